From an optimization exercise on the open Yosys and OpenROAD flow, aimed at small area and a short achievable clock period; shortcuts taken in it are not production practice. Where RTL was checked, it was by simulation tests only, not by an equivalence proof against the original. The runs stand in the order in which they began. Some may have run side by side, so a run need not build on the results above it, and the first need not be the original design. Some runs may be left out. An edit can pass the tests and still lose a function that they never use. Function not checked in runs 2, 3, 6, 7, 12 to 17, 22, 23, 25, 29 to 31, 36 to 38, 45 and 46: the RTL went through the layout flow alone.

File: flow/config.mk
export PLATFORM = sky130hd
export DESIGN_NAME = pwm_block
export DESIGN_NICKNAME = pwm_block
export VERILOG_FILES = /design/flow/design.v
export SDC_FILE = /design/flow/constraint.sdc
export NUM_CORES = 4
export LEC_CHECK = 0
export ABC_AREA = 1
export CAP_MARGIN = 20
export CORE_MARGIN = 2
export CORE_UTILIZATION = 40
export SLEW_MARGIN = 20
File: flow/constraint.sdc
create_clock -name core_clock -period 12.0 [get_ports {clk}]
set_input_delay 2.4000 -clock core_clock [delete_from_list [all_inputs] [get_ports {clk}]]
set_output_delay 2.4000 -clock core_clock [all_outputs]
set_load 0.01 [all_outputs]
File: flow/run.sh
#!/bin/bash
# synth_recipe.tcl (not shown) runs the flow's synth.tcl, then flattens the netlist and writes it again
# the make line also repeats each setting of config.mk as NAME=value (left out here)
make -C /OpenROAD-flow-scripts/flow DESIGN_CONFIG=/design/flow/config.mk WORK_HOME=/design/flow/orfs CLKGATE_MAP_FILE= SYNTH_SCRIPT=/design/flow/synth_recipe.tcl finish
File: flow/design.v
module pwm_block (
    input  wire        clk,
    input  wire        rst,
    input  wire        fast_tick,
    input  wire        slow_tick,
    input  wire        cmd_valid,
    input  wire [31:0] cmd,
    output reg         rsp_valid,
    output reg  [2:0]  rsp_err,
    output reg  [31:0] rsp_data,
    output wire [5:0]  out
);
    localparam integer PERIOD         = 500;
    localparam integer SLOW_INC       = 5;
    localparam integer INIT_THRESHOLD = 20;
    localparam integer INIT_STEP      = 1;
    localparam [1:0] MODE_IDLE  = 2'd0;
    localparam [1:0] MODE_GLOW  = 2'd1;
    localparam [1:0] MODE_PULSE = 2'd2;
    localparam [2:0] E_OK      = 3'd0;
    localparam [2:0] E_ILLOP   = 3'd1;
    localparam [2:0] E_BUSY    = 3'd2;
    localparam [2:0] E_INVCH   = 3'd3;
    localparam [2:0] E_OPERAND = 3'd4;
    localparam [3:0] OP_RD_FAST     = 4'h1;
    localparam [3:0] OP_RD_SLOW     = 4'h2;
    localparam [3:0] OP_RST_FAST    = 4'h3;
    localparam [3:0] OP_RST_SLOW    = 4'h4;
    localparam [3:0] OP_SET_CH      = 4'h5;
    localparam [3:0] OP_POLL        = 4'h6;
    localparam [3:0] OP_ENV_LOAD    = 4'h7;
    localparam [3:0] OP_ENV_STEP    = 4'h8;
    localparam [3:0] OP_START_GLOW  = 4'h9;
    localparam [3:0] OP_START_PULSE = 4'hA;
    localparam [3:0] OP_CANCEL      = 4'hB;
    localparam [3:0] OP_RD_STATUS   = 4'hC;
    localparam [3:0] OP_RD_ENV      = 4'hD;
    reg        [31:0] fast_q;
    reg        [31:0] slow_q;
    reg               slow_pend_q;  
    reg        [5:0]  out_q;
    reg               pwm_on_q;
    reg signed [15:0] thr_q;
    reg        [7:0]  step_q;
    reg               dir_q;        
    reg        [2:0]  sch_q;
    reg               stopreq_q;
    reg        [1:0]  mode_q;
    reg               cancelled_q;
    reg               f_illop_q;
    reg               f_busy_q;
    reg               f_invch_q;
    reg               f_operand_q;
    assign out = out_q;
    wire        [3:0]  c_op   = cmd[31:28];
    wire        [2:0]  c_ch   = cmd[27:25];
    wire               c_b    = cmd[24];
    wire        [7:0]  c_s8   = cmd[23:16];
    wire signed [15:0] c_imm  = cmd[15:0];
    reg c_legal;
    always @(*) begin
        case (c_op)
            OP_RD_FAST, OP_RD_SLOW, OP_RST_FAST, OP_RST_SLOW,
            OP_CANCEL, OP_RD_STATUS, OP_RD_ENV:
                c_legal = (cmd[27:0] == 28'd0);
            OP_SET_CH:
                c_legal = (cmd[23:0] == 24'd0);
            OP_POLL, OP_START_GLOW:
                c_legal = (cmd[24:16] == 9'd0);
            OP_ENV_LOAD:
                c_legal = (cmd[27:25] == 3'd0);
            OP_ENV_STEP, OP_START_PULSE:
                c_legal = (cmd[24:0] == 25'd0);
            default:
                c_legal = 1'b0;
        endcase
    end
    wire busy       = (mode_q != MODE_IDLE);
    wire ch_bad     = (c_ch > 3'd5);
    wire imm_bad    = (c_imm < 0) || (c_imm > PERIOD);
    reg signed [15:0] clamp_thr;
    reg        [7:0]  clamp_step;
    reg               clamp_dir;
    always @(*) begin
        clamp_thr  = thr_q;
        clamp_step = step_q;
        clamp_dir  = dir_q;
        if (thr_q >= PERIOD) begin
            clamp_thr  = PERIOD;
            clamp_step = 8'd1;
            clamp_dir  = ~dir_q;
        end else if (thr_q < 0) begin
            clamp_thr  = 16'sd0;
            clamp_step = 8'd1;
            clamp_dir  = ~dir_q;
        end
    end
    wire signed [16:0] env_sum = clamp_dir ? ({clamp_thr[15], clamp_thr} - $signed({9'd0, clamp_step}))
                                           : ({clamp_thr[15], clamp_thr} + $signed({9'd0, clamp_step}));
    wire signed [16:0] env_quot = env_sum / $signed(17'd20);
    wire signed [15:0] env_new  = env_quot[15:0];
    reg        [31:0] fast_n;
    reg        [31:0] slow_n;
    reg               slow_pend_n;
    reg        [5:0]  out_n;
    reg               pwm_on_n;
    reg signed [15:0] thr_n;
    reg        [7:0]  step_n;
    reg               dir_n;
    reg        [2:0]  sch_n;
    reg               stopreq_n;
    reg        [1:0]  mode_n;
    reg               cancelled_n;
    reg               f_illop_n;
    reg               f_busy_n;
    reg               f_invch_n;
    reg               f_operand_n;
    reg        [2:0]  err_n;
    reg        [31:0] data_n;
    reg               do_poll;
    reg               do_env;
    reg        [2:0]  poll_ch;
    reg signed [15:0] poll_thr;
    reg b1, b2, b3;
    always @(*) begin
        fast_n      = fast_q;
        slow_n      = slow_q;
        slow_pend_n = slow_pend_q;
        out_n       = out_q;
        pwm_on_n    = pwm_on_q;
        thr_n       = thr_q;
        step_n      = step_q;
        dir_n       = dir_q;
        sch_n       = sch_q;
        stopreq_n   = stopreq_q;
        mode_n      = mode_q;
        cancelled_n = cancelled_q;
        f_illop_n   = f_illop_q;
        f_busy_n    = f_busy_q;
        f_invch_n   = f_invch_q;
        f_operand_n = f_operand_q;
        err_n       = E_OK;
        data_n      = 32'd0;
        do_poll     = 1'b0;
        do_env      = 1'b0;
        poll_ch     = sch_q;
        poll_thr    = thr_q;
        if (cmd_valid) begin
            if (!c_legal) begin
                err_n     = E_ILLOP;
                f_illop_n = 1'b1;
            end else begin
                case (c_op)
                    OP_RD_FAST: data_n = fast_q;
                    OP_RD_SLOW: data_n = slow_q;
                    OP_RST_FAST: begin
                        if (busy) begin
                            err_n = E_BUSY; f_busy_n = 1'b1;
                        end else begin
                            fast_n = 32'd0;
                        end
                    end
                    OP_RST_SLOW: begin
                        if (busy) begin
                            err_n = E_BUSY; f_busy_n = 1'b1;
                        end else begin
                            slow_n = 32'd0;
                        end
                    end
                    OP_SET_CH: begin
                        if (busy) begin
                            err_n = E_BUSY; f_busy_n = 1'b1;
                        end else if (ch_bad) begin
                            err_n = E_INVCH; f_invch_n = 1'b1;
                        end else begin
                            out_n[c_ch] = c_b;
                        end
                    end
                    OP_POLL: begin
                        if (busy) begin
                            err_n = E_BUSY; f_busy_n = 1'b1;
                        end else if (ch_bad) begin
                            err_n = E_INVCH; f_invch_n = 1'b1;
                        end else if (imm_bad) begin
                            err_n = E_OPERAND; f_operand_n = 1'b1;
                        end else begin
                            do_poll  = 1'b1;
                            poll_ch  = c_ch;
                            poll_thr = c_imm;
                        end
                    end
                    OP_ENV_LOAD: begin
                        if (busy) begin
                            err_n = E_BUSY; f_busy_n = 1'b1;
                        end else if (c_s8 == 8'd0) begin
                            err_n = E_OPERAND; f_operand_n = 1'b1;
                        end else begin
                            thr_n  = c_imm;
                            dir_n  = c_b;
                            step_n = c_s8;
                        end
                    end
                    OP_ENV_STEP: begin
                        if (busy) begin
                            err_n = E_BUSY; f_busy_n = 1'b1;
                        end else if (ch_bad) begin
                            err_n = E_INVCH; f_invch_n = 1'b1;
                        end else begin
                            do_env  = 1'b1;
                            poll_ch = c_ch;
                        end
                    end
                    OP_START_GLOW: begin
                        if (busy) begin
                            err_n = E_BUSY; f_busy_n = 1'b1;
                        end else if (ch_bad) begin
                            err_n = E_INVCH; f_invch_n = 1'b1;
                        end else if (imm_bad) begin
                            err_n = E_OPERAND; f_operand_n = 1'b1;
                        end else begin
                            sch_n       = c_ch;
                            thr_n       = c_imm;
                            pwm_on_n    = 1'b0;
                            stopreq_n   = 1'b0;
                            cancelled_n = 1'b0;
                            mode_n      = MODE_GLOW;
                        end
                    end
                    OP_START_PULSE: begin
                        if (busy) begin
                            err_n = E_BUSY; f_busy_n = 1'b1;
                        end else if (ch_bad) begin
                            err_n = E_INVCH; f_invch_n = 1'b1;
                        end else begin
                            thr_n       = INIT_THRESHOLD;
                            dir_n       = 1'b0;
                            step_n      = INIT_STEP;
                            fast_n      = 32'd0;
                            slow_n      = 32'd0;
                            slow_pend_n = 1'b0;
                            sch_n       = c_ch;
                            pwm_on_n    = 1'b0;
                            stopreq_n   = 1'b0;
                            cancelled_n = 1'b0;
                            mode_n      = MODE_PULSE;
                        end
                    end
                    OP_CANCEL: begin
                        if (busy)
                            stopreq_n = 1'b1;
                    end
                    OP_RD_STATUS: begin
                        data_n = {12'd0, f_operand_q, f_invch_q, f_busy_q, f_illop_q,
                                  1'b0, sch_q, cancelled_q, stopreq_q, mode_q,
                                  dir_q, pwm_on_q, out_q};
                    end
                    OP_RD_ENV: begin
                        data_n = {8'd0, step_q, thr_q};
                    end
                    default: ;
                endcase
            end
        end else if (mode_q != MODE_IDLE) begin
            if (stopreq_q) begin
                mode_n      = MODE_IDLE;
                stopreq_n   = 1'b0;
                cancelled_n = 1'b1;
            end else if (mode_q == MODE_GLOW) begin
                do_poll = 1'b1;
            end else if (slow_pend_q) begin
                slow_pend_n = 1'b0;
                do_env      = 1'b1;
            end
        end
        if (do_env) begin
            do_poll  = 1'b1;
            poll_thr = clamp_thr;
            thr_n    = env_new;
            step_n   = clamp_step;
            dir_n    = clamp_dir;
        end
        b1 = ({16'd0, fast_q} < {16'd0, poll_thr}) && !pwm_on_q;
        b2 = !b1 && (fast_q < PERIOD) && pwm_on_q;
        b3 = (fast_q > PERIOD);
        if (do_poll) begin
            if (b1) begin
                out_n[poll_ch] = 1'b1;
                pwm_on_n       = 1'b1;
            end else if (b2) begin
                out_n[poll_ch] = 1'b0;
                pwm_on_n       = 1'b0;
            end
            if (b3) begin
                fast_n         = 32'd0;
                out_n[poll_ch] = 1'b1;
                pwm_on_n       = 1'b1;
            end
        end
        if (fast_tick)
            fast_n = fast_n + 32'd1;
        if (slow_tick) begin
            slow_n      = slow_n + SLOW_INC;
            slow_pend_n = 1'b1;
        end
    end
    always @(posedge clk) begin
        if (rst) begin
            fast_q      <= 32'd0;
            slow_q      <= 32'd0;
            slow_pend_q <= 1'b0;
            out_q       <= 6'd0;
            pwm_on_q    <= 1'b0;
            thr_q       <= INIT_THRESHOLD;
            step_q      <= INIT_STEP;
            dir_q       <= 1'b0;
            sch_q       <= 3'd0;
            stopreq_q   <= 1'b0;
            mode_q      <= MODE_IDLE;
            cancelled_q <= 1'b0;
            f_illop_q   <= 1'b0;
            f_busy_q    <= 1'b0;
            f_invch_q   <= 1'b0;
            f_operand_q <= 1'b0;
            rsp_valid   <= 1'b0;
            rsp_err     <= 3'd0;
            rsp_data    <= 32'd0;
        end else begin
            fast_q      <= fast_n;
            slow_q      <= slow_n;
            slow_pend_q <= slow_pend_n;
            out_q       <= out_n;
            pwm_on_q    <= pwm_on_n;
            thr_q       <= thr_n;
            step_q      <= step_n;
            dir_q       <= dir_n;
            sch_q       <= sch_n;
            stopreq_q   <= stopreq_n;
            mode_q      <= mode_n;
            cancelled_q <= cancelled_n;
            f_illop_q   <= f_illop_n;
            f_busy_q    <= f_busy_n;
            f_invch_q   <= f_invch_n;
            f_operand_q <= f_operand_n;
            rsp_valid   <= cmd_valid;
            rsp_err     <= err_n;
            rsp_data    <= data_n;
        end
    end
endmodule
==> results of run 1 <==
layout make-up:
type / count / area [sq um]
Clock buffer: 20 / 457
Clock inverter: 11 / 80.1
Fill cell: 3140 / 15900
Inverter: 338 / 1280
Multi-Input combinational cell: 1437 / 7580
Sequential cell: 144 / 2880
Tap cell: 390 / 488
Timing Repair Buffer: 89 / 858
metrics by stage:
step	util	instances	worst slack [ns]	hold slack (ns)	cell area, sq um
5_1_grt	0.462	2429	0.491	0.488	13600
4_1_cts	0.462	2429	1.77	0.468	13600
6_report	0.462	2429	1.67	0.472	13600
3_3_place_gp	0.444	2398	2.05	0.444	13100
3_5_place_dp	0.444	2398	1.82	0.459	13100
2_1_floorplan	-	1967	3.78	0.430	11900
per-layer routing:
layer	vias to the layer above	wire length (um)
met5	-	0
met4	0	1080
met3	94	3480
met2	586	18600
met1	6241	18900
li1	6637	-
critical path: cells and delay by family (launching register included):
family / cells / cell delay, ns
AO/OA/AOI/OAI: 4 / 0.69
AND/OR/NAND/NOR: 65 / 6.86
adder cells (fa/ha/maj): 2 / 0.53
buffers and inverters: 15 / 1.38
XOR/XNOR: 2 / 0.31
flip-flops: 1 / 0.41
cells by family (layout without fill, tap and decap cells):
kind of cell / Yosys count / count (layout) / share of synthesized area
flops: 144 / 144 / 0.242
compound gates: 417 / 417 / 0.206
fa+ha+maj: 45 / 45 / 0.0479
xor+xnor: 28 / 28 / 0.0219
other cells: 1 / 6 / 0.000315
buf+inv: 386 / 458 / 0.124
simple gates: 941 / 941 / 0.358
worst max path at each step:
stage | slack, ns | endpoint
global route | 0.49 | thr_q[10]
floorplan | 3.78 | thr_q[10]
detailed placement | 1.82 | thr_q[10]
finish | 1.67 | thr_q[10]
CTS | 1.77 | thr_q[10]
global placement | 2.05 | thr_q[10]
Yosys cell counts, types with 29 or more instances:
cell and n:
nand2_2 29, nand3_1 117, nand4_1 36, nand2_1 392, inv_1 313, a21oi_1 148, o22ai_1 39, nor2_1 227
ha_1 44, dfxtp_1 144, o21ai_0 128, nor3_1 69, clkbuf_1 41
registers in the layout, indices dropped and copies added (netlist names), 2 cells and up:
| name | flops |
|---|---|
| fast_q | 32 |
| mode_q | 2 |
| out_q | 6 |
| rsp_data | 32 |
| rsp_err | 3 |
| sch_q | 3 |
| slow_q | 32 |
| step_q | 8 |
| thr_q | 16 |
==> flow_results.xml, run 1 <==
<?xml version="1.0" encoding="UTF-8"?>
<metrics>
  <group name="status">
    <metric name="status" unit="">complete, no violations</metric>
  </group>
  <group name="layout">
    <metric name="layout-drive-gt1-share" unit="">0.0682</metric>
    <metric name="area_growth_syn_to_layout" unit="%">14.5</metric>
    <metric name="nets" unit="">2109</metric>
    <metric name="mostFrequentLayoutCell" unit="">nand2_1</metric>
    <metric name="final_cell_mix" unit="">nand2_1 (392), inv_1 (313), nor2_1 (227)</metric>
    <metric name="ant_cells" unit="">0</metric>
  </group>
  <group name="critical_path">
    <metric name="slowest_delay" unit="ns">0.50</metric>
    <metric name="criticalPathCategory" unit="">register to register</metric>
    <metric name="timing.critical_path.from_type" unit="">register</metric>
    <metric name="worst_r2r_path_depth" unit="">88</metric>
    <metric name="r2r_end" unit="">thr_q[10]</metric>
    <metric name="crit_start" unit="">thr_q[15]</metric>
    <metric name="regToRegStartpoint" unit="">thr_q[15]</metric>
    <metric name="r2r_setup_slack" unit="ns">1.67</metric>
    <metric name="cp_common_cell" unit="">nand2_1</metric>
    <metric name="timing.critical_path.slowest_stage_cell" unit="">nor4_1</metric>
    <metric name="worst_ep_arrival_time" unit="ns">10.66</metric>
    <metric name="critical_path.endpoint_type" unit="">register</metric>
    <metric name="cp.required" unit="ns">12.34</metric>
    <metric name="path_max_fanout" unit="">24</metric>
  </group>
  <group name="hold_path">
    <metric name="hold-path-cell-count" unit="">2</metric>
    <metric name="holdPathEnd" unit="">slow_pend_q</metric>
    <metric name="timing.hold.worst.start" unit="">slow_pend_q</metric>
    <metric name="path_class_of_the_lowest_slack_min_delay_path" unit="">register to register</metric>
  </group>
  <group name="logic_synthesis">
    <metric name="synth_top_cell_by_area" unit="">dfxtp_1</metric>
    <metric name="asyncSetResetFlopFracSynth" unit="">0</metric>
    <metric name="synth_top_area_frac" unit="">0.242</metric>
    <metric name="post_synth_num_cell_types" unit="">65</metric>
    <metric name="yosys-top-cells-area" unit="">dfxtp_1 (24%), nand2_1 (12%), inv_1 (9.9%), nor2_1 (7.2%), a21oi_1 (6.2%)</metric>
    <metric name="edff_count_synth" unit="">0</metric>
    <metric name="avgSynthCellArea" unit="sq um">6.07</metric>
    <metric name="postSynthCellCount" unit="">1962</metric>
    <metric name="synth.yosys.warnings" unit="">1</metric>
    <metric name="yosys_register_bits" unit="">144</metric>
    <metric name="synth-seq-area-share" unit="">0.242</metric>
    <metric name="syn_area" unit="sq mm">0.0119</metric>
    <metric name="ys_dominant_reg_cell" unit="">dfxtp_1</metric>
  </group>
  <group name="clock_tree">
    <metric name="clk_pin_slew" unit="ns">0.06</metric>
    <metric name="worst_skew_pair.late_latency" unit="ns">0.44</metric>
    <metric name="clock-root-buffer" unit="">clkbuf_16</metric>
    <metric name="postCtsSetupBuffers" unit="">0</metric>
    <metric name="cts_tree" unit="">done</metric>
    <metric name="cts_hold_buffers" unit="">0</metric>
    <metric name="cts_buffer_depth" unit="">2</metric>
    <metric name="cts-resized-gates" unit="">0</metric>
    <metric name="clock_tree.htree_level_count" unit="">4</metric>
    <metric name="number_of_buffers_created_by_cts" unit="">17</metric>
    <metric name="cts.sinks" unit="">144</metric>
  </group>
  <group name="detailed_routing">
    <metric name="routed_wire_length" unit="mm">42.1</metric>
    <metric name="viasPerCell" unit="">5.58</metric>
    <metric name="drc" unit="">0</metric>
    <metric name="vias" unit="">13600</metric>
    <metric name="number_of_iterations_in_the_first_detailed_routing_pass" unit="">6</metric>
    <metric name="detail_route.wl_per_cell" unit="um">17.3</metric>
    <metric name="antenna_left" unit="">0</metric>
    <metric name="drt_iter0_markers" unit="">1312</metric>
  </group>
  <group name="grt">
    <metric name="grt_pass1_wl" unit="mm">65.5</metric>
    <metric name="global_route.usage.met2" unit="">0.426</metric>
    <metric name="global_route.usage.total" unit="">0.266</metric>
    <metric name="grt_use_met3" unit="">0.0495</metric>
    <metric name="grt.busiest_layer" unit="">met2</metric>
    <metric name="use_met1" unit="">0.364</metric>
    <metric name="grt_overflow_total" unit="">0</metric>
    <metric name="antenna_found_initial" unit="">0</metric>
    <metric name="first_global_vias" unit="">12400</metric>
    <metric name="grt_start_max_net_pins" unit="">60</metric>
  </group>
  <group name="sta">
    <metric name="max_slew.worst_pin.slew" unit="ns">1.09</metric>
    <metric name="finalMaxSlewViolations" unit="">0</metric>
    <metric name="finalSetupViolCount" unit="">0</metric>
    <metric name="max-slew-margin-rel" unit="">0.261</metric>
    <metric name="finalClockSkew" unit="ns">0.00983</metric>
    <metric name="timing_hold_violations_final" unit="">0</metric>
    <metric name="final_min_period_over_clock_period" unit="">0.860</metric>
    <metric name="grt_setup_unrepaired" unit="">false</metric>
    <metric name="timing.final.crit_period" unit="ns">10.33</metric>
    <metric name="finalSetupTns" unit="ns">0</metric>
    <metric name="timing.fmax" unit="GHz">0.0968</metric>
  </group>
  <group name="die">
    <metric name="floorplan.die_area" unit="sq mm">0.0312</metric>
    <metric name="io-pin-count" unit="">79</metric>
    <metric name="num_rows" unit="">63</metric>
    <metric name="core" unit="sq mm">0.0295</metric>
    <metric name="die_width" unit="um">177</metric>
    <metric name="initial_standard_cell_utilization_of_the_core" unit="">0.404</metric>
    <metric name="die_y" unit="um">177</metric>
  </group>
  <group name="flow_run">
    <metric name="timing.max_cap.violations" unit="">0</metric>
  </group>
  <group name="place">
    <metric name="gp_congestion" unit="">0.933</metric>
    <metric name="port_buffers" unit="">78</metric>
    <metric name="detailed_place_hpwl" unit="mm">32.9</metric>
  </group>
</metrics>
Power of run 1 is not shown: the default activity estimate is doubtful for this run.
==> inputs of run 2 (changes only) <==
==> flow/design.v (replaced) <==
module pwm_block (
    input  wire        clk,
    input  wire        rst,
    input  wire        fast_tick,
    input  wire        slow_tick,
    input  wire        cmd_valid,
    input  wire [31:0] cmd,
    output reg         rsp_valid,
    output reg  [2:0]  rsp_err,
    output reg  [31:0] rsp_data,
    output wire [5:0]  out
);
    reg        [31:0] fast_q;
    reg        [31:0] slow_q;
    reg               slow_pend_q;
    reg        [5:0]  out_q;
    reg               pwm_on_q;
    reg        [15:0] thr_q;
    reg        [7:0]  step_q;
    reg               dir_q;
    reg        [2:0]  sch_q;
    reg               stopreq_q;
    reg        [1:0]  mode_q;       
    reg               cancelled_q;
    reg               f_illop_q;
    reg               f_busy_q;
    reg               f_invch_q;
    reg               f_operand_q;
    assign out = out_q;
    wire [3:0] op    = cmd[31:28];
    wire [2:0] c_ch  = cmd[27:25];
    wire       c_b   = cmd[24];
    wire [7:0] c_s8  = cmd[23:16];
    wire z_imm = ~|cmd[15:0];
    wire z_s8  = ~|c_s8;
    wire z_ch  = ~|c_ch;
    wire op_rdf   = (op == 4'h1);
    wire op_rds   = (op == 4'h2);
    wire op_rstf  = (op == 4'h3);
    wire op_rsts  = (op == 4'h4);
    wire op_set   = (op == 4'h5);
    wire op_poll  = (op == 4'h6);
    wire op_load  = (op == 4'h7);
    wire op_estep = (op == 4'h8);
    wire op_glow  = (op == 4'h9);
    wire op_pulse = (op == 4'hA);
    wire op_canc  = (op == 4'hB);
    wire op_rdst  = (op == 4'hC);
    wire op_rdenv = (op == 4'hD);
    wire legal =
        ((op_rdf | op_rds | op_rstf | op_rsts | op_canc | op_rdst | op_rdenv) & z_ch & ~c_b & z_s8 & z_imm) |
        (op_set & z_s8 & z_imm) |
        ((op_poll | op_glow) & ~c_b & z_s8) |
        (op_load & z_ch) |
        ((op_estep | op_pulse) & ~c_b & z_s8 & z_imm);
    wire busy    = mode_q[0] | mode_q[1];
    wire ch_bad  = c_ch[2] & c_ch[1];
    wire imm_bad = cmd[15] | (|cmd[14:9]) | (cmd[8:0] > 9'd500);
    wire need_idle = op_rstf | op_rsts | op_set | op_poll | op_load | op_estep | op_glow | op_pulse;
    wire need_ch   = op_set | op_poll | op_estep | op_glow | op_pulse;
    wire need_imm  = op_poll | op_glow;
    wire e_busy = need_idle & busy;
    wire e_ch   = need_ch & ch_bad;
    wire e_opnd = (need_imm & imm_bad) | (op_load & z_s8);
    wire [2:0] err =
        ~legal ? 3'd1 :
        e_busy ? 3'd2 :
        e_ch   ? 3'd3 :
        e_opnd ? 3'd4 : 3'd0;
    wire ok      = cmd_valid & legal & ~e_busy & ~e_ch & ~e_opnd;
    wire a_rstf  = ok & op_rstf;
    wire a_rsts  = ok & op_rsts;
    wire a_set   = ok & op_set;
    wire a_poll  = ok & op_poll;
    wire a_load  = ok & op_load;
    wire a_estep = ok & op_estep;
    wire a_glow  = ok & op_glow;
    wire a_pulse = ok & op_pulse;
    wire a_canc  = ok & op_canc;
    wire fg      = ~cmd_valid & busy;
    wire fg_stop = fg & stopreq_q;
    wire fg_glow = fg & ~stopreq_q & mode_q[0];
    wire fg_env  = fg & ~stopreq_q & mode_q[1] & slow_pend_q;
    wire thr_neg = thr_q[15];
    wire thr_hi  = ~thr_q[15] & ((|thr_q[14:9]) | (thr_q[8:0] >= 9'd500));
    wire clamp   = thr_neg | thr_hi;
    wire [9:0] v = {1'b0, thr_q[8:0]} + {2'b0, step_q ^ {8{dir_q}}} + {9'd0, dir_q};
    wire       xneg = dir_q & ~v[9] & ~v[8];
    wire [7:0] y    = v[9:2];
    wire [7:0] dd   = {~dir_q & y[7], ~xneg & (dir_q ? y[7] : y[6]), y[5:0] ^ {6{xneg}}};
    reg [5:0] quot;
    reg [4:0] r, rn;
    integer k;
    always @(*) begin
        quot[5] = (dd[7:5] >= 3'd5);
        case (dd[7:5])
            3'd0, 3'd5: r = 5'b00001;
            3'd1, 3'd6: r = 5'b00010;
            3'd2, 3'd7: r = 5'b00100;
            3'd3:       r = 5'b01000;
            default:    r = 5'b10000;
        endcase
        for (k = 4; k >= 0; k = k - 1) begin
            quot[k] = r[3] | r[4] | (r[2] & dd[k]);
            rn[0] = dd[k] ? r[2] : r[0];
            rn[1] = dd[k] ? r[0] : r[3];
            rn[2] = dd[k] ? r[3] : r[1];
            rn[3] = dd[k] ? r[1] : r[4];
            rn[4] = dd[k] ? r[4] : r[2];
            r = rn;
        end
    end
    wire       n_inc = xneg & ~((v[1:0] == 2'b00) & r[4]);
    wire [6:0] q7    = {xneg, quot ^ {6{xneg}}} + {6'd0, n_inc};
    wire [15:0] env_new = thr_hi  ? {11'd0, 2'b11, 2'b00, dir_q} :
                          thr_neg ? 16'd0 :
                                    {{9{q7[6]}}, q7};
    wire [7:0]  env_step_n = clamp ? 8'd1 : step_q;
    wire        env_dir_n  = dir_q ^ clamp;
    wire       do_env  = a_estep | fg_env;
    wire       do_poll = a_poll | do_env | fg_glow;
    wire [2:0] pch     = cmd_valid ? c_ch : sch_q;
    wire fz      = ~|fast_q[31:9];
    wire lt500   = fz & (fast_q[8:0] < 9'd500);
    wire gt500   = ~fz | (fast_q[8:0] > 9'd500);
    wire lt_imm  = fz & (fast_q[8:0] < cmd[8:0]);
    wire lt_raw  = fz & (fast_q[8:0] < thr_q[8:0]);
    wire lt_thr  = thr_hi ? lt500 : (~thr_neg & lt_raw);
    wire lt      = a_poll ? lt_imm : lt_thr;
    wire set_on  = gt500 | (~pwm_on_q & lt);
    wire set_off = pwm_on_q & lt500;
    wire p_wr    = do_poll & (set_on | set_off);
    reg [31:0] fast_inc, slow_inc;
    reg [32:0] fc;
    reg [32:0] sc;
    integer j;
    always @(*) begin
        fc[0] = fast_tick;
        for (j = 0; j < 32; j = j + 1)
            fc[j + 1] = fc[j] & fast_q[j];
        for (j = 0; j < 32; j = j + 1)
            fast_inc[j] = fast_q[j] ^ fc[j];
        slow_inc[0] = slow_q[0] ^ slow_tick;
        slow_inc[1] = slow_q[1] ^ (slow_tick & slow_q[0]);
        slow_inc[2] = slow_q[2] ^ (slow_tick & ~(slow_q[0] & slow_q[1]));
        sc[3] = slow_tick & (slow_q[2] | (slow_q[0] & slow_q[1]));
        for (j = 3; j < 32; j = j + 1)
            sc[j + 1] = sc[j] & slow_q[j];
        for (j = 3; j < 32; j = j + 1)
            slow_inc[j] = slow_q[j] ^ sc[j];
        sc[2:0] = 3'd0;
    end
    wire fast_clr = a_rstf | a_pulse | (do_poll & gt500);
    wire slow_clr = a_rsts | a_pulse;
    reg [5:0] out_n;
    integer i;
    always @(*) begin
        out_n = out_q;
        for (i = 0; i < 6; i = i + 1) begin
            if (a_set && c_ch == i)
                out_n[i] = c_b;
            if (p_wr && pch == i)
                out_n[i] = set_on;
        end
    end
    wire [31:0] rd_data =
        ({32{op_rdf}}   & fast_q) |
        ({32{op_rds}}   & slow_q) |
        ({32{op_rdst}}  & {12'd0, f_operand_q, f_invch_q, f_busy_q, f_illop_q,
                           1'b0, sch_q, cancelled_q, stopreq_q, mode_q,
                           dir_q, pwm_on_q, out_q}) |
        ({32{op_rdenv}} & {8'd0, step_q, thr_q});
    always @(posedge clk) begin
        rsp_err  <= err;
        rsp_data <= legal ? rd_data : 32'd0;
    end
    always @(posedge clk) begin
        if (rst) begin
            fast_q      <= 32'd0;
            slow_q      <= 32'd0;
            slow_pend_q <= 1'b0;
            out_q       <= 6'd0;
            pwm_on_q    <= 1'b0;
            thr_q       <= 16'd20;
            step_q      <= 8'd1;
            dir_q       <= 1'b0;
            sch_q       <= 3'd0;
            stopreq_q   <= 1'b0;
            mode_q      <= 2'd0;
            cancelled_q <= 1'b0;
            f_illop_q   <= 1'b0;
            f_busy_q    <= 1'b0;
            f_invch_q   <= 1'b0;
            f_operand_q <= 1'b0;
            rsp_valid   <= 1'b0;
        end else begin
            rsp_valid <= cmd_valid;
            fast_q <= fast_clr ? {31'd0, fast_tick} : fast_inc;
            slow_q <= slow_clr ? {29'd0, slow_tick, 1'b0, slow_tick} : slow_inc;
            if (a_pulse | fg_env)
                slow_pend_q <= slow_tick;
            else if (slow_tick)
                slow_pend_q <= 1'b1;
            out_q <= out_n;
            if (p_wr)
                pwm_on_q <= set_on;
            else if (a_glow | a_pulse)
                pwm_on_q <= 1'b0;
            if (a_load | a_glow)
                thr_q <= cmd[15:0];
            else if (a_pulse)
                thr_q <= 16'd20;
            else if (do_env)
                thr_q <= env_new;
            if (a_load)
                step_q <= c_s8;
            else if (a_pulse)
                step_q <= 8'd1;
            else if (do_env)
                step_q <= env_step_n;
            if (a_load)
                dir_q <= c_b;
            else if (a_pulse)
                dir_q <= 1'b0;
            else if (do_env)
                dir_q <= env_dir_n;
            if (a_glow | a_pulse)
                sch_q <= c_ch;
            if (a_glow | a_pulse | fg_stop)
                stopreq_q <= 1'b0;
            else if (a_canc & busy)
                stopreq_q <= 1'b1;
            if (a_glow)
                mode_q <= 2'd1;
            else if (a_pulse)
                mode_q <= 2'd2;
            else if (fg_stop)
                mode_q <= 2'd0;
            if (a_glow | a_pulse)
                cancelled_q <= 1'b0;
            else if (fg_stop)
                cancelled_q <= 1'b1;
            if (cmd_valid) begin
                if (err == 3'd1) f_illop_q   <= 1'b1;
                if (err == 3'd2) f_busy_q    <= 1'b1;
                if (err == 3'd3) f_invch_q   <= 1'b1;
                if (err == 3'd4) f_operand_q <= 1'b1;
            end
        end
    end
endmodule
==> flow_results.xml, run 2 <==
<?xml version="1.0" encoding="UTF-8"?>
<metrics>
  <group name="detailed_routing">
    <metric name="drc" unit="">0</metric>
    <metric name="viasPerCell" unit="">5.01</metric>
    <metric name="vias" unit="">7459</metric>
    <metric name="detail_route.wl_per_cell" unit="um">15.5</metric>
    <metric name="routed_wire_length" unit="mm">23.0</metric>
    <metric name="number_of_iterations_in_the_first_detailed_routing_pass" unit="">5</metric>
    <metric name="antenna_left" unit="">0</metric>
    <metric name="drt_iter0_markers" unit="">435</metric>
  </group>
  <group name="grt">
    <metric name="grt_start_max_net_pins" unit="">36</metric>
    <metric name="first_global_vias" unit="">6999</metric>
    <metric name="global_route.usage.total" unit="">0.218</metric>
    <metric name="grt_pass1_wl" unit="mm">36.9</metric>
    <metric name="grt_overflow_total" unit="">0</metric>
    <metric name="antenna_found_initial" unit="">0</metric>
  </group>
  <group name="logic_synthesis">
    <metric name="synth-seq-area-share" unit="">0.352</metric>
    <metric name="post-synth-top-count-cell" unit="">nand2_1</metric>
    <metric name="postSynthCellCount" unit="">1133</metric>
    <metric name="yosys_register_bits" unit="">144</metric>
    <metric name="avgSynthCellArea" unit="sq um">7.24</metric>
    <metric name="synth.yosys.warnings" unit="">1</metric>
    <metric name="synth.cells.most_frequent" unit="">nand2_1 (229), inv_1 (160), dfxtp_1 (144)</metric>
    <metric name="post_synth_num_cell_types" unit="">54</metric>
    <metric name="synth_top_area_frac" unit="">0.352</metric>
    <metric name="syn_area" unit="sq mm">0.00820</metric>
    <metric name="edff_count_synth" unit="">0</metric>
    <metric name="ys_dominant_reg_cell" unit="">dfxtp_1</metric>
    <metric name="synth_top_cell_by_area" unit="">dfxtp_1</metric>
    <metric name="asyncSetResetFlopFracSynth" unit="">0</metric>
    <metric name="yosys-top-cells-area" unit="">dfxtp_1 (35%), ha_1 (13%), nand2_1 (10%), inv_1 (7.3%), nor2_1 (6.3%)</metric>
  </group>
  <group name="clock_tree">
    <metric name="cts_buffer_depth" unit="">2</metric>
    <metric name="postCtsSetupBuffers" unit="">0</metric>
    <metric name="cts_hold_buffers" unit="">0</metric>
    <metric name="cts.sinks" unit="">144</metric>
    <metric name="clock-root-buffer" unit="">clkbuf_16</metric>
    <metric name="clock_tree.htree_level_count" unit="">4</metric>
    <metric name="cts-resized-gates" unit="">0</metric>
    <metric name="clk_pin_slew" unit="ns">0.07</metric>
    <metric name="worst_skew_pair.late_latency" unit="ns">0.43</metric>
    <metric name="cts_tree" unit="">done</metric>
    <metric name="number_of_buffers_created_by_cts" unit="">17</metric>
  </group>
  <group name="critical_path">
    <metric name="r2r_end" unit="">fast_q[31]</metric>
    <metric name="regToRegStartpoint" unit="">fast_q[0]</metric>
    <metric name="critical_path.endpoint_type" unit="">register</metric>
    <metric name="timing.critical_path.from_type" unit="">primary input</metric>
    <metric name="path_max_fanout" unit="">2</metric>
    <metric name="crit_start" unit="">fast_tick</metric>
    <metric name="worst_r2r_path_depth" unit="">33</metric>
    <metric name="cp_common_cell" unit="">ha_1</metric>
    <metric name="cp.required" unit="ns">12.31</metric>
    <metric name="timing.critical_path.slowest_stage_cell" unit="">clkdlybuf4s50_1</metric>
    <metric name="worst_ep_arrival_time" unit="ns">8.76</metric>
    <metric name="r2r_setup_slack" unit="ns">5.73</metric>
    <metric name="slowest_delay" unit="ns">0.48</metric>
    <metric name="criticalPathCategory" unit="">primary input to register</metric>
  </group>
  <group name="sta">
    <metric name="final_min_period_over_clock_period" unit="">0.704</metric>
    <metric name="finalSetupTns" unit="ns">0</metric>
    <metric name="max-slew-margin-rel" unit="">0.593</metric>
    <metric name="finalMaxSlewViolations" unit="">0</metric>
    <metric name="finalClockSkew" unit="ns">0.00827</metric>
    <metric name="timing.fmax" unit="GHz">0.118</metric>
    <metric name="timing.final.crit_period" unit="ns">8.45</metric>
    <metric name="finalSetupViolCount" unit="">0</metric>
    <metric name="grt_setup_unrepaired" unit="">false</metric>
    <metric name="max_slew.worst_pin.slew" unit="ns">0.610</metric>
    <metric name="timing_hold_violations_final" unit="">0</metric>
    <metric name="finalWorstSetupSlack" unit="ns">3.55</metric>
  </group>
  <group name="die">
    <metric name="core" unit="sq mm">0.0202</metric>
    <metric name="floorplan.die_area" unit="sq mm">0.0217</metric>
    <metric name="initial_standard_cell_utilization_of_the_core" unit="">0.407</metric>
    <metric name="die_width" unit="um">147</metric>
    <metric name="io-pin-count" unit="">79</metric>
    <metric name="num_rows" unit="">52</metric>
    <metric name="die_y" unit="um">147</metric>
  </group>
  <group name="place">
    <metric name="gp_congestion" unit="">0.898</metric>
    <metric name="port_buffers" unit="">78</metric>
    <metric name="detailed_place_hpwl" unit="mm">17.9</metric>
    <metric name="dp_slack" unit="ns">3.13</metric>
  </group>
  <group name="layout">
    <metric name="multiInputGateArea" unit="sq mm">0.00453</metric>
    <metric name="ant_cells" unit="">0</metric>
    <metric name="n_fill_cell" unit="">2061</metric>
    <metric name="area_growth_syn_to_layout" unit="%">19.7</metric>
    <metric name="nets" unit="">1328</metric>
    <metric name="final_cell_mix" unit="">nand2_1 (229), inv_1 (160), dfxtp_1 (144)</metric>
    <metric name="biggest_regs" unit="">fast_q: 32 flops, rsp_data: 32 flops, slow_q: 32 flops</metric>
    <metric name="mostFrequentLayoutCell" unit="">nand2_1</metric>
    <metric name="sequential_cell_area" unit="sq mm">0.00288</metric>
    <metric name="layout-drive-gt1-share" unit="">0.0632</metric>
  </group>
  <group name="status">
    <metric name="status" unit="">complete, no violations</metric>
  </group>
  <group name="hold_path">
    <metric name="holdPathEnd" unit="">rsp_data[30]</metric>
    <metric name="path_class_of_the_lowest_slack_min_delay_path" unit="">register to register</metric>
    <metric name="hold-path-cell-count" unit="">2</metric>
    <metric name="timing.hold.worst.start" unit="">slow_q[30]</metric>
  </group>
  <group name="flow_run">
    <metric name="timing.max_cap.violations" unit="">0</metric>
  </group>
</metrics>
[run 2: changes by cell type in the layout (fill, tap and decap cells not counted), moves of 13 or more]
cell | before | now
o22ai_1 | 39 | 0
nand4_1 | 36 | 21
ha_1 | 44 | 85
nand2_1 | 392 | 229
a21oi_1 | 148 | 82
nor2_1 | 227 | 136
nor3_1 | 69 | 19
nor4_1 | 20 | 6
inv_1 | 313 | 160
a221oi_1 | 18 | 5
nand3_1 | 117 | 63
o21ai_0 | 128 | 39
nand2_2 | 29 | 3
[run 2: cell type report]
class                           instances  share of cell area
Multi-Input combinational cell        788               0.462
Tap cell                              270              0.0344
Timing Repair Buffer                   86              0.0856
Clock buffer                           17              0.0433
Clock inverter                         15              0.0168
Inverter                              168              0.0642
Sequential cell                       144               0.294
[run 2: worst max-delay path: cells and delay by family]
kind          cells  cell delay [ns]
xor+xnor          1             0.13
simple gates      1             0.06
buf+inv           1             0.48
fa+ha+maj        31             5.73
[run 2: stage by stage]
step / area, sq um / hold slack, ns / instances / utilization
2_1_floorplan: 8200 / 0.437 / 1133 / -
3_3_place_gp: 9230 / 0.465 / 1456 / 0.457
3_5_place_dp: 9230 / 0.469 / 1456 / 0.457
4_1_cts: 9820 / 0.476 / 1488 / 0.487
5_1_grt: 9820 / 0.494 / 1488 / 0.487
6_report: 9820 / 0.476 / 1488 / 0.487
[run 2: how the worst max path moves through the flow]
| stage | end | slack, ns | depth (start not counted) |
|---|---|---|---|
| 3_3_place_gp | fast_q[31] | 3.20 | 34 |
| 4_1_cts | fast_q[31] | 3.56 | 34 |
| 2_1_floorplan | fast_q[31] | 3.98 | 33 |
| 3_5_place_dp | fast_q[31] | 3.13 | 34 |
| 5_1_grt | fast_q[31] | 3.28 | 34 |
| 6_report | fast_q[31] | 3.55 | 34 |
[run 2: cell families after synthesis]
logic type      Yosys count  synth area share
mux                       2           0.00244
flops                   144             0.352
simple gates            498             0.260
xor+xnor                 23            0.0255
compound gates          179             0.132
fa+ha+maj                86             0.132
buf+inv                 201            0.0961
[run 2: layer usage]
layer | track usage | part of all wire | wire length, um | vias to the layer above
li1 | - | - | - | 3865
met1 | 0.289 | 0.47 | 10800 | 3401
met2 | 0.352 | 0.46 | 10500 | 154
met3 | 0.0425 | 0.043 | 991 | 39
met4 | 0.0832 | 0.028 | 649 | 0
met5 | 0 | 0 | 0 | -
Power of run 2 is not shown: the default activity estimate is doubtful for this run.
==> inputs of run 3 (changes only) <==
--- a/flow/config.mk
+++ b/flow/config.mk
@@ -10,3 +10,4 @@
 export CORE_MARGIN = 2
 export CORE_UTILIZATION = 40
+export SETUP_SLACK_MARGIN = 5
 export SLEW_MARGIN = 20
==> flow_results.xml, run 3 <==
<?xml version="1.0" encoding="UTF-8"?>
<metrics>
  <group name="place">
    <metric name="place_inst" unit="">1456</metric>
    <metric name="gp_congestion" unit="">0.918</metric>
    <metric name="port_buffers" unit="">78</metric>
    <metric name="detailed_place_hpwl" unit="mm">18.6</metric>
  </group>
  <group name="detailed_routing">
    <metric name="viasPerCell" unit="">5.10</metric>
    <metric name="vias" unit="">7590</metric>
    <metric name="drt_iter0_markers" unit="">514</metric>
    <metric name="antenna_left" unit="">0</metric>
    <metric name="detail_route.wl_per_cell" unit="um">16.1</metric>
    <metric name="drc" unit="">0</metric>
    <metric name="routed_wire_length" unit="mm">24.0</metric>
    <metric name="number_of_iterations_in_the_first_detailed_routing_pass" unit="">6</metric>
  </group>
  <group name="layout">
    <metric name="area_growth_syn_to_layout" unit="%">28.8</metric>
    <metric name="n_fill_cell" unit="">1980</metric>
    <metric name="multiInputGateArea" unit="sq mm">0.00528</metric>
    <metric name="nets" unit="">1328</metric>
    <metric name="final-instance-count-excl-fill" unit="">1488</metric>
    <metric name="biggest_regs" unit="">fast_q: 32 flops, rsp_data: 32 flops, slow_q: 32 flops</metric>
    <metric name="mostFrequentLayoutCell" unit="">nand2_1</metric>
    <metric name="final_cell_mix" unit="">nand2_1 (229), inv_1 (159), dfxtp_1 (144)</metric>
    <metric name="ant_cells" unit="">0</metric>
    <metric name="sequential_cell_area" unit="sq mm">0.00288</metric>
    <metric name="layout-drive-gt1-share" unit="">0.116</metric>
  </group>
  <group name="clock_tree">
    <metric name="cts_buffer_depth" unit="">2</metric>
    <metric name="clock_tree.htree_level_count" unit="">4</metric>
    <metric name="cts_tree" unit="">done</metric>
    <metric name="cts.sinks" unit="">144</metric>
    <metric name="clk_pin_slew" unit="ns">0.06</metric>
    <metric name="worst_skew_pair.late_latency" unit="ns">0.43</metric>
    <metric name="cts_hold_buffers" unit="">0</metric>
    <metric name="number_of_buffers_created_by_cts" unit="">17</metric>
    <metric name="clock-root-buffer" unit="">clkbuf_16</metric>
  </group>
  <group name="sta">
    <metric name="timing_hold_violations_final" unit="">0</metric>
    <metric name="max-slew-margin-rel" unit="">0.580</metric>
    <metric name="timing.final.crit_period" unit="ns">7.15</metric>
    <metric name="timing.fmax" unit="GHz">0.140</metric>
    <metric name="final_min_period_over_clock_period" unit="">0.596</metric>
    <metric name="grt_setup_unrepaired" unit="">true</metric>
    <metric name="max_slew.worst_pin.slew" unit="ns">0.629</metric>
    <metric name="finalMaxSlewViolations" unit="">0</metric>
    <metric name="finalClockSkew" unit="ns">0.0103</metric>
    <metric name="finalSetupTns" unit="ns">0</metric>
    <metric name="finalSetupViolCount" unit="">0</metric>
  </group>
  <group name="grt">
    <metric name="grt_pass1_wl" unit="mm">38.5</metric>
    <metric name="grt_start_max_net_pins" unit="">33</metric>
    <metric name="global_route.usage.met2" unit="">0.370</metric>
    <metric name="first_global_vias" unit="">7350</metric>
    <metric name="antenna_found_initial" unit="">0</metric>
    <metric name="use_met1" unit="">0.308</metric>
    <metric name="global_route.usage.total" unit="">0.227</metric>
    <metric name="grt_use_met3" unit="">0.0388</metric>
    <metric name="grt.busiest_layer" unit="">met2</metric>
    <metric name="grt_overflow_total" unit="">0</metric>
  </group>
  <group name="critical_path">
    <metric name="critical_path.endpoint_type" unit="">register</metric>
    <metric name="cp_num_buf_inv" unit="">1</metric>
    <metric name="cp_common_cell" unit="">ha_4</metric>
    <metric name="path_max_fanout" unit="">2</metric>
    <metric name="r2r_setup_slack" unit="ns">6.55</metric>
    <metric name="path_delay_family" unit="">adder cells</metric>
    <metric name="timing.critical_path.slowest_stage_cell" unit="">ha_4</metric>
    <metric name="criticalPathCategory" unit="">primary input to register</metric>
    <metric name="cp.required" unit="ns">12.31</metric>
    <metric name="slowest_delay" unit="ns">0.16</metric>
    <metric name="worst_ep_arrival_time" unit="ns">7.45</metric>
    <metric name="timing.critical_path.from_type" unit="">primary input</metric>
  </group>
  <group name="logic_synthesis">
    <metric name="synth.yosys.warnings" unit="">1</metric>
    <metric name="edff_count_synth" unit="">0</metric>
    <metric name="post-synth-top-count-cell" unit="">nand2_1</metric>
    <metric name="yosys-top-cells-area" unit="">dfxtp_1 (35%), ha_1 (13%), nand2_1 (10%), inv_1 (7.3%), nor2_1 (6.3%)</metric>
    <metric name="syn_area" unit="sq mm">0.00820</metric>
    <metric name="asyncSetResetFlopFracSynth" unit="">0</metric>
    <metric name="avgSynthCellArea" unit="sq um">7.24</metric>
    <metric name="yosys_register_bits" unit="">144</metric>
    <metric name="synth_top_cell_by_area" unit="">dfxtp_1</metric>
    <metric name="ys_dominant_reg_cell" unit="">dfxtp_1</metric>
    <metric name="synth.cells.most_frequent" unit="">nand2_1 (229), inv_1 (160), dfxtp_1 (144)</metric>
    <metric name="synth-seq-area-share" unit="">0.352</metric>
    <metric name="postSynthCellCount" unit="">1133</metric>
    <metric name="synth_top_area_frac" unit="">0.352</metric>
    <metric name="post_synth_num_cell_types" unit="">54</metric>
  </group>
  <group name="status">
    <metric name="status" unit="">complete, no violations</metric>
  </group>
  <group name="die">
    <metric name="io-pin-count" unit="">79</metric>
    <metric name="core" unit="sq mm">0.0202</metric>
    <metric name="initial_standard_cell_utilization_of_the_core" unit="">0.407</metric>
    <metric name="die_width" unit="um">147</metric>
    <metric name="floorplan.die_area" unit="sq mm">0.0217</metric>
    <metric name="die_y" unit="um">147</metric>
    <metric name="num_rows" unit="">52</metric>
  </group>
  <group name="flow_run">
    <metric name="timing.max_cap.violations" unit="">0</metric>
  </group>
  <group name="hold_path">
    <metric name="path_class_of_the_lowest_slack_min_delay_path" unit="">register to register</metric>
  </group>
</metrics>
## run 3: cell types whose count changed in the layout (fill, tap and decap cells not counted), moves of 2 or more
cell	before	now
ha_1	85	26
clkinvlp_4	2	4
ha_4	0	58
clkinv_4	2	0
xnor2_1	10	8
clkdlybuf4s50_1	78	76
xnor2_2	1	3
## run 3: worst reg2reg max path: cells and delay by family, from the launching register on
kind,cells,cell delay [ns]
fa+ha+maj,31,4.78
flops,1,0.35
xor+xnor,1,0.11
simple gates,1,0.05
## run 3: path summary, 6_finish.rpt
| kind | start | end | cells after the start |
|---|---|---|---|
| setup / recovery | fast_tick | fast_q[31] | 34 |
| hold / removal | f_illop_q | f_illop_q | 1 |
| setup reg to reg | fast_q[0] | fast_q[31] | 33 |
| hold reg to reg | f_illop_q | f_illop_q | 1 |
## run 3: repair_timing
action                                  4_1_cts  5_1_grt
pin swaps                                     3        0
setup buffers                                 0        0
endpoints found under the setup margin        8        5
resized for setup                             9        2
## run 3: logic make-up (layout without fill, tap and decap cells)
group | count (synthesis) | count (layout) | share of synthesized area
AND/OR/NAND/NOR | 498 | 498 | 0.260
buffers and inverters | 201 | 286 | 0.0961
AO/OA/AOI/OAI | 179 | 179 | 0.132
flip-flops | 144 | 144 | 0.352
adder cells (fa/ha/maj) | 86 | 86 | 0.132
XOR/XNOR | 23 | 23 | 0.0255
multiplexers | 2 | 2 | 0.00244
## run 3: final cells by class
cell class	instances	share of cell area
repair buffers	86	0.0792
clock buffers	17	0.0403
well taps	270	0.0320
multi-input cells	788	0.500
flip-flops and latches	144	0.273
inverters	168	0.0597
clock inverters	15	0.0163
## run 3: metal layers
metal  part of all wire  wire, um  vias up
li1                   -         -     3865
met1               0.48     11400     3485
met2               0.46     10900      210
met3              0.050      1210       30
met4              0.018       431        0
met5                  0         0        -
## run 3: metrics by stage
step,cell area (sq um),utilization,hold WS (ns),setup WS (ns)
global placement,9950,0.494,0.462,4.02
global route,10600,0.524,0.497,4.74
detailed placement,9950,0.494,0.465,3.96
finish,10600,0.524,0.488,4.85
floorplan,8930,-,0.437,4.65
CTS,10600,0.524,0.485,4.85
Power of run 3 is not shown: the default activity estimate is doubtful for this run.
==> inputs of run 4 (changes only) <==
--- a/flow/design.v
+++ b/flow/design.v
@@ -132,22 +132,38 @@
     wire p_wr    = do_poll & (set_on | set_off);
     reg [31:0] fast_inc, slow_inc;
-    reg [32:0] fc;
-    reg [32:0] sc;
+    reg [31:0] fc, sc;
+    reg [7:0]  fg4, sg4;
+    reg [8:0]  fC, sC;
     integer j;
     always @(*) begin
-        fc[0] = fast_tick;
-        for (j = 0; j < 32; j = j + 1)
-            fc[j + 1] = fc[j] & fast_q[j];
-        for (j = 0; j < 32; j = j + 1)
-            fast_inc[j] = fast_q[j] ^ fc[j];
-        slow_inc[0] = slow_q[0] ^ slow_tick;
-        slow_inc[1] = slow_q[1] ^ (slow_tick & slow_q[0]);
-        slow_inc[2] = slow_q[2] ^ (slow_tick & ~(slow_q[0] & slow_q[1]));
-        sc[3] = slow_tick & (slow_q[2] | (slow_q[0] & slow_q[1]));
-        for (j = 3; j < 32; j = j + 1)
-            sc[j + 1] = sc[j] & slow_q[j];
-        for (j = 3; j < 32; j = j + 1)
-            slow_inc[j] = slow_q[j] ^ sc[j];
-        sc[2:0] = 3'd0;
+        for (j = 0; j < 8; j = j + 1) begin
+            fg4[j] = &fast_q[4*j +: 4];
+            sg4[j] = &slow_q[4*j +: 4];
+        end
+        fC[0] = 1'b1;
+        for (j = 0; j < 8; j = j + 1)
+            fC[j + 1] = fC[j] & fg4[j];
+        for (j = 0; j < 8; j = j + 1) begin
+            fc[4*j]     = fC[j];
+            fc[4*j + 1] = fC[j] & fast_q[4*j];
+            fc[4*j + 2] = fC[j] & fast_q[4*j] & fast_q[4*j + 1];
+            fc[4*j + 3] = fC[j] & fast_q[4*j] & fast_q[4*j + 1] & fast_q[4*j + 2];
+        end
+        fast_inc = fast_q ^ (fc & {32{fast_tick}});
+        sc[0] = 1'b1;
+        sc[1] = slow_q[0];
+        sc[2] = ~(slow_q[0] & slow_q[1]);
+        sc[3] = slow_q[2] | (slow_q[0] & slow_q[1]);
+        sC[1] = sc[3] & slow_q[3];
+        for (j = 1; j < 8; j = j + 1)
+            sC[j + 1] = sC[j] & sg4[j];
+        for (j = 1; j < 8; j = j + 1) begin
+            sc[4*j]     = sC[j];
+            sc[4*j + 1] = sC[j] & slow_q[4*j];
+            sc[4*j + 2] = sC[j] & slow_q[4*j] & slow_q[4*j + 1];
+            sc[4*j + 3] = sC[j] & slow_q[4*j] & slow_q[4*j + 1] & slow_q[4*j + 2];
+        end
+        sC[0] = 1'b0;
+        slow_inc = slow_q ^ (sc & {32{slow_tick}});
     end
     wire fast_clr = a_rstf | a_pulse | (do_poll & gt500);
==> flow/flow/run.sh (new file) <==
#!/bin/bash
# Layout flow: the standard ORFS flow (standard.sh) with these changes:
#  * synthesis is the standard synthesis script, except that ABC maps the
#    logic with the area-oriented script flow/abc.script (registers, their
#    names and cell types are untouched);
#  * ports are buffered with buf_1 cells instead of delay buffers;
#  * CTS uses the buffers in CTS_BUF_LIST without dummy loads.
# Each tool's output goes to the ORFS logs under orfs/logs and to flow_*.log here.
set -euo pipefail
W=$(pwd)
F=$W/flow

# synthesis script: synth_recipe.tcl sourcing a copy of ORFS synth.tcl whose
# abc call uses our script
sed "s#^  log_cmd abc {\*}\$abc_args#  log_cmd abc -script $F/abc.script {*}[lrange \$abc_args 2 end]#" \
    "$FLOW_HOME/scripts/synth.tcl" > "$W/my_synth.tcl"
grep -q "abc -script $F/abc.script" "$W/my_synth.tcl"
sed "s#source \$::env(SCRIPTS_DIR)/synth.tcl#source $W/my_synth.tcl#" "$W/synth_recipe.tcl" > "$W/my_synth_recipe.tcl"
grep -q "source $W/my_synth.tcl" "$W/my_synth_recipe.tcl"

cat "$F/extra.mk" >> "$W/config.mk"

sed "s#SYNTH_SCRIPT=[^ ]*synth_recipe.tcl#SYNTH_SCRIPT=$W/my_synth_recipe.tcl#" "$W/standard.sh" > "$W/my_standard.sh"
grep -q "SYNTH_SCRIPT=$W/my_synth_recipe.tcl" "$W/my_standard.sh"

bash "$W/my_standard.sh" > "$W/flow_make.log" 2>&1
==> flow/flow/abc.script (new file) <==
strash
ifraig
scorr
dc2
strash
&get -n
&dch -f
&nf
&put
==> flow/flow/extra.mk (new file) <==
export BUFFER_PORTS_ARGS = -buffer_cell sky130_fd_sc_hd__buf_1
export CTS_ARGS = -sink_clustering_enable -repair_clock_nets -dont_use_dummy_load -buf_list sky130_fd_sc_hd__clkbuf_8
==> flow/standard.sh (new file) <==
#!/bin/bash
# synth_recipe.tcl (not shown) runs the flow's synth.tcl, then flattens the netlist and writes it again
# the make line also repeats each setting of config.mk as NAME=value (left out here)
make -C /OpenROAD-flow-scripts/flow DESIGN_CONFIG=/design/flow/config.mk WORK_HOME=/design/flow/orfs CLKGATE_MAP_FILE= SYNTH_SCRIPT=/design/flow/synth_recipe.tcl "${@:-finish}"
--- a/flow/config.mk
+++ b/flow/config.mk
@@ -10,4 +10,5 @@
 export CORE_MARGIN = 2
 export CORE_UTILIZATION = 40
-export SETUP_SLACK_MARGIN = 5
 export SLEW_MARGIN = 20
+export BUFFER_PORTS_ARGS = -buffer_cell sky130_fd_sc_hd__buf_1
+export CTS_ARGS = -sink_clustering_enable -repair_clock_nets -dont_use_dummy_load -buf_list sky130_fd_sc_hd__clkbuf_8
removed: flow/run.sh
==> flow_results.xml, run 4 <==
<?xml version="1.0" encoding="UTF-8"?>
<metrics>
  <group name="critical_path">
    <metric name="criticalPathCategory" unit="">primary input to register</metric>
    <metric name="cp_common_cell" unit="">and3_1</metric>
    <metric name="path_max_fanout" unit="">7</metric>
    <metric name="r2r_end" unit="">thr_q[7]</metric>
    <metric name="path_delay_family" unit="">simple AND/OR/NAND/NOR gates</metric>
    <metric name="worstSetupPathDepth" unit="">18</metric>
    <metric name="critical_path.endpoint_type" unit="">register</metric>
    <metric name="timing.critical_path.from_type" unit="">primary input</metric>
    <metric name="worst_ep_arrival_time" unit="ns">7.09</metric>
    <metric name="r2r_setup_slack" unit="ns">5.59</metric>
    <metric name="crit_chain" unit="">buf_1 -&gt; and3_1 -&gt; and3_1 -&gt; and2_0 -&gt; and3_1 -&gt; and4_1 -&gt; and4_1 -&gt; and3_1 -&gt; and2_0 -&gt; and3_1 -&gt; and3_1 -&gt; and3_1 -&gt; and2_0 -&gt; and3_1 -&gt; and2_0 -&gt; and3_1 -&gt; and3_1 -&gt; nor3_1</metric>
    <metric name="worst_r2r_path_depth" unit="">25</metric>
    <metric name="regToRegStartpoint" unit="">dir_q</metric>
    <metric name="cp.required" unit="ns">12.33</metric>
    <metric name="timing.critical_path.slowest_stage_cell" unit="">and3_1</metric>
    <metric name="slowest_delay" unit="ns">0.34</metric>
    <metric name="cp_num_buf_inv" unit="">1</metric>
  </group>
  <group name="layout">
    <metric name="n_fill_cell" unit="">1756</metric>
    <metric name="mostFrequentLayoutCell" unit="">dfxtp_1</metric>
    <metric name="ant_cells" unit="">0</metric>
    <metric name="final_cell_mix" unit="">dfxtp_1 (144), nor2_1 (99), a21oi_1 (98)</metric>
    <metric name="layout-drive-gt1-share" unit="">0.0332</metric>
    <metric name="biggest_regs" unit="">fast_q: 32 flops, rsp_data: 32 flops, slow_q: 32 flops</metric>
    <metric name="area_growth_syn_to_layout" unit="%">13.0</metric>
    <metric name="nets" unit="">1032</metric>
  </group>
  <group name="hold_path">
    <metric name="timing.hold.worst.start" unit="">slow_q[5]</metric>
    <metric name="hold-path-cell-count" unit="">2</metric>
    <metric name="path_class_of_the_lowest_slack_min_delay_path" unit="">register to register</metric>
    <metric name="holdPathEnd" unit="">rsp_data[5]</metric>
  </group>
  <group name="logic_synthesis">
    <metric name="ys_dominant_reg_cell" unit="">dfxtp_1</metric>
    <metric name="yosys_register_bits" unit="">144</metric>
    <metric name="synth-seq-area-share" unit="">0.402</metric>
    <metric name="synth.yosys.warnings" unit="">1</metric>
    <metric name="syn_area" unit="sq mm">0.00717</metric>
    <metric name="post_synth_num_cell_types" unit="">51</metric>
    <metric name="yosys-top-cells-area" unit="">dfxtp_1 (40%), a21oi_1 (7.0%), nor2_1 (5.2%), ha_1 (4.7%), nand2_1 (3.8%)</metric>
    <metric name="postSynthCellCount" unit="">860</metric>
    <metric name="edff_count_synth" unit="">0</metric>
    <metric name="synth_top_area_frac" unit="">0.402</metric>
    <metric name="avgSynthCellArea" unit="sq um">8.34</metric>
    <metric name="synth.cells.most_frequent" unit="">dfxtp_1 (144), a21oi_1 (100), nor2_1 (99)</metric>
    <metric name="post-synth-top-count-cell" unit="">dfxtp_1</metric>
    <metric name="asyncSetResetFlopFracSynth" unit="">0</metric>
    <metric name="synth_top_cell_by_area" unit="">dfxtp_1</metric>
  </group>
  <group name="place">
    <metric name="port_buffers" unit="">78</metric>
    <metric name="detailed_place_hpwl" unit="mm">16.3</metric>
    <metric name="gp_congestion" unit="">0.909</metric>
  </group>
  <group name="grt">
    <metric name="antenna_found_initial" unit="">0</metric>
    <metric name="grt_pass1_wl" unit="mm">34.4</metric>
    <metric name="grt_start_max_net_pins" unit="">54</metric>
    <metric name="grt_overflow_total" unit="">0</metric>
    <metric name="first_global_vias" unit="">6230</metric>
    <metric name="global_route.usage.total" unit="">0.238</metric>
  </group>
  <group name="clock_tree">
    <metric name="cts.sinks" unit="">144</metric>
    <metric name="cts_buffer_depth" unit="">2</metric>
    <metric name="cts-resized-gates" unit="">0</metric>
    <metric name="cts_tree" unit="">done</metric>
    <metric name="cts_hold_buffers" unit="">0</metric>
    <metric name="postCtsSetupBuffers" unit="">0</metric>
    <metric name="clk_pin_slew" unit="ns">0.08</metric>
    <metric name="clock-root-buffer" unit="">clkbuf_8</metric>
    <metric name="number_of_buffers_created_by_cts" unit="">17</metric>
    <metric name="worst_skew_pair.late_latency" unit="ns">0.46</metric>
    <metric name="clock_tree.htree_level_count" unit="">4</metric>
  </group>
  <group name="detailed_routing">
    <metric name="drc" unit="">0</metric>
    <metric name="total_routed_wire_length_on_the_met1_layer" unit="mm">10.5</metric>
    <metric name="top_layer_used" unit="">met4</metric>
    <metric name="routed_wire_length" unit="mm">22.1</metric>
    <metric name="drt_iter0_markers" unit="">649</metric>
    <metric name="met2WireLength" unit="mm">9.77</metric>
    <metric name="detail_route.wl_per_cell" unit="um">18.6</metric>
    <metric name="antenna_left" unit="">0</metric>
    <metric name="wl_met3" unit="mm">1.42</metric>
    <metric name="number_of_iterations_in_the_first_detailed_routing_pass" unit="">6</metric>
    <metric name="vias" unit="">6940</metric>
    <metric name="viasPerCell" unit="">5.83</metric>
  </group>
  <group name="sta">
    <metric name="timing.fmax" unit="GHz">0.148</metric>
    <metric name="timing_hold_violations_final" unit="">0</metric>
    <metric name="grt_setup_unrepaired" unit="">false</metric>
    <metric name="timing.final.crit_period" unit="ns">6.76</metric>
    <metric name="final_min_period_over_clock_period" unit="">0.563</metric>
    <metric name="finalSetupTns" unit="ns">0</metric>
    <metric name="max-slew-margin-rel" unit="">0.320</metric>
    <metric name="max_slew.worst_pin.slew" unit="ns">1.02</metric>
    <metric name="finalClockSkew" unit="ns">0.0256</metric>
    <metric name="finalMaxSlewViolations" unit="">0</metric>
    <metric name="finalSetupViolCount" unit="">0</metric>
  </group>
  <group name="flow_run">
    <metric name="timing.max_cap.violations" unit="">0</metric>
  </group>
  <group name="die">
    <metric name="die_width" unit="um">138</metric>
    <metric name="num_rows" unit="">48</metric>
    <metric name="core" unit="sq mm">0.0174</metric>
    <metric name="floorplan.die_area" unit="sq mm">0.0190</metric>
    <metric name="initial_standard_cell_utilization_of_the_core" unit="">0.412</metric>
    <metric name="die_y" unit="um">138</metric>
    <metric name="io-pin-count" unit="">79</metric>
  </group>
  <group name="status">
    <metric name="status" unit="">complete, no violations</metric>
  </group>
</metrics>
run 4: cell types whose count changed after synthesis, moves of 18 or more:
cell      delta
a222oi_1    +20
nand3_1     -40
nor3_1      +34
clkinv_1    +30
inv_1      -160
and3_1      +22
a21oi_1     +18
ha_1        -58
nor2_1      -39
nand2_1    -157
a22oi_1     +19
run 4: per-layer routing:
layer | global-route usage | up-vias
met1 | 0.343 | 3270
met4 | 0.0782 | 0
met2 | 0.361 | 221
met3 | 0.0413 | 24
met5 | 0 | -
li1 | - | 3425
run 4: worst reg2reg max path, cell delays in order, from the launching register on:
cell and delay [ns]:
dfxtp_1 0.80, xor2_1 0.27, clkinv_1 0.13, fa_1 0.45, nor2b_1 0.12, o21ai_0 0.10
a21boi_0 0.25, o21ai_0 0.11, nand2b_1 0.13, a21oi_1 0.08, o21bai_1 0.16, xnor2_1 0.25
a211oi_1 0.09, buf_4 0.21, xnor2_1 0.42, o21ai_0 0.25, o21ai_0 0.50, a211oi_1 0.19
a211oi_1 0.26, o21ai_0 0.15, xnor2_1 0.15, ha_1 0.21, ha_1 0.21, nand3_1 0.11
nand3_1 0.37, a221oi_1 0.36
run 4: area by class of cell:
cell class	instances	area [sq um]	area share
Inverter	31	116	0.0144
Sequential cell	144	2880	0.356
Timing Repair Buffer	88	389	0.0480
Tap cell	225	282	0.0347
Clock buffer	17	234	0.0289
Multi-Input combinational cell	685	4200	0.518
run 4: worst max path at each step:
stage / from / slack, ns / end
after CTS: cmd[9] / 5.24 / fast_q[28]
after global placement: cmd[9] / 4.72 / thr_q[0]
after floorplan: cmd[31] / 5.20 / fast_q[28]
after global routing: dir_q / 4.83 / thr_q[6]
after detailed placement: cmd[9] / 4.74 / fast_q[28]
final: slow_tick / 5.24 / slow_q[31]
run 4: metrics by stage:
| step | util | instances | area [sq um] | worst slack, ns | hold WS (ns) |
|---|---|---|---|---|---|
| finish | 0.465 | 1190 | 8100 | 5.24 | 0.473 |
| global route | 0.465 | 1190 | 8100 | 4.83 | 0.481 |
| CTS | 0.464 | 1189 | 8080 | 5.24 | 0.469 |
| detailed placement | 0.450 | 1172 | 7840 | 4.74 | 0.464 |
| global placement | 0.450 | 1172 | 7840 | 4.72 | 0.457 |
| floorplan | - | 860 | 7170 | 5.20 | 0.437 |
run 4: logic make-up (layout without fill, tap and decap cells):
group / Yosys count / after routing / share of synthesized area
compound gates: 249 / 249 / 0.225
xor+xnor: 38 / 38 / 0.0464
fa+ha+maj: 28 / 28 / 0.0499
buf+inv: 31 / 136 / 0.0162
flops: 144 / 144 / 0.402
mux: 13 / 13 / 0.0183
simple gates: 357 / 357 / 0.243
Power of run 4 is not shown: the default activity estimate is doubtful for this run.
==> inputs of run 5 (changes only) <==
==> flow/flow/abc.script (replaced) <==
strash
&get -n
&dch
&nf
&put
==> flow_results.xml, run 5 <==
<?xml version="1.0" encoding="UTF-8"?>
<metrics>
  <group name="status">
    <metric name="status" unit="">complete, no violations</metric>
  </group>
  <group name="critical_path">
    <metric name="worst_r2r_path_depth" unit="">22</metric>
    <metric name="path_delay_family" unit="">simple AND/OR/NAND/NOR gates</metric>
    <metric name="slowest_delay" unit="ns">0.58</metric>
    <metric name="worst_ep_arrival_time" unit="ns">6.66</metric>
    <metric name="timing.critical_path.from_type" unit="">primary input</metric>
    <metric name="r2r_setup_slack" unit="ns">5.91</metric>
    <metric name="path_max_fanout" unit="">8</metric>
    <metric name="regToRegStartpoint" unit="">dir_q</metric>
    <metric name="cp.required" unit="ns">12.36</metric>
    <metric name="crit_chain" unit="">buf_1 -&gt; nor4bb_1 -&gt; and4_1 -&gt; and4_1 -&gt; nand4_1 -&gt; nor2_1 -&gt; and4_1 -&gt; and2_0 -&gt; and3_1 -&gt; and2_0 -&gt; and3_1 -&gt; and2_0 -&gt; and3_1 -&gt; a21oi_1 -&gt; a311oi_1</metric>
    <metric name="criticalPathCategory" unit="">primary input to register</metric>
    <metric name="cp_num_buf_inv" unit="">1</metric>
    <metric name="r2r_end" unit="">thr_q[10]</metric>
    <metric name="critical_path.endpoint_type" unit="">register</metric>
    <metric name="crit_start" unit="">slow_tick</metric>
    <metric name="timing.critical_path.slowest_stage_cell" unit="">nor4bb_1</metric>
  </group>
  <group name="sta">
    <metric name="grt_setup_unrepaired" unit="">false</metric>
    <metric name="max-slew-margin-rel" unit="">0.383</metric>
    <metric name="max_slew.worst_pin.slew" unit="ns">0.915</metric>
    <metric name="finalClockSkew" unit="ns">0.0279</metric>
    <metric name="finalSetupViolCount" unit="">0</metric>
    <metric name="finalWorstSetupSlack" unit="ns">5.70</metric>
    <metric name="timing_hold_violations_final" unit="">0</metric>
    <metric name="timing.final.crit_period" unit="ns">6.30</metric>
    <metric name="timing.fmax" unit="GHz">0.159</metric>
    <metric name="final_min_period_over_clock_period" unit="">0.525</metric>
    <metric name="finalMaxSlewViolations" unit="">0</metric>
    <metric name="timing.hold.ws" unit="ns">0.475</metric>
    <metric name="finalSetupTns" unit="ns">0</metric>
  </group>
  <group name="grt">
    <metric name="antenna_found_initial" unit="">0</metric>
    <metric name="global_route.usage.total" unit="">0.227</metric>
    <metric name="grt_overflow_total" unit="">0</metric>
    <metric name="grt_start_max_net_pins" unit="">51</metric>
    <metric name="grt_pass1_wl" unit="mm">34.8</metric>
    <metric name="first_global_vias" unit="">6521</metric>
  </group>
  <group name="logic_synthesis">
    <metric name="avgSynthCellArea" unit="sq um">8.30</metric>
    <metric name="yosys-top-cells-area" unit="">dfxtp_1 (40%), nor2_1 (6.3%), a21oi_1 (6.0%), nor3_1 (4.9%), ha_1 (4.7%)</metric>
    <metric name="syn_area" unit="sq mm">0.00722</metric>
    <metric name="ys_dominant_reg_cell" unit="">dfxtp_1</metric>
    <metric name="post_synth_num_cell_types" unit="">48</metric>
    <metric name="post-synth-top-count-cell" unit="">dfxtp_1</metric>
    <metric name="asyncSetResetFlopFracSynth" unit="">0</metric>
    <metric name="postSynthCellCount" unit="">870</metric>
    <metric name="synth-seq-area-share" unit="">0.399</metric>
    <metric name="synth.yosys.warnings" unit="">1</metric>
    <metric name="yosys_register_bits" unit="">144</metric>
    <metric name="synth.cells.most_frequent" unit="">dfxtp_1 (144), nor2_1 (122), a21oi_1 (87)</metric>
    <metric name="synth_top_cell_by_area" unit="">dfxtp_1</metric>
    <metric name="synth_top_area_frac" unit="">0.399</metric>
    <metric name="edff_count_synth" unit="">0</metric>
  </group>
  <group name="die">
    <metric name="floorplan.die_area" unit="sq mm">0.0191</metric>
    <metric name="num_rows" unit="">49</metric>
    <metric name="die_y" unit="um">138</metric>
    <metric name="die_width" unit="um">138</metric>
    <metric name="io-pin-count" unit="">79</metric>
    <metric name="initial_standard_cell_utilization_of_the_core" unit="">0.405</metric>
    <metric name="core" unit="sq mm">0.0178</metric>
  </group>
  <group name="place">
    <metric name="gp_congestion" unit="">0.943</metric>
    <metric name="place_inst" unit="">1188</metric>
    <metric name="detailed_place_hpwl" unit="mm">16.1</metric>
    <metric name="port_buffers" unit="">78</metric>
    <metric name="dp_slack" unit="ns">5.05</metric>
  </group>
  <group name="layout">
    <metric name="nets" unit="">1044</metric>
    <metric name="biggest_regs" unit="">fast_q: 32 flops, rsp_data: 32 flops, slow_q: 32 flops</metric>
    <metric name="ant_cells" unit="">0</metric>
    <metric name="area_growth_syn_to_layout" unit="%">13.4</metric>
    <metric name="mostFrequentLayoutCell" unit="">dfxtp_1</metric>
    <metric name="layout-drive-gt1-share" unit="">0.0358</metric>
    <metric name="final-instance-count-excl-fill" unit="">1206</metric>
    <metric name="final_cell_mix" unit="">dfxtp_1 (144), nor2_1 (122), a21oi_1 (87)</metric>
  </group>
  <group name="detailed_routing">
    <metric name="vias" unit="">7004</metric>
    <metric name="drt_iter0_markers" unit="">631</metric>
    <metric name="number_of_iterations_in_the_first_detailed_routing_pass" unit="">5</metric>
    <metric name="antenna_left" unit="">0</metric>
    <metric name="viasPerCell" unit="">5.81</metric>
    <metric name="drc" unit="">0</metric>
    <metric name="detail_route.wl_per_cell" unit="um">18.0</metric>
    <metric name="routed_wire_length" unit="mm">21.8</metric>
  </group>
  <group name="clock_tree">
    <metric name="cts.sinks" unit="">144</metric>
    <metric name="cts_tree" unit="">done</metric>
    <metric name="cts_hold_buffers" unit="">0</metric>
    <metric name="postCtsSetupBuffers" unit="">0</metric>
    <metric name="clock-root-buffer" unit="">clkbuf_8</metric>
    <metric name="cts-resized-gates" unit="">0</metric>
    <metric name="cts_buffer_depth" unit="">2</metric>
    <metric name="clock_tree.htree_level_count" unit="">4</metric>
    <metric name="clk_pin_slew" unit="ns">0.08</metric>
    <metric name="worst_skew_pair.late_latency" unit="ns">0.45</metric>
    <metric name="number_of_buffers_created_by_cts" unit="">17</metric>
  </group>
  <group name="hold_path">
    <metric name="holdPathEnd" unit="">f_busy_q</metric>
    <metric name="path_class_of_the_lowest_slack_min_delay_path" unit="">register to register</metric>
    <metric name="timing.hold.worst.start" unit="">f_busy_q</metric>
    <metric name="hold-path-cell-count" unit="">2</metric>
  </group>
  <group name="flow_run">
    <metric name="timing.max_cap.violations" unit="">0</metric>
  </group>
</metrics>
## run 5: cell count changes after synthesis, moves of 7 or more
cell,change
a21oi_1,-13
a22oi_1,-8
o21ai_0,-17
o21bai_1,-8
o211ai_1,-7
nor3_1,+17
nor2_1,+23
a31oi_1,+9
## run 5: stage by stage
step,instance area (sq um),utilization
final,8180,0.459
after global routing,8180,0.459
after CTS,8160,0.457
after detailed placement,7920,0.444
after global placement,7920,0.444
after floorplan,7220,-
## run 5: logic make-up after synthesis
logic type | share of synthesized area
flops | 0.399
fa+ha+maj | 0.0496
mux | 0.0229
compound gates | 0.187
buf+inv | 0.0130
xor+xnor | 0.0485
simple gates | 0.280
## run 5: tightest hold or removal path: cells and delay by family (launching register included)
family,cells,cell delay [ns]
DFF,1,0.33
and+or+nand+nor,2,0.12
## run 5: final cells by class
| cell class | count | area, sq um |
|---|---|---|
| inverters | 25 | 93.8 |
| repair buffers | 90 | 404 |
| fillers | 1864 | 9660 |
| flip-flops and latches | 144 | 2880 |
| multi-input cells | 701 | 4280 |
| clock buffers | 17 | 234 |
| well taps | 229 | 287 |
## run 5: worst max-delay path by stage
stage                  to  slack (ns)  cells past startpoint
2_1_floorplan  fast_q[28]        3.30                     15
3_3_place_gp     thr_q[8]        5.10                     14
3_5_place_dp     thr_q[7]        5.05                     14
5_1_grt         thr_q[14]        5.18                     22
6_report       slow_q[31]        5.70                     15
4_1_cts          out_q[2]        5.51                     16
## run 5: metal layers
layer / GRT usage / vias up / share of wire
met1: 0.318 / 3259 / 0.48
met4: 0.0908 / 0 / 0.033
met3: 0.0478 / 38 / 0.060
met5: 0 / - / 0
met2: 0.343 / 234 / 0.43
li1: - / 3473 / -
Power of run 5 is not shown: the default activity estimate is doubtful for this run.
==> inputs of run 6 (changes only) <==
--- a/flow/design.v
+++ b/flow/design.v
@@ -82,40 +82,13 @@
     wire fg_glow = fg & ~stopreq_q & mode_q[0];
     wire fg_env  = fg & ~stopreq_q & mode_q[1] & slow_pend_q;
-    wire thr_neg = thr_q[15];
-    wire thr_hi  = ~thr_q[15] & ((|thr_q[14:9]) | (thr_q[8:0] >= 9'd500));
-    wire clamp   = thr_neg | thr_hi;
-    wire [9:0] v = {1'b0, thr_q[8:0]} + {2'b0, step_q ^ {8{dir_q}}} + {9'd0, dir_q};
-    wire       xneg = dir_q & ~v[9] & ~v[8];
-    wire [7:0] y    = v[9:2];
-    wire [7:0] dd   = {~dir_q & y[7], ~xneg & (dir_q ? y[7] : y[6]), y[5:0] ^ {6{xneg}}};
-    reg [5:0] quot;
-    reg [4:0] r, rn;
-    integer k;
-    always @(*) begin
-        quot[5] = (dd[7:5] >= 3'd5);
-        case (dd[7:5])
-            3'd0, 3'd5: r = 5'b00001;
-            3'd1, 3'd6: r = 5'b00010;
-            3'd2, 3'd7: r = 5'b00100;
-            3'd3:       r = 5'b01000;
-            default:    r = 5'b10000;
-        endcase
-        for (k = 4; k >= 0; k = k - 1) begin
-            quot[k] = r[3] | r[4] | (r[2] & dd[k]);
-            rn[0] = dd[k] ? r[2] : r[0];
-            rn[1] = dd[k] ? r[0] : r[3];
-            rn[2] = dd[k] ? r[3] : r[1];
-            rn[3] = dd[k] ? r[1] : r[4];
-            rn[4] = dd[k] ? r[4] : r[2];
-            r = rn;
-        end
-    end
-    wire       n_inc = xneg & ~((v[1:0] == 2'b00) & r[4]);
-    wire [6:0] q7    = {xneg, quot ^ {6{xneg}}} + {6'd0, n_inc};
-    wire [15:0] env_new = thr_hi  ? {11'd0, 2'b11, 2'b00, dir_q} :
-                          thr_neg ? 16'd0 :
-                                    {{9{q7[6]}}, q7};
-    wire [7:0]  env_step_n = clamp ? 8'd1 : step_q;
-    wire        env_dir_n  = dir_q ^ clamp;
+    wire        thr_neg = thr_q[15];
+    wire        thr_hi;
+    wire [15:0] env_new;
+    wire [7:0]  env_step_n;
+    wire        env_dir_n;
+    pwm_env u_env (
+        .thr_q(thr_q), .step_q(step_q), .dir_q(dir_q),
+        .thr_hi(thr_hi), .env_new(env_new), .env_step_n(env_step_n), .env_dir_n(env_dir_n)
+    );
     wire       do_env  = a_estep | fg_env;
     wire       do_poll = a_poll | do_env | fg_glow;
@@ -131,42 +104,9 @@
     wire set_off = pwm_on_q & lt500;
     wire p_wr    = do_poll & (set_on | set_off);
-    reg [31:0] fast_inc, slow_inc;
-    reg [31:0] fc, sc;
-    reg [7:0]  fg4, sg4;
-    reg [8:0]  fC, sC;
-    integer j;
-    always @(*) begin
-        for (j = 0; j < 8; j = j + 1) begin
-            fg4[j] = &fast_q[4*j +: 4];
-            sg4[j] = &slow_q[4*j +: 4];
-        end
-        fC[0] = 1'b1;
-        for (j = 0; j < 8; j = j + 1)
-            fC[j + 1] = fC[j] & fg4[j];
-        for (j = 0; j < 8; j = j + 1) begin
-            fc[4*j]     = fC[j];
-            fc[4*j + 1] = fC[j] & fast_q[4*j];
-            fc[4*j + 2] = fC[j] & fast_q[4*j] & fast_q[4*j + 1];
-            fc[4*j + 3] = fC[j] & fast_q[4*j] & fast_q[4*j + 1] & fast_q[4*j + 2];
-        end
-        fast_inc = fast_q ^ (fc & {32{fast_tick}});
-        sc[0] = 1'b1;
-        sc[1] = slow_q[0];
-        sc[2] = ~(slow_q[0] & slow_q[1]);
-        sc[3] = slow_q[2] | (slow_q[0] & slow_q[1]);
-        sC[1] = sc[3] & slow_q[3];
-        for (j = 1; j < 8; j = j + 1)
-            sC[j + 1] = sC[j] & sg4[j];
-        for (j = 1; j < 8; j = j + 1) begin
-            sc[4*j]     = sC[j];
-            sc[4*j + 1] = sC[j] & slow_q[4*j];
-            sc[4*j + 2] = sC[j] & slow_q[4*j] & slow_q[4*j + 1];
-            sc[4*j + 3] = sC[j] & slow_q[4*j] & slow_q[4*j + 1] & slow_q[4*j + 2];
-        end
-        sC[0] = 1'b0;
-        slow_inc = slow_q ^ (sc & {32{slow_tick}});
-    end
     wire fast_clr = a_rstf | a_pulse | (do_poll & gt500);
     wire slow_clr = a_rsts | a_pulse;
+    wire [31:0] fast_d, slow_d;
+    pwm_inc1 u_finc (.q(fast_q), .tick(fast_tick), .kill(rst | fast_clr), .rst(rst), .d(fast_d));
+    pwm_inc5 u_sinc (.q(slow_q), .tick(slow_tick), .kill(rst | slow_clr), .rst(rst), .d(slow_d));
     reg [5:0] out_n;
     integer i;
@@ -188,4 +128,6 @@
         ({32{op_rdenv}} & {8'd0, step_q, thr_q});
     always @(posedge clk) begin
+        fast_q   <= fast_d;
+        slow_q   <= slow_d;
         rsp_err  <= err;
         rsp_data <= legal ? rd_data : 32'd0;
@@ -193,6 +135,4 @@
     always @(posedge clk) begin
         if (rst) begin
-            fast_q      <= 32'd0;
-            slow_q      <= 32'd0;
             slow_pend_q <= 1'b0;
             out_q       <= 6'd0;
@@ -212,6 +152,4 @@
         end else begin
             rsp_valid <= cmd_valid;
-            fast_q <= fast_clr ? {31'd0, fast_tick} : fast_inc;
-            slow_q <= slow_clr ? {29'd0, slow_tick, 1'b0, slow_tick} : slow_inc;
             if (a_pulse | fg_env)
                 slow_pend_q <= slow_tick;
@@ -266,2 +204,109 @@
     end
 endmodule
+module pwm_env (
+    input  wire [15:0] thr_q,
+    input  wire [7:0]  step_q,
+    input  wire        dir_q,
+    output wire        thr_hi,
+    output wire [15:0] env_new,
+    output wire [7:0]  env_step_n,
+    output wire        env_dir_n
+);
+    wire thr_neg = thr_q[15];
+    assign thr_hi = ~thr_q[15] & ((|thr_q[14:9]) | (thr_q[8:0] >= 9'd500));
+    wire clamp   = thr_neg | thr_hi;
+    wire [9:0] v = {1'b0, thr_q[8:0]} + {2'b0, step_q ^ {8{dir_q}}} + {9'd0, dir_q};
+    wire       xneg = dir_q & ~v[9] & ~v[8];
+    wire [7:0] y    = v[9:2];
+    wire [7:0] dd   = {~dir_q & y[7], ~xneg & (dir_q ? y[7] : y[6]), y[5:0] ^ {6{xneg}}};
+    reg [5:0] quot;
+    reg [4:0] r, rn;
+    integer k;
+    always @(*) begin
+        quot[5] = (dd[7:5] >= 3'd5);
+        case (dd[7:5])
+            3'd0, 3'd5: r = 5'b00001;
+            3'd1, 3'd6: r = 5'b00010;
+            3'd2, 3'd7: r = 5'b00100;
+            3'd3:       r = 5'b01000;
+            default:    r = 5'b10000;
+        endcase
+        for (k = 4; k >= 0; k = k - 1) begin
+            quot[k] = r[3] | r[4] | (r[2] & dd[k]);
+            rn[0] = dd[k] ? r[2] : r[0];
+            rn[1] = dd[k] ? r[0] : r[3];
+            rn[2] = dd[k] ? r[3] : r[1];
+            rn[3] = dd[k] ? r[1] : r[4];
+            rn[4] = dd[k] ? r[4] : r[2];
+            r = rn;
+        end
+    end
+    wire       n_inc = xneg & ~((v[1:0] == 2'b00) & r[4]);
+    wire [6:0] q7    = {xneg, quot ^ {6{xneg}}} + {6'd0, n_inc};
+    assign env_new = thr_hi  ? {11'd0, 2'b11, 2'b00, dir_q} :
+                          thr_neg ? 16'd0 :
+                                    {{9{q7[6]}}, q7};
+    assign env_step_n = clamp ? 8'd1 : step_q;
+    assign env_dir_n = dir_q ^ clamp;
+endmodule
+module pwm_inc1 (
+    input  wire [31:0] q,
+    input  wire        tick,
+    input  wire        kill,    
+    input  wire        rst,
+    output reg  [31:0] d
+);
+    reg [31:0] inc;
+    reg [31:0] c;
+    reg [7:0]  g4;
+    reg [8:0]  C;
+    integer j;
+    always @(*) begin
+        for (j = 0; j < 8; j = j + 1)
+            g4[j] = &q[4*j +: 4];
+        C[0] = 1'b1;
+        for (j = 0; j < 8; j = j + 1)
+            C[j + 1] = C[j] & g4[j];
+        for (j = 0; j < 8; j = j + 1) begin
+            c[4*j]     = C[j];
+            c[4*j + 1] = C[j] & q[4*j];
+            c[4*j + 2] = C[j] & q[4*j] & q[4*j + 1];
+            c[4*j + 3] = C[j] & q[4*j] & q[4*j + 1] & q[4*j + 2];
+        end
+        inc = q ^ (c & {32{tick}});
+        d = kill ? {31'd0, tick & ~rst} : inc;
+    end
+endmodule
+module pwm_inc5 (
+    input  wire [31:0] q,
+    input  wire        tick,
+    input  wire        kill,    
+    input  wire        rst,
+    output reg  [31:0] d
+);
+    reg [31:0] inc;
+    reg [31:0] c;
+    reg [7:0]  g4;
+    reg [8:0]  C;
+    integer j;
+    always @(*) begin
+        for (j = 0; j < 8; j = j + 1)
+            g4[j] = &q[4*j +: 4];
+        c[0] = 1'b1;
+        c[1] = q[0];
+        c[2] = ~(q[0] & q[1]);
+        c[3] = q[2] | (q[0] & q[1]);
+        C[0] = 1'b0;
+        C[1] = c[3] & q[3];
+        for (j = 1; j < 8; j = j + 1)
+            C[j + 1] = C[j] & g4[j];
+        for (j = 1; j < 8; j = j + 1) begin
+            c[4*j]     = C[j];
+            c[4*j + 1] = C[j] & q[4*j];
+            c[4*j + 2] = C[j] & q[4*j] & q[4*j + 1];
+            c[4*j + 3] = C[j] & q[4*j] & q[4*j + 1] & q[4*j + 2];
+        end
+        inc = q ^ (c & {32{tick}});
+        d = kill ? {29'd0, tick & ~rst, 1'b0, tick & ~rst} : inc;
+    end
+endmodule
--- a/flow/config.mk
+++ b/flow/config.mk
@@ -11,4 +11,5 @@
 export CORE_UTILIZATION = 40
 export SLEW_MARGIN = 20
+export SYNTH_HIERARCHICAL = 1
 export BUFFER_PORTS_ARGS = -buffer_cell sky130_fd_sc_hd__buf_1
 export CTS_ARGS = -sink_clustering_enable -repair_clock_nets -dont_use_dummy_load -buf_list sky130_fd_sc_hd__clkbuf_8
==> flow_results.xml, run 6 <==
<?xml version="1.0" encoding="UTF-8"?>
<metrics>
  <group name="clock_tree">
    <metric name="postCtsSetupBuffers" unit="">0</metric>
    <metric name="cts_tree" unit="">done</metric>
    <metric name="clk_pin_slew" unit="ns">0.07</metric>
    <metric name="cts-resized-gates" unit="">0</metric>
    <metric name="cts_hold_buffers" unit="">0</metric>
    <metric name="clock_tree.htree_level_count" unit="">4</metric>
    <metric name="number_of_buffers_created_by_cts" unit="">17</metric>
    <metric name="worst_skew_pair.late_latency" unit="ns">0.44</metric>
    <metric name="cts_buffer_depth" unit="">2</metric>
    <metric name="cts.sinks" unit="">144</metric>
    <metric name="clock-root-buffer" unit="">clkbuf_8</metric>
  </group>
  <group name="grt">
    <metric name="grt_overflow_total" unit="">0</metric>
    <metric name="grt_start_max_net_pins" unit="">45</metric>
    <metric name="first_global_vias" unit="">6812</metric>
    <metric name="grt_pass1_wl" unit="mm">38.0</metric>
    <metric name="antenna_found_initial" unit="">0</metric>
    <metric name="global_route.usage.total" unit="">0.240</metric>
  </group>
  <group name="logic_synthesis">
    <metric name="avgSynthCellArea" unit="sq um">8.48</metric>
    <metric name="edff_count_synth" unit="">0</metric>
    <metric name="synth.cells.most_frequent" unit="">dfxtp_1 (144), nor2_1 (84), a21oi_1 (82)</metric>
    <metric name="synth_top_cell_by_area" unit="">dfxtp_1</metric>
    <metric name="asyncSetResetFlopFracSynth" unit="">0</metric>
    <metric name="postSynthCellCount" unit="">920</metric>
    <metric name="ys_dominant_reg_cell" unit="">dfxtp_1</metric>
    <metric name="yosys_register_bits" unit="">144</metric>
    <metric name="synth.yosys.warnings" unit="">10</metric>
    <metric name="post_synth_num_cell_types" unit="">62</metric>
    <metric name="post-synth-top-count-cell" unit="">dfxtp_1</metric>
    <metric name="synth-seq-area-share" unit="">0.370</metric>
    <metric name="synth_top_area_frac" unit="">0.370</metric>
    <metric name="yosys-top-cells-area" unit="">dfxtp_1 (37%), a21oi_1 (5.3%), ha_1 (4.3%), nor2_1 (4.0%), nor3_1 (3.4%)</metric>
    <metric name="syn_area" unit="sq mm">0.00780</metric>
  </group>
  <group name="layout">
    <metric name="area_growth_syn_to_layout" unit="%">11.6</metric>
    <metric name="layout.cell_area.non_filler" unit="sq mm">0.00870</metric>
    <metric name="nets" unit="">1082</metric>
    <metric name="final_cell_mix" unit="">dfxtp_1 (144), nor2_1 (84), a21oi_1 (81)</metric>
    <metric name="layout-drive-gt1-share" unit="">0.0335</metric>
    <metric name="mostFrequentLayoutCell" unit="">dfxtp_1</metric>
    <metric name="biggest_regs" unit="">fast_q: 32 flops, rsp_data: 32 flops, slow_q: 32 flops</metric>
    <metric name="fin_util" unit="">0.452</metric>
    <metric name="ant_cells" unit="">0</metric>
  </group>
  <group name="critical_path">
    <metric name="r2r_setup_slack" unit="ns">5.22</metric>
    <metric name="crit_chain" unit="">xor2_1 -&gt; ha_1 -&gt; a21oi_1 -&gt; o221ai_1 -&gt; a211oi_1 -&gt; nand3_1 -&gt; xnor2_1 -&gt; nor3_1 -&gt; o31ai_1 -&gt; mux2i_1 -&gt; o21ai_0 -&gt; mux2i_1 -&gt; a211oi_1 -&gt; xor2_1 -&gt; ha_1 -&gt; ha_1 -&gt; nand3_1 -&gt; nor3b_2 -&gt; a221oi_1 -&gt; a211oi_1</metric>
    <metric name="criticalPathCategory" unit="">register to register</metric>
    <metric name="timing.critical_path.slowest_stage_cell" unit="">dfxtp_1</metric>
    <metric name="crit_start" unit="">dir_q</metric>
    <metric name="cp_num_buf_inv" unit="">0</metric>
    <metric name="r2r_end" unit="">thr_q[6]</metric>
    <metric name="path_delay_family" unit="">compound AO/OA/AOI/OAI gates</metric>
    <metric name="cp.required" unit="ns">12.35</metric>
    <metric name="critical_path.endpoint_type" unit="">register</metric>
    <metric name="worstSetupPathDepth" unit="">20</metric>
    <metric name="worst_ep_arrival_time" unit="ns">7.13</metric>
    <metric name="worst_setup_path_endpoint" unit="">thr_q[6]</metric>
    <metric name="worst_r2r_path_depth" unit="">20</metric>
    <metric name="regToRegStartpoint" unit="">dir_q</metric>
    <metric name="slowest_delay" unit="ns">0.76</metric>
    <metric name="path_max_fanout" unit="">19</metric>
    <metric name="timing.critical_path.from_type" unit="">register</metric>
  </group>
  <group name="status">
    <metric name="status" unit="">complete, no violations</metric>
  </group>
  <group name="die">
    <metric name="die_width" unit="um">144</metric>
    <metric name="io-pin-count" unit="">79</metric>
    <metric name="floorplan.die_area" unit="sq mm">0.0206</metric>
    <metric name="num_rows" unit="">51</metric>
    <metric name="core" unit="sq mm">0.0193</metric>
    <metric name="die_y" unit="um">144</metric>
    <metric name="initial_standard_cell_utilization_of_the_core" unit="">0.405</metric>
  </group>
  <group name="sta">
    <metric name="finalClockSkew" unit="ns">0.0192</metric>
    <metric name="finalSetupTns" unit="ns">0</metric>
    <metric name="timing.fmax" unit="GHz">0.147</metric>
    <metric name="max_slew.worst_pin.slew" unit="ns">1.09</metric>
    <metric name="max-slew-margin-rel" unit="">0.274</metric>
    <metric name="timing_hold_violations_final" unit="">0</metric>
    <metric name="final_min_period_over_clock_period" unit="">0.565</metric>
    <metric name="finalSetupViolCount" unit="">0</metric>
    <metric name="timing.final.crit_period" unit="ns">6.78</metric>
    <metric name="finalMaxSlewViolations" unit="">0</metric>
    <metric name="grt_setup_unrepaired" unit="">false</metric>
  </group>
  <group name="detailed_routing">
    <metric name="drt_iter0_markers" unit="">649</metric>
    <metric name="vias" unit="">7633</metric>
    <metric name="antenna_left" unit="">0</metric>
    <metric name="drc" unit="">0</metric>
    <metric name="viasPerCell" unit="">5.96</metric>
    <metric name="routed_wire_length" unit="mm">24.3</metric>
    <metric name="detail_route.wl_per_cell" unit="um">19.0</metric>
    <metric name="number_of_iterations_in_the_first_detailed_routing_pass" unit="">6</metric>
  </group>
  <group name="place">
    <metric name="post_dp_cell_area" unit="sq mm">0.00845</metric>
    <metric name="port_buffers" unit="">78</metric>
    <metric name="gp_congestion" unit="">0.909</metric>
    <metric name="detailed_place_hpwl" unit="mm">18.1</metric>
  </group>
  <group name="flow_run">
    <metric name="timing.max_cap.violations" unit="">0</metric>
  </group>
  <group name="hold_path">
    <metric name="path_class_of_the_lowest_slack_min_delay_path" unit="">register to register</metric>
  </group>
</metrics>
[run 6: logic make-up after synthesis]
| group | Yosys count | share of synthesized area |
|---|---|---|
| fa+ha+maj | 28 | 0.0459 |
| mux | 19 | 0.0253 |
| simple gates | 356 | 0.238 |
| xor+xnor | 35 | 0.0393 |
| flops | 144 | 0.370 |
| buf+inv | 49 | 0.0279 |
| compound gates | 289 | 0.254 |
[run 6: layout make-up]
| type | count | area, sq um |
|---|---|---|
| fill | 2000 | 10600 |
| inverter | 40 | 150 |
| clock buffer | 17 | 234 |
| tap | 265 | 332 |
| sequential | 144 | 2880 |
| timing repair buffer | 87 | 362 |
| multi-input combinational | 727 | 4740 |
[run 6: layer usage]
| layer | up-vias | part of all wire | global-route usage | routed length, um |
|---|---|---|---|---|
| met5 | - | 0 | 0 | 0 |
| met4 | 0 | 0.022 | 0.0681 | 526 |
| met3 | 27 | 0.069 | 0.0520 | 1680 |
| met2 | 283 | 0.44 | 0.358 | 10600 |
| met1 | 3554 | 0.47 | 0.346 | 11500 |
| li1 | 3769 | - | - | - |
[run 6: how the worst min path moves through the flow]
stage,to,start,cells after the start
floorplan,f_illop_q,f_illop_q,2
global placement,f_busy_q,f_busy_q,2
detailed placement,rsp_data[19],slow_q[19],2
CTS,rsp_data[19],slow_q[19],2
global route,rsp_data[19],slow_q[19],2
finish,rsp_data[19],slow_q[19],2
[run 6: per-module statistics from Yosys (local to each module, per instance)]
module,cells inside,area (sq um),times used
pwm_env,165,1160,1
pwm_inc1,95,583,1
pwm_inc5,102,601,1
pwm_block,558,5460,1
[run 6: metrics by stage]
stage,instances,hold WS [ns],setup WS [ns]
after floorplan,920,0.437,4.73
after global placement,1263,0.464,4.85
after detailed placement,1263,0.470,4.74
after CTS,1280,0.481,4.87
after global routing,1280,0.500,4.40
final,1280,0.478,5.22
[run 6: worst min-delay path, stage by stage, from the launching register on]
cell     delay (ns)
dfxtp_1        0.32
nand2_1        0.06
a21oi_1        0.05
Power of run 6 is not shown: the default activity estimate is doubtful for this run.
==> inputs of run 7 (changes only) <==
--- a/flow/config.mk
+++ b/flow/config.mk
@@ -11,5 +11,4 @@
 export CORE_UTILIZATION = 40
 export SLEW_MARGIN = 20
-export SYNTH_HIERARCHICAL = 1
 export BUFFER_PORTS_ARGS = -buffer_cell sky130_fd_sc_hd__buf_1
 export CTS_ARGS = -sink_clustering_enable -repair_clock_nets -dont_use_dummy_load -buf_list sky130_fd_sc_hd__clkbuf_8
==> flow_results.xml, run 7 <==
<?xml version="1.0" encoding="UTF-8"?>
<metrics>
  <group name="sta">
    <metric name="timing.fmax" unit="GHz">0.153</metric>
    <metric name="finalMaxSlewViolations" unit="">0</metric>
    <metric name="final_min_period_over_clock_period" unit="">0.546</metric>
    <metric name="timing_hold_violations_final" unit="">0</metric>
    <metric name="grt_setup_unrepaired" unit="">false</metric>
    <metric name="max-slew-margin-rel" unit="">0.368</metric>
    <metric name="finalClockSkew" unit="ns">0.0308</metric>
    <metric name="finalSetupViolCount" unit="">0</metric>
    <metric name="timing.final.crit_period" unit="ns">6.55</metric>
    <metric name="max_slew.worst_pin.slew" unit="ns">0.940</metric>
    <metric name="finalSetupTns" unit="ns">0</metric>
  </group>
  <group name="critical_path">
    <metric name="cp.required" unit="ns">12.33</metric>
    <metric name="worst_r2r_path_depth" unit="">21</metric>
    <metric name="timing.critical_path.from_type" unit="">register</metric>
    <metric name="crit_start" unit="">dir_q</metric>
    <metric name="cp_num_buf_inv" unit="">1</metric>
    <metric name="regToRegStartpoint" unit="">dir_q</metric>
    <metric name="r2r_setup_slack" unit="ns">5.45</metric>
    <metric name="timing.critical_path.slowest_stage_cell" unit="">dfxtp_1</metric>
    <metric name="crit_chain" unit="">xor2_1 -&gt; clkinv_1 -&gt; fa_1 -&gt; nand3b_1 -&gt; a21oi_1 -&gt; o21a_1 -&gt; o2111a_1 -&gt; xnor2_1 -&gt; a21o_1 -&gt; mux2_1 -&gt; mux2i_1 -&gt; mux2i_1 -&gt; nand2_1 -&gt; o21ai_0 -&gt; a2111oi_0 -&gt; xnor2_1 -&gt; ha_1 -&gt; ha_1 -&gt; nand3_1 -&gt; nand3_1 -&gt; a221oi_1</metric>
    <metric name="path_delay_family" unit="">compound AO/OA/AOI/OAI gates</metric>
    <metric name="r2r_end" unit="">thr_q[7]</metric>
    <metric name="worst_ep_arrival_time" unit="ns">6.88</metric>
    <metric name="path_max_fanout" unit="">19</metric>
    <metric name="slowest_delay" unit="ns">0.88</metric>
    <metric name="critical_path.endpoint_type" unit="">register</metric>
    <metric name="worst_setup_path_endpoint" unit="">thr_q[7]</metric>
    <metric name="criticalPathCategory" unit="">register to register</metric>
    <metric name="worstSetupPathDepth" unit="">21</metric>
  </group>
  <group name="clock_tree">
    <metric name="postCtsSetupBuffers" unit="">0</metric>
    <metric name="worst_skew_pair.late_latency" unit="ns">0.44</metric>
    <metric name="cts_hold_buffers" unit="">0</metric>
    <metric name="cts.sinks" unit="">144</metric>
    <metric name="cts_tree" unit="">done</metric>
    <metric name="number_of_buffers_created_by_cts" unit="">17</metric>
    <metric name="clock_tree.htree_level_count" unit="">4</metric>
    <metric name="clock-root-buffer" unit="">clkbuf_8</metric>
    <metric name="cts_buffer_depth" unit="">2</metric>
    <metric name="cts-resized-gates" unit="">0</metric>
    <metric name="clk_pin_slew" unit="ns">0.07</metric>
  </group>
  <group name="logic_synthesis">
    <metric name="synth.yosys.warnings" unit="">4</metric>
    <metric name="yosys_register_bits" unit="">144</metric>
    <metric name="synth-seq-area-share" unit="">0.396</metric>
    <metric name="postSynthCellCount" unit="">857</metric>
    <metric name="syn_area" unit="sq mm">0.00729</metric>
    <metric name="yosys-top-cells-area" unit="">dfxtp_1 (40%), nor2_1 (6.0%), a21oi_1 (5.6%), ha_1 (4.6%), nor3_1 (3.8%)</metric>
    <metric name="synth.cells.most_frequent" unit="">dfxtp_1 (144), nor2_1 (117), a21oi_1 (81)</metric>
    <metric name="post-synth-top-count-cell" unit="">dfxtp_1</metric>
    <metric name="edff_count_synth" unit="">0</metric>
    <metric name="asyncSetResetFlopFracSynth" unit="">0</metric>
    <metric name="ys_dominant_reg_cell" unit="">dfxtp_1</metric>
    <metric name="synth_top_area_frac" unit="">0.396</metric>
    <metric name="synth_top_cell_by_area" unit="">dfxtp_1</metric>
    <metric name="avgSynthCellArea" unit="sq um">8.50</metric>
    <metric name="post_synth_num_cell_types" unit="">55</metric>
  </group>
  <group name="layout">
    <metric name="nets" unit="">1026</metric>
    <metric name="final_cell_mix" unit="">dfxtp_1 (144), nor2_1 (116), a21oi_1 (81)</metric>
    <metric name="biggest_regs" unit="">fast_q: 32 flops, rsp_data: 32 flops, slow_q: 32 flops</metric>
    <metric name="mostFrequentLayoutCell" unit="">dfxtp_1</metric>
    <metric name="ant_cells" unit="">0</metric>
    <metric name="layout-drive-gt1-share" unit="">0.0302</metric>
    <metric name="area_growth_syn_to_layout" unit="%">12.2</metric>
    <metric name="n_fill_cell" unit="">1855</metric>
  </group>
  <group name="place">
    <metric name="detailed_place_hpwl" unit="mm">16.3</metric>
    <metric name="port_buffers" unit="">78</metric>
    <metric name="gp_congestion" unit="">0.989</metric>
  </group>
  <group name="detailed_routing">
    <metric name="number_of_iterations_in_the_first_detailed_routing_pass" unit="">7</metric>
    <metric name="antenna_left" unit="">0</metric>
    <metric name="drc" unit="">0</metric>
    <metric name="routed_wire_length" unit="mm">21.7</metric>
    <metric name="detail_route.wl_per_cell" unit="um">18.3</metric>
    <metric name="vias" unit="">6985</metric>
    <metric name="viasPerCell" unit="">5.88</metric>
    <metric name="drt_iter0_markers" unit="">646</metric>
  </group>
  <group name="die">
    <metric name="floorplan.die_area" unit="sq mm">0.0193</metric>
    <metric name="initial_standard_cell_utilization_of_the_core" unit="">0.407</metric>
    <metric name="num_rows" unit="">49</metric>
    <metric name="io-pin-count" unit="">79</metric>
    <metric name="die_width" unit="um">139</metric>
    <metric name="die_y" unit="um">139</metric>
    <metric name="core" unit="sq mm">0.0179</metric>
  </group>
  <group name="grt">
    <metric name="antenna_found_initial" unit="">0</metric>
    <metric name="grt_overflow_total" unit="">0</metric>
    <metric name="global_route.usage.total" unit="">0.225</metric>
    <metric name="grt_pass1_wl" unit="mm">34.8</metric>
    <metric name="grt_start_max_net_pins" unit="">43</metric>
    <metric name="first_global_vias" unit="">6468</metric>
  </group>
  <group name="status">
    <metric name="status" unit="">complete, no violations</metric>
  </group>
  <group name="flow_run">
    <metric name="timing.max_cap.violations" unit="">0</metric>
  </group>
  <group name="hold_path">
    <metric name="path_class_of_the_lowest_slack_min_delay_path" unit="">register to register</metric>
  </group>
</metrics>
run 7: cell count changes in the layout (fill, tap and decap cells not counted), moves of 5 or more:
| cell | delta |
|---|---|
| o21a_1 | -10 |
| nor2_1 | +32 |
| nor4b_1 | -5 |
| clkinv_1 | -15 |
| nand2_1 | +5 |
| nand4_1 | -14 |
| or2_0 | -5 |
| a211oi_1 | -7 |
| a31oi_1 | -21 |
| a221oi_1 | -9 |
| xnor2_1 | +6 |
run 7: per-layer routing:
layer,part of all wire,global-route usage,up-vias
li1,-,-,3470
met1,0.45,0.313,3234
met2,0.45,0.355,254
met3,0.073,0.0425,27
met4,0.023,0.0712,0
met5,0,0,-
run 7: per-stage QoR:
stage	hold WS, ns	instance area (sq um)	cells	utilization	setup WS [ns]
2_1_floorplan	0.437	7290	857	-	5.52
3_3_place_gp	0.448	7950	1171	0.444	5.49
3_5_place_dp	0.464	7950	1171	0.444	5.38
4_1_cts	0.483	8180	1188	0.457	5.46
5_1_grt	0.509	8180	1188	0.457	4.88
6_report	0.477	8180	1188	0.457	5.45
run 7: worst min path at each step:
stage	slack (ns)	depth (start not counted)	endpoint	startpoint
2_1_floorplan	0.44	2	f_illop_q	f_illop_q
6_report	0.48	2	f_busy_q	f_busy_q
5_1_grt	0.51	1	slow_q[31]	slow_q[31]
4_1_cts	0.48	2	f_busy_q	f_busy_q
3_5_place_dp	0.46	2	f_busy_q	f_busy_q
3_3_place_gp	0.45	2	f_illop_q	f_illop_q
run 7: layout make-up:
cell class                      count  area [sq um]  share of cell area
Sequential cell                   144          2880               0.352
Inverter                           25          93.8              0.0115
Multi-Input combinational cell    688          4340               0.530
Timing Repair Buffer               85           347              0.0424
Tap cell                          229           287              0.0350
Clock buffer                       17           234              0.0286
run 7: tightest hold or removal path, cell delays in order, from the launching register on:
cell     delay (ns)
dfxtp_1        0.34
a21oi_1        0.04
nor2_1         0.07
run 7: kinds of logic after synthesis:
| group | after synthesis | synth area share |
|---|---|---|
| compound gates | 229 | 0.215 |
| buf+inv | 25 | 0.0129 |
| mux | 19 | 0.0270 |
| simple gates | 371 | 0.251 |
| flops | 144 | 0.396 |
| xor+xnor | 40 | 0.0481 |
| fa+ha+maj | 29 | 0.0505 |
Power of run 7 is not shown: the default activity estimate is doubtful for this run.
==> inputs of run 8 (changes only) <==
--- a/flow/design.v
+++ b/flow/design.v
@@ -82,13 +82,78 @@
     wire fg_glow = fg & ~stopreq_q & mode_q[0];
     wire fg_env  = fg & ~stopreq_q & mode_q[1] & slow_pend_q;
-    wire        thr_neg = thr_q[15];
-    wire        thr_hi;
-    wire [15:0] env_new;
-    wire [7:0]  env_step_n;
-    wire        env_dir_n;
-    pwm_env u_env (
-        .thr_q(thr_q), .step_q(step_q), .dir_q(dir_q),
-        .thr_hi(thr_hi), .env_new(env_new), .env_step_n(env_step_n), .env_dir_n(env_dir_n)
-    );
+    wire thr_neg = thr_q[15];
+    wire thr_hi  = ~thr_q[15] & ((|thr_q[14:9]) | (thr_q[8:0] >= 9'd500));
+    wire clamp   = thr_neg | thr_hi;
+    wire [9:0] ea = {1'b0, thr_q[8:0]};
+    wire [9:0] eb = {2'b0, step_q ^ {8{dir_q}}};
+    reg  [9:0] pg_g, pg_p, cy;
+    reg  [9:0] gg, pp;
+    integer m, n;
+    always @(*) begin
+        pg_g = ea & eb;
+        pg_p = ea ^ eb;
+        gg = pg_g;
+        pp = pg_p;
+        gg[0] = pg_g[0] | (pg_p[0] & dir_q);
+        for (m = 1; m < 10; m = m * 2)
+            for (n = 9; n >= m; n = n - 1) begin
+                gg[n] = gg[n] | (pp[n] & gg[n - m]);
+                pp[n] = pp[n] & pp[n - m];
+            end
+        cy = {gg[8:0], dir_q};
+    end
+    wire [9:0] v = pg_p ^ cy;
+    wire       xneg = dir_q & ~v[9] & ~v[8];
+    wire [7:0] dp   = dir_q ? {1'b0, v[9], v[7:2]} : v[9:2];
+    reg [5:0] qp;
+    reg [4:0] r, rn;
+    integer k;
+    always @(*) begin
+        qp[5] = (dp[7:5] >= 3'd5);
+        case (dp[7:5])
+            3'd0, 3'd5: r = 5'b00001;
+            3'd1, 3'd6: r = 5'b00010;
+            3'd2, 3'd7: r = 5'b00100;
+            3'd3:       r = 5'b01000;
+            default:    r = 5'b10000;
+        endcase
+        for (k = 4; k >= 0; k = k - 1) begin
+            qp[k] = r[3] | r[4] | (r[2] & dp[k]);
+            rn[0] = dp[k] ? r[2] : r[0];
+            rn[1] = dp[k] ? r[0] : r[3];
+            rn[2] = dp[k] ? r[3] : r[1];
+            rn[3] = dp[k] ? r[1] : r[4];
+            rn[4] = dp[k] ? r[4] : r[2];
+            r = rn;
+        end
+    end
+    reg [3:0] qy;
+    reg [4:0] ry, ryn;
+    always @(*) begin
+        qy[3] = (v[7:5] >= 3'd5);
+        case (v[7:5])
+            3'd0, 3'd5: ry = 5'b00001;
+            3'd1, 3'd6: ry = 5'b00010;
+            3'd2, 3'd7: ry = 5'b00100;
+            3'd3:       ry = 5'b01000;
+            default:    ry = 5'b10000;
+        endcase
+        for (k = 2; k >= 0; k = k - 1) begin
+            qy[k]  = ry[3] | ry[4] | (ry[2] & v[k + 2]);
+            ryn[0] = v[k + 2] ? ry[2] : ry[0];
+            ryn[1] = v[k + 2] ? ry[0] : ry[3];
+            ryn[2] = v[k + 2] ? ry[3] : ry[1];
+            ryn[3] = v[k + 2] ? ry[1] : ry[4];
+            ryn[4] = v[k + 2] ? ry[4] : ry[2];
+            ry = ryn;
+        end
+    end
+    wire [4:0] qn = {1'b0, qy} + 5'd20 + {4'd0, ry[4] & (v[1:0] != 2'b00)};
+    wire [15:0] env_new = thr_hi  ? {11'd0, 2'b11, 2'b00, dir_q} :
+                          thr_neg ? 16'd0 :
+                          xneg    ? {{11{qn[4]}}, qn} :
+                                    {10'd0, qp};
+    wire [7:0]  env_step_n = clamp ? 8'd1 : step_q;
+    wire        env_dir_n  = dir_q ^ clamp;
     wire       do_env  = a_estep | fg_env;
     wire       do_poll = a_poll | do_env | fg_glow;
@@ -104,9 +169,42 @@
     wire set_off = pwm_on_q & lt500;
     wire p_wr    = do_poll & (set_on | set_off);
+    reg [31:0] fast_inc, slow_inc;
+    reg [31:0] fc, sc;
+    reg [7:0]  fg4, sg4;
+    reg [8:0]  fC, sC;
+    integer j;
+    always @(*) begin
+        for (j = 0; j < 8; j = j + 1) begin
+            fg4[j] = &fast_q[4*j +: 4];
+            sg4[j] = &slow_q[4*j +: 4];
+        end
+        fC[0] = 1'b1;
+        for (j = 0; j < 8; j = j + 1)
+            fC[j + 1] = fC[j] & fg4[j];
+        for (j = 0; j < 8; j = j + 1) begin
+            fc[4*j]     = fC[j];
+            fc[4*j + 1] = fC[j] & fast_q[4*j];
+            fc[4*j + 2] = fC[j] & fast_q[4*j] & fast_q[4*j + 1];
+            fc[4*j + 3] = fC[j] & fast_q[4*j] & fast_q[4*j + 1] & fast_q[4*j + 2];
+        end
+        fast_inc = fast_q ^ (fc & {32{fast_tick}});
+        sc[0] = 1'b1;
+        sc[1] = slow_q[0];
+        sc[2] = ~(slow_q[0] & slow_q[1]);
+        sc[3] = slow_q[2] | (slow_q[0] & slow_q[1]);
+        sC[1] = sc[3] & slow_q[3];
+        for (j = 1; j < 8; j = j + 1)
+            sC[j + 1] = sC[j] & sg4[j];
+        for (j = 1; j < 8; j = j + 1) begin
+            sc[4*j]     = sC[j];
+            sc[4*j + 1] = sC[j] & slow_q[4*j];
+            sc[4*j + 2] = sC[j] & slow_q[4*j] & slow_q[4*j + 1];
+            sc[4*j + 3] = sC[j] & slow_q[4*j] & slow_q[4*j + 1] & slow_q[4*j + 2];
+        end
+        sC[0] = 1'b0;
+        slow_inc = slow_q ^ (sc & {32{slow_tick}});
+    end
     wire fast_clr = a_rstf | a_pulse | (do_poll & gt500);
     wire slow_clr = a_rsts | a_pulse;
-    wire [31:0] fast_d, slow_d;
-    pwm_inc1 u_finc (.q(fast_q), .tick(fast_tick), .kill(rst | fast_clr), .rst(rst), .d(fast_d));
-    pwm_inc5 u_sinc (.q(slow_q), .tick(slow_tick), .kill(rst | slow_clr), .rst(rst), .d(slow_d));
     reg [5:0] out_n;
     integer i;
@@ -128,6 +226,4 @@
         ({32{op_rdenv}} & {8'd0, step_q, thr_q});
     always @(posedge clk) begin
-        fast_q   <= fast_d;
-        slow_q   <= slow_d;
         rsp_err  <= err;
         rsp_data <= legal ? rd_data : 32'd0;
@@ -135,4 +231,6 @@
     always @(posedge clk) begin
         if (rst) begin
+            fast_q      <= 32'd0;
+            slow_q      <= 32'd0;
             slow_pend_q <= 1'b0;
             out_q       <= 6'd0;
@@ -152,4 +250,6 @@
         end else begin
             rsp_valid <= cmd_valid;
+            fast_q <= fast_clr ? {31'd0, fast_tick} : fast_inc;
+            slow_q <= slow_clr ? {29'd0, slow_tick, 1'b0, slow_tick} : slow_inc;
             if (a_pulse | fg_env)
                 slow_pend_q <= slow_tick;
@@ -204,109 +304,2 @@
     end
 endmodule
-module pwm_env (
-    input  wire [15:0] thr_q,
-    input  wire [7:0]  step_q,
-    input  wire        dir_q,
-    output wire        thr_hi,
-    output wire [15:0] env_new,
-    output wire [7:0]  env_step_n,
-    output wire        env_dir_n
-);
-    wire thr_neg = thr_q[15];
-    assign thr_hi = ~thr_q[15] & ((|thr_q[14:9]) | (thr_q[8:0] >= 9'd500));
-    wire clamp   = thr_neg | thr_hi;
-    wire [9:0] v = {1'b0, thr_q[8:0]} + {2'b0, step_q ^ {8{dir_q}}} + {9'd0, dir_q};
-    wire       xneg = dir_q & ~v[9] & ~v[8];
-    wire [7:0] y    = v[9:2];
-    wire [7:0] dd   = {~dir_q & y[7], ~xneg & (dir_q ? y[7] : y[6]), y[5:0] ^ {6{xneg}}};
-    reg [5:0] quot;
-    reg [4:0] r, rn;
-    integer k;
-    always @(*) begin
-        quot[5] = (dd[7:5] >= 3'd5);
-        case (dd[7:5])
-            3'd0, 3'd5: r = 5'b00001;
-            3'd1, 3'd6: r = 5'b00010;
-            3'd2, 3'd7: r = 5'b00100;
-            3'd3:       r = 5'b01000;
-            default:    r = 5'b10000;
-        endcase
-        for (k = 4; k >= 0; k = k - 1) begin
-            quot[k] = r[3] | r[4] | (r[2] & dd[k]);
-            rn[0] = dd[k] ? r[2] : r[0];
-            rn[1] = dd[k] ? r[0] : r[3];
-            rn[2] = dd[k] ? r[3] : r[1];
-            rn[3] = dd[k] ? r[1] : r[4];
-            rn[4] = dd[k] ? r[4] : r[2];
-            r = rn;
-        end
-    end
-    wire       n_inc = xneg & ~((v[1:0] == 2'b00) & r[4]);
-    wire [6:0] q7    = {xneg, quot ^ {6{xneg}}} + {6'd0, n_inc};
-    assign env_new = thr_hi  ? {11'd0, 2'b11, 2'b00, dir_q} :
-                          thr_neg ? 16'd0 :
-                                    {{9{q7[6]}}, q7};
-    assign env_step_n = clamp ? 8'd1 : step_q;
-    assign env_dir_n = dir_q ^ clamp;
-endmodule
-module pwm_inc1 (
-    input  wire [31:0] q,
-    input  wire        tick,
-    input  wire        kill,    
-    input  wire        rst,
-    output reg  [31:0] d
-);
-    reg [31:0] inc;
-    reg [31:0] c;
-    reg [7:0]  g4;
-    reg [8:0]  C;
-    integer j;
-    always @(*) begin
-        for (j = 0; j < 8; j = j + 1)
-            g4[j] = &q[4*j +: 4];
-        C[0] = 1'b1;
-        for (j = 0; j < 8; j = j + 1)
-            C[j + 1] = C[j] & g4[j];
-        for (j = 0; j < 8; j = j + 1) begin
-            c[4*j]     = C[j];
-            c[4*j + 1] = C[j] & q[4*j];
-            c[4*j + 2] = C[j] & q[4*j] & q[4*j + 1];
-            c[4*j + 3] = C[j] & q[4*j] & q[4*j + 1] & q[4*j + 2];
-        end
-        inc = q ^ (c & {32{tick}});
-        d = kill ? {31'd0, tick & ~rst} : inc;
-    end
-endmodule
-module pwm_inc5 (
-    input  wire [31:0] q,
-    input  wire        tick,
-    input  wire        kill,    
-    input  wire        rst,
-    output reg  [31:0] d
-);
-    reg [31:0] inc;
-    reg [31:0] c;
-    reg [7:0]  g4;
-    reg [8:0]  C;
-    integer j;
-    always @(*) begin
-        for (j = 0; j < 8; j = j + 1)
-            g4[j] = &q[4*j +: 4];
-        c[0] = 1'b1;
-        c[1] = q[0];
-        c[2] = ~(q[0] & q[1]);
-        c[3] = q[2] | (q[0] & q[1]);
-        C[0] = 1'b0;
-        C[1] = c[3] & q[3];
-        for (j = 1; j < 8; j = j + 1)
-            C[j + 1] = C[j] & g4[j];
-        for (j = 1; j < 8; j = j + 1) begin
-            c[4*j]     = C[j];
-            c[4*j + 1] = C[j] & q[4*j];
-            c[4*j + 2] = C[j] & q[4*j] & q[4*j + 1];
-            c[4*j + 3] = C[j] & q[4*j] & q[4*j + 1] & q[4*j + 2];
-        end
-        inc = q ^ (c & {32{tick}});
-        d = kill ? {29'd0, tick & ~rst, 1'b0, tick & ~rst} : inc;
-    end
-endmodule
==> flow_results.xml, run 8 <==
<?xml version="1.0" encoding="UTF-8"?>
<metrics>
  <group name="status">
    <metric name="status" unit="">complete, no violations</metric>
  </group>
  <group name="clock_tree">
    <metric name="number_of_buffers_created_by_cts" unit="">17</metric>
    <metric name="cts_hold_buffers" unit="">0</metric>
    <metric name="clk_pin_slew" unit="ns">0.07</metric>
    <metric name="cts-resized-gates" unit="">0</metric>
    <metric name="postCtsSetupBuffers" unit="">0</metric>
    <metric name="clock-root-buffer" unit="">clkbuf_8</metric>
    <metric name="cts_tree" unit="">done</metric>
    <metric name="worst_skew_pair.late_latency" unit="ns">0.45</metric>
    <metric name="cts_buffer_depth" unit="">2</metric>
    <metric name="clock_tree.htree_level_count" unit="">4</metric>
    <metric name="cts.sinks" unit="">144</metric>
  </group>
  <group name="critical_path">
    <metric name="timing.critical_path.from_type" unit="">primary input</metric>
    <metric name="worst_ep_arrival_time" unit="ns">6.30</metric>
    <metric name="path_max_fanout" unit="">14</metric>
    <metric name="criticalPathCategory" unit="">primary input to register</metric>
    <metric name="cp.required" unit="ns">12.33</metric>
    <metric name="critical_path.endpoint_type" unit="">register</metric>
  </group>
  <group name="logic_synthesis">
    <metric name="ys_dominant_reg_cell" unit="">dfxtp_1</metric>
    <metric name="yosys_register_bits" unit="">144</metric>
    <metric name="synth.cells.most_frequent" unit="">dfxtp_1 (144), nor2_1 (124), a21oi_1 (81)</metric>
    <metric name="synth_top_area_frac" unit="">0.387</metric>
    <metric name="synth-seq-area-share" unit="">0.387</metric>
    <metric name="asyncSetResetFlopFracSynth" unit="">0</metric>
    <metric name="synth.yosys.warnings" unit="">1</metric>
    <metric name="synth_top_cell_by_area" unit="">dfxtp_1</metric>
    <metric name="post_synth_num_cell_types" unit="">57</metric>
    <metric name="postSynthCellCount" unit="">888</metric>
    <metric name="edff_count_synth" unit="">0</metric>
    <metric name="syn_area" unit="sq mm">0.00745</metric>
    <metric name="yosys-top-cells-area" unit="">dfxtp_1 (39%), nor2_1 (6.2%), a21oi_1 (5.4%), ha_1 (4.5%), nor3_1 (4.4%)</metric>
    <metric name="post-synth-top-count-cell" unit="">dfxtp_1</metric>
    <metric name="avgSynthCellArea" unit="sq um">8.39</metric>
  </group>
  <group name="detailed_routing">
    <metric name="detail_route.wl_per_cell" unit="um">18.8</metric>
    <metric name="drt_iter0_markers" unit="">675</metric>
    <metric name="routed_wire_length" unit="mm">22.9</metric>
    <metric name="antenna_left" unit="">0</metric>
    <metric name="vias" unit="">7440</metric>
    <metric name="number_of_iterations_in_the_first_detailed_routing_pass" unit="">8</metric>
    <metric name="viasPerCell" unit="">6.08</metric>
    <metric name="drc" unit="">0</metric>
  </group>
  <group name="sta">
    <metric name="grt_setup_unrepaired" unit="">false</metric>
    <metric name="timing_hold_violations_final" unit="">0</metric>
    <metric name="max-slew-margin-rel" unit="">0.238</metric>
    <metric name="max_slew.worst_pin.slew" unit="ns">1.11</metric>
    <metric name="finalSetupTns" unit="ns">0</metric>
    <metric name="finalClockSkew" unit="ns">0.0269</metric>
    <metric name="timing.final.crit_period" unit="ns">5.98</metric>
    <metric name="timing.fmax" unit="GHz">0.167</metric>
    <metric name="finalMaxSlewViolations" unit="">0</metric>
    <metric name="final_min_period_over_clock_period" unit="">0.498</metric>
    <metric name="finalSetupViolCount" unit="">0</metric>
  </group>
  <group name="grt">
    <metric name="first_global_vias" unit="">6879</metric>
    <metric name="global_route.usage.total" unit="">0.235</metric>
    <metric name="antenna_found_initial" unit="">0</metric>
    <metric name="grt_start_max_net_pins" unit="">48</metric>
    <metric name="grt_overflow_total" unit="">0</metric>
    <metric name="grt_pass1_wl" unit="mm">36.8</metric>
  </group>
  <group name="die">
    <metric name="die_width" unit="um">140</metric>
    <metric name="core" unit="sq mm">0.0181</metric>
    <metric name="die_y" unit="um">140</metric>
    <metric name="num_rows" unit="">49</metric>
    <metric name="initial_standard_cell_utilization_of_the_core" unit="">0.410</metric>
    <metric name="floorplan.die_area" unit="sq mm">0.0197</metric>
    <metric name="io-pin-count" unit="">79</metric>
  </group>
  <group name="layout">
    <metric name="nets" unit="">1061</metric>
    <metric name="area_growth_syn_to_layout" unit="%">12.6</metric>
    <metric name="mostFrequentLayoutCell" unit="">dfxtp_1</metric>
    <metric name="ant_cells" unit="">0</metric>
    <metric name="fin_util" unit="">0.462</metric>
    <metric name="biggest_regs" unit="">fast_q: 32 flops, rsp_data: 32 flops, slow_q: 32 flops</metric>
    <metric name="layout-drive-gt1-share" unit="">0.0362</metric>
    <metric name="final_cell_mix" unit="">dfxtp_1 (144), nor2_1 (124), a21oi_1 (81)</metric>
  </group>
  <group name="hold_path">
    <metric name="path_class_of_the_lowest_slack_min_delay_path" unit="">register to register</metric>
  </group>
  <group name="flow_run">
    <metric name="timing.max_cap.violations" unit="">0</metric>
  </group>
  <group name="place">
    <metric name="gp_congestion" unit="">0.944</metric>
    <metric name="detailed_place_hpwl" unit="mm">17.0</metric>
    <metric name="port_buffers" unit="">78</metric>
  </group>
</metrics>
run 8: changes by cell type after synthesis, moves of 4 or more:
cell,before,now
nor3_1,55,66
o211ai_1,7,14
o311ai_0,1,7
nor2b_1,8,2
xnor2_1,25,13
o21ai_0,20,28
or2_0,3,9
nor2_1,117,124
nand2b_1,5,9
nand2_1,66,56
run 8: layer usage:
metal | global-route usage | vias up | part of all wire
met3 | 0.0482 | 43 | 0.066
met5 | 0 | - | 0
li1 | - | 3643 | -
met1 | 0.325 | 3477 | 0.46
met4 | 0.0826 | 0 | 0.028
met2 | 0.366 | 277 | 0.45
run 8: final timing paths:
kind	startpoint	cells after the start	to	slack (ns)
worst max-delay path	cmd[11]	11	thr_q[5]	6.02
worst min-delay path	slow_q[7]	2	rsp_data[7]	0.47
worst max register to register	dir_q	15	thr_q[7]	6.72
worst min register to register	slow_q[7]	2	rsp_data[7]	0.47
run 8: stage by stage:
step                      std cells  setup WS, ns  hold slack [ns]  instance area, sq um
after global placement         1206          5.51            0.451                  8140
after floorplan                 888          6.27            0.436                  7450
after detailed placement       1206          5.65            0.467                  8150
after global routing           1223          5.66            0.477                  8380
final                          1223          6.02            0.466                  8380
after CTS                      1223          6.10            0.465                  8380
run 8: cell type report:
type,instances,area [sq um]
fillers,1861,9760
inverters,28,105
well taps,229,287
multi-input cells,716,4500
flip-flops and latches,144,2880
repair buffers,89,377
clock buffers,17,234
run 8: cells by family (layout without fill, tap and decap cells):
kind of cell               after synthesis  after routing  share of synthesized area
buffers and inverters                   28            134                     0.0141
xor gates and xnor gates                26             26                     0.0306
adders and majority gates               28             28                     0.0480
and+or+nand+nor                        388            388                      0.261
muxes                                   17             17                     0.0235
DFF                                    144            144                      0.387
AOI/OAI and AO/OA                      257            257                      0.235
run 8: critical path, cell delays in order:
cell      delay [ns]
buf_1           0.09
or3_1           0.45
or4_1           0.46
nor2_1          0.14
nor4b_1         0.40
o31a_1          0.28
nand2_1         0.32
a21oi_1         0.89
or3_1           0.54
nor2_1          0.08
a311oi_1        0.25
Power of run 8 is not shown: the default activity estimate is doubtful for this run.
==> inputs of run 9 (changes only) <==
==> flow/flow/extra.mk (replaced) <==
export BUFFER_PORTS_ARGS = -buffer_cell sky130_fd_sc_hd__buf_1
export CTS_ARGS = -sink_clustering_enable -repair_clock_nets -dont_use_dummy_load -buf_list sky130_fd_sc_hd__clkbuf_8
export SETUP_SLACK_MARGIN = 7.5
--- a/flow/config.mk
+++ b/flow/config.mk
@@ -13,2 +13,3 @@
 export BUFFER_PORTS_ARGS = -buffer_cell sky130_fd_sc_hd__buf_1
 export CTS_ARGS = -sink_clustering_enable -repair_clock_nets -dont_use_dummy_load -buf_list sky130_fd_sc_hd__clkbuf_8
+export SETUP_SLACK_MARGIN = 7.5
==> flow_results.xml, run 9 <==
<?xml version="1.0" encoding="UTF-8"?>
<metrics>
  <group name="status">
    <metric name="status" unit="">complete, no violations</metric>
  </group>
  <group name="die">
    <metric name="core" unit="sq mm">0.0181</metric>
    <metric name="die_y" unit="um">140</metric>
    <metric name="die_width" unit="um">140</metric>
    <metric name="num_rows" unit="">49</metric>
    <metric name="io-pin-count" unit="">79</metric>
    <metric name="floorplan.die_area" unit="sq mm">0.0197</metric>
    <metric name="initial_standard_cell_utilization_of_the_core" unit="">0.410</metric>
  </group>
  <group name="critical_path">
    <metric name="path_max_fanout" unit="">31</metric>
    <metric name="worst_ep_arrival_time" unit="ns">5.25</metric>
    <metric name="path_delay_family" unit="">simple AND/OR/NAND/NOR gates</metric>
    <metric name="critical_path.endpoint_type" unit="">register</metric>
    <metric name="slowest_delay" unit="ns">0.47</metric>
    <metric name="timing.critical_path.from_type" unit="">primary input</metric>
    <metric name="crit_chain" unit="">buf_6 -&gt; or3_4 -&gt; or4_4 -&gt; nor2_4 -&gt; nor4b_4 -&gt; o31a_1 -&gt; nand2_4 -&gt; buf_4 -&gt; a21oi_1 -&gt; or2_4 -&gt; nor3_1</metric>
    <metric name="timing.critical_path.slowest_stage_cell" unit="">or4_4</metric>
    <metric name="cp_num_buf_inv" unit="">2</metric>
    <metric name="criticalPathCategory" unit="">primary input to register</metric>
    <metric name="cp.required" unit="ns">12.31</metric>
  </group>
  <group name="logic_synthesis">
    <metric name="postSynthCellCount" unit="">888</metric>
    <metric name="asyncSetResetFlopFracSynth" unit="">0</metric>
    <metric name="synth_top_area_frac" unit="">0.387</metric>
    <metric name="edff_count_synth" unit="">0</metric>
    <metric name="synth-seq-area-share" unit="">0.387</metric>
    <metric name="synth_top_cell_by_area" unit="">dfxtp_1</metric>
    <metric name="yosys-top-cells-area" unit="">dfxtp_1 (39%), nor2_1 (6.2%), a21oi_1 (5.4%), ha_1 (4.5%), nor3_1 (4.4%)</metric>
    <metric name="ys_dominant_reg_cell" unit="">dfxtp_1</metric>
    <metric name="syn_area" unit="sq mm">0.00745</metric>
    <metric name="post-synth-top-count-cell" unit="">dfxtp_1</metric>
    <metric name="avgSynthCellArea" unit="sq um">8.39</metric>
    <metric name="synth.yosys.warnings" unit="">1</metric>
    <metric name="synth.cells.most_frequent" unit="">dfxtp_1 (144), nor2_1 (124), a21oi_1 (81)</metric>
    <metric name="post_synth_num_cell_types" unit="">57</metric>
    <metric name="yosys_register_bits" unit="">144</metric>
  </group>
  <group name="place">
    <metric name="gp_congestion" unit="">0.939</metric>
    <metric name="detailed_place_hpwl" unit="mm">17.2</metric>
    <metric name="port_buffers" unit="">78</metric>
  </group>
  <group name="layout">
    <metric name="nets" unit="">1138</metric>
    <metric name="layout-drive-gt1-share" unit="">0.224</metric>
    <metric name="final_cell_mix" unit="">dfxtp_1 (143), nor2_1 (116), a21oi_1 (66)</metric>
    <metric name="sequential_cell_area" unit="sq mm">0.00288</metric>
    <metric name="n_fill_cell" unit="">1689</metric>
    <metric name="multiInputGateArea" unit="sq mm">0.00533</metric>
    <metric name="mostFrequentLayoutCell" unit="">dfxtp_1</metric>
    <metric name="ant_cells" unit="">0</metric>
    <metric name="biggest_regs" unit="">fast_q: 32 flops, rsp_data: 32 flops, slow_q: 32 flops</metric>
    <metric name="area_growth_syn_to_layout" unit="%">33.4</metric>
  </group>
  <group name="grt">
    <metric name="grt_start_max_net_pins" unit="">48</metric>
    <metric name="grt_overflow_total" unit="">0</metric>
    <metric name="antenna_found_initial" unit="">0</metric>
    <metric name="grt_pass1_wl" unit="mm">40.7</metric>
    <metric name="global_route.usage.total" unit="">0.263</metric>
    <metric name="first_global_vias" unit="">7418</metric>
  </group>
  <group name="sta">
    <metric name="grt_setup_unrepaired" unit="">true</metric>
    <metric name="timing.final.crit_period" unit="ns">4.94</metric>
    <metric name="finalMaxSlewViolations" unit="">0</metric>
    <metric name="timing_hold_violations_final" unit="">0</metric>
    <metric name="finalClockSkew" unit="ns">0.0387</metric>
    <metric name="final_min_period_over_clock_period" unit="">0.412</metric>
    <metric name="timing.fmax" unit="GHz">0.203</metric>
    <metric name="max-slew-margin-rel" unit="">0.365</metric>
    <metric name="finalSetupTns" unit="ns">0</metric>
    <metric name="max_slew.worst_pin.slew" unit="ns">0.928</metric>
    <metric name="finalSetupViolCount" unit="">0</metric>
  </group>
  <group name="clock_tree">
    <metric name="cts.sinks" unit="">144</metric>
    <metric name="clock-root-buffer" unit="">clkbuf_8</metric>
    <metric name="worst_skew_pair.late_latency" unit="ns">0.47</metric>
    <metric name="clock_tree.htree_level_count" unit="">4</metric>
    <metric name="cts_tree" unit="">done</metric>
    <metric name="clk_pin_slew" unit="ns">0.08</metric>
    <metric name="number_of_buffers_created_by_cts" unit="">17</metric>
    <metric name="cts_buffer_depth" unit="">2</metric>
  </group>
  <group name="detailed_routing">
    <metric name="drt_iter0_markers" unit="">694</metric>
    <metric name="number_of_iterations_in_the_first_detailed_routing_pass" unit="">8</metric>
    <metric name="viasPerCell" unit="">6.19</metric>
    <metric name="drc" unit="">0</metric>
    <metric name="routed_wire_length" unit="mm">26.5</metric>
    <metric name="detail_route.wl_per_cell" unit="um">20.4</metric>
    <metric name="antenna_left" unit="">0</metric>
    <metric name="vias" unit="">8041</metric>
  </group>
  <group name="hold_path">
    <metric name="path_class_of_the_lowest_slack_min_delay_path" unit="">register to register</metric>
  </group>
  <group name="flow_run">
    <metric name="timing.max_cap.violations" unit="">0</metric>
  </group>
</metrics>
[run 9: cell types whose count changed in the layout (fill, tap and decap cells not counted), sizes merged]
cell / previous run / this run
buf: 88 / 154
clkbuf: 18 / 22
o2111ai: 3 / 6
nor3: 66 / 68
nand2: 56 / 57
or3: 4 / 5
[run 9: cell families (layout without fill, tap and decap cells)]
group	after synthesis	after routing	synth area share
multiplexers	17	17	0.0235
AO/OA/AOI/OAI	257	260	0.235
XOR/XNOR	26	26	0.0306
adder cells (fa/ha/maj)	28	28	0.0480
buffers and inverters	28	204	0.0141
AND/OR/NAND/NOR	388	392	0.261
flip-flops	144	144	0.387
[run 9: metrics by stage]
step	hold WS (ns)	util	cell area [sq um]	setup WS, ns	std cells
2_1_floorplan	0.436	-	7620	7.00	888
3_3_place_gp	0.447	0.456	8270	6.26	1202
3_5_place_dp	0.446	0.456	8270	6.23	1202
4_1_cts	0.457	0.523	9490	7.26	1277
5_1_grt	0.498	0.548	9940	6.94	1300
6_report	0.460	0.548	9940	7.06	1300
[run 9: metal layers]
layer / up-vias / global-route usage / wire length (um)
met5: - / 0 / 0
met4: 0 / 0.103 / 1100
met1: 3836 / 0.348 / 11400
met3: 57 / 0.0588 / 1980
li1: 3819 / - / -
met2: 329 / 0.419 / 12000
[run 9: worst paths after layout]
check                                start           end  slack [ns]  cells after the start
worst max-delay path               cmd[11]     slow_q[7]        7.06                     11
worst min-delay path            slow_q[11]  rsp_data[11]        0.46                      2
worst max register to register   step_q[0]      thr_q[3]        7.40                     18
worst min register to register  slow_q[11]  rsp_data[11]        0.46                      2
[run 9: what timing repair did]
action	4_1_cts	5_1_grt
endpoints found under the setup margin	123	104
hold buffers	0	0
setup buffers	51	23
pin swaps	42	18
gates cloned	7	0
gates resized for setup	113	54
[run 9: worst register-to-register path, cell delays in order (launching register included)]
cell and delay [ns]:
dfxtp_1 0.45, mux2i_2 0.32, clkinv_1 0.13, fa_1 0.47
and3_1 0.23, o21ai_0 0.20, and3_2 0.29, or2_4 0.21
nand3_1 0.14, mux2_1 0.38, o21ai_0 0.24, o221a_1 0.23
ha_1 0.18, clkinv_1 0.06, a31oi_1 0.26, o21bai_1 0.10
a31oi_1 0.21, o21ai_0 0.12, a221oi_1 0.27
[run 9: final cells by class]
class / instances / share of cell area
multi-input combinational: 723 / 0.536
sequential: 144 / 0.290
timing repair buffer: 159 / 0.110
tap: 229 / 0.0288
clock buffer: 17 / 0.0235
inverter: 28 / 0.0107
Power of run 9 is not shown: the default activity estimate is doubtful for this run.
==> inputs of run 10 (changes only) <==
==> flow/flow/extra.mk (replaced) <==
export BUFFER_PORTS_ARGS = -buffer_cell sky130_fd_sc_hd__buf_1
export CTS_ARGS = -sink_clustering_enable -repair_clock_nets -dont_use_dummy_load -buf_list sky130_fd_sc_hd__clkbuf_8
export SETUP_SLACK_MARGIN = 6.5
--- a/flow/config.mk
+++ b/flow/config.mk
@@ -13,3 +13,3 @@
 export BUFFER_PORTS_ARGS = -buffer_cell sky130_fd_sc_hd__buf_1
 export CTS_ARGS = -sink_clustering_enable -repair_clock_nets -dont_use_dummy_load -buf_list sky130_fd_sc_hd__clkbuf_8
-export SETUP_SLACK_MARGIN = 7.5
+export SETUP_SLACK_MARGIN = 6.5
==> flow_results.xml, run 10 <==
<?xml version="1.0" encoding="UTF-8"?>
<metrics>
  <group name="sta">
    <metric name="grt_setup_unrepaired" unit="">true</metric>
    <metric name="final_min_period_over_clock_period" unit="">0.438</metric>
    <metric name="finalMaxSlewViolations" unit="">0</metric>
    <metric name="max-slew-margin-rel" unit="">0.309</metric>
    <metric name="timing.fmax" unit="GHz">0.190</metric>
    <metric name="finalSetupViolCount" unit="">0</metric>
    <metric name="finalWorstSetupSlack" unit="ns">6.75</metric>
    <metric name="finalClockSkew" unit="ns">0.0234</metric>
    <metric name="timing.final.crit_period" unit="ns">5.25</metric>
    <metric name="finalSetupTns" unit="ns">0</metric>
    <metric name="max_slew.worst_pin.slew" unit="ns">1.03</metric>
    <metric name="timing_hold_violations_final" unit="">0</metric>
  </group>
  <group name="grt">
    <metric name="grt_overflow_total" unit="">0</metric>
    <metric name="grt_start_max_net_pins" unit="">48</metric>
    <metric name="grt_pass1_wl" unit="mm">36.1</metric>
    <metric name="antenna_found_initial" unit="">0</metric>
    <metric name="global_route.usage.total" unit="">0.233</metric>
    <metric name="first_global_vias" unit="">6710</metric>
  </group>
  <group name="clock_tree">
    <metric name="clock-root-buffer" unit="">clkbuf_8</metric>
    <metric name="cts.sinks" unit="">144</metric>
    <metric name="number_of_buffers_created_by_cts" unit="">17</metric>
    <metric name="clk_pin_slew" unit="ns">0.08</metric>
    <metric name="cts_hold_buffers" unit="">0</metric>
    <metric name="cts_tree" unit="">done</metric>
    <metric name="worst_skew_pair.late_latency" unit="ns">0.47</metric>
    <metric name="clock_tree.htree_level_count" unit="">4</metric>
    <metric name="cts_buffer_depth" unit="">2</metric>
  </group>
  <group name="detailed_routing">
    <metric name="drt_iter0_markers" unit="">723</metric>
    <metric name="routed_wire_length" unit="mm">23.2</metric>
    <metric name="number_of_iterations_in_the_first_detailed_routing_pass" unit="">5</metric>
    <metric name="viasPerCell" unit="">6.11</metric>
    <metric name="vias" unit="">7494</metric>
    <metric name="antenna_left" unit="">0</metric>
    <metric name="detail_route.wl_per_cell" unit="um">18.9</metric>
    <metric name="drc" unit="">0</metric>
  </group>
  <group name="place">
    <metric name="detailed_place_hpwl" unit="mm">17.0</metric>
    <metric name="post_dp_cell_area" unit="sq mm">0.00816</metric>
    <metric name="gp_congestion" unit="">0.954</metric>
    <metric name="dp_slack" unit="ns">5.65</metric>
    <metric name="port_buffers" unit="">78</metric>
  </group>
  <group name="logic_synthesis">
    <metric name="avgSynthCellArea" unit="sq um">8.39</metric>
    <metric name="synth_top_area_frac" unit="">0.387</metric>
    <metric name="post-synth-top-count-cell" unit="">dfxtp_1</metric>
    <metric name="synth.cells.most_frequent" unit="">dfxtp_1 (144), nor2_1 (124), a21oi_1 (81)</metric>
    <metric name="postSynthCellCount" unit="">888</metric>
    <metric name="synth-seq-area-share" unit="">0.387</metric>
    <metric name="post_synth_num_cell_types" unit="">57</metric>
    <metric name="yosys-top-cells-area" unit="">dfxtp_1 (39%), nor2_1 (6.2%), a21oi_1 (5.4%), ha_1 (4.5%), nor3_1 (4.4%)</metric>
    <metric name="syn_area" unit="sq mm">0.00745</metric>
    <metric name="asyncSetResetFlopFracSynth" unit="">0</metric>
    <metric name="edff_count_synth" unit="">0</metric>
    <metric name="synth.yosys.warnings" unit="">1</metric>
    <metric name="ys_dominant_reg_cell" unit="">dfxtp_1</metric>
    <metric name="yosys_register_bits" unit="">144</metric>
    <metric name="synth_top_cell_by_area" unit="">dfxtp_1</metric>
  </group>
  <group name="layout">
    <metric name="layout.cell_area.non_filler" unit="sq mm">0.00853</metric>
    <metric name="nets" unit="">1065</metric>
    <metric name="layout-drive-gt1-share" unit="">0.0531</metric>
    <metric name="area_growth_syn_to_layout" unit="%">14.5</metric>
    <metric name="fin_util" unit="">0.470</metric>
    <metric name="mostFrequentLayoutCell" unit="">dfxtp_1</metric>
    <metric name="final_cell_mix" unit="">dfxtp_1 (144), nor2_1 (122), a21oi_1 (79)</metric>
    <metric name="biggest_regs" unit="">fast_q: 32 flops, rsp_data: 32 flops, slow_q: 32 flops</metric>
    <metric name="ant_cells" unit="">0</metric>
    <metric name="n_fill_cell" unit="">1833</metric>
  </group>
  <group name="hold_path">
    <metric name="hold-path-cell-count" unit="">2</metric>
    <metric name="timing.hold.worst.start" unit="">slow_q[11]</metric>
    <metric name="path_class_of_the_lowest_slack_min_delay_path" unit="">register to register</metric>
    <metric name="holdPathEnd" unit="">rsp_data[11]</metric>
  </group>
  <group name="critical_path">
    <metric name="worst_r2r_path_depth" unit="">15</metric>
    <metric name="crit_chain" unit="">buf_1 -&gt; or3_1 -&gt; or4_1 -&gt; nor2_1 -&gt; nor4b_2 -&gt; o31a_1 -&gt; nand2_4 -&gt; o211ai_1 -&gt; nand2_1 -&gt; o2111ai_2 -&gt; buf_6 -&gt; o21bai_1 -&gt; nor2_1</metric>
    <metric name="r2r_end" unit="">thr_q[8]</metric>
    <metric name="path_delay_family" unit="">simple AND/OR/NAND/NOR gates</metric>
    <metric name="cp_common_cell" unit="">nor2_1</metric>
    <metric name="cp.required" unit="ns">12.35</metric>
    <metric name="cp_num_buf_inv" unit="">2</metric>
    <metric name="critical_path.endpoint_type" unit="">register</metric>
    <metric name="criticalPathCategory" unit="">primary input to register</metric>
    <metric name="r2r_setup_slack" unit="ns">6.90</metric>
    <metric name="timing.critical_path.from_type" unit="">primary input</metric>
    <metric name="timing.critical_path.slowest_stage_cell" unit="">or4_1</metric>
    <metric name="path_max_fanout" unit="">23</metric>
    <metric name="worst_ep_arrival_time" unit="ns">5.60</metric>
    <metric name="regToRegStartpoint" unit="">dir_q</metric>
    <metric name="slowest_delay" unit="ns">0.48</metric>
  </group>
  <group name="die">
    <metric name="num_rows" unit="">49</metric>
    <metric name="core" unit="sq mm">0.0181</metric>
    <metric name="io-pin-count" unit="">79</metric>
    <metric name="die_width" unit="um">140</metric>
    <metric name="initial_standard_cell_utilization_of_the_core" unit="">0.410</metric>
    <metric name="die_y" unit="um">140</metric>
    <metric name="floorplan.die_area" unit="sq mm">0.0197</metric>
  </group>
  <group name="flow_run">
    <metric name="timing.max_cap.violations" unit="">0</metric>
  </group>
  <group name="status">
    <metric name="status" unit="">complete, no violations</metric>
  </group>
</metrics>
run 10: cell counts after synthesis:
Identical to the previous run, type by type.
run 10: cell type report:
type                    instances  area (sq um)  share of cell area
clock buffers                  17           234              0.0274
inverters                      28           105              0.0123
well taps                     229           287              0.0336
multi-input cells             716          4610               0.540
flip-flops and latches        144          2880               0.338
repair buffers                 93           415              0.0487
run 10: routing by layer:
metal | vias to the layer above | part of all wire | GRT usage
li1 | 3651 | - | -
met1 | 3552 | 0.45 | 0.317
met2 | 255 | 0.46 | 0.368
met3 | 36 | 0.069 | 0.0523
met4 | 0 | 0.022 | 0.0737
met5 | - | 0 | 0
run 10: kinds of logic after synthesis:
family,count (synthesis),share of synthesized area
simple gates,388,0.261
compound gates,257,0.235
flops,144,0.387
buf+inv,28,0.0141
fa+ha+maj,28,0.0480
xor+xnor,26,0.0306
mux,17,0.0235
run 10: worst min-delay path, cell delays in order, from the launching register on:
cell     delay [ns]
dfxtp_1        0.32
nand2_1        0.05
a21oi_1        0.05
run 10: per-stage QoR:
step / instances / hold slack [ns]
global placement: 1205 / 0.449
floorplan: 888 / 0.436
CTS: 1224 / 0.471
finish: 1227 / 0.468
detailed placement: 1206 / 0.460
global route: 1227 / 0.484
run 10: worst max path at each step:
stage               from    endpoint  depth (start not counted)
2_1_floorplan    cmd[29]   f_invch_q                          8
3_3_place_gp   slow_tick  slow_q[30]                         11
3_5_place_dp     cmd[11]    thr_q[5]                         11
4_1_cts          cmd[11]    thr_q[5]                         11
5_1_grt        slow_tick  slow_q[30]                         12
6_report         cmd[11]  fast_q[24]                         13
run 10: timing repair:
action,4_1_cts,5_1_grt
endpoints found under the setup margin,59,84
gates cloned,0,0
resized for setup,11,15
endpoints found under the hold margin,0,0
setup buffers,1,3
pin swaps,0,2
Power of run 10 is not shown: the default activity estimate is doubtful for this run.
==> inputs of run 11 (changes only) <==
==> flow/flow/extra.mk (replaced) <==
export BUFFER_PORTS_ARGS = -buffer_cell sky130_fd_sc_hd__buf_1
export CTS_ARGS = -sink_clustering_enable -repair_clock_nets -dont_use_dummy_load -buf_list sky130_fd_sc_hd__clkbuf_8
export SETUP_SLACK_MARGIN = 7
--- a/flow/config.mk
+++ b/flow/config.mk
@@ -13,3 +13,3 @@
 export BUFFER_PORTS_ARGS = -buffer_cell sky130_fd_sc_hd__buf_1
 export CTS_ARGS = -sink_clustering_enable -repair_clock_nets -dont_use_dummy_load -buf_list sky130_fd_sc_hd__clkbuf_8
-export SETUP_SLACK_MARGIN = 6.5
+export SETUP_SLACK_MARGIN = 7
==> flow_results.xml, run 11 <==
<?xml version="1.0" encoding="UTF-8"?>
<metrics>
  <group name="logic_synthesis">
    <metric name="synth_comb_area_leader" unit="">simple AND/OR/NAND/NOR gates</metric>
    <metric name="yosys-top-cells-area" unit="">dfxtp_1 (39%), nor2_1 (6.2%), a21oi_1 (5.4%), ha_1 (4.5%), nor3_1 (4.4%)</metric>
    <metric name="synth.yosys.warnings" unit="">1</metric>
    <metric name="postSynthCellCount" unit="">888</metric>
    <metric name="asyncSetResetFlopFracSynth" unit="">0</metric>
    <metric name="avgSynthCellArea" unit="sq um">8.39</metric>
    <metric name="ys_dominant_reg_cell" unit="">dfxtp_1</metric>
    <metric name="synth_compound_area_frac" unit="">0.235</metric>
    <metric name="synth_top_area_frac" unit="">0.387</metric>
    <metric name="syn_area" unit="sq mm">0.00745</metric>
    <metric name="synth_top_cell_by_area" unit="">dfxtp_1</metric>
    <metric name="post_synth_num_cell_types" unit="">57</metric>
    <metric name="yosys-mux-area-fraction" unit="">0.0235</metric>
    <metric name="post-synth-top-count-cell" unit="">dfxtp_1</metric>
    <metric name="yosys_register_bits" unit="">144</metric>
    <metric name="post_synth_and_or_nand_nor_area_fraction" unit="">0.261</metric>
    <metric name="synth.cells.most_frequent" unit="">dfxtp_1 (144), nor2_1 (124), a21oi_1 (81)</metric>
    <metric name="post_synth_xor_area_fraction" unit="">0.0306</metric>
    <metric name="edff_count_synth" unit="">0</metric>
    <metric name="synth-adder-area-share" unit="">0.0480</metric>
    <metric name="synth-seq-area-share" unit="">0.387</metric>
  </group>
  <group name="layout">
    <metric name="final-instance-count-excl-fill" unit="">1257</metric>
    <metric name="area_growth_syn_to_layout" unit="%">20.8</metric>
    <metric name="final_cell_mix" unit="">dfxtp_1 (143), nor2_1 (120), a21oi_1 (78)</metric>
    <metric name="biggest_regs" unit="">fast_q: 32 flops, rsp_data: 32 flops, slow_q: 32 flops</metric>
    <metric name="nets" unit="">1095</metric>
    <metric name="mostFrequentLayoutCell" unit="">dfxtp_1</metric>
    <metric name="layout.cell_area.non_filler" unit="sq mm">0.00900</metric>
    <metric name="n_fill_cell" unit="">1822</metric>
    <metric name="ant_cells" unit="">0</metric>
    <metric name="layout-drive-gt1-share" unit="">0.123</metric>
  </group>
  <group name="clock_tree">
    <metric name="clock-root-buffer" unit="">clkbuf_8</metric>
    <metric name="number_of_buffers_created_by_cts" unit="">17</metric>
    <metric name="clk_pin_slew" unit="ns">0.07</metric>
    <metric name="cts.sinks" unit="">144</metric>
    <metric name="worst_skew_pair.late_latency" unit="ns">0.45</metric>
    <metric name="cts_buffer_depth" unit="">2</metric>
    <metric name="clock_tree.htree_level_count" unit="">4</metric>
    <metric name="cts_tree" unit="">done</metric>
    <metric name="cts_hold_buffers" unit="">0</metric>
  </group>
  <group name="die">
    <metric name="initial_standard_cell_utilization_of_the_core" unit="">0.410</metric>
    <metric name="floorplan.die_area" unit="sq mm">0.0197</metric>
    <metric name="num_rows" unit="">49</metric>
    <metric name="core" unit="sq mm">0.0181</metric>
    <metric name="die_y" unit="um">140</metric>
    <metric name="die_width" unit="um">140</metric>
    <metric name="io-pin-count" unit="">79</metric>
  </group>
  <group name="grt">
    <metric name="grt_pass1_wl" unit="mm">37.8</metric>
    <metric name="grt_use_met3" unit="">0.0485</metric>
    <metric name="first_global_vias" unit="">6911</metric>
    <metric name="grt_start_max_net_pins" unit="">49</metric>
    <metric name="grt.busiest_layer" unit="">met2</metric>
    <metric name="use_met1" unit="">0.337</metric>
    <metric name="antenna_found_initial" unit="">0</metric>
    <metric name="grt_overflow_total" unit="">0</metric>
    <metric name="global_route.usage.total" unit="">0.242</metric>
    <metric name="global_route.usage.met2" unit="">0.389</metric>
  </group>
  <group name="detailed_routing">
    <metric name="detail_route.wl_per_cell" unit="um">19.3</metric>
    <metric name="drc" unit="">0</metric>
    <metric name="routed_wire_length" unit="mm">24.3</metric>
    <metric name="vias" unit="">7593</metric>
    <metric name="antenna_left" unit="">0</metric>
    <metric name="number_of_iterations_in_the_first_detailed_routing_pass" unit="">5</metric>
    <metric name="drt_iter0_markers" unit="">752</metric>
    <metric name="viasPerCell" unit="">6.04</metric>
  </group>
  <group name="sta">
    <metric name="max-slew-margin-rel" unit="">0.274</metric>
    <metric name="finalSetupTns" unit="ns">0</metric>
    <metric name="finalSetupViolCount" unit="">0</metric>
    <metric name="finalMaxSlewViolations" unit="">0</metric>
    <metric name="max_slew.worst_pin.slew" unit="ns">1.06</metric>
    <metric name="final_min_period_over_clock_period" unit="">0.413</metric>
    <metric name="grt_setup_unrepaired" unit="">true</metric>
    <metric name="finalClockSkew" unit="ns">0.0228</metric>
    <metric name="timing_hold_violations_final" unit="">0</metric>
    <metric name="timing.fmax" unit="GHz">0.202</metric>
    <metric name="finalWorstSetupSlack" unit="ns">7.04</metric>
    <metric name="timing.final.crit_period" unit="ns">4.96</metric>
  </group>
  <group name="critical_path">
    <metric name="worstSetupPathDepth" unit="">14</metric>
    <metric name="slowest_delay" unit="ns">0.46</metric>
    <metric name="r2r_end" unit="">thr_q[8]</metric>
    <metric name="crit_start" unit="">cmd[11]</metric>
    <metric name="cp_num_buf_inv" unit="">3</metric>
    <metric name="r2r_setup_slack" unit="ns">7.52</metric>
    <metric name="criticalPathCategory" unit="">primary input to register</metric>
    <metric name="regToRegStartpoint" unit="">step_q[0]</metric>
    <metric name="crit_chain" unit="">buf_6 -&gt; or3_4 -&gt; or4_4 -&gt; nor2_4 -&gt; nor4b_4 -&gt; o31a_1 -&gt; buf_6 -&gt; a41o_1 -&gt; a31oi_1 -&gt; o31a_1 -&gt; buf_4 -&gt; nand4b_1 -&gt; nor2_1 -&gt; a211oi_1</metric>
    <metric name="worst_setup_path_endpoint" unit="">out_q[3]</metric>
    <metric name="cp.required" unit="ns">12.35</metric>
    <metric name="path_delay_family" unit="">simple AND/OR/NAND/NOR gates</metric>
    <metric name="path_max_fanout" unit="">4</metric>
    <metric name="timing.critical_path.from_type" unit="">primary input</metric>
    <metric name="critical_path.endpoint_type" unit="">register</metric>
    <metric name="worst_ep_arrival_time" unit="ns">5.31</metric>
    <metric name="worst_r2r_path_depth" unit="">19</metric>
    <metric name="timing.critical_path.slowest_stage_cell" unit="">or4_4</metric>
  </group>
  <group name="place">
    <metric name="dp_slack" unit="ns">6.14</metric>
    <metric name="place_inst" unit="">1203</metric>
    <metric name="gp_congestion" unit="">0.898</metric>
    <metric name="detailed_place_hpwl" unit="mm">16.9</metric>
    <metric name="post_dp_cell_area" unit="sq mm">0.00825</metric>
    <metric name="port_buffers" unit="">78</metric>
  </group>
  <group name="status">
    <metric name="status" unit="">complete, no violations</metric>
  </group>
  <group name="hold_path">
    <metric name="timing.hold.worst.start" unit="">slow_q[11]</metric>
    <metric name="path_class_of_the_lowest_slack_min_delay_path" unit="">register to register</metric>
  </group>
  <group name="flow_run">
    <metric name="timing.max_cap.violations" unit="">0</metric>
  </group>
</metrics>
## run 11: cell count changes in the layout (fill, tap and decap cells not counted), moves of 3 or more
cell / before / now
and4_1: 15 / 2
and4_2: 0 / 3
and4_4: 0 / 10
buf_1: 76 / 69
buf_4: 13 / 37
clkbuf_2: 2 / 5
## run 11: worst reg2reg max path: stages (launching register included)
cell and delay (ns):
dfxtp_1 0.45, mux2i_2 0.32, clkinv_1 0.13, fa_1 0.47, and3_1 0.23, o21ai_0 0.20
a21oi_1 0.19, nor2_2 0.27, o21ai_0 0.14, o211ai_1 0.11, o21ai_0 0.14, nand2_1 0.10
o21ai_0 0.11, o221a_1 0.26, ha_1 0.23, ha_1 0.25, o21ai_1 0.27, nand3_2 0.10
buf_4 0.19, a221oi_1 0.24
## run 11: metal layers
layer	up-vias	wire length, um	part of all wire
met5	-	0	0
met4	0	513	0.021
met3	34	1690	0.070
met2	263	11200	0.46
met1	3577	10900	0.45
li1	3719	-	-
## run 11: final cells by class
class                   count  area (sq um)  share of cell area
well taps                 229           287              0.0318
clock buffers              17           234              0.0260
inverters                  28           105              0.0117
multi-input cells         720          4840               0.537
repair buffers            119           653              0.0726
flip-flops and latches    144          2880               0.320
## run 11: per-stage QoR
step | hold WS, ns | utilization
floorplan | 0.436 | -
global placement | 0.453 | 0.455
detailed placement | 0.456 | 0.455
CTS | 0.464 | 0.480
global route | 0.495 | 0.496
finish | 0.465 | 0.496
## run 11: how the worst min path moves through the flow
stage,cells past startpoint,to
after floorplan,2,rsp_data[11]
final,2,rsp_data[11]
after global placement,2,rsp_data[11]
after CTS,2,rsp_data[11]
after global routing,2,rsp_data[11]
after detailed placement,2,rsp_data[11]
## run 11: timing repair
| action | CTS | global route |
|---|---|---|
| setup buffers | 15 | 18 |
| resized for setup | 23 | 41 |
| gates cloned | 3 | 1 |
| pin swaps | 6 | 7 |
| endpoints found under the setup margin | 96 | 98 |
## run 11: cell families after synthesis
group / count (synthesis)
AND/OR/NAND/NOR: 388
AO/OA/AOI/OAI: 257
flip-flops: 144
buffers and inverters: 28
adder cells (fa/ha/maj): 28
XOR/XNOR: 26
multiplexers: 17
Power of run 11 is not shown: the default activity estimate is doubtful for this run.
==> inputs of run 12 (changes only) <==
--- a/flow/design.v
+++ b/flow/design.v
@@ -17,5 +17,5 @@
     reg               pwm_on_q;
     reg        [15:0] thr_q;
-    reg        [7:0]  step_q;
+    reg        [7:0]  stepx_q;      
     reg               dir_q;
     reg        [2:0]  sch_q;
@@ -85,6 +85,7 @@
     wire thr_hi  = ~thr_q[15] & ((|thr_q[14:9]) | (thr_q[8:0] >= 9'd500));
     wire clamp   = thr_neg | thr_hi;
+    wire [7:0] step_q = stepx_q ^ {8{dir_q}};
     wire [9:0] ea = {1'b0, thr_q[8:0]};
-    wire [9:0] eb = {2'b0, step_q ^ {8{dir_q}}};
+    wire [9:0] eb = {2'b0, stepx_q};
     reg  [9:0] pg_g, pg_p, cy;
     reg  [9:0] gg, pp;
@@ -149,10 +150,46 @@
         end
     end
-    wire [4:0] qn = {1'b0, qy} + 5'd20 + {4'd0, ry[4] & (v[1:0] != 2'b00)};
+    reg  [4:0] qn;
+    always @(*) begin
+        case ({qy, ry[4] & (v[1:0] != 2'b00)})
+            5'd0: qn = 5'd20;
+            5'd1: qn = 5'd21;
+            5'd2: qn = 5'd21;
+            5'd3: qn = 5'd22;
+            5'd4: qn = 5'd22;
+            5'd5: qn = 5'd23;
+            5'd6: qn = 5'd23;
+            5'd7: qn = 5'd24;
+            5'd8: qn = 5'd24;
+            5'd9: qn = 5'd25;
+            5'd10: qn = 5'd25;
+            5'd11: qn = 5'd26;
+            5'd12: qn = 5'd26;
+            5'd13: qn = 5'd27;
+            5'd14: qn = 5'd27;
+            5'd15: qn = 5'd28;
+            5'd16: qn = 5'd28;
+            5'd17: qn = 5'd29;
+            5'd18: qn = 5'd29;
+            5'd19: qn = 5'd30;
+            5'd20: qn = 5'd30;
+            5'd21: qn = 5'd31;
+            5'd22: qn = 5'd31;
+            5'd23: qn = 5'd0;
+            5'd24: qn = 5'd0;
+            5'd25: qn = 5'd1;
+            5'd26: qn = 5'd1;
+            5'd27: qn = 5'd2;
+            5'd28: qn = 5'd2;
+            5'd29: qn = 5'd3;
+            5'd30: qn = 5'd3;
+            5'd31: qn = 5'd4;
+        endcase
+    end
     wire [15:0] env_new = thr_hi  ? {11'd0, 2'b11, 2'b00, dir_q} :
                           thr_neg ? 16'd0 :
                           xneg    ? {{11{qn[4]}}, qn} :
                                     {10'd0, qp};
-    wire [7:0]  env_step_n = clamp ? 8'd1 : step_q;
+    wire [7:0]  env_stepx_n = clamp ? {{7{~dir_q}}, dir_q} : stepx_q;
     wire        env_dir_n  = dir_q ^ clamp;
     wire       do_env  = a_estep | fg_env;
@@ -237,5 +274,5 @@
             pwm_on_q    <= 1'b0;
             thr_q       <= 16'd20;
-            step_q      <= 8'd1;
+            stepx_q     <= 8'd1;
             dir_q       <= 1'b0;
             sch_q       <= 3'd0;
@@ -268,9 +305,9 @@
                 thr_q <= env_new;
             if (a_load)
-                step_q <= c_s8;
+                stepx_q <= c_s8 ^ {8{c_b}};
             else if (a_pulse)
-                step_q <= 8'd1;
+                stepx_q <= 8'd1;
             else if (do_env)
-                step_q <= env_step_n;
+                stepx_q <= env_stepx_n;
             if (a_load)
                 dir_q <= c_b;
==> flow/flow/extra.mk (replaced) <==
export BUFFER_PORTS_ARGS = -buffer_cell sky130_fd_sc_hd__buf_1
export CTS_ARGS = -sink_clustering_enable -repair_clock_nets -dont_use_dummy_load -buf_list sky130_fd_sc_hd__clkbuf_8
export SETUP_SLACK_MARGIN = 6.5
--- a/flow/config.mk
+++ b/flow/config.mk
@@ -13,3 +13,3 @@
 export BUFFER_PORTS_ARGS = -buffer_cell sky130_fd_sc_hd__buf_1
 export CTS_ARGS = -sink_clustering_enable -repair_clock_nets -dont_use_dummy_load -buf_list sky130_fd_sc_hd__clkbuf_8
-export SETUP_SLACK_MARGIN = 7
+export SETUP_SLACK_MARGIN = 6.5
==> flow_results.xml, run 12 <==
<?xml version="1.0" encoding="UTF-8"?>
<metrics>
  <group name="logic_synthesis">
    <metric name="yosys_register_bits" unit="">144</metric>
    <metric name="post_synth_num_cell_types" unit="">59</metric>
    <metric name="syn_area" unit="sq mm">0.00766</metric>
    <metric name="synth.yosys.warnings" unit="">1</metric>
    <metric name="post-synth-top-count-cell" unit="">dfxtp_1</metric>
    <metric name="synth-seq-area-share" unit="">0.376</metric>
    <metric name="synth.cells.most_frequent" unit="">dfxtp_1 (144), nor2_1 (119), a21oi_1 (87)</metric>
    <metric name="edff_count_synth" unit="">0</metric>
    <metric name="synth_top_area_frac" unit="">0.376</metric>
    <metric name="yosys-top-cells-area" unit="">dfxtp_1 (38%), nor2_1 (5.8%), a21oi_1 (5.7%), ha_1 (4.4%), nor3_1 (3.9%)</metric>
    <metric name="avgSynthCellArea" unit="sq um">8.32</metric>
    <metric name="ys_dominant_reg_cell" unit="">dfxtp_1</metric>
    <metric name="asyncSetResetFlopFracSynth" unit="">0</metric>
    <metric name="postSynthCellCount" unit="">920</metric>
    <metric name="synth_top_cell_by_area" unit="">dfxtp_1</metric>
  </group>
  <group name="critical_path">
    <metric name="slowest_delay" unit="ns">0.45</metric>
    <metric name="critical_path.endpoint_type" unit="">register</metric>
    <metric name="crit_start" unit="">cmd[11]</metric>
    <metric name="path_max_fanout" unit="">8</metric>
    <metric name="path_delay_family" unit="">simple AND/OR/NAND/NOR gates</metric>
    <metric name="worst_ep_arrival_time" unit="ns">5.75</metric>
    <metric name="regToRegStartpoint" unit="">dir_q</metric>
    <metric name="crit_chain" unit="">buf_1 -&gt; or3_1 -&gt; or4_4 -&gt; or2_0 -&gt; nor4_2 -&gt; nor3_4 -&gt; buf_12 -&gt; nor4b_4 -&gt; buf_4 -&gt; nand2_2 -&gt; a31o_1 -&gt; a31o_4 -&gt; o21ai_4 -&gt; buf_4 -&gt; o31a_1 -&gt; nor3_1</metric>
    <metric name="cp_common_cell" unit="">buf_4</metric>
    <metric name="cp.required" unit="ns">12.31</metric>
    <metric name="timing.critical_path.slowest_stage_cell" unit="">or4_4</metric>
    <metric name="timing.critical_path.from_type" unit="">primary input</metric>
    <metric name="criticalPathCategory" unit="">primary input to register</metric>
    <metric name="cp_num_buf_inv" unit="">4</metric>
  </group>
  <group name="grt">
    <metric name="antenna_found_initial" unit="">0</metric>
    <metric name="global_route.usage.total" unit="">0.244</metric>
    <metric name="grt_pass1_wl" unit="mm">38.6</metric>
    <metric name="first_global_vias" unit="">7003</metric>
    <metric name="grt_start_max_net_pins" unit="">51</metric>
    <metric name="grt_overflow_total" unit="">0</metric>
  </group>
  <group name="layout">
    <metric name="nets" unit="">1117</metric>
    <metric name="final_cell_mix" unit="">dfxtp_1 (143), nor2_1 (118), a21oi_1 (86)</metric>
    <metric name="n_fill_cell" unit="">1877</metric>
    <metric name="mostFrequentLayoutCell" unit="">dfxtp_1</metric>
    <metric name="layout-drive-gt1-share" unit="">0.0896</metric>
    <metric name="biggest_regs" unit="">fast_q: 32 flops, rsp_data: 32 flops, slow_q: 32 flops</metric>
    <metric name="area_growth_syn_to_layout" unit="%">18.3</metric>
    <metric name="ant_cells" unit="">0</metric>
    <metric name="fin_util" unit="">0.483</metric>
  </group>
  <group name="die">
    <metric name="floorplan.die_area" unit="sq mm">0.0203</metric>
    <metric name="die_width" unit="um">142</metric>
    <metric name="num_rows" unit="">50</metric>
    <metric name="initial_standard_cell_utilization_of_the_core" unit="">0.408</metric>
    <metric name="die_y" unit="um">142</metric>
    <metric name="core" unit="sq mm">0.0188</metric>
    <metric name="io-pin-count" unit="">79</metric>
  </group>
  <group name="detailed_routing">
    <metric name="routed_wire_length" unit="mm">25.1</metric>
    <metric name="detail_route.wl_per_cell" unit="um">19.6</metric>
    <metric name="viasPerCell" unit="">6.12</metric>
    <metric name="drt_iter0_markers" unit="">771</metric>
    <metric name="antenna_left" unit="">0</metric>
    <metric name="drc" unit="">0</metric>
    <metric name="vias" unit="">7853</metric>
    <metric name="number_of_iterations_in_the_first_detailed_routing_pass" unit="">5</metric>
  </group>
  <group name="clock_tree">
    <metric name="clk_pin_slew" unit="ns">0.08</metric>
    <metric name="number_of_buffers_created_by_cts" unit="">17</metric>
    <metric name="clock_tree.htree_level_count" unit="">4</metric>
    <metric name="worst_skew_pair.late_latency" unit="ns">0.46</metric>
    <metric name="cts_hold_buffers" unit="">0</metric>
    <metric name="cts_buffer_depth" unit="">2</metric>
    <metric name="cts_tree" unit="">done</metric>
    <metric name="cts.sinks" unit="">144</metric>
    <metric name="clock-root-buffer" unit="">clkbuf_8</metric>
  </group>
  <group name="sta">
    <metric name="timing.final.crit_period" unit="ns">5.44</metric>
    <metric name="timing_hold_violations_final" unit="">0</metric>
    <metric name="finalClockSkew" unit="ns">0.0311</metric>
    <metric name="final_min_period_over_clock_period" unit="">0.454</metric>
    <metric name="finalMaxSlewViolations" unit="">0</metric>
    <metric name="grt_setup_unrepaired" unit="">true</metric>
    <metric name="finalSetupTns" unit="ns">0</metric>
    <metric name="finalSetupViolCount" unit="">0</metric>
    <metric name="timing.fmax" unit="GHz">0.184</metric>
    <metric name="max-slew-margin-rel" unit="">0.320</metric>
    <metric name="max_slew.worst_pin.slew" unit="ns">1.01</metric>
  </group>
  <group name="status">
    <metric name="status" unit="">complete, no violations</metric>
  </group>
  <group name="place">
    <metric name="detailed_place_hpwl" unit="mm">17.9</metric>
    <metric name="port_buffers" unit="">78</metric>
    <metric name="gp_congestion" unit="">0.920</metric>
  </group>
  <group name="hold_path">
    <metric name="path_class_of_the_lowest_slack_min_delay_path" unit="">register to register</metric>
    <metric name="timing.hold.worst.start" unit="">thr_q[0]</metric>
  </group>
  <group name="flow_run">
    <metric name="timing.max_cap.violations" unit="">0</metric>
  </group>
</metrics>
run 12: layer usage:
metal	up-vias	part of all wire	GRT usage
met2	344	0.44	0.374
met3	47	0.083	0.0481
li1	3790	-	-
met4	0	0.024	0.0651
met1	3672	0.45	0.350
met5	-	0	0
run 12: final cells by class:
class | count | area (sq um) | share of cell area
multi-input cells | 745 | 4940 | 0.545
flip-flops and latches | 144 | 2890 | 0.319
repair buffers | 109 | 576 | 0.0635
well taps | 234 | 293 | 0.0323
clock buffers | 17 | 234 | 0.0258
inverters | 34 | 131 | 0.0145
run 12: logic make-up after synthesis:
| logic type | share of synthesized area |
|---|---|
| AOI/OAI and AO/OA | 0.224 |
| xor gates and xnor gates | 0.0412 |
| adders and majority gates | 0.0493 |
| buffers and inverters | 0.0167 |
| DFF | 0.376 |
| muxes | 0.0175 |
| and+or+nand+nor | 0.275 |
run 12: worst min-delay path: stages, from the launching register on:
cell and delay, ns:
dfxtp_1 0.32, nand2_1 0.06, a21oi_1 0.08
run 12: timing repair:
action,CTS,global route
resized for setup,24,22
gates cloned,2,2
setup buffers,8,14
setup endpoints to repair,100,90
pin swaps,4,9
run 12: worst paths after layout:
path	end	slack [ns]	cells after the start
setup / recovery	out_q[2]	6.56	16
hold / removal	rsp_data[0]	0.50	2
setup reg to reg	thr_q[3]	6.95	20
hold reg to reg	rsp_data[0]	0.50	2
run 12: per-stage QoR:
| stage | setup WS [ns] | cells | hold WS, ns | cell area, sq um |
|---|---|---|---|---|
| after floorplan | 6.19 | 920 | 0.437 | 7750 |
| after global placement | 5.35 | 1240 | 0.452 | 8420 |
| after detailed placement | 5.24 | 1240 | 0.478 | 8420 |
| after CTS | 6.50 | 1267 | 0.498 | 8830 |
| after global routing | 6.48 | 1283 | 0.507 | 9060 |
| final | 6.56 | 1283 | 0.496 | 9060 |
Power of run 12 is not shown: the default activity estimate is doubtful for this run.
==> inputs of run 13 (changes only) <==
==> flow/flow/extra.mk (replaced) <==
export BUFFER_PORTS_ARGS = -buffer_cell sky130_fd_sc_hd__buf_1
export CTS_ARGS = -sink_clustering_enable -repair_clock_nets -dont_use_dummy_load -buf_list sky130_fd_sc_hd__clkbuf_8
export SETUP_SLACK_MARGIN = 7
--- a/flow/config.mk
+++ b/flow/config.mk
@@ -13,3 +13,3 @@
 export BUFFER_PORTS_ARGS = -buffer_cell sky130_fd_sc_hd__buf_1
 export CTS_ARGS = -sink_clustering_enable -repair_clock_nets -dont_use_dummy_load -buf_list sky130_fd_sc_hd__clkbuf_8
-export SETUP_SLACK_MARGIN = 6.5
+export SETUP_SLACK_MARGIN = 7
==> flow_results.xml, run 13 <==
<?xml version="1.0" encoding="UTF-8"?>
<metrics>
  <group name="clock_tree">
    <metric name="cts_buffer_depth" unit="">2</metric>
    <metric name="number_of_buffers_created_by_cts" unit="">17</metric>
    <metric name="worst_skew_pair.late_latency" unit="ns">0.45</metric>
    <metric name="clock-root-buffer" unit="">clkbuf_8</metric>
    <metric name="cts.sinks" unit="">144</metric>
    <metric name="clk_pin_slew" unit="ns">0.07</metric>
    <metric name="cts_tree" unit="">done</metric>
    <metric name="clock_tree.htree_level_count" unit="">4</metric>
  </group>
  <group name="grt">
    <metric name="antenna_found_initial" unit="">0</metric>
    <metric name="grt_pass1_wl" unit="mm">42.1</metric>
    <metric name="grt_overflow_total" unit="">0</metric>
    <metric name="grt_start_max_net_pins" unit="">55</metric>
    <metric name="first_global_vias" unit="">7650</metric>
    <metric name="global_route.usage.total" unit="">0.270</metric>
  </group>
  <group name="sta">
    <metric name="finalWorstSetupSlack" unit="ns">6.73</metric>
    <metric name="finalMaxSlewViolations" unit="">0</metric>
    <metric name="timing.fmax" unit="GHz">0.190</metric>
    <metric name="timing_hold_violations_final" unit="">0</metric>
    <metric name="grt_setup_unrepaired" unit="">true</metric>
    <metric name="timing.final.crit_period" unit="ns">5.27</metric>
    <metric name="finalSetupTns" unit="ns">0</metric>
    <metric name="timing.hold.ws" unit="ns">0.499</metric>
    <metric name="final_min_period_over_clock_period" unit="">0.439</metric>
    <metric name="max_slew.worst_pin.slew" unit="ns">1.04</metric>
    <metric name="max-slew-margin-rel" unit="">0.300</metric>
    <metric name="finalSetupViolCount" unit="">0</metric>
    <metric name="finalClockSkew" unit="ns">0.0328</metric>
  </group>
  <group name="logic_synthesis">
    <metric name="synth_top_cell_by_area" unit="">dfxtp_1</metric>
    <metric name="synth.cells.most_frequent" unit="">dfxtp_1 (144), nor2_1 (119), a21oi_1 (87)</metric>
    <metric name="avgSynthCellArea" unit="sq um">8.32</metric>
    <metric name="asyncSetResetFlopFracSynth" unit="">0</metric>
    <metric name="post_synth_num_cell_types" unit="">59</metric>
    <metric name="syn_area" unit="sq mm">0.00766</metric>
    <metric name="synth-seq-area-share" unit="">0.376</metric>
    <metric name="post-synth-top-count-cell" unit="">dfxtp_1</metric>
    <metric name="ys_dominant_reg_cell" unit="">dfxtp_1</metric>
    <metric name="postSynthCellCount" unit="">920</metric>
    <metric name="synth.yosys.warnings" unit="">1</metric>
    <metric name="yosys_register_bits" unit="">144</metric>
    <metric name="synth_top_area_frac" unit="">0.376</metric>
    <metric name="yosys-top-cells-area" unit="">dfxtp_1 (38%), nor2_1 (5.8%), a21oi_1 (5.7%), ha_1 (4.4%), nor3_1 (3.9%)</metric>
    <metric name="edff_count_synth" unit="">0</metric>
  </group>
  <group name="critical_path">
    <metric name="cp.required" unit="ns">12.28</metric>
    <metric name="worst_ep_arrival_time" unit="ns">5.55</metric>
    <metric name="critical_path.endpoint_type" unit="">register</metric>
    <metric name="criticalPathCategory" unit="">primary input to register</metric>
    <metric name="r2r_setup_slack" unit="ns">7.20</metric>
    <metric name="worst_r2r_path_depth" unit="">20</metric>
    <metric name="path_max_fanout" unit="">7</metric>
    <metric name="timing.critical_path.from_type" unit="">primary input</metric>
  </group>
  <group name="place">
    <metric name="dp_slack" unit="ns">5.26</metric>
    <metric name="detailed_place_hpwl" unit="mm">18.2</metric>
    <metric name="gp_congestion" unit="">0.948</metric>
    <metric name="port_buffers" unit="">78</metric>
  </group>
  <group name="die">
    <metric name="die_y" unit="um">142</metric>
    <metric name="num_rows" unit="">50</metric>
    <metric name="floorplan.die_area" unit="sq mm">0.0203</metric>
    <metric name="io-pin-count" unit="">79</metric>
    <metric name="initial_standard_cell_utilization_of_the_core" unit="">0.408</metric>
    <metric name="core" unit="sq mm">0.0188</metric>
    <metric name="die_width" unit="um">142</metric>
  </group>
  <group name="hold_path">
    <metric name="path_class_of_the_lowest_slack_min_delay_path" unit="">register to register</metric>
    <metric name="hold-path-cell-count" unit="">2</metric>
  </group>
  <group name="detailed_routing">
    <metric name="viasPerCell" unit="">6.19</metric>
    <metric name="drt_iter0_markers" unit="">720</metric>
    <metric name="drc" unit="">0</metric>
    <metric name="detail_route.wl_per_cell" unit="um">20.7</metric>
    <metric name="vias" unit="">8175</metric>
    <metric name="routed_wire_length" unit="mm">27.3</metric>
    <metric name="antenna_left" unit="">0</metric>
    <metric name="number_of_iterations_in_the_first_detailed_routing_pass" unit="">6</metric>
  </group>
  <group name="status">
    <metric name="status" unit="">complete, no violations</metric>
  </group>
  <group name="layout">
    <metric name="fin_util" unit="">0.528</metric>
    <metric name="area_growth_syn_to_layout" unit="%">29.5</metric>
    <metric name="layout-drive-gt1-share" unit="">0.197</metric>
    <metric name="ant_cells" unit="">0</metric>
    <metric name="final_cell_mix" unit="">dfxtp_1 (143), nor2_1 (110), a21oi_1 (73)</metric>
    <metric name="mostFrequentLayoutCell" unit="">dfxtp_1</metric>
    <metric name="biggest_regs" unit="">fast_q: 32 flops, rsp_data: 32 flops, slow_q: 32 flops</metric>
    <metric name="nets" unit="">1155</metric>
  </group>
  <group name="flow_run">
    <metric name="timing.max_cap.violations" unit="">0</metric>
  </group>
</metrics>
-- run 13: changes by cell type in the layout (fill, tap and decap cells not counted), sizes merged --
| cell | before | now |
|---|---|---|
| buf | 104 | 136 |
| clkbuf | 22 | 19 |
| nor3 | 60 | 62 |
| or2 | 11 | 13 |
| a31o | 4 | 5 |
| bufbuf | 0 | 1 |
| clkinv | 33 | 34 |
| clkinvlp | 1 | 0 |
| nand2 | 72 | 73 |
| nand2b | 5 | 6 |
| o21ai | 18 | 19 |
-- run 13: final cells by class --
cell class / count / area (sq um)
Inverter: 34 / 130
Sequential cell: 144 / 2890
Multi-Input combinational cell: 753 / 5440
Clock buffer: 17 / 234
Timing Repair Buffer: 139 / 936
Tap cell: 234 / 293
Fill cell: 1827 / 8850
-- run 13: cell families after synthesis --
group           count (synthesis)  synth area share
xor+xnor                       36            0.0412
fa+ha+maj                      29            0.0493
mux                            13            0.0175
flops                         144             0.376
compound gates                249             0.224
buf+inv                        34            0.0167
simple gates                  415             0.275
-- run 13: per-layer routing --
| layer | track usage | routed length [um] |
|---|---|---|
| met1 | 0.372 | 12100 |
| met5 | 0 | 0 |
| met2 | 0.411 | 12000 |
| met4 | 0.105 | 1010 |
| met3 | 0.0606 | 2140 |
-- run 13: worst paths after layout --
path	from	to
min reg2reg	slow_q[6]	rsp_data[6]
max	cmd[11]	thr_q[8]
min	slow_q[6]	rsp_data[6]
max reg2reg	dir_q	thr_q[3]
-- run 13: stage by stage --
stage / instances / instance area [sq um]
finish: 1321 / 9920
global route: 1321 / 9920
CTS: 1309 / 9700
detailed placement: 1240 / 8420
global placement: 1240 / 8420
floorplan: 920 / 7750
-- run 13: worst max-delay path, stage by stage --
cell,delay [ns]
buf_6,0.10
or3_4,0.38
or4_4,0.46
buf_4,0.16
nor4_1,0.23
a211o_1,0.19
nor3_4,0.06
buf_12,0.14
nor4b_4,0.24
buf_4,0.18
buf_6,0.09
nor2b_4,0.15
buf_6,0.10
or2_4,0.17
buf_6,0.12
nor3_4,0.04
buf_12,0.14
a21oi_1,0.12
a221oi_1,0.09
-- run 13: timing repair --
action | in CTS | in global routing
pin swaps | 65 | 25
gates cloned | 12 | 0
endpoints found under the setup margin | 104 | 102
hold buffers | 0 | 0
resized for setup | 147 | 31
setup buffers | 40 | 12
Power of run 13 is not shown: the default activity estimate is doubtful for this run.
==> inputs of run 14 (changes only) <==
--- a/flow/design.v
+++ b/flow/design.v
@@ -199,8 +199,9 @@
     wire lt500   = fz & (fast_q[8:0] < 9'd500);
     wire gt500   = ~fz | (fast_q[8:0] > 9'd500);
-    wire lt_imm  = fz & (fast_q[8:0] < cmd[8:0]);
-    wire lt_raw  = fz & (fast_q[8:0] < thr_q[8:0]);
+    wire       is_poll = cmd_valid & op_poll;
+    wire [8:0] pthr    = is_poll ? cmd[8:0] : thr_q[8:0];
+    wire lt_raw  = fz & (fast_q[8:0] < pthr);
     wire lt_thr  = thr_hi ? lt500 : (~thr_neg & lt_raw);
-    wire lt      = a_poll ? lt_imm : lt_thr;
+    wire lt      = is_poll ? lt_raw : lt_thr;
     wire set_on  = gt500 | (~pwm_on_q & lt);
     wire set_off = pwm_on_q & lt500;
==> flow/flow/extra.mk (replaced) <==
export BUFFER_PORTS_ARGS = -buffer_cell sky130_fd_sc_hd__buf_1
export CTS_ARGS = -sink_clustering_enable -repair_clock_nets -dont_use_dummy_load -buf_list sky130_fd_sc_hd__clkbuf_8
export SETUP_SLACK_MARGIN = 6.5
--- a/flow/config.mk
+++ b/flow/config.mk
@@ -13,3 +13,3 @@
 export BUFFER_PORTS_ARGS = -buffer_cell sky130_fd_sc_hd__buf_1
 export CTS_ARGS = -sink_clustering_enable -repair_clock_nets -dont_use_dummy_load -buf_list sky130_fd_sc_hd__clkbuf_8
-export SETUP_SLACK_MARGIN = 7
+export SETUP_SLACK_MARGIN = 6.5
==> flow_results.xml, run 14 <==
<?xml version="1.0" encoding="UTF-8"?>
<metrics>
  <group name="place">
    <metric name="post_dp_cell_area" unit="sq mm">0.00832</metric>
    <metric name="port_buffers" unit="">78</metric>
    <metric name="gp_congestion" unit="">0.868</metric>
    <metric name="detailed_place_hpwl" unit="mm">17.6</metric>
  </group>
  <group name="logic_synthesis">
    <metric name="avgSynthCellArea" unit="sq um">8.37</metric>
    <metric name="synth_top_area_frac" unit="">0.381</metric>
    <metric name="post_synth_num_cell_types" unit="">57</metric>
    <metric name="postSynthCellCount" unit="">904</metric>
    <metric name="yosys-top-cells-area" unit="">dfxtp_1 (38%), nor2_1 (6.4%), a21oi_1 (6.0%), nor3_1 (3.9%), a211oi_1 (3.5%)</metric>
    <metric name="yosys_register_bits" unit="">144</metric>
    <metric name="ys_dominant_reg_cell" unit="">dfxtp_1</metric>
    <metric name="asyncSetResetFlopFracSynth" unit="">0</metric>
    <metric name="synth-seq-area-share" unit="">0.381</metric>
    <metric name="synth.cells.most_frequent" unit="">dfxtp_1 (144), nor2_1 (130), a21oi_1 (91)</metric>
    <metric name="post_synth_xor_area_fraction" unit="">0.0486</metric>
    <metric name="post_synth_and_or_nand_nor_area_fraction" unit="">0.255</metric>
    <metric name="synth_comb_area_leader" unit="">simple AND/OR/NAND/NOR gates</metric>
    <metric name="edff_count_synth" unit="">0</metric>
    <metric name="post-synth-top-count-cell" unit="">dfxtp_1</metric>
    <metric name="yosys-mux-area-fraction" unit="">0.0281</metric>
    <metric name="synth_top_cell_by_area" unit="">dfxtp_1</metric>
    <metric name="syn_area" unit="sq mm">0.00757</metric>
    <metric name="synth-adder-area-share" unit="">0.0367</metric>
    <metric name="synth.yosys.warnings" unit="">1</metric>
    <metric name="synth_compound_area_frac" unit="">0.239</metric>
  </group>
  <group name="flow_run">
    <metric name="timing.max_cap.violations" unit="">0</metric>
  </group>
  <group name="detailed_routing">
    <metric name="number_of_iterations_in_the_first_detailed_routing_pass" unit="">6</metric>
    <metric name="antenna_left" unit="">0</metric>
    <metric name="detail_route.wl_per_cell" unit="um">19.4</metric>
    <metric name="vias" unit="">7685</metric>
    <metric name="drt_iter0_markers" unit="">735</metric>
    <metric name="routed_wire_length" unit="mm">24.5</metric>
    <metric name="viasPerCell" unit="">6.08</metric>
    <metric name="drc" unit="">0</metric>
  </group>
  <group name="layout">
    <metric name="final_cell_mix" unit="">dfxtp_1 (143), nor2_1 (128), a21oi_1 (90)</metric>
    <metric name="layout-drive-gt1-share" unit="">0.101</metric>
    <metric name="ant_cells" unit="">0</metric>
    <metric name="n_fill_cell" unit="">1850</metric>
    <metric name="biggest_regs" unit="">fast_q: 32 flops, rsp_data: 32 flops, slow_q: 32 flops</metric>
    <metric name="layout.cell_area.non_filler" unit="sq mm">0.00908</metric>
    <metric name="nets" unit="">1090</metric>
    <metric name="sequential_cell_area" unit="sq mm">0.00289</metric>
    <metric name="multiInputGateArea" unit="sq mm">0.00496</metric>
    <metric name="fin_util" unit="">0.487</metric>
    <metric name="area_growth_syn_to_layout" unit="%">20.0</metric>
    <metric name="mostFrequentLayoutCell" unit="">dfxtp_1</metric>
  </group>
  <group name="clock_tree">
    <metric name="cts.sinks" unit="">144</metric>
    <metric name="clk_pin_slew" unit="ns">0.08</metric>
    <metric name="number_of_buffers_created_by_cts" unit="">17</metric>
    <metric name="clock-root-buffer" unit="">clkbuf_8</metric>
    <metric name="clock_tree.htree_level_count" unit="">4</metric>
    <metric name="cts_buffer_depth" unit="">2</metric>
    <metric name="worst_skew_pair.late_latency" unit="ns">0.46</metric>
    <metric name="cts_hold_buffers" unit="">0</metric>
    <metric name="cts_tree" unit="">done</metric>
  </group>
  <group name="status">
    <metric name="status" unit="">complete, no violations</metric>
  </group>
  <group name="critical_path">
    <metric name="critical_path.endpoint_type" unit="">register</metric>
    <metric name="cp.required" unit="ns">12.31</metric>
    <metric name="path_max_fanout" unit="">6</metric>
    <metric name="worst_ep_arrival_time" unit="ns">5.78</metric>
    <metric name="criticalPathCategory" unit="">primary input to register</metric>
    <metric name="timing.critical_path.from_type" unit="">primary input</metric>
  </group>
  <group name="sta">
    <metric name="finalClockSkew" unit="ns">0.0289</metric>
    <metric name="timing_hold_violations_final" unit="">0</metric>
    <metric name="max-slew-margin-rel" unit="">0.290</metric>
    <metric name="timing.final.crit_period" unit="ns">5.46</metric>
    <metric name="finalMaxSlewViolations" unit="">0</metric>
    <metric name="max_slew.worst_pin.slew" unit="ns">1.07</metric>
    <metric name="finalSetupViolCount" unit="">0</metric>
    <metric name="finalSetupTns" unit="ns">0</metric>
    <metric name="grt_setup_unrepaired" unit="">true</metric>
    <metric name="timing.fmax" unit="GHz">0.183</metric>
    <metric name="timing.hold.ws" unit="ns">0.498</metric>
    <metric name="final_min_period_over_clock_period" unit="">0.455</metric>
  </group>
  <group name="grt">
    <metric name="grt_pass1_wl" unit="mm">37.9</metric>
    <metric name="global_route.usage.total" unit="">0.240</metric>
    <metric name="grt_start_max_net_pins" unit="">49</metric>
    <metric name="antenna_found_initial" unit="">0</metric>
    <metric name="grt_overflow_total" unit="">0</metric>
    <metric name="first_global_vias" unit="">6897</metric>
  </group>
  <group name="die">
    <metric name="floorplan.die_area" unit="sq mm">0.0200</metric>
    <metric name="num_rows" unit="">50</metric>
    <metric name="core" unit="sq mm">0.0186</metric>
    <metric name="die_width" unit="um">142</metric>
    <metric name="io-pin-count" unit="">79</metric>
    <metric name="die_y" unit="um">142</metric>
    <metric name="initial_standard_cell_utilization_of_the_core" unit="">0.406</metric>
  </group>
  <group name="hold_path">
    <metric name="path_class_of_the_lowest_slack_min_delay_path" unit="">register to register</metric>
  </group>
</metrics>
-- run 14: kinds of logic after synthesis --
kind of cell | after synthesis
compound gates | 263
simple gates | 390
fa+ha+maj | 21
mux | 21
xor+xnor | 42
buf+inv | 23
flops | 144
-- run 14: area by class of cell --
cell class                 instances  share of cell area
multi-input combinational        739               0.546
sequential                       144               0.318
timing repair buffer             107              0.0679
tap                              234              0.0322
clock buffer                      17              0.0258
inverter                          23             0.00992
-- run 14: path summary, 6_finish.rpt --
| path | from | endpoint | slack, ns | cells past startpoint |
|---|---|---|---|---|
| worst max-delay path | cmd[1] | out_q[2] | 6.54 | 13 |
| worst min-delay path | slow_q[5] | rsp_data[5] | 0.50 | 2 |
| worst max register to register | dir_q | thr_q[4] | 7.08 | 21 |
| worst min register to register | slow_q[5] | rsp_data[5] | 0.50 | 2 |
-- run 14: metal layers --
layer	up-vias	wire [um]	part of all wire	track usage
met5	-	0	0	0
met4	0	458	0.019	0.0679
met3	23	1390	0.057	0.0344
met2	238	11400	0.47	0.388
met1	3704	11200	0.46	0.334
li1	3720	-	-	-
-- run 14: timing repair --
action,CTS,global route
setup buffers,7,12
resized for setup,34,44
pin swaps,5,13
setup endpoints to repair,102,76
gates cloned,1,3
-- run 14: through the flow --
stage,worst slack [ns],instances
floorplan,5.76,904
global placement,4.71,1223
detailed placement,4.56,1224
CTS,6.38,1249
global route,6.43,1264
finish,6.54,1264
-- run 14: worst max-delay path: stages --
cell	delay (ns)
buf_1	0.16
nor4_1	0.29
nand3_1	0.26
or2_4	0.32
o311ai_4	0.30
nor3_4	0.08
nor4b_2	0.61
a22o_1	0.34
o22ai_4	0.12
or3_4	0.41
mux2_4	0.30
mux2i_1	0.13
nor2_1	0.05
Power of run 14 is not shown: the default activity estimate is doubtful for this run.
==> inputs of run 15 (changes only) <==
--- a/flow/design.v
+++ b/flow/design.v
@@ -17,5 +17,5 @@
     reg               pwm_on_q;
     reg        [15:0] thr_q;
-    reg        [7:0]  stepx_q;      
+    reg        [7:0]  step_q;
     reg               dir_q;
     reg        [2:0]  sch_q;
@@ -85,7 +85,6 @@
     wire thr_hi  = ~thr_q[15] & ((|thr_q[14:9]) | (thr_q[8:0] >= 9'd500));
     wire clamp   = thr_neg | thr_hi;
-    wire [7:0] step_q = stepx_q ^ {8{dir_q}};
     wire [9:0] ea = {1'b0, thr_q[8:0]};
-    wire [9:0] eb = {2'b0, stepx_q};
+    wire [9:0] eb = {2'b0, step_q ^ {8{dir_q}}};
     reg  [9:0] pg_g, pg_p, cy;
     reg  [9:0] gg, pp;
@@ -150,46 +149,10 @@
         end
     end
-    reg  [4:0] qn;
-    always @(*) begin
-        case ({qy, ry[4] & (v[1:0] != 2'b00)})
-            5'd0: qn = 5'd20;
-            5'd1: qn = 5'd21;
-            5'd2: qn = 5'd21;
-            5'd3: qn = 5'd22;
-            5'd4: qn = 5'd22;
-            5'd5: qn = 5'd23;
-            5'd6: qn = 5'd23;
-            5'd7: qn = 5'd24;
-            5'd8: qn = 5'd24;
-            5'd9: qn = 5'd25;
-            5'd10: qn = 5'd25;
-            5'd11: qn = 5'd26;
-            5'd12: qn = 5'd26;
-            5'd13: qn = 5'd27;
-            5'd14: qn = 5'd27;
-            5'd15: qn = 5'd28;
-            5'd16: qn = 5'd28;
-            5'd17: qn = 5'd29;
-            5'd18: qn = 5'd29;
-            5'd19: qn = 5'd30;
-            5'd20: qn = 5'd30;
-            5'd21: qn = 5'd31;
-            5'd22: qn = 5'd31;
-            5'd23: qn = 5'd0;
-            5'd24: qn = 5'd0;
-            5'd25: qn = 5'd1;
-            5'd26: qn = 5'd1;
-            5'd27: qn = 5'd2;
-            5'd28: qn = 5'd2;
-            5'd29: qn = 5'd3;
-            5'd30: qn = 5'd3;
-            5'd31: qn = 5'd4;
-        endcase
-    end
+    wire [4:0] qn = {1'b0, qy} + 5'd20 + {4'd0, ry[4] & (v[1:0] != 2'b00)};
     wire [15:0] env_new = thr_hi  ? {11'd0, 2'b11, 2'b00, dir_q} :
                           thr_neg ? 16'd0 :
                           xneg    ? {{11{qn[4]}}, qn} :
                                     {10'd0, qp};
-    wire [7:0]  env_stepx_n = clamp ? {{7{~dir_q}}, dir_q} : stepx_q;
+    wire [7:0]  env_step_n = clamp ? 8'd1 : step_q;
     wire        env_dir_n  = dir_q ^ clamp;
     wire       do_env  = a_estep | fg_env;
@@ -275,5 +238,5 @@
             pwm_on_q    <= 1'b0;
             thr_q       <= 16'd20;
-            stepx_q     <= 8'd1;
+            step_q      <= 8'd1;
             dir_q       <= 1'b0;
             sch_q       <= 3'd0;
@@ -306,9 +269,9 @@
                 thr_q <= env_new;
             if (a_load)
-                stepx_q <= c_s8 ^ {8{c_b}};
+                step_q <= c_s8;
             else if (a_pulse)
-                stepx_q <= 8'd1;
+                step_q <= 8'd1;
             else if (do_env)
-                stepx_q <= env_stepx_n;
+                step_q <= env_step_n;
             if (a_load)
                 dir_q <= c_b;
==> flow_results.xml, run 15 <==
<?xml version="1.0" encoding="UTF-8"?>
<metrics>
  <group name="clock_tree">
    <metric name="cts.sinks" unit="">144</metric>
    <metric name="clk_pin_slew" unit="ns">0.09</metric>
    <metric name="number_of_buffers_created_by_cts" unit="">17</metric>
    <metric name="cts_tree" unit="">done</metric>
    <metric name="cts_buffer_depth" unit="">2</metric>
    <metric name="clock-root-buffer" unit="">clkbuf_8</metric>
    <metric name="cts_hold_buffers" unit="">0</metric>
    <metric name="clock_tree.htree_level_count" unit="">4</metric>
    <metric name="worst_skew_pair.late_latency" unit="ns">0.48</metric>
  </group>
  <group name="sta">
    <metric name="finalClockSkew" unit="ns">0.0453</metric>
    <metric name="timing_hold_violations_final" unit="">0</metric>
    <metric name="finalMaxSlewViolations" unit="">0</metric>
    <metric name="finalSetupViolCount" unit="">0</metric>
    <metric name="timing.fmax" unit="GHz">0.188</metric>
    <metric name="max-slew-margin-rel" unit="">0.389</metric>
    <metric name="timing.hold.ws" unit="ns">0.473</metric>
    <metric name="max_slew.worst_pin.slew" unit="ns">0.914</metric>
    <metric name="finalSetupTns" unit="ns">0</metric>
    <metric name="timing.final.crit_period" unit="ns">5.31</metric>
    <metric name="grt_setup_unrepaired" unit="">false</metric>
    <metric name="final_min_period_over_clock_period" unit="">0.443</metric>
  </group>
  <group name="critical_path">
    <metric name="critical_path.endpoint_type" unit="">register</metric>
    <metric name="slowest_delay" unit="ns">0.39</metric>
    <metric name="worst_ep_arrival_time" unit="ns">5.70</metric>
    <metric name="path_max_fanout" unit="">13</metric>
    <metric name="timing.critical_path.slowest_stage_cell" unit="">nand2b_2</metric>
    <metric name="cp_num_buf_inv" unit="">3</metric>
    <metric name="cp.required" unit="ns">12.39</metric>
    <metric name="path_delay_family" unit="">compound AO/OA/AOI/OAI gates</metric>
    <metric name="criticalPathCategory" unit="">primary input to register</metric>
    <metric name="r2r_setup_slack" unit="ns">7.13</metric>
    <metric name="timing.critical_path.from_type" unit="">primary input</metric>
    <metric name="crit_chain" unit="">clkbuf_4 -&gt; nor4bb_4 -&gt; buf_4 -&gt; buf_4 -&gt; nor2_1 -&gt; nor3_1 -&gt; a211o_1 -&gt; nor3_4 -&gt; o21bai_1 -&gt; nor3_2 -&gt; a211o_1 -&gt; nand2_1 -&gt; o211ai_1 -&gt; nand2b_2 -&gt; a311oi_1</metric>
  </group>
  <group name="status">
    <metric name="status" unit="">complete, no violations</metric>
  </group>
  <group name="die">
    <metric name="die_width" unit="um">139</metric>
    <metric name="io-pin-count" unit="">79</metric>
    <metric name="core" unit="sq mm">0.0179</metric>
    <metric name="die_y" unit="um">139</metric>
    <metric name="initial_standard_cell_utilization_of_the_core" unit="">0.407</metric>
    <metric name="num_rows" unit="">49</metric>
    <metric name="floorplan.die_area" unit="sq mm">0.0193</metric>
  </group>
  <group name="grt">
    <metric name="grt_overflow_total" unit="">0</metric>
    <metric name="first_global_vias" unit="">6673</metric>
    <metric name="antenna_found_initial" unit="">0</metric>
    <metric name="grt_pass1_wl" unit="mm">36.4</metric>
    <metric name="grt_start_max_net_pins" unit="">49</metric>
    <metric name="global_route.usage.total" unit="">0.237</metric>
  </group>
  <group name="logic_synthesis">
    <metric name="synth.yosys.warnings" unit="">1</metric>
    <metric name="yosys-top-cells-area" unit="">dfxtp_1 (40%), a21oi_1 (7.0%), nor2_1 (6.6%), nor3_1 (4.4%), a222oi_1 (3.3%)</metric>
    <metric name="synth.cells.most_frequent" unit="">dfxtp_1 (144), nor2_1 (128), a21oi_1 (102)</metric>
    <metric name="post_synth_and_or_nand_nor_area_fraction" unit="">0.270</metric>
    <metric name="synth_compound_area_frac" unit="">0.229</metric>
    <metric name="post_synth_xor_area_fraction" unit="">0.0349</metric>
    <metric name="synth-seq-area-share" unit="">0.396</metric>
    <metric name="synth-adder-area-share" unit="">0.0354</metric>
    <metric name="synth_comb_area_leader" unit="">simple AND/OR/NAND/NOR gates</metric>
    <metric name="synth_top_area_frac" unit="">0.396</metric>
    <metric name="yosys_register_bits" unit="">144</metric>
    <metric name="syn_area" unit="sq mm">0.00728</metric>
    <metric name="synth_top_cell_by_area" unit="">dfxtp_1</metric>
    <metric name="edff_count_synth" unit="">0</metric>
    <metric name="post_synth_num_cell_types" unit="">57</metric>
    <metric name="asyncSetResetFlopFracSynth" unit="">0</metric>
    <metric name="ys_dominant_reg_cell" unit="">dfxtp_1</metric>
    <metric name="postSynthCellCount" unit="">881</metric>
    <metric name="avgSynthCellArea" unit="sq um">8.26</metric>
    <metric name="post-synth-top-count-cell" unit="">dfxtp_1</metric>
    <metric name="yosys-mux-area-fraction" unit="">0.0284</metric>
  </group>
  <group name="layout">
    <metric name="biggest_regs" unit="">fast_q: 32 flops, rsp_data: 32 flops, slow_q: 32 flops</metric>
    <metric name="final_cell_mix" unit="">dfxtp_1 (143), nor2_1 (125), a21oi_1 (101)</metric>
    <metric name="nets" unit="">1061</metric>
    <metric name="layout-drive-gt1-share" unit="">0.0888</metric>
    <metric name="mostFrequentLayoutCell" unit="">dfxtp_1</metric>
    <metric name="area_growth_syn_to_layout" unit="%">17.2</metric>
    <metric name="ant_cells" unit="">0</metric>
  </group>
  <group name="detailed_routing">
    <metric name="vias" unit="">7366</metric>
    <metric name="routed_wire_length" unit="mm">23.5</metric>
    <metric name="number_of_iterations_in_the_first_detailed_routing_pass" unit="">6</metric>
    <metric name="viasPerCell" unit="">5.98</metric>
    <metric name="antenna_left" unit="">0</metric>
    <metric name="drc" unit="">0</metric>
    <metric name="detail_route.wl_per_cell" unit="um">19.1</metric>
    <metric name="drt_iter0_markers" unit="">696</metric>
  </group>
  <group name="hold_path">
    <metric name="path_class_of_the_lowest_slack_min_delay_path" unit="">register to register</metric>
  </group>
  <group name="place">
    <metric name="detailed_place_hpwl" unit="mm">16.5</metric>
    <metric name="port_buffers" unit="">78</metric>
    <metric name="gp_congestion" unit="">0.906</metric>
  </group>
  <group name="flow_run">
    <metric name="timing.max_cap.violations" unit="">0</metric>
  </group>
</metrics>
==> run 15: worst paths after layout <==
path	from	end	cells after the start
max	cmd[29]	fast_q[29]	15
min	f_illop_q	f_illop_q	2
max reg2reg	step_q[0]	thr_q[7]	19
min reg2reg	f_illop_q	f_illop_q	2
==> run 15: cell type report <==
class	instances	area, sq um
multi-input combinational	730	4610
clock buffer	17	234
sequential	144	2880
tap	229	287
fill	1790	9370
timing repair buffer	100	469
inverter	11	41.3
==> run 15: worst reg2reg max path, cell delays in order (launching register included) <==
cell	delay (ns)
dfxtp_1	0.43
mux2i_1	0.37
clkinv_1	0.14
fa_1	0.41
nand3_1	0.11
nand2_1	0.12
a31oi_1	0.35
xnor2_1	0.37
nor2_1	0.18
o21ai_0	0.18
o22ai_1	0.10
o21ai_0	0.24
o22a_1	0.18
a21oi_1	0.07
ha_1	0.20
ha_1	0.20
o21ai_0	0.25
nand2b_1	0.11
or3_1	0.51
a211oi_1	0.28
==> run 15: logic make-up after synthesis <==
kind of cell               Yosys count
AOI/OAI and AO/OA                  256
adders and majority gates           20
and+or+nand+nor                    401
DFF                                144
xor gates and xnor gates            29
muxes                               20
buffers and inverters               11
==> run 15: per-layer routing <==
layer / GRT usage / part of all wire / up-vias
li1: - / - / 3606
met1: 0.332 / 0.47 / 3468
met2: 0.365 / 0.44 / 249
met3: 0.0401 / 0.059 / 43
met4: 0.0941 / 0.027 / 0
met5: 0 / 0 / -
==> run 15: timing repair <==
item                                    CTS  global route
setup buffers                             3            12
pin swaps                                 3             8
gates cloned                              2             2
resized for setup                        15            30
endpoints found under the setup margin   68            66
==> run 15: per-stage QoR <==
| step | worst slack, ns | std cells | area (sq um) | utilization |
|---|---|---|---|---|
| final | 6.69 | 1231 | 8530 | 0.476 |
| after global routing | 6.46 | 1231 | 8530 | 0.476 |
| after CTS | 6.50 | 1217 | 8350 | 0.466 |
| after detailed placement | 5.07 | 1195 | 8020 | 0.448 |
| after global placement | 5.16 | 1195 | 8020 | 0.448 |
| after floorplan | 6.10 | 881 | 7380 | - |
Power of run 15 is not shown: the default activity estimate is doubtful for this run.
==> inputs of run 16 (changes only) <==
--- a/flow/design.v
+++ b/flow/design.v
@@ -28,132 +28,30 @@
     reg               f_operand_q;
     assign out = out_q;
-    wire [3:0] op    = cmd[31:28];
     wire [2:0] c_ch  = cmd[27:25];
     wire       c_b   = cmd[24];
     wire [7:0] c_s8  = cmd[23:16];
-    wire z_imm = ~|cmd[15:0];
-    wire z_s8  = ~|c_s8;
-    wire z_ch  = ~|c_ch;
-    wire op_rdf   = (op == 4'h1);
-    wire op_rds   = (op == 4'h2);
-    wire op_rstf  = (op == 4'h3);
-    wire op_rsts  = (op == 4'h4);
-    wire op_set   = (op == 4'h5);
-    wire op_poll  = (op == 4'h6);
-    wire op_load  = (op == 4'h7);
-    wire op_estep = (op == 4'h8);
-    wire op_glow  = (op == 4'h9);
-    wire op_pulse = (op == 4'hA);
-    wire op_canc  = (op == 4'hB);
-    wire op_rdst  = (op == 4'hC);
-    wire op_rdenv = (op == 4'hD);
-    wire legal =
-        ((op_rdf | op_rds | op_rstf | op_rsts | op_canc | op_rdst | op_rdenv) & z_ch & ~c_b & z_s8 & z_imm) |
-        (op_set & z_s8 & z_imm) |
-        ((op_poll | op_glow) & ~c_b & z_s8) |
-        (op_load & z_ch) |
-        ((op_estep | op_pulse) & ~c_b & z_s8 & z_imm);
-    wire busy    = mode_q[0] | mode_q[1];
-    wire ch_bad  = c_ch[2] & c_ch[1];
-    wire imm_bad = cmd[15] | (|cmd[14:9]) | (cmd[8:0] > 9'd500);
-    wire need_idle = op_rstf | op_rsts | op_set | op_poll | op_load | op_estep | op_glow | op_pulse;
-    wire need_ch   = op_set | op_poll | op_estep | op_glow | op_pulse;
-    wire need_imm  = op_poll | op_glow;
-    wire e_busy = need_idle & busy;
-    wire e_ch   = need_ch & ch_bad;
-    wire e_opnd = (need_imm & imm_bad) | (op_load & z_s8);
-    wire [2:0] err =
-        ~legal ? 3'd1 :
-        e_busy ? 3'd2 :
-        e_ch   ? 3'd3 :
-        e_opnd ? 3'd4 : 3'd0;
-    wire ok      = cmd_valid & legal & ~e_busy & ~e_ch & ~e_opnd;
-    wire a_rstf  = ok & op_rstf;
-    wire a_rsts  = ok & op_rsts;
-    wire a_set   = ok & op_set;
-    wire a_poll  = ok & op_poll;
-    wire a_load  = ok & op_load;
-    wire a_estep = ok & op_estep;
-    wire a_glow  = ok & op_glow;
-    wire a_pulse = ok & op_pulse;
-    wire a_canc  = ok & op_canc;
-    wire fg      = ~cmd_valid & busy;
-    wire fg_stop = fg & stopreq_q;
-    wire fg_glow = fg & ~stopreq_q & mode_q[0];
-    wire fg_env  = fg & ~stopreq_q & mode_q[1] & slow_pend_q;
-    wire thr_neg = thr_q[15];
-    wire thr_hi  = ~thr_q[15] & ((|thr_q[14:9]) | (thr_q[8:0] >= 9'd500));
-    wire clamp   = thr_neg | thr_hi;
-    wire [9:0] ea = {1'b0, thr_q[8:0]};
-    wire [9:0] eb = {2'b0, step_q ^ {8{dir_q}}};
-    reg  [9:0] pg_g, pg_p, cy;
-    reg  [9:0] gg, pp;
-    integer m, n;
-    always @(*) begin
-        pg_g = ea & eb;
-        pg_p = ea ^ eb;
-        gg = pg_g;
-        pp = pg_p;
-        gg[0] = pg_g[0] | (pg_p[0] & dir_q);
-        for (m = 1; m < 10; m = m * 2)
-            for (n = 9; n >= m; n = n - 1) begin
-                gg[n] = gg[n] | (pp[n] & gg[n - m]);
-                pp[n] = pp[n] & pp[n - m];
-            end
-        cy = {gg[8:0], dir_q};
-    end
-    wire [9:0] v = pg_p ^ cy;
-    wire       xneg = dir_q & ~v[9] & ~v[8];
-    wire [7:0] dp   = dir_q ? {1'b0, v[9], v[7:2]} : v[9:2];
-    reg [5:0] qp;
-    reg [4:0] r, rn;
-    integer k;
-    always @(*) begin
-        qp[5] = (dp[7:5] >= 3'd5);
-        case (dp[7:5])
-            3'd0, 3'd5: r = 5'b00001;
-            3'd1, 3'd6: r = 5'b00010;
-            3'd2, 3'd7: r = 5'b00100;
-            3'd3:       r = 5'b01000;
-            default:    r = 5'b10000;
-        endcase
-        for (k = 4; k >= 0; k = k - 1) begin
-            qp[k] = r[3] | r[4] | (r[2] & dp[k]);
-            rn[0] = dp[k] ? r[2] : r[0];
-            rn[1] = dp[k] ? r[0] : r[3];
-            rn[2] = dp[k] ? r[3] : r[1];
-            rn[3] = dp[k] ? r[1] : r[4];
-            rn[4] = dp[k] ? r[4] : r[2];
-            r = rn;
-        end
-    end
-    reg [3:0] qy;
-    reg [4:0] ry, ryn;
-    always @(*) begin
-        qy[3] = (v[7:5] >= 3'd5);
-        case (v[7:5])
-            3'd0, 3'd5: ry = 5'b00001;
-            3'd1, 3'd6: ry = 5'b00010;
-            3'd2, 3'd7: ry = 5'b00100;
-            3'd3:       ry = 5'b01000;
-            default:    ry = 5'b10000;
-        endcase
-        for (k = 2; k >= 0; k = k - 1) begin
-            qy[k]  = ry[3] | ry[4] | (ry[2] & v[k + 2]);
-            ryn[0] = v[k + 2] ? ry[2] : ry[0];
-            ryn[1] = v[k + 2] ? ry[0] : ry[3];
-            ryn[2] = v[k + 2] ? ry[3] : ry[1];
-            ryn[3] = v[k + 2] ? ry[1] : ry[4];
-            ryn[4] = v[k + 2] ? ry[4] : ry[2];
-            ry = ryn;
-        end
-    end
-    wire [4:0] qn = {1'b0, qy} + 5'd20 + {4'd0, ry[4] & (v[1:0] != 2'b00)};
-    wire [15:0] env_new = thr_hi  ? {11'd0, 2'b11, 2'b00, dir_q} :
-                          thr_neg ? 16'd0 :
-                          xneg    ? {{11{qn[4]}}, qn} :
-                                    {10'd0, qp};
-    wire [7:0]  env_step_n = clamp ? 8'd1 : step_q;
-    wire        env_dir_n  = dir_q ^ clamp;
+    wire       busy  = mode_q[0] | mode_q[1];
+    wire       legal, op_rdf, op_rds, op_rdst, op_rdenv;
+    wire [2:0] err;
+    wire       a_rstf, a_rsts, a_set, a_poll, a_load, a_estep, a_glow, a_pulse, a_canc;
+    wire       fg_stop, fg_glow, fg_env;
+    pwm_dec u_dec (
+        .cmd(cmd), .cmd_valid(cmd_valid), .mode_q(mode_q), .stopreq_q(stopreq_q),
+        .slow_pend_q(slow_pend_q),
+        .legal(legal), .op_rdf(op_rdf), .op_rds(op_rds), .op_rdst(op_rdst), .op_rdenv(op_rdenv),
+        .err(err),
+        .a_rstf(a_rstf), .a_rsts(a_rsts), .a_set(a_set), .a_poll(a_poll), .a_load(a_load),
+        .a_estep(a_estep), .a_glow(a_glow), .a_pulse(a_pulse), .a_canc(a_canc),
+        .fg_stop(fg_stop), .fg_glow(fg_glow), .fg_env(fg_env)
+    );
+    wire        thr_neg = thr_q[15];
+    wire        thr_hi;
+    wire [15:0] env_new;
+    wire [7:0]  env_step_n;
+    wire        env_dir_n;
+    pwm_env u_env (
+        .thr_q(thr_q), .step_q(step_q), .dir_q(dir_q),
+        .thr_hi(thr_hi), .env_new(env_new), .env_step_n(env_step_n), .env_dir_n(env_dir_n)
+    );
     wire       do_env  = a_estep | fg_env;
     wire       do_poll = a_poll | do_env | fg_glow;
@@ -162,9 +60,8 @@
     wire lt500   = fz & (fast_q[8:0] < 9'd500);
     wire gt500   = ~fz | (fast_q[8:0] > 9'd500);
-    wire       is_poll = cmd_valid & op_poll;
-    wire [8:0] pthr    = is_poll ? cmd[8:0] : thr_q[8:0];
-    wire lt_raw  = fz & (fast_q[8:0] < pthr);
+    wire lt_imm  = fz & (fast_q[8:0] < cmd[8:0]);
+    wire lt_raw  = fz & (fast_q[8:0] < thr_q[8:0]);
     wire lt_thr  = thr_hi ? lt500 : (~thr_neg & lt_raw);
-    wire lt      = is_poll ? lt_raw : lt_thr;
+    wire lt      = a_poll ? lt_imm : lt_thr;
     wire set_on  = gt500 | (~pwm_on_q & lt);
     wire set_off = pwm_on_q & lt500;
@@ -305,2 +202,166 @@
     end
 endmodule
+module pwm_dec (
+    input  wire [31:0] cmd,
+    input  wire        cmd_valid,
+    input  wire [1:0]  mode_q,
+    input  wire        stopreq_q,
+    input  wire        slow_pend_q,
+    output wire        legal,
+    output wire        op_rdf,
+    output wire        op_rds,
+    output wire        op_rdst,
+    output wire        op_rdenv,
+    output wire [2:0]  err,
+    output wire        a_rstf,
+    output wire        a_rsts,
+    output wire        a_set,
+    output wire        a_poll,
+    output wire        a_load,
+    output wire        a_estep,
+    output wire        a_glow,
+    output wire        a_pulse,
+    output wire        a_canc,
+    output wire        fg_stop,
+    output wire        fg_glow,
+    output wire        fg_env
+);
+    wire [3:0] op    = cmd[31:28];
+    wire [2:0] c_ch  = cmd[27:25];
+    wire       c_b   = cmd[24];
+    wire [7:0] c_s8  = cmd[23:16];
+    wire z_imm = ~|cmd[15:0];
+    wire z_s8  = ~|c_s8;
+    wire z_ch  = ~|c_ch;
+    assign op_rdf   = (op == 4'h1);
+    assign op_rds   = (op == 4'h2);
+    wire op_rstf  = (op == 4'h3);
+    wire op_rsts  = (op == 4'h4);
+    wire op_set   = (op == 4'h5);
+    wire op_poll  = (op == 4'h6);
+    wire op_load  = (op == 4'h7);
+    wire op_estep = (op == 4'h8);
+    wire op_glow  = (op == 4'h9);
+    wire op_pulse = (op == 4'hA);
+    wire op_canc  = (op == 4'hB);
+    assign op_rdst  = (op == 4'hC);
+    assign op_rdenv = (op == 4'hD);
+    assign legal =
+        ((op_rdf | op_rds | op_rstf | op_rsts | op_canc | op_rdst | op_rdenv) & z_ch & ~c_b & z_s8 & z_imm) |
+        (op_set & z_s8 & z_imm) |
+        ((op_poll | op_glow) & ~c_b & z_s8) |
+        (op_load & z_ch) |
+        ((op_estep | op_pulse) & ~c_b & z_s8 & z_imm);
+    wire busy    = mode_q[0] | mode_q[1];
+    wire ch_bad  = c_ch[2] & c_ch[1];
+    wire imm_bad = cmd[15] | (|cmd[14:9]) | (cmd[8:0] > 9'd500);
+    wire need_idle = op_rstf | op_rsts | op_set | op_poll | op_load | op_estep | op_glow | op_pulse;
+    wire need_ch   = op_set | op_poll | op_estep | op_glow | op_pulse;
+    wire need_imm  = op_poll | op_glow;
+    wire e_busy = need_idle & busy;
+    wire e_ch   = need_ch & ch_bad;
+    wire e_opnd = (need_imm & imm_bad) | (op_load & z_s8);
+    assign err =
+        ~legal ? 3'd1 :
+        e_busy ? 3'd2 :
+        e_ch   ? 3'd3 :
+        e_opnd ? 3'd4 : 3'd0;
+    wire ok      = cmd_valid & legal & ~e_busy & ~e_ch & ~e_opnd;
+    assign a_rstf  = ok & op_rstf;
+    assign a_rsts  = ok & op_rsts;
+    assign a_set   = ok & op_set;
+    assign a_poll  = ok & op_poll;
+    assign a_load  = ok & op_load;
+    assign a_estep = ok & op_estep;
+    assign a_glow  = ok & op_glow;
+    assign a_pulse = ok & op_pulse;
+    assign a_canc  = ok & op_canc;
+    wire fg      = ~cmd_valid & busy;
+    assign fg_stop = fg & stopreq_q;
+    assign fg_glow = fg & ~stopreq_q & mode_q[0];
+    assign fg_env  = fg & ~stopreq_q & mode_q[1] & slow_pend_q;
+endmodule
+module pwm_env (
+    input  wire [15:0] thr_q,
+    input  wire [7:0]  step_q,
+    input  wire        dir_q,
+    output wire        thr_hi,
+    output wire [15:0] env_new,
+    output wire [7:0]  env_step_n,
+    output wire        env_dir_n
+);
+    wire thr_neg = thr_q[15];
+    assign thr_hi = ~thr_q[15] & ((|thr_q[14:9]) | (thr_q[8:0] >= 9'd500));
+    wire clamp   = thr_neg | thr_hi;
+    wire [9:0] ea = {1'b0, thr_q[8:0]};
+    wire [9:0] eb = {2'b0, step_q ^ {8{dir_q}}};
+    reg  [9:0] pg_g, pg_p, cy;
+    reg  [9:0] gg, pp;
+    integer m, n;
+    always @(*) begin
+        pg_g = ea & eb;
+        pg_p = ea ^ eb;
+        gg = pg_g;
+        pp = pg_p;
+        gg[0] = pg_g[0] | (pg_p[0] & dir_q);
+        for (m = 1; m < 10; m = m * 2)
+            for (n = 9; n >= m; n = n - 1) begin
+                gg[n] = gg[n] | (pp[n] & gg[n - m]);
+                pp[n] = pp[n] & pp[n - m];
+            end
+        cy = {gg[8:0], dir_q};
+    end
+    wire [9:0] v = pg_p ^ cy;
+    wire       xneg = dir_q & ~v[9] & ~v[8];
+    wire [7:0] dp   = dir_q ? {1'b0, v[9], v[7:2]} : v[9:2];
+    reg [5:0] qp;
+    reg [4:0] r, rn;
+    integer k;
+    always @(*) begin
+        qp[5] = (dp[7:5] >= 3'd5);
+        case (dp[7:5])
+            3'd0, 3'd5: r = 5'b00001;
+            3'd1, 3'd6: r = 5'b00010;
+            3'd2, 3'd7: r = 5'b00100;
+            3'd3:       r = 5'b01000;
+            default:    r = 5'b10000;
+        endcase
+        for (k = 4; k >= 0; k = k - 1) begin
+            qp[k] = r[3] | r[4] | (r[2] & dp[k]);
+            rn[0] = dp[k] ? r[2] : r[0];
+            rn[1] = dp[k] ? r[0] : r[3];
+            rn[2] = dp[k] ? r[3] : r[1];
+            rn[3] = dp[k] ? r[1] : r[4];
+            rn[4] = dp[k] ? r[4] : r[2];
+            r = rn;
+        end
+    end
+    reg [3:0] qy;
+    reg [4:0] ry, ryn;
+    always @(*) begin
+        qy[3] = (v[7:5] >= 3'd5);
+        case (v[7:5])
+            3'd0, 3'd5: ry = 5'b00001;
+            3'd1, 3'd6: ry = 5'b00010;
+            3'd2, 3'd7: ry = 5'b00100;
+            3'd3:       ry = 5'b01000;
+            default:    ry = 5'b10000;
+        endcase
+        for (k = 2; k >= 0; k = k - 1) begin
+            qy[k]  = ry[3] | ry[4] | (ry[2] & v[k + 2]);
+            ryn[0] = v[k + 2] ? ry[2] : ry[0];
+            ryn[1] = v[k + 2] ? ry[0] : ry[3];
+            ryn[2] = v[k + 2] ? ry[3] : ry[1];
+            ryn[3] = v[k + 2] ? ry[1] : ry[4];
+            ryn[4] = v[k + 2] ? ry[4] : ry[2];
+            ry = ryn;
+        end
+    end
+    wire [4:0] qn = {1'b0, qy} + 5'd20 + {4'd0, ry[4] & (v[1:0] != 2'b00)};
+    assign env_new = thr_hi  ? {11'd0, 2'b11, 2'b00, dir_q} :
+                          thr_neg ? 16'd0 :
+                          xneg    ? {{11{qn[4]}}, qn} :
+                                    {10'd0, qp};
+    assign env_step_n = clamp ? 8'd1 : step_q;
+    assign env_dir_n = dir_q ^ clamp;
+endmodule
==> flow/flow/extra.mk (replaced) <==
export BUFFER_PORTS_ARGS = -buffer_cell sky130_fd_sc_hd__buf_1
export CTS_ARGS = -sink_clustering_enable -repair_clock_nets -dont_use_dummy_load -buf_list sky130_fd_sc_hd__clkbuf_8
export SETUP_SLACK_MARGIN = 7.5
--- a/flow/config.mk
+++ b/flow/config.mk
@@ -11,5 +11,6 @@
 export CORE_UTILIZATION = 40
 export SLEW_MARGIN = 20
+export SYNTH_HIERARCHICAL = 1
 export BUFFER_PORTS_ARGS = -buffer_cell sky130_fd_sc_hd__buf_1
 export CTS_ARGS = -sink_clustering_enable -repair_clock_nets -dont_use_dummy_load -buf_list sky130_fd_sc_hd__clkbuf_8
-export SETUP_SLACK_MARGIN = 6.5
+export SETUP_SLACK_MARGIN = 7.5
==> flow_results.xml, run 16 <==
<?xml version="1.0" encoding="UTF-8"?>
<metrics>
  <group name="status">
    <metric name="status" unit="">complete, no violations</metric>
  </group>
  <group name="layout">
    <metric name="final_cell_mix" unit="">dfxtp_1 (142), nor2_1 (85), buf_4 (70)</metric>
    <metric name="n_fill_cell" unit="">1802</metric>
    <metric name="biggest_regs" unit="">fast_q: 32 flops, rsp_data: 32 flops, slow_q: 32 flops</metric>
    <metric name="area_growth_syn_to_layout" unit="%">34.5</metric>
    <metric name="final-instance-count-excl-fill" unit="">1385</metric>
    <metric name="nets" unit="">1188</metric>
    <metric name="layout.cell_area.non_filler" unit="sq mm">0.0106</metric>
    <metric name="ant_cells" unit="">0</metric>
    <metric name="layout-drive-gt1-share" unit="">0.232</metric>
    <metric name="mostFrequentLayoutCell" unit="">dfxtp_1</metric>
  </group>
  <group name="detailed_routing">
    <metric name="vias" unit="">8395</metric>
    <metric name="number_of_iterations_in_the_first_detailed_routing_pass" unit="">6</metric>
    <metric name="routed_wire_length" unit="mm">27.5</metric>
    <metric name="viasPerCell" unit="">6.06</metric>
    <metric name="drc" unit="">0</metric>
    <metric name="drt_iter0_markers" unit="">676</metric>
    <metric name="detail_route.wl_per_cell" unit="um">19.8</metric>
    <metric name="antenna_left" unit="">0</metric>
  </group>
  <group name="clock_tree">
    <metric name="cts_buffer_depth" unit="">2</metric>
    <metric name="cts_tree" unit="">done</metric>
    <metric name="clk_pin_slew" unit="ns">0.06</metric>
    <metric name="number_of_buffers_created_by_cts" unit="">17</metric>
    <metric name="clock-root-buffer" unit="">clkbuf_8</metric>
    <metric name="clock_tree.htree_level_count" unit="">4</metric>
    <metric name="cts.sinks" unit="">144</metric>
    <metric name="worst_skew_pair.late_latency" unit="ns">0.46</metric>
  </group>
  <group name="logic_synthesis">
    <metric name="asyncSetResetFlopFracSynth" unit="">0</metric>
    <metric name="synth-seq-area-share" unit="">0.367</metric>
    <metric name="synth.cells.most_frequent" unit="">dfxtp_1 (144), nor2_1 (97), nand2_1 (63)</metric>
    <metric name="post_synth_num_cell_types" unit="">55</metric>
    <metric name="ys_dominant_reg_cell" unit="">dfxtp_1</metric>
    <metric name="synth_top_cell_by_area" unit="">dfxtp_1</metric>
    <metric name="syn_area" unit="sq mm">0.00786</metric>
    <metric name="synth_top_area_frac" unit="">0.367</metric>
    <metric name="postSynthCellCount" unit="">937</metric>
    <metric name="synth.yosys.warnings" unit="">8</metric>
    <metric name="yosys_register_bits" unit="">144</metric>
    <metric name="post-synth-top-count-cell" unit="">dfxtp_1</metric>
    <metric name="yosys-top-cells-area" unit="">dfxtp_1 (37%), nor2_1 (4.6%), ha_1 (4.5%), a21oi_1 (3.8%), nor3_1 (3.3%)</metric>
    <metric name="edff_count_synth" unit="">0</metric>
    <metric name="avgSynthCellArea" unit="sq um">8.39</metric>
  </group>
  <group name="sta">
    <metric name="finalWorstSetupSlack" unit="ns">7.31</metric>
    <metric name="finalSetupViolCount" unit="">0</metric>
    <metric name="timing.fmax" unit="GHz">0.213</metric>
    <metric name="timing_hold_violations_final" unit="">0</metric>
    <metric name="final_min_period_over_clock_period" unit="">0.391</metric>
    <metric name="max_slew.worst_pin.slew" unit="ns">1.13</metric>
    <metric name="finalSetupTns" unit="ns">0</metric>
    <metric name="max-slew-margin-rel" unit="">0.246</metric>
    <metric name="grt_setup_unrepaired" unit="">true</metric>
    <metric name="timing.final.crit_period" unit="ns">4.69</metric>
    <metric name="finalMaxSlewViolations" unit="">0</metric>
    <metric name="finalClockSkew" unit="ns">0.0191</metric>
  </group>
  <group name="place">
    <metric name="place_inst" unit="">1281</metric>
    <metric name="post_dp_cell_area" unit="sq mm">0.00882</metric>
    <metric name="dp_slack" unit="ns">6.18</metric>
    <metric name="port_buffers" unit="">78</metric>
    <metric name="detailed_place_hpwl" unit="mm">17.8</metric>
    <metric name="gp_congestion" unit="">0.928</metric>
  </group>
  <group name="grt">
    <metric name="global_route.usage.total" unit="">0.256</metric>
    <metric name="first_global_vias" unit="">7539</metric>
    <metric name="antenna_found_initial" unit="">0</metric>
    <metric name="grt_overflow_total" unit="">0</metric>
    <metric name="grt_pass1_wl" unit="mm">41.0</metric>
    <metric name="grt_start_max_net_pins" unit="">54</metric>
  </group>
  <group name="critical_path">
    <metric name="r2r_setup_slack" unit="ns">7.56</metric>
    <metric name="cp_num_buf_inv" unit="">3</metric>
    <metric name="timing.critical_path.from_type" unit="">primary input</metric>
    <metric name="path_delay_family" unit="">compound AO/OA/AOI/OAI gates</metric>
    <metric name="crit_chain" unit="">buf_1 -&gt; nor2_1 -&gt; nand3b_1 -&gt; a21oi_4 -&gt; o22a_1 -&gt; nand3_4 -&gt; a2111oi_4 -&gt; buf_4 -&gt; o31a_1 -&gt; o31ai_4 -&gt; buf_4 -&gt; o211ai_1 -&gt; nor2_1 -&gt; a311oi_1</metric>
    <metric name="critical_path.endpoint_type" unit="">register</metric>
    <metric name="slowest_delay" unit="ns">0.33</metric>
    <metric name="worst_ep_arrival_time" unit="ns">5.04</metric>
    <metric name="path_max_fanout" unit="">5</metric>
    <metric name="criticalPathCategory" unit="">primary input to register</metric>
    <metric name="timing.critical_path.slowest_stage_cell" unit="">a2111oi_4</metric>
    <metric name="cp.required" unit="ns">12.35</metric>
  </group>
  <group name="die">
    <metric name="die_width" unit="um">144</metric>
    <metric name="io-pin-count" unit="">79</metric>
    <metric name="initial_standard_cell_utilization_of_the_core" unit="">0.405</metric>
    <metric name="num_rows" unit="">51</metric>
    <metric name="floorplan.die_area" unit="sq mm">0.0208</metric>
    <metric name="core" unit="sq mm">0.0194</metric>
    <metric name="die_y" unit="um">144</metric>
  </group>
  <group name="hold_path">
    <metric name="path_class_of_the_lowest_slack_min_delay_path" unit="">register to register</metric>
  </group>
  <group name="flow_run">
    <metric name="timing.max_cap.violations" unit="">0</metric>
  </group>
</metrics>
## run 16: changes by cell type after synthesis, moves of 9 or more
| cell | delta |
|---|---|
| nor2_1 | -31 |
| buf_4 | +9 |
| a211oi_1 | +9 |
| a21oi_1 | -43 |
| nor2b_1 | +20 |
| a21boi_0 | +17 |
| a31oi_1 | +12 |
| clkinv_1 | +23 |
| ha_1 | +9 |
| nor3_1 | -12 |
| a221oi_1 | +17 |
## run 16: repair_timing
action / CTS / global route
hold buffers: 0 / 0
cloned: 5 / 5
setup buffers: 37 / 40
pin swaps: 30 / 47
endpoints found under the setup margin: 137 / 89
resized for setup: 70 / 123
## run 16: metrics by stage
step	util	hold WS (ns)
final	0.545	0.472
after global routing	0.545	0.519
after CTS	0.499	0.476
after detailed placement	0.455	0.460
after global placement	0.455	0.452
after floorplan	-	0.437
## run 16: metal layers
layer,wire [um],global-route usage
met3,1430,0.0417
met2,13600,0.445
met1,11500,0.316
met4,1030,0.100
met5,0,0
## run 16: worst paths after layout
path,cells past startpoint,endpoint,start
setup / recovery,14,out_q[1],cmd[1]
hold / removal,2,f_illop_q,f_illop_q
setup reg to reg,16,thr_q[0],dir_q
hold reg to reg,2,f_illop_q,f_illop_q
## run 16: kinds of logic (layout without fill, tap and decap cells)
logic type	after synthesis	count (layout)	share of synthesized area
AOI/OAI and AO/OA	309	310	0.277
xor gates and xnor gates	27	27	0.0301
and+or+nand+nor	373	378	0.238
muxes	12	12	0.0158
DFF	144	144	0.367
adders and majority gates	29	29	0.0471
buffers and inverters	43	220	0.0248
## run 16: tightest hold or removal path: stages (launching register included)
cell	delay (ns)
dfxtp_1	0.33
a31oi_1	0.04
nor2_1	0.07
## run 16: layout make-up
| type | instances | area [sq um] | area share |
|---|---|---|---|
| multi-input combinational | 756 | 5740 | 0.543 |
| clock buffer | 17 | 234 | 0.0221 |
| sequential | 144 | 2890 | 0.273 |
| tap | 265 | 332 | 0.0314 |
| inverter | 34 | 128 | 0.0121 |
| timing repair buffer | 169 | 1250 | 0.118 |
## run 16: per-module statistics from Yosys, one instance, submodules excluded
module	cells	flops+latches	cell area, sq um	times used
pwm_block	677	144	6140	1
pwm_dec	73	0	434	1
pwm_env	187	0	1280	1
Power of run 16 is not shown: the default activity estimate is doubtful for this run.
==> inputs of run 17 (changes only) <==
==> flow/flow/extra.mk (replaced) <==
export BUFFER_PORTS_ARGS = -buffer_cell sky130_fd_sc_hd__buf_1
export CTS_ARGS = -sink_clustering_enable -repair_clock_nets -dont_use_dummy_load -buf_list sky130_fd_sc_hd__clkbuf_8
export SETUP_SLACK_MARGIN = 6.5
--- a/flow/config.mk
+++ b/flow/config.mk
@@ -14,3 +14,3 @@
 export BUFFER_PORTS_ARGS = -buffer_cell sky130_fd_sc_hd__buf_1
 export CTS_ARGS = -sink_clustering_enable -repair_clock_nets -dont_use_dummy_load -buf_list sky130_fd_sc_hd__clkbuf_8
-export SETUP_SLACK_MARGIN = 7.5
+export SETUP_SLACK_MARGIN = 6.5
==> flow_results.xml, run 17 <==
<?xml version="1.0" encoding="UTF-8"?>
<metrics>
  <group name="detailed_routing">
    <metric name="number_of_iterations_in_the_first_detailed_routing_pass" unit="">7</metric>
    <metric name="drt_iter0_markers" unit="">812</metric>
    <metric name="antenna_left" unit="">0</metric>
    <metric name="drc" unit="">0</metric>
    <metric name="detail_route.wl_per_cell" unit="um">19.0</metric>
    <metric name="vias" unit="">7859</metric>
    <metric name="routed_wire_length" unit="mm">24.8</metric>
    <metric name="viasPerCell" unit="">6.01</metric>
  </group>
  <group name="clock_tree">
    <metric name="worst_skew_pair.late_latency" unit="ns">0.45</metric>
    <metric name="cts.sinks" unit="">144</metric>
    <metric name="cts_hold_buffers" unit="">0</metric>
    <metric name="number_of_buffers_created_by_cts" unit="">17</metric>
    <metric name="cts_tree" unit="">done</metric>
    <metric name="clk_pin_slew" unit="ns">0.08</metric>
    <metric name="cts_buffer_depth" unit="">2</metric>
    <metric name="clock-root-buffer" unit="">clkbuf_8</metric>
    <metric name="clock_tree.htree_level_count" unit="">4</metric>
  </group>
  <group name="place">
    <metric name="port_buffers" unit="">78</metric>
    <metric name="gp_congestion" unit="">0.949</metric>
    <metric name="detailed_place_hpwl" unit="mm">18.1</metric>
    <metric name="dp_slack" unit="ns">5.45</metric>
  </group>
  <group name="logic_synthesis">
    <metric name="synth_top_area_frac" unit="">0.367</metric>
    <metric name="asyncSetResetFlopFracSynth" unit="">0</metric>
    <metric name="postSynthCellCount" unit="">937</metric>
    <metric name="synth.cells.most_frequent" unit="">dfxtp_1 (144), nor2_1 (97), nand2_1 (63)</metric>
    <metric name="post_synth_num_cell_types" unit="">55</metric>
    <metric name="avgSynthCellArea" unit="sq um">8.39</metric>
    <metric name="post-synth-top-count-cell" unit="">dfxtp_1</metric>
    <metric name="syn_area" unit="sq mm">0.00786</metric>
    <metric name="edff_count_synth" unit="">0</metric>
    <metric name="synth-seq-area-share" unit="">0.367</metric>
    <metric name="synth_top_cell_by_area" unit="">dfxtp_1</metric>
    <metric name="yosys_register_bits" unit="">144</metric>
    <metric name="yosys-top-cells-area" unit="">dfxtp_1 (37%), nor2_1 (4.6%), ha_1 (4.5%), a21oi_1 (3.8%), nor3_1 (3.3%)</metric>
    <metric name="ys_dominant_reg_cell" unit="">dfxtp_1</metric>
    <metric name="synth.yosys.warnings" unit="">8</metric>
  </group>
  <group name="layout">
    <metric name="area_growth_syn_to_layout" unit="%">14.2</metric>
    <metric name="ant_cells" unit="">0</metric>
    <metric name="biggest_regs" unit="">fast_q: 32 flops, rsp_data: 32 flops, slow_q: 32 flops</metric>
    <metric name="layout-drive-gt1-share" unit="">0.0585</metric>
    <metric name="mostFrequentLayoutCell" unit="">dfxtp_1</metric>
    <metric name="nets" unit="">1111</metric>
    <metric name="final_cell_mix" unit="">dfxtp_1 (143), nor2_1 (93), buf_1 (76)</metric>
  </group>
  <group name="critical_path">
    <metric name="worst_r2r_path_depth" unit="">19</metric>
    <metric name="worst_setup_path_endpoint" unit="">fast_q[14]</metric>
    <metric name="crit_start" unit="">cmd[29]</metric>
    <metric name="path_max_fanout" unit="">31</metric>
    <metric name="regToRegStartpoint" unit="">dir_q</metric>
    <metric name="r2r_end" unit="">thr_q[7]</metric>
    <metric name="worst_ep_arrival_time" unit="ns">5.72</metric>
    <metric name="critical_path.endpoint_type" unit="">register</metric>
    <metric name="criticalPathCategory" unit="">primary input to register</metric>
    <metric name="cp.required" unit="ns">12.40</metric>
    <metric name="timing.critical_path.from_type" unit="">primary input</metric>
    <metric name="r2r_setup_slack" unit="ns">7.01</metric>
  </group>
  <group name="die">
    <metric name="initial_standard_cell_utilization_of_the_core" unit="">0.405</metric>
    <metric name="die_y" unit="um">144</metric>
    <metric name="floorplan.die_area" unit="sq mm">0.0208</metric>
    <metric name="core" unit="sq mm">0.0194</metric>
    <metric name="die_width" unit="um">144</metric>
    <metric name="io-pin-count" unit="">79</metric>
    <metric name="num_rows" unit="">51</metric>
  </group>
  <group name="sta">
    <metric name="finalSetupViolCount" unit="">0</metric>
    <metric name="finalSetupTns" unit="ns">0</metric>
    <metric name="timing.fmax" unit="GHz">0.188</metric>
    <metric name="grt_setup_unrepaired" unit="">false</metric>
    <metric name="timing.final.crit_period" unit="ns">5.32</metric>
    <metric name="final_min_period_over_clock_period" unit="">0.444</metric>
    <metric name="finalMaxSlewViolations" unit="">0</metric>
    <metric name="max_slew.worst_pin.slew" unit="ns">1.17</metric>
    <metric name="max-slew-margin-rel" unit="">0.220</metric>
    <metric name="finalClockSkew" unit="ns">0.0241</metric>
    <metric name="timing_hold_violations_final" unit="">0</metric>
    <metric name="finalWorstSetupSlack" unit="ns">6.68</metric>
  </group>
  <group name="grt">
    <metric name="grt_pass1_wl" unit="mm">38.6</metric>
    <metric name="global_route.usage.total" unit="">0.240</metric>
    <metric name="antenna_found_initial" unit="">0</metric>
    <metric name="first_global_vias" unit="">7118</metric>
    <metric name="grt_start_max_net_pins" unit="">52</metric>
    <metric name="grt_overflow_total" unit="">0</metric>
  </group>
  <group name="flow_run">
    <metric name="timing.max_cap.violations" unit="">0</metric>
  </group>
  <group name="hold_path">
    <metric name="path_class_of_the_lowest_slack_min_delay_path" unit="">register to register</metric>
  </group>
  <group name="status">
    <metric name="status" unit="">complete, no violations</metric>
  </group>
</metrics>
## run 17: cell counts after synthesis
No cell type changed its count.
## run 17: timing repair
| action | in CTS | in global routing |
|---|---|---|
| resized for setup | 11 | 12 |
| setup buffers | 4 | 6 |
| endpoints found under the setup margin | 63 | 54 |
| gates cloned | 0 | 1 |
| pin swaps | 2 | 3 |
## run 17: worst min path at each step
stage / start / to / slack, ns / depth (start not counted)
after floorplan: f_busy_q / f_busy_q / 0.44 / 2
after global placement: f_busy_q / f_busy_q / 0.46 / 2
after detailed placement: f_busy_q / f_busy_q / 0.47 / 2
after CTS: f_illop_q / f_illop_q / 0.49 / 2
after global routing: f_illop_q / f_illop_q / 0.50 / 2
final: f_invch_q / f_invch_q / 0.48 / 2
## run 17: per-stage QoR
step	hold slack, ns	std cells	instance area [sq um]	utilization
finish	0.482	1308	8970	0.463
global route	0.504	1308	8970	0.463
detailed placement	0.468	1279	8520	0.439
CTS	0.486	1300	8830	0.455
floorplan	0.437	937	7890	-
global placement	0.457	1279	8520	0.439
## run 17: layer usage
| layer | share of wire | routed length, um | vias up | GRT usage |
|---|---|---|---|---|
| li1 | - | - | 3835 | - |
| met1 | 0.45 | 11300 | 3687 | 0.330 |
| met2 | 0.46 | 11400 | 303 | 0.384 |
| met3 | 0.065 | 1610 | 34 | 0.0374 |
| met4 | 0.022 | 555 | 0 | 0.0812 |
| met5 | 0 | 0 | - | 0 |
## run 17: cell type report
type	count	area (sq um)
flip-flops and latches	144	2880
inverters	34	128
repair buffers	97	442
multi-input cells	751	4950
well taps	265	332
fillers	1958	10400
clock buffers	17	234
## run 17: worst max-delay path, stage by stage
cell      delay [ns]
buf_1           0.19
nor2_1          0.29
mux2i_1         0.26
a31oi_1         0.12
o21ai_0         0.17
a21o_2          0.38
a211oi_1        0.15
nor2_2          0.35
nand2_1         0.30
a211o_1         0.37
or2_4           0.38
a31oi_1         0.21
o21a_1          0.14
## run 17: Yosys stat by module, one instance, submodules excluded
module / times used / flip-flops and latches / cell area (sq um) / cells inside
pwm_block: 1 / 144 / 6140 / 677
pwm_dec: 1 / 0 / 434 / 73
pwm_env: 1 / 0 / 1280 / 187
## run 17: cells by family (layout without fill, tap and decap cells)
kind of cell / after synthesis / after routing / share of synthesized area
fa+ha+maj: 29 / 29 / 0.0471
mux: 12 / 12 / 0.0158
xor+xnor: 27 / 27 / 0.0301
compound gates: 309 / 309 / 0.277
simple gates: 373 / 374 / 0.238
buf+inv: 43 / 148 / 0.0248
flops: 144 / 144 / 0.367
Power of run 17 is not shown: the default activity estimate is doubtful for this run.
==> inputs of run 18 (changes only) <==
==> flow/design.v: back to that of run 8 <==
==> flow/flow/extra.mk (replaced) <==
export BUFFER_PORTS_ARGS = -buffer_cell sky130_fd_sc_hd__buf_1
export CTS_ARGS = -sink_clustering_enable -repair_clock_nets -dont_use_dummy_load -buf_list sky130_fd_sc_hd__clkbuf_8
export SETUP_SLACK_MARGIN = 7
export RECOVER_POWER = 100
--- a/flow/config.mk
+++ b/flow/config.mk
@@ -11,6 +11,6 @@
 export CORE_UTILIZATION = 40
 export SLEW_MARGIN = 20
-export SYNTH_HIERARCHICAL = 1
 export BUFFER_PORTS_ARGS = -buffer_cell sky130_fd_sc_hd__buf_1
 export CTS_ARGS = -sink_clustering_enable -repair_clock_nets -dont_use_dummy_load -buf_list sky130_fd_sc_hd__clkbuf_8
-export SETUP_SLACK_MARGIN = 6.5
+export SETUP_SLACK_MARGIN = 7
+export RECOVER_POWER = 100
==> flow_results.xml, run 18 <==
<?xml version="1.0" encoding="UTF-8"?>
<metrics>
  <group name="status">
    <metric name="status" unit="">finished with violations</metric>
    <metric name="layout.failed_checks" unit="">capacitance limit, slew limit</metric>
  </group>
  <group name="sta">
    <metric name="timing_hold_violations_final" unit="">0</metric>
    <metric name="grt_setup_unrepaired" unit="">true</metric>
    <metric name="timing.fmax" unit="GHz">0.163</metric>
    <metric name="timing.final.crit_period" unit="ns">6.13</metric>
    <metric name="final_min_period_over_clock_period" unit="">0.511</metric>
    <metric name="finalClockSkew" unit="ns">0.0229</metric>
    <metric name="finalMaxSlewViolations" unit="">49</metric>
    <metric name="finalSetupTns" unit="ns">0</metric>
    <metric name="max-slew-margin-rel" unit="">-0.156</metric>
    <metric name="finalSetupViolCount" unit="">0</metric>
    <metric name="max_slew.worst_pin.slew" unit="ns">1.73</metric>
  </group>
  <group name="place">
    <metric name="port_buffers" unit="">78</metric>
    <metric name="post_dp_cell_area" unit="sq mm">0.00825</metric>
    <metric name="detailed_place_hpwl" unit="mm">16.9</metric>
    <metric name="gp_congestion" unit="">0.898</metric>
  </group>
  <group name="layout">
    <metric name="sequential_cell_area" unit="sq mm">0.00288</metric>
    <metric name="nets" unit="">1095</metric>
    <metric name="final_cell_mix" unit="">dfxtp_1 (143), nor2_1 (121), a21oi_1 (79)</metric>
    <metric name="layout.cell_area.non_filler" unit="sq mm">0.00882</metric>
    <metric name="layout-drive-gt1-share" unit="">0.0982</metric>
    <metric name="area_growth_syn_to_layout" unit="%">18.5</metric>
    <metric name="ant_cells" unit="">0</metric>
    <metric name="multiInputGateArea" unit="sq mm">0.00473</metric>
    <metric name="n_fill_cell" unit="">1851</metric>
    <metric name="mostFrequentLayoutCell" unit="">dfxtp_1</metric>
    <metric name="fin_util" unit="">0.486</metric>
    <metric name="biggest_regs" unit="">fast_q: 32 flops, rsp_data: 32 flops, slow_q: 32 flops</metric>
  </group>
  <group name="clock_tree">
    <metric name="cts_tree" unit="">done</metric>
    <metric name="clock_tree.htree_level_count" unit="">4</metric>
    <metric name="worst_skew_pair.late_latency" unit="ns">0.45</metric>
    <metric name="number_of_buffers_created_by_cts" unit="">17</metric>
    <metric name="clock-root-buffer" unit="">clkbuf_8</metric>
    <metric name="cts.sinks" unit="">144</metric>
    <metric name="cts_buffer_depth" unit="">2</metric>
    <metric name="clk_pin_slew" unit="ns">0.07</metric>
  </group>
  <group name="critical_path">
    <metric name="critical_path.endpoint_type" unit="">register</metric>
    <metric name="slowest_delay" unit="ns">1.32</metric>
    <metric name="worst_setup_path_endpoint" unit="">fast_q[1]</metric>
    <metric name="timing.critical_path.slowest_stage_cell" unit="">o2111ai_1</metric>
    <metric name="regToRegStartpoint" unit="">step_q[0]</metric>
    <metric name="cp_common_cell" unit="">clkbuf_1</metric>
    <metric name="cp.required" unit="ns">12.25</metric>
    <metric name="r2r_end" unit="">thr_q[8]</metric>
    <metric name="crit_start" unit="">cmd[28]</metric>
    <metric name="r2r_setup_slack" unit="ns">7.34</metric>
    <metric name="timing.critical_path.from_type" unit="">primary input</metric>
    <metric name="worst_r2r_path_depth" unit="">17</metric>
    <metric name="criticalPathCategory" unit="">primary input to register</metric>
    <metric name="crit_chain" unit="">clkbuf_1 -&gt; clkinv_1 -&gt; nand2b_1 -&gt; nand3_1 -&gt; and3_1 -&gt; nor3_1 -&gt; nand2_1 -&gt; clkbuf_1 -&gt; clkbuf_4 -&gt; o2111ai_1 -&gt; nor2_1</metric>
    <metric name="worst_ep_arrival_time" unit="ns">6.38</metric>
    <metric name="path_max_fanout" unit="">15</metric>
  </group>
  <group name="logic_synthesis">
    <metric name="yosys_register_bits" unit="">144</metric>
    <metric name="edff_count_synth" unit="">0</metric>
    <metric name="synth_top_cell_by_area" unit="">dfxtp_1</metric>
    <metric name="post-synth-top-count-cell" unit="">dfxtp_1</metric>
    <metric name="ys_dominant_reg_cell" unit="">dfxtp_1</metric>
    <metric name="postSynthCellCount" unit="">888</metric>
    <metric name="synth_top_area_frac" unit="">0.387</metric>
    <metric name="post_synth_num_cell_types" unit="">57</metric>
    <metric name="synth.cells.most_frequent" unit="">dfxtp_1 (144), nor2_1 (124), a21oi_1 (81)</metric>
    <metric name="yosys-top-cells-area" unit="">dfxtp_1 (39%), nor2_1 (6.2%), a21oi_1 (5.4%), ha_1 (4.5%), nor3_1 (4.4%)</metric>
    <metric name="synth.yosys.warnings" unit="">1</metric>
    <metric name="syn_area" unit="sq mm">0.00745</metric>
    <metric name="avgSynthCellArea" unit="sq um">8.39</metric>
    <metric name="synth-seq-area-share" unit="">0.387</metric>
    <metric name="asyncSetResetFlopFracSynth" unit="">0</metric>
  </group>
  <group name="detailed_routing">
    <metric name="number_of_iterations_in_the_first_detailed_routing_pass" unit="">6</metric>
    <metric name="drc" unit="">0</metric>
    <metric name="routed_wire_length" unit="mm">24.2</metric>
    <metric name="drt_iter0_markers" unit="">654</metric>
    <metric name="viasPerCell" unit="">6.01</metric>
    <metric name="vias" unit="">7559</metric>
    <metric name="detail_route.wl_per_cell" unit="um">19.3</metric>
    <metric name="antenna_left" unit="">0</metric>
  </group>
  <group name="die">
    <metric name="num_rows" unit="">49</metric>
    <metric name="initial_standard_cell_utilization_of_the_core" unit="">0.410</metric>
    <metric name="die_width" unit="um">140</metric>
    <metric name="die_y" unit="um">140</metric>
    <metric name="core" unit="sq mm">0.0181</metric>
    <metric name="io-pin-count" unit="">79</metric>
    <metric name="floorplan.die_area" unit="sq mm">0.0197</metric>
  </group>
  <group name="hold_path">
    <metric name="path_class_of_the_lowest_slack_min_delay_path" unit="">register to register</metric>
  </group>
  <group name="grt">
    <metric name="antenna_found_initial" unit="">0</metric>
    <metric name="grt_start_max_net_pins" unit="">49</metric>
    <metric name="global_route.usage.total" unit="">0.242</metric>
    <metric name="grt_overflow_total" unit="">0</metric>
    <metric name="grt_pass1_wl" unit="mm">37.8</metric>
    <metric name="first_global_vias" unit="">6911</metric>
  </group>
  <group name="flow_run">
    <metric name="timing.max_cap.violations" unit="">2</metric>
  </group>
</metrics>
## run 18: cell count changes in the layout (fill, tap and decap cells not counted), sizes merged, moves of 12 or more
cell    change
a21boi     -17
a21oi      +22
a221oi     -12
a31oi      -14
clkbuf     +20
nor2       +26
nor2b      -22
nor3       +15
## run 18: area by class of cell
class,count,area share
clock buffers,17,0.0265
inverters,28,0.0119
multi-input cells,720,0.536
flip-flops and latches,144,0.327
well taps,229,0.0325
repair buffers,119,0.0662
## run 18: kinds of logic (layout without fill, tap and decap cells)
family          after synthesis  count (layout)  share of synthesized area
compound gates              257             258                      0.235
xor+xnor                     26              26                     0.0306
fa+ha+maj                    28              28                     0.0480
buf+inv                      28             164                     0.0141
flops                       144             144                      0.387
mux                          17              17                     0.0235
simple gates                388             391                      0.261
## run 18: how the worst min path moves through the flow
stage | slack [ns] | start | end | depth (start not counted)
3_5_place_dp | 0.46 | slow_q[11] | rsp_data[11] | 2
5_1_grt | 0.50 | slow_q[11] | rsp_data[11] | 2
2_1_floorplan | 0.44 | slow_q[11] | rsp_data[11] | 2
3_3_place_gp | 0.45 | slow_q[11] | rsp_data[11] | 2
4_1_cts | 0.46 | slow_q[11] | rsp_data[11] | 2
6_report | 0.47 | slow_q[11] | rsp_data[11] | 2
## run 18: worst max-delay path: cells and delay by family
family / cells / cell delay [ns]
AND/OR/NAND/NOR: 6 / 1.66
AO/OA/AOI/OAI: 1 / 1.32
buffers and inverters: 4 / 0.99
## run 18: metrics by stage
| step | cells | setup WS, ns | hold slack, ns |
|---|---|---|---|
| final | 1257 | 5.87 | 0.466 |
| after global routing | 1257 | 5.71 | 0.495 |
| after CTS | 1238 | 7.00 | 0.464 |
| after detailed placement | 1203 | 6.14 | 0.456 |
| after global placement | 1203 | 6.21 | 0.453 |
| after floorplan | 888 | 6.99 | 0.436 |
## run 18: metal layers
layer	up-vias	routed length, um	share of wire	global-route usage
li1	3715	-	-	-
met1	3557	11100	0.46	0.337
met2	250	11100	0.46	0.389
met3	37	1510	0.062	0.0485
met4	0	532	0.022	0.0568
met5	-	0	0	0
## run 18: what timing repair did
action	in CTS	in global routing
pin swaps	6	7
hold buffers	0	0
setup buffers	15	18
gates resized for setup	23	41
setup endpoints to repair	96	98
gates cloned	3	1
Power of run 18 is not shown: the default activity estimate is doubtful for this run.
==> inputs of run 19 (changes only) <==
==> flow/flow/extra.mk (replaced) <==
export BUFFER_PORTS_ARGS = -buffer_cell sky130_fd_sc_hd__buf_1
export CTS_ARGS = -sink_clustering_enable -repair_clock_nets -dont_use_dummy_load -buf_list sky130_fd_sc_hd__clkbuf_8
export SETUP_SLACK_MARGIN = 7
export RECOVER_POWER = 50
--- a/flow/config.mk
+++ b/flow/config.mk
@@ -14,3 +14,3 @@
 export CTS_ARGS = -sink_clustering_enable -repair_clock_nets -dont_use_dummy_load -buf_list sky130_fd_sc_hd__clkbuf_8
 export SETUP_SLACK_MARGIN = 7
-export RECOVER_POWER = 100
+export RECOVER_POWER = 50
==> flow_results.xml, run 19 <==
<?xml version="1.0" encoding="UTF-8"?>
<metrics>
  <group name="status">
    <metric name="status" unit="">finished with violations</metric>
    <metric name="layout.failed_checks" unit="">capacitance limit, slew limit</metric>
  </group>
  <group name="place">
    <metric name="dp_slack" unit="ns">6.14</metric>
    <metric name="detailed_place_hpwl" unit="mm">16.9</metric>
    <metric name="gp_congestion" unit="">0.898</metric>
    <metric name="post_dp_cell_area" unit="sq mm">0.00825</metric>
    <metric name="port_buffers" unit="">78</metric>
  </group>
  <group name="die">
    <metric name="core" unit="sq mm">0.0181</metric>
    <metric name="io-pin-count" unit="">79</metric>
    <metric name="initial_standard_cell_utilization_of_the_core" unit="">0.410</metric>
    <metric name="die_y" unit="um">140</metric>
    <metric name="die_width" unit="um">140</metric>
    <metric name="num_rows" unit="">49</metric>
    <metric name="floorplan.die_area" unit="sq mm">0.0197</metric>
  </group>
  <group name="logic_synthesis">
    <metric name="synth-seq-area-share" unit="">0.387</metric>
    <metric name="synth.cells.most_frequent" unit="">dfxtp_1 (144), nor2_1 (124), a21oi_1 (81)</metric>
    <metric name="asyncSetResetFlopFracSynth" unit="">0</metric>
    <metric name="post-synth-top-count-cell" unit="">dfxtp_1</metric>
    <metric name="post_synth_num_cell_types" unit="">57</metric>
    <metric name="synth.yosys.warnings" unit="">1</metric>
    <metric name="ys_dominant_reg_cell" unit="">dfxtp_1</metric>
    <metric name="avgSynthCellArea" unit="sq um">8.39</metric>
    <metric name="postSynthCellCount" unit="">888</metric>
    <metric name="yosys-top-cells-area" unit="">dfxtp_1 (39%), nor2_1 (6.2%), a21oi_1 (5.4%), ha_1 (4.5%), nor3_1 (4.4%)</metric>
    <metric name="synth_top_cell_by_area" unit="">dfxtp_1</metric>
    <metric name="syn_area" unit="sq mm">0.00745</metric>
    <metric name="yosys_register_bits" unit="">144</metric>
    <metric name="synth_top_area_frac" unit="">0.387</metric>
    <metric name="edff_count_synth" unit="">0</metric>
  </group>
  <group name="layout">
    <metric name="layout-drive-gt1-share" unit="">0.113</metric>
    <metric name="final_cell_mix" unit="">dfxtp_1 (143), nor2_1 (121), a21oi_1 (79)</metric>
    <metric name="n_fill_cell" unit="">1833</metric>
    <metric name="area_growth_syn_to_layout" unit="%">20.1</metric>
    <metric name="ant_cells" unit="">0</metric>
    <metric name="biggest_regs" unit="">fast_q: 32 flops, rsp_data: 32 flops, slow_q: 32 flops</metric>
    <metric name="mostFrequentLayoutCell" unit="">dfxtp_1</metric>
    <metric name="layout.cell_area.non_filler" unit="sq mm">0.00895</metric>
    <metric name="nets" unit="">1095</metric>
  </group>
  <group name="clock_tree">
    <metric name="cts.sinks" unit="">144</metric>
    <metric name="number_of_buffers_created_by_cts" unit="">17</metric>
    <metric name="clk_pin_slew" unit="ns">0.07</metric>
    <metric name="clock-root-buffer" unit="">clkbuf_8</metric>
    <metric name="cts_buffer_depth" unit="">2</metric>
    <metric name="worst_skew_pair.late_latency" unit="ns">0.45</metric>
    <metric name="clock_tree.htree_level_count" unit="">4</metric>
    <metric name="cts_tree" unit="">done</metric>
  </group>
  <group name="grt">
    <metric name="grt_pass1_wl" unit="mm">37.8</metric>
    <metric name="global_route.usage.total" unit="">0.242</metric>
    <metric name="first_global_vias" unit="">6911</metric>
    <metric name="antenna_found_initial" unit="">0</metric>
    <metric name="grt_overflow_total" unit="">0</metric>
    <metric name="grt_start_max_net_pins" unit="">49</metric>
  </group>
  <group name="detailed_routing">
    <metric name="antenna_left" unit="">0</metric>
    <metric name="drc" unit="">0</metric>
    <metric name="drt_iter0_markers" unit="">705</metric>
    <metric name="routed_wire_length" unit="mm">24.3</metric>
    <metric name="viasPerCell" unit="">6.06</metric>
    <metric name="detail_route.wl_per_cell" unit="um">19.3</metric>
    <metric name="vias" unit="">7622</metric>
    <metric name="number_of_iterations_in_the_first_detailed_routing_pass" unit="">7</metric>
  </group>
  <group name="critical_path">
    <metric name="criticalPathCategory" unit="">primary input to register</metric>
    <metric name="cp.required" unit="ns">12.30</metric>
    <metric name="path_max_fanout" unit="">32</metric>
    <metric name="r2r_setup_slack" unit="ns">7.51</metric>
    <metric name="worst_ep_arrival_time" unit="ns">6.11</metric>
    <metric name="critical_path.endpoint_type" unit="">register</metric>
    <metric name="timing.critical_path.from_type" unit="">primary input</metric>
  </group>
  <group name="sta">
    <metric name="timing_hold_violations_final" unit="">0</metric>
    <metric name="timing.fmax" unit="GHz">0.172</metric>
    <metric name="grt_setup_unrepaired" unit="">true</metric>
    <metric name="finalClockSkew" unit="ns">0.0233</metric>
    <metric name="max_slew.worst_pin.slew" unit="ns">1.75</metric>
    <metric name="finalSetupViolCount" unit="">0</metric>
    <metric name="final_min_period_over_clock_period" unit="">0.484</metric>
    <metric name="timing.final.crit_period" unit="ns">5.81</metric>
    <metric name="finalMaxSlewViolations" unit="">33</metric>
    <metric name="finalSetupTns" unit="ns">0</metric>
    <metric name="finalWorstSetupSlack" unit="ns">6.19</metric>
    <metric name="max-slew-margin-rel" unit="">-0.170</metric>
  </group>
  <group name="hold_path">
    <metric name="path_class_of_the_lowest_slack_min_delay_path" unit="">register to register</metric>
  </group>
  <group name="flow_run">
    <metric name="timing.max_cap.violations" unit="">1</metric>
  </group>
</metrics>
## run 19: path summary, 6_finish.rpt
kind / from / to / cells after the start
worst max register to register: step_q[0] / thr_q[8] / 19
worst max-delay path: cmd[28] / f_operand_q / 11
worst min-delay path: slow_q[11] / rsp_data[11] / 2
worst min register to register: slow_q[11] / rsp_data[11] / 2
## run 19: cells by family (layout without fill, tap and decap cells)
kind of cell               Yosys count  in the layout  share of synthesized area
and+or+nand+nor                    388            391                      0.261
AOI/OAI and AO/OA                  257            258                      0.235
DFF                                144            144                      0.387
adders and majority gates           28             28                     0.0480
buffers and inverters               28            164                     0.0141
xor gates and xnor gates            26             26                     0.0306
muxes                               17             17                     0.0235
## run 19: final cells by class
| cell class | instances | area (sq um) | area share |
|---|---|---|---|
| inverters | 28 | 105 | 0.0117 |
| flip-flops and latches | 144 | 2880 | 0.322 |
| well taps | 229 | 287 | 0.0320 |
| multi-input cells | 720 | 4800 | 0.537 |
| clock buffers | 17 | 234 | 0.0262 |
| repair buffers | 119 | 633 | 0.0708 |
## run 19: routing by layer
layer  up-vias  global-route usage  wire length [um]
met4         0              0.0568               473
met3        34              0.0485              1640
met5         -                   0                 0
met2       283               0.389             11200
met1      3582               0.337             10900
li1       3723                   -                 -
## run 19: metrics by stage
step / hold WS [ns] / utilization / std cells
finish: 0.465 / 0.493 / 1257
global route: 0.495 / 0.493 / 1257
CTS: 0.464 / 0.480 / 1238
detailed placement: 0.456 / 0.455 / 1203
global placement: 0.453 / 0.455 / 1203
floorplan: 0.436 / - / 888
## run 19: critical path: stages
cell and delay (ns):
clkbuf_1 0.32, nand2b_1 0.27, o21a_1 0.21, nor3_1 0.06
a211o_1 0.26, clkbuf_1 0.10, nor3_1 0.56, clkbuf_1 1.33
nor2_1 0.30, a21oi_1 0.25, nor2_1 0.05
## run 19: what timing repair did
| item | CTS | global route |
|---|---|---|
| gates resized for setup | 23 | 41 |
| pin swaps | 6 | 7 |
| setup buffers | 15 | 18 |
| hold buffers | 0 | 0 |
| gates cloned | 3 | 1 |
| endpoints found under the setup margin | 96 | 98 |
Power of run 19 is not shown: the default activity estimate is doubtful for this run.
==> inputs of run 20 (changes only) <==
--- a/flow/design.v
+++ b/flow/design.v
@@ -128,26 +128,5 @@
         end
     end
-    reg [3:0] qy;
-    reg [4:0] ry, ryn;
-    always @(*) begin
-        qy[3] = (v[7:5] >= 3'd5);
-        case (v[7:5])
-            3'd0, 3'd5: ry = 5'b00001;
-            3'd1, 3'd6: ry = 5'b00010;
-            3'd2, 3'd7: ry = 5'b00100;
-            3'd3:       ry = 5'b01000;
-            default:    ry = 5'b10000;
-        endcase
-        for (k = 2; k >= 0; k = k - 1) begin
-            qy[k]  = ry[3] | ry[4] | (ry[2] & v[k + 2]);
-            ryn[0] = v[k + 2] ? ry[2] : ry[0];
-            ryn[1] = v[k + 2] ? ry[0] : ry[3];
-            ryn[2] = v[k + 2] ? ry[3] : ry[1];
-            ryn[3] = v[k + 2] ? ry[1] : ry[4];
-            ryn[4] = v[k + 2] ? ry[4] : ry[2];
-            ry = ryn;
-        end
-    end
-    wire [4:0] qn = {1'b0, qy} + 5'd20 + {4'd0, ry[4] & (v[1:0] != 2'b00)};
+    wire [4:0] qn = {1'b0, qp[3:0]} + 5'd20 + {4'd0, r[4] & (v[1:0] != 2'b00)};
     wire [15:0] env_new = thr_hi  ? {11'd0, 2'b11, 2'b00, dir_q} :
                           thr_neg ? 16'd0 :
==> flow/flow/extra.mk (replaced) <==
export BUFFER_PORTS_ARGS = -buffer_cell sky130_fd_sc_hd__buf_1
export CTS_ARGS = -sink_clustering_enable -repair_clock_nets -dont_use_dummy_load -buf_list sky130_fd_sc_hd__clkbuf_8
export SETUP_SLACK_MARGIN = 6.5
--- a/flow/config.mk
+++ b/flow/config.mk
@@ -13,4 +13,3 @@
 export BUFFER_PORTS_ARGS = -buffer_cell sky130_fd_sc_hd__buf_1
 export CTS_ARGS = -sink_clustering_enable -repair_clock_nets -dont_use_dummy_load -buf_list sky130_fd_sc_hd__clkbuf_8
-export SETUP_SLACK_MARGIN = 7
-export RECOVER_POWER = 50
+export SETUP_SLACK_MARGIN = 6.5
==> flow_results.xml, run 20 <==
<?xml version="1.0" encoding="UTF-8"?>
<metrics>
  <group name="critical_path">
    <metric name="worstSetupPathDepth" unit="">12</metric>
    <metric name="slowest_delay" unit="ns">0.44</metric>
    <metric name="crit_chain" unit="">buf_1 -&gt; or3_1 -&gt; or4_1 -&gt; nor2_1 -&gt; nor4b_4 -&gt; o31a_1 -&gt; nand2_4 -&gt; o21ai_1 -&gt; o31ai_1 -&gt; o211ai_1 -&gt; nand2b_2 -&gt; nor3_1</metric>
    <metric name="timing.critical_path.from_type" unit="">primary input</metric>
    <metric name="path_delay_family" unit="">simple AND/OR/NAND/NOR gates</metric>
    <metric name="criticalPathCategory" unit="">primary input to register</metric>
    <metric name="timing.critical_path.slowest_stage_cell" unit="">or4_1</metric>
    <metric name="path_max_fanout" unit="">14</metric>
    <metric name="cp.required" unit="ns">12.31</metric>
    <metric name="critical_path.endpoint_type" unit="">register</metric>
    <metric name="worst_r2r_path_depth" unit="">21</metric>
    <metric name="worst_ep_arrival_time" unit="ns">5.66</metric>
    <metric name="cp_num_buf_inv" unit="">1</metric>
  </group>
  <group name="clock_tree">
    <metric name="number_of_buffers_created_by_cts" unit="">17</metric>
    <metric name="cts_hold_buffers" unit="">0</metric>
    <metric name="clk_pin_slew" unit="ns">0.07</metric>
    <metric name="clock_tree.htree_level_count" unit="">4</metric>
    <metric name="cts_buffer_depth" unit="">2</metric>
    <metric name="clock-root-buffer" unit="">clkbuf_8</metric>
    <metric name="cts_tree" unit="">done</metric>
    <metric name="worst_skew_pair.late_latency" unit="ns">0.45</metric>
    <metric name="cts.sinks" unit="">144</metric>
  </group>
  <group name="detailed_routing">
    <metric name="antenna_left" unit="">0</metric>
    <metric name="viasPerCell" unit="">5.97</metric>
    <metric name="routed_wire_length" unit="mm">23.0</metric>
    <metric name="detail_route.wl_per_cell" unit="um">19.2</metric>
    <metric name="drc" unit="">0</metric>
    <metric name="vias" unit="">7145</metric>
    <metric name="drt_iter0_markers" unit="">672</metric>
    <metric name="number_of_iterations_in_the_first_detailed_routing_pass" unit="">6</metric>
  </group>
  <group name="layout">
    <metric name="final-instance-count-excl-fill" unit="">1196</metric>
    <metric name="area_growth_syn_to_layout" unit="%">14.1</metric>
    <metric name="n_fill_cell" unit="">1771</metric>
    <metric name="nets" unit="">1035</metric>
    <metric name="final_cell_mix" unit="">dfxtp_1 (143), nor2_1 (118), a21oi_1 (83)</metric>
    <metric name="ant_cells" unit="">0</metric>
    <metric name="layout-drive-gt1-share" unit="">0.0620</metric>
    <metric name="biggest_regs" unit="">fast_q: 32 flops, rsp_data: 32 flops, slow_q: 32 flops</metric>
    <metric name="mostFrequentLayoutCell" unit="">dfxtp_1</metric>
  </group>
  <group name="logic_synthesis">
    <metric name="synth-seq-area-share" unit="">0.396</metric>
    <metric name="post_synth_num_cell_types" unit="">60</metric>
    <metric name="asyncSetResetFlopFracSynth" unit="">0</metric>
    <metric name="postSynthCellCount" unit="">861</metric>
    <metric name="synth.yosys.warnings" unit="">1</metric>
    <metric name="synth_top_cell_by_area" unit="">dfxtp_1</metric>
    <metric name="synth_top_area_frac" unit="">0.396</metric>
    <metric name="avgSynthCellArea" unit="sq um">8.45</metric>
    <metric name="syn_area" unit="sq mm">0.00728</metric>
    <metric name="synth.cells.most_frequent" unit="">dfxtp_1 (144), nor2_1 (123), a21oi_1 (84)</metric>
    <metric name="yosys-top-cells-area" unit="">dfxtp_1 (40%), nor2_1 (6.3%), a21oi_1 (5.8%), ha_1 (4.8%), nor3_1 (4.3%)</metric>
    <metric name="ys_dominant_reg_cell" unit="">dfxtp_1</metric>
    <metric name="post-synth-top-count-cell" unit="">dfxtp_1</metric>
    <metric name="edff_count_synth" unit="">0</metric>
    <metric name="yosys_register_bits" unit="">144</metric>
  </group>
  <group name="grt">
    <metric name="antenna_found_initial" unit="">0</metric>
    <metric name="first_global_vias" unit="">6618</metric>
    <metric name="global_route.usage.total" unit="">0.236</metric>
    <metric name="grt_overflow_total" unit="">0</metric>
    <metric name="grt_pass1_wl" unit="mm">36.4</metric>
    <metric name="grt_start_max_net_pins" unit="">48</metric>
  </group>
  <group name="sta">
    <metric name="max-slew-margin-rel" unit="">0.325</metric>
    <metric name="finalSetupTns" unit="ns">0</metric>
    <metric name="finalClockSkew" unit="ns">0.0279</metric>
    <metric name="finalSetupViolCount" unit="">0</metric>
    <metric name="timing.fmax" unit="GHz">0.187</metric>
    <metric name="finalMaxSlewViolations" unit="">0</metric>
    <metric name="final_min_period_over_clock_period" unit="">0.446</metric>
    <metric name="max_slew.worst_pin.slew" unit="ns">1.01</metric>
    <metric name="timing.hold.ws" unit="ns">0.486</metric>
    <metric name="timing_hold_violations_final" unit="">0</metric>
    <metric name="grt_setup_unrepaired" unit="">true</metric>
    <metric name="timing.final.crit_period" unit="ns">5.36</metric>
  </group>
  <group name="place">
    <metric name="gp_congestion" unit="">0.937</metric>
    <metric name="place_inst" unit="">1176</metric>
    <metric name="detailed_place_hpwl" unit="mm">16.6</metric>
    <metric name="port_buffers" unit="">78</metric>
  </group>
  <group name="die">
    <metric name="die_y" unit="um">139</metric>
    <metric name="floorplan.die_area" unit="sq mm">0.0193</metric>
    <metric name="initial_standard_cell_utilization_of_the_core" unit="">0.406</metric>
    <metric name="num_rows" unit="">49</metric>
    <metric name="core" unit="sq mm">0.0179</metric>
    <metric name="io-pin-count" unit="">79</metric>
    <metric name="die_width" unit="um">139</metric>
  </group>
  <group name="hold_path">
    <metric name="hold-path-cell-count" unit="">2</metric>
    <metric name="path_class_of_the_lowest_slack_min_delay_path" unit="">register to register</metric>
  </group>
  <group name="status">
    <metric name="status" unit="">complete, no violations</metric>
  </group>
  <group name="flow_run">
    <metric name="timing.max_cap.violations" unit="">0</metric>
  </group>
</metrics>
[run 20: worst paths after layout]
path	start	to	slack [ns]
setup / recovery	cmd[11]	fast_q[2]	6.64
hold reg to reg	f_illop_q	f_illop_q	0.49
hold / removal	f_illop_q	f_illop_q	0.49
setup reg to reg	dir_q	thr_q[4]	6.89
[run 20: layer usage]
metal / track usage / wire length, um
met5: 0 / 0
met4: 0.0936 / 647
met3: 0.0418 / 1430
met2: 0.357 / 10200
met1: 0.335 / 10600
[run 20: layout make-up]
type	count	area, sq um	share of cell area
clock buffer	17	234	0.0282
inverter	21	78.8	0.00949
multi-input combinational	697	4440	0.535
tap	229	287	0.0345
timing repair buffer	88	375	0.0452
sequential	144	2890	0.348
[run 20: through the flow]
stage / setup WS, ns / cell area, sq um / util
floorplan: 6.53 / 7280 / -
global placement: 5.64 / 7940 / 0.443
detailed placement: 5.47 / 7940 / 0.443
CTS: 6.52 / 8210 / 0.459
global route: 6.46 / 8300 / 0.464
finish: 6.64 / 8300 / 0.464
[run 20: cell families after synthesis]
kind of cell	after synthesis	synth area share
flip-flops	144	0.396
AND/OR/NAND/NOR	386	0.262
AO/OA/AOI/OAI	236	0.224
adder cells (fa/ha/maj)	29	0.0509
multiplexers	14	0.0196
XOR/XNOR	31	0.0373
buffers and inverters	21	0.0108
[run 20: what timing repair did]
| action | 4_1_cts | 5_1_grt |
|---|---|---|
| gates cloned | 0 | 1 |
| gates resized for setup | 13 | 26 |
| setup endpoints to repair | 60 | 28 |
| setup buffers | 0 | 2 |
| pin swaps | 0 | 1 |
[run 20: tightest hold or removal path, cell delays in order (launching register included)]
cell and delay, ns:
dfxtp_1 0.34, a21oi_1 0.05, nor2_1 0.07
Power of run 20 is not shown: the default activity estimate is doubtful for this run.
==> inputs of run 21 (changes only) <==
==> flow/flow/extra.mk (replaced) <==
export BUFFER_PORTS_ARGS = -buffer_cell sky130_fd_sc_hd__buf_1
export CTS_ARGS = -sink_clustering_enable -repair_clock_nets -dont_use_dummy_load -buf_list sky130_fd_sc_hd__clkbuf_8
export SETUP_SLACK_MARGIN = 7
--- a/flow/config.mk
+++ b/flow/config.mk
@@ -13,3 +13,3 @@
 export BUFFER_PORTS_ARGS = -buffer_cell sky130_fd_sc_hd__buf_1
 export CTS_ARGS = -sink_clustering_enable -repair_clock_nets -dont_use_dummy_load -buf_list sky130_fd_sc_hd__clkbuf_8
-export SETUP_SLACK_MARGIN = 6.5
+export SETUP_SLACK_MARGIN = 7
==> flow_results.xml, run 21 <==
<?xml version="1.0" encoding="UTF-8"?>
<metrics>
  <group name="grt">
    <metric name="antenna_found_initial" unit="">0</metric>
    <metric name="global_route.usage.total" unit="">0.240</metric>
    <metric name="grt_pass1_wl" unit="mm">36.4</metric>
    <metric name="grt_overflow_total" unit="">0</metric>
    <metric name="first_global_vias" unit="">6538</metric>
    <metric name="grt_start_max_net_pins" unit="">48</metric>
  </group>
  <group name="place">
    <metric name="port_buffers" unit="">78</metric>
    <metric name="gp_congestion" unit="">0.907</metric>
    <metric name="detailed_place_hpwl" unit="mm">17.0</metric>
  </group>
  <group name="die">
    <metric name="core" unit="sq mm">0.0179</metric>
    <metric name="die_width" unit="um">139</metric>
    <metric name="initial_standard_cell_utilization_of_the_core" unit="">0.406</metric>
    <metric name="num_rows" unit="">49</metric>
    <metric name="floorplan.die_area" unit="sq mm">0.0193</metric>
    <metric name="io-pin-count" unit="">79</metric>
    <metric name="die_y" unit="um">139</metric>
  </group>
  <group name="flow_run">
    <metric name="timing.max_cap.violations" unit="">0</metric>
  </group>
  <group name="detailed_routing">
    <metric name="antenna_left" unit="">0</metric>
    <metric name="vias" unit="">7367</metric>
    <metric name="viasPerCell" unit="">6.06</metric>
    <metric name="number_of_iterations_in_the_first_detailed_routing_pass" unit="">6</metric>
    <metric name="detail_route.wl_per_cell" unit="um">19.5</metric>
    <metric name="drt_iter0_markers" unit="">725</metric>
    <metric name="routed_wire_length" unit="mm">23.7</metric>
    <metric name="drc" unit="">0</metric>
  </group>
  <group name="logic_synthesis">
    <metric name="synth_top_area_frac" unit="">0.396</metric>
    <metric name="postSynthCellCount" unit="">861</metric>
    <metric name="yosys_register_bits" unit="">144</metric>
    <metric name="synth_top_cell_by_area" unit="">dfxtp_1</metric>
    <metric name="ys_dominant_reg_cell" unit="">dfxtp_1</metric>
    <metric name="synth-seq-area-share" unit="">0.396</metric>
    <metric name="edff_count_synth" unit="">0</metric>
    <metric name="post-synth-top-count-cell" unit="">dfxtp_1</metric>
    <metric name="syn_area" unit="sq mm">0.00728</metric>
    <metric name="synth.cells.most_frequent" unit="">dfxtp_1 (144), nor2_1 (123), a21oi_1 (84)</metric>
    <metric name="synth.yosys.warnings" unit="">1</metric>
    <metric name="avgSynthCellArea" unit="sq um">8.45</metric>
    <metric name="yosys-top-cells-area" unit="">dfxtp_1 (40%), nor2_1 (6.3%), a21oi_1 (5.8%), ha_1 (4.8%), nor3_1 (4.3%)</metric>
    <metric name="asyncSetResetFlopFracSynth" unit="">0</metric>
    <metric name="post_synth_num_cell_types" unit="">60</metric>
  </group>
  <group name="layout">
    <metric name="area_growth_syn_to_layout" unit="%">20.3</metric>
    <metric name="nets" unit="">1055</metric>
    <metric name="layout-drive-gt1-share" unit="">0.130</metric>
    <metric name="n_fill_cell" unit="">1842</metric>
    <metric name="mostFrequentLayoutCell" unit="">dfxtp_1</metric>
    <metric name="multiInputGateArea" unit="sq mm">0.00475</metric>
    <metric name="ant_cells" unit="">0</metric>
    <metric name="final_cell_mix" unit="">dfxtp_1 (142), nor2_1 (111), a21oi_1 (80)</metric>
    <metric name="biggest_regs" unit="">fast_q: 32 flops, rsp_data: 32 flops, slow_q: 32 flops</metric>
    <metric name="sequential_cell_area" unit="sq mm">0.00289</metric>
  </group>
  <group name="clock_tree">
    <metric name="clk_pin_slew" unit="ns">0.08</metric>
    <metric name="cts_tree" unit="">done</metric>
    <metric name="worst_skew_pair.late_latency" unit="ns">0.46</metric>
    <metric name="cts_buffer_depth" unit="">2</metric>
    <metric name="clock-root-buffer" unit="">clkbuf_8</metric>
    <metric name="clock_tree.htree_level_count" unit="">4</metric>
    <metric name="cts.sinks" unit="">144</metric>
    <metric name="number_of_buffers_created_by_cts" unit="">17</metric>
  </group>
  <group name="sta">
    <metric name="timing.final.crit_period" unit="ns">4.89</metric>
    <metric name="finalSetupTns" unit="ns">0</metric>
    <metric name="timing_hold_violations_final" unit="">0</metric>
    <metric name="max-slew-margin-rel" unit="">0.298</metric>
    <metric name="timing.fmax" unit="GHz">0.205</metric>
    <metric name="finalClockSkew" unit="ns">0.0316</metric>
    <metric name="grt_setup_unrepaired" unit="">true</metric>
    <metric name="finalMaxSlewViolations" unit="">0</metric>
    <metric name="final_min_period_over_clock_period" unit="">0.407</metric>
    <metric name="finalSetupViolCount" unit="">0</metric>
    <metric name="max_slew.worst_pin.slew" unit="ns">1.05</metric>
  </group>
  <group name="critical_path">
    <metric name="r2r_setup_slack" unit="ns">7.16</metric>
    <metric name="worst_ep_arrival_time" unit="ns">5.20</metric>
    <metric name="path_max_fanout" unit="">4</metric>
    <metric name="timing.critical_path.from_type" unit="">primary input</metric>
    <metric name="critical_path.endpoint_type" unit="">register</metric>
    <metric name="criticalPathCategory" unit="">primary input to register</metric>
    <metric name="cp.required" unit="ns">12.31</metric>
  </group>
  <group name="status">
    <metric name="status" unit="">complete, no violations</metric>
  </group>
  <group name="hold_path">
    <metric name="path_class_of_the_lowest_slack_min_delay_path" unit="">register to register</metric>
  </group>
</metrics>
run 21: cell families after synthesis:
family / share of synthesized area
AOI/OAI and AO/OA: 0.224
xor gates and xnor gates: 0.0373
adders and majority gates: 0.0509
buffers and inverters: 0.0108
DFF: 0.396
muxes: 0.0196
and+or+nand+nor: 0.262
run 21: what timing repair did:
| item | CTS | global route |
|---|---|---|
| hold buffers | 0 | 0 |
| gates resized for setup | 26 | 53 |
| pin swaps | 5 | 13 |
| endpoints found under the setup margin | 74 | 83 |
| cloned | 2 | 1 |
| setup buffers | 7 | 15 |
run 21: worst max-delay path, stage by stage:
cell and delay [ns]:
buf_1 0.08, or3_1 0.40, or4_4 0.46, nor2_4 0.12, nor4b_4 0.23, o31a_1 0.29
nand3_1 0.14, a311o_1 0.32, nand2b_4 0.10, o32ai_4 0.12, nor3_2 0.27, nand2_1 0.11
nor2_1 0.10, a211oi_1 0.05
run 21: through the flow:
step / setup WS, ns / hold WS, ns / cell area (sq um) / cells / utilization
finish: 7.11 / 0.487 / 8760 / 1216 / 0.489
global route: 6.85 / 0.520 / 8760 / 1216 / 0.489
CTS: 7.02 / 0.493 / 8430 / 1200 / 0.471
detailed placement: 6.14 / 0.474 / 8040 / 1174 / 0.449
global placement: 6.14 / 0.451 / 8040 / 1174 / 0.449
floorplan: 6.94 / 0.437 / 7400 / 861 / -
run 21: worst paths after layout:
check	startpoint	end	depth (start not counted)
setup / recovery	cmd[11]	out_q[2]	14
hold reg to reg	f_illop_q	f_illop_q	2
setup reg to reg	dir_q	thr_q[4]	22
hold / removal	f_illop_q	f_illop_q	2
run 21: layer usage:
layer	GRT usage	share of wire	vias to the layer above
li1	-	-	3550
met5	0	0	-
met3	0.0542	0.088	32
met2	0.371	0.45	311
met4	0.0787	0.023	0
met1	0.333	0.44	3474
run 21: final cells by class:
| class | instances | share of cell area |
|---|---|---|
| Tap cell | 229 | 0.0327 |
| Inverter | 21 | 0.00900 |
| Multi-Input combinational cell | 699 | 0.543 |
| Sequential cell | 144 | 0.330 |
| Clock buffer | 17 | 0.0267 |
| Timing Repair Buffer | 106 | 0.0587 |
Power of run 21 is not shown: the default activity estimate is doubtful for this run.
==> inputs of run 22 (changes only) <==
--- a/flow/design.v
+++ b/flow/design.v
@@ -141,8 +141,9 @@
     wire lt500   = fz & (fast_q[8:0] < 9'd500);
     wire gt500   = ~fz | (fast_q[8:0] > 9'd500);
-    wire lt_imm  = fz & (fast_q[8:0] < cmd[8:0]);
-    wire lt_raw  = fz & (fast_q[8:0] < thr_q[8:0]);
+    wire       is_poll = cmd_valid & op_poll;
+    wire [8:0] pthr    = is_poll ? cmd[8:0] : thr_q[8:0];
+    wire lt_raw  = fz & (fast_q[8:0] < pthr);
     wire lt_thr  = thr_hi ? lt500 : (~thr_neg & lt_raw);
-    wire lt      = a_poll ? lt_imm : lt_thr;
+    wire lt      = is_poll ? lt_raw : lt_thr;
     wire set_on  = gt500 | (~pwm_on_q & lt);
     wire set_off = pwm_on_q & lt500;
@@ -186,14 +187,13 @@
     wire fast_clr = a_rstf | a_pulse | (do_poll & gt500);
     wire slow_clr = a_rsts | a_pulse;
+    wire      o_wr  = a_set | p_wr;
+    wire      o_val = a_set ? c_b : set_on;
     reg [5:0] out_n;
     integer i;
     always @(*) begin
         out_n = out_q;
-        for (i = 0; i < 6; i = i + 1) begin
-            if (a_set && c_ch == i)
-                out_n[i] = c_b;
-            if (p_wr && pch == i)
-                out_n[i] = set_on;
-        end
+        for (i = 0; i < 6; i = i + 1)
+            if (o_wr && pch == i)
+                out_n[i] = o_val;
     end
     wire [31:0] rd_data =
==> flow_results.xml, run 22 <==
<?xml version="1.0" encoding="UTF-8"?>
<metrics>
  <group name="status">
    <metric name="status" unit="">complete, no violations</metric>
  </group>
  <group name="flow_run">
    <metric name="timing.max_cap.violations" unit="">0</metric>
  </group>
  <group name="layout">
    <metric name="multiInputGateArea" unit="sq mm">0.00491</metric>
    <metric name="sequential_cell_area" unit="sq mm">0.00289</metric>
    <metric name="final_cell_mix" unit="">dfxtp_1 (143), nor2_1 (102), a21oi_1 (72)</metric>
    <metric name="biggest_regs" unit="">fast_q: 32 flops, rsp_data: 32 flops, slow_q: 32 flops</metric>
    <metric name="n_fill_cell" unit="">1620</metric>
    <metric name="nets" unit="">1043</metric>
    <metric name="layout-drive-gt1-share" unit="">0.205</metric>
    <metric name="ant_cells" unit="">0</metric>
    <metric name="mostFrequentLayoutCell" unit="">dfxtp_1</metric>
    <metric name="area_growth_syn_to_layout" unit="%">32.0</metric>
  </group>
  <group name="clock_tree">
    <metric name="clock_tree.htree_level_count" unit="">4</metric>
    <metric name="cts.sinks" unit="">144</metric>
    <metric name="clock-root-buffer" unit="">clkbuf_8</metric>
    <metric name="worst_skew_pair.late_latency" unit="ns">0.45</metric>
    <metric name="cts_buffer_depth" unit="">2</metric>
    <metric name="number_of_buffers_created_by_cts" unit="">17</metric>
    <metric name="cts_hold_buffers" unit="">0</metric>
    <metric name="clk_pin_slew" unit="ns">0.07</metric>
    <metric name="cts_tree" unit="">done</metric>
  </group>
  <group name="hold_path">
    <metric name="timing.hold.worst.start" unit="">slow_q[11]</metric>
    <metric name="path_class_of_the_lowest_slack_min_delay_path" unit="">register to register</metric>
    <metric name="holdPathEnd" unit="">rsp_data[11]</metric>
    <metric name="hold-path-cell-count" unit="">2</metric>
  </group>
  <group name="sta">
    <metric name="timing_hold_violations_final" unit="">0</metric>
    <metric name="timing.final.crit_period" unit="ns">5.39</metric>
    <metric name="max_slew.worst_pin.slew" unit="ns">0.968</metric>
    <metric name="final_min_period_over_clock_period" unit="">0.449</metric>
    <metric name="finalClockSkew" unit="ns">0.0212</metric>
    <metric name="finalSetupTns" unit="ns">0</metric>
    <metric name="max-slew-margin-rel" unit="">0.351</metric>
    <metric name="grt_setup_unrepaired" unit="">true</metric>
    <metric name="finalMaxSlewViolations" unit="">0</metric>
    <metric name="finalSetupViolCount" unit="">0</metric>
    <metric name="timing.fmax" unit="GHz">0.186</metric>
  </group>
  <group name="die">
    <metric name="die_y" unit="um">137</metric>
    <metric name="io-pin-count" unit="">79</metric>
    <metric name="num_rows" unit="">48</metric>
    <metric name="core" unit="sq mm">0.0173</metric>
    <metric name="floorplan.die_area" unit="sq mm">0.0187</metric>
    <metric name="die_width" unit="um">137</metric>
    <metric name="initial_standard_cell_utilization_of_the_core" unit="">0.408</metric>
  </group>
  <group name="logic_synthesis">
    <metric name="yosys_register_bits" unit="">144</metric>
    <metric name="synth_top_area_frac" unit="">0.409</metric>
    <metric name="synth_top_cell_by_area" unit="">dfxtp_1</metric>
    <metric name="asyncSetResetFlopFracSynth" unit="">0</metric>
    <metric name="yosys-top-cells-area" unit="">dfxtp_1 (41%), a21oi_1 (6.1%), nor2_1 (5.9%), nor3_1 (4.0%), nand2_1 (3.4%)</metric>
    <metric name="syn_area" unit="sq mm">0.00705</metric>
    <metric name="ys_dominant_reg_cell" unit="">dfxtp_1</metric>
    <metric name="post_synth_num_cell_types" unit="">52</metric>
    <metric name="avgSynthCellArea" unit="sq um">8.58</metric>
    <metric name="edff_count_synth" unit="">0</metric>
    <metric name="synth.cells.most_frequent" unit="">dfxtp_1 (144), nor2_1 (111), a21oi_1 (86)</metric>
    <metric name="postSynthCellCount" unit="">822</metric>
    <metric name="synth-seq-area-share" unit="">0.409</metric>
    <metric name="post-synth-top-count-cell" unit="">dfxtp_1</metric>
    <metric name="synth.yosys.warnings" unit="">1</metric>
  </group>
  <group name="detailed_routing">
    <metric name="routed_wire_length" unit="mm">24.2</metric>
    <metric name="viasPerCell" unit="">6.09</metric>
    <metric name="number_of_iterations_in_the_first_detailed_routing_pass" unit="">7</metric>
    <metric name="detail_route.wl_per_cell" unit="um">20.0</metric>
    <metric name="vias" unit="">7357</metric>
    <metric name="drc" unit="">0</metric>
    <metric name="drt_iter0_markers" unit="">742</metric>
    <metric name="antenna_left" unit="">0</metric>
  </group>
  <group name="critical_path">
    <metric name="cp_common_cell" unit="">buf_6</metric>
    <metric name="path_max_fanout" unit="">6</metric>
    <metric name="crit_chain" unit="">buf_12 -&gt; nor4bb_4 -&gt; buf_6 -&gt; nand2_8 -&gt; buf_6 -&gt; mux2i_1 -&gt; ha_1 -&gt; a21oi_1 -&gt; nor2_1 -&gt; a2111oi_2 -&gt; o311ai_1 -&gt; buf_4 -&gt; buf_6 -&gt; nor2b_4 -&gt; o31ai_4 -&gt; nand2b_1 -&gt; nor2b_4 -&gt; nor4_2 -&gt; mux2i_1 -&gt; nor2_1</metric>
    <metric name="timing.critical_path.slowest_stage_cell" unit="">ha_1</metric>
    <metric name="regToRegStartpoint" unit="">dir_q</metric>
    <metric name="worst_r2r_path_depth" unit="">19</metric>
    <metric name="criticalPathCategory" unit="">primary input to register</metric>
    <metric name="critical_path.endpoint_type" unit="">register</metric>
    <metric name="r2r_end" unit="">thr_q[4]</metric>
    <metric name="timing.critical_path.from_type" unit="">primary input</metric>
    <metric name="cp_num_buf_inv" unit="">5</metric>
    <metric name="cp.required" unit="ns">12.32</metric>
    <metric name="worst_ep_arrival_time" unit="ns">5.71</metric>
    <metric name="path_delay_family" unit="">simple AND/OR/NAND/NOR gates</metric>
    <metric name="slowest_delay" unit="ns">0.34</metric>
    <metric name="r2r_setup_slack" unit="ns">7.31</metric>
  </group>
  <group name="grt">
    <metric name="grt_start_max_net_pins" unit="">45</metric>
    <metric name="first_global_vias" unit="">6465</metric>
    <metric name="grt_pass1_wl" unit="mm">35.9</metric>
    <metric name="antenna_found_initial" unit="">0</metric>
    <metric name="grt_overflow_total" unit="">0</metric>
    <metric name="global_route.usage.total" unit="">0.249</metric>
  </group>
  <group name="place">
    <metric name="port_buffers" unit="">78</metric>
    <metric name="detailed_place_hpwl" unit="mm">16.3</metric>
    <metric name="gp_congestion" unit="">0.951</metric>
  </group>
</metrics>
[run 22: final cells by class]
type / count / area share
timing repair buffer: 139 / 0.101
inverter: 15 / 0.00605
clock buffer: 17 / 0.0251
tap: 225 / 0.0302
sequential: 144 / 0.310
multi-input combinational: 669 / 0.527
[run 22: logic make-up after synthesis]
logic type	share of synthesized area
and+or+nand+nor	0.235
AOI/OAI and AO/OA	0.230
DFF	0.409
xor gates and xnor gates	0.0472
muxes	0.0346
adders and majority gates	0.0365
buffers and inverters	0.00798
[run 22: tightest hold or removal path, cell delays in order, from the launching register on]
cell and delay (ns):
dfxtp_1 0.33, nand2_1 0.06, a21oi_1 0.06
[run 22: what timing repair did]
item	in CTS	in global routing
endpoints found under the hold margin	0	0
setup buffers	25	27
setup endpoints to repair	96	59
gates resized for setup	69	84
gates cloned	4	4
pin swaps	21	28
[run 22: worst max path at each step]
stage               startpoint  endpoint  slack, ns  cells after the start
finish                 cmd[28]  out_q[2]       6.61                     20
global route           cmd[28]  out_q[2]       6.39                     20
CTS                    cmd[31]  out_q[2]       6.59                     19
detailed placement     cmd[29]  out_q[2]       5.62                     18
global placement       cmd[29]  out_q[2]       5.66                     18
floorplan              cmd[28]  out_q[2]       6.48                     17
[run 22: layer usage]
layer,up-vias,global-route usage,share of wire,wire length [um]
li1,3494,-,-,-
met1,3491,0.348,0.44,10700
met2,316,0.386,0.45,11000
met3,56,0.0500,0.073,1780
met4,0,0.0790,0.031,753
met5,-,0,0,0
[run 22: metrics by stage]
stage	hold slack, ns	setup slack (ns)	utilization	std cells	cell area, sq um
2_1_floorplan	0.437	6.48	-	822	7280
3_3_place_gp	0.454	5.66	0.458	1132	7920
3_5_place_dp	0.461	5.62	0.458	1132	7920
4_1_cts	0.478	6.59	0.499	1178	8640
5_1_grt	0.495	6.39	0.538	1209	9310
6_report	0.488	6.61	0.538	1209	9310
Power of run 22 is not shown: the default activity estimate is doubtful for this run.
==> inputs of run 23 (changes only) <==
--- a/flow/design.v
+++ b/flow/design.v
@@ -128,5 +128,41 @@
         end
     end
-    wire [4:0] qn = {1'b0, qp[3:0]} + 5'd20 + {4'd0, r[4] & (v[1:0] != 2'b00)};
+    reg  [4:0] qn;
+    always @(*) begin
+        case ({qp[3:0], r[4] & (v[1:0] != 2'b00)})
+            5'd0: qn = 5'd20;
+            5'd1: qn = 5'd21;
+            5'd2: qn = 5'd21;
+            5'd3: qn = 5'd22;
+            5'd4: qn = 5'd22;
+            5'd5: qn = 5'd23;
+            5'd6: qn = 5'd23;
+            5'd7: qn = 5'd24;
+            5'd8: qn = 5'd24;
+            5'd9: qn = 5'd25;
+            5'd10: qn = 5'd25;
+            5'd11: qn = 5'd26;
+            5'd12: qn = 5'd26;
+            5'd13: qn = 5'd27;
+            5'd14: qn = 5'd27;
+            5'd15: qn = 5'd28;
+            5'd16: qn = 5'd28;
+            5'd17: qn = 5'd29;
+            5'd18: qn = 5'd29;
+            5'd19: qn = 5'd30;
+            5'd20: qn = 5'd30;
+            5'd21: qn = 5'd31;
+            5'd22: qn = 5'd31;
+            5'd23: qn = 5'd0;
+            5'd24: qn = 5'd0;
+            5'd25: qn = 5'd1;
+            5'd26: qn = 5'd1;
+            5'd27: qn = 5'd2;
+            5'd28: qn = 5'd2;
+            5'd29: qn = 5'd3;
+            5'd30: qn = 5'd3;
+            5'd31: qn = 5'd4;
+        endcase
+    end
     wire [15:0] env_new = thr_hi  ? {11'd0, 2'b11, 2'b00, dir_q} :
                           thr_neg ? 16'd0 :
@@ -141,9 +177,8 @@
     wire lt500   = fz & (fast_q[8:0] < 9'd500);
     wire gt500   = ~fz | (fast_q[8:0] > 9'd500);
-    wire       is_poll = cmd_valid & op_poll;
-    wire [8:0] pthr    = is_poll ? cmd[8:0] : thr_q[8:0];
-    wire lt_raw  = fz & (fast_q[8:0] < pthr);
+    wire lt_imm  = fz & (fast_q[8:0] < cmd[8:0]);
+    wire lt_raw  = fz & (fast_q[8:0] < thr_q[8:0]);
     wire lt_thr  = thr_hi ? lt500 : (~thr_neg & lt_raw);
-    wire lt      = is_poll ? lt_raw : lt_thr;
+    wire lt      = a_poll ? lt_imm : lt_thr;
     wire set_on  = gt500 | (~pwm_on_q & lt);
     wire set_off = pwm_on_q & lt500;
==> flow_results.xml, run 23 <==
<?xml version="1.0" encoding="UTF-8"?>
<metrics>
  <group name="sta">
    <metric name="finalClockSkew" unit="ns">0.0297</metric>
    <metric name="finalSetupTns" unit="ns">0</metric>
    <metric name="max_slew.worst_pin.slew" unit="ns">0.940</metric>
    <metric name="max-slew-margin-rel" unit="">0.373</metric>
    <metric name="final_min_period_over_clock_period" unit="">0.412</metric>
    <metric name="finalMaxSlewViolations" unit="">0</metric>
    <metric name="timing.final.crit_period" unit="ns">4.95</metric>
    <metric name="timing_hold_violations_final" unit="">0</metric>
    <metric name="finalSetupViolCount" unit="">0</metric>
    <metric name="timing.fmax" unit="GHz">0.202</metric>
    <metric name="grt_setup_unrepaired" unit="">true</metric>
  </group>
  <group name="layout">
    <metric name="nets" unit="">1056</metric>
    <metric name="layout-drive-gt1-share" unit="">0.151</metric>
    <metric name="mostFrequentLayoutCell" unit="">dfxtp_1</metric>
    <metric name="biggest_regs" unit="">fast_q: 32 flops, rsp_data: 32 flops, slow_q: 32 flops</metric>
    <metric name="area_growth_syn_to_layout" unit="%">23.0</metric>
    <metric name="ant_cells" unit="">0</metric>
    <metric name="final_cell_mix" unit="">dfxtp_1 (143), nor2_1 (116), a21oi_1 (85)</metric>
  </group>
  <group name="critical_path">
    <metric name="path_delay_family" unit="">simple AND/OR/NAND/NOR gates</metric>
    <metric name="worst_ep_arrival_time" unit="ns">5.29</metric>
    <metric name="criticalPathCategory" unit="">primary input to register</metric>
    <metric name="cp_num_buf_inv" unit="">3</metric>
    <metric name="critical_path.endpoint_type" unit="">register</metric>
    <metric name="timing.critical_path.from_type" unit="">primary input</metric>
    <metric name="path_max_fanout" unit="">11</metric>
    <metric name="cp.required" unit="ns">12.34</metric>
    <metric name="slowest_delay" unit="ns">0.60</metric>
    <metric name="crit_chain" unit="">clkbuf_4 -&gt; nor2_4 -&gt; mux2_4 -&gt; o21ai_2 -&gt; a211oi_2 -&gt; o21ba_4 -&gt; nor2_4 -&gt; buf_4 -&gt; buf_4 -&gt; and3b_1 -&gt; nand2b_1 -&gt; nand2_2 -&gt; or4_4 -&gt; a221oi_1</metric>
    <metric name="timing.critical_path.slowest_stage_cell" unit="">or4_4</metric>
  </group>
  <group name="place">
    <metric name="detailed_place_hpwl" unit="mm">16.6</metric>
    <metric name="gp_congestion" unit="">0.940</metric>
    <metric name="port_buffers" unit="">78</metric>
  </group>
  <group name="die">
    <metric name="io-pin-count" unit="">79</metric>
    <metric name="die_y" unit="um">138</metric>
    <metric name="die_width" unit="um">138</metric>
    <metric name="floorplan.die_area" unit="sq mm">0.0192</metric>
    <metric name="core" unit="sq mm">0.0178</metric>
    <metric name="initial_standard_cell_utilization_of_the_core" unit="">0.406</metric>
    <metric name="num_rows" unit="">49</metric>
  </group>
  <group name="detailed_routing">
    <metric name="drt_iter0_markers" unit="">790</metric>
    <metric name="detail_route.wl_per_cell" unit="um">19.6</metric>
    <metric name="vias" unit="">7424</metric>
    <metric name="drc" unit="">0</metric>
    <metric name="antenna_left" unit="">0</metric>
    <metric name="viasPerCell" unit="">6.10</metric>
    <metric name="number_of_iterations_in_the_first_detailed_routing_pass" unit="">8</metric>
    <metric name="routed_wire_length" unit="mm">23.9</metric>
  </group>
  <group name="logic_synthesis">
    <metric name="asyncSetResetFlopFracSynth" unit="">0</metric>
    <metric name="yosys_register_bits" unit="">144</metric>
    <metric name="syn_area" unit="sq mm">0.00724</metric>
    <metric name="synth.cells.most_frequent" unit="">dfxtp_1 (144), nor2_1 (120), a21oi_1 (89)</metric>
    <metric name="avgSynthCellArea" unit="sq um">8.47</metric>
    <metric name="synth-seq-area-share" unit="">0.398</metric>
    <metric name="post_synth_num_cell_types" unit="">55</metric>
    <metric name="edff_count_synth" unit="">0</metric>
    <metric name="synth_top_area_frac" unit="">0.398</metric>
    <metric name="yosys-top-cells-area" unit="">dfxtp_1 (40%), nor2_1 (6.2%), a21oi_1 (6.2%), ha_1 (4.7%), nor3_1 (4.4%)</metric>
    <metric name="postSynthCellCount" unit="">854</metric>
    <metric name="synth.yosys.warnings" unit="">1</metric>
    <metric name="synth_top_cell_by_area" unit="">dfxtp_1</metric>
    <metric name="ys_dominant_reg_cell" unit="">dfxtp_1</metric>
    <metric name="post-synth-top-count-cell" unit="">dfxtp_1</metric>
  </group>
  <group name="flow_run">
    <metric name="timing.max_cap.violations" unit="">0</metric>
  </group>
  <group name="status">
    <metric name="status" unit="">complete, no violations</metric>
  </group>
  <group name="grt">
    <metric name="grt_start_max_net_pins" unit="">54</metric>
    <metric name="antenna_found_initial" unit="">0</metric>
    <metric name="global_route.usage.total" unit="">0.242</metric>
    <metric name="grt_pass1_wl" unit="mm">36.8</metric>
    <metric name="grt_overflow_total" unit="">0</metric>
    <metric name="first_global_vias" unit="">6784</metric>
  </group>
  <group name="hold_path">
    <metric name="path_class_of_the_lowest_slack_min_delay_path" unit="">register to register</metric>
  </group>
  <group name="clock_tree">
    <metric name="cts_buffer_depth" unit="">2</metric>
    <metric name="clock_tree.htree_level_count" unit="">4</metric>
    <metric name="clock-root-buffer" unit="">clkbuf_8</metric>
    <metric name="cts_tree" unit="">done</metric>
    <metric name="cts.sinks" unit="">144</metric>
    <metric name="number_of_buffers_created_by_cts" unit="">17</metric>
    <metric name="cts_hold_buffers" unit="">0</metric>
    <metric name="worst_skew_pair.late_latency" unit="ns">0.46</metric>
    <metric name="clk_pin_slew" unit="ns">0.06</metric>
  </group>
</metrics>
run 23: cell types whose count changed after synthesis, sizes merged, moves of 5 or more:
cell,change
a21o,+6
a221oi,+6
a31oi,-6
and3,+6
clkinv,+7
ha,+8
mux2i,-9
nand3,+8
nand3b,+5
nor2,+9
nor3,+7
o211ai,-12
o311ai,-5
xor2,-5
run 23: cells by family (layout without fill, tap and decap cells):
| kind of cell | Yosys count | in the layout | share of synthesized area |
|---|---|---|---|
| buffers and inverters | 22 | 152 | 0.0114 |
| AOI/OAI and AO/OA | 241 | 241 | 0.226 |
| adders and majority gates | 28 | 28 | 0.0495 |
| DFF | 144 | 144 | 0.398 |
| muxes | 17 | 17 | 0.0244 |
| xor gates and xnor gates | 29 | 29 | 0.0351 |
| and+or+nand+nor | 373 | 378 | 0.255 |
run 23: final cells by class:
cell class | count | area (sq um)
flip-flops and latches | 144 | 2890
fillers | 1747 | 8940
multi-input cells | 693 | 4820
inverters | 22 | 82.6
well taps | 229 | 287
clock buffers | 17 | 234
repair buffers | 113 | 592
run 23: stage by stage:
stage / util / instance area (sq um) / setup WS (ns) / std cells / hold WS (ns)
finish: 0.499 / 8900 / 7.05 / 1218 / 0.470
global route: 0.499 / 8900 / 6.91 / 1218 / 0.509
CTS: 0.473 / 8440 / 6.99 / 1193 / 0.477
detailed placement: 0.448 / 7990 / 5.77 / 1166 / 0.462
global placement: 0.448 / 7990 / 5.87 / 1166 / 0.448
floorplan: - / 7360 / 6.74 / 854 / 0.437
run 23: layer usage:
layer  GRT usage  share of wire  up-vias
li1            -              -     3546
met2       0.366           0.43      342
met1       0.335           0.45     3465
met4       0.111          0.047        0
met3      0.0478          0.079       71
met5           0              0        -
run 23: worst min-delay path, cell delays in order (launching register included):
cell     delay (ns)
dfxtp_1        0.33
a21oi_1        0.04
nor2_1         0.07
run 23: worst paths after layout:
| path | start | to | slack (ns) | cells after the start |
|---|---|---|---|---|
| max | cmd[29] | thr_q[7] | 7.05 | 14 |
| max reg2reg | dir_q | thr_q[7] | 7.27 | 18 |
| min reg2reg | f_operand_q | f_operand_q | 0.47 | 2 |
| min | f_operand_q | f_operand_q | 0.47 | 2 |
run 23: repair_timing:
item / in CTS / in global routing
gates cloned: 3 / 2
pin swaps: 4 / 20
setup buffers: 7 / 23
endpoints found under the setup margin: 95 / 56
gates resized for setup: 31 / 74
Power of run 23 is not shown: the default activity estimate is doubtful for this run.
==> inputs of run 24 (changes only) <==
--- a/flow/design.v
+++ b/flow/design.v
@@ -128,41 +128,5 @@
         end
     end
-    reg  [4:0] qn;
-    always @(*) begin
-        case ({qp[3:0], r[4] & (v[1:0] != 2'b00)})
-            5'd0: qn = 5'd20;
-            5'd1: qn = 5'd21;
-            5'd2: qn = 5'd21;
-            5'd3: qn = 5'd22;
-            5'd4: qn = 5'd22;
-            5'd5: qn = 5'd23;
-            5'd6: qn = 5'd23;
-            5'd7: qn = 5'd24;
-            5'd8: qn = 5'd24;
-            5'd9: qn = 5'd25;
-            5'd10: qn = 5'd25;
-            5'd11: qn = 5'd26;
-            5'd12: qn = 5'd26;
-            5'd13: qn = 5'd27;
-            5'd14: qn = 5'd27;
-            5'd15: qn = 5'd28;
-            5'd16: qn = 5'd28;
-            5'd17: qn = 5'd29;
-            5'd18: qn = 5'd29;
-            5'd19: qn = 5'd30;
-            5'd20: qn = 5'd30;
-            5'd21: qn = 5'd31;
-            5'd22: qn = 5'd31;
-            5'd23: qn = 5'd0;
-            5'd24: qn = 5'd0;
-            5'd25: qn = 5'd1;
-            5'd26: qn = 5'd1;
-            5'd27: qn = 5'd2;
-            5'd28: qn = 5'd2;
-            5'd29: qn = 5'd3;
-            5'd30: qn = 5'd3;
-            5'd31: qn = 5'd4;
-        endcase
-    end
+    wire [4:0] qn = {1'b0, qp[3:0]} + 5'd20 + {4'd0, r[4] & (v[1:0] != 2'b00)};
     wire [15:0] env_new = thr_hi  ? {11'd0, 2'b11, 2'b00, dir_q} :
                           thr_neg ? 16'd0 :
@@ -222,13 +186,14 @@
     wire fast_clr = a_rstf | a_pulse | (do_poll & gt500);
     wire slow_clr = a_rsts | a_pulse;
-    wire      o_wr  = a_set | p_wr;
-    wire      o_val = a_set ? c_b : set_on;
     reg [5:0] out_n;
     integer i;
     always @(*) begin
         out_n = out_q;
-        for (i = 0; i < 6; i = i + 1)
-            if (o_wr && pch == i)
-                out_n[i] = o_val;
+        for (i = 0; i < 6; i = i + 1) begin
+            if (a_set && c_ch == i)
+                out_n[i] = c_b;
+            if (p_wr && pch == i)
+                out_n[i] = set_on;
+        end
     end
     wire [31:0] rd_data =
--- a/flow/config.mk
+++ b/flow/config.mk
@@ -9,5 +9,5 @@
 export CAP_MARGIN = 20
 export CORE_MARGIN = 2
-export CORE_UTILIZATION = 40
+export CORE_UTILIZATION = 60
 export SLEW_MARGIN = 20
 export BUFFER_PORTS_ARGS = -buffer_cell sky130_fd_sc_hd__buf_1
==> flow_results.xml, run 24 <==
<?xml version="1.0" encoding="UTF-8"?>
<metrics>
  <group name="status">
    <metric name="status" unit="">complete, no violations</metric>
  </group>
  <group name="die">
    <metric name="die_width" unit="um">114</metric>
    <metric name="num_rows" unit="">40</metric>
    <metric name="core" unit="sq mm">0.0119</metric>
    <metric name="initial_standard_cell_utilization_of_the_core" unit="">0.611</metric>
    <metric name="io-pin-count" unit="">79</metric>
    <metric name="die_y" unit="um">114</metric>
    <metric name="floorplan.die_area" unit="sq mm">0.0130</metric>
  </group>
  <group name="logic_synthesis">
    <metric name="synth-seq-area-share" unit="">0.396</metric>
    <metric name="yosys-mux-area-fraction" unit="">0.0196</metric>
    <metric name="yosys-top-cells-area" unit="">dfxtp_1 (40%), nor2_1 (6.3%), a21oi_1 (5.8%), ha_1 (4.8%), nor3_1 (4.3%)</metric>
    <metric name="post-synth-top-count-cell" unit="">dfxtp_1</metric>
    <metric name="postSynthCellCount" unit="">861</metric>
    <metric name="syn_area" unit="sq mm">0.00728</metric>
    <metric name="synth-adder-area-share" unit="">0.0509</metric>
    <metric name="synth_comb_area_leader" unit="">simple AND/OR/NAND/NOR gates</metric>
    <metric name="post_synth_num_cell_types" unit="">60</metric>
    <metric name="post_synth_xor_area_fraction" unit="">0.0373</metric>
    <metric name="synth_compound_area_frac" unit="">0.224</metric>
    <metric name="post_synth_and_or_nand_nor_area_fraction" unit="">0.262</metric>
    <metric name="synth.yosys.warnings" unit="">1</metric>
    <metric name="synth_top_area_frac" unit="">0.396</metric>
    <metric name="asyncSetResetFlopFracSynth" unit="">0</metric>
    <metric name="avgSynthCellArea" unit="sq um">8.45</metric>
    <metric name="ys_dominant_reg_cell" unit="">dfxtp_1</metric>
    <metric name="synth_top_cell_by_area" unit="">dfxtp_1</metric>
    <metric name="yosys_register_bits" unit="">144</metric>
    <metric name="synth.cells.most_frequent" unit="">dfxtp_1 (144), nor2_1 (123), a21oi_1 (84)</metric>
    <metric name="edff_count_synth" unit="">0</metric>
  </group>
  <group name="clock_tree">
    <metric name="clock-root-buffer" unit="">clkbuf_8</metric>
    <metric name="cts_hold_buffers" unit="">0</metric>
    <metric name="cts.sinks" unit="">144</metric>
    <metric name="clock_tree.htree_level_count" unit="">4</metric>
    <metric name="clk_pin_slew" unit="ns">0.07</metric>
    <metric name="worst_skew_pair.late_latency" unit="ns">0.46</metric>
    <metric name="cts_tree" unit="">done</metric>
    <metric name="cts_buffer_depth" unit="">2</metric>
    <metric name="number_of_buffers_created_by_cts" unit="">17</metric>
  </group>
  <group name="sta">
    <metric name="finalClockSkew" unit="ns">0.0335</metric>
    <metric name="timing.final.crit_period" unit="ns">5.00</metric>
    <metric name="max-slew-margin-rel" unit="">0.236</metric>
    <metric name="finalSetupTns" unit="ns">0</metric>
    <metric name="finalMaxSlewViolations" unit="">0</metric>
    <metric name="max_slew.worst_pin.slew" unit="ns">1.14</metric>
    <metric name="timing.fmax" unit="GHz">0.200</metric>
    <metric name="finalSetupViolCount" unit="">0</metric>
    <metric name="finalWorstSetupSlack" unit="ns">7.00</metric>
    <metric name="grt_setup_unrepaired" unit="">true</metric>
    <metric name="timing_hold_violations_final" unit="">0</metric>
    <metric name="final_min_period_over_clock_period" unit="">0.417</metric>
  </group>
  <group name="place">
    <metric name="detailed_place_hpwl" unit="mm">16.7</metric>
    <metric name="dp_slack" unit="ns">6.18</metric>
    <metric name="port_buffers" unit="">78</metric>
    <metric name="gp_congestion" unit="">1.00</metric>
  </group>
  <group name="grt">
    <metric name="first_global_vias" unit="">6843</metric>
    <metric name="antenna_found_initial" unit="">1</metric>
    <metric name="grt_start_max_net_pins" unit="">48</metric>
    <metric name="grt_pass1_wl" unit="mm">35.8</metric>
    <metric name="global_route.usage.total" unit="">0.355</metric>
    <metric name="grt_overflow_total" unit="">0</metric>
  </group>
  <group name="detailed_routing">
    <metric name="drc" unit="">0</metric>
    <metric name="antenna_left" unit="">0</metric>
    <metric name="vias" unit="">7863</metric>
    <metric name="drt_iter0_markers" unit="">1198</metric>
    <metric name="viasPerCell" unit="">6.87</metric>
    <metric name="routed_wire_length" unit="mm">24.5</metric>
    <metric name="detail_route.wl_per_cell" unit="um">21.4</metric>
    <metric name="number_of_iterations_in_the_first_detailed_routing_pass" unit="">7</metric>
  </group>
  <group name="layout">
    <metric name="ant_cells" unit="">0</metric>
    <metric name="layout-drive-gt1-share" unit="">0.165</metric>
    <metric name="mostFrequentLayoutCell" unit="">dfxtp_1</metric>
    <metric name="final_cell_mix" unit="">dfxtp_1 (141), nor2_1 (112), a21oi_1 (78)</metric>
    <metric name="area_growth_syn_to_layout" unit="%">23.8</metric>
    <metric name="nets" unit="">1066</metric>
    <metric name="biggest_regs" unit="">fast_q: 32 flops, rsp_data: 32 flops, slow_q: 32 flops</metric>
    <metric name="n_fill_cell" unit="">876</metric>
  </group>
  <group name="critical_path">
    <metric name="critical_path.endpoint_type" unit="">register</metric>
    <metric name="regToRegStartpoint" unit="">dir_q</metric>
    <metric name="crit_start" unit="">cmd[11]</metric>
    <metric name="cp.required" unit="ns">12.37</metric>
    <metric name="worst_ep_arrival_time" unit="ns">5.38</metric>
    <metric name="timing.critical_path.from_type" unit="">primary input</metric>
    <metric name="worst_r2r_path_depth" unit="">24</metric>
    <metric name="path_max_fanout" unit="">4</metric>
    <metric name="criticalPathCategory" unit="">primary input to register</metric>
  </group>
  <group name="hold_path">
    <metric name="hold-path-cell-count" unit="">2</metric>
    <metric name="timing.hold.worst.start" unit="">slow_q[2]</metric>
    <metric name="path_class_of_the_lowest_slack_min_delay_path" unit="">register to register</metric>
  </group>
  <group name="flow_run">
    <metric name="timing.max_cap.violations" unit="">0</metric>
  </group>
</metrics>
## run 24: path summary, 6_finish.rpt
| path | end | slack (ns) |
|---|---|---|
| max | out_q[0] | 7.00 |
| min | slow_q[2] | 0.51 |
| max reg2reg | thr_q[4] | 7.09 |
| min reg2reg | slow_q[2] | 0.51 |
## run 24: layer usage
metal  share of wire  vias up  global-route usage
met2            0.46      503               0.554
met4           0.041        2               0.146
met5         0.00049        -                   0
met1            0.40     3691               0.474
li1                -     3578                   -
met3            0.10       89              0.0858
## run 24: per-stage QoR
| step | hold slack (ns) | std cells | util | area [sq um] |
|---|---|---|---|---|
| 2_1_floorplan | 0.437 | 861 | - | 7400 |
| 3_3_place_gp | 0.463 | 1092 | 0.666 | 7940 |
| 3_5_place_dp | 0.479 | 1092 | 0.666 | 7940 |
| 4_1_cts | 0.497 | 1117 | 0.698 | 8320 |
| 5_1_grt | 0.528 | 1145 | 0.757 | 9010 |
| 6_report | 0.506 | 1145 | 0.757 | 9010 |
## run 24: final cells by class
class	instances	area (sq um)	area share
inverters	21	78.8	0.00875
well taps	147	184	0.0204
multi-input cells	699	5010	0.556
flip-flops and latches	144	2890	0.321
repair buffers	117	618	0.0686
clock buffers	17	234	0.0260
## run 24: timing repair
action                                 in CTS  in global routing
setup endpoints to repair                  58                 95
endpoints found under the hold margin       0                  0
gates cloned                                2                  1
pin swaps                                   8                 26
resized for setup                          26                 99
setup buffers                               6                 27
## run 24: logic make-up (layout without fill, tap and decap cells)
family                     Yosys count  in the layout
muxes                               14             14
and+or+nand+nor                    386            389
adders and majority gates           29             29
xor gates and xnor gates            31             31
AOI/OAI and AO/OA                  236            236
buffers and inverters               21            155
DFF                                144            144
## run 24: critical path: stages
cell and delay (ns):
buf_1 0.08, or3_4 0.39, or4_4 0.47, nor2_4 0.11, nor4b_4 0.22, o31a_1 0.28
buf_6 0.14, and4_1 0.20, a311o_1 0.18, nand2b_4 0.09, o32ai_4 0.25, nor2_2 0.12
a22oi_2 0.20, a32oi_1 0.07, a21oi_1 0.16
Power of run 24 is not shown: the default activity estimate is doubtful for this run.
==> inputs of run 25 (changes only) <==
--- a/flow/design.v
+++ b/flow/design.v
@@ -82,57 +82,13 @@
     wire fg_glow = fg & ~stopreq_q & mode_q[0];
     wire fg_env  = fg & ~stopreq_q & mode_q[1] & slow_pend_q;
-    wire thr_neg = thr_q[15];
-    wire thr_hi  = ~thr_q[15] & ((|thr_q[14:9]) | (thr_q[8:0] >= 9'd500));
-    wire clamp   = thr_neg | thr_hi;
-    wire [9:0] ea = {1'b0, thr_q[8:0]};
-    wire [9:0] eb = {2'b0, step_q ^ {8{dir_q}}};
-    reg  [9:0] pg_g, pg_p, cy;
-    reg  [9:0] gg, pp;
-    integer m, n;
-    always @(*) begin
-        pg_g = ea & eb;
-        pg_p = ea ^ eb;
-        gg = pg_g;
-        pp = pg_p;
-        gg[0] = pg_g[0] | (pg_p[0] & dir_q);
-        for (m = 1; m < 10; m = m * 2)
-            for (n = 9; n >= m; n = n - 1) begin
-                gg[n] = gg[n] | (pp[n] & gg[n - m]);
-                pp[n] = pp[n] & pp[n - m];
-            end
-        cy = {gg[8:0], dir_q};
-    end
-    wire [9:0] v = pg_p ^ cy;
-    wire       xneg = dir_q & ~v[9] & ~v[8];
-    wire [7:0] dp   = dir_q ? {1'b0, v[9], v[7:2]} : v[9:2];
-    reg [5:0] qp;
-    reg [4:0] r, rn;
-    integer k;
-    always @(*) begin
-        qp[5] = (dp[7:5] >= 3'd5);
-        case (dp[7:5])
-            3'd0, 3'd5: r = 5'b00001;
-            3'd1, 3'd6: r = 5'b00010;
-            3'd2, 3'd7: r = 5'b00100;
-            3'd3:       r = 5'b01000;
-            default:    r = 5'b10000;
-        endcase
-        for (k = 4; k >= 0; k = k - 1) begin
-            qp[k] = r[3] | r[4] | (r[2] & dp[k]);
-            rn[0] = dp[k] ? r[2] : r[0];
-            rn[1] = dp[k] ? r[0] : r[3];
-            rn[2] = dp[k] ? r[3] : r[1];
-            rn[3] = dp[k] ? r[1] : r[4];
-            rn[4] = dp[k] ? r[4] : r[2];
-            r = rn;
-        end
-    end
-    wire [4:0] qn = {1'b0, qp[3:0]} + 5'd20 + {4'd0, r[4] & (v[1:0] != 2'b00)};
-    wire [15:0] env_new = thr_hi  ? {11'd0, 2'b11, 2'b00, dir_q} :
-                          thr_neg ? 16'd0 :
-                          xneg    ? {{11{qn[4]}}, qn} :
-                                    {10'd0, qp};
-    wire [7:0]  env_step_n = clamp ? 8'd1 : step_q;
-    wire        env_dir_n  = dir_q ^ clamp;
+    wire        thr_neg = thr_q[15];
+    wire        thr_hi;
+    wire [15:0] env_new;
+    wire [7:0]  env_step_n;
+    wire        env_dir_n;
+    pwm_env u_env (
+        .thr_q(thr_q), .step_q(step_q), .dir_q(dir_q),
+        .thr_hi(thr_hi), .env_new(env_new), .env_step_n(env_step_n), .env_dir_n(env_dir_n)
+    );
     wire       do_env  = a_estep | fg_env;
     wire       do_poll = a_poll | do_env | fg_glow;
@@ -283,2 +239,65 @@
     end
 endmodule
+module pwm_env (
+    input  wire [15:0] thr_q,
+    input  wire [7:0]  step_q,
+    input  wire        dir_q,
+    output wire        thr_hi,
+    output wire [15:0] env_new,
+    output wire [7:0]  env_step_n,
+    output wire        env_dir_n
+);
+    wire thr_neg = thr_q[15];
+    assign thr_hi = ~thr_q[15] & ((|thr_q[14:9]) | (thr_q[8:0] >= 9'd500));
+    wire clamp   = thr_neg | thr_hi;
+    wire [9:0] ea = {1'b0, thr_q[8:0]};
+    wire [9:0] eb = {2'b0, step_q ^ {8{dir_q}}};
+    reg  [9:0] pg_g, pg_p, cy;
+    reg  [9:0] gg, pp;
+    integer m, n;
+    always @(*) begin
+        pg_g = ea & eb;
+        pg_p = ea ^ eb;
+        gg = pg_g;
+        pp = pg_p;
+        gg[0] = pg_g[0] | (pg_p[0] & dir_q);
+        for (m = 1; m < 10; m = m * 2)
+            for (n = 9; n >= m; n = n - 1) begin
+                gg[n] = gg[n] | (pp[n] & gg[n - m]);
+                pp[n] = pp[n] & pp[n - m];
+            end
+        cy = {gg[8:0], dir_q};
+    end
+    wire [9:0] v = pg_p ^ cy;
+    wire       xneg = dir_q & ~v[9] & ~v[8];
+    wire [7:0] dp   = dir_q ? {1'b0, v[9], v[7:2]} : v[9:2];
+    reg [5:0] qp;
+    reg [4:0] r, rn;
+    integer k;
+    always @(*) begin
+        qp[5] = (dp[7:5] >= 3'd5);
+        case (dp[7:5])
+            3'd0, 3'd5: r = 5'b00001;
+            3'd1, 3'd6: r = 5'b00010;
+            3'd2, 3'd7: r = 5'b00100;
+            3'd3:       r = 5'b01000;
+            default:    r = 5'b10000;
+        endcase
+        for (k = 4; k >= 0; k = k - 1) begin
+            qp[k] = r[3] | r[4] | (r[2] & dp[k]);
+            rn[0] = dp[k] ? r[2] : r[0];
+            rn[1] = dp[k] ? r[0] : r[3];
+            rn[2] = dp[k] ? r[3] : r[1];
+            rn[3] = dp[k] ? r[1] : r[4];
+            rn[4] = dp[k] ? r[4] : r[2];
+            r = rn;
+        end
+    end
+    wire [4:0] qn = {1'b0, qp[3:0]} + 5'd20 + {4'd0, r[4] & (v[1:0] != 2'b00)};
+    assign env_new = thr_hi  ? {11'd0, 2'b11, 2'b00, dir_q} :
+                          thr_neg ? 16'd0 :
+                          xneg    ? {{11{qn[4]}}, qn} :
+                                    {10'd0, qp};
+    assign env_step_n = clamp ? 8'd1 : step_q;
+    assign env_dir_n = dir_q ^ clamp;
+endmodule
--- a/flow/config.mk
+++ b/flow/config.mk
@@ -9,6 +9,7 @@
 export CAP_MARGIN = 20
 export CORE_MARGIN = 2
-export CORE_UTILIZATION = 60
+export CORE_UTILIZATION = 40
 export SLEW_MARGIN = 20
+export SYNTH_HIERARCHICAL = 1
 export BUFFER_PORTS_ARGS = -buffer_cell sky130_fd_sc_hd__buf_1
 export CTS_ARGS = -sink_clustering_enable -repair_clock_nets -dont_use_dummy_load -buf_list sky130_fd_sc_hd__clkbuf_8
==> flow_results.xml, run 25 <==
<?xml version="1.0" encoding="UTF-8"?>
<metrics>
  <group name="logic_synthesis">
    <metric name="post_synth_and_or_nand_nor_area_fraction" unit="">0.282</metric>
    <metric name="synth_top_area_frac" unit="">0.371</metric>
    <metric name="post-synth-top-count-cell" unit="">dfxtp_1</metric>
    <metric name="yosys-top-cells-area" unit="">dfxtp_1 (37%), nor2_1 (6.0%), a21oi_1 (5.1%), ha_1 (4.3%), nor3_1 (3.7%)</metric>
    <metric name="syn_area" unit="sq mm">0.00777</metric>
    <metric name="avgSynthCellArea" unit="sq um">8.28</metric>
    <metric name="ys_dominant_reg_cell" unit="">dfxtp_1</metric>
    <metric name="post_synth_xor_area_fraction" unit="">0.0440</metric>
    <metric name="synth.yosys.warnings" unit="">8</metric>
    <metric name="synth_top_cell_by_area" unit="">dfxtp_1</metric>
    <metric name="edff_count_synth" unit="">0</metric>
    <metric name="synth-adder-area-share" unit="">0.0461</metric>
    <metric name="synth_comb_area_leader" unit="">simple AND/OR/NAND/NOR gates</metric>
    <metric name="postSynthCellCount" unit="">938</metric>
    <metric name="yosys_register_bits" unit="">144</metric>
    <metric name="synth.cells.most_frequent" unit="">dfxtp_1 (144), nor2_1 (124), a21oi_1 (79)</metric>
    <metric name="yosys-mux-area-fraction" unit="">0.0211</metric>
    <metric name="post_synth_num_cell_types" unit="">57</metric>
    <metric name="synth-seq-area-share" unit="">0.371</metric>
    <metric name="synth_compound_area_frac" unit="">0.212</metric>
    <metric name="asyncSetResetFlopFracSynth" unit="">0</metric>
  </group>
  <group name="detailed_routing">
    <metric name="number_of_iterations_in_the_first_detailed_routing_pass" unit="">6</metric>
    <metric name="drt_iter0_markers" unit="">938</metric>
    <metric name="detail_route.wl_per_cell" unit="um">19.4</metric>
    <metric name="vias" unit="">8019</metric>
    <metric name="viasPerCell" unit="">6.06</metric>
    <metric name="antenna_left" unit="">0</metric>
    <metric name="routed_wire_length" unit="mm">25.7</metric>
    <metric name="drc" unit="">0</metric>
  </group>
  <group name="clock_tree">
    <metric name="clk_pin_slew" unit="ns">0.07</metric>
    <metric name="cts_tree" unit="">done</metric>
    <metric name="cts_buffer_depth" unit="">2</metric>
    <metric name="cts.sinks" unit="">144</metric>
    <metric name="number_of_buffers_created_by_cts" unit="">17</metric>
    <metric name="clock-root-buffer" unit="">clkbuf_8</metric>
    <metric name="worst_skew_pair.late_latency" unit="ns">0.45</metric>
    <metric name="clock_tree.htree_level_count" unit="">4</metric>
  </group>
  <group name="grt">
    <metric name="antenna_found_initial" unit="">0</metric>
    <metric name="grt_start_max_net_pins" unit="">50</metric>
    <metric name="grt_overflow_total" unit="">0</metric>
    <metric name="grt_pass1_wl" unit="mm">38.4</metric>
    <metric name="global_route.usage.total" unit="">0.242</metric>
    <metric name="first_global_vias" unit="">6807</metric>
  </group>
  <group name="place">
    <metric name="gp_congestion" unit="">0.911</metric>
    <metric name="detailed_place_hpwl" unit="mm">17.7</metric>
    <metric name="port_buffers" unit="">78</metric>
  </group>
  <group name="critical_path">
    <metric name="path_max_fanout" unit="">33</metric>
    <metric name="critical_path.endpoint_type" unit="">register</metric>
    <metric name="criticalPathCategory" unit="">primary input to register</metric>
    <metric name="crit_start" unit="">cmd[29]</metric>
    <metric name="cp.required" unit="ns">12.29</metric>
    <metric name="timing.critical_path.from_type" unit="">primary input</metric>
    <metric name="r2r_end" unit="">thr_q[6]</metric>
    <metric name="regToRegStartpoint" unit="">dir_q</metric>
    <metric name="worst_setup_path_endpoint" unit="">thr_q[11]</metric>
    <metric name="worst_r2r_path_depth" unit="">23</metric>
    <metric name="r2r_setup_slack" unit="ns">7.15</metric>
    <metric name="worst_ep_arrival_time" unit="ns">5.22</metric>
  </group>
  <group name="layout">
    <metric name="sequential_cell_area" unit="sq mm">0.00289</metric>
    <metric name="fin_util" unit="">0.500</metric>
    <metric name="final_cell_mix" unit="">dfxtp_1 (139), nor2_1 (120), buf_1 (71)</metric>
    <metric name="layout-drive-gt1-share" unit="">0.137</metric>
    <metric name="biggest_regs" unit="">fast_q: 32 flops, rsp_data: 32 flops, slow_q: 32 flops</metric>
    <metric name="nets" unit="">1131</metric>
    <metric name="n_fill_cell" unit="">1900</metric>
    <metric name="multiInputGateArea" unit="sq mm">0.00525</metric>
    <metric name="ant_cells" unit="">0</metric>
    <metric name="mostFrequentLayoutCell" unit="">dfxtp_1</metric>
    <metric name="area_growth_syn_to_layout" unit="%">21.6</metric>
  </group>
  <group name="sta">
    <metric name="timing_hold_violations_final" unit="">0</metric>
    <metric name="max_slew.worst_pin.slew" unit="ns">0.816</metric>
    <metric name="finalSetupViolCount" unit="">0</metric>
    <metric name="timing.final.crit_period" unit="ns">4.92</metric>
    <metric name="timing.hold.ws" unit="ns">0.472</metric>
    <metric name="finalMaxSlewViolations" unit="">0</metric>
    <metric name="grt_setup_unrepaired" unit="">true</metric>
    <metric name="finalSetupTns" unit="ns">0</metric>
    <metric name="finalClockSkew" unit="ns">0.0324</metric>
    <metric name="final_min_period_over_clock_period" unit="">0.410</metric>
    <metric name="max-slew-margin-rel" unit="">0.451</metric>
    <metric name="timing.fmax" unit="GHz">0.203</metric>
  </group>
  <group name="die">
    <metric name="initial_standard_cell_utilization_of_the_core" unit="">0.411</metric>
    <metric name="die_width" unit="um">143</metric>
    <metric name="core" unit="sq mm">0.0189</metric>
    <metric name="die_y" unit="um">143</metric>
    <metric name="floorplan.die_area" unit="sq mm">0.0205</metric>
    <metric name="io-pin-count" unit="">79</metric>
    <metric name="num_rows" unit="">50</metric>
  </group>
  <group name="flow_run">
    <metric name="timing.max_cap.violations" unit="">0</metric>
  </group>
  <group name="status">
    <metric name="status" unit="">complete, no violations</metric>
  </group>
  <group name="hold_path">
    <metric name="path_class_of_the_lowest_slack_min_delay_path" unit="">register to register</metric>
  </group>
</metrics>
## run 25: cell count changes in the layout (fill, tap and decap cells not counted), moves of 6 or more
cell | previous run | this run
xor2_1 | 6 | 15
a21oi_1 | 78 | 69
nand4_1 | 7 | 23
o21ai_0 | 11 | 18
nor4_1 | 12 | 18
nor2_1 | 112 | 120
and4_4 | 8 | 1
a211oi_1 | 7 | 25
nand3b_1 | 1 | 7
clkinv_1 | 21 | 31
nor2_4 | 7 | 1
and3_1 | 12 | 27
## run 25: cell type report
cell class	instances	share of cell area
Tap cell	260	0.0344
Timing Repair Buffer	115	0.0669
Sequential cell	144	0.306
Multi-Input combinational cell	757	0.556
Inverter	31	0.0123
Clock buffer	17	0.0248
## run 25: Yosys stat by module, one instance, submodules excluded
| module | flip-flops and latches | area [sq um] |
|---|---|---|
| pwm_block | 144 | 6640 |
| pwm_env | 0 | 1120 |
## run 25: cell families (layout without fill, tap and decap cells)
family | Yosys count | in the layout
simple gates | 429 | 431
buf+inv | 40 | 163
flops | 144 | 144
compound gates | 242 | 243
xor+xnor | 39 | 39
mux | 16 | 16
fa+ha+maj | 28 | 28
## run 25: metrics by stage
step	instance area, sq um	cells	setup WS (ns)
after CTS	8970	1305	6.98
after global placement	8480	1273	5.84
final	9450	1324	7.08
after detailed placement	8480	1273	5.84
after floorplan	7880	938	6.48
after global routing	9450	1324	6.94
## run 25: worst min-delay path by stage
stage / startpoint / endpoint / depth (start not counted)
after global routing: slow_q[0] / rsp_data[0] / 2
after floorplan: f_busy_q / f_busy_q / 2
after global placement: f_illop_q / f_illop_q / 2
final: slow_q[1] / rsp_data[1] / 2
after CTS: slow_q[1] / rsp_data[1] / 2
after detailed placement: f_illop_q / f_illop_q / 2
## run 25: timing repair
item / in CTS / in global routing
pin swaps: 6 / 18
cloned: 1 / 2
hold endpoints to repair: 0 / 0
setup buffers: 14 / 17
gates resized for setup: 34 / 83
hold buffers: 0 / 0
setup endpoints to repair: 110 / 91
## run 25: critical path, stage by stage
cell      delay (ns)
buf_4           0.16
nor4b_4         0.34
buf_12          0.24
or4_1           0.15
o21ai_1         0.08
a221oi_2        0.34
o21bai_4        0.15
a211o_4         0.38
o31ai_4         0.21
buf_4           0.19
and3b_2         0.31
a211oi_1        0.20
nor3_1          0.07
## run 25: routing by layer
metal,global-route usage,vias to the layer above,share of wire
met2,0.367,369,0.45
met1,0.344,3793,0.44
li1,-,3819,-
met4,0.0815,0,0.025
met5,0,-,0
met3,0.0497,38,0.083
Power of run 25 is not shown: the default activity estimate is doubtful for this run.
==> inputs of run 26 (changes only) <==
==> flow/design.v: back to that of run 20 <==
==> flow/flow/abc.script (replaced) <==
strash
&get -n
&dch
&nf
&dch
&nf
&put
--- a/flow/config.mk
+++ b/flow/config.mk
@@ -11,5 +11,4 @@
 export CORE_UTILIZATION = 40
 export SLEW_MARGIN = 20
-export SYNTH_HIERARCHICAL = 1
 export BUFFER_PORTS_ARGS = -buffer_cell sky130_fd_sc_hd__buf_1
 export CTS_ARGS = -sink_clustering_enable -repair_clock_nets -dont_use_dummy_load -buf_list sky130_fd_sc_hd__clkbuf_8
==> flow_results.xml, run 26 <==
<?xml version="1.0" encoding="UTF-8"?>
<metrics>
  <group name="sta">
    <metric name="grt_setup_unrepaired" unit="">true</metric>
    <metric name="max_slew.worst_pin.slew" unit="ns">0.962</metric>
    <metric name="finalMaxSlewViolations" unit="">0</metric>
    <metric name="timing.hold.ws" unit="ns">0.478</metric>
    <metric name="timing_hold_violations_final" unit="">0</metric>
    <metric name="finalClockSkew" unit="ns">0.0329</metric>
    <metric name="finalWorstSetupSlack" unit="ns">6.98</metric>
    <metric name="finalSetupViolCount" unit="">0</metric>
    <metric name="timing.fmax" unit="GHz">0.199</metric>
    <metric name="finalSetupTns" unit="ns">0</metric>
    <metric name="final_min_period_over_clock_period" unit="">0.419</metric>
    <metric name="max-slew-margin-rel" unit="">0.358</metric>
    <metric name="timing.final.crit_period" unit="ns">5.02</metric>
  </group>
  <group name="logic_synthesis">
    <metric name="asyncSetResetFlopFracSynth" unit="">0</metric>
    <metric name="syn_area" unit="sq mm">0.00714</metric>
    <metric name="avgSynthCellArea" unit="sq um">8.43</metric>
    <metric name="post-synth-top-count-cell" unit="">dfxtp_1</metric>
    <metric name="yosys_register_bits" unit="">144</metric>
    <metric name="synth_top_area_frac" unit="">0.404</metric>
    <metric name="synth_top_cell_by_area" unit="">dfxtp_1</metric>
    <metric name="edff_count_synth" unit="">0</metric>
    <metric name="yosys-top-cells-area" unit="">dfxtp_1 (40%), nor2_1 (7.0%), a21oi_1 (5.0%), ha_1 (4.9%), nor3_1 (4.8%)</metric>
    <metric name="postSynthCellCount" unit="">847</metric>
    <metric name="post_synth_num_cell_types" unit="">57</metric>
    <metric name="ys_dominant_reg_cell" unit="">dfxtp_1</metric>
    <metric name="synth.cells.most_frequent" unit="">dfxtp_1 (144), nor2_1 (133), a21oi_1 (71)</metric>
    <metric name="synth-seq-area-share" unit="">0.404</metric>
    <metric name="synth.yosys.warnings" unit="">1</metric>
  </group>
  <group name="clock_tree">
    <metric name="cts_tree" unit="">done</metric>
    <metric name="cts.sinks" unit="">144</metric>
    <metric name="worst_skew_pair.late_latency" unit="ns">0.46</metric>
    <metric name="clk_pin_slew" unit="ns">0.06</metric>
    <metric name="clock-root-buffer" unit="">clkbuf_8</metric>
    <metric name="number_of_buffers_created_by_cts" unit="">17</metric>
    <metric name="cts_buffer_depth" unit="">2</metric>
    <metric name="cts_hold_buffers" unit="">0</metric>
    <metric name="clock_tree.htree_level_count" unit="">4</metric>
  </group>
  <group name="detailed_routing">
    <metric name="detail_route.wl_per_cell" unit="um">19.5</metric>
    <metric name="viasPerCell" unit="">5.89</metric>
    <metric name="vias" unit="">7239</metric>
    <metric name="drc" unit="">0</metric>
    <metric name="routed_wire_length" unit="mm">23.9</metric>
    <metric name="number_of_iterations_in_the_first_detailed_routing_pass" unit="">6</metric>
    <metric name="drt_iter0_markers" unit="">731</metric>
    <metric name="antenna_left" unit="">0</metric>
  </group>
  <group name="critical_path">
    <metric name="crit_chain" unit="">clkbuf_4 -&gt; nand2b_4 -&gt; nor3_1 -&gt; o31ai_1 -&gt; nand2_1 -&gt; a31oi_4 -&gt; a2bb2oi_4 -&gt; nor3_4 -&gt; and3b_2 -&gt; or2_4 -&gt; nor2_4 -&gt; and3_1 -&gt; nor3b_2 -&gt; a21oi_1 -&gt; a31oi_1</metric>
    <metric name="path_max_fanout" unit="">8</metric>
    <metric name="cp.required" unit="ns">12.37</metric>
    <metric name="cp_num_buf_inv" unit="">1</metric>
    <metric name="worst_r2r_path_depth" unit="">21</metric>
    <metric name="worst_ep_arrival_time" unit="ns">5.39</metric>
    <metric name="timing.critical_path.slowest_stage_cell" unit="">or2_4</metric>
    <metric name="slowest_delay" unit="ns">0.33</metric>
    <metric name="criticalPathCategory" unit="">primary input to register</metric>
    <metric name="worstSetupPathDepth" unit="">15</metric>
    <metric name="critical_path.endpoint_type" unit="">register</metric>
    <metric name="timing.critical_path.from_type" unit="">primary input</metric>
    <metric name="path_delay_family" unit="">simple AND/OR/NAND/NOR gates</metric>
  </group>
  <group name="hold_path">
    <metric name="path_class_of_the_lowest_slack_min_delay_path" unit="">register to register</metric>
    <metric name="hold-path-cell-count" unit="">2</metric>
  </group>
  <group name="place">
    <metric name="detailed_place_hpwl" unit="mm">15.9</metric>
    <metric name="gp_congestion" unit="">0.911</metric>
    <metric name="dp_slack" unit="ns">5.35</metric>
    <metric name="port_buffers" unit="">78</metric>
    <metric name="place_inst" unit="">1155</metric>
  </group>
  <group name="die">
    <metric name="floorplan.die_area" unit="sq mm">0.0189</metric>
    <metric name="die_width" unit="um">138</metric>
    <metric name="num_rows" unit="">48</metric>
    <metric name="die_y" unit="um">138</metric>
    <metric name="initial_standard_cell_utilization_of_the_core" unit="">0.412</metric>
    <metric name="core" unit="sq mm">0.0174</metric>
    <metric name="io-pin-count" unit="">79</metric>
  </group>
  <group name="layout">
    <metric name="ant_cells" unit="">0</metric>
    <metric name="n_fill_cell" unit="">1653</metric>
    <metric name="final_cell_mix" unit="">dfxtp_1 (140), nor2_1 (126), buf_1 (68)</metric>
    <metric name="layout-drive-gt1-share" unit="">0.210</metric>
    <metric name="nets" unit="">1071</metric>
    <metric name="mostFrequentLayoutCell" unit="">dfxtp_1</metric>
    <metric name="final-instance-count-excl-fill" unit="">1228</metric>
    <metric name="biggest_regs" unit="">fast_q: 32 flops, rsp_data: 32 flops, slow_q: 32 flops</metric>
    <metric name="area_growth_syn_to_layout" unit="%">29.4</metric>
  </group>
  <group name="grt">
    <metric name="first_global_vias" unit="">6402</metric>
    <metric name="global_route.usage.total" unit="">0.249</metric>
    <metric name="grt_pass1_wl" unit="mm">35.7</metric>
    <metric name="grt_start_max_net_pins" unit="">51</metric>
    <metric name="grt_overflow_total" unit="">0</metric>
    <metric name="antenna_found_initial" unit="">0</metric>
  </group>
  <group name="status">
    <metric name="status" unit="">complete, no violations</metric>
  </group>
  <group name="flow_run">
    <metric name="timing.max_cap.violations" unit="">0</metric>
  </group>
</metrics>
[run 26: final timing paths]
kind         startpoint   endpoint  slack, ns
min reg2reg   f_illop_q  f_illop_q       0.48
max             cmd[31]   thr_q[5]       6.98
max reg2reg       dir_q   thr_q[3]       7.08
min           f_illop_q  f_illop_q       0.48
[run 26: tightest hold or removal path: cells and delay by family, from the launching register on]
family / cells / cell delay (ns)
AO/OA/AOI/OAI: 1 / 0.04
AND/OR/NAND/NOR: 1 / 0.07
flip-flops: 1 / 0.33
[run 26: final cells by class]
| class | count | area [sq um] | area share |
|---|---|---|---|
| flip-flops and latches | 144 | 2890 | 0.313 |
| repair buffers | 133 | 778 | 0.0842 |
| clock buffers | 17 | 234 | 0.0253 |
| inverters | 26 | 98.8 | 0.0107 |
| multi-input cells | 683 | 4950 | 0.536 |
| well taps | 225 | 282 | 0.0305 |
[run 26: kinds of logic after synthesis]
| family | Yosys count | synth area share |
|---|---|---|
| AOI/OAI and AO/OA | 209 | 0.199 |
| xor gates and xnor gates | 31 | 0.0380 |
| adders and majority gates | 29 | 0.0518 |
| buffers and inverters | 26 | 0.0137 |
| DFF | 144 | 0.404 |
| muxes | 19 | 0.0296 |
| and+or+nand+nor | 389 | 0.264 |
[run 26: per-layer routing]
metal / global-route usage / wire length (um)
met1: 0.356 / 11000
met2: 0.369 / 10500
met4: 0.0997 / 734
met5: 0 / 0
met3: 0.0464 / 1700
[run 26: timing repair]
item                                    4_1_cts  5_1_grt
endpoints found under the setup margin      101       63
setup buffers                                18       32
cloned                                        3        3
gates resized for setup                      60       91
pin swaps                                     9       44
[run 26: through the flow]
| step | instance area (sq um) | util |
|---|---|---|
| 4_1_cts | 8600 | 0.496 |
| 3_3_place_gp | 7950 | 0.458 |
| 5_1_grt | 9240 | 0.532 |
| 6_report | 9240 | 0.532 |
| 2_1_floorplan | 7320 | - |
| 3_5_place_dp | 7950 | 0.458 |
Power of run 26 is not shown: the default activity estimate is doubtful for this run.
==> inputs of run 27 (changes only) <==
==> flow/flow/abc.script (replaced) <==
strash
&get -n
&dch
&nf
&put
--- a/flow/config.mk
+++ b/flow/config.mk
@@ -11,4 +11,5 @@
 export CORE_UTILIZATION = 40
 export SLEW_MARGIN = 20
+export TNS_END_PERCENT = 20
 export BUFFER_PORTS_ARGS = -buffer_cell sky130_fd_sc_hd__buf_1
 export CTS_ARGS = -sink_clustering_enable -repair_clock_nets -dont_use_dummy_load -buf_list sky130_fd_sc_hd__clkbuf_8
==> flow_results.xml, run 27 <==
<?xml version="1.0" encoding="UTF-8"?>
<metrics>
  <group name="status">
    <metric name="status" unit="">complete, no violations</metric>
  </group>
  <group name="die">
    <metric name="core" unit="sq mm">0.0179</metric>
    <metric name="io-pin-count" unit="">79</metric>
    <metric name="floorplan.die_area" unit="sq mm">0.0193</metric>
    <metric name="num_rows" unit="">49</metric>
    <metric name="die_y" unit="um">139</metric>
    <metric name="die_width" unit="um">139</metric>
    <metric name="initial_standard_cell_utilization_of_the_core" unit="">0.406</metric>
  </group>
  <group name="clock_tree">
    <metric name="clk_pin_slew" unit="ns">0.09</metric>
    <metric name="cts_hold_buffers" unit="">0</metric>
    <metric name="worst_skew_pair.late_latency" unit="ns">0.45</metric>
    <metric name="clock-root-buffer" unit="">clkbuf_8</metric>
    <metric name="cts_buffer_depth" unit="">2</metric>
    <metric name="cts.sinks" unit="">144</metric>
    <metric name="cts_tree" unit="">done</metric>
    <metric name="number_of_buffers_created_by_cts" unit="">17</metric>
    <metric name="clock_tree.htree_level_count" unit="">4</metric>
  </group>
  <group name="logic_synthesis">
    <metric name="syn_area" unit="sq mm">0.00728</metric>
    <metric name="postSynthCellCount" unit="">861</metric>
    <metric name="yosys_register_bits" unit="">144</metric>
    <metric name="edff_count_synth" unit="">0</metric>
    <metric name="synth.yosys.warnings" unit="">1</metric>
    <metric name="post-synth-top-count-cell" unit="">dfxtp_1</metric>
    <metric name="asyncSetResetFlopFracSynth" unit="">0</metric>
    <metric name="synth-seq-area-share" unit="">0.396</metric>
    <metric name="synth_top_cell_by_area" unit="">dfxtp_1</metric>
    <metric name="ys_dominant_reg_cell" unit="">dfxtp_1</metric>
    <metric name="avgSynthCellArea" unit="sq um">8.45</metric>
    <metric name="synth.cells.most_frequent" unit="">dfxtp_1 (144), nor2_1 (123), a21oi_1 (84)</metric>
    <metric name="synth_top_area_frac" unit="">0.396</metric>
    <metric name="yosys-top-cells-area" unit="">dfxtp_1 (40%), nor2_1 (6.3%), a21oi_1 (5.8%), ha_1 (4.8%), nor3_1 (4.3%)</metric>
    <metric name="post_synth_num_cell_types" unit="">60</metric>
  </group>
  <group name="sta">
    <metric name="finalSetupTns" unit="ns">0</metric>
    <metric name="finalSetupViolCount" unit="">0</metric>
    <metric name="finalClockSkew" unit="ns">0.0288</metric>
    <metric name="max-slew-margin-rel" unit="">0.207</metric>
    <metric name="timing.final.crit_period" unit="ns">5.04</metric>
    <metric name="timing.fmax" unit="GHz">0.198</metric>
    <metric name="timing_hold_violations_final" unit="">0</metric>
    <metric name="final_min_period_over_clock_period" unit="">0.420</metric>
    <metric name="grt_setup_unrepaired" unit="">true</metric>
    <metric name="finalWorstSetupSlack" unit="ns">6.96</metric>
    <metric name="finalMaxSlewViolations" unit="">0</metric>
    <metric name="max_slew.worst_pin.slew" unit="ns">1.18</metric>
  </group>
  <group name="critical_path">
    <metric name="worst_ep_arrival_time" unit="ns">5.39</metric>
    <metric name="path_max_fanout" unit="">7</metric>
    <metric name="slowest_delay" unit="ns">0.31</metric>
    <metric name="timing.critical_path.from_type" unit="">primary input</metric>
    <metric name="cp_num_buf_inv" unit="">1</metric>
    <metric name="cp.required" unit="ns">12.35</metric>
    <metric name="cp_common_cell" unit="">and4_4</metric>
    <metric name="critical_path.endpoint_type" unit="">register</metric>
    <metric name="crit_chain" unit="">buf_1 -&gt; and4_2 -&gt; and4_4 -&gt; and4_4 -&gt; and4_2 -&gt; and4_4 -&gt; and4_4 -&gt; and3_4 -&gt; and3_4 -&gt; and4_1 -&gt; and2_4 -&gt; and3_1 -&gt; xnor2_1 -&gt; nor2_1</metric>
    <metric name="path_delay_family" unit="">simple AND/OR/NAND/NOR gates</metric>
    <metric name="criticalPathCategory" unit="">primary input to register</metric>
    <metric name="timing.critical_path.slowest_stage_cell" unit="">and4_2</metric>
  </group>
  <group name="detailed_routing">
    <metric name="routed_wire_length" unit="mm">23.5</metric>
    <metric name="antenna_left" unit="">0</metric>
    <metric name="drt_iter0_markers" unit="">758</metric>
    <metric name="vias" unit="">7341</metric>
    <metric name="drc" unit="">0</metric>
    <metric name="number_of_iterations_in_the_first_detailed_routing_pass" unit="">9</metric>
    <metric name="viasPerCell" unit="">6.02</metric>
    <metric name="detail_route.wl_per_cell" unit="um">19.3</metric>
  </group>
  <group name="place">
    <metric name="dp_slack" unit="ns">5.85</metric>
    <metric name="port_buffers" unit="">78</metric>
    <metric name="post_dp_cell_area" unit="sq mm">0.00797</metric>
    <metric name="detailed_place_hpwl" unit="mm">16.5</metric>
    <metric name="gp_congestion" unit="">0.906</metric>
  </group>
  <group name="layout">
    <metric name="layout.cell_area.non_filler" unit="sq mm">0.00884</metric>
    <metric name="nets" unit="">1058</metric>
    <metric name="mostFrequentLayoutCell" unit="">dfxtp_1</metric>
    <metric name="n_fill_cell" unit="">1785</metric>
    <metric name="ant_cells" unit="">0</metric>
    <metric name="area_growth_syn_to_layout" unit="%">21.5</metric>
    <metric name="layout-drive-gt1-share" unit="">0.129</metric>
    <metric name="final_cell_mix" unit="">dfxtp_1 (143), nor2_1 (112), a21oi_1 (80)</metric>
    <metric name="biggest_regs" unit="">fast_q: 32 flops, rsp_data: 32 flops, slow_q: 32 flops</metric>
  </group>
  <group name="grt">
    <metric name="antenna_found_initial" unit="">1</metric>
    <metric name="grt_start_max_net_pins" unit="">48</metric>
    <metric name="first_global_vias" unit="">6600</metric>
    <metric name="grt_overflow_total" unit="">0</metric>
    <metric name="grt_pass1_wl" unit="mm">36.4</metric>
    <metric name="global_route.usage.total" unit="">0.236</metric>
  </group>
  <group name="flow_run">
    <metric name="timing.max_cap.violations" unit="">0</metric>
  </group>
  <group name="hold_path">
    <metric name="path_class_of_the_lowest_slack_min_delay_path" unit="">register to register</metric>
  </group>
</metrics>
## run 27: final cells by class
cell class	instances	area (sq um)	area share
flip-flops and latches	144	2890	0.326
inverters	21	78.8	0.00891
well taps	229	287	0.0324
clock buffers	17	234	0.0265
repair buffers	109	536	0.0606
multi-input cells	699	4820	0.545
## run 27: cell families after synthesis
| kind of cell | share of synthesized area |
|---|---|
| DFF | 0.396 |
| adders and majority gates | 0.0509 |
| AOI/OAI and AO/OA | 0.224 |
| muxes | 0.0196 |
| and+or+nand+nor | 0.262 |
| buffers and inverters | 0.0108 |
| xor gates and xnor gates | 0.0373 |
## run 27: worst paths after layout
kind | slack [ns] | startpoint | to | depth (start not counted)
hold / removal | 0.48 | f_invch_q | f_invch_q | 2
setup / recovery | 6.96 | fast_tick | fast_q[31] | 14
hold reg to reg | 0.48 | f_invch_q | f_invch_q | 2
setup reg to reg | 7.25 | dir_q | thr_q[4] | 22
## run 27: per-layer routing
layer	track usage	vias up	share of wire
met4	0.0883	2	0.032
met3	0.0432	46	0.069
met1	0.341	3422	0.47
li1	-	3559	-
met2	0.351	312	0.43
met5	0	-	0.00055
## run 27: tightest hold or removal path: cells and delay by family (launching register included)
| family | cells | cell delay, ns |
|---|---|---|
| flops | 1 | 0.34 |
| simple gates | 1 | 0.07 |
| compound gates | 1 | 0.04 |
## run 27: repair_timing
action	4_1_cts	5_1_grt
resized for setup	42	58
endpoints found under the setup margin	65	95
setup buffers	6	18
pin swaps	4	14
gates cloned	1	2
## run 27: through the flow
stage / utilization / hold slack (ns) / std cells
detailed placement: 0.445 / 0.461 / 1175
finish: 0.494 / 0.482 / 1219
floorplan: - / 0.437 / 861
global route: 0.494 / 0.518 / 1219
CTS: 0.470 / 0.478 / 1199
global placement: 0.445 / 0.455 / 1175
Power of run 27 is not shown: the default activity estimate is doubtful for this run.
==> inputs of run 28 (changes only) <==
--- a/flow/config.mk
+++ b/flow/config.mk
@@ -11,5 +11,5 @@
 export CORE_UTILIZATION = 40
 export SLEW_MARGIN = 20
-export TNS_END_PERCENT = 20
+export TNS_END_PERCENT = 0
 export BUFFER_PORTS_ARGS = -buffer_cell sky130_fd_sc_hd__buf_1
 export CTS_ARGS = -sink_clustering_enable -repair_clock_nets -dont_use_dummy_load -buf_list sky130_fd_sc_hd__clkbuf_8
==> flow_results.xml, run 28 <==
<?xml version="1.0" encoding="UTF-8"?>
<metrics>
  <group name="status">
    <metric name="status" unit="">complete, no violations</metric>
  </group>
  <group name="place">
    <metric name="dp_slack" unit="ns">5.55</metric>
    <metric name="post_dp_cell_area" unit="sq mm">0.00795</metric>
    <metric name="port_buffers" unit="">78</metric>
    <metric name="detailed_place_hpwl" unit="mm">16.8</metric>
    <metric name="gp_congestion" unit="">0.897</metric>
  </group>
  <group name="layout">
    <metric name="ant_cells" unit="">0</metric>
    <metric name="n_fill_cell" unit="">1797</metric>
    <metric name="sequential_cell_area" unit="sq mm">0.00289</metric>
    <metric name="layout-drive-gt1-share" unit="">0.114</metric>
    <metric name="nets" unit="">1051</metric>
    <metric name="mostFrequentLayoutCell" unit="">dfxtp_1</metric>
    <metric name="multiInputGateArea" unit="sq mm">0.00470</metric>
    <metric name="area_growth_syn_to_layout" unit="%">19.1</metric>
    <metric name="biggest_regs" unit="">fast_q: 32 flops, rsp_data: 32 flops, slow_q: 32 flops</metric>
    <metric name="final_cell_mix" unit="">dfxtp_1 (142), nor2_1 (112), a21oi_1 (80)</metric>
    <metric name="layout.cell_area.non_filler" unit="sq mm">0.00866</metric>
  </group>
  <group name="logic_synthesis">
    <metric name="post-synth-top-count-cell" unit="">dfxtp_1</metric>
    <metric name="post_synth_num_cell_types" unit="">60</metric>
    <metric name="edff_count_synth" unit="">0</metric>
    <metric name="postSynthCellCount" unit="">861</metric>
    <metric name="avgSynthCellArea" unit="sq um">8.45</metric>
    <metric name="synth-seq-area-share" unit="">0.396</metric>
    <metric name="synth.cells.most_frequent" unit="">dfxtp_1 (144), nor2_1 (123), a21oi_1 (84)</metric>
    <metric name="yosys_register_bits" unit="">144</metric>
    <metric name="asyncSetResetFlopFracSynth" unit="">0</metric>
    <metric name="ys_dominant_reg_cell" unit="">dfxtp_1</metric>
    <metric name="synth_top_area_frac" unit="">0.396</metric>
    <metric name="synth_top_cell_by_area" unit="">dfxtp_1</metric>
    <metric name="synth.yosys.warnings" unit="">1</metric>
    <metric name="syn_area" unit="sq mm">0.00728</metric>
    <metric name="yosys-top-cells-area" unit="">dfxtp_1 (40%), nor2_1 (6.3%), a21oi_1 (5.8%), ha_1 (4.8%), nor3_1 (4.3%)</metric>
  </group>
  <group name="sta">
    <metric name="finalWorstSetupSlack" unit="ns">7.02</metric>
    <metric name="finalSetupTns" unit="ns">0</metric>
    <metric name="max_slew.worst_pin.slew" unit="ns">1.05</metric>
    <metric name="timing.final.crit_period" unit="ns">4.98</metric>
    <metric name="timing_hold_violations_final" unit="">0</metric>
    <metric name="timing.fmax" unit="GHz">0.201</metric>
    <metric name="max-slew-margin-rel" unit="">0.299</metric>
    <metric name="final_min_period_over_clock_period" unit="">0.415</metric>
    <metric name="finalMaxSlewViolations" unit="">0</metric>
    <metric name="finalClockSkew" unit="ns">0.0300</metric>
    <metric name="timing.hold.ws" unit="ns">0.488</metric>
    <metric name="finalSetupViolCount" unit="">0</metric>
    <metric name="grt_setup_unrepaired" unit="">true</metric>
  </group>
  <group name="grt">
    <metric name="grt_start_max_net_pins" unit="">48</metric>
    <metric name="global_route.usage.met2" unit="">0.373</metric>
    <metric name="grt.busiest_layer" unit="">met2</metric>
    <metric name="grt_pass1_wl" unit="mm">37.2</metric>
    <metric name="grt_overflow_total" unit="">0</metric>
    <metric name="use_met1" unit="">0.345</metric>
    <metric name="first_global_vias" unit="">6624</metric>
    <metric name="global_route.usage.total" unit="">0.243</metric>
    <metric name="antenna_found_initial" unit="">0</metric>
    <metric name="grt_use_met3" unit="">0.0435</metric>
  </group>
  <group name="critical_path">
    <metric name="cp_common_cell" unit="">and4_4</metric>
    <metric name="timing.critical_path.slowest_stage_cell" unit="">and4_4</metric>
    <metric name="path_max_fanout" unit="">5</metric>
    <metric name="critical_path.endpoint_type" unit="">register</metric>
    <metric name="timing.critical_path.from_type" unit="">primary input</metric>
    <metric name="cp.required" unit="ns">12.34</metric>
    <metric name="worst_ep_arrival_time" unit="ns">5.33</metric>
    <metric name="criticalPathCategory" unit="">primary input to register</metric>
    <metric name="slowest_delay" unit="ns">0.27</metric>
    <metric name="crit_chain" unit="">buf_2 -&gt; and4_4 -&gt; and4_4 -&gt; and4_4 -&gt; and4_4 -&gt; and4_4 -&gt; and4_4 -&gt; and3_4 -&gt; and3_4 -&gt; and4_4 -&gt; and2_4 -&gt; and3_1 -&gt; xnor2_1 -&gt; nor2_1</metric>
  </group>
  <group name="detailed_routing">
    <metric name="number_of_iterations_in_the_first_detailed_routing_pass" unit="">8</metric>
    <metric name="drc" unit="">0</metric>
    <metric name="routed_wire_length" unit="mm">23.8</metric>
    <metric name="antenna_left" unit="">0</metric>
    <metric name="drt_iter0_markers" unit="">700</metric>
    <metric name="vias" unit="">7320</metric>
    <metric name="detail_route.wl_per_cell" unit="um">19.7</metric>
    <metric name="viasPerCell" unit="">6.04</metric>
  </group>
  <group name="clock_tree">
    <metric name="number_of_buffers_created_by_cts" unit="">17</metric>
    <metric name="clock-root-buffer" unit="">clkbuf_8</metric>
    <metric name="worst_skew_pair.late_latency" unit="ns">0.47</metric>
    <metric name="clk_pin_slew" unit="ns">0.08</metric>
    <metric name="cts_hold_buffers" unit="">0</metric>
    <metric name="cts_tree" unit="">done</metric>
    <metric name="clock_tree.htree_level_count" unit="">4</metric>
    <metric name="cts.sinks" unit="">144</metric>
    <metric name="cts_buffer_depth" unit="">2</metric>
  </group>
  <group name="hold_path">
    <metric name="path_class_of_the_lowest_slack_min_delay_path" unit="">register to register</metric>
  </group>
  <group name="die">
    <metric name="core" unit="sq mm">0.0179</metric>
    <metric name="die_y" unit="um">139</metric>
    <metric name="io-pin-count" unit="">79</metric>
    <metric name="floorplan.die_area" unit="sq mm">0.0193</metric>
    <metric name="die_width" unit="um">139</metric>
    <metric name="num_rows" unit="">49</metric>
    <metric name="initial_standard_cell_utilization_of_the_core" unit="">0.406</metric>
  </group>
  <group name="flow_run">
    <metric name="timing.max_cap.violations" unit="">0</metric>
  </group>
</metrics>
[run 28: cell counts after synthesis]
Identical to the previous run, type by type.
[run 28: cells by family after synthesis]
family,count (synthesis),share of synthesized area
AOI/OAI and AO/OA,236,0.224
buffers and inverters,21,0.0108
muxes,14,0.0196
adders and majority gates,29,0.0509
and+or+nand+nor,386,0.262
xor gates and xnor gates,31,0.0373
DFF,144,0.396
[run 28: repair_timing]
item | in CTS | in global routing
pin swaps | 2 | 6
resized for setup | 46 | 46
setup endpoints to repair | 98 | 100
setup buffers | 5 | 11
cloned | 2 | 1
[run 28: critical path, delay by kind of cell]
kind          cells  cell delay [ns]
xor+xnor          1             0.13
buf+inv           1             0.15
simple gates     12             2.64
[run 28: area by class of cell]
cell class,count,area share
tap,229,0.0331
inverter,21,0.00910
sequential,144,0.333
clock buffer,17,0.0270
timing repair buffer,102,0.0556
multi-input combinational,699,0.542
[run 28: through the flow]
step / util / std cells
final: 0.484 / 1212
after CTS: 0.468 / 1200
after floorplan: - / 861
after global routing: 0.484 / 1212
after detailed placement: 0.444 / 1176
after global placement: 0.444 / 1176
[run 28: final timing paths]
check	startpoint	end	slack, ns	cells past startpoint
setup reg to reg	dir_q	thr_q[4]	7.15	21
hold / removal	f_illop_q	f_illop_q	0.49	2
setup / recovery	fast_tick	fast_q[31]	7.02	14
hold reg to reg	f_illop_q	f_illop_q	0.49	2
[run 28: layer usage]
metal | part of all wire | wire length (um) | vias up
met5 | 0 | 0 | -
met4 | 0.027 | 644 | 0
met3 | 0.063 | 1500 | 37
met2 | 0.45 | 10600 | 282
met1 | 0.46 | 11100 | 3466
li1 | - | - | 3535
Power of run 28 is not shown: the default activity estimate is doubtful for this run.
==> inputs of run 29 (changes only) <==
--- a/flow/design.v
+++ b/flow/design.v
@@ -128,5 +128,41 @@
         end
     end
-    wire [4:0] qn = {1'b0, qp[3:0]} + 5'd20 + {4'd0, r[4] & (v[1:0] != 2'b00)};
+    reg  [4:0] qn;
+    always @(*) begin
+        case ({qp[3:0], r[4] & (v[1:0] != 2'b00)})
+            5'd0: qn = 5'd20;
+            5'd1: qn = 5'd21;
+            5'd2: qn = 5'd21;
+            5'd3: qn = 5'd22;
+            5'd4: qn = 5'd22;
+            5'd5: qn = 5'd23;
+            5'd6: qn = 5'd23;
+            5'd7: qn = 5'd24;
+            5'd8: qn = 5'd24;
+            5'd9: qn = 5'd25;
+            5'd10: qn = 5'd25;
+            5'd11: qn = 5'd26;
+            5'd12: qn = 5'd26;
+            5'd13: qn = 5'd27;
+            5'd14: qn = 5'd27;
+            5'd15: qn = 5'd28;
+            5'd16: qn = 5'd28;
+            5'd17: qn = 5'd29;
+            5'd18: qn = 5'd29;
+            5'd19: qn = 5'd30;
+            5'd20: qn = 5'd30;
+            5'd21: qn = 5'd31;
+            5'd22: qn = 5'd31;
+            5'd23: qn = 5'd0;
+            5'd24: qn = 5'd0;
+            5'd25: qn = 5'd1;
+            5'd26: qn = 5'd1;
+            5'd27: qn = 5'd2;
+            5'd28: qn = 5'd2;
+            5'd29: qn = 5'd3;
+            5'd30: qn = 5'd3;
+            5'd31: qn = 5'd4;
+        endcase
+    end
     wire [15:0] env_new = thr_hi  ? {11'd0, 2'b11, 2'b00, dir_q} :
                           thr_neg ? 16'd0 :
@@ -186,14 +222,13 @@
     wire fast_clr = a_rstf | a_pulse | (do_poll & gt500);
     wire slow_clr = a_rsts | a_pulse;
+    wire      o_wr  = a_set | p_wr;
+    wire      o_val = a_set ? c_b : set_on;
     reg [5:0] out_n;
     integer i;
     always @(*) begin
         out_n = out_q;
-        for (i = 0; i < 6; i = i + 1) begin
-            if (a_set && c_ch == i)
-                out_n[i] = c_b;
-            if (p_wr && pch == i)
-                out_n[i] = set_on;
-        end
+        for (i = 0; i < 6; i = i + 1)
+            if (o_wr && pch == i)
+                out_n[i] = o_val;
     end
     wire [31:0] rd_data =
==> flow_results.xml, run 29 <==
<?xml version="1.0" encoding="UTF-8"?>
<metrics>
  <group name="hold_path">
    <metric name="holdPathEnd" unit="">f_illop_q</metric>
    <metric name="path_class_of_the_lowest_slack_min_delay_path" unit="">register to register</metric>
    <metric name="timing.hold.worst.start" unit="">f_illop_q</metric>
    <metric name="hold-path-cell-count" unit="">2</metric>
  </group>
  <group name="clock_tree">
    <metric name="number_of_buffers_created_by_cts" unit="">17</metric>
    <metric name="cts_tree" unit="">done</metric>
    <metric name="clock_tree.htree_level_count" unit="">4</metric>
    <metric name="clock-root-buffer" unit="">clkbuf_8</metric>
    <metric name="cts_buffer_depth" unit="">2</metric>
    <metric name="clk_pin_slew" unit="ns">0.08</metric>
    <metric name="cts_hold_buffers" unit="">0</metric>
    <metric name="worst_skew_pair.late_latency" unit="ns">0.45</metric>
    <metric name="cts.sinks" unit="">144</metric>
  </group>
  <group name="critical_path">
    <metric name="r2r_end" unit="">thr_q[7]</metric>
    <metric name="path_max_fanout" unit="">5</metric>
    <metric name="timing.critical_path.from_type" unit="">primary input</metric>
    <metric name="criticalPathCategory" unit="">primary input to register</metric>
    <metric name="cp.required" unit="ns">12.37</metric>
    <metric name="r2r_setup_slack" unit="ns">7.26</metric>
    <metric name="critical_path.endpoint_type" unit="">register</metric>
    <metric name="worst_r2r_path_depth" unit="">18</metric>
    <metric name="regToRegStartpoint" unit="">dir_q</metric>
    <metric name="worst_ep_arrival_time" unit="ns">5.32</metric>
  </group>
  <group name="place">
    <metric name="gp_congestion" unit="">0.921</metric>
    <metric name="place_inst" unit="">1167</metric>
    <metric name="detailed_place_hpwl" unit="mm">16.6</metric>
    <metric name="post_dp_cell_area" unit="sq mm">0.00794</metric>
    <metric name="port_buffers" unit="">78</metric>
  </group>
  <group name="detailed_routing">
    <metric name="viasPerCell" unit="">6.02</metric>
    <metric name="total_routed_wire_length_on_the_met1_layer" unit="mm">10.8</metric>
    <metric name="met2WireLength" unit="mm">10.9</metric>
    <metric name="detail_route.wl_per_cell" unit="um">19.8</metric>
    <metric name="wl_met3" unit="mm">1.55</metric>
    <metric name="vias" unit="">7340</metric>
    <metric name="routed_wire_length" unit="mm">24.2</metric>
    <metric name="number_of_iterations_in_the_first_detailed_routing_pass" unit="">8</metric>
    <metric name="top_layer_used" unit="">met4</metric>
    <metric name="drc" unit="">0</metric>
    <metric name="drt_iter0_markers" unit="">715</metric>
    <metric name="antenna_left" unit="">0</metric>
  </group>
  <group name="layout">
    <metric name="layout.cell_area.non_filler" unit="sq mm">0.00885</metric>
    <metric name="layout-drive-gt1-share" unit="">0.150</metric>
    <metric name="mostFrequentLayoutCell" unit="">dfxtp_1</metric>
    <metric name="final_cell_mix" unit="">dfxtp_1 (143), nor2_1 (116), a21oi_1 (85)</metric>
    <metric name="final-instance-count-excl-fill" unit="">1220</metric>
    <metric name="n_fill_cell" unit="">1771</metric>
    <metric name="biggest_regs" unit="">fast_q: 32 flops, rsp_data: 32 flops, slow_q: 32 flops</metric>
    <metric name="ant_cells" unit="">0</metric>
    <metric name="area_growth_syn_to_layout" unit="%">22.3</metric>
    <metric name="multiInputGateArea" unit="sq mm">0.00477</metric>
    <metric name="nets" unit="">1058</metric>
    <metric name="sequential_cell_area" unit="sq mm">0.00289</metric>
  </group>
  <group name="logic_synthesis">
    <metric name="syn_area" unit="sq mm">0.00724</metric>
    <metric name="synth.yosys.warnings" unit="">1</metric>
    <metric name="avgSynthCellArea" unit="sq um">8.47</metric>
    <metric name="synth-seq-area-share" unit="">0.398</metric>
    <metric name="post_synth_num_cell_types" unit="">55</metric>
    <metric name="yosys_register_bits" unit="">144</metric>
    <metric name="asyncSetResetFlopFracSynth" unit="">0</metric>
    <metric name="synth_top_cell_by_area" unit="">dfxtp_1</metric>
    <metric name="ys_dominant_reg_cell" unit="">dfxtp_1</metric>
    <metric name="edff_count_synth" unit="">0</metric>
    <metric name="synth.cells.most_frequent" unit="">dfxtp_1 (144), nor2_1 (120), a21oi_1 (89)</metric>
    <metric name="yosys-top-cells-area" unit="">dfxtp_1 (40%), nor2_1 (6.2%), a21oi_1 (6.2%), ha_1 (4.7%), nor3_1 (4.4%)</metric>
    <metric name="synth_top_area_frac" unit="">0.398</metric>
    <metric name="postSynthCellCount" unit="">854</metric>
    <metric name="post-synth-top-count-cell" unit="">dfxtp_1</metric>
  </group>
  <group name="sta">
    <metric name="final_min_period_over_clock_period" unit="">0.412</metric>
    <metric name="timing_hold_violations_final" unit="">0</metric>
    <metric name="grt_setup_unrepaired" unit="">true</metric>
    <metric name="max_slew.worst_pin.slew" unit="ns">0.948</metric>
    <metric name="timing.final.crit_period" unit="ns">4.95</metric>
    <metric name="max-slew-margin-rel" unit="">0.363</metric>
    <metric name="finalMaxSlewViolations" unit="">0</metric>
    <metric name="finalClockSkew" unit="ns">0.0263</metric>
    <metric name="finalSetupViolCount" unit="">0</metric>
    <metric name="timing.fmax" unit="GHz">0.202</metric>
    <metric name="finalSetupTns" unit="ns">0</metric>
    <metric name="timing.hold.ws" unit="ns">0.477</metric>
  </group>
  <group name="flow_run">
    <metric name="timing.max_cap.violations" unit="">0</metric>
  </group>
  <group name="grt">
    <metric name="grt_pass1_wl" unit="mm">36.8</metric>
    <metric name="first_global_vias" unit="">6751</metric>
    <metric name="grt_start_max_net_pins" unit="">54</metric>
    <metric name="antenna_found_initial" unit="">1</metric>
    <metric name="global_route.usage.total" unit="">0.242</metric>
    <metric name="grt_overflow_total" unit="">0</metric>
  </group>
  <group name="die">
    <metric name="floorplan.die_area" unit="sq mm">0.0192</metric>
    <metric name="num_rows" unit="">49</metric>
    <metric name="io-pin-count" unit="">79</metric>
    <metric name="die_width" unit="um">138</metric>
    <metric name="initial_standard_cell_utilization_of_the_core" unit="">0.406</metric>
    <metric name="core" unit="sq mm">0.0178</metric>
    <metric name="die_y" unit="um">138</metric>
  </group>
  <group name="status">
    <metric name="status" unit="">complete, no violations</metric>
  </group>
</metrics>
==> run 29: logic make-up after synthesis <==
group           count (synthesis)  share of synthesized area
mux                            17                     0.0244
compound gates                241                      0.226
fa+ha+maj                      28                     0.0495
simple gates                  373                      0.255
flops                         144                      0.398
xor+xnor                       29                     0.0351
buf+inv                        22                     0.0114
==> run 29: timing repair <==
action                                  CTS  global route
setup buffers                             5            26
endpoints found under the hold margin     0             0
resized for setup                        26            84
endpoints found under the setup margin  101            90
pin swaps                                 4            24
cloned                                    3             2
==> run 29: cell type report <==
class | count | share of cell area
well taps | 229 | 0.0324
clock buffers | 17 | 0.0264
repair buffers | 115 | 0.0667
multi-input cells | 693 | 0.539
inverters | 22 | 0.00933
flip-flops and latches | 144 | 0.326
==> run 29: worst max-delay path by stage <==
stage / startpoint / end / slack, ns / cells past startpoint
2_1_floorplan: cmd[29] / out_q[2] / 6.74 / 13
3_5_place_dp: cmd[29] / thr_q[5] / 5.71 / 13
6_report: fast_tick / fast_q[31] / 7.05 / 15
5_1_grt: dir_q / thr_q[0] / 6.95 / 19
4_1_cts: slow_tick / slow_q[31] / 6.89 / 13
3_3_place_gp: cmd[29] / thr_q[5] / 5.63 / 13
==> run 29: critical path, stage by stage <==
cell and delay (ns):
clkbuf_4 0.15, nand4_1 0.12, buf_6 0.17, nor4_4 0.33
and4_1 0.25, and4_1 0.24, and4_4 0.25, and4_4 0.25
and3_4 0.20, and4_4 0.24, and3_4 0.19, and2_4 0.14
and3_4 0.19, nor2_1 0.04, a211oi_1 0.16
==> run 29: per-stage QoR <==
step | setup slack (ns) | util
after floorplan | 6.74 | -
after global placement | 5.63 | 0.445
after detailed placement | 5.71 | 0.445
after CTS | 6.89 | 0.467
after global routing | 6.95 | 0.496
final | 7.05 | 0.496
==> run 29: routing by layer <==
metal,global-route usage,up-vias
met5,0,-
met4,0.104,0
met3,0.0430,49
met2,0.376,283
met1,0.331,3463
li1,-,3545
Power of run 29 is not shown: the default activity estimate is doubtful for this run.
==> inputs of run 30 (changes only) <==
==> flow/design.v: back to that of run 25 <==
==> flow/flow/extra.mk (replaced) <==
export BUFFER_PORTS_ARGS = -buffer_cell sky130_fd_sc_hd__buf_1
export CTS_ARGS = -sink_clustering_enable -repair_clock_nets -dont_use_dummy_load -buf_list sky130_fd_sc_hd__clkbuf_8
export SETUP_SLACK_MARGIN = 7.5
--- a/flow/config.mk
+++ b/flow/config.mk
@@ -11,6 +11,6 @@
 export CORE_UTILIZATION = 40
 export SLEW_MARGIN = 20
-export TNS_END_PERCENT = 0
+export SYNTH_HIERARCHICAL = 1
 export BUFFER_PORTS_ARGS = -buffer_cell sky130_fd_sc_hd__buf_1
 export CTS_ARGS = -sink_clustering_enable -repair_clock_nets -dont_use_dummy_load -buf_list sky130_fd_sc_hd__clkbuf_8
-export SETUP_SLACK_MARGIN = 7
+export SETUP_SLACK_MARGIN = 7.5
==> flow_results.xml, run 30 <==
<?xml version="1.0" encoding="UTF-8"?>
<metrics>
  <group name="status">
    <metric name="status" unit="">complete, no violations</metric>
  </group>
  <group name="clock_tree">
    <metric name="number_of_buffers_created_by_cts" unit="">17</metric>
    <metric name="worst_skew_pair.late_latency" unit="ns">0.46</metric>
    <metric name="cts.sinks" unit="">144</metric>
    <metric name="cts_buffer_depth" unit="">2</metric>
    <metric name="cts_tree" unit="">done</metric>
    <metric name="clock_tree.htree_level_count" unit="">4</metric>
    <metric name="clock-root-buffer" unit="">clkbuf_8</metric>
    <metric name="cts_hold_buffers" unit="">0</metric>
    <metric name="clk_pin_slew" unit="ns">0.06</metric>
  </group>
  <group name="die">
    <metric name="initial_standard_cell_utilization_of_the_core" unit="">0.411</metric>
    <metric name="die_y" unit="um">143</metric>
    <metric name="die_width" unit="um">143</metric>
    <metric name="floorplan.die_area" unit="sq mm">0.0205</metric>
    <metric name="num_rows" unit="">50</metric>
    <metric name="core" unit="sq mm">0.0189</metric>
    <metric name="io-pin-count" unit="">79</metric>
  </group>
  <group name="logic_synthesis">
    <metric name="avgSynthCellArea" unit="sq um">8.28</metric>
    <metric name="synth.yosys.warnings" unit="">8</metric>
    <metric name="asyncSetResetFlopFracSynth" unit="">0</metric>
    <metric name="synth_comb_area_leader" unit="">simple AND/OR/NAND/NOR gates</metric>
    <metric name="yosys_register_bits" unit="">144</metric>
    <metric name="edff_count_synth" unit="">0</metric>
    <metric name="ys_dominant_reg_cell" unit="">dfxtp_1</metric>
    <metric name="post-synth-top-count-cell" unit="">dfxtp_1</metric>
    <metric name="synth-adder-area-share" unit="">0.0461</metric>
    <metric name="yosys-mux-area-fraction" unit="">0.0211</metric>
    <metric name="post_synth_xor_area_fraction" unit="">0.0440</metric>
    <metric name="post_synth_and_or_nand_nor_area_fraction" unit="">0.282</metric>
    <metric name="synth_top_area_frac" unit="">0.371</metric>
    <metric name="synth_top_cell_by_area" unit="">dfxtp_1</metric>
    <metric name="syn_area" unit="sq mm">0.00777</metric>
    <metric name="yosys-top-cells-area" unit="">dfxtp_1 (37%), nor2_1 (6.0%), a21oi_1 (5.1%), ha_1 (4.3%), nor3_1 (3.7%)</metric>
    <metric name="post_synth_num_cell_types" unit="">57</metric>
    <metric name="postSynthCellCount" unit="">938</metric>
    <metric name="synth.cells.most_frequent" unit="">dfxtp_1 (144), nor2_1 (124), a21oi_1 (79)</metric>
    <metric name="synth_compound_area_frac" unit="">0.212</metric>
    <metric name="synth-seq-area-share" unit="">0.371</metric>
  </group>
  <group name="layout">
    <metric name="area_growth_syn_to_layout" unit="%">42.3</metric>
    <metric name="ant_cells" unit="">0</metric>
    <metric name="biggest_regs" unit="">fast_q: 32 flops, rsp_data: 32 flops, slow_q: 32 flops</metric>
    <metric name="mostFrequentLayoutCell" unit="">dfxtp_1</metric>
    <metric name="layout-drive-gt1-share" unit="">0.274</metric>
    <metric name="final_cell_mix" unit="">dfxtp_1 (137), nor2_1 (98), buf_1 (69)</metric>
    <metric name="nets" unit="">1215</metric>
  </group>
  <group name="critical_path">
    <metric name="cp_num_buf_inv" unit="">7</metric>
    <metric name="path_delay_family" unit="">simple AND/OR/NAND/NOR gates</metric>
    <metric name="crit_chain" unit="">buf_6 -&gt; or3_4 -&gt; nor4_4 -&gt; nand4_1 -&gt; a221oi_2 -&gt; o21bai_4 -&gt; buf_6 -&gt; buf_6 -&gt; a211oi_4 -&gt; buf_6 -&gt; buf_12 -&gt; o21ai_4 -&gt; buf_8 -&gt; nand3b_1 -&gt; buf_6 -&gt; nor2_4 -&gt; nor3_1</metric>
    <metric name="critical_path.endpoint_type" unit="">register</metric>
    <metric name="cp_common_cell" unit="">buf_6</metric>
    <metric name="path_max_fanout" unit="">6</metric>
    <metric name="timing.critical_path.from_type" unit="">primary input</metric>
    <metric name="worst_ep_arrival_time" unit="ns">5.35</metric>
    <metric name="worstSetupPathDepth" unit="">17</metric>
    <metric name="cp.required" unit="ns">12.33</metric>
    <metric name="worst_r2r_path_depth" unit="">23</metric>
    <metric name="criticalPathCategory" unit="">primary input to register</metric>
    <metric name="slowest_delay" unit="ns">0.41</metric>
    <metric name="timing.critical_path.slowest_stage_cell" unit="">or3_4</metric>
  </group>
  <group name="sta">
    <metric name="finalSetupTns" unit="ns">0</metric>
    <metric name="timing.hold.ws" unit="ns">0.478</metric>
    <metric name="timing.final.crit_period" unit="ns">5.02</metric>
    <metric name="final_min_period_over_clock_period" unit="">0.419</metric>
    <metric name="finalClockSkew" unit="ns">0.0377</metric>
    <metric name="finalSetupViolCount" unit="">0</metric>
    <metric name="max_slew.worst_pin.slew" unit="ns">0.899</metric>
    <metric name="max-slew-margin-rel" unit="">0.395</metric>
    <metric name="finalMaxSlewViolations" unit="">0</metric>
    <metric name="grt_setup_unrepaired" unit="">true</metric>
    <metric name="timing.fmax" unit="GHz">0.199</metric>
    <metric name="timing_hold_violations_final" unit="">0</metric>
  </group>
  <group name="grt">
    <metric name="antenna_found_initial" unit="">1</metric>
    <metric name="global_route.usage.total" unit="">0.276</metric>
    <metric name="grt_start_max_net_pins" unit="">50</metric>
    <metric name="first_global_vias" unit="">7858</metric>
    <metric name="grt_overflow_total" unit="">0</metric>
    <metric name="global_route.usage.met2" unit="">0.417</metric>
    <metric name="grt_pass1_wl" unit="mm">43.6</metric>
    <metric name="use_met1" unit="">0.379</metric>
    <metric name="grt.busiest_layer" unit="">met2</metric>
    <metric name="grt_use_met3" unit="">0.0576</metric>
  </group>
  <group name="detailed_routing">
    <metric name="drc" unit="">0</metric>
    <metric name="drt_iter0_markers" unit="">1100</metric>
    <metric name="antenna_left" unit="">0</metric>
    <metric name="viasPerCell" unit="">6.15</metric>
    <metric name="routed_wire_length" unit="mm">28.6</metric>
    <metric name="vias" unit="">8663</metric>
    <metric name="detail_route.wl_per_cell" unit="um">20.3</metric>
    <metric name="number_of_iterations_in_the_first_detailed_routing_pass" unit="">7</metric>
  </group>
  <group name="hold_path">
    <metric name="path_class_of_the_lowest_slack_min_delay_path" unit="">register to register</metric>
    <metric name="hold-path-cell-count" unit="">2</metric>
  </group>
  <group name="flow_run">
    <metric name="timing.max_cap.violations" unit="">0</metric>
  </group>
  <group name="place">
    <metric name="gp_congestion" unit="">0.894</metric>
    <metric name="port_buffers" unit="">78</metric>
    <metric name="detailed_place_hpwl" unit="mm">17.6</metric>
  </group>
</metrics>
[run 30: logic make-up (layout without fill, tap and decap cells)]
family	count (synthesis)	in the layout
buf+inv	40	242
mux	16	16
simple gates	429	436
compound gates	242	243
fa+ha+maj	28	28
flops	144	144
xor+xnor	39	39
[run 30: through the flow]
step	cell area, sq um	utilization	setup WS [ns]	std cells
detailed placement	8490	0.449	5.82	1273
floorplan	7890	-	6.48	938
global route	11100	0.585	6.87	1408
global placement	8490	0.449	5.87	1273
CTS	10600	0.559	7.16	1390
finish	11100	0.585	6.98	1408
[run 30: modules after synthesis (local to each module, per instance)]
| module | cells | flops+latches | times used | area [sq um] |
|---|---|---|---|---|
| pwm_block | 775 | 144 | 1 | 6640 |
| pwm_env | 163 | 0 | 1 | 1120 |
[run 30: cell type report]
type                            count  area (sq um)
Fill cell                        1699          7840
Multi-Input combinational cell    762          5820
Sequential cell                   144          2890
Timing Repair Buffer              194          1660
Tap cell                          260           325
Clock buffer                       17           234
Inverter                           31           116
[run 30: what timing repair did]
action,CTS,global route
gates cloned,15,0
endpoints found under the setup margin,143,107
pin swaps,79,46
setup buffers,85,18
resized for setup,210,76
[run 30: path summary, 6_finish.rpt]
path / endpoint / start / slack, ns
setup / recovery: thr_q[0] / cmd[11] / 6.98
hold reg to reg: f_operand_q / f_operand_q / 0.48
hold / removal: f_operand_q / f_operand_q / 0.48
setup reg to reg: thr_q[15] / dir_q / 7.17
[run 30: per-layer routing]
layer / wire, um / vias to the layer above
li1: - / 3998
met1: 12200 / 4175
met2: 12800 / 409
met3: 2460 / 81
met4: 1200 / 0
met5: 0 / -
[run 30: worst register-to-register path, stage by stage (launching register included)]
cell and delay (ns):
dfxtp_4 0.37, buf_12 0.15, xor2_4 0.18, ha_4 0.26, and2_1 0.17, a221o_1 0.34
o21a_1 0.21, o31a_1 0.43, buf_6 0.18, or3_1 0.37, a21oi_2 0.15, nor2_1 0.07
a21oi_2 0.20, a21oi_2 0.09, a22oi_1 0.19, o21a_1 0.15, ha_2 0.18, ha_2 0.18
o31a_1 0.13, buf_6 0.14, nor2_4 0.07, and3_1 0.19, a211oi_2 0.22, a211oi_2 0.06
Power of run 30 is not shown: the default activity estimate is doubtful for this run.
==> inputs of run 31 (changes only) <==
==> flow/flow/extra.mk (replaced) <==
export BUFFER_PORTS_ARGS = -buffer_cell sky130_fd_sc_hd__buf_1
export CTS_ARGS = -sink_clustering_enable -repair_clock_nets -dont_use_dummy_load -buf_list sky130_fd_sc_hd__clkbuf_8
export SETUP_SLACK_MARGIN = 6.5
--- a/flow/config.mk
+++ b/flow/config.mk
@@ -14,3 +14,3 @@
 export BUFFER_PORTS_ARGS = -buffer_cell sky130_fd_sc_hd__buf_1
 export CTS_ARGS = -sink_clustering_enable -repair_clock_nets -dont_use_dummy_load -buf_list sky130_fd_sc_hd__clkbuf_8
-export SETUP_SLACK_MARGIN = 7.5
+export SETUP_SLACK_MARGIN = 6.5
==> flow_results.xml, run 31 <==
<?xml version="1.0" encoding="UTF-8"?>
<metrics>
  <group name="layout">
    <metric name="mostFrequentLayoutCell" unit="">dfxtp_1</metric>
    <metric name="ant_cells" unit="">0</metric>
    <metric name="layout-drive-gt1-share" unit="">0.0559</metric>
    <metric name="n_fill_cell" unit="">1992</metric>
    <metric name="nets" unit="">1105</metric>
    <metric name="final_cell_mix" unit="">dfxtp_1 (143), nor2_1 (123), a21oi_1 (79)</metric>
    <metric name="area_growth_syn_to_layout" unit="%">13.6</metric>
    <metric name="biggest_regs" unit="">fast_q: 32 flops, rsp_data: 32 flops, slow_q: 32 flops</metric>
    <metric name="fin_util" unit="">0.467</metric>
  </group>
  <group name="logic_synthesis">
    <metric name="yosys-top-cells-area" unit="">dfxtp_1 (37%), nor2_1 (6.0%), a21oi_1 (5.1%), ha_1 (4.3%), nor3_1 (3.7%)</metric>
    <metric name="synth-seq-area-share" unit="">0.371</metric>
    <metric name="yosys_register_bits" unit="">144</metric>
    <metric name="synth_top_cell_by_area" unit="">dfxtp_1</metric>
    <metric name="avgSynthCellArea" unit="sq um">8.28</metric>
    <metric name="ys_dominant_reg_cell" unit="">dfxtp_1</metric>
    <metric name="edff_count_synth" unit="">0</metric>
    <metric name="synth.yosys.warnings" unit="">8</metric>
    <metric name="post-synth-top-count-cell" unit="">dfxtp_1</metric>
    <metric name="post_synth_num_cell_types" unit="">57</metric>
    <metric name="asyncSetResetFlopFracSynth" unit="">0</metric>
    <metric name="syn_area" unit="sq mm">0.00777</metric>
    <metric name="synth.cells.most_frequent" unit="">dfxtp_1 (144), nor2_1 (124), a21oi_1 (79)</metric>
    <metric name="postSynthCellCount" unit="">938</metric>
    <metric name="synth_top_area_frac" unit="">0.371</metric>
  </group>
  <group name="hold_path">
    <metric name="path_class_of_the_lowest_slack_min_delay_path" unit="">register to register</metric>
    <metric name="hold-path-cell-count" unit="">2</metric>
  </group>
  <group name="detailed_routing">
    <metric name="drt_iter0_markers" unit="">756</metric>
    <metric name="viasPerCell" unit="">5.95</metric>
    <metric name="detail_route.wl_per_cell" unit="um">18.9</metric>
    <metric name="drc" unit="">0</metric>
    <metric name="routed_wire_length" unit="mm">24.6</metric>
    <metric name="number_of_iterations_in_the_first_detailed_routing_pass" unit="">7</metric>
    <metric name="antenna_left" unit="">0</metric>
    <metric name="vias" unit="">7729</metric>
  </group>
  <group name="sta">
    <metric name="max-slew-margin-rel" unit="">0.417</metric>
    <metric name="timing_hold_violations_final" unit="">0</metric>
    <metric name="finalMaxSlewViolations" unit="">0</metric>
    <metric name="finalClockSkew" unit="ns">0.0370</metric>
    <metric name="finalSetupViolCount" unit="">0</metric>
    <metric name="max_slew.worst_pin.slew" unit="ns">0.867</metric>
    <metric name="grt_setup_unrepaired" unit="">false</metric>
    <metric name="timing.final.crit_period" unit="ns">5.29</metric>
    <metric name="timing.fmax" unit="GHz">0.189</metric>
    <metric name="final_min_period_over_clock_period" unit="">0.441</metric>
    <metric name="finalSetupTns" unit="ns">0</metric>
  </group>
  <group name="clock_tree">
    <metric name="cts_buffer_depth" unit="">2</metric>
    <metric name="cts.sinks" unit="">144</metric>
    <metric name="clk_pin_slew" unit="ns">0.10</metric>
    <metric name="number_of_buffers_created_by_cts" unit="">17</metric>
    <metric name="worst_skew_pair.late_latency" unit="ns">0.45</metric>
    <metric name="cts_hold_buffers" unit="">0</metric>
    <metric name="cts_tree" unit="">done</metric>
    <metric name="clock-root-buffer" unit="">clkbuf_8</metric>
    <metric name="clock_tree.htree_level_count" unit="">4</metric>
  </group>
  <group name="grt">
    <metric name="grt_start_max_net_pins" unit="">50</metric>
    <metric name="first_global_vias" unit="">6846</metric>
    <metric name="grt.busiest_layer" unit="">met2</metric>
    <metric name="grt_overflow_total" unit="">0</metric>
    <metric name="global_route.usage.total" unit="">0.238</metric>
    <metric name="use_met1" unit="">0.331</metric>
    <metric name="antenna_found_initial" unit="">0</metric>
    <metric name="grt_use_met3" unit="">0.0513</metric>
    <metric name="grt_pass1_wl" unit="mm">37.7</metric>
    <metric name="global_route.usage.met2" unit="">0.366</metric>
  </group>
  <group name="critical_path">
    <metric name="path_max_fanout" unit="">7</metric>
    <metric name="slowest_delay" unit="ns">0.56</metric>
    <metric name="critical_path.endpoint_type" unit="">register</metric>
    <metric name="cp.required" unit="ns">12.32</metric>
    <metric name="path_delay_family" unit="">simple AND/OR/NAND/NOR gates</metric>
    <metric name="criticalPathCategory" unit="">primary input to register</metric>
    <metric name="timing.critical_path.slowest_stage_cell" unit="">or4_1</metric>
    <metric name="worstSetupPathDepth" unit="">11</metric>
    <metric name="cp_num_buf_inv" unit="">1</metric>
    <metric name="timing.critical_path.from_type" unit="">primary input</metric>
    <metric name="worst_r2r_path_depth" unit="">22</metric>
    <metric name="worst_ep_arrival_time" unit="ns">5.61</metric>
    <metric name="crit_chain" unit="">clkbuf_2 -&gt; nand2b_1 -&gt; nor2_1 -&gt; or4_1 -&gt; and3_1 -&gt; or2_0 -&gt; a2111oi_2 -&gt; and2_1 -&gt; nor4bb_1 -&gt; mux2i_1 -&gt; a21oi_1</metric>
  </group>
  <group name="place">
    <metric name="port_buffers" unit="">78</metric>
    <metric name="detailed_place_hpwl" unit="mm">17.7</metric>
    <metric name="gp_congestion" unit="">0.923</metric>
  </group>
  <group name="flow_run">
    <metric name="timing.max_cap.violations" unit="">0</metric>
  </group>
  <group name="status">
    <metric name="status" unit="">complete, no violations</metric>
  </group>
  <group name="die">
    <metric name="die_y" unit="um">143</metric>
    <metric name="core" unit="sq mm">0.0189</metric>
    <metric name="initial_standard_cell_utilization_of_the_core" unit="">0.411</metric>
    <metric name="num_rows" unit="">50</metric>
    <metric name="io-pin-count" unit="">79</metric>
    <metric name="die_width" unit="um">143</metric>
    <metric name="floorplan.die_area" unit="sq mm">0.0205</metric>
  </group>
</metrics>
## run 31: cell counts after synthesis
Identical to the previous run, type by type.
## run 31: cells by family (layout without fill, tap and decap cells)
group / Yosys count / after routing / synth area share
and+or+nand+nor: 429 / 431 / 0.282
buffers and inverters: 40 / 138 / 0.0237
AOI/OAI and AO/OA: 242 / 242 / 0.212
xor gates and xnor gates: 39 / 39 / 0.0440
DFF: 144 / 144 / 0.371
muxes: 16 / 16 / 0.0211
adders and majority gates: 28 / 28 / 0.0461
## run 31: through the flow
step | instance area, sq um | hold slack (ns) | setup WS (ns) | instances
after floorplan | 7840 | 0.437 | 6.42 | 938
after global placement | 8450 | 0.469 | 5.87 | 1274
after detailed placement | 8450 | 0.466 | 5.83 | 1274
after CTS | 8710 | 0.482 | 6.51 | 1292
after global routing | 8830 | 0.513 | 6.49 | 1298
final | 8830 | 0.480 | 6.71 | 1298
## run 31: path summary, 6_finish.rpt
path	start	to	slack, ns
worst min-delay path	slow_q[7]	rsp_data[7]	0.48
worst min register to register	slow_q[7]	rsp_data[7]	0.48
worst max-delay path	cmd[30]	out_q[2]	6.71
worst max register to register	dir_q	thr_q[7]	6.88
## run 31: per-layer routing
metal	share of wire	wire, um	vias up
li1	-	-	3772
met1	0.46	11200	3642
met3	0.068	1660	36
met2	0.45	11000	279
met4	0.029	712	0
met5	0	0	-
## run 31: worst reg2reg max path, delay by kind of cell (launching register included)
kind	cells	cell delay (ns)
AO/OA/AOI/OAI	9	2.00
flip-flops	1	0.41
buffers and inverters	1	0.20
multiplexers	3	0.56
adder cells (fa/ha/maj)	3	0.88
AND/OR/NAND/NOR	6	0.98
## run 31: layout make-up
type                    instances  area [sq um]  share of cell area
inverters                      31           116              0.0132
multi-input cells             756          4870               0.552
well taps                     260           325              0.0369
repair buffers                 90           393              0.0445
flip-flops and latches        144          2890               0.327
clock buffers                  17           234              0.0265
## run 31: modules after synthesis (local to each module, per instance)
module     area (sq um)  flip-flops and latches  times used
pwm_block          6640                     144           1
pwm_env            1120                       0           1
## run 31: timing repair
item,4_1_cts,5_1_grt
resized for setup,7,17
setup buffers,0,5
gates cloned,1,1
pin swaps,1,5
endpoints found under the setup margin,25,88
Power of run 31 is not shown: the default activity estimate is doubtful for this run.
==> inputs of run 32 (changes only) <==
==> flow/design.v: back to that of run 20 <==
==> flow/flow/extra.mk (replaced) <==
export BUFFER_PORTS_ARGS = -buffer_cell sky130_fd_sc_hd__buf_1
export CTS_ARGS = -sink_clustering_enable -repair_clock_nets -dont_use_dummy_load -buf_list sky130_fd_sc_hd__clkbuf_8
export SETUP_SLACK_MARGIN = 7
export REMOVE_ABC_BUFFERS = 1
--- a/flow/config.mk
+++ b/flow/config.mk
@@ -11,6 +11,6 @@
 export CORE_UTILIZATION = 40
 export SLEW_MARGIN = 20
-export SYNTH_HIERARCHICAL = 1
 export BUFFER_PORTS_ARGS = -buffer_cell sky130_fd_sc_hd__buf_1
 export CTS_ARGS = -sink_clustering_enable -repair_clock_nets -dont_use_dummy_load -buf_list sky130_fd_sc_hd__clkbuf_8
-export SETUP_SLACK_MARGIN = 6.5
+export SETUP_SLACK_MARGIN = 7
+export REMOVE_ABC_BUFFERS = 1
==> flow_results.xml, run 32 <==
<?xml version="1.0" encoding="UTF-8"?>
<metrics>
  <group name="logic_synthesis">
    <metric name="asyncSetResetFlopFracSynth" unit="">0</metric>
    <metric name="synth.cells.most_frequent" unit="">dfxtp_1 (144), nor2_1 (123), a21oi_1 (84)</metric>
    <metric name="synth_top_area_frac" unit="">0.396</metric>
    <metric name="postSynthCellCount" unit="">861</metric>
    <metric name="edff_count_synth" unit="">0</metric>
    <metric name="synth.yosys.warnings" unit="">1</metric>
    <metric name="synth_top_cell_by_area" unit="">dfxtp_1</metric>
    <metric name="syn_area" unit="sq mm">0.00728</metric>
    <metric name="yosys_register_bits" unit="">144</metric>
    <metric name="post-synth-top-count-cell" unit="">dfxtp_1</metric>
    <metric name="yosys-top-cells-area" unit="">dfxtp_1 (40%), nor2_1 (6.3%), a21oi_1 (5.8%), ha_1 (4.8%), nor3_1 (4.3%)</metric>
    <metric name="avgSynthCellArea" unit="sq um">8.45</metric>
    <metric name="synth-seq-area-share" unit="">0.396</metric>
    <metric name="ys_dominant_reg_cell" unit="">dfxtp_1</metric>
    <metric name="post_synth_num_cell_types" unit="">60</metric>
  </group>
  <group name="layout">
    <metric name="area_growth_syn_to_layout" unit="%">21.6</metric>
    <metric name="ant_cells" unit="">0</metric>
    <metric name="layout.cell_area.non_filler" unit="sq mm">0.00885</metric>
    <metric name="mostFrequentLayoutCell" unit="">dfxtp_1</metric>
    <metric name="final_cell_mix" unit="">dfxtp_1 (143), nor2_1 (113), a21oi_1 (81)</metric>
    <metric name="n_fill_cell" unit="">1768</metric>
    <metric name="biggest_regs" unit="">fast_q: 32 flops, rsp_data: 32 flops, slow_q: 32 flops</metric>
    <metric name="nets" unit="">1067</metric>
    <metric name="layout-drive-gt1-share" unit="">0.137</metric>
    <metric name="final-instance-count-excl-fill" unit="">1228</metric>
  </group>
  <group name="die">
    <metric name="num_rows" unit="">49</metric>
    <metric name="initial_standard_cell_utilization_of_the_core" unit="">0.406</metric>
    <metric name="io-pin-count" unit="">79</metric>
    <metric name="die_width" unit="um">139</metric>
    <metric name="core" unit="sq mm">0.0179</metric>
    <metric name="die_y" unit="um">139</metric>
    <metric name="floorplan.die_area" unit="sq mm">0.0193</metric>
  </group>
  <group name="sta">
    <metric name="timing.final.crit_period" unit="ns">4.94</metric>
    <metric name="finalSetupViolCount" unit="">0</metric>
    <metric name="grt_setup_unrepaired" unit="">true</metric>
    <metric name="finalMaxSlewViolations" unit="">0</metric>
    <metric name="max_slew.worst_pin.slew" unit="ns">0.907</metric>
    <metric name="max-slew-margin-rel" unit="">0.390</metric>
    <metric name="timing.hold.ws" unit="ns">0.492</metric>
    <metric name="timing_hold_violations_final" unit="">0</metric>
    <metric name="final_min_period_over_clock_period" unit="">0.412</metric>
    <metric name="finalSetupTns" unit="ns">0</metric>
    <metric name="timing.fmax" unit="GHz">0.202</metric>
    <metric name="finalClockSkew" unit="ns">0.0294</metric>
  </group>
  <group name="place">
    <metric name="port_buffers" unit="">78</metric>
    <metric name="gp_congestion" unit="">0.891</metric>
    <metric name="detailed_place_hpwl" unit="mm">16.5</metric>
    <metric name="post_dp_cell_area" unit="sq mm">0.00793</metric>
    <metric name="place_inst" unit="">1176</metric>
  </group>
  <group name="critical_path">
    <metric name="timing.critical_path.slowest_stage_cell" unit="">or3_1</metric>
    <metric name="path_max_fanout" unit="">12</metric>
    <metric name="r2r_end" unit="">thr_q[4]</metric>
    <metric name="critical_path.endpoint_type" unit="">register</metric>
    <metric name="path_delay_family" unit="">compound AO/OA/AOI/OAI gates</metric>
    <metric name="cp_num_buf_inv" unit="">1</metric>
    <metric name="regToRegStartpoint" unit="">dir_q</metric>
    <metric name="worst_ep_arrival_time" unit="ns">5.23</metric>
    <metric name="crit_chain" unit="">buf_1 -&gt; or3_1 -&gt; a2111oi_0 -&gt; a211o_1 -&gt; o31a_1 -&gt; nand3_1 -&gt; a311o_1 -&gt; nand2b_4 -&gt; o32ai_4 -&gt; nor2_2 -&gt; a22oi_1 -&gt; a32oi_1 -&gt; a21oi_1</metric>
    <metric name="r2r_setup_slack" unit="ns">7.27</metric>
    <metric name="criticalPathCategory" unit="">primary input to register</metric>
    <metric name="cp.required" unit="ns">12.29</metric>
    <metric name="worst_r2r_path_depth" unit="">22</metric>
    <metric name="slowest_delay" unit="ns">0.46</metric>
    <metric name="timing.critical_path.from_type" unit="">primary input</metric>
  </group>
  <group name="flow_run">
    <metric name="timing.max_cap.violations" unit="">0</metric>
  </group>
  <group name="grt">
    <metric name="grt_overflow_total" unit="">0</metric>
    <metric name="global_route.usage.total" unit="">0.238</metric>
    <metric name="grt_pass1_wl" unit="mm">36.6</metric>
    <metric name="grt_start_max_net_pins" unit="">48</metric>
    <metric name="first_global_vias" unit="">6727</metric>
    <metric name="antenna_found_initial" unit="">1</metric>
  </group>
  <group name="hold_path">
    <metric name="timing.hold.worst.start" unit="">slow_q[11]</metric>
    <metric name="path_class_of_the_lowest_slack_min_delay_path" unit="">register to register</metric>
    <metric name="hold-path-cell-count" unit="">2</metric>
    <metric name="holdPathEnd" unit="">rsp_data[11]</metric>
  </group>
  <group name="detailed_routing">
    <metric name="detail_route.wl_per_cell" unit="um">18.9</metric>
    <metric name="vias" unit="">7314</metric>
    <metric name="drc" unit="">0</metric>
    <metric name="viasPerCell" unit="">5.96</metric>
    <metric name="routed_wire_length" unit="mm">23.3</metric>
    <metric name="number_of_iterations_in_the_first_detailed_routing_pass" unit="">5</metric>
    <metric name="drt_iter0_markers" unit="">698</metric>
    <metric name="antenna_left" unit="">0</metric>
  </group>
  <group name="clock_tree">
    <metric name="cts.sinks" unit="">144</metric>
    <metric name="cts_hold_buffers" unit="">0</metric>
    <metric name="number_of_buffers_created_by_cts" unit="">17</metric>
    <metric name="clock_tree.htree_level_count" unit="">4</metric>
    <metric name="clk_pin_slew" unit="ns">0.07</metric>
    <metric name="cts_buffer_depth" unit="">2</metric>
    <metric name="cts_tree" unit="">done</metric>
    <metric name="worst_skew_pair.late_latency" unit="ns">0.45</metric>
    <metric name="clock-root-buffer" unit="">clkbuf_8</metric>
  </group>
  <group name="status">
    <metric name="status" unit="">complete, no violations</metric>
  </group>
</metrics>
## run 32: cell types whose count changed in the layout (fill, tap and decap cells not counted), moves of 12 or more
| cell | previous run | this run |
|---|---|---|
| a211oi_1 | 29 | 6 |
| and3_1 | 29 | 11 |
| and4_1 | 14 | 2 |
| buf_4 | 11 | 38 |
| nand4_1 | 23 | 7 |
## run 32: cell families (layout without fill, tap and decap cells)
logic type	Yosys count	count (layout)	share of synthesized area
AOI/OAI and AO/OA	236	236	0.224
xor gates and xnor gates	31	32	0.0373
adders and majority gates	29	29	0.0509
buffers and inverters	21	154	0.0108
DFF	144	144	0.396
muxes	14	14	0.0196
and+or+nand+nor	386	390	0.262
## run 32: how the worst max path moves through the flow
stage	startpoint	endpoint	depth (start not counted)
6_report	cmd[26]	out_q[0]	13
5_1_grt	dir_q	thr_q[4]	21
4_1_cts	cmd[11]	out_q[1]	14
3_5_place_dp	cmd[11]	fast_q[29]	13
3_3_place_gp	cmd[11]	fast_q[29]	13
2_1_floorplan	cmd[11]	fast_q[29]	12
## run 32: final cells by class
| class | instances | area [sq um] | area share |
|---|---|---|---|
| multi-input combinational | 701 | 4770 | 0.539 |
| sequential | 144 | 2890 | 0.326 |
| timing repair buffer | 116 | 589 | 0.0666 |
| tap | 229 | 287 | 0.0324 |
| clock buffer | 17 | 234 | 0.0264 |
| inverter | 21 | 78.8 | 0.00891 |
## run 32: through the flow
step	utilization	setup slack (ns)
after floorplan	-	6.36
after global placement	0.443	5.52
after detailed placement	0.443	5.32
after CTS	0.471	7.00
after global routing	0.494	6.95
final	0.494	7.06
## run 32: repair_timing
item	CTS	global route
setup endpoints to repair	96	67
setup buffers	9	21
pin swaps	4	16
gates resized for setup	58	51
cloned	3	2
## run 32: per-layer routing
| metal | GRT usage | up-vias | wire length (um) |
|---|---|---|---|
| li1 | - | 3581 | - |
| met1 | 0.332 | 3411 | 10600 |
| met2 | 0.359 | 268 | 10200 |
| met3 | 0.0449 | 54 | 1550 |
| met4 | 0.102 | 0 | 901 |
| met5 | 0 | - | 0 |
## run 32: worst reg2reg max path, cell delays in order (launching register included)
cell,delay [ns]
dfxtp_4,0.44
buf_4,0.19
xor2_1,0.16
ha_2,0.35
a21o_1,0.19
a31o_1,0.20
o21a_1,0.21
or3_4,0.38
a41oi_2,0.24
o21ai_1,0.12
a21oi_1,0.23
a21oi_1,0.06
nand2_1,0.11
a21bo_1,0.20
o21ai_0,0.16
a21oi_1,0.07
ha_1,0.23
ha_1,0.23
o211ai_1,0.28
o41ai_2,0.18
a21oi_1,0.21
o221ai_1,0.12
o211ai_1,0.10
Power of run 32 is not shown: the default activity estimate is doubtful for this run.
==> inputs of run 33 (changes only) <==
==> flow/flow/extra.mk (replaced) <==
export BUFFER_PORTS_ARGS = -buffer_cell sky130_fd_sc_hd__buf_1
export CTS_ARGS = -sink_clustering_enable -repair_clock_nets -dont_use_dummy_load -buf_list sky130_fd_sc_hd__clkbuf_8
export SETUP_SLACK_MARGIN = 7
--- a/flow/config.mk
+++ b/flow/config.mk
@@ -10,7 +10,7 @@
 export CORE_MARGIN = 2
 export CORE_UTILIZATION = 40
+export PLACE_DENSITY = 0.75
 export SLEW_MARGIN = 20
 export BUFFER_PORTS_ARGS = -buffer_cell sky130_fd_sc_hd__buf_1
 export CTS_ARGS = -sink_clustering_enable -repair_clock_nets -dont_use_dummy_load -buf_list sky130_fd_sc_hd__clkbuf_8
 export SETUP_SLACK_MARGIN = 7
-export REMOVE_ABC_BUFFERS = 1
==> flow_results.xml, run 33 <==
<?xml version="1.0" encoding="UTF-8"?>
<metrics>
  <group name="status">
    <metric name="status" unit="">complete, no violations</metric>
  </group>
  <group name="sta">
    <metric name="max-slew-margin-rel" unit="">0.262</metric>
    <metric name="max_slew.worst_pin.slew" unit="ns">1.10</metric>
    <metric name="timing.final.crit_period" unit="ns">4.94</metric>
    <metric name="final_min_period_over_clock_period" unit="">0.412</metric>
    <metric name="timing.fmax" unit="GHz">0.202</metric>
    <metric name="finalMaxSlewViolations" unit="">0</metric>
    <metric name="timing_hold_violations_final" unit="">0</metric>
    <metric name="grt_setup_unrepaired" unit="">true</metric>
    <metric name="timing.hold.ws" unit="ns">0.487</metric>
    <metric name="finalSetupViolCount" unit="">0</metric>
    <metric name="finalSetupTns" unit="ns">0</metric>
    <metric name="finalClockSkew" unit="ns">0.0339</metric>
    <metric name="finalWorstSetupSlack" unit="ns">7.06</metric>
  </group>
  <group name="layout">
    <metric name="layout-drive-gt1-share" unit="">0.117</metric>
    <metric name="nets" unit="">1049</metric>
    <metric name="fin_util" unit="">0.485</metric>
    <metric name="n_fill_cell" unit="">1769</metric>
    <metric name="ant_cells" unit="">0</metric>
    <metric name="area_growth_syn_to_layout" unit="%">19.3</metric>
    <metric name="biggest_regs" unit="">fast_q: 32 flops, rsp_data: 32 flops, slow_q: 32 flops</metric>
    <metric name="final_cell_mix" unit="">dfxtp_1 (143), nor2_1 (112), a21oi_1 (80)</metric>
    <metric name="mostFrequentLayoutCell" unit="">dfxtp_1</metric>
  </group>
  <group name="place">
    <metric name="port_buffers" unit="">78</metric>
    <metric name="gp_congestion" unit="">1.02</metric>
    <metric name="dp_slack" unit="ns">6.18</metric>
    <metric name="detailed_place_hpwl" unit="mm">16.5</metric>
  </group>
  <group name="logic_synthesis">
    <metric name="synth_top_area_frac" unit="">0.396</metric>
    <metric name="postSynthCellCount" unit="">861</metric>
    <metric name="synth-seq-area-share" unit="">0.396</metric>
    <metric name="edff_count_synth" unit="">0</metric>
    <metric name="synth.cells.most_frequent" unit="">dfxtp_1 (144), nor2_1 (123), a21oi_1 (84)</metric>
    <metric name="synth.yosys.warnings" unit="">1</metric>
    <metric name="avgSynthCellArea" unit="sq um">8.45</metric>
    <metric name="post-synth-top-count-cell" unit="">dfxtp_1</metric>
    <metric name="syn_area" unit="sq mm">0.00728</metric>
    <metric name="synth_top_cell_by_area" unit="">dfxtp_1</metric>
    <metric name="yosys-top-cells-area" unit="">dfxtp_1 (40%), nor2_1 (6.3%), a21oi_1 (5.8%), ha_1 (4.8%), nor3_1 (4.3%)</metric>
    <metric name="ys_dominant_reg_cell" unit="">dfxtp_1</metric>
    <metric name="asyncSetResetFlopFracSynth" unit="">0</metric>
    <metric name="post_synth_num_cell_types" unit="">60</metric>
    <metric name="yosys_register_bits" unit="">144</metric>
  </group>
  <group name="die">
    <metric name="initial_standard_cell_utilization_of_the_core" unit="">0.406</metric>
    <metric name="floorplan.die_area" unit="sq mm">0.0193</metric>
    <metric name="num_rows" unit="">49</metric>
    <metric name="die_width" unit="um">139</metric>
    <metric name="die_y" unit="um">139</metric>
    <metric name="io-pin-count" unit="">79</metric>
    <metric name="core" unit="sq mm">0.0179</metric>
  </group>
  <group name="grt">
    <metric name="grt_start_max_net_pins" unit="">48</metric>
    <metric name="grt_overflow_total" unit="">0</metric>
    <metric name="global_route.usage.met2" unit="">0.353</metric>
    <metric name="first_global_vias" unit="">6705</metric>
    <metric name="global_route.usage.total" unit="">0.232</metric>
    <metric name="grt_use_met3" unit="">0.0580</metric>
    <metric name="antenna_found_initial" unit="">0</metric>
    <metric name="grt.busiest_layer" unit="">met2</metric>
    <metric name="use_met1" unit="">0.314</metric>
    <metric name="grt_pass1_wl" unit="mm">36.0</metric>
  </group>
  <group name="critical_path">
    <metric name="timing.critical_path.from_type" unit="">primary input</metric>
    <metric name="critical_path.endpoint_type" unit="">register</metric>
    <metric name="worst_ep_arrival_time" unit="ns">5.28</metric>
    <metric name="path_max_fanout" unit="">12</metric>
    <metric name="criticalPathCategory" unit="">primary input to register</metric>
    <metric name="cp.required" unit="ns">12.34</metric>
  </group>
  <group name="clock_tree">
    <metric name="worst_skew_pair.late_latency" unit="ns">0.46</metric>
    <metric name="clock-root-buffer" unit="">clkbuf_8</metric>
    <metric name="cts_hold_buffers" unit="">0</metric>
    <metric name="cts_tree" unit="">done</metric>
    <metric name="cts_buffer_depth" unit="">2</metric>
    <metric name="clk_pin_slew" unit="ns">0.07</metric>
    <metric name="clock_tree.htree_level_count" unit="">4</metric>
    <metric name="cts.sinks" unit="">144</metric>
    <metric name="number_of_buffers_created_by_cts" unit="">17</metric>
  </group>
  <group name="detailed_routing">
    <metric name="number_of_iterations_in_the_first_detailed_routing_pass" unit="">7</metric>
    <metric name="detail_route.wl_per_cell" unit="um">19.0</metric>
    <metric name="viasPerCell" unit="">6.15</metric>
    <metric name="drt_iter0_markers" unit="">1102</metric>
    <metric name="vias" unit="">7444</metric>
    <metric name="routed_wire_length" unit="mm">23.0</metric>
    <metric name="drc" unit="">0</metric>
    <metric name="antenna_left" unit="">0</metric>
  </group>
  <group name="hold_path">
    <metric name="path_class_of_the_lowest_slack_min_delay_path" unit="">register to register</metric>
  </group>
  <group name="flow_run">
    <metric name="timing.max_cap.violations" unit="">0</metric>
  </group>
</metrics>
[run 33: cell counts after synthesis]
Identical to the previous run, type by type.
[run 33: worst max-delay path, stage by stage]
cell and delay [ns]:
buf_2 0.19, nand4bb_1 0.34, and2_0 0.24, nor3_1 0.07
a211o_1 0.26, o31a_1 0.32, nand2_4 0.22, nor2_4 0.07
nor2_2 0.23, nand2_2 0.18, nor2_2 0.21, nand3_4 0.18
a221oi_1 0.36
[run 33: timing repair]
item                       4_1_cts  5_1_grt
cloned                           2        0
gates resized for setup         15       55
pin swaps                        3       11
setup buffers                    5       11
setup endpoints to repair       54       73
[run 33: metrics by stage]
step,cell area (sq um),cells
6_report,8680,1210
5_1_grt,8680,1210
4_1_cts,8380,1199
3_5_place_dp,8050,1175
3_3_place_gp,8050,1175
2_1_floorplan,7400,861
[run 33: final timing paths]
| check | end | depth (start not counted) | slack [ns] | start |
|---|---|---|---|---|
| setup reg to reg | thr_q[4] | 21 | 7.25 | step_q[0] |
| hold reg to reg | f_illop_q | 2 | 0.49 | f_illop_q |
| setup / recovery | thr_q[6] | 13 | 7.06 | cmd[30] |
| hold / removal | f_illop_q | 2 | 0.49 | f_illop_q |
[run 33: layout make-up]
type | count | area [sq um] | share of cell area
Clock buffer | 17 | 234 | 0.0269
Inverter | 21 | 78.8 | 0.00908
Sequential cell | 144 | 2890 | 0.332
Timing Repair Buffer | 101 | 474 | 0.0546
Multi-Input combinational cell | 698 | 4720 | 0.544
Tap cell | 229 | 287 | 0.0330
[run 33: per-layer routing]
metal	vias up	part of all wire	wire (um)
li1	3525	-	-
met1	3476	0.44	10100
met2	375	0.43	9950
met3	68	0.087	1990
met4	0	0.043	979
met5	-	0	0
[run 33: cell families (layout without fill, tap and decap cells)]
| logic type | Yosys count | count (layout) | share of synthesized area |
|---|---|---|---|
| AND/OR/NAND/NOR | 386 | 388 | 0.262 |
| AO/OA/AOI/OAI | 236 | 236 | 0.224 |
| flip-flops | 144 | 144 | 0.396 |
| XOR/XNOR | 31 | 31 | 0.0373 |
| adder cells (fa/ha/maj) | 29 | 29 | 0.0509 |
| buffers and inverters | 21 | 139 | 0.0108 |
| multiplexers | 14 | 14 | 0.0196 |
Power of run 33 is not shown: the default activity estimate is doubtful for this run.
==> inputs of run 34 (changes only) <==
==> flow/flow/extra.mk (replaced) <==
export BUFFER_PORTS_ARGS = -buffer_cell sky130_fd_sc_hd__buf_1
export CTS_ARGS = -sink_clustering_enable -repair_clock_nets -dont_use_dummy_load -buf_list sky130_fd_sc_hd__clkbuf_8
export SETUP_SLACK_MARGIN = 7.25
--- a/flow/config.mk
+++ b/flow/config.mk
@@ -10,7 +10,7 @@
 export CORE_MARGIN = 2
 export CORE_UTILIZATION = 40
-export PLACE_DENSITY = 0.75
 export SLEW_MARGIN = 20
+export TNS_END_PERCENT = 0
 export BUFFER_PORTS_ARGS = -buffer_cell sky130_fd_sc_hd__buf_1
 export CTS_ARGS = -sink_clustering_enable -repair_clock_nets -dont_use_dummy_load -buf_list sky130_fd_sc_hd__clkbuf_8
-export SETUP_SLACK_MARGIN = 7
+export SETUP_SLACK_MARGIN = 7.25
==> flow_results.xml, run 34 <==
<?xml version="1.0" encoding="UTF-8"?>
<metrics>
  <group name="logic_synthesis">
    <metric name="post_synth_num_cell_types" unit="">60</metric>
    <metric name="yosys-top-cells-area" unit="">dfxtp_1 (40%), nor2_1 (6.3%), a21oi_1 (5.8%), ha_1 (4.8%), nor3_1 (4.3%)</metric>
    <metric name="syn_area" unit="sq mm">0.00728</metric>
    <metric name="synth_top_cell_by_area" unit="">dfxtp_1</metric>
    <metric name="yosys_register_bits" unit="">144</metric>
    <metric name="post-synth-top-count-cell" unit="">dfxtp_1</metric>
    <metric name="synth.yosys.warnings" unit="">1</metric>
    <metric name="avgSynthCellArea" unit="sq um">8.45</metric>
    <metric name="postSynthCellCount" unit="">861</metric>
    <metric name="synth-seq-area-share" unit="">0.396</metric>
    <metric name="ys_dominant_reg_cell" unit="">dfxtp_1</metric>
    <metric name="asyncSetResetFlopFracSynth" unit="">0</metric>
    <metric name="edff_count_synth" unit="">0</metric>
    <metric name="synth.cells.most_frequent" unit="">dfxtp_1 (144), nor2_1 (123), a21oi_1 (84)</metric>
    <metric name="synth_top_area_frac" unit="">0.396</metric>
  </group>
  <group name="critical_path">
    <metric name="worst_ep_arrival_time" unit="ns">5.18</metric>
    <metric name="criticalPathCategory" unit="">primary input to register</metric>
    <metric name="r2r_setup_slack" unit="ns">7.26</metric>
    <metric name="r2r_end" unit="">thr_q[5]</metric>
    <metric name="crit_start" unit="">cmd[11]</metric>
    <metric name="timing.critical_path.from_type" unit="">primary input</metric>
    <metric name="regToRegStartpoint" unit="">dir_q</metric>
    <metric name="slowest_delay" unit="ns">0.47</metric>
    <metric name="critical_path.endpoint_type" unit="">register</metric>
    <metric name="cp_common_cell" unit="">nor2_4</metric>
    <metric name="crit_chain" unit="">buf_1 -&gt; or3_1 -&gt; or4_4 -&gt; nor2_4 -&gt; nor4b_4 -&gt; o31a_1 -&gt; buf_4 -&gt; nand2_2 -&gt; nor2_4 -&gt; nor2_4 -&gt; nand2_4 -&gt; nor2_2 -&gt; o21a_1 -&gt; a221oi_1 -&gt; a211oi_1</metric>
    <metric name="path_max_fanout" unit="">7</metric>
    <metric name="cp.required" unit="ns">12.29</metric>
    <metric name="cp_num_buf_inv" unit="">2</metric>
    <metric name="timing.critical_path.slowest_stage_cell" unit="">or4_4</metric>
    <metric name="path_delay_family" unit="">simple AND/OR/NAND/NOR gates</metric>
    <metric name="worst_r2r_path_depth" unit="">22</metric>
  </group>
  <group name="layout">
    <metric name="ant_cells" unit="">0</metric>
    <metric name="nets" unit="">1063</metric>
    <metric name="final-instance-count-excl-fill" unit="">1224</metric>
    <metric name="final_cell_mix" unit="">dfxtp_1 (142), nor2_1 (111), a21oi_1 (77)</metric>
    <metric name="layout.cell_area.non_filler" unit="sq mm">0.00896</metric>
    <metric name="layout-drive-gt1-share" unit="">0.150</metric>
    <metric name="mostFrequentLayoutCell" unit="">dfxtp_1</metric>
    <metric name="area_growth_syn_to_layout" unit="%">23.1</metric>
    <metric name="biggest_regs" unit="">fast_q: 32 flops, rsp_data: 32 flops, slow_q: 32 flops</metric>
    <metric name="n_fill_cell" unit="">1764</metric>
  </group>
  <group name="hold_path">
    <metric name="timing.hold.worst.start" unit="">f_illop_q</metric>
    <metric name="holdPathEnd" unit="">f_illop_q</metric>
    <metric name="hold-path-cell-count" unit="">2</metric>
    <metric name="path_class_of_the_lowest_slack_min_delay_path" unit="">register to register</metric>
  </group>
  <group name="sta">
    <metric name="timing.hold.ws" unit="ns">0.482</metric>
    <metric name="finalClockSkew" unit="ns">0.0344</metric>
    <metric name="max-slew-margin-rel" unit="">0.336</metric>
    <metric name="timing.final.crit_period" unit="ns">4.89</metric>
    <metric name="grt_setup_unrepaired" unit="">true</metric>
    <metric name="timing_hold_violations_final" unit="">0</metric>
    <metric name="final_min_period_over_clock_period" unit="">0.407</metric>
    <metric name="max_slew.worst_pin.slew" unit="ns">0.987</metric>
    <metric name="timing.fmax" unit="GHz">0.205</metric>
    <metric name="finalSetupViolCount" unit="">0</metric>
    <metric name="finalSetupTns" unit="ns">0</metric>
    <metric name="finalMaxSlewViolations" unit="">0</metric>
  </group>
  <group name="grt">
    <metric name="grt_pass1_wl" unit="mm">36.2</metric>
    <metric name="antenna_found_initial" unit="">0</metric>
    <metric name="grt_overflow_total" unit="">0</metric>
    <metric name="global_route.usage.total" unit="">0.236</metric>
    <metric name="grt_start_max_net_pins" unit="">48</metric>
    <metric name="first_global_vias" unit="">6547</metric>
  </group>
  <group name="place">
    <metric name="place_inst" unit="">1174</metric>
    <metric name="detailed_place_hpwl" unit="mm">16.6</metric>
    <metric name="gp_congestion" unit="">0.915</metric>
    <metric name="post_dp_cell_area" unit="sq mm">0.00804</metric>
    <metric name="port_buffers" unit="">78</metric>
  </group>
  <group name="clock_tree">
    <metric name="cts_tree" unit="">done</metric>
    <metric name="worst_skew_pair.late_latency" unit="ns">0.45</metric>
    <metric name="cts.sinks" unit="">144</metric>
    <metric name="clock-root-buffer" unit="">clkbuf_8</metric>
    <metric name="clk_pin_slew" unit="ns">0.06</metric>
    <metric name="clock_tree.htree_level_count" unit="">4</metric>
    <metric name="number_of_buffers_created_by_cts" unit="">17</metric>
    <metric name="cts_buffer_depth" unit="">2</metric>
  </group>
  <group name="flow_run">
    <metric name="timing.max_cap.violations" unit="">0</metric>
  </group>
  <group name="die">
    <metric name="initial_standard_cell_utilization_of_the_core" unit="">0.406</metric>
    <metric name="core" unit="sq mm">0.0179</metric>
    <metric name="die_width" unit="um">139</metric>
    <metric name="io-pin-count" unit="">79</metric>
    <metric name="num_rows" unit="">49</metric>
    <metric name="floorplan.die_area" unit="sq mm">0.0193</metric>
    <metric name="die_y" unit="um">139</metric>
  </group>
  <group name="detailed_routing">
    <metric name="viasPerCell" unit="">6.04</metric>
    <metric name="drc" unit="">0</metric>
    <metric name="detail_route.wl_per_cell" unit="um">19.4</metric>
    <metric name="antenna_left" unit="">0</metric>
    <metric name="routed_wire_length" unit="mm">23.7</metric>
    <metric name="vias" unit="">7399</metric>
    <metric name="number_of_iterations_in_the_first_detailed_routing_pass" unit="">6</metric>
    <metric name="drt_iter0_markers" unit="">782</metric>
  </group>
  <group name="status">
    <metric name="status" unit="">complete, no violations</metric>
  </group>
</metrics>
==> run 34: cell counts after synthesis <==
No cell type changed its count.
==> run 34: how the worst max path moves through the flow <==
stage / endpoint / slack (ns) / cells after the start
CTS: out_q[0] / 7.06 / 14
finish: thr_q[5] / 7.11 / 15
global route: thr_q[4] / 6.88 / 22
global placement: slow_q[31] / 6.21 / 13
detailed placement: thr_q[8] / 6.15 / 13
floorplan: f_invch_q / 6.97 / 9
==> run 34: logic make-up (layout without fill, tap and decap cells) <==
kind of cell,Yosys count,after routing,synth area share
AO/OA/AOI/OAI,236,236,0.224
buffers and inverters,21,151,0.0108
XOR/XNOR,31,31,0.0373
AND/OR/NAND/NOR,386,390,0.262
flip-flops,144,144,0.396
adder cells (fa/ha/maj),29,29,0.0509
multiplexers,14,14,0.0196
==> run 34: layer usage <==
| metal | up-vias | routed length, um | global-route usage |
|---|---|---|---|
| li1 | 3566 | - | - |
| met1 | 3517 | 10700 | 0.335 |
| met2 | 269 | 10800 | 0.363 |
| met3 | 47 | 1580 | 0.0425 |
| met4 | 0 | 650 | 0.0792 |
| met5 | - | 0 | 0 |
==> run 34: per-stage QoR <==
stage | utilization | setup slack (ns)
finish | 0.501 | 7.11
global route | 0.501 | 6.88
CTS | 0.476 | 7.06
detailed placement | 0.449 | 6.15
global placement | 0.449 | 6.21
floorplan | - | 6.97
==> run 34: repair_timing <==
action / CTS / global route
setup endpoints to repair: 95 / 95
hold buffers: 0 / 0
gates resized for setup: 38 / 64
pin swaps: 8 / 17
cloned: 3 / 1
setup buffers: 12 / 17
==> run 34: area by class of cell <==
| cell class | count | area, sq um | area share |
|---|---|---|---|
| clock buffers | 17 | 234 | 0.0261 |
| inverters | 21 | 78.8 | 0.00880 |
| multi-input cells | 700 | 4900 | 0.547 |
| flip-flops and latches | 144 | 2890 | 0.322 |
| well taps | 229 | 287 | 0.0320 |
| repair buffers | 113 | 569 | 0.0635 |
==> run 34: worst reg2reg max path, cell delays in order, from the launching register on <==
cell      delay (ns)
dfxtp_4         0.40
buf_6           0.16
xor2_1          0.14
ha_2            0.45
nand2_1         0.12
o21ai_0         0.17
a21o_1          0.23
xor2_1          0.39
o211ai_1        0.16
a31oi_1         0.32
a21oi_2         0.14
mux2i_1         0.27
mux2i_1         0.14
nand2_1         0.08
o21ai_0         0.08
a21oi_1         0.13
ha_1            0.19
ha_1            0.20
o211ai_1        0.16
buf_4           0.18
buf_4           0.13
a221oi_1        0.26
a211oi_1        0.08
Power of run 34 is not shown: the default activity estimate is doubtful for this run.
==> inputs of run 35 (changes only) <==
==> flow/flow/extra.mk (replaced) <==
export BUFFER_PORTS_ARGS = -buffer_cell sky130_fd_sc_hd__buf_1
export CTS_ARGS = -sink_clustering_enable -repair_clock_nets -dont_use_dummy_load -buf_list sky130_fd_sc_hd__clkbuf_8
export SETUP_SLACK_MARGIN = 7.5
--- a/flow/config.mk
+++ b/flow/config.mk
@@ -14,3 +14,3 @@
 export BUFFER_PORTS_ARGS = -buffer_cell sky130_fd_sc_hd__buf_1
 export CTS_ARGS = -sink_clustering_enable -repair_clock_nets -dont_use_dummy_load -buf_list sky130_fd_sc_hd__clkbuf_8
-export SETUP_SLACK_MARGIN = 7.25
+export SETUP_SLACK_MARGIN = 7.5
==> flow_results.xml, run 35 <==
<?xml version="1.0" encoding="UTF-8"?>
<metrics>
  <group name="detailed_routing">
    <metric name="routed_wire_length" unit="mm">24.3</metric>
    <metric name="drc" unit="">0</metric>
    <metric name="drt_iter0_markers" unit="">731</metric>
    <metric name="detail_route.wl_per_cell" unit="um">19.7</metric>
    <metric name="vias" unit="">7431</metric>
    <metric name="antenna_left" unit="">0</metric>
    <metric name="number_of_iterations_in_the_first_detailed_routing_pass" unit="">9</metric>
    <metric name="viasPerCell" unit="">6.03</metric>
  </group>
  <group name="critical_path">
    <metric name="path_max_fanout" unit="">10</metric>
    <metric name="r2r_setup_slack" unit="ns">7.32</metric>
    <metric name="regToRegStartpoint" unit="">dir_q</metric>
    <metric name="timing.critical_path.from_type" unit="">primary input</metric>
    <metric name="critical_path.endpoint_type" unit="">register</metric>
    <metric name="criticalPathCategory" unit="">primary input to register</metric>
    <metric name="cp.required" unit="ns">12.29</metric>
    <metric name="crit_start" unit="">cmd[31]</metric>
    <metric name="worst_ep_arrival_time" unit="ns">5.10</metric>
  </group>
  <group name="sta">
    <metric name="grt_setup_unrepaired" unit="">true</metric>
    <metric name="max-slew-margin-rel" unit="">0.352</metric>
    <metric name="finalSetupViolCount" unit="">0</metric>
    <metric name="timing.final.crit_period" unit="ns">4.81</metric>
    <metric name="finalSetupTns" unit="ns">0</metric>
    <metric name="finalMaxSlewViolations" unit="">0</metric>
    <metric name="finalClockSkew" unit="ns">0.0297</metric>
    <metric name="final_min_period_over_clock_period" unit="">0.401</metric>
    <metric name="timing_hold_violations_final" unit="">0</metric>
    <metric name="timing.hold.ws" unit="ns">0.486</metric>
    <metric name="timing.fmax" unit="GHz">0.208</metric>
    <metric name="max_slew.worst_pin.slew" unit="ns">0.970</metric>
    <metric name="finalWorstSetupSlack" unit="ns">7.19</metric>
  </group>
  <group name="layout">
    <metric name="ant_cells" unit="">0</metric>
    <metric name="nets" unit="">1072</metric>
    <metric name="biggest_regs" unit="">fast_q: 32 flops, rsp_data: 32 flops, slow_q: 32 flops</metric>
    <metric name="mostFrequentLayoutCell" unit="">dfxtp_1</metric>
    <metric name="final_cell_mix" unit="">dfxtp_1 (142), nor2_1 (111), a21oi_1 (75)</metric>
    <metric name="area_growth_syn_to_layout" unit="%">27.0</metric>
    <metric name="layout-drive-gt1-share" unit="">0.182</metric>
    <metric name="final-instance-count-excl-fill" unit="">1233</metric>
  </group>
  <group name="grt">
    <metric name="antenna_found_initial" unit="">0</metric>
    <metric name="first_global_vias" unit="">6617</metric>
    <metric name="global_route.usage.total" unit="">0.242</metric>
    <metric name="grt_start_max_net_pins" unit="">49</metric>
    <metric name="grt_overflow_total" unit="">0</metric>
    <metric name="grt_pass1_wl" unit="mm">37.1</metric>
  </group>
  <group name="die">
    <metric name="die_width" unit="um">139</metric>
    <metric name="die_y" unit="um">139</metric>
    <metric name="floorplan.die_area" unit="sq mm">0.0193</metric>
    <metric name="initial_standard_cell_utilization_of_the_core" unit="">0.406</metric>
    <metric name="io-pin-count" unit="">79</metric>
    <metric name="num_rows" unit="">49</metric>
    <metric name="core" unit="sq mm">0.0179</metric>
  </group>
  <group name="logic_synthesis">
    <metric name="synth_comb_area_leader" unit="">simple AND/OR/NAND/NOR gates</metric>
    <metric name="synth_top_area_frac" unit="">0.396</metric>
    <metric name="synth_compound_area_frac" unit="">0.224</metric>
    <metric name="postSynthCellCount" unit="">861</metric>
    <metric name="post_synth_and_or_nand_nor_area_fraction" unit="">0.262</metric>
    <metric name="syn_area" unit="sq mm">0.00728</metric>
    <metric name="asyncSetResetFlopFracSynth" unit="">0</metric>
    <metric name="yosys-mux-area-fraction" unit="">0.0196</metric>
    <metric name="synth_top_cell_by_area" unit="">dfxtp_1</metric>
    <metric name="post-synth-top-count-cell" unit="">dfxtp_1</metric>
    <metric name="synth-seq-area-share" unit="">0.396</metric>
    <metric name="yosys_register_bits" unit="">144</metric>
    <metric name="avgSynthCellArea" unit="sq um">8.45</metric>
    <metric name="post_synth_num_cell_types" unit="">60</metric>
    <metric name="yosys-top-cells-area" unit="">dfxtp_1 (40%), nor2_1 (6.3%), a21oi_1 (5.8%), ha_1 (4.8%), nor3_1 (4.3%)</metric>
    <metric name="synth.cells.most_frequent" unit="">dfxtp_1 (144), nor2_1 (123), a21oi_1 (84)</metric>
    <metric name="edff_count_synth" unit="">0</metric>
    <metric name="post_synth_xor_area_fraction" unit="">0.0373</metric>
    <metric name="ys_dominant_reg_cell" unit="">dfxtp_1</metric>
    <metric name="synth-adder-area-share" unit="">0.0509</metric>
    <metric name="synth.yosys.warnings" unit="">1</metric>
  </group>
  <group name="clock_tree">
    <metric name="cts_hold_buffers" unit="">0</metric>
    <metric name="clock_tree.htree_level_count" unit="">4</metric>
    <metric name="clk_pin_slew" unit="ns">0.07</metric>
    <metric name="number_of_buffers_created_by_cts" unit="">17</metric>
    <metric name="clock-root-buffer" unit="">clkbuf_8</metric>
    <metric name="worst_skew_pair.late_latency" unit="ns">0.46</metric>
    <metric name="cts_tree" unit="">done</metric>
    <metric name="cts.sinks" unit="">144</metric>
    <metric name="cts_buffer_depth" unit="">2</metric>
  </group>
  <group name="status">
    <metric name="status" unit="">complete, no violations</metric>
  </group>
  <group name="hold_path">
    <metric name="timing.hold.worst.start" unit="">f_illop_q</metric>
    <metric name="path_class_of_the_lowest_slack_min_delay_path" unit="">register to register</metric>
  </group>
  <group name="place">
    <metric name="place_inst" unit="">1174</metric>
    <metric name="gp_congestion" unit="">0.963</metric>
    <metric name="port_buffers" unit="">78</metric>
    <metric name="detailed_place_hpwl" unit="mm">16.7</metric>
    <metric name="dp_slack" unit="ns">6.20</metric>
  </group>
  <group name="flow_run">
    <metric name="timing.max_cap.violations" unit="">0</metric>
  </group>
</metrics>
## run 35: cell families (layout without fill, tap and decap cells)
group                      after synthesis  in the layout
muxes                                   14             14
and+or+nand+nor                        386            389
adders and majority gates               29             29
buffers and inverters                   21            161
DFF                                    144            144
AOI/OAI and AO/OA                      236            236
xor gates and xnor gates                31             31
## run 35: layout make-up
| type | count | area, sq um |
|---|---|---|
| sequential | 144 | 2890 |
| tap | 229 | 287 |
| clock buffer | 17 | 234 |
| multi-input combinational | 699 | 5090 |
| fill | 1751 | 8660 |
| timing repair buffer | 123 | 666 |
| inverter | 21 | 78.8 |
## run 35: worst max-delay path, stage by stage
cell and delay (ns):
buf_2 0.22, nand2b_1 0.14, or2_1 0.31, a41oi_2 0.27, a31oi_1 0.12, and2_2 0.27, and4_1 0.20, a311o_1 0.35
nand2b_4 0.10, o32ai_4 0.12, nor3_2 0.26, nand2_1 0.15, nor2_1 0.11, a211oi_1 0.05
## run 35: worst paths after layout
| check | to | depth (start not counted) |
|---|---|---|
| worst max-delay path | out_q[2] | 14 |
| worst max register to register | thr_q[4] | 21 |
| worst min register to register | f_illop_q | 2 |
| worst min-delay path | f_illop_q | 2 |
## run 35: timing repair
| item | CTS | global route |
|---|---|---|
| gates resized for setup | 67 | 86 |
| pin swaps | 13 | 31 |
| setup buffers | 20 | 19 |
| setup endpoints to repair | 104 | 105 |
| gates cloned | 3 | 0 |
## run 35: stage by stage
| step | utilization | cell area [sq um] |
|---|---|---|
| 2_1_floorplan | - | 7400 |
| 3_3_place_gp | 0.449 | 8040 |
| 3_5_place_dp | 0.449 | 8040 |
| 4_1_cts | 0.485 | 8690 |
| 5_1_grt | 0.516 | 9240 |
| 6_report | 0.516 | 9240 |
## run 35: per-layer routing
layer | vias up | share of wire | wire (um) | GRT usage
li1 | 3586 | - | - | -
met3 | 37 | 0.069 | 1670 | 0.0418
met1 | 3526 | 0.45 | 11000 | 0.343
met5 | - | 0 | 0 | 0
met2 | 282 | 0.46 | 11100 | 0.378
met4 | 0 | 0.022 | 529 | 0.0739
Power of run 35 is not shown: the default activity estimate is doubtful for this run.
==> inputs of run 36 (changes only) <==
--- a/flow/design.v
+++ b/flow/design.v
@@ -186,14 +186,13 @@
     wire fast_clr = a_rstf | a_pulse | (do_poll & gt500);
     wire slow_clr = a_rsts | a_pulse;
+    wire      o_wr  = a_set | p_wr;
+    wire      o_val = a_set ? c_b : set_on;
     reg [5:0] out_n;
     integer i;
     always @(*) begin
         out_n = out_q;
-        for (i = 0; i < 6; i = i + 1) begin
-            if (a_set && c_ch == i)
-                out_n[i] = c_b;
-            if (p_wr && pch == i)
-                out_n[i] = set_on;
-        end
+        for (i = 0; i < 6; i = i + 1)
+            if (o_wr && pch == i)
+                out_n[i] = o_val;
     end
     wire [31:0] rd_data =
==> flow/flow/extra.mk (replaced) <==
export BUFFER_PORTS_ARGS = -buffer_cell sky130_fd_sc_hd__buf_1
export CTS_ARGS = -sink_clustering_enable -repair_clock_nets -dont_use_dummy_load -buf_list sky130_fd_sc_hd__clkbuf_8
export SETUP_SLACK_MARGIN = 7
--- a/flow/config.mk
+++ b/flow/config.mk
@@ -11,6 +11,5 @@
 export CORE_UTILIZATION = 40
 export SLEW_MARGIN = 20
-export TNS_END_PERCENT = 0
 export BUFFER_PORTS_ARGS = -buffer_cell sky130_fd_sc_hd__buf_1
 export CTS_ARGS = -sink_clustering_enable -repair_clock_nets -dont_use_dummy_load -buf_list sky130_fd_sc_hd__clkbuf_8
-export SETUP_SLACK_MARGIN = 7.5
+export SETUP_SLACK_MARGIN = 7
==> flow_results.xml, run 36 <==
<?xml version="1.0" encoding="UTF-8"?>
<metrics>
  <group name="status">
    <metric name="status" unit="">complete, no violations</metric>
  </group>
  <group name="critical_path">
    <metric name="timing.critical_path.from_type" unit="">primary input</metric>
    <metric name="crit_chain" unit="">buf_2 -&gt; nor4_4 -&gt; nand3_1 -&gt; nor4_2 -&gt; o211ai_1 -&gt; a21oi_4 -&gt; nor2_4 -&gt; or3b_1 -&gt; nor4_2 -&gt; mux2_1 -&gt; mux2i_1 -&gt; nor2_1</metric>
    <metric name="critical_path.endpoint_type" unit="">register</metric>
    <metric name="path_max_fanout" unit="">6</metric>
    <metric name="r2r_end" unit="">thr_q[4]</metric>
    <metric name="cp.required" unit="ns">12.31</metric>
    <metric name="worst_r2r_path_depth" unit="">20</metric>
    <metric name="cp_common_cell" unit="">nor4_2</metric>
    <metric name="worst_ep_arrival_time" unit="ns">5.32</metric>
    <metric name="slowest_delay" unit="ns">0.47</metric>
    <metric name="regToRegStartpoint" unit="">dir_q</metric>
    <metric name="r2r_setup_slack" unit="ns">7.36</metric>
    <metric name="timing.critical_path.slowest_stage_cell" unit="">mux2_1</metric>
    <metric name="criticalPathCategory" unit="">primary input to register</metric>
  </group>
  <group name="layout">
    <metric name="nets" unit="">1046</metric>
    <metric name="fin_util" unit="">0.506</metric>
    <metric name="biggest_regs" unit="">fast_q: 32 flops, rsp_data: 32 flops, slow_q: 32 flops</metric>
    <metric name="final_cell_mix" unit="">dfxtp_1 (143), nor2_1 (105), a21oi_1 (80)</metric>
    <metric name="ant_cells" unit="">0</metric>
    <metric name="area_growth_syn_to_layout" unit="%">25.1</metric>
    <metric name="layout-drive-gt1-share" unit="">0.163</metric>
    <metric name="mostFrequentLayoutCell" unit="">dfxtp_1</metric>
  </group>
  <group name="die">
    <metric name="initial_standard_cell_utilization_of_the_core" unit="">0.404</metric>
    <metric name="core" unit="sq mm">0.0178</metric>
    <metric name="die_width" unit="um">138</metric>
    <metric name="num_rows" unit="">49</metric>
    <metric name="die_y" unit="um">138</metric>
    <metric name="floorplan.die_area" unit="sq mm">0.0191</metric>
    <metric name="io-pin-count" unit="">79</metric>
  </group>
  <group name="hold_path">
    <metric name="holdPathEnd" unit="">rsp_data[11]</metric>
    <metric name="hold-path-cell-count" unit="">2</metric>
    <metric name="timing.hold.worst.start" unit="">slow_q[11]</metric>
    <metric name="path_class_of_the_lowest_slack_min_delay_path" unit="">register to register</metric>
  </group>
  <group name="clock_tree">
    <metric name="clk_pin_slew" unit="ns">0.07</metric>
    <metric name="clock_tree.htree_level_count" unit="">4</metric>
    <metric name="worst_skew_pair.late_latency" unit="ns">0.45</metric>
    <metric name="number_of_buffers_created_by_cts" unit="">17</metric>
    <metric name="cts_buffer_depth" unit="">2</metric>
    <metric name="cts.sinks" unit="">144</metric>
    <metric name="clock-root-buffer" unit="">clkbuf_8</metric>
    <metric name="cts_tree" unit="">done</metric>
    <metric name="cts_hold_buffers" unit="">0</metric>
  </group>
  <group name="sta">
    <metric name="finalSetupTns" unit="ns">0</metric>
    <metric name="timing.final.crit_period" unit="ns">5.01</metric>
    <metric name="finalWorstSetupSlack" unit="ns">6.99</metric>
    <metric name="finalClockSkew" unit="ns">0.0286</metric>
    <metric name="timing.fmax" unit="GHz">0.200</metric>
    <metric name="finalSetupViolCount" unit="">0</metric>
    <metric name="final_min_period_over_clock_period" unit="">0.418</metric>
    <metric name="finalMaxSlewViolations" unit="">0</metric>
    <metric name="max_slew.worst_pin.slew" unit="ns">1.15</metric>
    <metric name="timing_hold_violations_final" unit="">0</metric>
    <metric name="max-slew-margin-rel" unit="">0.211</metric>
    <metric name="grt_setup_unrepaired" unit="">true</metric>
  </group>
  <group name="detailed_routing">
    <metric name="vias" unit="">7242</metric>
    <metric name="drc" unit="">0</metric>
    <metric name="routed_wire_length" unit="mm">23.2</metric>
    <metric name="antenna_left" unit="">0</metric>
    <metric name="viasPerCell" unit="">6.00</metric>
    <metric name="number_of_iterations_in_the_first_detailed_routing_pass" unit="">10</metric>
    <metric name="drt_iter0_markers" unit="">744</metric>
    <metric name="detail_route.wl_per_cell" unit="um">19.2</metric>
  </group>
  <group name="logic_synthesis">
    <metric name="avgSynthCellArea" unit="sq um">8.55</metric>
    <metric name="synth.yosys.warnings" unit="">1</metric>
    <metric name="post_synth_and_or_nand_nor_area_fraction" unit="">0.252</metric>
    <metric name="postSynthCellCount" unit="">841</metric>
    <metric name="synth-seq-area-share" unit="">0.401</metric>
    <metric name="yosys-mux-area-fraction" unit="">0.0200</metric>
    <metric name="synth.cells.most_frequent" unit="">dfxtp_1 (144), nor2_1 (114), a21oi_1 (91)</metric>
    <metric name="yosys_register_bits" unit="">144</metric>
    <metric name="post-synth-top-count-cell" unit="">dfxtp_1</metric>
    <metric name="synth-adder-area-share" unit="">0.0515</metric>
    <metric name="yosys-top-cells-area" unit="">dfxtp_1 (40%), a21oi_1 (6.3%), nor2_1 (6.0%), ha_1 (4.9%), nor3_1 (3.8%)</metric>
    <metric name="asyncSetResetFlopFracSynth" unit="">0</metric>
    <metric name="ys_dominant_reg_cell" unit="">dfxtp_1</metric>
    <metric name="post_synth_num_cell_types" unit="">55</metric>
    <metric name="synth_top_area_frac" unit="">0.401</metric>
    <metric name="synth_comb_area_leader" unit="">simple AND/OR/NAND/NOR gates</metric>
    <metric name="edff_count_synth" unit="">0</metric>
    <metric name="post_synth_xor_area_fraction" unit="">0.0414</metric>
    <metric name="synth_top_cell_by_area" unit="">dfxtp_1</metric>
    <metric name="syn_area" unit="sq mm">0.00719</metric>
    <metric name="synth_compound_area_frac" unit="">0.222</metric>
  </group>
  <group name="place">
    <metric name="detailed_place_hpwl" unit="mm">15.7</metric>
    <metric name="port_buffers" unit="">78</metric>
    <metric name="dp_slack" unit="ns">5.62</metric>
    <metric name="gp_congestion" unit="">0.899</metric>
  </group>
  <group name="grt">
    <metric name="grt_pass1_wl" unit="mm">35.3</metric>
    <metric name="global_route.usage.total" unit="">0.231</metric>
    <metric name="global_route.usage.met2" unit="">0.367</metric>
    <metric name="first_global_vias" unit="">6534</metric>
    <metric name="grt_start_max_net_pins" unit="">53</metric>
    <metric name="grt_overflow_total" unit="">0</metric>
    <metric name="use_met1" unit="">0.310</metric>
    <metric name="grt_use_met3" unit="">0.0481</metric>
    <metric name="grt.busiest_layer" unit="">met2</metric>
    <metric name="antenna_found_initial" unit="">0</metric>
  </group>
  <group name="flow_run">
    <metric name="timing.max_cap.violations" unit="">0</metric>
  </group>
</metrics>
[run 36: changes by cell type after synthesis, sizes merged, moves of 7 or more]
cell	delta
and2	-7
nor2	-9
nor3	-8
a211oi	+10
a21oi	+7
nand2	-9
[run 36: worst max-delay path, delay by kind of cell]
| family | cells | cell delay, ns |
|---|---|---|
| buffers and inverters | 1 | 0.14 |
| AND/OR/NAND/NOR | 7 | 1.61 |
| AO/OA/AOI/OAI | 2 | 0.54 |
| multiplexers | 2 | 0.64 |
[run 36: logic make-up (layout without fill, tap and decap cells)]
family | count (synthesis) | in the layout
adders and majority gates | 29 | 29
and+or+nand+nor | 360 | 364
buffers and inverters | 25 | 157
DFF | 144 | 144
muxes | 14 | 14
AOI/OAI and AO/OA | 235 | 236
xor gates and xnor gates | 34 | 34
[run 36: timing repair]
item                                    4_1_cts  5_1_grt
gates cloned                                  4        1
setup buffers                                10       21
endpoints found under the setup margin       98       93
gates resized for setup                      30       85
pin swaps                                     5       17
[run 36: how the worst max path moves through the flow]
stage | from | end | slack (ns) | depth (start not counted)
finish | cmd[7] | out_q[3] | 6.99 | 12
floorplan | cmd[9] | step_q[0] | 6.94 | 12
global route | cmd[7] | out_q[3] | 6.88 | 14
detailed placement | cmd[29] | thr_q[7] | 5.62 | 13
global placement | cmd[29] | thr_q[7] | 5.66 | 13
CTS | cmd[31] | thr_q[12] | 6.97 | 11
[run 36: per-layer routing]
layer | share of wire | vias up
met3 | 0.070 | 46
met4 | 0.036 | 0
met1 | 0.44 | 3395
met5 | 0 | -
met2 | 0.46 | 312
li1 | - | 3489
[run 36: stage by stage]
stage / hold WS (ns) / area [sq um] / std cells
after global routing: 0.481 / 9000 / 1207
after CTS: 0.460 / 8420 / 1185
after floorplan: 0.436 / 7310 / 841
after detailed placement: 0.457 / 7950 / 1154
after global placement: 0.448 / 7950 / 1154
final: 0.463 / 9000 / 1207
[run 36: area by class of cell]
type                       count  area (sq um)
clock buffer                  17           234
sequential                   144          2890
tap                          229           287
timing repair buffer         115           616
multi-input combinational    677          4880
fill                        1711          8780
inverter                      25          93.8
Power of run 36 is not shown: the default activity estimate is doubtful for this run.
==> inputs of run 37 (changes only) <==
--- a/flow/design.v
+++ b/flow/design.v
@@ -17,5 +17,5 @@
     reg               pwm_on_q;
     reg        [15:0] thr_q;
-    reg        [7:0]  step_q;
+    reg        [7:0]  stepx_q;      
     reg               dir_q;
     reg        [2:0]  sch_q;
@@ -85,6 +85,7 @@
     wire thr_hi  = ~thr_q[15] & ((|thr_q[14:9]) | (thr_q[8:0] >= 9'd500));
     wire clamp   = thr_neg | thr_hi;
+    wire [7:0] step_q = stepx_q ^ {8{dir_q}};
     wire [9:0] ea = {1'b0, thr_q[8:0]};
-    wire [9:0] eb = {2'b0, step_q ^ {8{dir_q}}};
+    wire [9:0] eb = {2'b0, stepx_q};
     reg  [9:0] pg_g, pg_p, cy;
     reg  [9:0] gg, pp;
@@ -133,5 +134,5 @@
                           xneg    ? {{11{qn[4]}}, qn} :
                                     {10'd0, qp};
-    wire [7:0]  env_step_n = clamp ? 8'd1 : step_q;
+    wire [7:0]  env_stepx_n = clamp ? {{7{~dir_q}}, dir_q} : stepx_q;
     wire        env_dir_n  = dir_q ^ clamp;
     wire       do_env  = a_estep | fg_env;
@@ -186,13 +187,14 @@
     wire fast_clr = a_rstf | a_pulse | (do_poll & gt500);
     wire slow_clr = a_rsts | a_pulse;
-    wire      o_wr  = a_set | p_wr;
-    wire      o_val = a_set ? c_b : set_on;
     reg [5:0] out_n;
     integer i;
     always @(*) begin
         out_n = out_q;
-        for (i = 0; i < 6; i = i + 1)
-            if (o_wr && pch == i)
-                out_n[i] = o_val;
+        for (i = 0; i < 6; i = i + 1) begin
+            if (a_set && c_ch == i)
+                out_n[i] = c_b;
+            if (p_wr && pch == i)
+                out_n[i] = set_on;
+        end
     end
     wire [31:0] rd_data =
@@ -215,5 +217,5 @@
             pwm_on_q    <= 1'b0;
             thr_q       <= 16'd20;
-            step_q      <= 8'd1;
+            stepx_q     <= 8'd1;
             dir_q       <= 1'b0;
             sch_q       <= 3'd0;
@@ -246,9 +248,9 @@
                 thr_q <= env_new;
             if (a_load)
-                step_q <= c_s8;
-            else if (a_pulse)
-                step_q <= 8'd1;
+                stepx_q <= c_s8 ^ {8{c_b}};
+            else if (a_pulse)
+                stepx_q <= 8'd1;
             else if (do_env)
-                step_q <= env_step_n;
+                stepx_q <= env_stepx_n;
             if (a_load)
                 dir_q <= c_b;
==> flow_results.xml, run 37 <==
<?xml version="1.0" encoding="UTF-8"?>
<metrics>
  <group name="layout">
    <metric name="biggest_regs" unit="">fast_q: 32 flops, rsp_data: 32 flops, slow_q: 32 flops</metric>
    <metric name="nets" unit="">1134</metric>
    <metric name="fin_util" unit="">0.537</metric>
    <metric name="layout-drive-gt1-share" unit="">0.201</metric>
    <metric name="mostFrequentLayoutCell" unit="">dfxtp_1</metric>
    <metric name="layout.cell_area.non_filler" unit="sq mm">0.00971</metric>
    <metric name="final_cell_mix" unit="">dfxtp_1 (144), nor2_1 (116), a21oi_1 (86)</metric>
    <metric name="area_growth_syn_to_layout" unit="%">31.0</metric>
    <metric name="ant_cells" unit="">0</metric>
  </group>
  <group name="sta">
    <metric name="max_slew.worst_pin.slew" unit="ns">1.06</metric>
    <metric name="timing_hold_violations_final" unit="">0</metric>
    <metric name="timing.fmax" unit="GHz">0.200</metric>
    <metric name="final_min_period_over_clock_period" unit="">0.418</metric>
    <metric name="finalSetupTns" unit="ns">0</metric>
    <metric name="finalClockSkew" unit="ns">0.0258</metric>
    <metric name="finalSetupViolCount" unit="">0</metric>
    <metric name="finalWorstSetupSlack" unit="ns">6.99</metric>
    <metric name="timing.final.crit_period" unit="ns">5.01</metric>
    <metric name="grt_setup_unrepaired" unit="">true</metric>
    <metric name="finalMaxSlewViolations" unit="">0</metric>
    <metric name="max-slew-margin-rel" unit="">0.275</metric>
  </group>
  <group name="logic_synthesis">
    <metric name="yosys-mux-area-fraction" unit="">0.0206</metric>
    <metric name="synth.cells.most_frequent" unit="">dfxtp_1 (144), nor2_1 (124), a21oi_1 (96)</metric>
    <metric name="asyncSetResetFlopFracSynth" unit="">0</metric>
    <metric name="avgSynthCellArea" unit="sq um">8.26</metric>
    <metric name="synth_compound_area_frac" unit="">0.223</metric>
    <metric name="post-synth-top-count-cell" unit="">dfxtp_1</metric>
    <metric name="synth-adder-area-share" unit="">0.0510</metric>
    <metric name="yosys_register_bits" unit="">144</metric>
    <metric name="postSynthCellCount" unit="">897</metric>
    <metric name="synth.yosys.warnings" unit="">1</metric>
    <metric name="edff_count_synth" unit="">0</metric>
    <metric name="post_synth_xor_area_fraction" unit="">0.0437</metric>
    <metric name="synth_top_area_frac" unit="">0.389</metric>
    <metric name="synth-seq-area-share" unit="">0.389</metric>
    <metric name="synth_comb_area_leader" unit="">simple AND/OR/NAND/NOR gates</metric>
    <metric name="synth_top_cell_by_area" unit="">dfxtp_1</metric>
    <metric name="yosys-top-cells-area" unit="">dfxtp_1 (39%), a21oi_1 (6.5%), nor2_1 (6.3%), ha_1 (4.6%), nor3_1 (4.1%)</metric>
    <metric name="post_synth_and_or_nand_nor_area_fraction" unit="">0.258</metric>
    <metric name="ys_dominant_reg_cell" unit="">dfxtp_1</metric>
    <metric name="post_synth_num_cell_types" unit="">55</metric>
    <metric name="syn_area" unit="sq mm">0.00741</metric>
  </group>
  <group name="die">
    <metric name="die_width" unit="um">140</metric>
    <metric name="floorplan.die_area" unit="sq mm">0.0196</metric>
    <metric name="core" unit="sq mm">0.0181</metric>
    <metric name="die_y" unit="um">140</metric>
    <metric name="num_rows" unit="">49</metric>
    <metric name="io-pin-count" unit="">79</metric>
    <metric name="initial_standard_cell_utilization_of_the_core" unit="">0.410</metric>
  </group>
  <group name="detailed_routing">
    <metric name="drt_iter0_markers" unit="">1000</metric>
    <metric name="viasPerCell" unit="">6.11</metric>
    <metric name="vias" unit="">7916</metric>
    <metric name="detail_route.wl_per_cell" unit="um">20.2</metric>
    <metric name="number_of_iterations_in_the_first_detailed_routing_pass" unit="">22</metric>
    <metric name="antenna_left" unit="">0</metric>
    <metric name="routed_wire_length" unit="mm">26.2</metric>
    <metric name="drc" unit="">0</metric>
  </group>
  <group name="flow_run">
    <metric name="timing.max_cap.violations" unit="">0</metric>
  </group>
  <group name="grt">
    <metric name="grt_overflow_total" unit="">0</metric>
    <metric name="grt_pass1_wl" unit="mm">39.3</metric>
    <metric name="antenna_found_initial" unit="">0</metric>
    <metric name="grt_start_max_net_pins" unit="">50</metric>
    <metric name="first_global_vias" unit="">7105</metric>
    <metric name="global_route.usage.total" unit="">0.257</metric>
  </group>
  <group name="clock_tree">
    <metric name="cts_buffer_depth" unit="">2</metric>
    <metric name="clock-root-buffer" unit="">clkbuf_8</metric>
    <metric name="cts.sinks" unit="">144</metric>
    <metric name="number_of_buffers_created_by_cts" unit="">17</metric>
    <metric name="cts_tree" unit="">done</metric>
    <metric name="clk_pin_slew" unit="ns">0.08</metric>
    <metric name="clock_tree.htree_level_count" unit="">4</metric>
    <metric name="cts_hold_buffers" unit="">0</metric>
    <metric name="worst_skew_pair.late_latency" unit="ns">0.45</metric>
  </group>
  <group name="critical_path">
    <metric name="timing.critical_path.from_type" unit="">register</metric>
    <metric name="worst_ep_arrival_time" unit="ns">5.36</metric>
    <metric name="path_max_fanout" unit="">19</metric>
    <metric name="critical_path.endpoint_type" unit="">register</metric>
    <metric name="criticalPathCategory" unit="">register to register</metric>
    <metric name="cp.required" unit="ns">12.35</metric>
  </group>
  <group name="hold_path">
    <metric name="path_class_of_the_lowest_slack_min_delay_path" unit="">register to register</metric>
  </group>
  <group name="status">
    <metric name="status" unit="">complete, no violations</metric>
  </group>
  <group name="place">
    <metric name="detailed_place_hpwl" unit="mm">17.6</metric>
    <metric name="post_dp_cell_area" unit="sq mm">0.00822</metric>
    <metric name="gp_congestion" unit="">0.968</metric>
    <metric name="dp_slack" unit="ns">5.46</metric>
    <metric name="port_buffers" unit="">78</metric>
  </group>
</metrics>
[run 37: changes by cell type after synthesis, sizes merged, moves of 6 or more]
cell    delta
a22oi      -6
and4       -6
nand2      +7
nand3     +14
nand4      +7
nor2      +10
nor3       +6
o21ai     +14
o311ai     +7
[run 37: kinds of logic after synthesis]
kind of cell    Yosys count
fa+ha+maj                29
compound gates          250
mux                      15
flops                   144
simple gates            393
buf+inv                  29
xor+xnor                 37
[run 37: final cells by class]
type | instances | area (sq um)
multi-input cells | 725 | 5130
clock buffers | 17 | 234
well taps | 229 | 287
flip-flops and latches | 144 | 2880
fillers | 1727 | 8380
inverters | 29 | 114
repair buffers | 151 | 1050
[run 37: path summary, 6_finish.rpt]
path | startpoint | endpoint | slack, ns | cells past startpoint
setup reg to reg | dir_q | thr_q[5] | 6.99 | 19
hold reg to reg | f_illop_q | f_illop_q | 0.49 | 2
hold / removal | f_illop_q | f_illop_q | 0.49 | 2
setup / recovery | dir_q | thr_q[5] | 6.99 | 19
[run 37: critical path: stages, from the launching register on]
cell	delay, ns
dfxtp_1	0.30
buf_6	0.17
fa_2	0.39
fa_2	0.37
nand3_1	0.13
a21oi_1	0.11
nor3_2	0.34
nor3_1	0.15
o22ai_1	0.26
nor3_1	0.11
o31ai_2	0.39
mux2i_1	0.19
a21oi_2	0.22
o211ai_1	0.11
ha_1	0.22
ha_2	0.21
o41ai_4	0.38
nor2_1	0.09
or4_1	0.52
a221oi_1	0.25
[run 37: layer usage]
| metal | GRT usage | wire (um) |
|---|---|---|
| met1 | 0.359 | 11600 |
| met2 | 0.408 | 12000 |
| met3 | 0.0458 | 2000 |
| met4 | 0.0723 | 609 |
| met5 | 0 | 0 |
[run 37: through the flow]
stage	std cells	hold WS [ns]
after floorplan	897	0.437
after global placement	1213	0.455
after detailed placement	1213	0.468
after CTS	1268	0.482
after global routing	1295	0.503
final	1295	0.489
[run 37: what timing repair did]
action | 4_1_cts | 5_1_grt
resized for setup | 83 | 74
setup endpoints to repair | 103 | 89
pin swaps | 20 | 33
cloned | 5 | 0
setup buffers | 33 | 27
Power of run 37 is not shown: the default activity estimate is doubtful for this run.
==> inputs of run 38 (changes only) <==
==> flow/flow/extra.mk (replaced) <==
export BUFFER_PORTS_ARGS = -buffer_cell sky130_fd_sc_hd__buf_1
export CTS_ARGS = -sink_clustering_enable -repair_clock_nets -dont_use_dummy_load -buf_list sky130_fd_sc_hd__clkbuf_8
export SETUP_SLACK_MARGIN = 7.5
--- a/flow/config.mk
+++ b/flow/config.mk
@@ -13,3 +13,3 @@
 export BUFFER_PORTS_ARGS = -buffer_cell sky130_fd_sc_hd__buf_1
 export CTS_ARGS = -sink_clustering_enable -repair_clock_nets -dont_use_dummy_load -buf_list sky130_fd_sc_hd__clkbuf_8
-export SETUP_SLACK_MARGIN = 7
+export SETUP_SLACK_MARGIN = 7.5
==> flow_results.xml, run 38 <==
<?xml version="1.0" encoding="UTF-8"?>
<metrics>
  <group name="layout">
    <metric name="mostFrequentLayoutCell" unit="">dfxtp_1</metric>
    <metric name="final_cell_mix" unit="">dfxtp_1 (141), nor2_1 (111), a21oi_1 (75)</metric>
    <metric name="nets" unit="">1153</metric>
    <metric name="layout-drive-gt1-share" unit="">0.253</metric>
    <metric name="n_fill_cell" unit="">1642</metric>
    <metric name="area_growth_syn_to_layout" unit="%">37.5</metric>
    <metric name="biggest_regs" unit="">fast_q: 32 flops, rsp_data: 32 flops, slow_q: 32 flops</metric>
    <metric name="ant_cells" unit="">0</metric>
    <metric name="layout.cell_area.non_filler" unit="sq mm">0.0102</metric>
  </group>
  <group name="logic_synthesis">
    <metric name="yosys_register_bits" unit="">144</metric>
    <metric name="synth.yosys.warnings" unit="">1</metric>
    <metric name="avgSynthCellArea" unit="sq um">8.26</metric>
    <metric name="yosys-top-cells-area" unit="">dfxtp_1 (39%), a21oi_1 (6.5%), nor2_1 (6.3%), ha_1 (4.6%), nor3_1 (4.1%)</metric>
    <metric name="synth-seq-area-share" unit="">0.389</metric>
    <metric name="synth.cells.most_frequent" unit="">dfxtp_1 (144), nor2_1 (124), a21oi_1 (96)</metric>
    <metric name="syn_area" unit="sq mm">0.00741</metric>
    <metric name="synth_top_cell_by_area" unit="">dfxtp_1</metric>
    <metric name="postSynthCellCount" unit="">897</metric>
    <metric name="edff_count_synth" unit="">0</metric>
    <metric name="post-synth-top-count-cell" unit="">dfxtp_1</metric>
    <metric name="ys_dominant_reg_cell" unit="">dfxtp_1</metric>
    <metric name="synth_top_area_frac" unit="">0.389</metric>
    <metric name="asyncSetResetFlopFracSynth" unit="">0</metric>
    <metric name="post_synth_num_cell_types" unit="">55</metric>
  </group>
  <group name="grt">
    <metric name="antenna_found_initial" unit="">0</metric>
    <metric name="grt_pass1_wl" unit="mm">39.1</metric>
    <metric name="grt_overflow_total" unit="">0</metric>
    <metric name="first_global_vias" unit="">7098</metric>
    <metric name="global_route.usage.total" unit="">0.255</metric>
    <metric name="grt_start_max_net_pins" unit="">51</metric>
  </group>
  <group name="sta">
    <metric name="timing_hold_violations_final" unit="">0</metric>
    <metric name="finalWorstSetupSlack" unit="ns">7.08</metric>
    <metric name="timing.fmax" unit="GHz">0.203</metric>
    <metric name="finalMaxSlewViolations" unit="">0</metric>
    <metric name="grt_setup_unrepaired" unit="">true</metric>
    <metric name="timing.final.crit_period" unit="ns">4.92</metric>
    <metric name="final_min_period_over_clock_period" unit="">0.410</metric>
    <metric name="max-slew-margin-rel" unit="">0.193</metric>
    <metric name="finalSetupViolCount" unit="">0</metric>
    <metric name="finalClockSkew" unit="ns">0.0253</metric>
    <metric name="max_slew.worst_pin.slew" unit="ns">1.20</metric>
    <metric name="finalSetupTns" unit="ns">0</metric>
  </group>
  <group name="clock_tree">
    <metric name="clock-root-buffer" unit="">clkbuf_8</metric>
    <metric name="cts_buffer_depth" unit="">2</metric>
    <metric name="number_of_buffers_created_by_cts" unit="">17</metric>
    <metric name="cts_hold_buffers" unit="">0</metric>
    <metric name="worst_skew_pair.late_latency" unit="ns">0.45</metric>
    <metric name="cts.sinks" unit="">144</metric>
    <metric name="cts_tree" unit="">done</metric>
    <metric name="clock_tree.htree_level_count" unit="">4</metric>
    <metric name="clk_pin_slew" unit="ns">0.08</metric>
  </group>
  <group name="critical_path">
    <metric name="slowest_delay" unit="ns">0.56</metric>
    <metric name="cp_num_buf_inv" unit="">6</metric>
    <metric name="path_delay_family" unit="">simple AND/OR/NAND/NOR gates</metric>
    <metric name="crit_chain" unit="">buf_6 -&gt; or4_4 -&gt; nor4_4 -&gt; buf_4 -&gt; nand4_1 -&gt; o221ai_4 -&gt; nor3_4 -&gt; nor2_2 -&gt; buf_4 -&gt; nand3_4 -&gt; o31ai_4 -&gt; a211o_4 -&gt; nand2_4 -&gt; nand3b_1 -&gt; buf_4 -&gt; buf_6 -&gt; buf_16 -&gt; nor2_2</metric>
    <metric name="critical_path.endpoint_type" unit="">register</metric>
    <metric name="cp_common_cell" unit="">buf_4</metric>
    <metric name="timing.critical_path.from_type" unit="">primary input</metric>
    <metric name="worst_ep_arrival_time" unit="ns">5.24</metric>
    <metric name="criticalPathCategory" unit="">primary input to register</metric>
    <metric name="timing.critical_path.slowest_stage_cell" unit="">or4_4</metric>
    <metric name="cp.required" unit="ns">12.32</metric>
    <metric name="path_max_fanout" unit="">8</metric>
  </group>
  <group name="die">
    <metric name="initial_standard_cell_utilization_of_the_core" unit="">0.410</metric>
    <metric name="die_width" unit="um">140</metric>
    <metric name="num_rows" unit="">49</metric>
    <metric name="die_y" unit="um">140</metric>
    <metric name="floorplan.die_area" unit="sq mm">0.0196</metric>
    <metric name="core" unit="sq mm">0.0181</metric>
    <metric name="io-pin-count" unit="">79</metric>
  </group>
  <group name="detailed_routing">
    <metric name="drt_iter0_markers" unit="">957</metric>
    <metric name="viasPerCell" unit="">6.20</metric>
    <metric name="routed_wire_length" unit="mm">27.5</metric>
    <metric name="detail_route.wl_per_cell" unit="um">20.9</metric>
    <metric name="drc" unit="">0</metric>
    <metric name="number_of_iterations_in_the_first_detailed_routing_pass" unit="">22</metric>
    <metric name="vias" unit="">8150</metric>
    <metric name="antenna_left" unit="">0</metric>
  </group>
  <group name="place">
    <metric name="gp_congestion" unit="">0.946</metric>
    <metric name="dp_slack" unit="ns">5.83</metric>
    <metric name="post_dp_cell_area" unit="sq mm">0.00826</metric>
    <metric name="port_buffers" unit="">78</metric>
    <metric name="detailed_place_hpwl" unit="mm">17.6</metric>
  </group>
  <group name="hold_path">
    <metric name="path_class_of_the_lowest_slack_min_delay_path" unit="">register to register</metric>
  </group>
  <group name="status">
    <metric name="status" unit="">complete, no violations</metric>
  </group>
  <group name="flow_run">
    <metric name="timing.max_cap.violations" unit="">0</metric>
  </group>
</metrics>
## run 38: cell counts after synthesis
No cell type changed its count.
## run 38: worst register-to-register path: stages (launching register included)
cell	delay (ns)
dfxtp_4	0.36
fa_2	0.41
fa_2	0.40
nand3_4	0.11
a21oi_4	0.07
o21a_1	0.21
or3_4	0.44
a22oi_2	0.27
o311ai_2	0.18
o31ai_2	0.14
buf_4	0.20
mux2i_2	0.10
a21oi_2	0.22
o211ai_1	0.11
ha_2	0.21
ha_4	0.17
o41ai_4	0.42
nor2_1	0.10
or4_1	0.49
a221oi_2	0.23
## run 38: worst paths after layout
| kind | startpoint | end | slack [ns] | depth (start not counted) |
|---|---|---|---|---|
| max | cmd[9] | fast_q[5] | 7.08 | 18 |
| min | thr_q[13] | rsp_data[13] | 0.48 | 2 |
| max reg2reg | stepx_q[0] | thr_q[5] | 7.08 | 19 |
| min reg2reg | thr_q[13] | rsp_data[13] | 0.48 | 2 |
## run 38: metrics by stage
| step | utilization | std cells | hold slack (ns) |
|---|---|---|---|
| floorplan | - | 897 | 0.437 |
| global placement | 0.456 | 1212 | 0.453 |
| detailed placement | 0.456 | 1212 | 0.457 |
| CTS | 0.507 | 1273 | 0.469 |
| global route | 0.564 | 1314 | 0.483 |
| finish | 0.564 | 1314 | 0.479 |
## run 38: cell families after synthesis
| logic type | Yosys count | synth area share |
|---|---|---|
| flip-flops | 144 | 0.389 |
| AND/OR/NAND/NOR | 393 | 0.258 |
| XOR/XNOR | 37 | 0.0437 |
| multiplexers | 15 | 0.0206 |
| buffers and inverters | 29 | 0.0147 |
| adder cells (fa/ha/maj) | 29 | 0.0510 |
| AO/OA/AOI/OAI | 250 | 0.223 |
## run 38: what timing repair did
item | in CTS | in global routing
pin swaps | 19 | 44
hold endpoints to repair | 0 | 0
endpoints found under the setup margin | 107 | 101
setup buffers | 42 | 32
gates resized for setup | 79 | 148
cloned | 2 | 9
## run 38: metal layers
layer	track usage	part of all wire	vias up	wire length [um]
li1	-	-	3780	-
met1	0.356	0.43	3855	11800
met2	0.381	0.44	431	12100
met3	0.0595	0.090	84	2470
met4	0.104	0.043	0	1170
met5	0	0	-	0
## run 38: final cells by class
cell class,count,area [sq um],share of cell area
Clock buffer,17,234,0.0230
Timing Repair Buffer,166,1200,0.118
Multi-Input combinational cell,729,5470,0.536
Inverter,29,116,0.0114
Tap cell,229,287,0.0281
Sequential cell,144,2890,0.284
Power of run 38 is not shown: the default activity estimate is doubtful for this run.
==> inputs of run 39 (changes only) <==
--- a/flow/design.v
+++ b/flow/design.v
@@ -17,5 +17,5 @@
     reg               pwm_on_q;
     reg        [15:0] thr_q;
-    reg        [7:0]  stepx_q;      
+    reg        [7:0]  step_q;
     reg               dir_q;
     reg        [2:0]  sch_q;
@@ -85,7 +85,6 @@
     wire thr_hi  = ~thr_q[15] & ((|thr_q[14:9]) | (thr_q[8:0] >= 9'd500));
     wire clamp   = thr_neg | thr_hi;
-    wire [7:0] step_q = stepx_q ^ {8{dir_q}};
     wire [9:0] ea = {1'b0, thr_q[8:0]};
-    wire [9:0] eb = {2'b0, stepx_q};
+    wire [9:0] eb = {2'b0, step_q ^ {8{dir_q}}};
     reg  [9:0] pg_g, pg_p, cy;
     reg  [9:0] gg, pp;
@@ -134,5 +133,5 @@
                           xneg    ? {{11{qn[4]}}, qn} :
                                     {10'd0, qp};
-    wire [7:0]  env_stepx_n = clamp ? {{7{~dir_q}}, dir_q} : stepx_q;
+    wire [7:0]  env_step_n = clamp ? 8'd1 : step_q;
     wire        env_dir_n  = dir_q ^ clamp;
     wire       do_env  = a_estep | fg_env;
@@ -217,5 +216,5 @@
             pwm_on_q    <= 1'b0;
             thr_q       <= 16'd20;
-            stepx_q     <= 8'd1;
+            step_q      <= 8'd1;
             dir_q       <= 1'b0;
             sch_q       <= 3'd0;
@@ -248,9 +247,9 @@
                 thr_q <= env_new;
             if (a_load)
-                stepx_q <= c_s8 ^ {8{c_b}};
-            else if (a_pulse)
-                stepx_q <= 8'd1;
+                step_q <= c_s8;
+            else if (a_pulse)
+                step_q <= 8'd1;
             else if (do_env)
-                stepx_q <= env_stepx_n;
+                step_q <= env_step_n;
             if (a_load)
                 dir_q <= c_b;
==> flow/flow/abc.script (replaced) <==
strash
&get -n
&dch
&put
dch
map
topo
==> flow/flow/extra.mk (replaced) <==
export BUFFER_PORTS_ARGS = -buffer_cell sky130_fd_sc_hd__buf_1
export CTS_ARGS = -sink_clustering_enable -repair_clock_nets -dont_use_dummy_load -buf_list sky130_fd_sc_hd__clkbuf_8
export SETUP_SLACK_MARGIN = 7
--- a/flow/config.mk
+++ b/flow/config.mk
@@ -13,3 +13,3 @@
 export BUFFER_PORTS_ARGS = -buffer_cell sky130_fd_sc_hd__buf_1
 export CTS_ARGS = -sink_clustering_enable -repair_clock_nets -dont_use_dummy_load -buf_list sky130_fd_sc_hd__clkbuf_8
-export SETUP_SLACK_MARGIN = 7.5
+export SETUP_SLACK_MARGIN = 7
==> flow_results.xml, run 39 <==
<?xml version="1.0" encoding="UTF-8"?>
<metrics>
  <group name="sta">
    <metric name="max-slew-margin-rel" unit="">0.559</metric>
    <metric name="max_slew.worst_pin.slew" unit="ns">0.654</metric>
    <metric name="timing.final.crit_period" unit="ns">4.99</metric>
    <metric name="finalClockSkew" unit="ns">0.0273</metric>
    <metric name="timing_hold_violations_final" unit="">0</metric>
    <metric name="grt_setup_unrepaired" unit="">true</metric>
    <metric name="timing.fmax" unit="GHz">0.200</metric>
    <metric name="final_min_period_over_clock_period" unit="">0.416</metric>
    <metric name="finalMaxSlewViolations" unit="">0</metric>
    <metric name="finalSetupViolCount" unit="">0</metric>
    <metric name="finalSetupTns" unit="ns">0</metric>
  </group>
  <group name="logic_synthesis">
    <metric name="postSynthCellCount" unit="">1038</metric>
    <metric name="synth.cells.most_frequent" unit="">nor2_1 (159), clkinv_1 (145), dfxtp_1 (144)</metric>
    <metric name="synth_top_cell_by_area" unit="">dfxtp_1</metric>
    <metric name="ys_dominant_reg_cell" unit="">dfxtp_1</metric>
    <metric name="synth.yosys.warnings" unit="">1</metric>
    <metric name="synth_top_area_frac" unit="">0.387</metric>
    <metric name="asyncSetResetFlopFracSynth" unit="">0</metric>
    <metric name="edff_count_synth" unit="">0</metric>
    <metric name="yosys-top-cells-area" unit="">dfxtp_1 (39%), nor2_1 (8.0%), clkinv_1 (7.3%), nand2_1 (6.6%), nor3_1 (5.0%)</metric>
    <metric name="syn_area" unit="sq mm">0.00745</metric>
    <metric name="post_synth_num_cell_types" unit="">35</metric>
    <metric name="yosys_register_bits" unit="">144</metric>
    <metric name="post-synth-top-count-cell" unit="">nor2_1</metric>
    <metric name="avgSynthCellArea" unit="sq um">7.18</metric>
    <metric name="synth-seq-area-share" unit="">0.387</metric>
  </group>
  <group name="die">
    <metric name="io-pin-count" unit="">79</metric>
    <metric name="core" unit="sq mm">0.0181</metric>
    <metric name="floorplan.die_area" unit="sq mm">0.0197</metric>
    <metric name="num_rows" unit="">49</metric>
    <metric name="die_y" unit="um">141</metric>
    <metric name="die_width" unit="um">141</metric>
    <metric name="initial_standard_cell_utilization_of_the_core" unit="">0.411</metric>
  </group>
  <group name="clock_tree">
    <metric name="number_of_buffers_created_by_cts" unit="">17</metric>
    <metric name="clock-root-buffer" unit="">clkbuf_8</metric>
    <metric name="cts_buffer_depth" unit="">2</metric>
    <metric name="cts_tree" unit="">done</metric>
    <metric name="cts.sinks" unit="">144</metric>
    <metric name="worst_skew_pair.late_latency" unit="ns">0.46</metric>
    <metric name="clock_tree.htree_level_count" unit="">4</metric>
    <metric name="cts_hold_buffers" unit="">0</metric>
    <metric name="clk_pin_slew" unit="ns">0.08</metric>
  </group>
  <group name="grt">
    <metric name="grt_start_max_net_pins" unit="">32</metric>
    <metric name="grt_overflow_total" unit="">0</metric>
    <metric name="grt_pass1_wl" unit="mm">38.8</metric>
    <metric name="antenna_found_initial" unit="">0</metric>
    <metric name="global_route.usage.total" unit="">0.251</metric>
    <metric name="first_global_vias" unit="">7334</metric>
  </group>
  <group name="critical_path">
    <metric name="timing.critical_path.slowest_stage_cell" unit="">nor3_4</metric>
    <metric name="cp.required" unit="ns">12.37</metric>
    <metric name="cp_common_cell" unit="">buf_6</metric>
    <metric name="r2r_setup_slack" unit="ns">7.45</metric>
    <metric name="criticalPathCategory" unit="">primary input to register</metric>
    <metric name="timing.critical_path.from_type" unit="">primary input</metric>
    <metric name="path_max_fanout" unit="">2</metric>
    <metric name="worst_ep_arrival_time" unit="ns">5.35</metric>
    <metric name="slowest_delay" unit="ns">0.18</metric>
    <metric name="critical_path.endpoint_type" unit="">register</metric>
  </group>
  <group name="layout">
    <metric name="area_growth_syn_to_layout" unit="%">27.4</metric>
    <metric name="multiInputGateArea" unit="sq mm">0.00447</metric>
    <metric name="ant_cells" unit="">0</metric>
    <metric name="layout-drive-gt1-share" unit="">0.162</metric>
    <metric name="final_cell_mix" unit="">dfxtp_1 (143), nor2_1 (140), clkinv_1 (136)</metric>
    <metric name="sequential_cell_area" unit="sq mm">0.00288</metric>
    <metric name="n_fill_cell" unit="">1775</metric>
    <metric name="biggest_regs" unit="">fast_q: 32 flops, rsp_data: 32 flops, slow_q: 32 flops</metric>
    <metric name="mostFrequentLayoutCell" unit="">dfxtp_1</metric>
    <metric name="nets" unit="">1290</metric>
    <metric name="final-instance-count-excl-fill" unit="">1451</metric>
  </group>
  <group name="place">
    <metric name="gp_congestion" unit="">0.919</metric>
    <metric name="detailed_place_hpwl" unit="mm">17.5</metric>
    <metric name="place_inst" unit="">1352</metric>
    <metric name="port_buffers" unit="">78</metric>
  </group>
  <group name="detailed_routing">
    <metric name="viasPerCell" unit="">5.59</metric>
    <metric name="vias" unit="">8105</metric>
    <metric name="detail_route.wl_per_cell" unit="um">17.5</metric>
    <metric name="number_of_iterations_in_the_first_detailed_routing_pass" unit="">5</metric>
    <metric name="drc" unit="">0</metric>
    <metric name="drt_iter0_markers" unit="">671</metric>
    <metric name="antenna_left" unit="">0</metric>
    <metric name="routed_wire_length" unit="mm">25.4</metric>
  </group>
  <group name="flow_run">
    <metric name="timing.max_cap.violations" unit="">0</metric>
  </group>
  <group name="hold_path">
    <metric name="path_class_of_the_lowest_slack_min_delay_path" unit="">register to register</metric>
  </group>
  <group name="status">
    <metric name="status" unit="">complete, no violations</metric>
  </group>
</metrics>
run 39: changes by cell type after synthesis, sizes merged, moves of 16 or more:
cell,delta
nand2,+63
xnor2,-19
a21oi,-34
nand3,+27
o21ai,+21
and3,-16
nor2,+35
a222oi,-24
a31oi,+16
clkinv,+116
a22oi,+28
run 39: final timing paths:
check / startpoint / endpoint / depth (start not counted)
worst max-delay path: slow_tick / slow_q[9] / 27
worst min-delay path: slow_q[31] / slow_q[31] / 2
worst max register to register: dir_q / thr_q[4] / 22
worst min register to register: slow_q[31] / slow_q[31] / 2
run 39: routing by layer:
layer	track usage	routed length (um)	up-vias
met5	0	0	-
met4	0.0826	602	0
met3	0.0468	1530	51
met2	0.413	12000	270
met1	0.333	11200	3785
li1	-	-	3999
run 39: through the flow:
stage	area (sq um)	worst slack (ns)	hold slack (ns)	utilization
after floorplan	7570	6.70	0.429	-
after global placement	8210	5.72	0.441	0.453
after detailed placement	8210	5.66	0.449	0.453
after CTS	9070	6.96	0.460	0.500
after global routing	9500	6.86	0.494	0.523
final	9500	7.01	0.455	0.523
run 39: kinds of logic (layout without fill, tap and decap cells):
logic type               count (synthesis)  count (layout)  share of synthesized area
AND/OR/NAND/NOR                        479             480                      0.285
adder cells (fa/ha/maj)                 29              29                     0.0497
XOR/XNOR                                14              14                     0.0165
AO/OA/AOI/OAI                          223             224                      0.184
flip-flops                             144             144                      0.387
buffers and inverters                  145             327                     0.0730
multiplexers                             4               4                    0.00537
run 39: area by class of cell:
| class | count | share of cell area |
|---|---|---|
| flip-flops and latches | 144 | 0.304 |
| multi-input cells | 751 | 0.470 |
| clock buffers | 17 | 0.0246 |
| well taps | 229 | 0.0302 |
| repair buffers | 165 | 0.112 |
| inverters | 145 | 0.0588 |
run 39: critical path, delay by kind of cell:
kind                   cells  cell delay (ns)
AND/OR/NAND/NOR            8             0.95
buffers and inverters     19             2.00
run 39: repair_timing:
item,in CTS,in global routing
setup buffers,67,13
endpoints found under the hold margin,0,0
setup endpoints to repair,93,91
gates resized for setup,31,93
pin swaps,22,31
cloned,1,1
Power of run 39 is not shown: the default activity estimate is doubtful for this run.
==> inputs of run 40 (changes only) <==
==> flow/flow/extra.mk (replaced) <==
export BUFFER_PORTS_ARGS = -buffer_cell sky130_fd_sc_hd__buf_1
export CTS_ARGS = -sink_clustering_enable -repair_clock_nets -dont_use_dummy_load -buf_list sky130_fd_sc_hd__clkbuf_8
export SETUP_SLACK_MARGIN = 7.5
--- a/flow/config.mk
+++ b/flow/config.mk
@@ -13,3 +13,3 @@
 export BUFFER_PORTS_ARGS = -buffer_cell sky130_fd_sc_hd__buf_1
 export CTS_ARGS = -sink_clustering_enable -repair_clock_nets -dont_use_dummy_load -buf_list sky130_fd_sc_hd__clkbuf_8
-export SETUP_SLACK_MARGIN = 7
+export SETUP_SLACK_MARGIN = 7.5
==> flow_results.xml, run 40 <==
<?xml version="1.0" encoding="UTF-8"?>
<metrics>
  <group name="status">
    <metric name="status" unit="">complete, no violations</metric>
  </group>
  <group name="grt">
    <metric name="first_global_vias" unit="">7659</metric>
    <metric name="antenna_found_initial" unit="">0</metric>
    <metric name="grt_overflow_total" unit="">0</metric>
    <metric name="grt_pass1_wl" unit="mm">40.2</metric>
    <metric name="grt_start_max_net_pins" unit="">32</metric>
    <metric name="global_route.usage.total" unit="">0.259</metric>
  </group>
  <group name="detailed_routing">
    <metric name="detail_route.wl_per_cell" unit="um">18.6</metric>
    <metric name="drt_iter0_markers" unit="">737</metric>
    <metric name="antenna_left" unit="">0</metric>
    <metric name="viasPerCell" unit="">5.73</metric>
    <metric name="number_of_iterations_in_the_first_detailed_routing_pass" unit="">6</metric>
    <metric name="drc" unit="">0</metric>
    <metric name="vias" unit="">8555</metric>
    <metric name="routed_wire_length" unit="mm">27.7</metric>
  </group>
  <group name="logic_synthesis">
    <metric name="asyncSetResetFlopFracSynth" unit="">0</metric>
    <metric name="postSynthCellCount" unit="">1038</metric>
    <metric name="synth_comb_area_leader" unit="">simple AND/OR/NAND/NOR gates</metric>
    <metric name="post_synth_xor_area_fraction" unit="">0.0165</metric>
    <metric name="synth_top_area_frac" unit="">0.387</metric>
    <metric name="synth_compound_area_frac" unit="">0.184</metric>
    <metric name="synth-adder-area-share" unit="">0.0497</metric>
    <metric name="yosys_register_bits" unit="">144</metric>
    <metric name="post_synth_num_cell_types" unit="">35</metric>
    <metric name="avgSynthCellArea" unit="sq um">7.18</metric>
    <metric name="ys_dominant_reg_cell" unit="">dfxtp_1</metric>
    <metric name="yosys-top-cells-area" unit="">dfxtp_1 (39%), nor2_1 (8.0%), clkinv_1 (7.3%), nand2_1 (6.6%), nor3_1 (5.0%)</metric>
    <metric name="syn_area" unit="sq mm">0.00745</metric>
    <metric name="post-synth-top-count-cell" unit="">nor2_1</metric>
    <metric name="synth.cells.most_frequent" unit="">nor2_1 (159), clkinv_1 (145), dfxtp_1 (144)</metric>
    <metric name="post_synth_and_or_nand_nor_area_fraction" unit="">0.285</metric>
    <metric name="edff_count_synth" unit="">0</metric>
    <metric name="yosys-mux-area-fraction" unit="">0.00537</metric>
    <metric name="synth.yosys.warnings" unit="">1</metric>
    <metric name="synth-seq-area-share" unit="">0.387</metric>
    <metric name="synth_top_cell_by_area" unit="">dfxtp_1</metric>
  </group>
  <group name="sta">
    <metric name="finalMaxSlewViolations" unit="">0</metric>
    <metric name="max_slew.worst_pin.slew" unit="ns">0.848</metric>
    <metric name="timing_hold_violations_final" unit="">0</metric>
    <metric name="final_min_period_over_clock_period" unit="">0.419</metric>
    <metric name="finalClockSkew" unit="ns">0.0363</metric>
    <metric name="finalSetupViolCount" unit="">0</metric>
    <metric name="max-slew-margin-rel" unit="">0.431</metric>
    <metric name="timing.final.crit_period" unit="ns">5.03</metric>
    <metric name="grt_setup_unrepaired" unit="">true</metric>
    <metric name="timing.fmax" unit="GHz">0.199</metric>
    <metric name="finalSetupTns" unit="ns">0</metric>
  </group>
  <group name="hold_path">
    <metric name="holdPathEnd" unit="">f_operand_q</metric>
    <metric name="timing.hold.worst.start" unit="">f_operand_q</metric>
    <metric name="path_class_of_the_lowest_slack_min_delay_path" unit="">register to register</metric>
    <metric name="hold-path-cell-count" unit="">2</metric>
  </group>
  <group name="layout">
    <metric name="area_growth_syn_to_layout" unit="%">45.0</metric>
    <metric name="sequential_cell_area" unit="sq mm">0.00289</metric>
    <metric name="multiInputGateArea" unit="sq mm">0.00527</metric>
    <metric name="nets" unit="">1333</metric>
    <metric name="final_cell_mix" unit="">dfxtp_1 (139), clkinv_1 (128), nor2_1 (125)</metric>
    <metric name="n_fill_cell" unit="">1636</metric>
    <metric name="ant_cells" unit="">0</metric>
    <metric name="layout-drive-gt1-share" unit="">0.304</metric>
    <metric name="mostFrequentLayoutCell" unit="">dfxtp_1</metric>
    <metric name="biggest_regs" unit="">fast_q: 32 flops, rsp_data: 32 flops, slow_q: 32 flops</metric>
  </group>
  <group name="clock_tree">
    <metric name="clock_tree.htree_level_count" unit="">4</metric>
    <metric name="number_of_buffers_created_by_cts" unit="">17</metric>
    <metric name="cts_buffer_depth" unit="">2</metric>
    <metric name="clk_pin_slew" unit="ns">0.07</metric>
    <metric name="cts_tree" unit="">done</metric>
    <metric name="cts_hold_buffers" unit="">0</metric>
    <metric name="clock-root-buffer" unit="">clkbuf_8</metric>
    <metric name="cts.sinks" unit="">144</metric>
    <metric name="worst_skew_pair.late_latency" unit="ns">0.46</metric>
  </group>
  <group name="critical_path">
    <metric name="worst_r2r_path_depth" unit="">23</metric>
    <metric name="regToRegStartpoint" unit="">step_q[1]</metric>
    <metric name="path_max_fanout" unit="">4</metric>
    <metric name="worst_ep_arrival_time" unit="ns">5.36</metric>
    <metric name="criticalPathCategory" unit="">primary input to register</metric>
    <metric name="timing.critical_path.from_type" unit="">primary input</metric>
    <metric name="r2r_setup_slack" unit="ns">7.74</metric>
    <metric name="critical_path.endpoint_type" unit="">register</metric>
    <metric name="cp.required" unit="ns">12.33</metric>
    <metric name="r2r_end" unit="">thr_q[4]</metric>
  </group>
  <group name="die">
    <metric name="core" unit="sq mm">0.0181</metric>
    <metric name="die_width" unit="um">141</metric>
    <metric name="initial_standard_cell_utilization_of_the_core" unit="">0.411</metric>
    <metric name="die_y" unit="um">141</metric>
    <metric name="num_rows" unit="">49</metric>
    <metric name="io-pin-count" unit="">79</metric>
    <metric name="floorplan.die_area" unit="sq mm">0.0197</metric>
  </group>
  <group name="flow_run">
    <metric name="timing.max_cap.violations" unit="">0</metric>
  </group>
  <group name="place">
    <metric name="port_buffers" unit="">78</metric>
    <metric name="gp_congestion" unit="">0.984</metric>
    <metric name="detailed_place_hpwl" unit="mm">17.7</metric>
  </group>
</metrics>
==> run 40: cell count changes in the layout (fill, tap and decap cells not counted), sizes merged <==
cell / change
nand2: +4
inv: +2
clkinv: -1
buf: +37
clkbuf: +1
==> run 40: timing repair <==
action	4_1_cts	5_1_grt
setup endpoints to repair	103	98
setup buffers	83	36
pin swaps	51	84
resized for setup	118	194
gates cloned	3	4
hold endpoints to repair	0	0
==> run 40: stage by stage <==
stage | area, sq um | hold slack, ns | util | setup WS (ns) | instances
finish | 10800 | 0.471 | 0.595 | 6.97 | 1494
global route | 10800 | 0.497 | 0.595 | 6.75 | 1494
CTS | 9790 | 0.476 | 0.539 | 7.08 | 1454
detailed placement | 8450 | 0.458 | 0.465 | 5.86 | 1351
global placement | 8450 | 0.441 | 0.465 | 5.99 | 1351
floorplan | 7810 | 0.429 | - | 6.70 | 1038
==> run 40: worst max path at each step <==
stage,startpoint,cells after the start,slack (ns),end
final,fast_tick,18,6.97,fast_q[31]
after global routing,fast_tick,18,6.75,fast_q[30]
after CTS,slow_tick,19,7.08,slow_q[31]
after detailed placement,fast_tick,18,5.86,fast_q[31]
after global placement,fast_tick,18,5.99,fast_q[30]
after floorplan,fast_tick,17,6.70,fast_q[30]
==> run 40: area by class of cell <==
type                            instances  area share
Timing Repair Buffer                  203       0.136
Tap cell                              229      0.0265
Timing Repair inverter                  1     0.00151
Inverter                              145      0.0593
Clock buffer                           17      0.0217
Multi-Input combinational cell        755       0.488
Sequential cell                       144       0.268
==> run 40: layer usage <==
layer  vias to the layer above  part of all wire  track usage
met5                         -                 0            0
met4                         0             0.037       0.0995
met3                        73             0.073       0.0496
met2                       311              0.47        0.422
met1                      4073              0.42        0.341
li1                       4098                 -            -
==> run 40: critical path: stages <==
cell	delay (ns)
buf_8	0.07
nand4_1	0.14
nor3_2	0.25
nand2_2	0.12
nor3_4	0.19
nand2_2	0.12
nor2_4	0.13
nand2_2	0.08
nor3b_4	0.20
nand4_1	0.17
nor2_2	0.15
nand4_1	0.17
nor3_4	0.19
nand4_1	0.20
nor4_4	0.40
nand2_2	0.13
nor3_2	0.17
nor3_1	0.07
==> run 40: cell families (layout without fill, tap and decap cells) <==
family	Yosys count	count (layout)
fa+ha+maj	29	29
simple gates	479	484
xor+xnor	14	14
buf+inv	145	366
compound gates	223	224
mux	4	4
flops	144	144
Power of run 40 is not shown: the default activity estimate is doubtful for this run.
==> inputs of run 41 (changes only) <==
==> flow/flow/abc.script (replaced) <==
strash
&get -n
&dch
&nf
&put
==> flow/flow/extra.mk (replaced) <==
export BUFFER_PORTS_ARGS = -buffer_cell sky130_fd_sc_hd__buf_1
export CTS_ARGS = -sink_clustering_enable -repair_clock_nets -dont_use_dummy_load -buf_list sky130_fd_sc_hd__clkbuf_8
export SETUP_SLACK_MARGIN = 7
--- a/flow/config.mk
+++ b/flow/config.mk
@@ -9,7 +9,7 @@
 export CAP_MARGIN = 20
 export CORE_MARGIN = 2
-export CORE_UTILIZATION = 40
+export CORE_UTILIZATION = 50
 export SLEW_MARGIN = 20
 export BUFFER_PORTS_ARGS = -buffer_cell sky130_fd_sc_hd__buf_1
 export CTS_ARGS = -sink_clustering_enable -repair_clock_nets -dont_use_dummy_load -buf_list sky130_fd_sc_hd__clkbuf_8
-export SETUP_SLACK_MARGIN = 7.5
+export SETUP_SLACK_MARGIN = 7
==> flow_results.xml, run 41 <==
<?xml version="1.0" encoding="UTF-8"?>
<metrics>
  <group name="status">
    <metric name="status" unit="">complete, no violations</metric>
  </group>
  <group name="logic_synthesis">
    <metric name="synth_top_area_frac" unit="">0.396</metric>
    <metric name="synth-adder-area-share" unit="">0.0509</metric>
    <metric name="synth_compound_area_frac" unit="">0.224</metric>
    <metric name="yosys-top-cells-area" unit="">dfxtp_1 (40%), nor2_1 (6.3%), a21oi_1 (5.8%), ha_1 (4.8%), nor3_1 (4.3%)</metric>
    <metric name="synth-seq-area-share" unit="">0.396</metric>
    <metric name="synth.cells.most_frequent" unit="">dfxtp_1 (144), nor2_1 (123), a21oi_1 (84)</metric>
    <metric name="post_synth_and_or_nand_nor_area_fraction" unit="">0.262</metric>
    <metric name="post_synth_xor_area_fraction" unit="">0.0373</metric>
    <metric name="postSynthCellCount" unit="">861</metric>
    <metric name="asyncSetResetFlopFracSynth" unit="">0</metric>
    <metric name="synth.yosys.warnings" unit="">1</metric>
    <metric name="yosys-mux-area-fraction" unit="">0.0196</metric>
    <metric name="edff_count_synth" unit="">0</metric>
    <metric name="ys_dominant_reg_cell" unit="">dfxtp_1</metric>
    <metric name="syn_area" unit="sq mm">0.00728</metric>
    <metric name="avgSynthCellArea" unit="sq um">8.45</metric>
    <metric name="post_synth_num_cell_types" unit="">60</metric>
    <metric name="synth_top_cell_by_area" unit="">dfxtp_1</metric>
    <metric name="yosys_register_bits" unit="">144</metric>
    <metric name="post-synth-top-count-cell" unit="">dfxtp_1</metric>
    <metric name="synth_comb_area_leader" unit="">simple AND/OR/NAND/NOR gates</metric>
  </group>
  <group name="flow_run">
    <metric name="timing.max_cap.violations" unit="">0</metric>
  </group>
  <group name="layout">
    <metric name="layout-drive-gt1-share" unit="">0.130</metric>
    <metric name="area_growth_syn_to_layout" unit="%">19.7</metric>
    <metric name="nets" unit="">1050</metric>
    <metric name="mostFrequentLayoutCell" unit="">dfxtp_1</metric>
    <metric name="final_cell_mix" unit="">dfxtp_1 (142), nor2_1 (111), a21oi_1 (79)</metric>
    <metric name="ant_cells" unit="">0</metric>
    <metric name="n_fill_cell" unit="">1299</metric>
    <metric name="final-instance-count-excl-fill" unit="">1166</metric>
    <metric name="biggest_regs" unit="">fast_q: 32 flops, rsp_data: 32 flops, slow_q: 32 flops</metric>
  </group>
  <group name="critical_path">
    <metric name="r2r_setup_slack" unit="ns">7.16</metric>
    <metric name="regToRegStartpoint" unit="">dir_q</metric>
    <metric name="worst_r2r_path_depth" unit="">22</metric>
    <metric name="worst_ep_arrival_time" unit="ns">5.22</metric>
    <metric name="crit_start" unit="">fast_tick</metric>
    <metric name="r2r_end" unit="">thr_q[4]</metric>
    <metric name="path_max_fanout" unit="">7</metric>
    <metric name="criticalPathCategory" unit="">primary input to register</metric>
    <metric name="cp_num_buf_inv" unit="">1</metric>
    <metric name="crit_chain" unit="">buf_2 -&gt; and4_4 -&gt; and4_4 -&gt; and4_4 -&gt; and4_4 -&gt; and4_4 -&gt; and4_4 -&gt; and3_4 -&gt; and3_4 -&gt; and4_4 -&gt; and2_4 -&gt; and3_4 -&gt; xnor2_1 -&gt; nor2_1</metric>
    <metric name="timing.critical_path.slowest_stage_cell" unit="">and4_4</metric>
    <metric name="critical_path.endpoint_type" unit="">register</metric>
    <metric name="cp.required" unit="ns">12.32</metric>
    <metric name="cp_common_cell" unit="">and4_4</metric>
    <metric name="path_delay_family" unit="">simple AND/OR/NAND/NOR gates</metric>
    <metric name="slowest_delay" unit="ns">0.27</metric>
    <metric name="timing.critical_path.from_type" unit="">primary input</metric>
  </group>
  <group name="detailed_routing">
    <metric name="vias" unit="">7467</metric>
    <metric name="drt_iter0_markers" unit="">735</metric>
    <metric name="antenna_left" unit="">0</metric>
    <metric name="drc" unit="">0</metric>
    <metric name="number_of_iterations_in_the_first_detailed_routing_pass" unit="">8</metric>
    <metric name="viasPerCell" unit="">6.40</metric>
    <metric name="routed_wire_length" unit="mm">24.4</metric>
    <metric name="detail_route.wl_per_cell" unit="um">20.9</metric>
  </group>
  <group name="sta">
    <metric name="timing.fmax" unit="GHz">0.204</metric>
    <metric name="timing_hold_violations_final" unit="">0</metric>
    <metric name="max_slew.worst_pin.slew" unit="ns">1.11</metric>
    <metric name="timing.final.crit_period" unit="ns">4.89</metric>
    <metric name="max-slew-margin-rel" unit="">0.254</metric>
    <metric name="finalSetupViolCount" unit="">0</metric>
    <metric name="finalClockSkew" unit="ns">0.0350</metric>
    <metric name="finalSetupTns" unit="ns">0</metric>
    <metric name="final_min_period_over_clock_period" unit="">0.408</metric>
    <metric name="finalMaxSlewViolations" unit="">0</metric>
    <metric name="grt_setup_unrepaired" unit="">true</metric>
  </group>
  <group name="grt">
    <metric name="grt_overflow_total" unit="">0</metric>
    <metric name="global_route.usage.total" unit="">0.304</metric>
    <metric name="grt_pass1_wl" unit="mm">37.4</metric>
    <metric name="antenna_found_initial" unit="">0</metric>
    <metric name="first_global_vias" unit="">6983</metric>
    <metric name="grt_start_max_net_pins" unit="">48</metric>
  </group>
  <group name="die">
    <metric name="die_width" unit="um">125</metric>
    <metric name="core" unit="sq mm">0.0144</metric>
    <metric name="initial_standard_cell_utilization_of_the_core" unit="">0.506</metric>
    <metric name="die_y" unit="um">125</metric>
    <metric name="io-pin-count" unit="">79</metric>
    <metric name="floorplan.die_area" unit="sq mm">0.0155</metric>
    <metric name="num_rows" unit="">44</metric>
  </group>
  <group name="hold_path">
    <metric name="hold-path-cell-count" unit="">2</metric>
    <metric name="path_class_of_the_lowest_slack_min_delay_path" unit="">register to register</metric>
    <metric name="holdPathEnd" unit="">f_illop_q</metric>
    <metric name="timing.hold.worst.start" unit="">f_illop_q</metric>
  </group>
  <group name="place">
    <metric name="gp_congestion" unit="">0.929</metric>
    <metric name="port_buffers" unit="">78</metric>
    <metric name="detailed_place_hpwl" unit="mm">17.5</metric>
    <metric name="place_inst" unit="">1129</metric>
  </group>
  <group name="clock_tree">
    <metric name="worst_skew_pair.late_latency" unit="ns">0.45</metric>
    <metric name="number_of_buffers_created_by_cts" unit="">17</metric>
    <metric name="clock_tree.htree_level_count" unit="">4</metric>
    <metric name="clk_pin_slew" unit="ns">0.07</metric>
    <metric name="cts.sinks" unit="">144</metric>
    <metric name="clock-root-buffer" unit="">clkbuf_8</metric>
    <metric name="cts_tree" unit="">done</metric>
    <metric name="cts_buffer_depth" unit="">2</metric>
  </group>
</metrics>
run 41: cell count changes after synthesis, sizes merged, moves of 17 or more:
cell and delta:
a21oi +22, a31oi -19, nand3 -38, o21ai -35
clkinv -124, nand2 -61, xnor2 +17, nor2 -36
a22oi -19, a222oi +24
run 41: metrics by stage:
step                      utilization  hold slack (ns)  area (sq um)  setup slack (ns)
after global placement          0.556            0.456          7980              6.28
after global routing            0.606            0.518          8710              6.88
after detailed placement        0.556            0.472          7980              6.20
after CTS                       0.582            0.487          8360              6.88
final                           0.606            0.489          8710              7.11
after floorplan                     -            0.437          7400              6.94
run 41: logic make-up (layout without fill, tap and decap cells):
kind of cell,count (synthesis),after routing
multiplexers,14,14
flip-flops,144,144
XOR/XNOR,31,31
AND/OR/NAND/NOR,386,388
AO/OA/AOI/OAI,236,236
buffers and inverters,21,140
adder cells (fa/ha/maj),29,29
run 41: routing by layer:
metal	up-vias	part of all wire	wire, um	global-route usage
met2	312	0.46	11200	0.485
met1	3574	0.44	10700	0.411
met5	-	0	0	0
li1	3534	-	-	-
met4	0	0.031	758	0.113
met3	47	0.070	1700	0.0554
run 41: worst max path at each step:
stage,endpoint,cells after the start
after floorplan,fast_q[29],11
after global placement,thr_q[8],13
after detailed placement,thr_q[7],13
after CTS,thr_q[4],21
after global routing,thr_q[4],22
final,fast_q[31],14
run 41: layout make-up:
cell class                 instances  area [sq um]  area share
sequential                       144          2890       0.332
inverter                          21          78.8     0.00905
multi-input combinational        698          4800       0.551
timing repair buffer             102           483      0.0555
clock buffer                      17           234      0.0269
tap                              184           230      0.0264
run 41: tightest hold or removal path, cell delays in order (launching register included):
cell and delay (ns):
dfxtp_1 0.34, a21oi_1 0.05, nor2_1 0.07
run 41: timing repair:
action | 4_1_cts | 5_1_grt
gates resized for setup | 27 | 59
endpoints found under the setup margin | 78 | 70
setup buffers | 5 | 13
hold buffers | 0 | 0
pin swaps | 4 | 11
gates cloned | 2 | 0
Power of run 41 is not shown: the default activity estimate is doubtful for this run.
==> inputs of run 42 (changes only) <==
==> flow/flow/extra.mk (replaced) <==
export BUFFER_PORTS_ARGS = -buffer_cell sky130_fd_sc_hd__buf_1
export CTS_ARGS = -sink_clustering_enable -repair_clock_nets -dont_use_dummy_load -buf_list sky130_fd_sc_hd__clkbuf_8
export SETUP_SLACK_MARGIN = 6.8
--- a/flow/config.mk
+++ b/flow/config.mk
@@ -9,7 +9,7 @@
 export CAP_MARGIN = 20
 export CORE_MARGIN = 2
-export CORE_UTILIZATION = 50
+export CORE_UTILIZATION = 40
 export SLEW_MARGIN = 20
 export BUFFER_PORTS_ARGS = -buffer_cell sky130_fd_sc_hd__buf_1
 export CTS_ARGS = -sink_clustering_enable -repair_clock_nets -dont_use_dummy_load -buf_list sky130_fd_sc_hd__clkbuf_8
-export SETUP_SLACK_MARGIN = 7
+export SETUP_SLACK_MARGIN = 6.8
==> flow_results.xml, run 42 <==
<?xml version="1.0" encoding="UTF-8"?>
<metrics>
  <group name="status">
    <metric name="status" unit="">complete, no violations</metric>
  </group>
  <group name="die">
    <metric name="die_width" unit="um">139</metric>
    <metric name="core" unit="sq mm">0.0179</metric>
    <metric name="die_y" unit="um">139</metric>
    <metric name="initial_standard_cell_utilization_of_the_core" unit="">0.406</metric>
    <metric name="num_rows" unit="">49</metric>
    <metric name="floorplan.die_area" unit="sq mm">0.0193</metric>
    <metric name="io-pin-count" unit="">79</metric>
  </group>
  <group name="logic_synthesis">
    <metric name="synth_top_cell_by_area" unit="">dfxtp_1</metric>
    <metric name="synth.yosys.warnings" unit="">1</metric>
    <metric name="yosys-top-cells-area" unit="">dfxtp_1 (40%), nor2_1 (6.3%), a21oi_1 (5.8%), ha_1 (4.8%), nor3_1 (4.3%)</metric>
    <metric name="avgSynthCellArea" unit="sq um">8.45</metric>
    <metric name="yosys_register_bits" unit="">144</metric>
    <metric name="edff_count_synth" unit="">0</metric>
    <metric name="syn_area" unit="sq mm">0.00728</metric>
    <metric name="ys_dominant_reg_cell" unit="">dfxtp_1</metric>
    <metric name="synth.cells.most_frequent" unit="">dfxtp_1 (144), nor2_1 (123), a21oi_1 (84)</metric>
    <metric name="synth-seq-area-share" unit="">0.396</metric>
    <metric name="postSynthCellCount" unit="">861</metric>
    <metric name="asyncSetResetFlopFracSynth" unit="">0</metric>
    <metric name="post_synth_num_cell_types" unit="">60</metric>
    <metric name="synth_top_area_frac" unit="">0.396</metric>
    <metric name="post-synth-top-count-cell" unit="">dfxtp_1</metric>
  </group>
  <group name="layout">
    <metric name="nets" unit="">1055</metric>
    <metric name="ant_cells" unit="">0</metric>
    <metric name="biggest_regs" unit="">fast_q: 32 flops, rsp_data: 32 flops, slow_q: 32 flops</metric>
    <metric name="layout-drive-gt1-share" unit="">0.105</metric>
    <metric name="final-instance-count-excl-fill" unit="">1216</metric>
    <metric name="mostFrequentLayoutCell" unit="">dfxtp_1</metric>
    <metric name="area_growth_syn_to_layout" unit="%">18.4</metric>
    <metric name="final_cell_mix" unit="">dfxtp_1 (143), nor2_1 (113), a21oi_1 (82)</metric>
    <metric name="n_fill_cell" unit="">1791</metric>
  </group>
  <group name="place">
    <metric name="port_buffers" unit="">78</metric>
    <metric name="gp_congestion" unit="">0.874</metric>
    <metric name="place_inst" unit="">1174</metric>
    <metric name="detailed_place_hpwl" unit="mm">16.7</metric>
  </group>
  <group name="critical_path">
    <metric name="cp.required" unit="ns">12.32</metric>
    <metric name="path_max_fanout" unit="">13</metric>
    <metric name="timing.critical_path.from_type" unit="">primary input</metric>
    <metric name="regToRegStartpoint" unit="">step_q[1]</metric>
    <metric name="worst_ep_arrival_time" unit="ns">5.40</metric>
    <metric name="crit_start" unit="">cmd[11]</metric>
    <metric name="criticalPathCategory" unit="">primary input to register</metric>
    <metric name="critical_path.endpoint_type" unit="">register</metric>
  </group>
  <group name="sta">
    <metric name="finalSetupTns" unit="ns">0</metric>
    <metric name="final_min_period_over_clock_period" unit="">0.424</metric>
    <metric name="grt_setup_unrepaired" unit="">true</metric>
    <metric name="max_slew.worst_pin.slew" unit="ns">0.972</metric>
    <metric name="timing_hold_violations_final" unit="">0</metric>
    <metric name="finalMaxSlewViolations" unit="">0</metric>
    <metric name="finalSetupViolCount" unit="">0</metric>
    <metric name="timing.fmax" unit="GHz">0.197</metric>
    <metric name="finalClockSkew" unit="ns">0.0354</metric>
    <metric name="timing.final.crit_period" unit="ns">5.08</metric>
    <metric name="max-slew-margin-rel" unit="">0.346</metric>
  </group>
  <group name="grt">
    <metric name="grt_start_max_net_pins" unit="">48</metric>
    <metric name="grt_overflow_total" unit="">0</metric>
    <metric name="global_route.usage.total" unit="">0.236</metric>
    <metric name="grt_pass1_wl" unit="mm">35.9</metric>
    <metric name="antenna_found_initial" unit="">0</metric>
    <metric name="first_global_vias" unit="">6511</metric>
  </group>
  <group name="clock_tree">
    <metric name="cts.sinks" unit="">144</metric>
    <metric name="clk_pin_slew" unit="ns">0.07</metric>
    <metric name="cts_tree" unit="">done</metric>
    <metric name="number_of_buffers_created_by_cts" unit="">17</metric>
    <metric name="clock-root-buffer" unit="">clkbuf_8</metric>
    <metric name="cts_hold_buffers" unit="">0</metric>
    <metric name="worst_skew_pair.late_latency" unit="ns">0.46</metric>
    <metric name="cts_buffer_depth" unit="">2</metric>
    <metric name="clock_tree.htree_level_count" unit="">4</metric>
  </group>
  <group name="detailed_routing">
    <metric name="routed_wire_length" unit="mm">23.6</metric>
    <metric name="vias" unit="">7375</metric>
    <metric name="viasPerCell" unit="">6.06</metric>
    <metric name="total_routed_wire_length_on_the_met1_layer" unit="mm">10.8</metric>
    <metric name="drc" unit="">0</metric>
    <metric name="wl_met3" unit="mm">1.67</metric>
    <metric name="antenna_left" unit="">0</metric>
    <metric name="drt_iter0_markers" unit="">793</metric>
    <metric name="top_layer_used" unit="">met4</metric>
    <metric name="met2WireLength" unit="mm">10.6</metric>
    <metric name="number_of_iterations_in_the_first_detailed_routing_pass" unit="">6</metric>
    <metric name="detail_route.wl_per_cell" unit="um">19.4</metric>
  </group>
  <group name="hold_path">
    <metric name="timing.hold.worst.start" unit="">f_illop_q</metric>
    <metric name="path_class_of_the_lowest_slack_min_delay_path" unit="">register to register</metric>
  </group>
  <group name="flow_run">
    <metric name="timing.max_cap.violations" unit="">0</metric>
  </group>
</metrics>
-- run 42: cell types whose count changed in the layout (fill, tap and decap cells not counted), moves of 3 or more --
cell / before / now
a2111oi_0: 2 / 5
a21oi_1: 79 / 82
a21oi_2: 5 / 2
and4_2: 0 / 3
and4_4: 9 / 5
buf_4: 24 / 27
-- run 42: layer usage --
layer  global-route usage  vias up
met1                0.323     3496
met5                    0        -
li1                     -     3545
met3               0.0494       38
met4               0.0824        0
met2                0.370      296
-- run 42: worst max-delay path: stages --
cell      delay [ns]
buf_1           0.08
or3_1           0.40
or4_4           0.44
nor2_2          0.16
nor4b_4         0.29
o31a_1          0.29
nand2_4         0.18
or2_1           0.34
o211ai_1        0.33
nand2b_2        0.40
nor3_1          0.09
-- run 42: what timing repair did --
item / in CTS / in global routing
resized for setup: 28 / 37
pin swaps: 1 / 10
cloned: 2 / 1
setup buffers: 1 / 21
setup endpoints to repair: 57 / 60
-- run 42: worst paths after layout --
kind | endpoint | depth (start not counted) | slack [ns]
setup / recovery | fast_q[9] | 11 | 6.92
hold / removal | f_illop_q | 2 | 0.48
setup reg to reg | thr_q[4] | 22 | 7.17
hold reg to reg | f_illop_q | 2 | 0.48
-- run 42: cell type report --
class / count / area [sq um] / area share
repair buffers: 106 / 524 / 0.0608
well taps: 229 / 287 / 0.0332
multi-input cells: 699 / 4610 / 0.535
inverters: 21 / 78.8 / 0.00915
clock buffers: 17 / 234 / 0.0271
flip-flops and latches: 144 / 2890 / 0.335
-- run 42: cell families after synthesis --
kind of cell,count (synthesis),share of synthesized area
buffers and inverters,21,0.0108
muxes,14,0.0196
AOI/OAI and AO/OA,236,0.224
adders and majority gates,29,0.0509
DFF,144,0.396
and+or+nand+nor,386,0.262
xor gates and xnor gates,31,0.0373
-- run 42: stage by stage --
stage / util / worst slack (ns) / cell area [sq um] / hold WS, ns
floorplan: - / 6.80 / 7320 / 0.437
global placement: 0.445 / 5.70 / 7960 / 0.455
detailed placement: 0.445 / 5.61 / 7970 / 0.461
CTS: 0.465 / 6.76 / 8320 / 0.479
global route: 0.481 / 6.76 / 8620 / 0.505
finish: 0.481 / 6.92 / 8620 / 0.477
Power of run 42 is not shown: the default activity estimate is doubtful for this run.
==> inputs of run 43 (changes only) <==
==> flow/flow/abc.script (replaced) <==
strash
&get -n
&dch
&nf -R 10
&put
==> flow/flow/extra.mk (replaced) <==
export BUFFER_PORTS_ARGS = -buffer_cell sky130_fd_sc_hd__buf_1
export CTS_ARGS = -sink_clustering_enable -repair_clock_nets -dont_use_dummy_load -buf_list sky130_fd_sc_hd__clkbuf_8
export SETUP_SLACK_MARGIN = 7
--- a/flow/config.mk
+++ b/flow/config.mk
@@ -13,3 +13,3 @@
 export BUFFER_PORTS_ARGS = -buffer_cell sky130_fd_sc_hd__buf_1
 export CTS_ARGS = -sink_clustering_enable -repair_clock_nets -dont_use_dummy_load -buf_list sky130_fd_sc_hd__clkbuf_8
-export SETUP_SLACK_MARGIN = 6.8
+export SETUP_SLACK_MARGIN = 7
==> flow_results.xml, run 43 <==
<?xml version="1.0" encoding="UTF-8"?>
<metrics>
  <group name="layout">
    <metric name="layout-drive-gt1-share" unit="">0.192</metric>
    <metric name="ant_cells" unit="">0</metric>
    <metric name="n_fill_cell" unit="">1758</metric>
    <metric name="final_cell_mix" unit="">dfxtp_1 (142), nor2_1 (114), a21oi_1 (78)</metric>
    <metric name="nets" unit="">1084</metric>
    <metric name="final-instance-count-excl-fill" unit="">1245</metric>
    <metric name="area_growth_syn_to_layout" unit="%">27.8</metric>
    <metric name="biggest_regs" unit="">fast_q: 32 flops, rsp_data: 32 flops, slow_q: 32 flops</metric>
    <metric name="mostFrequentLayoutCell" unit="">dfxtp_1</metric>
  </group>
  <group name="critical_path">
    <metric name="worst_ep_arrival_time" unit="ns">5.56</metric>
    <metric name="crit_chain" unit="">buf_6 -&gt; or3_4 -&gt; or4_4 -&gt; nor2_4 -&gt; nor4b_4 -&gt; nor3_4 -&gt; buf_12 -&gt; nand3b_1 -&gt; buf_6 -&gt; o211a_1 -&gt; o31ai_4 -&gt; o21ai_4 -&gt; nand2b_4 -&gt; nor2_4 -&gt; a22oi_1 -&gt; a32oi_1 -&gt; a21oi_1</metric>
    <metric name="slowest_delay" unit="ns">0.47</metric>
    <metric name="timing.critical_path.from_type" unit="">primary input</metric>
    <metric name="criticalPathCategory" unit="">primary input to register</metric>
    <metric name="path_max_fanout" unit="">4</metric>
    <metric name="timing.critical_path.slowest_stage_cell" unit="">or4_4</metric>
    <metric name="cp_num_buf_inv" unit="">3</metric>
    <metric name="path_delay_family" unit="">simple AND/OR/NAND/NOR gates</metric>
    <metric name="critical_path.endpoint_type" unit="">register</metric>
    <metric name="cp.required" unit="ns">12.30</metric>
  </group>
  <group name="logic_synthesis">
    <metric name="avgSynthCellArea" unit="sq um">8.37</metric>
    <metric name="synth_top_cell_by_area" unit="">dfxtp_1</metric>
    <metric name="postSynthCellCount" unit="">860</metric>
    <metric name="post_synth_num_cell_types" unit="">52</metric>
    <metric name="synth.yosys.warnings" unit="">1</metric>
    <metric name="synth_top_area_frac" unit="">0.401</metric>
    <metric name="yosys_register_bits" unit="">144</metric>
    <metric name="syn_area" unit="sq mm">0.00720</metric>
    <metric name="asyncSetResetFlopFracSynth" unit="">0</metric>
    <metric name="post-synth-top-count-cell" unit="">dfxtp_1</metric>
    <metric name="edff_count_synth" unit="">0</metric>
    <metric name="yosys-top-cells-area" unit="">dfxtp_1 (40%), nor2_1 (6.7%), a21oi_1 (6.3%), ha_1 (4.9%), nor3_1 (4.5%)</metric>
    <metric name="ys_dominant_reg_cell" unit="">dfxtp_1</metric>
    <metric name="synth.cells.most_frequent" unit="">dfxtp_1 (144), nor2_1 (128), a21oi_1 (90)</metric>
    <metric name="synth-seq-area-share" unit="">0.401</metric>
  </group>
  <group name="sta">
    <metric name="timing.hold.ws" unit="ns">0.469</metric>
    <metric name="max_slew.worst_pin.slew" unit="ns">0.929</metric>
    <metric name="timing.fmax" unit="GHz">0.190</metric>
    <metric name="timing_hold_violations_final" unit="">0</metric>
    <metric name="finalSetupViolCount" unit="">0</metric>
    <metric name="grt_setup_unrepaired" unit="">true</metric>
    <metric name="finalClockSkew" unit="ns">0.0185</metric>
    <metric name="max-slew-margin-rel" unit="">0.381</metric>
    <metric name="finalSetupTns" unit="ns">0</metric>
    <metric name="finalMaxSlewViolations" unit="">0</metric>
    <metric name="final_min_period_over_clock_period" unit="">0.438</metric>
    <metric name="timing.final.crit_period" unit="ns">5.25</metric>
  </group>
  <group name="clock_tree">
    <metric name="cts_buffer_depth" unit="">2</metric>
    <metric name="cts.sinks" unit="">144</metric>
    <metric name="clock_tree.htree_level_count" unit="">4</metric>
    <metric name="number_of_buffers_created_by_cts" unit="">17</metric>
    <metric name="cts_hold_buffers" unit="">0</metric>
    <metric name="cts_tree" unit="">done</metric>
    <metric name="worst_skew_pair.late_latency" unit="ns">0.45</metric>
    <metric name="clk_pin_slew" unit="ns">0.07</metric>
    <metric name="clock-root-buffer" unit="">clkbuf_8</metric>
  </group>
  <group name="detailed_routing">
    <metric name="antenna_left" unit="">0</metric>
    <metric name="detail_route.wl_per_cell" unit="um">19.4</metric>
    <metric name="drt_iter0_markers" unit="">724</metric>
    <metric name="number_of_iterations_in_the_first_detailed_routing_pass" unit="">6</metric>
    <metric name="vias" unit="">7453</metric>
    <metric name="viasPerCell" unit="">5.99</metric>
    <metric name="routed_wire_length" unit="mm">24.2</metric>
    <metric name="drc" unit="">0</metric>
  </group>
  <group name="die">
    <metric name="core" unit="sq mm">0.0178</metric>
    <metric name="num_rows" unit="">49</metric>
    <metric name="io-pin-count" unit="">79</metric>
    <metric name="floorplan.die_area" unit="sq mm">0.0191</metric>
    <metric name="die_y" unit="um">138</metric>
    <metric name="die_width" unit="um">138</metric>
    <metric name="initial_standard_cell_utilization_of_the_core" unit="">0.405</metric>
  </group>
  <group name="place">
    <metric name="place_inst" unit="">1174</metric>
    <metric name="detailed_place_hpwl" unit="mm">16.2</metric>
    <metric name="port_buffers" unit="">78</metric>
    <metric name="gp_congestion" unit="">0.927</metric>
  </group>
  <group name="flow_run">
    <metric name="timing.max_cap.violations" unit="">0</metric>
  </group>
  <group name="grt">
    <metric name="grt_overflow_total" unit="">0</metric>
    <metric name="grt_start_max_net_pins" unit="">54</metric>
    <metric name="grt_pass1_wl" unit="mm">36.6</metric>
    <metric name="first_global_vias" unit="">6642</metric>
    <metric name="global_route.usage.total" unit="">0.240</metric>
    <metric name="antenna_found_initial" unit="">1</metric>
  </group>
  <group name="status">
    <metric name="status" unit="">complete, no violations</metric>
  </group>
  <group name="hold_path">
    <metric name="path_class_of_the_lowest_slack_min_delay_path" unit="">register to register</metric>
  </group>
</metrics>
==> run 43: changes by cell type in the layout (fill, tap and decap cells not counted), moves of 6 or more <==
cell,before,now
a311oi_1,9,0
nand2_1,68,53
buf_6,0,6
a21oi_2,2,11
nor2_4,2,9
buf_4,27,50
a211oi_1,7,13
clkinv_1,20,28
nor3_1,59,50
nor3_2,3,11
==> run 43: routing by layer <==
metal | global-route usage | vias to the layer above | wire (um)
met5 | 0 | - | 0
met4 | 0.0956 | 0 | 892
met3 | 0.0502 | 66 | 1780
met2 | 0.354 | 315 | 10500
met1 | 0.343 | 3499 | 10900
li1 | - | 3573 | -
==> run 43: kinds of logic after synthesis <==
| family | count (synthesis) | share of synthesized area |
|---|---|---|
| xor+xnor | 29 | 0.0353 |
| buf+inv | 30 | 0.0156 |
| simple gates | 373 | 0.252 |
| flops | 144 | 0.401 |
| fa+ha+maj | 29 | 0.0515 |
| compound gates | 238 | 0.220 |
| mux | 17 | 0.0242 |
==> run 43: through the flow <==
stage / area, sq um / utilization / setup WS, ns
6_report: 9200 / 0.517 / 6.75
5_1_grt: 9200 / 0.517 / 6.67
4_1_cts: 8540 / 0.480 / 6.70
3_5_place_dp: 7980 / 0.449 / 5.51
3_3_place_gp: 7980 / 0.449 / 5.56
2_1_floorplan: 7330 / - / 6.31
==> run 43: final cells by class <==
type | instances | area [sq um] | share of cell area
well taps | 229 | 287 | 0.0312
flip-flops and latches | 144 | 2890 | 0.314
inverters | 30 | 115 | 0.0125
clock buffers | 17 | 234 | 0.0254
multi-input cells | 690 | 4840 | 0.526
repair buffers | 135 | 835 | 0.0908
==> run 43: repair_timing <==
action                     4_1_cts  5_1_grt
resized for setup               50       98
hold endpoints to repair         0        0
setup endpoints to repair      103       95
pin swaps                       21       39
gates cloned                     3        2
setup buffers                   15       34
==> run 43: final timing paths <==
path	slack, ns	cells past startpoint	start	end
hold reg to reg	0.47	2	f_invch_q	f_invch_q
setup reg to reg	7.12	23	dir_q	thr_q[3]
hold / removal	0.47	2	f_invch_q	f_invch_q
setup / recovery	6.75	17	cmd[12]	out_q[0]
==> run 43: worst register-to-register path: cells and delay by family (launching register included) <==
| family | cells | cell delay, ns |
|---|---|---|
| AOI/OAI and AO/OA | 9 | 1.67 |
| xor gates and xnor gates | 3 | 0.68 |
| muxes | 3 | 0.53 |
| adders and majority gates | 2 | 0.51 |
| and+or+nand+nor | 3 | 0.51 |
| DFF | 1 | 0.44 |
| buffers and inverters | 3 | 0.44 |
Power of run 43 is not shown: the default activity estimate is doubtful for this run.
==> inputs of run 44 (changes only) <==
==> flow/flow/abc.script (replaced) <==
strash
&get -n
&dch
&nf -F 8 -A 4
&put
==> flow_results.xml, run 44 <==
<?xml version="1.0" encoding="UTF-8"?>
<metrics>
  <group name="layout">
    <metric name="final-instance-count-excl-fill" unit="">1232</metric>
    <metric name="nets" unit="">1071</metric>
    <metric name="mostFrequentLayoutCell" unit="">dfxtp_1</metric>
    <metric name="ant_cells" unit="">0</metric>
    <metric name="area_growth_syn_to_layout" unit="%">28.3</metric>
    <metric name="layout-drive-gt1-share" unit="">0.177</metric>
    <metric name="biggest_regs" unit="">fast_q: 32 flops, rsp_data: 32 flops, slow_q: 32 flops</metric>
    <metric name="layout.cell_area.non_filler" unit="sq mm">0.00926</metric>
    <metric name="final_cell_mix" unit="">dfxtp_1 (142), nor2_1 (99), a21oi_1 (87)</metric>
  </group>
  <group name="critical_path">
    <metric name="crit_chain" unit="">buf_1 -&gt; or3_4 -&gt; or4_4 -&gt; nor2_4 -&gt; nor4b_4 -&gt; nor3_4 -&gt; buf_6 -&gt; buf_12 -&gt; or4_4 -&gt; mux2_4 -&gt; o21bai_4 -&gt; o32ai_4 -&gt; nor2_2 -&gt; a21oi_1 -&gt; a22oi_1 -&gt; a21oi_1</metric>
    <metric name="cp_num_buf_inv" unit="">3</metric>
    <metric name="cp.required" unit="ns">12.29</metric>
    <metric name="regToRegStartpoint" unit="">dir_q</metric>
    <metric name="criticalPathCategory" unit="">primary input to register</metric>
    <metric name="path_max_fanout" unit="">4</metric>
    <metric name="timing.critical_path.from_type" unit="">primary input</metric>
    <metric name="worst_ep_arrival_time" unit="ns">5.53</metric>
    <metric name="worst_r2r_path_depth" unit="">20</metric>
    <metric name="critical_path.endpoint_type" unit="">register</metric>
    <metric name="timing.critical_path.slowest_stage_cell" unit="">or4_4</metric>
    <metric name="worstSetupPathDepth" unit="">16</metric>
    <metric name="slowest_delay" unit="ns">0.48</metric>
    <metric name="path_delay_family" unit="">simple AND/OR/NAND/NOR gates</metric>
    <metric name="crit_start" unit="">cmd[11]</metric>
  </group>
  <group name="logic_synthesis">
    <metric name="asyncSetResetFlopFracSynth" unit="">0</metric>
    <metric name="synth.yosys.warnings" unit="">1</metric>
    <metric name="synth.cells.most_frequent" unit="">dfxtp_1 (144), nor2_1 (109), a21oi_1 (90)</metric>
    <metric name="post_synth_num_cell_types" unit="">54</metric>
    <metric name="ys_dominant_reg_cell" unit="">dfxtp_1</metric>
    <metric name="synth-seq-area-share" unit="">0.399</metric>
    <metric name="synth_top_cell_by_area" unit="">dfxtp_1</metric>
    <metric name="edff_count_synth" unit="">0</metric>
    <metric name="post-synth-top-count-cell" unit="">dfxtp_1</metric>
    <metric name="avgSynthCellArea" unit="sq um">8.51</metric>
    <metric name="synth_top_area_frac" unit="">0.399</metric>
    <metric name="yosys_register_bits" unit="">144</metric>
    <metric name="syn_area" unit="sq mm">0.00722</metric>
    <metric name="yosys-top-cells-area" unit="">dfxtp_1 (40%), a21oi_1 (6.2%), nor2_1 (5.7%), ha_1 (4.9%), nor3_1 (4.2%)</metric>
    <metric name="postSynthCellCount" unit="">848</metric>
  </group>
  <group name="sta">
    <metric name="finalSetupTns" unit="ns">0</metric>
    <metric name="max_slew.worst_pin.slew" unit="ns">0.867</metric>
    <metric name="final_min_period_over_clock_period" unit="">0.437</metric>
    <metric name="grt_setup_unrepaired" unit="">true</metric>
    <metric name="timing_hold_violations_final" unit="">0</metric>
    <metric name="finalSetupViolCount" unit="">0</metric>
    <metric name="finalMaxSlewViolations" unit="">0</metric>
    <metric name="timing.final.crit_period" unit="ns">5.25</metric>
    <metric name="timing.hold.ws" unit="ns">0.480</metric>
    <metric name="timing.fmax" unit="GHz">0.191</metric>
    <metric name="max-slew-margin-rel" unit="">0.407</metric>
    <metric name="finalClockSkew" unit="ns">0.0278</metric>
  </group>
  <group name="hold_path">
    <metric name="timing.hold.worst.start" unit="">f_illop_q</metric>
    <metric name="path_class_of_the_lowest_slack_min_delay_path" unit="">register to register</metric>
    <metric name="hold-path-cell-count" unit="">2</metric>
  </group>
  <group name="place">
    <metric name="detailed_place_hpwl" unit="mm">16.3</metric>
    <metric name="port_buffers" unit="">78</metric>
    <metric name="gp_congestion" unit="">0.942</metric>
    <metric name="place_inst" unit="">1161</metric>
    <metric name="post_dp_cell_area" unit="sq mm">0.00800</metric>
  </group>
  <group name="detailed_routing">
    <metric name="drt_iter0_markers" unit="">719</metric>
    <metric name="total_routed_wire_length_on_the_met1_layer" unit="mm">11.1</metric>
    <metric name="met2WireLength" unit="mm">11.1</metric>
    <metric name="wl_met3" unit="mm">1.67</metric>
    <metric name="number_of_iterations_in_the_first_detailed_routing_pass" unit="">6</metric>
    <metric name="detail_route.wl_per_cell" unit="um">19.9</metric>
    <metric name="antenna_left" unit="">0</metric>
    <metric name="routed_wire_length" unit="mm">24.6</metric>
    <metric name="top_layer_used" unit="">met4</metric>
    <metric name="vias" unit="">7520</metric>
    <metric name="viasPerCell" unit="">6.10</metric>
    <metric name="drc" unit="">0</metric>
  </group>
  <group name="clock_tree">
    <metric name="number_of_buffers_created_by_cts" unit="">17</metric>
    <metric name="cts_tree" unit="">done</metric>
    <metric name="cts_hold_buffers" unit="">0</metric>
    <metric name="clock_tree.htree_level_count" unit="">4</metric>
    <metric name="cts.sinks" unit="">144</metric>
    <metric name="cts_buffer_depth" unit="">2</metric>
    <metric name="clk_pin_slew" unit="ns">0.06</metric>
    <metric name="clock-root-buffer" unit="">clkbuf_8</metric>
    <metric name="worst_skew_pair.late_latency" unit="ns">0.46</metric>
  </group>
  <group name="die">
    <metric name="num_rows" unit="">49</metric>
    <metric name="io-pin-count" unit="">79</metric>
    <metric name="die_width" unit="um">138</metric>
    <metric name="core" unit="sq mm">0.0178</metric>
    <metric name="die_y" unit="um">138</metric>
    <metric name="initial_standard_cell_utilization_of_the_core" unit="">0.405</metric>
    <metric name="floorplan.die_area" unit="sq mm">0.0191</metric>
  </group>
  <group name="grt">
    <metric name="grt_overflow_total" unit="">0</metric>
    <metric name="grt_pass1_wl" unit="mm">37.4</metric>
    <metric name="global_route.usage.total" unit="">0.244</metric>
    <metric name="antenna_found_initial" unit="">0</metric>
    <metric name="grt_start_max_net_pins" unit="">54</metric>
    <metric name="first_global_vias" unit="">6733</metric>
  </group>
  <group name="flow_run">
    <metric name="timing.max_cap.violations" unit="">0</metric>
  </group>
  <group name="status">
    <metric name="status" unit="">complete, no violations</metric>
  </group>
</metrics>
run 44: changes by cell type after synthesis, moves of 4 or more:
cell / change
nor3_1: -5
o21ai_0: -7
and4_1: +7
and2_0: -4
nor2b_1: -6
nand2_1: +11
o31ai_1: +5
a311oi_1: +9
o211ai_1: -5
nor2_1: -19
o311ai_0: +5
run 44: through the flow:
step / setup WS (ns) / utilization
5_1_grt: 6.67 / 0.519
6_report: 6.75 / 0.519
3_5_place_dp: 5.43 / 0.448
2_1_floorplan: 6.16 / -
3_3_place_gp: 5.47 / 0.448
4_1_cts: 6.77 / 0.490
run 44: logic make-up (layout without fill, tap and decap cells):
logic type      count (synthesis)  in the layout  synth area share
compound gates                244            245             0.231
xor+xnor                       32             32            0.0388
fa+ha+maj                      29             29            0.0513
buf+inv                        31            181            0.0161
flops                         144            144             0.399
mux                            15             15            0.0213
simple gates                  353            357             0.242
run 44: area by class of cell:
type                            instances  area [sq um]
Fill cell                            1705          8580
Multi-Input combinational cell        678          4860
Sequential cell                       144          2890
Timing Repair Buffer                  133           865
Tap cell                              229           287
Clock buffer                           17           234
Inverter                               31           126
run 44: repair_timing:
item | 4_1_cts | 5_1_grt
cloned | 5 | 3
pin swaps | 17 | 22
resized for setup | 79 | 67
hold endpoints to repair | 0 | 0
endpoints found under the setup margin | 104 | 72
setup buffers | 23 | 23
run 44: tightest hold or removal path, stage by stage (launching register included):
cell	delay (ns)
dfxtp_1	0.33
a21oi_1	0.04
nor2_1	0.07
run 44: metal layers:
metal / GRT usage / vias to the layer above
li1: - / 3583
met1: 0.336 / 3582
met2: 0.378 / 297
met3: 0.0537 / 58
met4: 0.0849 / 0
met5: 0 / -
run 44: final timing paths:
kind                                  end  slack (ns)
worst max-delay path             out_q[1]        6.75
worst min-delay path            f_illop_q        0.48
worst max register to register   thr_q[9]        7.12
worst min register to register  f_illop_q        0.48
Power of run 44 is not shown: the default activity estimate is doubtful for this run.
==> inputs of run 45 (changes only) <==
--- a/flow/design.v
+++ b/flow/design.v
@@ -144,5 +144,5 @@
     wire lt_raw  = fz & (fast_q[8:0] < thr_q[8:0]);
     wire lt_thr  = thr_hi ? lt500 : (~thr_neg & lt_raw);
-    wire lt      = a_poll ? lt_imm : lt_thr;
+    wire lt      = (cmd_valid & op_poll) ? lt_imm : lt_thr;
     wire set_on  = gt500 | (~pwm_on_q & lt);
     wire set_off = pwm_on_q & lt500;
==> flow/flow/abc.script (replaced) <==
strash
&get -n
&dch
&nf
&put
==> flow_results.xml, run 45 <==
<?xml version="1.0" encoding="UTF-8"?>
<metrics>
  <group name="logic_synthesis">
    <metric name="edff_count_synth" unit="">0</metric>
    <metric name="yosys_register_bits" unit="">144</metric>
    <metric name="yosys-top-cells-area" unit="">dfxtp_1 (40%), a21oi_1 (6.3%), nor2_1 (5.7%), ha_1 (4.9%), nor3_1 (4.4%)</metric>
    <metric name="synth_top_cell_by_area" unit="">dfxtp_1</metric>
    <metric name="post_synth_num_cell_types" unit="">57</metric>
    <metric name="syn_area" unit="sq mm">0.00719</metric>
    <metric name="synth.yosys.warnings" unit="">1</metric>
    <metric name="asyncSetResetFlopFracSynth" unit="">0</metric>
    <metric name="synth_top_area_frac" unit="">0.401</metric>
    <metric name="synth.cells.most_frequent" unit="">dfxtp_1 (144), nor2_1 (110), a21oi_1 (90)</metric>
    <metric name="postSynthCellCount" unit="">851</metric>
    <metric name="post-synth-top-count-cell" unit="">dfxtp_1</metric>
    <metric name="ys_dominant_reg_cell" unit="">dfxtp_1</metric>
    <metric name="avgSynthCellArea" unit="sq um">8.44</metric>
    <metric name="synth-seq-area-share" unit="">0.401</metric>
  </group>
  <group name="die">
    <metric name="io-pin-count" unit="">79</metric>
    <metric name="num_rows" unit="">49</metric>
    <metric name="die_width" unit="um">138</metric>
    <metric name="initial_standard_cell_utilization_of_the_core" unit="">0.404</metric>
    <metric name="floorplan.die_area" unit="sq mm">0.0191</metric>
    <metric name="core" unit="sq mm">0.0178</metric>
    <metric name="die_y" unit="um">138</metric>
  </group>
  <group name="sta">
    <metric name="grt_setup_unrepaired" unit="">false</metric>
    <metric name="timing.hold.ws" unit="ns">0.477</metric>
    <metric name="finalSetupTns" unit="ns">0</metric>
    <metric name="finalSetupViolCount" unit="">0</metric>
    <metric name="finalMaxSlewViolations" unit="">0</metric>
    <metric name="timing.fmax" unit="GHz">0.203</metric>
    <metric name="timing.final.crit_period" unit="ns">4.93</metric>
    <metric name="max_slew.worst_pin.slew" unit="ns">1.04</metric>
    <metric name="finalWorstSetupSlack" unit="ns">7.07</metric>
    <metric name="max-slew-margin-rel" unit="">0.307</metric>
    <metric name="finalClockSkew" unit="ns">0.0273</metric>
    <metric name="final_min_period_over_clock_period" unit="">0.411</metric>
    <metric name="timing_hold_violations_final" unit="">0</metric>
  </group>
  <group name="grt">
    <metric name="antenna_found_initial" unit="">0</metric>
    <metric name="grt_start_max_net_pins" unit="">42</metric>
    <metric name="grt_overflow_total" unit="">0</metric>
    <metric name="first_global_vias" unit="">6572</metric>
    <metric name="global_route.usage.total" unit="">0.235</metric>
    <metric name="grt_pass1_wl" unit="mm">35.7</metric>
  </group>
  <group name="critical_path">
    <metric name="criticalPathCategory" unit="">primary input to register</metric>
    <metric name="timing.critical_path.slowest_stage_cell" unit="">or4_1</metric>
    <metric name="crit_chain" unit="">clkbuf_2 -&gt; clkinv_1 -&gt; or4_1 -&gt; a21oi_2 -&gt; o22a_1 -&gt; nand2_1 -&gt; or3_4 -&gt; o41a_1 -&gt; nand2_2 -&gt; o21ai_4 -&gt; or3_1 -&gt; a211oi_1</metric>
    <metric name="cp_num_buf_inv" unit="">2</metric>
    <metric name="slowest_delay" unit="ns">0.52</metric>
    <metric name="worst_ep_arrival_time" unit="ns">5.29</metric>
    <metric name="cp.required" unit="ns">12.36</metric>
    <metric name="path_max_fanout" unit="">7</metric>
    <metric name="critical_path.endpoint_type" unit="">register</metric>
    <metric name="timing.critical_path.from_type" unit="">primary input</metric>
    <metric name="path_delay_family" unit="">simple AND/OR/NAND/NOR gates</metric>
  </group>
  <group name="detailed_routing">
    <metric name="number_of_iterations_in_the_first_detailed_routing_pass" unit="">8</metric>
    <metric name="viasPerCell" unit="">6.08</metric>
    <metric name="vias" unit="">7398</metric>
    <metric name="drc" unit="">0</metric>
    <metric name="drt_iter0_markers" unit="">662</metric>
    <metric name="antenna_left" unit="">0</metric>
    <metric name="detail_route.wl_per_cell" unit="um">19.2</metric>
    <metric name="routed_wire_length" unit="mm">23.4</metric>
  </group>
  <group name="flow_run">
    <metric name="timing.max_cap.violations" unit="">0</metric>
  </group>
  <group name="hold_path">
    <metric name="path_class_of_the_lowest_slack_min_delay_path" unit="">register to register</metric>
  </group>
  <group name="clock_tree">
    <metric name="clk_pin_slew" unit="ns">0.07</metric>
    <metric name="clock-root-buffer" unit="">clkbuf_8</metric>
    <metric name="cts_tree" unit="">done</metric>
    <metric name="cts.sinks" unit="">144</metric>
    <metric name="cts_hold_buffers" unit="">0</metric>
    <metric name="worst_skew_pair.late_latency" unit="ns">0.45</metric>
    <metric name="cts_buffer_depth" unit="">2</metric>
    <metric name="number_of_buffers_created_by_cts" unit="">17</metric>
    <metric name="clock_tree.htree_level_count" unit="">4</metric>
  </group>
  <group name="place">
    <metric name="detailed_place_hpwl" unit="mm">16.2</metric>
    <metric name="port_buffers" unit="">78</metric>
    <metric name="dp_slack" unit="ns">6.07</metric>
    <metric name="gp_congestion" unit="">0.946</metric>
  </group>
  <group name="layout">
    <metric name="area_growth_syn_to_layout" unit="%">22.9</metric>
    <metric name="n_fill_cell" unit="">1761</metric>
    <metric name="final_cell_mix" unit="">dfxtp_1 (141), nor2_1 (107), a21oi_1 (81)</metric>
    <metric name="mostFrequentLayoutCell" unit="">dfxtp_1</metric>
    <metric name="biggest_regs" unit="">fast_q: 32 flops, rsp_data: 32 flops, slow_q: 32 flops</metric>
    <metric name="ant_cells" unit="">0</metric>
    <metric name="layout-drive-gt1-share" unit="">0.149</metric>
    <metric name="nets" unit="">1056</metric>
  </group>
  <group name="status">
    <metric name="status" unit="">complete, no violations</metric>
  </group>
</metrics>
-- run 45: path summary, 6_finish.rpt --
| path | start | endpoint | slack [ns] | cells past startpoint |
|---|---|---|---|---|
| worst max-delay path | cmd[2] | out_q[2] | 7.07 | 12 |
| worst max register to register | dir_q | thr_q[5] | 7.22 | 22 |
| worst min register to register | f_illop_q | f_illop_q | 0.48 | 2 |
| worst min-delay path | f_illop_q | f_illop_q | 0.48 | 2 |
-- run 45: kinds of logic after synthesis --
kind of cell	share of synthesized area
compound gates	0.234
simple gates	0.242
xor+xnor	0.0353
buf+inv	0.0136
mux	0.0225
fa+ha+maj	0.0515
flops	0.401
-- run 45: worst min-delay path, delay by kind of cell (launching register included) --
family / cells / cell delay (ns)
AND/OR/NAND/NOR: 1 / 0.07
AO/OA/AOI/OAI: 1 / 0.04
flip-flops: 1 / 0.33
-- run 45: routing by layer --
layer,global-route usage,up-vias,share of wire
met5,0,-,0
met3,0.0610,59,0.078
met2,0.355,299,0.44
met1,0.315,3506,0.45
li1,-,3534,-
met4,0.106,0,0.037
-- run 45: cell type report --
| cell class | count | area (sq um) | share of cell area |
|---|---|---|---|
| Tap cell | 229 | 287 | 0.0324 |
| Timing Repair Buffer | 115 | 601 | 0.0680 |
| Clock buffer | 17 | 234 | 0.0265 |
| Inverter | 26 | 97.6 | 0.0110 |
| Sequential cell | 144 | 2890 | 0.327 |
| Multi-Input combinational cell | 686 | 4730 | 0.535 |
-- run 45: through the flow --
step	instance area [sq um]	utilization	std cells
final	8830	0.497	1217
after detailed placement	7930	0.446	1163
after CTS	8320	0.468	1190
after floorplan	7300	-	851
after global routing	8830	0.497	1217
after global placement	7930	0.446	1163
-- run 45: repair_timing --
action	in CTS	in global routing
gates resized for setup	25	72
cloned	2	3
pin swaps	5	17
setup endpoints to repair	89	75
setup buffers	8	24
Power of run 45 is not shown: the default activity estimate is doubtful for this run.
==> inputs of run 46 (changes only) <==
==> flow/flow/extra.mk (replaced) <==
export BUFFER_PORTS_ARGS = -buffer_cell sky130_fd_sc_hd__buf_1
export CTS_ARGS = -sink_clustering_enable -repair_clock_nets -dont_use_dummy_load -buf_list sky130_fd_sc_hd__clkbuf_8
export SETUP_SLACK_MARGIN = 7.25
--- a/flow/config.mk
+++ b/flow/config.mk
@@ -13,3 +13,3 @@
 export BUFFER_PORTS_ARGS = -buffer_cell sky130_fd_sc_hd__buf_1
 export CTS_ARGS = -sink_clustering_enable -repair_clock_nets -dont_use_dummy_load -buf_list sky130_fd_sc_hd__clkbuf_8
-export SETUP_SLACK_MARGIN = 7
+export SETUP_SLACK_MARGIN = 7.25
==> flow_results.xml, run 46 <==
<?xml version="1.0" encoding="UTF-8"?>
<metrics>
  <group name="critical_path">
    <metric name="worst_r2r_path_depth" unit="">20</metric>
    <metric name="crit_start" unit="">cmd[1]</metric>
    <metric name="worstSetupPathDepth" unit="">12</metric>
    <metric name="timing.critical_path.from_type" unit="">primary input</metric>
    <metric name="crit_chain" unit="">buf_2 -&gt; or4_4 -&gt; a21oi_4 -&gt; o22a_1 -&gt; nand2_1 -&gt; or3_4 -&gt; o41a_1 -&gt; nand2_2 -&gt; buf_4 -&gt; o21ai_2 -&gt; nor4_2 -&gt; nor3_2</metric>
    <metric name="path_max_fanout" unit="">7</metric>
    <metric name="worst_ep_arrival_time" unit="ns">5.16</metric>
    <metric name="timing.critical_path.slowest_stage_cell" unit="">or4_4</metric>
    <metric name="path_delay_family" unit="">simple AND/OR/NAND/NOR gates</metric>
    <metric name="cp_num_buf_inv" unit="">2</metric>
    <metric name="criticalPathCategory" unit="">primary input to register</metric>
    <metric name="cp.required" unit="ns">12.32</metric>
    <metric name="regToRegStartpoint" unit="">dir_q</metric>
    <metric name="slowest_delay" unit="ns">0.55</metric>
    <metric name="critical_path.endpoint_type" unit="">register</metric>
  </group>
  <group name="layout">
    <metric name="biggest_regs" unit="">fast_q: 32 flops, rsp_data: 32 flops, slow_q: 32 flops</metric>
    <metric name="area_growth_syn_to_layout" unit="%">33.5</metric>
    <metric name="layout-drive-gt1-share" unit="">0.252</metric>
    <metric name="sequential_cell_area" unit="sq mm">0.00289</metric>
    <metric name="ant_cells" unit="">0</metric>
    <metric name="final_cell_mix" unit="">dfxtp_1 (141), nor2_1 (101), buf_4 (72)</metric>
    <metric name="fin_util" unit="">0.540</metric>
    <metric name="nets" unit="">1096</metric>
    <metric name="multiInputGateArea" unit="sq mm">0.00519</metric>
    <metric name="mostFrequentLayoutCell" unit="">dfxtp_1</metric>
    <metric name="n_fill_cell" unit="">1669</metric>
  </group>
  <group name="clock_tree">
    <metric name="cts_tree" unit="">done</metric>
    <metric name="clk_pin_slew" unit="ns">0.08</metric>
    <metric name="cts_hold_buffers" unit="">0</metric>
    <metric name="cts.sinks" unit="">144</metric>
    <metric name="number_of_buffers_created_by_cts" unit="">17</metric>
    <metric name="worst_skew_pair.late_latency" unit="ns">0.45</metric>
    <metric name="clock-root-buffer" unit="">clkbuf_8</metric>
    <metric name="cts_buffer_depth" unit="">2</metric>
    <metric name="clock_tree.htree_level_count" unit="">4</metric>
  </group>
  <group name="place">
    <metric name="port_buffers" unit="">78</metric>
    <metric name="dp_slack" unit="ns">6.07</metric>
    <metric name="gp_congestion" unit="">0.926</metric>
    <metric name="detailed_place_hpwl" unit="mm">16.8</metric>
  </group>
  <group name="detailed_routing">
    <metric name="antenna_left" unit="">0</metric>
    <metric name="detail_route.wl_per_cell" unit="um">20.6</metric>
    <metric name="total_routed_wire_length_on_the_met1_layer" unit="mm">11.2</metric>
    <metric name="number_of_iterations_in_the_first_detailed_routing_pass" unit="">9</metric>
    <metric name="drt_iter0_markers" unit="">811</metric>
    <metric name="vias" unit="">7767</metric>
    <metric name="routed_wire_length" unit="mm">25.9</metric>
    <metric name="viasPerCell" unit="">6.18</metric>
    <metric name="drc" unit="">0</metric>
    <metric name="top_layer_used" unit="">met4</metric>
    <metric name="met2WireLength" unit="mm">11.6</metric>
    <metric name="wl_met3" unit="mm">1.95</metric>
  </group>
  <group name="grt">
    <metric name="global_route.usage.total" unit="">0.256</metric>
    <metric name="grt_overflow_total" unit="">0</metric>
    <metric name="first_global_vias" unit="">6962</metric>
    <metric name="grt_pass1_wl" unit="mm">38.7</metric>
    <metric name="antenna_found_initial" unit="">0</metric>
    <metric name="grt_start_max_net_pins" unit="">44</metric>
  </group>
  <group name="sta">
    <metric name="timing.final.crit_period" unit="ns">4.84</metric>
    <metric name="final_min_period_over_clock_period" unit="">0.403</metric>
    <metric name="finalMaxSlewViolations" unit="">0</metric>
    <metric name="timing.hold.ws" unit="ns">0.469</metric>
    <metric name="finalSetupTns" unit="ns">0</metric>
    <metric name="timing_hold_violations_final" unit="">0</metric>
    <metric name="finalWorstSetupSlack" unit="ns">7.16</metric>
    <metric name="max-slew-margin-rel" unit="">0.223</metric>
    <metric name="timing.fmax" unit="GHz">0.207</metric>
    <metric name="finalClockSkew" unit="ns">0.0275</metric>
    <metric name="max_slew.worst_pin.slew" unit="ns">1.17</metric>
    <metric name="grt_setup_unrepaired" unit="">true</metric>
    <metric name="finalSetupViolCount" unit="">0</metric>
  </group>
  <group name="logic_synthesis">
    <metric name="synth.yosys.warnings" unit="">1</metric>
    <metric name="syn_area" unit="sq mm">0.00719</metric>
    <metric name="synth-seq-area-share" unit="">0.401</metric>
    <metric name="ys_dominant_reg_cell" unit="">dfxtp_1</metric>
    <metric name="postSynthCellCount" unit="">851</metric>
    <metric name="synth_top_cell_by_area" unit="">dfxtp_1</metric>
    <metric name="post_synth_num_cell_types" unit="">57</metric>
    <metric name="edff_count_synth" unit="">0</metric>
    <metric name="yosys-top-cells-area" unit="">dfxtp_1 (40%), a21oi_1 (6.3%), nor2_1 (5.7%), ha_1 (4.9%), nor3_1 (4.4%)</metric>
    <metric name="post-synth-top-count-cell" unit="">dfxtp_1</metric>
    <metric name="avgSynthCellArea" unit="sq um">8.44</metric>
    <metric name="yosys_register_bits" unit="">144</metric>
    <metric name="asyncSetResetFlopFracSynth" unit="">0</metric>
    <metric name="synth_top_area_frac" unit="">0.401</metric>
    <metric name="synth.cells.most_frequent" unit="">dfxtp_1 (144), nor2_1 (110), a21oi_1 (90)</metric>
  </group>
  <group name="hold_path">
    <metric name="path_class_of_the_lowest_slack_min_delay_path" unit="">register to register</metric>
    <metric name="hold-path-cell-count" unit="">2</metric>
    <metric name="timing.hold.worst.start" unit="">f_operand_q</metric>
  </group>
  <group name="die">
    <metric name="initial_standard_cell_utilization_of_the_core" unit="">0.404</metric>
    <metric name="num_rows" unit="">49</metric>
    <metric name="floorplan.die_area" unit="sq mm">0.0191</metric>
    <metric name="die_y" unit="um">138</metric>
    <metric name="io-pin-count" unit="">79</metric>
    <metric name="core" unit="sq mm">0.0178</metric>
    <metric name="die_width" unit="um">138</metric>
  </group>
  <group name="status">
    <metric name="status" unit="">complete, no violations</metric>
  </group>
  <group name="flow_run">
    <metric name="timing.max_cap.violations" unit="">0</metric>
  </group>
</metrics>
-- run 46: cell families after synthesis --
group | count (synthesis) | share of synthesized area
fa+ha+maj | 29 | 0.0515
mux | 16 | 0.0225
xor+xnor | 29 | 0.0353
buf+inv | 26 | 0.0136
compound gates | 251 | 0.234
flops | 144 | 0.401
simple gates | 356 | 0.242
-- run 46: final cells by class --
cell class | instances | share of cell area
repair buffers | 151 | 0.0935
multi-input cells | 690 | 0.541
clock buffers | 17 | 0.0244
inverters | 26 | 0.0103
well taps | 229 | 0.0299
flip-flops and latches | 144 | 0.301
-- run 46: through the flow --
| step | instance area [sq um] | cells |
|---|---|---|
| 6_report | 9590 | 1257 |
| 5_1_grt | 9590 | 1257 |
| 4_1_cts | 8900 | 1225 |
| 3_5_place_dp | 8040 | 1163 |
| 3_3_place_gp | 8040 | 1163 |
| 2_1_floorplan | 7410 | 851 |
-- run 46: path summary, 6_finish.rpt --
path | to | slack, ns
max reg2reg | thr_q[4] | 7.21
min | f_operand_q | 0.47
min reg2reg | f_operand_q | 0.47
max | out_q[5] | 7.16
-- run 46: layer usage --
layer	up-vias	global-route usage
li1	3618	-
met1	3704	0.342
met2	354	0.408
met3	91	0.0533
met4	0	0.0977
met5	-	0
-- run 46: repair_timing --
action / in CTS / in global routing
pin swaps: 27 / 35
setup buffers: 37 / 31
resized for setup: 79 / 102
endpoints found under the setup margin: 100 / 88
cloned: 8 / 1
-- run 46: worst min-delay path, delay by kind of cell (launching register included) --
kind             cells  cell delay (ns)
AND/OR/NAND/NOR      1             0.07
flip-flops           1             0.32
AO/OA/AOI/OAI        1             0.04
Power of run 46 is not shown: the default activity estimate is doubtful for this run.

==> static timing again, ports no longer ideal <==
Ports are ideal in the flow. The routed layouts listed here were re-timed in OpenROAD. Step 1 assumes that a clkbuf_16 drives the clock port and a buf_2 every other input. Step 2 moves the port delays by t, midway between the first and last clock arrival at a register: inputs arrive t later, outputs are due t later. That takes back most of the time a late clock gives input paths. Slacks: ideal / step 1 / step 2; pairs: ideal / step 1.
| run | shift t [ns] | slack for setup (ns) | worst register clock-pin slew, ns |
|---|---|---|---|
| run 1 | 0.477 | 1.674 / 1.674 / 1.674 | 0.07 / 0.07 |
| run 2 | 0.470 | 3.550 / 3.569 / 3.099 | 0.07 / 0.07 |
| run 3 | 0.469 | 4.851 / 4.865 / 4.396 | 0.07 / 0.07 |
| run 4 | 0.482 | 5.242 / 5.257 / 4.775 | 0.08 / 0.08 |
| run 5 | 0.473 | 5.701 / 5.708 / 5.235 | 0.08 / 0.08 |
| run 6 | 0.472 | 5.219 / 5.219 / 4.969 | 0.08 / 0.08 |
| run 7 | 0.458 | 5.447 / 5.447 / 5.264 | 0.08 / 0.08 |
| run 8 | 0.471 | 6.024 / 6.038 / 5.567 | 0.09 / 0.09 |
| run 9 | 0.493 | 7.062 / 7.066 / 6.572 | 0.10 / 0.10 |
| run 10 | 0.493 | 6.750 / 6.765 / 6.272 | 0.09 / 0.09 |
| run 11 | 0.480 | 7.044 / 7.047 / 6.567 | 0.09 / 0.09 |
| run 12 | 0.483 | 6.557 / 6.575 / 6.092 | 0.09 / 0.09 |
| run 13 | 0.479 | 6.727 / 6.730 / 6.251 | 0.09 / 0.09 |
| run 14 | 0.485 | 6.539 / 6.557 / 6.071 | 0.09 / 0.09 |
| run 15 | 0.502 | 6.688 / 6.692 / 6.191 | 0.10 / 0.10 |
| run 16 | 0.491 | 7.305 / 7.298 / 6.806 | 0.08 / 0.08 |
| run 17 | 0.475 | 6.677 / 6.644 / 6.169 | 0.08 / 0.08 |
| run 18 | 0.480 | 5.871 / 5.887 / 5.406 | 0.08 / 0.08 |
| run 19 | 0.477 | 6.188 / 6.204 / 5.727 | 0.09 / 0.09 |
| run 20 | 0.477 | 6.645 / 6.657 / 6.180 | 0.09 / 0.09 |
| run 21 | 0.483 | 7.111 / 7.127 / 6.645 | 0.09 / 0.09 |
| run 22 | 0.478 | 6.610 / 6.594 / 6.116 | 0.08 / 0.08 |
| run 23 | 0.483 | 7.052 / 7.061 / 6.578 | 0.08 / 0.08 |
| run 24 | 0.479 | 6.996 / 7.009 / 6.530 | 0.09 / 0.09 |
| run 25 | 0.473 | 7.079 / 7.091 / 6.618 | 0.08 / 0.08 |
| run 26 | 0.481 | 6.977 / 6.992 / 6.511 | 0.08 / 0.08 |
| run 27 | 0.475 | 6.956 / 6.958 / 6.484 | 0.09 / 0.09 |
| run 28 | 0.488 | 7.017 / 7.026 / 6.538 | 0.09 / 0.09 |
| run 29 | 0.473 | 7.052 / 7.065 / 6.592 | 0.08 / 0.08 |
| run 30 | 0.483 | 6.976 / 6.976 / 6.494 | 0.09 / 0.09 |
| run 31 | 0.469 | 6.706 / 6.721 / 6.253 | 0.10 / 0.10 |
| run 32 | 0.480 | 7.055 / 7.071 / 6.591 | 0.09 / 0.09 |
| run 33 | 0.485 | 7.058 / 7.074 / 6.589 | 0.09 / 0.09 |
| run 34 | 0.477 | 7.113 / 7.132 / 6.655 | 0.09 / 0.09 |
| run 35 | 0.482 | 7.191 / 7.209 / 6.728 | 0.09 / 0.09 |
| run 36 | 0.476 | 6.989 / 7.009 / 6.534 | 0.09 / 0.09 |
| run 37 | 0.479 | 6.988 / 6.988 / 6.533 | 0.08 / 0.08 |
| run 38 | 0.475 | 7.079 / 7.083 / 6.612 | 0.08 / 0.08 |
| run 39 | 0.483 | 7.012 / 7.004 / 6.520 | 0.09 / 0.09 |
| run 40 | 0.487 | 6.970 / 6.919 / 6.432 | 0.10 / 0.10 |
| run 41 | 0.474 | 7.109 / 7.127 / 6.653 | 0.09 / 0.09 |
| run 42 | 0.480 | 6.915 / 6.938 / 6.458 | 0.09 / 0.09 |
| run 43 | 0.479 | 6.746 / 6.751 / 6.271 | 0.08 / 0.08 |
| run 44 | 0.483 | 6.754 / 6.767 / 6.284 | 0.08 / 0.08 |
| run 45 | 0.479 | 7.068 / 7.083 / 6.605 | 0.08 / 0.08 |
| run 46 | 0.474 | 7.163 / 7.163 / 6.690 | 0.08 / 0.08 |
The setup slack of run 40, which loses most, moves by -0.051 ns with the drivers and by -0.538 ns with both steps.
